Context: an optimization exercise on an open-source flow, tuned for small area, a short achievable clock period and few clock cycles. The choices shown serve that exercise and are no tape-out recipe.
At most, simulation tests tie the RTL to the original design; equivalence was not proved.
Order is by start time. A run may have started before the one above it ended, and the first run may already hold edits.
The series may have gaps, and a smaller design here may also do less where the tests do not look.
No functional check of the RTL was part of runs 2 to 9, 15 to 18, 21, 33, 34 and 41.

$ cat design/flow/config.mk
export PLATFORM = sky130hd
export DESIGN_NAME = fpga_disp_ctrl
export DESIGN_NICKNAME = fpga_disp_ctrl
export VERILOG_FILES = /design/flow/design.v
export SDC_FILE = /design/flow/constraint.sdc
export NUM_CORES = 4
export LEC_CHECK = 0
export CAP_MARGIN = 20
export CORE_MARGIN = 2
export CORE_UTILIZATION = 40
export SLEW_MARGIN = 20
$ cat design/flow/constraint.sdc
create_clock -name core_clock -period 8.0 [get_ports {clk}]
set_input_delay 1.6000 -clock core_clock [delete_from_list [all_inputs] [get_ports {clk}]]
set_output_delay 1.6000 -clock core_clock [all_outputs]
set_load 0.01 [all_outputs]
$ cat design/flow/design.v
module fpga_disp_ctrl (
  input  wire        clk,
  input  wire        rst,        
  input  wire        ev_valid,
  output wire        ev_ready,
  input  wire [2:0]  ev_type,
  input  wire [7:0]  ev_data,
  output reg         intn,
  output reg         cdone,
  output reg         redraw,
  output reg         fb_we,
  output reg  [14:0] fb_addr,
  output reg  [7:0]  fb_data
);
  localparam integer COLS = 148;
  localparam [1:0] C_MATCH = 2'd0,    
                   C_SKIP  = 2'd1,    
                   C_SET0  = 2'd2,    
                   C_SET1  = 2'd3;    
  reg        rdy;                     
  reg        prog;                    
  reg        s_cmd, s_param, s_scene, s_line, s_data;
  reg        set0;                    
  reg [1:0]  poff;                    
  reg        cs, rst_l, sclk;
  reg [5:0]  scnt;                    
  reg [8:0]  hlen;                    
  reg [1:0]  cmode;                   
  reg [4:0]  cpos;                    
  reg [7:0]  k;                       
  reg        fresh;                   
  reg [1:0]  fscene;                  
  reg [7:0]  fr, fc;                  
  assign ev_ready = rdy;
  wire       acc    = ev_valid && rdy;
  wire [7:0] b      = ev_data;
  wire       e_byte = acc && ev_type == 3'd0 && cs;
  wire       e_cs   = acc && ev_type == 3'd1 && b[0] != cs;
  wire       e_sclk = acc && ev_type == 3'd2;
  wire       e_rst  = acc && ev_type == 3'd3 && b[0] != rst_l;
  wire       e_rend = acc && ev_type == 3'd4;
  reg [7:0] exp_c;
  always @(*) begin
    case (cpos)
      5'd0: exp_c = "D";  5'd1: exp_c = "a";  5'd2: exp_c = "t";
      5'd3: exp_c = "e";  5'd4: exp_c = ":";  5'd5: exp_c = " ";
      5'd6: exp_c = "D";  5'd7: exp_c = "e";  5'd8: exp_c = "c";
      5'd9: exp_c = " ";  5'd10: exp_c = "1"; 5'd11: exp_c = "0";
      5'd12: exp_c = " "; 5'd13: exp_c = "2"; 5'd14: exp_c = "0";
      5'd15: exp_c = "1"; 5'd16: exp_c = "4"; 5'd17: exp_c = " ";
      5'd18: exp_c = "0"; 5'd19: exp_c = "8"; 5'd20: exp_c = ":";
      5'd21: exp_c = "3"; 5'd22: exp_c = "0";
      default: exp_c = 8'h00;
    endcase
  end
  wire in_splash = (fr >= 8'd62) && (fr <= 8'd109) && (fc >= 8'd50) && (fc <= 8'd97);
  reg [7:0] fill_color;
  always @(*) begin
    case (fscene)
      2'd0:    fill_color = 8'h00;
      2'd1:    fill_color = in_splash ? 8'hFC : 8'h00;
      2'd2:    fill_color = 8'h30;
      default: fill_color = 8'h0C;
    endcase
  end
  wire fill_last = (fr == 8'd171) && (fc == COLS - 1);
  task complete;
    begin
      intn    <= 1'b0;
      s_cmd   <= 1'b1;
      s_param <= 1'b0;
      s_scene <= 1'b0;
      s_line  <= 1'b0;
      s_data  <= 1'b0;
      poff    <= 2'd0;
    end
  endtask
  always @(posedge clk) begin
    if (rst) begin
      rdy    <= 1'b1;
      prog   <= 1'b1;
      s_cmd  <= 1'b0; s_param <= 1'b0; s_scene <= 1'b0; s_line <= 1'b0; s_data <= 1'b0;
      set0   <= 1'b0;
      poff   <= 2'd0;
      cs     <= 1'b0;
      rst_l  <= 1'b0;
      sclk   <= 1'b0;
      scnt   <= 6'd0;
      hlen   <= 9'd0;
      cmode  <= C_MATCH;
      cpos   <= 5'd0;
      fresh  <= 1'b0;
      intn   <= 1'b1;
      cdone  <= 1'b0;
      redraw <= 1'b0;
      fb_we  <= 1'b0;
    end else begin
      fb_we <= 1'b0;
      fresh <= 1'b0;
      if (!rdy)
        fb_addr <= fb_addr + 15'd1;
      else if (fresh)
        fb_addr <= 15'd25308 + ((fb_addr[7:0] < COLS) ? fb_addr[7:0] : 8'd0);
      else if (fb_we)
        fb_addr <= fb_addr - 15'd148;
      if (!rdy) begin
        fb_we   <= 1'b1;
        fb_data <= fill_color;
        if (fc == COLS - 1) begin
          fc <= 8'd0;
          fr <= fr + 8'd1;
        end else begin
          fc <= fc + 8'd1;
        end
        if (fill_last) rdy <= 1'b1;
      end
      if (e_byte) begin
        if (prog) begin
          if (!hlen[8]) begin
            hlen <= hlen + 9'd1;
            if (hlen[8:1] != 8'd0) begin
              case (cmode)
                C_MATCH: begin
                  if (b == 8'h00) begin
                    if (cpos >= 5'd5) cmode <= C_SET1;
                    else cpos <= 5'd0;
                  end else if (b == exp_c) begin
                    cpos <= cpos + 5'd1;
                    if (cpos == 5'd22) cmode <= C_SET0;
                  end else begin
                    cmode <= (cpos < 5'd5) ? C_SKIP : C_SET1;
                  end
                end
                C_SKIP: begin
                  if (b == 8'h00) begin
                    cmode <= C_MATCH;
                    cpos  <= 5'd0;
                  end
                end
                default: ;
              endcase
            end
          end
        end
        if (s_cmd) begin
          intn <= 1'b1;
          if (set0) begin
            if (b == 8'h01) begin s_cmd <= 1'b0; s_param <= 1'b1; end
            else if (b == 8'h04) begin s_cmd <= 1'b0; s_scene <= 1'b1; end
            else complete;
          end else begin
            if (b == 8'h00) ;
            else if (b == 8'h01) begin s_cmd <= 1'b0; s_line <= 1'b1; end
            else if (b == 8'h02) begin redraw <= 1'b1; complete; end
            else complete;
          end
        end
        if (s_param) begin
          if (poff == 2'd3) complete;
          else poff <= poff + 2'd1;
        end
        if (s_scene) begin
          complete;
          if (b[7:2] == 6'd0) begin
            redraw  <= 1'b1;
            rdy     <= 1'b0;
            fscene  <= b[1:0];
            fb_we   <= 1'b1;
            fb_addr <= 15'd0;
            fb_data <= (b[1:0] == 2'd2) ? 8'h30 : (b[1:0] == 2'd3) ? 8'h0C : 8'h00;
            fr      <= 8'd0;
            fc      <= 8'd1;
          end
        end
        if (s_line) begin
          fb_addr <= {7'd0, b};
          fresh   <= 1'b1;
          k       <= 8'd0;
          s_line  <= 1'b0;
          s_data  <= 1'b1;
          intn    <= 1'b1;
        end
        if (s_data) begin
          if (k == 8'd204) begin
            s_data <= 1'b0;
            s_line <= 1'b1;
            intn   <= 1'b0;
          end else begin
            if (k >= 8'd16 && k <= 8'd187) begin
              fb_we   <= 1'b1;
              fb_data <= b;
            end
            k <= k + 8'd1;
          end
        end
      end
      if (e_cs) begin
        cs <= b[0];
        if (!b[0] && !prog) complete;
      end
      if (e_sclk) begin
        sclk <= b[0];
        if (!sclk && b[0] && !cs && prog) begin
          scnt <= scnt + 6'd1;
          if (scnt == 6'd50) begin
            cdone <= 1'b1;
            prog  <= 1'b0;
            set0  <= (cmode == C_SET0);
            complete;
          end
        end
      end
      if (e_rst) begin
        rst_l <= b[0];
        if (b[0]) begin
          cdone <= 1'b0;
        end else begin
          intn   <= 1'b1;
          scnt   <= 6'd0;
          prog   <= 1'b1;
          s_cmd  <= 1'b0; s_param <= 1'b0; s_scene <= 1'b0; s_line <= 1'b0; s_data <= 1'b0;
          hlen   <= 9'd0;
          cmode  <= C_MATCH;
          cpos   <= 5'd0;
          set0   <= 1'b0;
          poff   <= 2'd0;
        end
      end
      if (e_rend) redraw <= 1'b0;
    end
  end
endmodule
$ cat design/flow/run.sh
#!/bin/bash
# synth_recipe.tcl (not shown) runs the flow's synth.tcl, then flattens the netlist and writes it again
# the make line also repeats each setting of config.mk as NAME=value (left out here)
make -C /OpenROAD-flow-scripts/flow DESIGN_CONFIG=/design/flow/config.mk WORK_HOME=/design/flow/orfs CLKGATE_MAP_FILE= SYNTH_SCRIPT=/design/flow/synth_recipe.tcl finish
==> results.txt, run 1 <==
- Placed cell areas: 6510 um2
- Post-synthesis cell area: between 6000 and 7000 um2
- Via density: about 5.7
- TritonCTS Buffers: 9
- Post-detail-place hpwl: 10300 um
- Ant diodes: 0
- CORE AREA: approximately 15000 um2
- Number of max-cap violations: 0
- Area Overhead vs Synth: 12.5%
- Worst setup EP type: flip-flop
- Synthesized-area fraction occupied by and/or/nand/nor cells: 0.263
- Clock Latency Late Sink: about 350 ps
- Worst reg-to-reg path cell count: 8
- Commonest non-fill, non-tap cell in the layout: nor2_1
- Total clock sinks: 96
- Flops & latches, synth: 96
- H-tree Lvls: 3
- Top delay family on crit path: simple AND/OR/NAND/NOR gates
- Leading area contributor after synthesis: edfxtp_1
- CTS root buf: clkbuf_16
- Worst endpoint data arrival time: around 5300 ps
- Initial Util: 0.413
- I/O pin count: 42
- Final antenna-violating net count: 0
- WS Path Type: input port to flip-flop
- Worst Path Max Fanout: 19
- FFs w/ async S/R, synth: 0
- RSZ-0062 raised after global routing: no
- Post-cts resize count: 0
- Hold crit path type: flip-flop to flip-flop
- Yosys top cell area share: 0.243
- Post-synth EDFFs: 49
- Min-Delay Endpoint: sclk
- CTS tree: built
- First-pass GRT wire length: 24500 um
- Port buffer count: just over 40
- Clk slew on worst S/H paths: ~70 ps
- Total global routing overflow: 0
- Routed len/inst: between 15 and 20 um
- Pins over their slew limit: 0
- Antenna violations before repair: 0
- Syn Area/Cell: roughly 8.4 um2
- Post-synthesis compound-gate area fraction: 0.155
- Reg2Reg Setup Slack: 4710 ps
- Sequential area share after synthesis: 0.399
- Die Area: 16100 um2
- Post-synthesis cell type count: 64
- Post-synthesis cell count: a little over 700
- Crit Reg-Reg Endpoint: exp_c[1]
- Die Y: about 130 um
- Post-synthesis adder-cell area fraction: 0.0434
- Final worst-path cycle share: 0.637
- Peak Freq: ~200 MHz
- Endpoints failing hold: 0
- CTS Hold Bufs: 0
- Yosys warns: 1
- Slew headroom: 0.270
- Worst slew pin tran: 1090 ps
- Clk_skew: 8.48 ps
- Post-synthesis mux area share: 0.0151
- Reg2reg start: prog
- Critical Path RT: between 8000 and 9000 ps
- Remaining DRCs: 0
- Filler cells: about 1400
- HP Start: sclk
- Nets@finish: 767
- Setup TNS: 0 ps
- Setup crit start: ev_data[0]
- Min-Delay Path Depth: 2
- GP Congestion: 0.923
- Vias in the first global route: around 4900
- Main combinational cell family by area after synthesis: simple AND/OR/NAND/NOR gates
- Post-CTS Repair Setup Buffers: 0
- Hold WS: ~460 ps
- Slowest cell on crit path: a31oi_1
- Final Cell Area: between 6000 and 7000 um2
- Post-synthesis net count: around 760
- Die Wd: 127 um
- Pin count of the biggest net entering global routing: 42
- Largest cells by area after synthesis: edfxtp_1 24%, dfxtp_1 16%, nor2_1 5.8%
- Share of cells above drive strength 1: 0.0407
- Status: timing/DRC/antenna clean
- Setup crit start kind: input port
- Vias: between 5000 and 6000
- Clock tree buffer depth: 2
- Detailed Routing Iterations Pass 1: 5
- Drt initial violations: 347
- Post-layout minimum cycle time: 5090 ps
- GRT Overall Usage: 0.184
- Commonest non-fill, non-tap cells in the layout: 94 x nor2_1, 80 x nand2_1, 49 x edfxtp_1
- Num rows: between 40 and 50
- Most used DFF post-synth: edfxtp_1
- Xor/xnor share of the synthesized area: 0.0753
- Final Setup Violations: 0
- DRT Wirelength: 14600 um
- Crit path cell chain: clkdlybuf4s50_1 > xor2_1 > nor4_1 > nand2_1 > or4_1 > a31oi_1 > nand2_1 > nand3b_1 > a31oi_1
- WP buf/inv: 1
- Critical Path Max Stage Delay: just over 800 ps
## worst max path at each step
stage                     slack (ps)  endpoint  depth (start not counted)
after floorplan                 3620  exp_c[4]                          9
after global placement          2860  exp_c[4]                          9
after detailed placement        2650  exp_c[1]                          9
after CTS                       3030  exp_c[1]                          9
after global routing            2650  exp_c[1]                          9
final                           2910  exp_c[1]                          9
## cell families after synthesis
logic type / Yosys count
buf+inv: 70
mux: 9
compound gates: 149
simple gates: 324
xor+xnor: 52
flops: 96
fa+ha+maj: 21
## flip-flops by register name, summed over array words and instances, names as in the netlist, 2 cells and up
name / cells
exp_c: 7
fb_addr: 15
fc: 8
fr: 8
cmode: 2
k: 8
scnt: 6
fscene: 2
poff: 2
cpos: 5
fb_data: 8
hlen: 9
## worst reg2reg max path: stages (launching register included)
cell	delay, ps
dfxtp_1	400
nor4bb_1	360
nand2_1	190
or4_1	500
or4_1	410
a31oi_1	830
nand2_1	230
nand3b_1	160
a31oi_1	80
## routing by layer
metal	vias up	share of wire	track usage
met4	0	0.0097	0.0388
li1	2602	-	-
met1	2487	0.48	0.263
met2	148	0.46	0.291
met3	15	0.053	0.0352
met5	-	0	0
## through the flow
stage               std cells  setup WS, ps   util
finish                    921          2910  0.465
detailed placement        905          2650  0.445
global placement          905          2860  0.445
floorplan                 721          3620      -
CTS                       921          3030  0.465
global route              921          2650  0.465
## cells in the mapped netlist (all sizes together), types with 2 or more instances
cell	n
o211ai	6
a22o	3
ha	21
nor4b	2
or4	11
or2	6
nand3b	5
and2	7
a31oi	7
o31a	2
dfxtp	47
nor2b	10
a22oi	3
o311ai	2
a2111oi	2
nand3	34
a21oi	36
a41oi	2
or3	9
nor2	94
nor3b	5
nand4b	3
o21ai	48
xnor2	20
clkbuf	35
o31ai	10
buf	9
mux2i	8
nor3	21
nor4	9
nand4	14
edfxtp	49
o21a	4
inv	26
a211oi	7
a221oi	3
nand2b	4
and3	5
nand2	80
a221o	2
a21boi	2
xor2	32
o22ai	3
## cell type report
type	instances	area (um2)	area share
multi-input combinational	555	3340	0.490
sequential	96	2410	0.354
timing repair buffer	44	433	0.0636
tap	184	230	0.0338
clock buffer	10	229	0.0336
inverter	26	97.6	0.0143
clock inverter	6	67.6	0.00992
Testbench counts, summed over its fixed seeds: cycles 661,295.
Power of run 1 is not shown: the default activity estimate is doubtful for this run.
==> run 2, diff against run 1 <==
==> design/flow/design.v (replaced) <==
module fpga_disp_ctrl (
  input  wire        clk,
  input  wire        rst,        
  input  wire        ev_valid,
  output wire        ev_ready,
  input  wire [2:0]  ev_type,
  input  wire [7:0]  ev_data,
  output reg         intn,
  output reg         cdone,
  output reg         redraw,
  output reg         fb_we,
  output reg  [14:0] fb_addr,
  output reg  [7:0]  fb_data
);
  localparam [2:0] S_PROG  = 3'd0,
                   S_CMD   = 3'd1,
                   S_PARAM = 3'd2,
                   S_SCENE = 3'd3,
                   S_LINE  = 3'd4,
                   S_DATA  = 3'd5;
  localparam [1:0] C_MATCH = 2'd0,    
                   C_SKIP  = 2'd1,    
                   C_SET0  = 2'd2,    
                   C_SET1  = 2'd3;    
  localparam [14:0] A_TOP = 15'd25308;
  reg        rdy;           
  reg [2:0]  st;
  reg        set0;          
  reg        cs, rst_l, sclk;
  reg [5:0]  scnt;          
  reg [8:0]  cnt;
  reg [1:0]  cmode;
  reg [4:0]  cpos;          
  assign ev_ready = rdy;
  wire       acc    = ev_valid && rdy;
  wire [7:0] b      = ev_data;
  wire       e_byte = acc && ev_type == 3'd0 && cs;
  wire       e_cs   = acc && ev_type == 3'd1 && b[0] != cs;
  wire       e_sclk = acc && ev_type == 3'd2;
  wire       e_rst  = acc && ev_type == 3'd3 && b[0] != rst_l;
  wire       e_rend = acc && ev_type == 3'd4;
  wire       s_prog  = st == S_PROG;
  wire       s_cmd   = st == S_CMD;
  wire       s_param = st == S_PARAM;
  wire       s_scene = st == S_SCENE;
  wire       s_line  = st == S_LINE;
  wire       s_data  = st == S_DATA;
  reg [7:0] exp_c;
  always @(*) begin
    case (cpos)
      5'd0: exp_c = "D";  5'd1: exp_c = "a";  5'd2: exp_c = "t";
      5'd3: exp_c = "e";  5'd4: exp_c = ":";  5'd5: exp_c = " ";
      5'd6: exp_c = "D";  5'd7: exp_c = "e";  5'd8: exp_c = "c";
      5'd9: exp_c = " ";  5'd10: exp_c = "1"; 5'd11: exp_c = "0";
      5'd12: exp_c = " "; 5'd13: exp_c = "2"; 5'd14: exp_c = "0";
      5'd15: exp_c = "1"; 5'd16: exp_c = "4"; 5'd17: exp_c = " ";
      5'd18: exp_c = "0"; 5'd19: exp_c = "8"; 5'd20: exp_c = ":";
      5'd21: exp_c = "3"; 5'd22: exp_c = "0";
      default: exp_c = 8'h00;
    endcase
  end
  wire [7:0] lo      = fb_addr[7:0];
  wire       col_end = cnt[7:0] == 8'd172;          
  wire [14:0] a_adj  = A_TOP + ((lo < 8'd148) ? lo : 8'd0) + col_end;
  task complete;
    begin
      intn <= 1'b0;
      st   <= S_CMD;
    end
  endtask
  always @(posedge clk) begin
    if (rst) begin
      rdy    <= 1'b1;
      st     <= S_PROG;
      set0   <= 1'b0;
      cs     <= 1'b0;
      rst_l  <= 1'b0;
      sclk   <= 1'b0;
      scnt   <= 6'd0;
      cnt    <= 9'd0;
      cmode  <= C_MATCH;
      cpos   <= 5'd0;
      intn   <= 1'b1;
      cdone  <= 1'b0;
      redraw <= 1'b0;
      fb_we  <= 1'b0;
    end else begin
      fb_we <= 1'b0;
      if (fb_we)
        fb_addr <= col_end ? a_adj : fb_addr - 15'd148;
      if (!rdy) begin
        fb_we <= 1'b1;
        cnt   <= col_end ? 9'd1 : cnt + 9'd1;
        if (col_end) cmode[1] <= (lo >= 8'd49) && (lo <= 8'd96);
        if (cmode[0])
          fb_data <= (cmode[1] && cnt[7:0] >= 8'd62 && cnt[7:0] <= 8'd109) ? 8'hFC : 8'h00;
        if (fb_addr == 15'd295) rdy <= 1'b1;          
      end
      if (e_byte) begin
        case (st)
          S_PROG: begin
            if (!cnt[8]) begin
              cnt <= cnt + 9'd1;
              if (cnt[8:1] != 8'd0) begin
                case (cmode)
                  C_MATCH: begin
                    if (b == 8'h00) begin
                      if (cpos >= 5'd5) cmode <= C_SET1;
                      else cpos <= 5'd0;
                    end else if (b == exp_c) begin
                      cpos <= cpos + 5'd1;
                      if (cpos == 5'd22) cmode <= C_SET0;
                    end else begin
                      cmode <= (cpos < 5'd5) ? C_SKIP : C_SET1;
                    end
                  end
                  C_SKIP: begin
                    if (b == 8'h00) begin
                      cmode <= C_MATCH;
                      cpos  <= 5'd0;
                    end
                  end
                  default: ;
                endcase
              end
            end
          end
          S_CMD: begin
            intn <= 1'b1;
            if (set0) begin
              if (b == 8'h01) begin st <= S_PARAM; cnt <= 9'd0; end
              else if (b == 8'h04) st <= S_SCENE;
              else complete;
            end else begin
              if (b == 8'h00) ;
              else if (b == 8'h01) st <= S_LINE;
              else if (b == 8'h02) begin redraw <= 1'b1; complete; end
              else complete;
            end
          end
          S_PARAM: begin
            if (cnt[1:0] == 2'd3) complete;
            else cnt <= cnt + 9'd1;
          end
          S_SCENE: begin
            complete;
            if (b[7:2] == 6'd0) begin
              redraw  <= 1'b1;
              rdy     <= 1'b0;
              cmode   <= {1'b0, b[1:0] == 2'd1};
              fb_we   <= 1'b1;
              fb_addr <= A_TOP;
              fb_data <= (b[1:0] == 2'd2) ? 8'h30 : (b[1:0] == 2'd3) ? 8'h0C : 8'h00;
              cnt     <= 9'd1;
            end
          end
          S_LINE: begin
            fb_addr <= {7'd0, b};
            cnt     <= 9'd240;
            st      <= S_DATA;
            intn    <= 1'b1;
          end
          default: begin             
            if (cnt[7:0] == 8'd188) begin
              st   <= S_LINE;
              intn <= 1'b0;
            end else begin
              if (cnt[7:0] == 8'd240) fb_addr <= a_adj;
              if (cnt[7:0] < 8'd172) begin
                fb_we   <= 1'b1;
                fb_data <= b;
              end
              cnt <= cnt + 9'd1;
            end
          end
        endcase
      end
      if (e_cs) begin
        cs <= b[0];
        if (!b[0] && !s_prog) complete;
      end
      if (e_sclk) begin
        sclk <= b[0];
        if (!sclk && b[0] && !cs && s_prog) begin
          scnt <= scnt + 6'd1;
          if (scnt == 6'd50) begin
            cdone <= 1'b1;
            set0  <= (cmode == C_SET0);
            complete;
          end
        end
      end
      if (e_rst) begin
        rst_l <= b[0];
        if (b[0]) begin
          cdone <= 1'b0;
        end else begin
          intn  <= 1'b1;
          scnt  <= 6'd0;
          st    <= S_PROG;
          cnt   <= 9'd0;
          cmode <= C_MATCH;
          cpos  <= 5'd0;
          set0  <= 1'b0;
        end
      end
      if (e_rend) redraw <= 1'b0;
    end
  end
endmodule
--- a/design/flow/config.mk
+++ b/design/flow/config.mk
@@ -8,4 +8,5 @@
 export CAP_MARGIN = 20
 export CORE_MARGIN = 2
 export CORE_UTILIZATION = 40
+export SETUP_SLACK_MARGIN = 5
 export SLEW_MARGIN = 20
==> results.txt, run 2 <==
- Final antenna-violating net count: 0
- Yosys warns: 1
- Global Route met2 Usage: 0.451
- Crit Reg-Reg Endpoint: exp_c[4]
- Die Y: about 120 um
- Worst reg-to-reg path cell count: 7
- Drt initial violations: between 400 and 500
- WP buf/inv: 1
- Commonest non-fill, non-tap cells in the layout: 60 x buf_4, 54 x nand2_1, 43 x nor2_1
- Worst setup endpoint: exp_c[4]
- Die Wd: 116 um
- Setup slack after layout: roughly 4500 ps
- Hold crit path type: flip-flop to flip-flop
- Met3 Use GR: 0.0664
- Worst slew pin tran: between 1000 and 1500 ps
- Number of max-cap violations: 0
- Most numerous cell in the Yosys netlist: nand2_1
- Clk_skew: roughly 6.6 ps
- Commonest non-fill, non-tap cell in the layout: buf_4
- Post-synthesis cell area: ~5000 um2
- Area Overhead vs Synth: 45.3%
- Final Setup Violations: 0
- Worst Path Max Fanout: 7
- Status: timing/DRC/antenna clean
- CP Depth: 9
- TritonCTS Buffers: 9
- WS Path Type: input port to flip-flop
- Slew headroom: 0.314
- Post-detail-place hpwl: around 11000 um
- Peak Freq: ~290 MHz
- Placement Setup Slack: 2960 ps
- Setup crit start: ev_type[1]
- Reg2Reg Setup Slack: approximately 5000 ps
- Top delay family on crit path: simple AND/OR/NAND/NOR gates
- CORE AREA: ~12000 um2
- Largest cells by area after synthesis: dfxtp_1 16%, edfxtp_1 14%, a21oi_1 4.8%
- Final worst-path cycle share: 0.437
- Remaining DRCs: 0
- Num rows: 40
- Ant diodes: 0
- Clock Latency Late Sink: about 340 ps
- Via density: just over 6
- Nets@finish: between 700 and 800
- Endpoints failing hold: 0
- DRT Wirelength: 18400 um
- Final core utilization: 0.602
- Pin count of the biggest net entering global routing: 27
- Largest regs: fb_addr x15, cnt x9, fb_data x8
- Sequential area share after synthesis: 0.301
- Total global routing overflow: 0
- Clock tree buffer depth: 2
- CTS root buf: clkbuf_16
- Total clock sinks: 64
- Worst setup EP type: flip-flop
- First-pass GRT wire length: between 20000 and 30000 um
- Post-synthesis net count: about 650
- RSZ-0062 raised after global routing: yes
- Share of cells above drive strength 1: 0.334
- Syn Area/Cell: just over 8 um2
- Initial Util: 0.414
- Max reg flops: 15
- Setup crit start kind: input port
- Slowest cell on crit path: nor4_2
- GRT Overall Usage: 0.271
- Crit path cell chain: buf_6 > and4bb_2 > and3b_4 > nand3_4 > nor4_2 > nor2_4 > or3_1 > a31oi_1 > a2111oi_2
- Most used DFF post-synth: dfxtp_1
- Most Used Layer, Global Route: met2
- FFs w/ async S/R, synth: 0
- Antenna violations before repair: 0
- Post-synthesis cell count: slightly above 600
- Setup TNS: 0 ps
- Yosys top cell area share: 0.164
- Synth cell count leaders: 62 x nand2_1, 53 x nor2_1, 48 x a21oi_1
- Met1 usage: 0.334
- Clk slew on worst S/H paths: 60 ps
- Leading area contributor after synthesis: dfxtp_1
- Post-synthesis cell type count: 85
- Die Area: roughly 13000 um2
- I/O pin count: 42
- Pins over their slew limit: 0
- Routed len/inst: ~21 um
- Vias: ~5400
- Reg2reg start: st[2]
- CTS Hold Bufs: 0
- Worst endpoint data arrival time: 3720 ps
- H-tree Lvls: 3
- Reg with most FFs: fb_addr
- Critical Path RT: 8220 ps
- GP Congestion: just under 0.9
- Post-synth EDFFs: 23
- Vias in the first global route: 5122
- Flops & latches, synth: 64
- Port buffer count: 41
- Critical Path Max Stage Delay: 450 ps
- Detailed Routing Iterations Pass 1: 7
- CTS tree: built
- Post-layout minimum cycle time: roughly 3500 ps
[run 2: kinds of logic after synthesis]
family                   share of synthesized area
AND/OR/NAND/NOR                              0.270
AO/OA/AOI/OAI                                0.270
flip-flops                                   0.301
buffers and inverters                       0.0576
XOR/XNOR                                    0.0541
adder cells (fa/ha/maj)                     0.0374
multiplexers                                0.0105
[run 2: how the worst min path moves through the flow]
stage | start | endpoint | slack, ps | depth (start not counted)
after floorplan | sclk | sclk | 460 | 2
after global placement | sclk | sclk | 480 | 2
after detailed placement | rst_l | rst_l | 520 | 2
after CTS | sclk | sclk | 530 | 2
after global routing | scnt[5] | scnt[5] | 560 | 2
final | sclk | sclk | 530 | 2
[run 2: worst reg2reg max path: cells and delay by family (launching register included)]
| kind | cells | cell delay, ps |
|---|---|---|
| AND/OR/NAND/NOR | 5 | 2160 |
| flip-flops | 1 | 500 |
| AO/OA/AOI/OAI | 2 | 310 |
[run 2: layout make-up]
class | instances | area, um2
fill | 1050 | 4820
multi-input combinational | 492 | 3870
sequential | 64 | 1520
timing repair buffer | 128 | 1270
clock buffer | 9 | 225
tap | 168 | 210
clock inverter | 7 | 120
inverter | 19 | 77.6
[run 2: repair_timing]
item                                    in CTS  in global routing
pin swaps                                   56                 30
gates resized for setup                    186                 59
cloned                                       1                  0
setup buffers                               53                 27
endpoints found under the setup margin      95                 57
[run 2: routing by layer]
metal | vias up | share of wire
met5 | - | 0
met4 | 0 | 0.036
met3 | 46 | 0.060
met2 | 237 | 0.50
met1 | 2650 | 0.40
li1 | 2513 | -
[run 2: stage by stage]
stage | instances | hold WS [ps] | area, um2
2_1_floorplan | 619 | 461 | 5140
3_3_place_gp | 790 | 478 | 5550
3_5_place_dp | 790 | 515 | 5550
4_1_cts | 860 | 529 | 6840
5_1_grt | 887 | 559 | 7290
6_report | 887 | 531 | 7290
Power of run 2 is not shown: the default activity estimate is doubtful for this run.
==> run 3, diff against run 2 <==
--- a/design/flow/config.mk
+++ b/design/flow/config.mk
@@ -5,6 +5,7 @@
 export SDC_FILE = /design/flow/constraint.sdc
 export NUM_CORES = 4
 export LEC_CHECK = 0
+export ABC_CLOCK_PERIOD_IN_PS = 2500
 export CAP_MARGIN = 20
 export CORE_MARGIN = 2
 export CORE_UTILIZATION = 40
==> results.txt, run 3 <==
- Status: timing/DRC/antenna clean
- Critical Path RT: between 8000 and 9000 ps
- Final worst-path cycle share: 0.437
- HP Start: sclk
- Leading area contributor after synthesis: dfxtp_1
- Min-Delay Path Depth: 2
- Reg2Reg Setup Slack: ~4900 ps
- WS Path Type: input port to flip-flop
- Post-detail-place hpwl: between 10000 and 15000 um
- Worst setup EP type: flip-flop
- Post-synthesis net count: 648
- Drt initial violations: 496
- Area Overhead vs Synth: 45.3%
- Post-layout minimum cycle time: 3490 ps
- Endpoints failing hold: 0
- Final antenna-violating net count: 0
- Initial Util: 0.414
- CORE AREA: 12100 um2
- Share of cells above drive strength 1: 0.334
- Worst reg-to-reg path cell count: 7
- Syn Area/Cell: ~8.1 um2
- Yosys top cell area share: 0.164
- GRT Overall Usage: 0.271
- Critical Path Max Stage Delay: 450 ps
- Largest regs: fb_addr x15, cnt x9, fb_data x8
- Most used DFF post-synth: dfxtp_1
- Post-synthesis cell count: ~620
- Remaining DRCs: 0
- Setup TNS: 0 ps
- Reg with most FFs: fb_addr
- Worst slew pin tran: between 1000 and 1500 ps
- CTS tree: built
- Total global routing overflow: 0
- Commonest non-fill, non-tap cells in the layout: 60 x buf_4, 54 x nand2_1, 43 x nor2_1
- Post-synthesis cell type count: between 80 and 90
- Via density: a little over 6
- Hold crit path type: flip-flop to flip-flop
- Vias: ~5400
- Pin count of the biggest net entering global routing: 27
- Worst endpoint data arrival time: 3720 ps
- Vias in the first global route: between 5000 and 6000
- DRT Wirelength: ~18000 um
- Die Area: ~13000 um2
- Slowest cell on crit path: nor4_2
- Total clock sinks: 64
- Commonest non-fill, non-tap cell in the layout: buf_4
- Largest cells by area after synthesis: dfxtp_1 16%, edfxtp_1 14%, a21oi_1 4.8%
- Port buffer count: just over 40
- Sequential area share after synthesis: 0.301
- Num rows: 40
- Clock tree buffer depth: 2
- Clock Latency Late Sink: roughly 340 ps
- Peak Freq: ~290 MHz
- Reg2reg start: st[2]
- Max reg flops: 15
- I/O pin count: 42
- Synth cell count leaders: 62 x nand2_1, 53 x nor2_1, 48 x a21oi_1
- Die Wd: roughly 120 um
- Final core utilization: 0.602
- Post-synth EDFFs: 23
- First-pass GRT wire length: approximately 28000 um
- Antenna violations before repair: 0
- Post-synthesis cell area: ~5000 um2
- Clk_skew: 6.63 ps
- Crit path cell chain: buf_6 > and4bb_2 > and3b_4 > nand3_4 > nor4_2 > nor2_4 > or3_1 > a31oi_1 > a2111oi_2
- Worst Path Max Fanout: 7
- RSZ-0062 raised after global routing: yes
- TritonCTS Buffers: 9
- Clk slew on worst S/H paths: 60 ps
- Final Setup Violations: 0
- Most numerous cell in the Yosys netlist: nand2_1
- Min-Delay Endpoint: sclk
- Flops & latches, synth: 64
- Nets@finish: roughly 740
- Routed len/inst: approximately 21 um
- CTS root buf: clkbuf_16
- Crit Reg-Reg Endpoint: exp_c[4]
- Yosys warns: 1
- Setup crit start kind: input port
- H-tree Lvls: 3
- Slew headroom: 0.314
- Number of max-cap violations: 0
- GP Congestion: roughly 0.88
- Pins over their slew limit: 0
- FFs w/ async S/R, synth: 0
- Detailed Routing Iterations Pass 1: 7
- Die Y: roughly 120 um
- Ant diodes: 0
[run 3: cell counts in the layout (fill, tap and decap cells not counted)]
Identical to the previous run, type by type.
[run 3: cell families after synthesis]
| family | count (synthesis) | synth area share |
|---|---|---|
| AO/OA/AOI/OAI | 197 | 0.270 |
| XOR/XNOR | 31 | 0.0541 |
| adder cells (fa/ha/maj) | 15 | 0.0374 |
| buffers and inverters | 63 | 0.0576 |
| flip-flops | 64 | 0.301 |
| multiplexers | 4 | 0.0105 |
| AND/OR/NAND/NOR | 245 | 0.270 |
[run 3: how the worst max path moves through the flow]
stage                    start          to  slack (ps)  depth (start not counted)
floorplan           ev_data[7]  fb_data[6]        4290                          7
global placement    ev_data[0]    exp_c[4]        3070                          9
detailed placement  ev_data[0]    exp_c[4]        2960                          9
CTS                 ev_data[6]    exp_c[1]        4650                         11
global route        ev_type[1]    exp_c[4]        4460                          9
finish              ev_type[1]    exp_c[4]        4510                          9
[run 3: cell type report]
type / instances / area (um2)
multi-input cells: 492 / 3870
clock inverters: 7 / 120
flip-flops and latches: 64 / 1520
well taps: 168 / 210
clock buffers: 9 / 225
inverters: 19 / 77.6
repair buffers: 128 / 1270
fillers: 1050 / 4820
[run 3: metal layers]
metal,vias to the layer above,global-route usage,wire (um)
met5,-,0,0
met4,0,0.119,667
met3,46,0.0664,1100
met2,237,0.451,9190
met1,2650,0.334,7420
li1,2513,-,-
[run 3: stage by stage]
stage          instance area, um2  hold WS, ps  setup WS [ps]  std cells
2_1_floorplan                5140          461           4290        619
3_3_place_gp                 5550          478           3070        790
3_5_place_dp                 5550          515           2960        790
4_1_cts                      6840          529           4650        860
5_1_grt                      7290          559           4460        887
6_report                     7290          531           4510        887
[run 3: critical path, delay by kind of cell]
family,cells,cell delay (ps)
buf+inv,1,90
compound gates,2,310
simple gates,6,1700
[run 3: what timing repair did]
action | 4_1_cts | 5_1_grt
setup buffers | 53 | 27
pin swaps | 56 | 30
endpoints found under the setup margin | 95 | 57
gates cloned | 1 | 0
resized for setup | 186 | 59
hold buffers | 0 | 0
Power of run 3 is not shown: the default activity estimate is doubtful for this run.
==> run 4, diff against run 3 <==
==> design/flow/design.v (replaced) <==
module fpga_disp_ctrl (
  input  wire        clk,
  input  wire        rst,        
  input  wire        ev_valid,
  output wire        ev_ready,
  input  wire [2:0]  ev_type,
  input  wire [7:0]  ev_data,
  output reg         intn,
  output reg         cdone,
  output reg         redraw,
  output reg         fb_we,
  output reg  [14:0] fb_addr,
  output reg  [7:0]  fb_data
);
  localparam [2:0] S_PROG  = 3'd0,
                   S_CMD   = 3'd1,
                   S_PARAM = 3'd2,
                   S_SCENE = 3'd3,
                   S_LINE  = 3'd4,
                   S_DATA  = 3'd5,
                   S_FILL  = 3'd6;
  localparam [1:0] C_MATCH = 2'd0,    
                   C_SKIP  = 2'd1,    
                   C_SET0  = 2'd2,    
                   C_SET1  = 2'd3;    
  localparam [14:0] A_TOP = 15'd25308;
  reg        rdy;           
  reg [2:0]  st;
  reg        cs, rst_l, sclk;
  reg [5:0]  scnt;          
  reg [8:0]  cnt;
  reg [1:0]  cmode;
  reg [4:0]  cpos;
  reg        aux;
  assign ev_ready = rdy;
  wire       acc    = ev_valid && rdy;
  wire [7:0] b      = ev_data;
  wire       e_byte = acc && ev_type == 3'd0 && cs;
  wire       e_cs   = acc && ev_type == 3'd1 && b[0] != cs;
  wire       e_sclk = acc && ev_type == 3'd2;
  wire       e_rst  = acc && ev_type == 3'd3 && b[0] != rst_l;
  wire       e_rend = acc && ev_type == 3'd4;
  wire       s_prog  = st == S_PROG;
  wire       s_cmd   = st == S_CMD;
  wire       s_param = st == S_PARAM;
  wire       s_scene = st == S_SCENE;
  wire       s_line  = st == S_LINE;
  wire       s_data  = st == S_DATA;
  wire       s_fill  = st == S_FILL;
  wire       set0    = cmode == C_SET0;
  wire [7:0] d       = fb_data;           
  wire [7:0] exp_c =
    (cpos == 5'd0) ? "D" :
    (cpos == 5'd1) ? "a" :
    (cpos == 5'd2) ? "t" :
    (cpos == 5'd3) ? "e" :
    (cpos == 5'd4) ? ":" :
    (cpos == 5'd5) ? " " :
    (cpos == 5'd6) ? "D" :
    (cpos == 5'd7) ? "e" :
    (cpos == 5'd8) ? "c" :
    (cpos == 5'd9) ? " " :
    (cpos == 5'd10) ? "1" :
    (cpos == 5'd11) ? "0" :
    (cpos == 5'd12) ? " " :
    (cpos == 5'd13) ? "2" :
    (cpos == 5'd14) ? "0" :
    (cpos == 5'd15) ? "1" :
    (cpos == 5'd16) ? "4" :
    (cpos == 5'd17) ? " " :
    (cpos == 5'd18) ? "0" :
    (cpos == 5'd19) ? "8" :
    (cpos == 5'd20) ? ":" :
    (cpos == 5'd21) ? "3" :
    (cpos == 5'd22) ? "0" :
    8'h00;
  wire       col_end = cnt[7:0] == 8'd172;    
  wire       fresh   = aux && s_data;
  wire [7:0] adj_col = fresh ? ((d < 8'd148) ? d : 8'd0) : fb_addr[7:0];
  wire [14:0] a_adj  = A_TOP + adj_col + !fresh;
  task complete;
    begin
      intn <= 1'b0;
      st   <= S_CMD;
    end
  endtask
  always @(posedge clk) begin
    if (rst) begin
      rdy    <= 1'b1;
      st     <= S_PROG;
      cs     <= 1'b0;
      rst_l  <= 1'b0;
      sclk   <= 1'b0;
      scnt   <= 6'd0;
      cnt    <= 9'd0;
      cmode  <= C_MATCH;
      cpos   <= 5'd0;
      aux    <= 1'b0;
      intn   <= 1'b1;
      cdone  <= 1'b0;
      redraw <= 1'b0;
      fb_we  <= 1'b0;
    end else begin
      fb_we <= 1'b0;
      aux   <= 1'b0;
      if (rdy) fb_data <= b;
      if (fb_we || fresh)
        fb_addr <= (col_end || fresh) ? a_adj : fb_addr - 15'd148;
      if (s_scene)
        fb_addr <= A_TOP;
      if (aux && s_prog) begin
        case (cmode)
          C_MATCH: begin
            if (d == 8'h00) begin
              if (cpos >= 5'd5) cmode <= C_SET1;
              else cpos <= 5'd0;
            end else if (d == exp_c) begin
              cpos <= cpos + 5'd1;
              if (cpos == 5'd22) cmode <= C_SET0;
            end else begin
              cmode <= (cpos < 5'd5) ? C_SKIP : C_SET1;
            end
          end
          C_SKIP: begin
            if (d == 8'h00) begin
              cmode <= C_MATCH;
              cpos  <= 5'd0;
            end
          end
          default: ;
        endcase
      end
      if (!rdy && s_cmd) begin
        rdy  <= 1'b1;
        intn <= 1'b1;
        if (set0) begin
          if (d == 8'h01) begin st <= S_PARAM; cnt <= 9'd0; end
          else if (d == 8'h04) st <= S_SCENE;
          else complete;
        end else begin
          if (d == 8'h00) ;
          else if (d == 8'h01) st <= S_LINE;
          else if (d == 8'h02) begin redraw <= 1'b1; complete; end
          else complete;
        end
      end
      if (!rdy && s_scene) begin
        complete;
        if (d[7:2] == 6'd0) begin
          st      <= S_FILL;
          redraw  <= 1'b1;
          cpos[0] <= d[1:0] == 2'd1;
          cpos[1] <= 1'b0;
          fb_we   <= 1'b1;
          fb_data <= (d[1:0] == 2'd2) ? 8'h30 : (d[1:0] == 2'd3) ? 8'h0C : 8'h00;
          cnt     <= 9'd1;
        end else begin
          rdy <= 1'b1;
        end
      end
      if (s_fill) begin
        fb_we <= 1'b1;
        cnt   <= col_end ? 9'd1 : cnt + 9'd1;
        if (col_end) cpos[1] <= (fb_addr[7:0] >= 8'd49) && (fb_addr[7:0] <= 8'd96);
        if (cpos[0])
          fb_data <= (cpos[1] && cnt[7:0] >= 8'd62 && cnt[7:0] <= 8'd109) ? 8'hFC : 8'h00;
        if (fb_addr == 15'd295) begin               
          rdy <= 1'b1;
          st  <= S_CMD;
        end
      end
      if (e_byte) begin
        case (st)
          S_PROG: begin
            if (!cnt[8]) begin
              cnt <= cnt + 9'd1;
              aux <= cnt[8:1] != 8'd0;
            end
          end
          S_CMD, S_SCENE: rdy <= 1'b0;
          S_PARAM: begin
            if (cnt[1:0] == 2'd3) complete;
            else cnt <= cnt + 9'd1;
          end
          S_LINE: begin
            aux  <= 1'b1;
            cnt  <= 9'd240;
            st   <= S_DATA;
            intn <= 1'b1;
          end
          default: begin             
            if (cnt[7:0] == 8'd188) begin
              st   <= S_LINE;
              intn <= 1'b0;
            end else begin
              if (cnt[7:0] < 8'd172) fb_we <= 1'b1;
              cnt <= cnt + 9'd1;
            end
          end
        endcase
      end
      if (e_cs) begin
        cs <= b[0];
        if (!b[0] && !s_prog) complete;
      end
      if (e_sclk) begin
        sclk <= b[0];
        if (!sclk && b[0] && !cs && s_prog) begin
          scnt <= scnt + 6'd1;
          if (scnt == 6'd50) begin
            cdone <= 1'b1;
            complete;
          end
        end
      end
      if (e_rst) begin
        rst_l <= b[0];
        if (b[0]) begin
          cdone <= 1'b0;
        end else begin
          intn  <= 1'b1;
          scnt  <= 6'd0;
          st    <= S_PROG;
          cnt   <= 9'd0;
          cmode <= C_MATCH;
          cpos  <= 5'd0;
        end
      end
      if (e_rend) redraw <= 1'b0;
    end
  end
endmodule
--- a/design/flow/config.mk
+++ b/design/flow/config.mk
@@ -5,7 +5,6 @@
 export SDC_FILE = /design/flow/constraint.sdc
 export NUM_CORES = 4
 export LEC_CHECK = 0
-export ABC_CLOCK_PERIOD_IN_PS = 2500
 export CAP_MARGIN = 20
 export CORE_MARGIN = 2
 export CORE_UTILIZATION = 40
==> results.txt, run 4 <==
- Slew headroom: 0.450
- GRT Overall Usage: 0.227
- H-tree Lvls: 3
- Peak Freq: between 300 and 400 MHz
- Global Route met2 Usage: 0.379
- Max reg flops: 15
- Nets@finish: approximately 700
- Largest cells by area after synthesis: edfxtp_1 14%, dfxtp_1 14%, nor2_1 5.5%
- Post-synthesis cell type count: 76
- Syn Area/Cell: between 7 and 8 um2
- Critical Path RT: 8260 ps
- Worst setup EP type: flip-flop
- DRT Wirelength: about 15000 um
- Die Area: 13000 um2
- Filler cells: 1148
- CTS Hold Bufs: 0
- GP Congestion: approximately 0.9
- CORE AREA: 11900 um2
- Routed len/inst: 17.7 um
- Met3 Use GR: 0.0372
- Flops & latches, synth: 57
- Post-layout minimum cycle time: ~3000 ps
- Leading area contributor after synthesis: edfxtp_1
- RSZ-0062 raised after global routing: yes
- Post-detail-place hpwl: a little under 10000 um
- Via density: roughly 6.0
- Clk_skew: 8.69 ps
- Worst Path Max Fanout: 4
- Pin count of the biggest net entering global routing: 30
- Endpoints failing hold: 0
- Most numerous cell in the Yosys netlist: nor2_1
- TritonCTS Buffers: 9
- Setup crit start kind: input port
- Final antenna-violating net count: 0
- Final Setup Violations: 0
- Die Y: approximately 110 um
- Total clock sinks: 57
- Most Used Layer, Global Route: met2
- Commonest non-fill, non-tap cell in the layout: nor2_1
- Antenna violations before repair: 0
- Num rows: 40
- Post-synthesis cell area: between 4000 and 5000 um2
- Clk slew on worst S/H paths: 50 ps
- Ant diodes: 0
- Number of max-cap violations: 0
- Synth cell count leaders: 71 x nor2_1, 56 x nand2_1, 48 x o21ai_0
- Pins over their slew limit: 0
- CTS tree: built
- Yosys warns: 1
- Share of cells above drive strength 1: 0.181
- Commonest non-fill, non-tap cells in the layout: 71 x nor2_1, 56 x nand2_1, 47 x buf_4
- I/O pin count: 42
- Sequential area share after synthesis: 0.283
- Final worst-path cycle share: 0.375
- Port buffer count: slightly above 40
- Setup TNS: 0 ps
- Post-synthesis net count: ~660
- Most used DFF post-synth: dfxtp_1
- Status: timing/DRC/antenna clean
- Initial Util: 0.406
- Met1 usage: 0.299
- Worst endpoint data arrival time: roughly 3300 ps
- Drt initial violations: 414
- Hold crit path type: flip-flop to flip-flop
- Post-synth EDFFs: 23
- Clock tree buffer depth: 2
- Largest regs: fb_addr x15, cnt x9, fb_data x8
- Vias: 5101
- FFs w/ async S/R, synth: 0
- Detailed Routing Iterations Pass 1: 5
- Die Wd: approximately 110 um
- Total global routing overflow: 0
- Yosys top cell area share: 0.143
- Area Overhead vs Synth: 28.4%
- Vias in the first global route: 4674
- Remaining DRCs: 0
- Reg with most FFs: fb_addr
- Clock Latency Late Sink: roughly 330 ps
- Worst slew pin tran: slightly above 800 ps
- CTS root buf: clkbuf_16
- WS Path Type: input port to flip-flop
- Post-synthesis cell count: approximately 630
- First-pass GRT wire length: 23800 um
## run 4: cell types whose count changed after synthesis, sizes merged, moves of 9 or more
cell   change
mux2i      +9
o21ai     +14
nor2      +18
a21oi     -11
## run 4: worst max-delay path, cell delays in order
cell	delay, ps
dlygate4sd2_1	270
nor2b_4	130
nor2b_4	200
buf_6	130
buf_4	100
nand3_2	130
buf_4	180
nor3_1	250
a21oi_1	120
o21ai_0	140
## run 4: final timing paths
check	startpoint	to	slack [ps]	depth (start not counted)
hold / removal	redraw	redraw	510	2
setup / recovery	ev_type[2]	intn	5000	10
setup reg to reg	cpos[0]	cpos[3]	5090	10
hold reg to reg	redraw	redraw	510	2
## run 4: final cells by class
| type | count | area, um2 | share of cell area |
|---|---|---|---|
| clock buffers | 12 | 246 | 0.0397 |
| clock inverters | 4 | 45.0 | 0.00725 |
| flip-flops and latches | 57 | 1390 | 0.224 |
| well taps | 147 | 184 | 0.0296 |
| repair buffers | 90 | 788 | 0.127 |
| inverters | 21 | 86.3 | 0.0139 |
| multi-input cells | 513 | 3470 | 0.559 |
## run 4: layer usage
metal	up-vias	part of all wire	routed length, um
met5	-	0	0
met4	0	0.021	311
met3	25	0.049	725
met2	161	0.49	7270
met1	2466	0.44	6640
li1	2449	-	-
## run 4: per-stage QoR
stage	util	cell area [um2]	hold WS (ps)	cells	worst slack, ps
2_1_floorplan	-	4870	463	633	4980
3_3_place_gp	0.445	5300	478	781	3980
3_5_place_dp	0.445	5300	491	781	3870
4_1_cts	0.497	5920	500	825	5000
5_1_grt	0.522	6210	562	844	4940
6_report	0.522	6210	513	844	5000
## run 4: kinds of logic after synthesis
group	Yosys count	share of synthesized area
and+or+nand+nor	271	0.286
AOI/OAI and AO/OA	182	0.251
buffers and inverters	65	0.0564
DFF	57	0.283
xor gates and xnor gates	30	0.0574
adders and majority gates	15	0.0388
muxes	13	0.0269
## run 4: repair_timing
action / 4_1_cts / 5_1_grt
gates resized for setup: 37 / 28
cloned: 0 / 2
pin swaps: 10 / 9
setup endpoints to repair: 46 / 27
setup buffers: 28 / 17
Power of run 4 is not shown: the default activity estimate is doubtful for this run.
==> run 5, diff against run 4 <==
--- a/design/flow/config.mk
+++ b/design/flow/config.mk
@@ -8,5 +8,4 @@
 export CAP_MARGIN = 20
 export CORE_MARGIN = 2
 export CORE_UTILIZATION = 40
-export SETUP_SLACK_MARGIN = 5
 export SLEW_MARGIN = 20
==> results.txt, run 5 <==
- Total global routing overflow: 0
- Routed len/inst: 17.5 um
- Worst endpoint data arrival time: 4260 ps
- Post-synthesis cell area: about 4800 um2
- Post-detail-place hpwl: roughly 10000 um
- Reg with most FFs: fb_addr
- Endpoints failing hold: 0
- Hold crit path type: flip-flop to flip-flop
- CTS root buf: clkbuf_16
- First-pass GRT wire length: roughly 23000 um
- Via density: just over 6
- Total clock sinks: between 50 and 60
- Flops & latches, synth: 57
- WS Path Type: input port to flip-flop
- Yosys top cell area share: 0.143
- Number of max-cap violations: 0
- Remaining DRCs: 0
- Leading area contributor after synthesis: edfxtp_1
- Post-CTS Repair Setup Buffers: 0
- Final worst-path cycle share: 0.507
- Worst Path Max Fanout: 7
- Post-Layout Cell Count: 797
- Multi-input logic area: 3190 um2
- Largest cells by area after synthesis: edfxtp_1 14%, dfxtp_1 14%, nor2_1 5.5%
- Final antenna-violating net count: 0
- Post-placement cell count: between 700 and 800
- Post-synth EDFFs: 23
- Ant diodes: 0
- RSZ-0062 raised after global routing: no
- Register area: 1370 um2
- Setup TNS: 0 ps
- Share of cells above drive strength 1: 0.0569
- Max reg flops: 15
- Antenna violations before repair: 0
- Post-cts resize count: 0
- Status: timing/DRC/antenna clean
- Sequential area share after synthesis: 0.283
- Worst slew pin tran: 1030 ps
- Peak Freq: 247 MHz
- Clock tree buffer depth: 2
- Slew headroom: 0.305
- DRT Wirelength: approximately 14000 um
- Die Wd: 114 um
- CTS Hold Bufs: 0
- Commonest non-fill, non-tap cell in the layout: nor2_1
- H-tree Lvls: 3
- Slowest cell on crit path: nor4_1
- Initial Util: 0.406
- Clk slew on worst S/H paths: 50 ps
- Final core utilization: 0.469
- Largest regs: fb_addr x15, cnt x9, fb_data x8
- GP Congestion: between 0.8 and 0.9
- Vias in the first global route: 4593
- Synth cell count leaders: 71 x nor2_1, 56 x nand2_1, 48 x o21ai_0
- Die Area: ~13000 um2
- TritonCTS Buffers: 9
- Most used DFF post-synth: dfxtp_1
- Port buffer count: approximately 40
- Crit path cell chain: clkdlybuf4s50_1 > nor2b_1 > nor2b_1 > nand3_1 > nor4_1 > and4_1 > nand3_1 > xor2_1 > nor2_1
- Post-synthesis net count: approximately 660
- Syn Area/Cell: 7.64 um2
- CORE AREA: approximately 12000 um2
- Pin count of the biggest net entering global routing: 31
- Area Overhead vs Synth: 15.5%
- Filler cells: roughly 1100
- Post-synthesis cell count: approximately 630
- Clk_skew: about 8 ps
- Post-layout minimum cycle time: between 4000 and 5000 ps
- Clock Latency Late Sink: ~340 ps
- Drt initial violations: approximately 370
- Critical Path Max Stage Delay: approximately 930 ps
- Nets@finish: 674
- Pins over their slew limit: 0
- Most numerous cell in the Yosys netlist: nor2_1
- Yosys warns: 1
- Critical Path RT: 8210 ps
- Worst setup EP type: flip-flop
- Hold WS: 493 ps
- Vias: slightly below 5000
- Num rows: 40
- CTS tree: built
- Setup crit start kind: input port
- Commonest non-fill, non-tap cells in the layout: 71 x nor2_1, 56 x nand2_1, 48 x o21ai_0
- Final Setup Violations: 0
- Detailed Routing Iterations Pass 1: 5
- GRT Overall Usage: 0.221
- FFs w/ async S/R, synth: 0
- Post-synthesis cell type count: 76
- I/O pin count: 42
- Die Y: around 110 um
==> run 5: cell count changes in the layout (fill, tap and decap cells not counted), sizes merged <==
| cell | previous run | this run |
|---|---|---|
| nand3 | 22 | 21 |
| clkdlybuf4s50 | 36 | 41 |
| buf | 49 | 4 |
| clkbuf | 12 | 10 |
| clkinvlp | 2 | 1 |
| bufinv | 1 | 2 |
| inv | 19 | 21 |
| dlygate4sd2 | 5 | 0 |
| a31o | 2 | 1 |
==> run 5: path summary, 6_finish.rpt <==
kind	cells past startpoint	slack, ps	startpoint	endpoint
worst min-delay path	2	490	rst_l	rst_l
worst max-delay path	9	3950	ev_valid	scnt[5]
worst max register to register	11	4320	cpos[2]	cpos[3]
worst min register to register	2	490	rst_l	rst_l
==> run 5: layout make-up <==
class	count	share of cell area
multi-input cells	511	0.571
flip-flops and latches	57	0.245
repair buffers	45	0.0788
clock buffers	10	0.0428
well taps	147	0.0329
clock inverters	6	0.0146
inverters	21	0.0141
==> run 5: worst max-delay path: cells and delay by family <==
kind	cells	cell delay (ps)
buf+inv	1	480
simple gates	7	2030
xor+xnor	1	160
==> run 5: metal layers <==
| metal | track usage | up-vias | wire (um) | share of wire |
|---|---|---|---|---|
| li1 | - | 2356 | - | - |
| met1 | 0.298 | 2349 | 6460 | 0.46 |
| met2 | 0.360 | 140 | 6580 | 0.47 |
| met3 | 0.0388 | 23 | 626 | 0.045 |
| met4 | 0.0756 | 0 | 267 | 0.019 |
| met5 | 0 | - | 0 | 0 |
==> run 5: metrics by stage <==
| stage | setup WS [ps] | area [um2] |
|---|---|---|
| 2_1_floorplan | 4530 | 4840 |
| 3_3_place_gp | 3730 | 5270 |
| 3_5_place_dp | 3580 | 5270 |
| 4_1_cts | 3930 | 5590 |
| 5_1_grt | 3690 | 5590 |
| 6_report | 3950 | 5590 |
==> run 5: kinds of logic (layout without fill, tap and decap cells) <==
kind of cell    count (synthesis)  count (layout)  synth area share
xor+xnor                       30              30            0.0574
mux                            13              13            0.0269
buf+inv                        65              82            0.0564
flops                          57              57             0.283
compound gates                182             182             0.251
simple gates                  271             271             0.286
fa+ha+maj                      15              15            0.0388
Power of run 5 is not shown: the default activity estimate is doubtful for this run.
==> run 6, diff against run 5 <==
==> design/flow/design.v (replaced) <==
module fpga_disp_ctrl (
  input  wire        clk,
  input  wire        rst,        
  input  wire        ev_valid,
  output wire        ev_ready,
  input  wire [2:0]  ev_type,
  input  wire [7:0]  ev_data,
  output reg         intn,
  output reg         cdone,
  output reg         redraw,
  output reg         fb_we,
  output reg  [14:0] fb_addr,
  output reg  [7:0]  fb_data
);
  localparam [2:0] S_PROG   = 3'd0,
                   S_CMD    = 3'd1,
                   S_PARAM  = 3'd2,
                   S_SCENE  = 3'd3,
                   S_LINE   = 3'd4,
                   S_DATA   = 3'd5,
                   S_FILL   = 3'd6,
                   S_FILLS  = 3'd7;
  localparam [1:0] C_MATCH = 2'd0,    
                   C_SKIP  = 2'd1,    
                   C_SET0  = 2'd2,    
                   C_SET1  = 2'd3;    
  localparam [14:0] A_TOP = 15'd25308;
  reg        rdy;           
  reg [2:0]  st;
  reg        cs, rst_l, sclk;
  reg        set0;          
  reg [8:0]  cnt;
  reg        aux;
  wire [4:0] cpos  = fb_addr[4:0];    
  wire [1:0] cmode = fb_addr[6:5];
  wire [5:0] scnt  = fb_addr[12:7];   
  assign ev_ready = rdy;
  wire       acc    = ev_valid && rdy;
  wire [7:0] b      = ev_data;
  wire       e_byte = acc && ev_type == 3'd0 && cs;
  wire       e_cs   = acc && ev_type == 3'd1 && b[0] != cs;
  wire       e_sclk = acc && ev_type == 3'd2;
  wire       e_rst  = acc && ev_type == 3'd3 && b[0] != rst_l;
  wire       e_rend = acc && ev_type == 3'd4;
  wire       s_prog  = st == S_PROG;
  wire       s_cmd   = st == S_CMD;
  wire       s_scene = st == S_SCENE;
  wire       s_data  = st == S_DATA;
  wire       s_fill  = st[2:1] == 2'b11;
  wire [7:0] d       = fb_data;           
  wire [7:0] exp_c =
    (cpos == 5'd0)  ? "D" : (cpos == 5'd1)  ? "a" : (cpos == 5'd2)  ? "t" :
    (cpos == 5'd3)  ? "e" : (cpos == 5'd4)  ? ":" : (cpos == 5'd5)  ? " " :
    (cpos == 5'd6)  ? "D" : (cpos == 5'd7)  ? "e" : (cpos == 5'd8)  ? "c" :
    (cpos == 5'd9)  ? " " : (cpos == 5'd10) ? "1" : (cpos == 5'd11) ? "0" :
    (cpos == 5'd12) ? " " : (cpos == 5'd13) ? "2" : (cpos == 5'd14) ? "0" :
    (cpos == 5'd15) ? "1" : (cpos == 5'd16) ? "4" : (cpos == 5'd17) ? " " :
    (cpos == 5'd18) ? "0" : (cpos == 5'd19) ? "8" : (cpos == 5'd20) ? ":" :
    (cpos == 5'd21) ? "3" : (cpos == 5'd22) ? "0" : 8'h00;
  reg [1:0] cmode_n;
  reg [4:0] cpos_n;
  always @(*) begin
    cmode_n = cmode;
    cpos_n  = cpos;
    case (cmode)
      C_MATCH: begin
        if (d == 8'h00) begin
          if (cpos >= 5'd5) cmode_n = C_SET1;
          else cpos_n = 5'd0;
        end else if (d == exp_c) begin
          cpos_n = cpos + 5'd1;
          if (cpos == 5'd22) cmode_n = C_SET0;
        end else begin
          cmode_n = (cpos < 5'd5) ? C_SKIP : C_SET1;
        end
      end
      C_SKIP: begin
        if (d == 8'h00) begin
          cmode_n = C_MATCH;
          cpos_n  = 5'd0;
        end
      end
      default: ;
    endcase
  end
  wire       col_end = cnt[7:0] == 8'd172;    
  wire       fresh   = aux && s_data;
  wire [7:0] adj_col = fresh ? ((d < 8'd148) ? d : 8'd0) : fb_addr[7:0];
  wire [14:0] a_adj  = A_TOP + adj_col + !fresh;
  task complete;
    begin
      intn <= 1'b0;
      st   <= S_CMD;
    end
  endtask
  task prog_init;
    begin
      st            <= S_PROG;
      cnt           <= 9'd0;
      fb_addr[12:0] <= 13'd0;           
    end
  endtask
  always @(posedge clk) begin
    if (rst) begin
      rdy    <= 1'b1;
      prog_init;
      cs     <= 1'b0;
      rst_l  <= 1'b0;
      sclk   <= 1'b0;
      aux    <= 1'b0;
      intn   <= 1'b1;
      cdone  <= 1'b0;
      redraw <= 1'b0;
      fb_we  <= 1'b0;
    end else begin
      fb_we <= 1'b0;
      aux   <= 1'b0;
      if (rdy) fb_data <= b;
      if (fb_we || fresh)
        fb_addr <= (col_end || fresh) ? a_adj : fb_addr - 15'd148;
      if (s_scene)
        fb_addr <= A_TOP;
      if (s_prog) begin
        if (aux) begin
          fb_addr[6:5] <= cmode_n;
          fb_addr[4:0] <= cpos_n;
        end
        set0 <= (aux ? cmode_n : cmode) == C_SET0;
      end
      if (!rdy && s_cmd) begin
        rdy  <= 1'b1;
        intn <= 1'b1;
        if (set0) begin
          if (d == 8'h01) begin st <= S_PARAM; cnt <= 9'd0; end
          else if (d == 8'h04) st <= S_SCENE;
          else complete;
        end else begin
          if (d == 8'h00) ;
          else if (d == 8'h01) st <= S_LINE;
          else if (d == 8'h02) begin redraw <= 1'b1; complete; end
          else complete;
        end
      end
      if (!rdy && s_scene) begin
        complete;
        if (d[7:2] == 6'd0) begin
          st      <= (d[1:0] == 2'd1) ? S_FILLS : S_FILL;
          redraw  <= 1'b1;
          fb_we   <= 1'b1;
          fb_data <= (d[1:0] == 2'd2) ? 8'h30 : (d[1:0] == 2'd3) ? 8'h0C : 8'h00;
          cnt     <= 9'd1;
        end else begin
          rdy <= 1'b1;
        end
      end
      if (s_fill) begin
        fb_we <= 1'b1;
        if (col_end)
          cnt <= {(fb_addr[7:0] >= 8'd49) && (fb_addr[7:0] <= 8'd96), 8'd1};
        else
          cnt[7:0] <= cnt[7:0] + 8'd1;
        if (st[0])
          fb_data <= (cnt[8] && cnt[7:0] >= 8'd62 && cnt[7:0] <= 8'd109) ? 8'hFC : 8'h00;
        if (fb_addr == 15'd295) begin               
          rdy <= 1'b1;
          st  <= S_CMD;
        end
      end
      if (e_byte) begin
        case (st)
          S_PROG: begin
            if (!cnt[8]) begin
              cnt <= cnt + 9'd1;
              aux <= cnt[8:1] != 8'd0;
            end
          end
          S_CMD, S_SCENE: rdy <= 1'b0;
          S_PARAM: begin
            if (cnt[1:0] == 2'd3) complete;
            else cnt <= cnt + 9'd1;
          end
          S_LINE: begin
            aux  <= 1'b1;
            cnt  <= 9'd240;
            st   <= S_DATA;
            intn <= 1'b1;
          end
          default: begin             
            if (cnt[7:0] == 8'd188) begin
              st   <= S_LINE;
              intn <= 1'b0;
            end else begin
              if (cnt[7:0] < 8'd172) fb_we <= 1'b1;
              cnt <= cnt + 9'd1;
            end
          end
        endcase
      end
      if (e_cs) begin
        cs <= b[0];
        if (!b[0] && !s_prog) complete;
      end
      if (e_sclk) begin
        sclk <= b[0];
        if (!sclk && b[0] && !cs && s_prog) begin
          fb_addr[12:7] <= scnt + 6'd1;
          if (scnt == 6'd50) begin
            cdone <= 1'b1;
            complete;
          end
        end
      end
      if (e_rst) begin
        rst_l <= b[0];
        if (b[0]) begin
          cdone <= 1'b0;
        end else begin
          intn <= 1'b1;
          prog_init;
        end
      end
      if (e_rend) redraw <= 1'b0;
    end
  end
endmodule
==> design/flow/flow/run.sh (new file) <==
#!/bin/bash
# Layout flow: the standard ORFS flow (standard.sh, unchanged synthesis,
# floorplan, power grid and tap cells), with two changes:
#  - the port buffers are plain buffers (buffer_ports -buffer_cell) instead of
#    the delay cells buffer_ports picks by default;
#  - settings from flow/extra.env, passed to make as VAR=value.
# Each tool's full output goes to a log file in this folder.
set -euo pipefail
here=$(pwd)
extra=()
if [[ -f flow/extra.env ]]; then
  while IFS= read -r line; do
    [[ -z "$line" || "$line" == \#* ]] && continue
    extra+=("$line")
  done < flow/extra.env
fi
bash standard.sh "${extra[@]}" finish > "$here/orfs_flow.log" 2>&1
==> design/flow/flow/extra.env (new file) <==
BUFFER_PORTS_ARGS=-buffer_cell sky130_fd_sc_hd__buf_2
==> design/flow/standard.sh (new file) <==
#!/bin/bash
# synth_recipe.tcl (not shown) runs the flow's synth.tcl, then flattens the netlist and writes it again
# the make line also repeats each setting of config.mk as NAME=value (left out here)
make -C /OpenROAD-flow-scripts/flow DESIGN_CONFIG=/design/flow/config.mk WORK_HOME=/design/flow/orfs CLKGATE_MAP_FILE= SYNTH_SCRIPT=/design/flow/synth_recipe.tcl "${@:-finish}"
--- a/design/flow/config.mk
+++ b/design/flow/config.mk
@@ -5,7 +5,10 @@
 export SDC_FILE = /design/flow/constraint.sdc
 export NUM_CORES = 4
 export LEC_CHECK = 0
+export ABC_AREA = 1
 export CAP_MARGIN = 20
 export CORE_MARGIN = 2
 export CORE_UTILIZATION = 40
+export CTS_BUF_LIST = sky130_fd_sc_hd__clkbuf_8
+export SETUP_SLACK_MARGIN = 5
 export SLEW_MARGIN = 20
removed: design/flow/run.sh
==> results.txt, run 6 <==
- Post-layout minimum cycle time: just under 3000 ps
- Sequential area share after synthesis: 0.229
- Hold crit path type: flip-flop to flip-flop
- Port buffer count: between 40 and 50
- Flops & latches, synth: 45
- Die Y: 109 um
- Most used DFF post-synth: dfxtp_1
- Post-synth EDFFs: 11
- Slew headroom: 0.449
- Vias in the first global route: 4649
- Post-synthesis cell type count: between 40 and 50
- Worst reg-to-reg path cell count: 25
- Pin count of the biggest net entering global routing: 20
- Status: timing/DRC/antenna clean
- Min-Delay Path Depth: 2
- WP buf/inv: 3
- GP Congestion: about 1
- Die Area: 11900 um2
- WS Path Type: flip-flop to flip-flop
- Die Wd: 109 um
- Endpoints failing hold: 0
- Syn Area/Cell: just over 6 um2
- Clk_skew: approximately 7.0 ps
- Largest regs: fb_addr x15, cnt x9, fb_data x8
- FFs w/ async S/R, synth: 0
- CTS Hold Bufs: 0
- Clk slew on worst S/H paths: roughly 90 ps
- Area Overhead vs Synth: 21.0%
- Slowest cell on crit path: dfxtp_4
- Max reg flops: 15
- Final Setup Violations: 0
- Setup crit start kind: flip-flop
- Num rows: 38
- Remaining DRCs: 0
- Yosys top cell area share: 0.154
- CP dominant cell by count: nand2_1
- Critical Path Max Stage Delay: between 400 and 500 ps
- Initial Util: 0.410
- Worst Path Max Fanout: 8
- CTS root buf: clkbuf_8
- GRT Overall Usage: 0.248
- Largest cells by area after synthesis: dfxtp_1 15%, nand2_1 15%, inv_1 8.7%
- TritonCTS Buffers: 5
- Setup TNS: 0 ps
- CORE AREA: ~11000 um2
- Worst setup EP type: flip-flop
- RSZ-0062 raised after global routing: yes
- Post-synthesis cell count: around 730
- I/O pin count: 42
- First-pass GRT wire length: between 20000 and 25000 um
- Nets@finish: 825
- Most numerous cell in the Yosys netlist: nand2_1
- H-tree Lvls: 2
- Final antenna-violating net count: 0
- Number of max-cap violations: 0
- Synth cell count leaders: 174 x nand2_1, 103 x inv_1, 93 x nor2_1
- Worst endpoint data arrival time: 3140 ps
- Critical Path RT: approximately 8200 ps
- Via density: ~5.5
- Routed len/inst: approximately 16 um
- Commonest non-fill, non-tap cells in the layout: 166 x nand2_1, 97 x inv_1, 88 x nor2_1
- Total global routing overflow: 0
- Clock Latency Late Sink: ~320 ps
- CTS tree: built
- Detailed Routing Iterations Pass 1: 5
- Leading area contributor after synthesis: dfxtp_1
- Post-synthesis cell area: approximately 4400 um2
- DRT Wirelength: around 15000 um
- Ant diodes: 0
- Final worst-path cycle share: 0.370
- Top delay family on crit path: simple AND/OR/NAND/NOR gates
- Worst slew pin tran: around 820 ps
- Post-synthesis net count: between 700 and 800
- CP Depth: 25
- Vias: just over 5000
- Clock tree buffer depth: 2
- Hold WS: between 400 and 500 ps
- Reg with most FFs: fb_addr
- Share of cells above drive strength 1: 0.188
- Post-detail-place hpwl: ~11000 um
- Yosys warns: 1
- Drt initial violations: 360
- Total clock sinks: 45
- Peak Freq: 338 MHz
- Pins over their slew limit: 0
- Commonest non-fill, non-tap cell in the layout: nand2_1
- Antenna violations before repair: 0
[run 6: routing by layer]
| metal | vias to the layer above | track usage | share of wire |
|---|---|---|---|
| met4 | 0 | 0.0741 | 0.026 |
| met3 | 32 | 0.0365 | 0.060 |
| met1 | 2375 | 0.336 | 0.45 |
| met2 | 179 | 0.408 | 0.46 |
| met5 | - | 0 | 0 |
| li1 | 2559 | - | - |
[run 6: metrics by stage]
stage / util / cells / cell area, um2 / setup WS [ps]
global placement: 0.437 / 893 / 4720 / 4520
detailed placement: 0.437 / 893 / 4720 / 4580
global route: 0.496 / 934 / 5350 / 4840
CTS: 0.451 / 903 / 4860 / 4980
finish: 0.496 / 934 / 5350 / 5040
floorplan: - / 727 / 4430 / 5020
[run 6: area by class of cell]
class	count	area (um2)
clock inverter	2	11.3
multi-input combinational	560	3140
clock buffer	6	82.6
sequential	45	1030
tap	140	175
fill	1113	5440
timing repair buffer	75	483
inverter	106	428
[run 6: worst register-to-register path: stages, from the launching register on]
cell	delay (ps)
dfxtp_4	410
clkinvlp_4	190
buf_6	160
ha_4	190
buf_4	160
nand3_4	80
nand3_1	100
nand2_1	70
nand2_1	50
nand2_2	60
nand2_1	50
nand2_1	60
nand3_2	70
nor2_1	100
nand3_1	80
nor2_1	120
nand2_1	90
nor2_4	170
nand2_4	110
nor2_8	160
nand2_2	70
nand2_2	60
nand2_2	50
nand2_1	50
nand2_1	40
nor2_1	80
[run 6: logic make-up after synthesis]
family          synth area share
compound gates             0.182
xor+xnor                  0.0337
fa+ha+maj                 0.0509
buf+inv                    0.115
flops                      0.229
simple gates               0.390
[run 6: what timing repair did]
item	in CTS	in global routing
gates resized for setup	9	68
setup endpoints to repair	13	23
pin swaps	1	23
setup buffers	2	31
cloned	0	0
[run 6: path summary, 6_finish.rpt]
check	from	to	slack, ps
max reg2reg	fb_addr[3]	set0	5040
min	cdone	cdone	480
min reg2reg	cdone	cdone	480
max	fb_addr[3]	set0	5040
Power of run 6 is not shown: the default activity estimate is doubtful for this run.
==> run 7, diff against run 6 <==
==> design/flow/design.v (replaced) <==
module fpga_disp_next (
  input  wire        rdy,
  input  wire [2:0]  st,
  input  wire        cs,
  input  wire        rst_l,
  input  wire        sclk,
  input  wire        set0,
  input  wire [8:0]  cnt,
  input  wire        aux,
  input  wire        intn,
  input  wire        redraw,
  input  wire        fb_we,
  input  wire [14:0] fb_addr,
  input  wire [7:0]  fb_data,
  output reg         rdy_i,
  output reg  [2:0]  st_i,
  output reg         set0_i,
  output reg  [8:0]  cnt_i,
  output reg         intn_i,
  output reg         redraw_i,
  output reg         we_i,
  output reg  [14:0] addr_i,
  output reg  [7:0]  data_i,
  output wire        stall_b,       
  output reg  [2:0]  st_b,
  output reg  [8:0]  cnt_b,
  output wire        aux_b,
  output reg         intn_b,
  output wire        we_b,
  output wire        cs_fall,       
  output wire        sclk_inc,      
  output wire        sclk_hit,      
  output wire [5:0]  scnt_inc,
  output wire        rst_fall,      
  output wire        rst_rise       
);
  localparam [1:0] C_MATCH = 2'd0,    
                   C_SKIP  = 2'd1,    
                   C_SET0  = 2'd2,    
                   C_SET1  = 2'd3;    
  localparam [14:0] A_TOP = 15'd25308;
  wire [4:0] cpos  = fb_addr[4:0];    
  wire [1:0] cmode = fb_addr[6:5];
  wire [5:0] scnt  = fb_addr[12:7];   
  wire       s_prog  = st == 3'd0;
  wire       s_cmd   = st == 3'd1;
  wire       s_param = st == 3'd2;
  wire       s_scene = st == 3'd3;
  wire       s_line  = st == 3'd4;
  wire       s_data  = st == 3'd5;
  wire       s_fill  = st[2:1] == 2'b11;
  wire [7:0] d = fb_data;             
  wire [7:0] exp_c =
    (cpos == 5'd0)  ? "D" : (cpos == 5'd1)  ? "a" : (cpos == 5'd2)  ? "t" :
    (cpos == 5'd3)  ? "e" : (cpos == 5'd4)  ? ":" : (cpos == 5'd5)  ? " " :
    (cpos == 5'd6)  ? "D" : (cpos == 5'd7)  ? "e" : (cpos == 5'd8)  ? "c" :
    (cpos == 5'd9)  ? " " : (cpos == 5'd10) ? "1" : (cpos == 5'd11) ? "0" :
    (cpos == 5'd12) ? " " : (cpos == 5'd13) ? "2" : (cpos == 5'd14) ? "0" :
    (cpos == 5'd15) ? "1" : (cpos == 5'd16) ? "4" : (cpos == 5'd17) ? " " :
    (cpos == 5'd18) ? "0" : (cpos == 5'd19) ? "8" : (cpos == 5'd20) ? ":" :
    (cpos == 5'd21) ? "3" : (cpos == 5'd22) ? "0" : 8'h00;
  reg [1:0] cmode_n;
  reg [4:0] cpos_n;
  always @(*) begin
    cmode_n = cmode;
    cpos_n  = cpos;
    case (cmode)
      C_MATCH: begin
        if (d == 8'h00) begin
          if (cpos >= 5'd5) cmode_n = C_SET1;
          else cpos_n = 5'd0;
        end else if (d == exp_c) begin
          cpos_n = cpos + 5'd1;
          if (cpos == 5'd22) cmode_n = C_SET0;
        end else begin
          cmode_n = (cpos < 5'd5) ? C_SKIP : C_SET1;
        end
      end
      C_SKIP: begin
        if (d == 8'h00) begin
          cmode_n = C_MATCH;
          cpos_n  = 5'd0;
        end
      end
      default: ;
    endcase
  end
  wire       col_end = cnt[7:0] == 8'd172;    
  wire       fresh   = aux && s_data;
  wire [7:0] adj_col = fresh ? ((d < 8'd148) ? d : 8'd0) : fb_addr[7:0];
  wire [14:0] a_adj  = A_TOP + adj_col + !fresh;
  always @(*) begin
    rdy_i    = rdy;
    st_i     = st;
    set0_i   = set0;
    cnt_i    = cnt;
    intn_i   = intn;
    redraw_i = redraw;
    we_i     = 1'b0;
    addr_i   = fb_addr;
    data_i   = fb_data;
    if (fb_we || fresh)
      addr_i = (col_end || fresh) ? a_adj : fb_addr - 15'd148;
    if (s_scene)
      addr_i = A_TOP;
    if (s_prog) begin
      if (aux) addr_i[6:0] = {cmode_n, cpos_n};
      set0_i = (aux ? cmode_n : cmode) == C_SET0;
    end
    if (!rdy && s_cmd) begin
      rdy_i  = 1'b1;
      intn_i = 1'b1;
      if (set0) begin
        if (d == 8'h01) begin st_i = 3'd2; cnt_i = 9'd0; end
        else if (d == 8'h04) st_i = 3'd3;
        else begin intn_i = 1'b0; st_i = 3'd1; end
      end else begin
        if (d == 8'h00) ;
        else if (d == 8'h01) st_i = 3'd4;
        else if (d == 8'h02) begin redraw_i = 1'b1; intn_i = 1'b0; st_i = 3'd1; end
        else begin intn_i = 1'b0; st_i = 3'd1; end
      end
    end
    if (!rdy && s_scene) begin
      intn_i = 1'b0;
      st_i   = 3'd1;
      if (d[7:2] == 6'd0) begin
        st_i     = (d[1:0] == 2'd1) ? 3'd7 : 3'd6;
        redraw_i = 1'b1;
        we_i     = 1'b1;
        data_i   = (d[1:0] == 2'd2) ? 8'h30 : (d[1:0] == 2'd3) ? 8'h0C : 8'h00;
        cnt_i    = 9'd1;
      end else begin
        rdy_i = 1'b1;
      end
    end
    if (s_fill) begin
      we_i = 1'b1;
      if (col_end)
        cnt_i = {(fb_addr[7:0] >= 8'd49) && (fb_addr[7:0] <= 8'd96), 8'd1};
      else
        cnt_i[7:0] = cnt[7:0] + 8'd1;
      if (st[0])
        data_i = (cnt[8] && cnt[7:0] >= 8'd62 && cnt[7:0] <= 8'd109) ? 8'hFC : 8'h00;
      if (fb_addr == 15'd295) begin               
        rdy_i = 1'b1;
        st_i  = 3'd1;
      end
    end
  end
  wire trig = cnt[7:0] == 8'd188;
  assign stall_b = cs && (s_cmd || s_scene);
  assign aux_b   = cs && ((s_prog && !cnt[8] && cnt[8:1] != 8'd0) || s_line);
  assign we_b    = cs && s_data && !trig && cnt[7:0] < 8'd172;
  always @(*) begin
    st_b   = st;
    cnt_b  = cnt;
    intn_b = intn;
    if (cs) begin
      case (st)
        3'd0:  if (!cnt[8]) cnt_b = cnt + 9'd1;
        3'd2: begin
          if (cnt[1:0] == 2'd3) begin intn_b = 1'b0; st_b = 3'd1; end
          else cnt_b = cnt + 9'd1;
        end
        3'd4: begin
          cnt_b  = 9'd240;
          st_b   = 3'd5;
          intn_b = 1'b1;
        end
        3'd5: begin
          if (trig) begin
            st_b   = 3'd4;
            intn_b = 1'b0;
          end else begin
            cnt_b = cnt + 9'd1;
          end
        end
        default: ;
      endcase
    end
  end
  assign cs_fall  = cs && !s_prog;
  assign sclk_inc = !sclk && !cs && s_prog;
  assign sclk_hit = sclk_inc && scnt == 6'd50;
  assign scnt_inc = scnt + 6'd1;
  assign rst_fall = rst_l;
  assign rst_rise = !rst_l;
endmodule
module fpga_disp_ctrl (
  input  wire        clk,
  input  wire        rst,        
  input  wire        ev_valid,
  output wire        ev_ready,
  input  wire [2:0]  ev_type,
  input  wire [7:0]  ev_data,
  output reg         intn,
  output reg         cdone,
  output reg         redraw,
  output reg         fb_we,
  output reg  [14:0] fb_addr,
  output reg  [7:0]  fb_data
);
  reg        rdy;           
  reg [2:0]  st;
  reg        cs, rst_l, sclk;
  reg        set0;          
  reg [8:0]  cnt;
  reg        aux;
  assign ev_ready = rdy;
  wire        rdy_i, set0_i, intn_i, redraw_i, we_i;
  wire [2:0]  st_i, st_b;
  wire [8:0]  cnt_i, cnt_b;
  wire [14:0] addr_i;
  wire [7:0]  data_i;
  wire        stall_b, aux_b, intn_b, we_b;
  wire        cs_fall, sclk_inc, sclk_hit, rst_fall, rst_rise;
  wire [5:0]  scnt_inc;
  fpga_disp_next u_next (
    .rdy(rdy), .st(st), .cs(cs), .rst_l(rst_l), .sclk(sclk), .set0(set0),
    .cnt(cnt), .aux(aux), .intn(intn), .redraw(redraw), .fb_we(fb_we),
    .fb_addr(fb_addr), .fb_data(fb_data),
    .rdy_i(rdy_i), .st_i(st_i), .set0_i(set0_i), .cnt_i(cnt_i), .intn_i(intn_i),
    .redraw_i(redraw_i), .we_i(we_i), .addr_i(addr_i), .data_i(data_i),
    .stall_b(stall_b), .st_b(st_b), .cnt_b(cnt_b), .aux_b(aux_b), .intn_b(intn_b),
    .we_b(we_b),
    .cs_fall(cs_fall), .sclk_inc(sclk_inc), .sclk_hit(sclk_hit), .scnt_inc(scnt_inc),
    .rst_fall(rst_fall), .rst_rise(rst_rise)
  );
  wire acc  = ev_valid && rdy;
  wire b0   = ev_data[0];
  wire e_b  = acc && ev_type == 3'd0;                   
  wire e_c0 = acc && ev_type == 3'd1 && !b0 && cs_fall;  
  wire e_s  = acc && ev_type == 3'd2;                   
  wire e_s1 = e_s && b0 && sclk_inc;                    
  wire e_r  = acc && ev_type == 3'd3;                   
  wire e_r0 = e_r && !b0 && rst_fall;                   
  wire e_r1 = e_r && b0 && rst_rise;                    
  wire e_n  = acc && ev_type == 3'd4;                   
  always @(posedge clk) begin
    if (rst) begin
      rdy    <= 1'b1;
      st     <= 3'd0;
      cnt    <= 9'd0;
      cs     <= 1'b0;
      rst_l  <= 1'b0;
      sclk   <= 1'b0;
      aux    <= 1'b0;
      intn   <= 1'b1;
      cdone  <= 1'b0;
      redraw <= 1'b0;
      fb_we  <= 1'b0;
    end else begin
      rdy    <= acc ? !(e_b && stall_b) : rdy_i;
      st     <= e_r0 ? 3'd0 :
                (e_c0 || (e_s1 && sclk_hit)) ? 3'd1 :
                e_b ? st_b :
                acc ? st : st_i;
      cnt    <= e_r0 ? 9'd0 : e_b ? cnt_b : acc ? cnt : cnt_i;
      if (acc && ev_type == 3'd1) cs <= b0;
      if (e_r) rst_l <= b0;
      if (e_s) sclk <= b0;
      aux    <= e_b && aux_b;
      intn   <= e_r0 ? 1'b1 :
                (e_c0 || (e_s1 && sclk_hit)) ? 1'b0 :
                e_b ? intn_b :
                acc ? intn : intn_i;
      cdone  <= (e_s1 && sclk_hit) ? 1'b1 : e_r1 ? 1'b0 : cdone;
      redraw <= e_n ? 1'b0 : redraw_i;
      fb_we  <= e_b ? we_b : we_i;
    end
    set0 <= set0_i;
    fb_data <= rdy ? ev_data : data_i;
    fb_addr[14:13] <= addr_i[14:13];
    fb_addr[12:7]  <= (rst || e_r0) ? 6'd0 : e_s1 ? scnt_inc : addr_i[12:7];
    fb_addr[6:0]   <= (rst || e_r0) ? 7'd0 : addr_i[6:0];
  end
endmodule
--- a/design/flow/config.mk
+++ b/design/flow/config.mk
@@ -12,3 +12,5 @@
 export CTS_BUF_LIST = sky130_fd_sc_hd__clkbuf_8
 export SETUP_SLACK_MARGIN = 5
 export SLEW_MARGIN = 20
+export SYNTH_HIERARCHICAL = 1
+export SYNTH_MINIMUM_KEEP_SIZE = 0
==> results.txt, run 7 <==
- Status: timing/DRC/antenna clean
- Port buffer count: 41
- Main combinational cell family by area after synthesis: simple AND/OR/NAND/NOR gates
- Routed len/inst: 14.3 um
- GP Congestion: about 0.94
- Clock Latency Late Sink: around 330 ps
- FFs w/ async S/R, synth: 0
- Area Overhead vs Synth: 12.6%
- Pins over their slew limit: 0
- CTS root buf: clkbuf_8
- Vias in the first global route: around 5000
- Clk_skew: 16.6 ps
- RSZ-0062 raised after global routing: yes
- Worst endpoint data arrival time: about 3000 ps
- Post-synthesis mux area share: 0.0156
- Post-layout minimum cycle time: 2750 ps
- Drt initial violations: about 480
- Peak Freq: approximately 360 MHz
- Ant diodes: 0
- Post-synthesis compound-gate area fraction: 0.173
- First-pass GRT wire length: between 20000 and 25000 um
- Post-synthesis cell count: around 860
- Final worst-path cycle share: 0.344
- WS Path Type: flip-flop to flip-flop
- Post-placement cell count: between 1000 and 1500
- Final Setup Violations: 0
- Num rows: between 40 and 50
- Clock tree buffer depth: 2
- Total global routing overflow: 0
- Die Wd: roughly 120 um
- Pin count of the biggest net entering global routing: 25
- Final antenna-violating net count: 0
- Initial Util: 0.404
- Xor/xnor share of the synthesized area: 0.0174
- Commonest non-fill, non-tap cell in the layout: nand2_1
- Most used DFF post-synth: dfxtp_1
- Final core utilization: 0.455
- Flops & latches, synth: 45
- Post-synth EDFFs: 0
- Worst slew pin tran: 934 ps
- TritonCTS Buffers: 5
- Worst Path Max Fanout: 8
- Worst reg-to-reg path cell count: 22
- Sequential area share after synthesis: 0.179
- Synth cell count leaders: 237 x nand2_1, 121 x inv_1, 77 x nor2_1
- Yosys warns: 8
- Min-Delay Path Depth: 2
- Critical Path RT: between 8000 and 9000 ps
- Antenna violations before repair: 0
- Detailed Routing Iterations Pass 1: 7
- Commonest non-fill, non-tap cells in the layout: 235 x nand2_1, 118 x inv_1, 76 x nor2_1
- CTS tree: built
- Worst setup EP type: flip-flop
- Synthesized-area fraction occupied by and/or/nand/nor cells: 0.424
- Via density: 5.24
- Number of max-cap violations: 0
- Post-synthesis adder-cell area fraction: 0.0571
- Largest cells by area after synthesis: dfxtp_1 18%, nand2_1 18%, inv_1 9.0%
- Vias: between 5000 and 6000
- CORE AREA: roughly 12000 um2
- Setup TNS: 0 ps
- Reg with most FFs: fb_addr
- Total clock sinks: 45
- Leading area contributor after synthesis: dfxtp_1
- Largest regs: fb_addr x15, cnt x9, fb_data x8
- Post-synthesis cell type count: 51
- Share of cells above drive strength 1: 0.175
- I/O pin count: 42
- Hold crit path type: flip-flop to flip-flop
- Clk slew on worst S/H paths: ~110 ps
- DRT Wirelength: about 15000 um
- Slew headroom: 0.373
- Most numerous cell in the Yosys netlist: nand2_1
- GRT Overall Usage: 0.226
- Setup crit start kind: flip-flop
- Die Area: approximately 14000 um2
- Endpoints failing hold: 0
- H-tree Lvls: 2
- CTS Hold Bufs: 0
- Syn Area/Cell: a little under 6 um2
- Post-synthesis cell area: approximately 5000 um2
- Remaining DRCs: 0
- Hold WS: 465 ps
- Post-detail-place hpwl: ~12000 um
- Max reg flops: 15
- Nets@finish: between 900 and 1000
- Post-Layout Cell Count: 1069
- Yosys top cell area share: 0.179
- Post-synthesis net count: 894
- Die Y: 116 um
==> run 7: metrics by stage <==
step                      worst slack [ps]  area (um2)
after floorplan                       5290        5040
after global placement                4860        5290
after detailed placement              4830        5290
after CTS                             5020        5410
after global routing                  4960        5680
final                                 5250        5680
==> run 7: timing repair <==
item	4_1_cts	5_1_grt
setup endpoints to repair	9	18
pin swaps	0	8
resized for setup	4	31
setup buffers	0	18
==> run 7: metal layers <==
metal | wire [um] | GRT usage | vias up
li1 | - | - | 2873
met1 | 7420 | 0.313 | 2573
met2 | 7110 | 0.383 | 148
met3 | 595 | 0.0228 | 11
met4 | 129 | 0.0484 | 0
met5 | 0 | 0 | -
==> run 7: path summary, 6_finish.rpt <==
path,start,end,slack (ps)
worst max register to register,fb_addr[0],fb_addr[2],5250
worst min-delay path,cdone,cdone,460
worst max-delay path,fb_addr[0],fb_addr[2],5250
worst min register to register,cdone,cdone,460
==> run 7: modules after synthesis (local to each module, per instance) <==
module,area [um2],times used,flip-flops and latches
fpga_disp_next,3230,1,0
fpga_disp_ctrl,1810,1,45
==> run 7: worst max-delay path, cell delays in order, from the launching register on <==
cell	delay, ps
dfxtp_4	430
clkinvlp_4	160
ha_4	230
nand3_1	120
nand2_2	70
nor2_2	140
buf_4	120
nand4_1	90
nand2_1	90
nand2_1	80
nand3_1	70
nand2_1	80
inv_1	60
nand2_1	40
nor2_1	90
nand3_1	120
nor2_4	170
nand3_1	80
nand2_1	70
nand3_1	90
a21oi_2	170
inv_1	50
nor2_1	80
==> run 7: layout make-up <==
| type | count | area [um2] |
|---|---|---|
| Clock buffer | 5 | 68.8 |
| Clock inverter | 3 | 47.5 |
| Fill cell | 1403 | 6790 |
| Inverter | 130 | 508 |
| Multi-Input combinational cell | 654 | 3570 |
| Sequential cell | 45 | 921 |
| Tap cell | 172 | 215 |
| Timing Repair Buffer | 60 | 345 |
==> run 7: cells by family (layout without fill, tap and decap cells) <==
group                      count (synthesis)  in the layout
buffers and inverters                    158            198
xor gates and xnor gates                  10             10
and+or+nand+nor                          468            468
DFF                                       45             45
adders and majority gates                 23             23
AOI/OAI and AO/OA                        146            146
muxes                                      7              7
Power of run 7 is not shown: the default activity estimate is doubtful for this run.
==> run 8, diff against run 7 <==
==> design/flow/design.v: back to that of run 6 <==
==> design/flow/flow/extra.env (replaced) <==
BUFFER_PORTS_ARGS=-buffer_cell sky130_fd_sc_hd__buf_2
SETUP_SLACK_MARGIN=5.4
--- a/design/flow/config.mk
+++ b/design/flow/config.mk
@@ -12,5 +12,3 @@
 export CTS_BUF_LIST = sky130_fd_sc_hd__clkbuf_8
 export SETUP_SLACK_MARGIN = 5
 export SLEW_MARGIN = 20
-export SYNTH_HIERARCHICAL = 1
-export SYNTH_MINIMUM_KEEP_SIZE = 0
==> results.txt, run 8 <==
- Setup crit start kind: flip-flop
- Sequential area share after synthesis: 0.229
- Slew headroom: 0.537
- Filler cells: approximately 1000
- Nets@finish: roughly 870
- Die Area: ~12000 um2
- Worst Path Max Fanout: 6
- Initial Util: 0.410
- Worst setup EP type: flip-flop
- Antenna violations before repair: 0
- CORE AREA: around 11000 um2
- CTS root buf: clkbuf_8
- Largest regs: fb_addr x15, cnt x9, fb_data x8
- CP dominant cell by count: nand2_1
- Pin count of the biggest net entering global routing: 17
- H-tree Lvls: 2
- Total clock sinks: 45
- Hold WS: 475 ps
- Critical Path Max Stage Delay: approximately 400 ps
- Port buffer count: 41
- First-pass GRT wire length: 25200 um
- Hold crit path type: flip-flop to flip-flop
- Flops & latches, synth: 45
- Vias: 5522
- GP Congestion: between 0.9 and 1
- Reg with most FFs: fb_addr
- Die Y: about 110 um
- Largest cells by area after synthesis: dfxtp_1 15%, nand2_1 15%, inv_1 8.7%
- Yosys warns: 1
- Number of max-cap violations: 0
- Peak Freq: roughly 330 MHz
- Critical Path RT: about 8300 ps
- CTS Hold Bufs: 0
- Most used DFF post-synth: dfxtp_1
- Share of cells above drive strength 1: 0.282
- Post-synthesis net count: around 760
- Remaining DRCs: 0
- WS Path Type: flip-flop to flip-flop
- GRT Overall Usage: 0.271
- Post-layout minimum cycle time: ~3000 ps
- Detailed Routing Iterations Pass 1: 6
- Worst endpoint data arrival time: between 3000 and 4000 ps
- Commonest non-fill, non-tap cells in the layout: 165 x nand2_1, 90 x inv_1, 82 x nor2_1
- Endpoints failing hold: 0
- Top delay family on crit path: simple AND/OR/NAND/NOR gates
- Clk_skew: just over 20 ps
- Post-synthesis cell area: about 4400 um2
- Synth cell count leaders: 174 x nand2_1, 103 x inv_1, 93 x nor2_1
- Slowest cell on crit path: dfxtp_4
- Vias in the first global route: ~5100
- Syn Area/Cell: 6.09 um2
- TritonCTS Buffers: 5
- Most numerous cell in the Yosys netlist: nand2_1
- Num rows: 38
- Leading area contributor after synthesis: dfxtp_1
- Post-synthesis cell type count: between 40 and 50
- Area Overhead vs Synth: 36.5%
- Yosys top cell area share: 0.154
- DRT Wirelength: between 15000 and 20000 um
- Worst slew pin tran: slightly below 700 ps
- Routed len/inst: 17.1 um
- Clk slew on worst S/H paths: 90 ps
- Final antenna-violating net count: 0
- Post-detail-place hpwl: 11200 um
- Final Setup Violations: 0
- Max reg flops: 15
- Reg2Reg Setup Slack: 4990 ps
- WP buf/inv: 3
- RSZ-0062 raised after global routing: yes
- Pins over their slew limit: 0
- I/O pin count: between 40 and 50
- Post-synth EDFFs: 11
- Die Wd: about 110 um
- Final worst-path cycle share: 0.376
- Commonest non-fill, non-tap cell in the layout: nand2_1
- Drt initial violations: between 400 and 500
- Post-synthesis cell count: between 700 and 800
- CTS tree: built
- FFs w/ async S/R, synth: 0
- Setup TNS: 0 ps
- Clock Latency Late Sink: approximately 330 ps
- Ant diodes: 0
- Crit path cell chain: clkinvlp_4 > ha_4 > clkbuf_2 > nand3_2 > nand3_1 > nor2_1 > nand4_1 > nand2_1 > nand2_1 > nand3_1 > nand3_2 > nor2_2 > nand2_2 > nor2_4 > nand2_4 > nor2_8 > buf_4 > nand2_1 > nand2_1 > nand3_1 > a21oi_2
- Total global routing overflow: 0
- Status: timing/DRC/antenna clean
- Clock tree buffer depth: 2
- Via density: approximately 5.7
run 8: changes by cell type after synthesis, moves of 9 or more:
cell      before  now
a211oi_1       1   10
inv_1        121  103
edfxtp_1       0   11
nor2_1        77   93
o22ai_1       10    1
nand2_1      237  174
a21oi_2       10    0
dfxtp_1       45   34
nand2_2       10    1
a21oi_1       48   31
run 8: kinds of logic (layout without fill, tap and decap cells):
logic type,count (synthesis),count (layout),synth area share
AND/OR/NAND/NOR,389,390,0.390
adder cells (fa/ha/maj),18,18,0.0509
flip-flops,45,45,0.229
AO/OA/AOI/OAI,136,136,0.182
buffers and inverters,122,228,0.115
XOR/XNOR,17,17,0.0337
run 8: path summary, 6_finish.rpt:
check,start,endpoint,cells after the start
setup / recovery,fb_addr[3],fb_addr[2],21
hold / removal,cdone,cdone,2
setup reg to reg,fb_addr[3],fb_addr[2],21
hold reg to reg,cdone,cdone,2
run 8: layout make-up:
cell class                      instances  area [um2]  share of cell area
Inverter                              106         445              0.0738
Timing Repair Buffer                  114         895               0.148
Clock inverter                          3        15.0             0.00249
Tap cell                              140         175              0.0290
Multi-Input combinational cell        561        3400               0.563
Sequential cell                        45        1040               0.172
Clock buffer                            5        68.8              0.0114
run 8: per-stage QoR:
stage	setup slack, ps	util	instance area [um2]	std cells
after floorplan	5040	-	4500	727
after global placement	4670	0.442	4770	892
after detailed placement	4590	0.442	4770	892
after CTS	5230	0.509	5500	946
after global routing	4830	0.559	6040	974
final	4990	0.559	6040	974
run 8: worst reg2reg max path: stages (launching register included):
cell        delay, ps
dfxtp_4           410
clkinvlp_4        180
ha_4              230
clkbuf_2          170
nand3_2           120
nand3_1           110
nor2_1            130
nand4_1           120
nand2_1            80
nand2_1            90
nand3_1           100
nand3_2           100
nor2_2            120
nand2_2            70
nor2_4            120
nand2_4           120
nor2_8            150
buf_4             130
nand2_1            70
nand2_1            80
nand3_1           100
a21oi_2           160
run 8: layer usage:
layer  wire length (um)  up-vias  track usage
li1                   -     2645            -
met1               6890     2568        0.349
met2               8190      279        0.468
met3               1220       30       0.0359
met4                340        0       0.0850
met5                  0        -            0
run 8: timing repair:
| item | 4_1_cts | 5_1_grt |
|---|---|---|
| cloned | 0 | 2 |
| pin swaps | 19 | 26 |
| setup buffers | 46 | 26 |
| resized for setup | 72 | 77 |
| endpoints found under the setup margin | 44 | 43 |
Power of run 8 is not shown: the default activity estimate is doubtful for this run.
==> run 9, diff against run 8 <==
==> design/flow/design.v: back to that of run 7 <==
--- a/design/flow/config.mk
+++ b/design/flow/config.mk
@@ -12,3 +12,5 @@
 export CTS_BUF_LIST = sky130_fd_sc_hd__clkbuf_8
 export SETUP_SLACK_MARGIN = 5
 export SLEW_MARGIN = 20
+export SYNTH_HIERARCHICAL = 1
+export SYNTH_MINIMUM_KEEP_SIZE = 0
==> results.txt, run 9 <==
- Clk slew on worst S/H paths: approximately 100 ps
- Reg with most FFs: fb_addr
- Top delay family on crit path: simple AND/OR/NAND/NOR gates
- Synthesized-area fraction occupied by and/or/nand/nor cells: 0.424
- CORE AREA: around 12000 um2
- Total global routing overflow: 0
- Setup TNS: 0 ps
- Leading area contributor after synthesis: dfxtp_1
- Total clock sinks: between 40 and 50
- Sequential area share after synthesis: 0.179
- Post-synthesis cell count: between 800 and 900
- Crit path cell chain: clkinvlp_4 > buf_6 > ha_4 > buf_6 > nand3_4 > nand2_2 > o21ai_2 > nand2_1 > nand2_2 > nand3_2 > nand2_2 > nand3_2 > inv_2 > nand2_2 > nor2_4 > nand3_2 > nor2_4 > nand4_1 > nand2_1 > nand2_1 > a21oi_2 > inv_1 > nor2_1
- Status: timing/DRC/antenna clean
- Multi-input logic area: 3860 um2
- WS Path Type: flip-flop to flip-flop
- Worst setup EP type: flip-flop
- GRT Overall Usage: 0.239
- Flops & latches, synth: between 40 and 50
- Drt initial violations: approximately 480
- Die Wd: 116 um
- Post-synthesis adder-cell area fraction: 0.0571
- Post-synthesis cell type count: 51
- Die Area: 13500 um2
- Worst endpoint data arrival time: 2940 ps
- First-pass GRT wire length: about 26000 um
- Critical Path Max Stage Delay: between 300 and 400 ps
- Remaining DRCs: 0
- Clock tree buffer depth: 2
- Slowest cell on crit path: dfxtp_4
- CTS tree: built
- Final Setup Violations: 0
- Worst Path Max Fanout: 6
- Post-synthesis mux area share: 0.0156
- Vias: ~5800
- Xor/xnor share of the synthesized area: 0.0174
- Post-synthesis cell area: slightly above 5000 um2
- Max reg flops: 15
- Post-detail-place hpwl: between 10000 and 15000 um
- Largest cells by area after synthesis: dfxtp_1 18%, nand2_1 18%, inv_1 9.0%
- Worst slew pin tran: between 800 and 900 ps
- FFs w/ async S/R, synth: 0
- Yosys top cell area share: 0.179
- Final antenna-violating net count: 0
- Setup crit start: fb_addr[3]
- Main combinational cell family by area after synthesis: simple AND/OR/NAND/NOR gates
- Setup crit start kind: flip-flop
- Most numerous cell in the Yosys netlist: nand2_1
- Filler cells: 1329
- Slew headroom: 0.425
- Clock Latency Late Sink: 320 ps
- Critical Path RT: slightly above 8000 ps
- Area Overhead vs Synth: 25.1%
- Final worst-path cycle share: 0.335
- Post-layout minimum cycle time: approximately 2700 ps
- Peak Freq: around 370 MHz
- Routed len/inst: between 10 and 15 um
- CTS Hold Bufs: 0
- Via density: 5.30
- H-tree Lvls: 2
- Most used DFF post-synth: dfxtp_1
- Clk_skew: 10.2 ps
- Share of cells above drive strength 1: 0.275
- Port buffer count: between 40 and 50
- Number of max-cap violations: 0
- TritonCTS Buffers: 5
- Nets@finish: 962
- Hold crit path type: flip-flop to flip-flop
- Synth cell count leaders: 237 x nand2_1, 121 x inv_1, 77 x nor2_1
- Post-synth EDFFs: 0
- Yosys warns: 8
- Commonest non-fill, non-tap cell in the layout: nand2_1
- Detailed Routing Iterations Pass 1: 5
- Ant diodes: 0
- RSZ-0062 raised after global routing: yes
- GP Congestion: between 0.9 and 1
- Register area: 950 um2
- Pin count of the biggest net entering global routing: 25
- Antenna violations before repair: 0
- Endpoints failing hold: 0
- Largest regs: fb_addr x15, cnt x9, fb_data x8
- CTS root buf: clkbuf_8
- Die Y: between 100 and 150 um
- I/O pin count: 42
- Commonest non-fill, non-tap cells in the layout: 220 x nand2_1, 109 x inv_1, 68 x nor2_1
- Syn Area/Cell: about 5.9 um2
- CP dominant cell by count: nand2_2
- HP Start: cdone
- Post-synthesis compound-gate area fraction: 0.173
- DRT Wirelength: approximately 16000 um
- Reg2reg start: fb_addr[3]
- WP buf/inv: 5
- Pins over their slew limit: 0
- Post-synthesis net count: slightly below 900
- Num rows: 41
- Vias in the first global route: approximately 5400
- Initial Util: 0.404
-- run 9: final timing paths --
kind / endpoint / slack [ps] / cells past startpoint
hold reg to reg: cdone / 470 / 2
hold / removal: cdone / 470 / 2
setup reg to reg: fb_addr[3] / 5320 / 23
setup / recovery: fb_addr[3] / 5320 / 23
-- run 9: worst reg2reg max path, stage by stage (launching register included) --
cell	delay, ps
dfxtp_4	380
clkinvlp_4	110
buf_6	140
ha_4	180
buf_6	140
nand3_4	90
nand2_2	70
o21ai_2	120
nand2_1	80
nand2_2	80
nand3_2	80
nand2_2	70
nand3_2	110
inv_2	70
nand2_2	60
nor2_4	100
nand3_2	80
nor2_4	130
nand4_1	110
nand2_1	80
nand2_1	60
a21oi_2	160
inv_1	50
nor2_1	70
-- run 9: repair_timing --
item,in CTS,in global routing
resized for setup,66,76
endpoints found under the hold margin,0,0
pin swaps,11,38
setup buffers,27,19
cloned,0,1
endpoints found under the setup margin,33,34
-- run 9: cell type report --
class,count,share of cell area
Sequential cell,45,0.151
Inverter,130,0.0820
Timing Repair Buffer,88,0.0990
Clock buffer,5,0.0109
Clock inverter,3,0.0109
Multi-Input combinational cell,655,0.612
Tap cell,172,0.0341
-- run 9: through the flow --
| stage | hold WS, ps | utilization | area, um2 | instances | worst slack, ps |
|---|---|---|---|---|---|
| 5_1_grt | 488 | 0.506 | 6300 | 1098 | 5090 |
| 3_3_place_gp | 452 | 0.424 | 5290 | 1043 | 4880 |
| 3_5_place_dp | 455 | 0.424 | 5290 | 1043 | 4860 |
| 2_1_floorplan | 444 | - | 5040 | 857 | 5410 |
| 4_1_cts | 472 | 0.470 | 5860 | 1078 | 5310 |
| 6_report | 465 | 0.506 | 6300 | 1098 | 5320 |
-- run 9: Yosys stat by module, one instance, submodules excluded --
| module | copies in the design | flops+latches | cells |
|---|---|---|---|
| fpga_disp_ctrl | 1 | 45 | 226 |
| fpga_disp_next | 1 | 0 | 631 |
-- run 9: kinds of logic after synthesis --
logic type                 count (synthesis)
AOI/OAI and AO/OA                        146
xor gates and xnor gates                  10
adders and majority gates                 23
buffers and inverters                    158
DFF                                       45
muxes                                      7
and+or+nand+nor                          468
-- run 9: per-layer routing --
metal / vias to the layer above / track usage / share of wire
li1: 2948 / - / -
met1: 2638 / 0.317 / 0.44
met2: 196 / 0.403 / 0.47
met3: 34 / 0.0311 / 0.055
met4: 0 / 0.0770 / 0.025
met5: - / 0 / 0
Power of run 9 is not shown: the default activity estimate is doubtful for this run.
==> run 10, diff against run 9 <==
--- a/design/flow/design.v
+++ b/design/flow/design.v
@@ -51,14 +51,32 @@
   wire       s_fill  = st[2:1] == 2'b11;
   wire [7:0] d = fb_data;             
   wire [7:0] exp_c =
-    (cpos == 5'd0)  ? "D" : (cpos == 5'd1)  ? "a" : (cpos == 5'd2)  ? "t" :
-    (cpos == 5'd3)  ? "e" : (cpos == 5'd4)  ? ":" : (cpos == 5'd5)  ? " " :
-    (cpos == 5'd6)  ? "D" : (cpos == 5'd7)  ? "e" : (cpos == 5'd8)  ? "c" :
-    (cpos == 5'd9)  ? " " : (cpos == 5'd10) ? "1" : (cpos == 5'd11) ? "0" :
-    (cpos == 5'd12) ? " " : (cpos == 5'd13) ? "2" : (cpos == 5'd14) ? "0" :
-    (cpos == 5'd15) ? "1" : (cpos == 5'd16) ? "4" : (cpos == 5'd17) ? " " :
-    (cpos == 5'd18) ? "0" : (cpos == 5'd19) ? "8" : (cpos == 5'd20) ? ":" :
-    (cpos == 5'd21) ? "3" : (cpos == 5'd22) ? "0" : 8'h00;
+    (cpos == 5'd0) ? "D" :
+    (cpos == 5'd1) ? "a" :
+    (cpos == 5'd3) ? "t" :
+    (cpos == 5'd7) ? "e" :
+    (cpos == 5'd14) ? ":" :
+    (cpos == 5'd28) ? " " :
+    (cpos == 5'd25) ? "D" :
+    (cpos == 5'd18) ? "e" :
+    (cpos == 5'd4) ? "c" :
+    (cpos == 5'd8) ? " " :
+    (cpos == 5'd17) ? "1" :
+    (cpos == 5'd2) ? "0" :
+    (cpos == 5'd5) ? " " :
+    (cpos == 5'd10) ? "2" :
+    (cpos == 5'd21) ? "0" :
+    (cpos == 5'd11) ? "1" :
+    (cpos == 5'd23) ? "4" :
+    (cpos == 5'd15) ? " " :
+    (cpos == 5'd30) ? "0" :
+    (cpos == 5'd29) ? "8" :
+    (cpos == 5'd27) ? ":" :
+    (cpos == 5'd22) ? "3" :
+    (cpos == 5'd13) ? "0" :
+    8'h00;
+  wire [4:0] cpos_inc = {cpos[3:0], ~(cpos[4] ^ cpos[2])};
+  wire       cpos_lt5 = cpos == 5'd0 || cpos == 5'd1 || cpos == 5'd3 || cpos == 5'd7 || cpos == 5'd14;
   reg [1:0] cmode_n;
   reg [4:0] cpos_n;
   always @(*) begin
@@ -67,13 +85,13 @@
     case (cmode)
       C_MATCH: begin
         if (d == 8'h00) begin
-          if (cpos >= 5'd5) cmode_n = C_SET1;
+          if (!cpos_lt5) cmode_n = C_SET1;
           else cpos_n = 5'd0;
         end else if (d == exp_c) begin
-          cpos_n = cpos + 5'd1;
-          if (cpos == 5'd22) cmode_n = C_SET0;
+          cpos_n = cpos_inc;
+          if (cpos == 5'd13) cmode_n = C_SET0;
         end else begin
-          cmode_n = (cpos < 5'd5) ? C_SKIP : C_SET1;
+          cmode_n = cpos_lt5 ? C_SKIP : C_SET1;
         end
       end
       C_SKIP: begin
@@ -182,8 +200,8 @@
   end
   assign cs_fall  = cs && !s_prog;
   assign sclk_inc = !sclk && !cs && s_prog;
-  assign sclk_hit = sclk_inc && scnt == 6'd50;
-  assign scnt_inc = scnt + 6'd1;
+  assign sclk_hit = sclk_inc && scnt == 6'd19;        
+  assign scnt_inc = {scnt[4:0], ~(scnt[5] ^ scnt[4])};
   assign rst_fall = rst_l;
   assign rst_rise = !rst_l;
 endmodule
@@ -251,20 +269,18 @@
       redraw <= 1'b0;
       fb_we  <= 1'b0;
     end else begin
-      rdy    <= acc ? !(e_b && stall_b) : rdy_i;
+      rdy    <= rdy_i && !(e_b && stall_b);
       st     <= e_r0 ? 3'd0 :
                 (e_c0 || (e_s1 && sclk_hit)) ? 3'd1 :
-                e_b ? st_b :
-                acc ? st : st_i;
-      cnt    <= e_r0 ? 9'd0 : e_b ? cnt_b : acc ? cnt : cnt_i;
+                e_b ? st_b : st_i;
+      cnt    <= e_r0 ? 9'd0 : e_b ? cnt_b : cnt_i;
       if (acc && ev_type == 3'd1) cs <= b0;
       if (e_r) rst_l <= b0;
       if (e_s) sclk <= b0;
       aux    <= e_b && aux_b;
       intn   <= e_r0 ? 1'b1 :
                 (e_c0 || (e_s1 && sclk_hit)) ? 1'b0 :
-                e_b ? intn_b :
-                acc ? intn : intn_i;
+                e_b ? intn_b : intn_i;
       cdone  <= (e_s1 && sclk_hit) ? 1'b1 : e_r1 ? 1'b0 : cdone;
       redraw <= e_n ? 1'b0 : redraw_i;
       fb_we  <= e_b ? we_b : we_i;
==> design/flow/flow/extra.env (replaced) <==
BUFFER_PORTS_ARGS=-buffer_cell sky130_fd_sc_hd__buf_2
--- a/design/flow/config.mk
+++ b/design/flow/config.mk
@@ -10,7 +10,7 @@
 export CORE_MARGIN = 2
 export CORE_UTILIZATION = 40
 export CTS_BUF_LIST = sky130_fd_sc_hd__clkbuf_8
-export SETUP_SLACK_MARGIN = 5
+export SETUP_SLACK_MARGIN = 4.7
 export SLEW_MARGIN = 20
 export SYNTH_HIERARCHICAL = 1
 export SYNTH_MINIMUM_KEEP_SIZE = 0
==> results.txt, run 10 <==
- Status: timing/DRC/antenna clean
- Slew headroom: 0.399
- CTS tree: built
- Reg2reg start: fb_addr[0]
- Critical Path RT: 8200 ps
- Port buffer count: between 40 and 50
- Remaining DRCs: 0
- Total global routing overflow: 0
- Final Cell Area: about 5100 um2
- Most numerous cell in the Yosys netlist: nand2_1
- CP dominant cell by count: nand2_1
- Vias in the first global route: slightly above 5000
- Total clock sinks: 45
- Number of max-cap violations: 0
- Final Setup Violations: 0
- Hold WS: ~500 ps
- Clk slew on worst S/H paths: approximately 100 ps
- Post-synthesis net count: 826
- Post-cts resize count: 0
- Commonest non-fill, non-tap cell in the layout: nand2_1
- Final worst-path cycle share: 0.379
- Final antenna-violating net count: 0
- Antenna violations before repair: 0
- Slowest cell on crit path: dfxtp_1
- WS Path Type: flip-flop to flip-flop
- Placed cell areas: approximately 5000 um2
- GRT Overall Usage: 0.234
- Post-synth EDFFs: 0
- Yosys top cell area share: 0.188
- Flops & latches, synth: 45
- Ant diodes: 0
- Clk_skew: 11.9 ps
- Routed len/inst: around 15 um
- Critical Path Max Stage Delay: about 850 ps
- Clock Latency Late Sink: about 320 ps
- Commonest non-fill, non-tap cells in the layout: 190 x nand2_1, 108 x inv_1, 83 x nor2_1
- Worst slew pin tran: 890 ps
- Largest cells by area after synthesis: dfxtp_1 19%, nand2_1 15%, inv_1 8.5%
- Leading area contributor after synthesis: dfxtp_1
- Via density: between 5 and 6
- Drt initial violations: 377
- Initial Util: 0.415
- Sequential area share after synthesis: 0.188
- Most used DFF post-synth: dfxtp_1
- Hold crit path type: flip-flop to flip-flop
- Post-synthesis cell area: 4780 um2
- Reg2Reg Setup Slack: just under 5000 ps
- GP Congestion: just over 0.9
- Max reg flops: 15
- Post-synthesis cell type count: 53
- CTS root buf: clkbuf_8
- Pin count of the biggest net entering global routing: 24
- Post-detail-place hpwl: 11600 um
- Nets@finish: between 800 and 900
- Reg with most FFs: fb_addr
- Crit path cell chain: nand2_2 > nor2_1 > a21oi_2 > nand2_1 > nor2_1 > nand2_1 > nand3_1 > nand2_1 > nand3_2 > nor2_4 > nand2_4 > nand2_1 > nand3_1 > nand2_1 > nand3_1 > nand2_1 > inv_1 > inv_1 > nor2_1
- Endpoints failing hold: 0
- Die Area: between 10000 and 15000 um2
- DRT Wirelength: roughly 15000 um
- CORE AREA: between 10000 and 15000 um2
- First-pass GRT wire length: ~25000 um
- H-tree Lvls: 2
- Worst Path Max Fanout: 12
- Post-CTS Repair Setup Buffers: 0
- Pins over their slew limit: 0
- FFs w/ async S/R, synth: 0
- Num rows: 39
- Worst setup EP type: flip-flop
- Setup TNS: 0 ps
- Peak Freq: 329 MHz
- Synth cell count leaders: 190 x nand2_1, 108 x inv_1, 83 x nor2_1
- Area Overhead vs Synth: 6.15%
- CTS Hold Bufs: 0
- Setup crit start kind: flip-flop
- Vias: around 5400
- Syn Area/Cell: 6.01 um2
- Largest regs: fb_addr x15, cnt x9, fb_data x8
- Share of cells above drive strength 1: 0.144
- Filler cells: ~1300
- Die Y: approximately 110 um
- Post-synthesis cell count: 795
- Setup crit start: fb_addr[0]
- Post-layout minimum cycle time: 3040 ps
- RSZ-0062 raised after global routing: no
- HP Start: rst_l
- Clock tree buffer depth: 2
- Yosys warns: 8
- Die Wd: 113 um
- Worst endpoint data arrival time: about 3200 ps
- I/O pin count: 42
- TritonCTS Buffers: 5
- Detailed Routing Iterations Pass 1: 5
==> run 10: layout make-up <==
class / instances / area (um2) / share of cell area
clock buffer: 5 / 68.8 / 0.0136
clock inverter: 3 / 28.8 / 0.00567
inverter: 126 / 480 / 0.0947
multi-input combinational: 597 / 3200 / 0.631
sequential: 45 / 903 / 0.178
tap: 143 / 179 / 0.0353
timing repair buffer: 42 / 213 / 0.0419
==> run 10: kinds of logic after synthesis <==
family	after synthesis	share of synthesized area
compound gates	146	0.180
xor+xnor	10	0.0183
fa+ha+maj	17	0.0445
buf+inv	153	0.143
flops	45	0.188
mux	7	0.0165
simple gates	417	0.409
==> run 10: per-module statistics from Yosys (local to each module, per instance) <==
module          cell area (um2)  flip-flops and latches
fpga_disp_next             3080                       0
fpga_disp_ctrl             1700                      45
==> run 10: worst paths after layout <==
path	to	depth (start not counted)
hold / removal	rst_l	2
hold reg to reg	rst_l	2
setup / recovery	fb_addr[6]	19
setup reg to reg	fb_addr[6]	19
==> run 10: worst max-delay path, delay by kind of cell (launching register included) <==
family / cells / cell delay (ps)
buffers and inverters: 2 / 80
AO/OA/AOI/OAI: 1 / 110
flip-flops: 1 / 850
AND/OR/NAND/NOR: 16 / 1860
==> run 10: stage by stage <==
stage	std cells	setup slack, ps	util
2_1_floorplan	795	5510	-
3_5_place_dp	953	4680	0.431
6_report	961	4960	0.441
4_1_cts	961	4980	0.440
5_1_grt	961	4710	0.441
3_3_place_gp	953	4780	0.431
==> run 10: metal layers <==
metal | routed length (um) | vias to the layer above | global-route usage
li1 | - | 2648 | -
met1 | 6570 | 2511 | 0.305
met2 | 7010 | 168 | 0.393
met3 | 905 | 30 | 0.0332
met4 | 315 | 0 | 0.0870
met5 | 0 | - | 0
Testbench counts for the RTL of run 10, summed over its fixed seeds: cycles 661,383.
Power of run 10 is not shown: the default activity estimate is doubtful for this run.
==> run 11, diff against run 10 <==
--- a/design/flow/config.mk
+++ b/design/flow/config.mk
@@ -10,7 +10,7 @@
 export CORE_MARGIN = 2
 export CORE_UTILIZATION = 40
 export CTS_BUF_LIST = sky130_fd_sc_hd__clkbuf_8
-export SETUP_SLACK_MARGIN = 4.7
+export SETUP_SLACK_MARGIN = 5
 export SLEW_MARGIN = 20
 export SYNTH_HIERARCHICAL = 1
 export SYNTH_MINIMUM_KEEP_SIZE = 0
==> results.txt, run 11 <==
- Yosys warns: 8
- Commonest non-fill, non-tap cell in the layout: nand2_1
- Slowest cell on crit path: dfxtp_1
- Number of max-cap violations: 0
- Clock Latency Late Sink: 320 ps
- Clk_skew: between 10 and 15 ps
- Slew headroom: 0.383
- Worst slew pin tran: between 900 and 1000 ps
- GP Congestion: 0.935
- Register area: between 900 and 1000 um2
- Post-synthesis cell count: just under 800
- CORE AREA: ~12000 um2
- Filler cells: 1255
- Post-synthesis cell type count: 53
- Total clock sinks: 45
- Syn Area/Cell: ~6 um2
- WP buf/inv: 1
- Remaining DRCs: 0
- Reg with most FFs: fb_addr
- Clock tree buffer depth: 2
- Most numerous cell in the Yosys netlist: nand2_1
- Worst endpoint data arrival time: 1150 ps
- Top delay family on crit path: flip-flops
- Vias: between 5000 and 6000
- Die Area: between 10000 and 15000 um2
- Post-layout minimum cycle time: between 2000 and 3000 ps
- Final worst-path cycle share: 0.344
- GRT Overall Usage: 0.234
- Critical Path RT: 6400 ps
- Yosys top cell area share: 0.188
- TritonCTS Buffers: 5
- Post-synth EDFFs: 0
- Pins over their slew limit: 0
- Drt initial violations: between 400 and 500
- First-pass GRT wire length: between 20000 and 25000 um
- Clk slew on worst S/H paths: ~100 ps
- H-tree Lvls: 2
- CTS tree: built
- Via density: about 5.6
- Initial Util: 0.415
- Worst Path Max Fanout: 9
- Most Used Layer, Global Route: met2
- Global Route met2 Usage: 0.393
- Largest regs: fb_addr x15, cnt x9, fb_data x8
- Final antenna-violating net count: 0
- Multi-input logic area: between 3000 and 4000 um2
- DRT Wirelength: 14800 um
- Placement Setup Slack: approximately 4700 ps
- Num rows: 39
- Post-detail-place hpwl: between 10000 and 15000 um
- WS Path Type: flip-flop to output pin
- Detailed Routing Iterations Pass 1: 5
- CTS Hold Bufs: 0
- Met3 Use GR: 0.0332
- Endpoints failing hold: 0
- FFs w/ async S/R, synth: 0
- Antenna violations before repair: 0
- Final Setup Violations: 0
- Routed len/inst: ~15 um
- Leading area contributor after synthesis: dfxtp_1
- Post-synthesis net count: about 830
- Worst setup EP type: output pin
- Share of cells above drive strength 1: 0.160
- Flops & latches, synth: 45
- RSZ-0062 raised after global routing: no
- Ant diodes: 0
- Post-synthesis cell area: around 4800 um2
- Setup TNS: 0 ps
- Pin count of the biggest net entering global routing: 24
- Commonest non-fill, non-tap cells in the layout: 188 x nand2_1, 108 x inv_1, 80 x nor2_1
- I/O pin count: between 40 and 50
- Most used DFF post-synth: dfxtp_1
- Met1 usage: 0.305
- Hold crit path type: flip-flop to flip-flop
- Max reg flops: 15
- Die Wd: 113 um
- Synth cell count leaders: 190 x nand2_1, 108 x inv_1, 83 x nor2_1
- Sequential area share after synthesis: 0.188
- Area Overhead vs Synth: 7.57%
- Die Y: around 110 um
- Nets@finish: 851
- Setup slack after layout: 5250 ps
- Crit path cell chain: buf_2
- Critical Path Max Stage Delay: 620 ps
- Vias in the first global route: between 5000 and 6000
- Setup crit start kind: flip-flop
- Status: timing/DRC/antenna clean
- Peak Freq: ~360 MHz
- Total global routing overflow: 0
- Port buffer count: just over 40
- Largest cells by area after synthesis: dfxtp_1 19%, nand2_1 15%, inv_1 8.5%
- CTS root buf: clkbuf_8
## run 11: cell types whose count changed in the layout (fill, tap and decap cells not counted), moves of 2 or more
cell,before,now
buf_4,1,4
nand2_2,9,11
nor2_1,83,80
nor2_4,7,9
dfxtp_1,43,40
dfxtp_4,0,2
nand2_1,190,188
## run 11: final timing paths
check / from / to / slack (ps) / cells after the start
setup reg to reg: fb_addr[3] / fb_addr[6] / 5290 / 19
hold / removal: rst_l / rst_l / 490 / 2
setup / recovery: fb_addr[1] / fb_addr[1] / 5250 / 1
hold reg to reg: rst_l / rst_l / 490 / 2
## run 11: cell type report
class,count,share of cell area
multi-input cells,597,0.629
flip-flops and latches,45,0.177
inverters,126,0.0942
repair buffers,45,0.0458
well taps,143,0.0348
clock buffers,5,0.0134
clock inverters,3,0.00560
## run 11: worst reg2reg max path: stages, from the launching register on
cell and delay [ps]:
dfxtp_4 390, inv_1 130, ha_1 260, inv_2 90
nor2_4 210, inv_1 110, nor2_1 190, a41oi_2 70
xor2_1 150, nand3_1 120, nor2_4 250, nand2_4 110
nand2_1 70, nand3_1 60, nand2_1 120, nand3_1 80
nand2_1 70, inv_1 40, inv_1 40, nor2_1 30
## run 11: modules after synthesis (local to each module, per instance)
module	cell area, um2	flip-flops and latches	cells	times used
fpga_disp_next	3080	0	604	1
fpga_disp_ctrl	1700	45	191	1
## run 11: through the flow
| stage | instances | hold WS (ps) | instance area (um2) | utilization |
|---|---|---|---|---|
| 2_1_floorplan | 795 | 444 | 4780 | - |
| 5_1_grt | 964 | 515 | 5140 | 0.446 |
| 4_1_cts | 961 | 488 | 5070 | 0.440 |
| 6_report | 964 | 490 | 5140 | 0.446 |
| 3_5_place_dp | 953 | 473 | 4970 | 0.431 |
| 3_3_place_gp | 953 | 460 | 4970 | 0.431 |
## run 11: logic make-up (layout without fill, tap and decap cells)
| group | Yosys count | in the layout | synth area share |
|---|---|---|---|
| DFF | 45 | 45 | 0.188 |
| muxes | 7 | 7 | 0.0165 |
| buffers and inverters | 153 | 179 | 0.143 |
| xor gates and xnor gates | 10 | 10 | 0.0183 |
| AOI/OAI and AO/OA | 146 | 146 | 0.180 |
| and+or+nand+nor | 417 | 417 | 0.409 |
| adders and majority gates | 17 | 17 | 0.0445 |
## run 11: layer usage
metal | share of wire | up-vias
met5 | 0 | -
met4 | 0.021 | 0
met3 | 0.062 | 30
met2 | 0.48 | 179
met1 | 0.44 | 2502
li1 | - | 2654
## run 11: what timing repair did
| item | 4_1_cts | 5_1_grt |
|---|---|---|
| gates resized for setup | 2 | 15 |
| cloned | 0 | 0 |
| pin swaps | 0 | 2 |
| setup buffers | 0 | 3 |
| setup endpoints to repair | 2 | 24 |
Power of run 11 is not shown: the default activity estimate is doubtful for this run.
==> run 12, diff against run 11 <==
==> design/flow/flow/run.sh (replaced) <==
#!/bin/bash
# Layout flow: the standard ORFS flow (standard.sh: ORFS synthesis with
# synth_recipe.tcl, floorplan, power grid, tap cells, placement, CTS, routing),
# with these changes, all passed to make as VAR=value:
#  - synthesis runs synth_recipe.tcl through flow/synth_abc.tcl, which only
#    swaps ABC's mapping script for flow/area.abc (an area-oriented mapping;
#    the flip-flops are mapped before ABC and stay as synth_recipe.tcl maps them);
#  - ADDER_MAP_FILE is empty, so adders are left to ABC as plain gates;
#  - the port buffers are plain buffers (buffer_ports -buffer_cell);
#  - any further settings in flow/extra.env, one VAR=value per line.
# make's full output goes to orfs_flow.log here; ORFS writes each step's log
# under orfs/logs/.
set -euo pipefail
here=$(pwd)
export FLOW_SYNTH_TCL="$here/synth_recipe.tcl"
export FLOW_ABC_SCRIPT="$here/flow/area.abc"
extra=("SYNTH_SCRIPT=$here/flow/synth_abc.tcl" "ADDER_MAP_FILE="
       "BUFFER_PORTS_ARGS=-buffer_cell sky130_fd_sc_hd__buf_2")
if [[ -f flow/extra.env ]]; then
  while IFS= read -r line; do
    [[ -z "$line" || "$line" == \#* ]] && continue
    extra+=("$line")
  done < flow/extra.env
fi
bash standard.sh "${extra[@]}" finish > "$here/orfs_flow.log" 2>&1
==> design/flow/flow/area.abc (new file) <==
strash
dch
map -a
topo
dnsize
==> design/flow/flow/synth_abc.tcl (new file) <==
# The standard flow's synthesis script (synth_recipe.tcl, unchanged), with the ABC
# technology-mapping script replaced by the one in FLOW_ABC_SCRIPT. ABC maps
# only the combinational logic; the flip-flops are mapped before it.
proc abc {args} {
  set i [lsearch -exact $args -script]
  if {$i >= 0 && [info exists ::env(FLOW_ABC_SCRIPT)]} {
    lset args [expr {$i + 1}] $::env(FLOW_ABC_SCRIPT)
  }
  yosys abc {*}$args
}
source $::env(FLOW_SYNTH_TCL)
removed: design/flow/flow/extra.env
==> results.txt, run 12 <==
- Status: timing/DRC/antenna clean
- Clock Latency Late Sink: 310 ps
- Area Overhead vs Synth: 21.2%
- Post-placement cell count: roughly 800
- RSZ-0062 raised after global routing: yes
- Clk slew on worst S/H paths: approximately 100 ps
- WS Path Type: flip-flop to flip-flop
- Post-synthesis cell type count: 34
- Final Setup Violations: 0
- Final worst-path cycle share: 0.365
- Share of cells above drive strength 1: 0.182
- Routed len/inst: between 15 and 20 um
- Initial Util: 0.412
- GP Congestion: 1.06
- Worst setup EP type: flip-flop
- Post-Layout Cell Count: around 840
- Post-synth EDFFs: 0
- CTS root buf: clkbuf_8
- Die Y: approximately 100 um
- Slew headroom: 0.386
- Setup TNS: 0 ps
- DRT Wirelength: 13300 um
- Antenna violations before repair: 0
- Vias: a little under 5000
- Synth cell count leaders: 143 x nor2_1, 124 x nand2_1, 119 x clkinv_1
- Total global routing overflow: 0
- Num rows: 35
- TritonCTS Buffers: 5
- Drt initial violations: roughly 470
- Worst slew pin tran: ~900 ps
- Most numerous cell in the Yosys netlist: nor2_1
- I/O pin count: 42
- Die Wd: between 100 and 150 um
- Port buffer count: 41
- Worst endpoint data arrival time: 3110 ps
- Vias in the first global route: roughly 4200
- Reg2Reg Setup Slack: about 5100 ps
- Max reg flops: 15
- First-pass GRT wire length: around 21000 um
- Worst Path Max Fanout: 7
- Leading area contributor after synthesis: dfxtp_1
- Most used DFF post-synth: dfxtp_1
- Yosys top cell area share: 0.238
- Pin count of the biggest net entering global routing: 18
- Critical Path RT: a little over 8000 ps
- Post-synthesis net count: about 700
- Setup crit start kind: flip-flop
- Total clock sinks: 45
- Hold crit path type: flip-flop to flip-flop
- Remaining DRCs: 0
- Die Area: between 10000 and 15000 um2
- H-tree Lvls: 2
- Post-synthesis cell count: between 600 and 700
- Pins over their slew limit: 0
- CTS tree: built
- Endpoints failing hold: 0
- Peak Freq: around 340 MHz
- CORE AREA: a little over 9000 um2
- FFs w/ async S/R, synth: 0
- GRT Overall Usage: 0.255
- Sequential area share after synthesis: 0.238
- Via density: 5.79
- Clock tree buffer depth: 2
- Number of max-cap violations: 0
- Final antenna-violating net count: 0
- Largest regs: fb_addr x15, cnt x9, fb_data x8
- Yosys warns: 8
- Syn Area/Cell: 5.61 um2
- Nets@finish: 745
- Flops & latches, synth: 45
- Post-layout minimum cycle time: 2920 ps
- Reg with most FFs: fb_addr
- Post-detail-place hpwl: 9910 um
- Largest cells by area after synthesis: dfxtp_1 24%, nor2_1 14%, nand2_1 12%
- Detailed Routing Iterations Pass 1: 5
- Post-synthesis cell area: approximately 3800 um2
- Clk_skew: approximately 15 ps
- Ant diodes: 0
- CTS Hold Bufs: 0
- Commonest non-fill, non-tap cells in the layout: 121 x nor2_1, 120 x nand2_1, 102 x clkinv_1
- Commonest non-fill, non-tap cell in the layout: nor2_1
## run 12: changes by cell type after synthesis, moves of 17 or more
cell / change
clkinv_1: +117
inv_1: -108
nand2_1: -66
nor2_1: +60
nand3_1: -49
ha_1: -17
## run 12: per-layer routing
metal	vias to the layer above	track usage	part of all wire
met3	22	0.0393	0.083
met5	-	0	0
met1	2245	0.373	0.46
met2	240	0.399	0.45
met4	0	0.0499	0.012
li1	2373	-	-
## run 12: final cells by class
| cell class | count | area (um2) |
|---|---|---|
| fill | 1003 | 4600 |
| sequential | 45 | 926 |
| inverter | 119 | 478 |
| clock buffer | 5 | 68.8 |
| timing repair buffer | 56 | 322 |
| tap | 111 | 139 |
| multi-input combinational | 504 | 2620 |
| clock inverter | 3 | 42.5 |
## run 12: what timing repair did
| item | CTS | global route |
|---|---|---|
| pin swaps | 5 | 17 |
| endpoints found under the setup margin | 29 | 27 |
| gates resized for setup | 33 | 66 |
| setup buffers | 5 | 10 |
## run 12: worst max-delay path, cell delays in order, from the launching register on
cell and delay, ps:
dfxtp_4 420, clkinvlp_4 150, nor2_4 160, inv_4 70, nor3_1 280, a21oi_1 150
clkinv_1 90, a21oi_1 80, xnor2_1 130, nor3_1 190, clkinv_1 130, nor2_4 170
buf_6 150, o21ai_2 80, a31oi_4 180, nor3_2 60, a21oi_1 120, o22ai_1 110
clkinv_1 50, nor2_1 30
## run 12: final timing paths
| path | endpoint | depth (start not counted) | from |
|---|---|---|---|
| setup / recovery | fb_addr[0] | 19 | fb_addr[0] |
| hold / removal | sclk | 2 | sclk |
| setup reg to reg | fb_addr[0] | 19 | fb_addr[0] |
| hold reg to reg | sclk | 2 | sclk |
## run 12: cells by family (layout without fill, tap and decap cells)
group,Yosys count,count (layout),share of synthesized area
AO/OA/AOI/OAI,173,173,0.270
flip-flops,45,45,0.238
AND/OR/NAND/NOR,323,323,0.343
buffers and inverters,126,183,0.131
XOR/XNOR,8,8,0.0185
## run 12: modules after synthesis (local to each module, per instance)
module          copies in the design  cells inside
fpga_disp_ctrl                     1           187
fpga_disp_next                     1           488
## run 12: through the flow
stage	setup WS (ps)	hold WS [ps]	util	instance area, um2
3_5_place_dp	4190	456	0.446	4100
6_report	5080	467	0.499	4590
2_1_floorplan	5000	434	-	3800
5_1_grt	4900	512	0.499	4590
4_1_cts	5000	472	0.471	4330
3_3_place_gp	4230	450	0.446	4100
Power of run 12 is not shown: the default activity estimate is doubtful for this run.
==> run 13, diff against run 12 <==
==> design/flow/flow/area.abc (replaced) <==
strash
dch
amap
topo
dnsize
==> results.txt, run 13 <==
- Critical Path RT: a little over 8000 ps
- Post-synthesis net count: 576
- Leading area contributor after synthesis: dfxtp_1
- Filler cells: roughly 870
- Nets@finish: approximately 650
- Num rows: 34
- Pin count of the biggest net entering global routing: 25
- Slowest cell on crit path: a2111oi_4
- Detailed Routing Iterations Pass 1: 5
- Post-synthesis cell type count: 43
- Ant diodes: 0
- Yosys top cell area share: 0.250
- Total global routing overflow: 0
- First-pass GRT wire length: roughly 21000 um
- DRT Wirelength: about 13000 um
- HP Start: cdone
- Post-synth EDFFs: 0
- Total clock sinks: 45
- Post-synthesis cell count: roughly 560
- GRT Overall Usage: 0.261
- Vias: roughly 4500
- Critical Path Max Stage Delay: 430 ps
- Worst setup EP type: flip-flop
- Post-detail-place hpwl: about 9400 um
- CTS root buf: clkbuf_8
- Worst slew pin tran: ~690 ps
- Commonest non-fill, non-tap cells in the layout: 112 x nor2_1, 66 x clkinv_1, 41 x buf_2
- Slew headroom: 0.533
- GP Congestion: a little under 1
- Flops & latches, synth: 45
- Status: timing/DRC/antenna clean
- Clock Latency Late Sink: 300 ps
- Pins over their slew limit: 0
- Clock tree buffer depth: 2
- Worst reg-to-reg path cell count: 14
- Most numerous cell in the Yosys netlist: nor2_1
- I/O pin count: 42
- Area Overhead vs Synth: 27.1%
- Setup crit start kind: flip-flop
- H-tree Lvls: 2
- Min-Delay Path Depth: 2
- Yosys warns: 8
- Reg2reg start: fb_addr[0]
- Routed len/inst: approximately 17 um
- RSZ-0062 raised after global routing: yes
- Number of max-cap violations: 0
- Worst endpoint data arrival time: 3710 ps
- Die Wd: between 90 and 100 um
- Die Area: about 9800 um2
- Most used DFF post-synth: dfxtp_1
- Reg2Reg Setup Slack: 4480 ps
- Antenna violations before repair: 0
- Reg with most FFs: fb_addr
- Post-layout minimum cycle time: 3520 ps
- CTS Hold Bufs: 0
- Post-synthesis cell area: 3600 um2
- Final worst-path cycle share: 0.440
- Initial Util: 0.413
- CORE AREA: 8720 um2
- Syn Area/Cell: between 6 and 7 um2
- Largest cells by area after synthesis: dfxtp_1 25%, nor2_1 13%, clkinv_1 8.4%
- Max reg flops: 15
- Share of cells above drive strength 1: 0.222
- Final Setup Violations: 0
- Peak Freq: 284 MHz
- Port buffer count: 41
- Min-Delay Endpoint: cdone
- Die Y: approximately 99 um
- Vias in the first global route: slightly above 4000
- Worst Path Max Fanout: 8
- CTS tree: built
- FFs w/ async S/R, synth: 0
- Final antenna-violating net count: 0
- TritonCTS Buffers: 5
- Clk_skew: about 3.4 ps
- Largest regs: fb_addr x15, cnt x9, fb_data x8
- CP dominant cell by count: nor3_1
- Drt initial violations: between 300 and 400
- Via density: slightly above 6
- WS Path Type: flip-flop to flip-flop
- Crit Reg-Reg Endpoint: fb_addr[1]
- Synth cell count leaders: 123 x nor2_1, 81 x clkinv_1, 45 x dfxtp_1
- Crit path cell chain: clkinv_4 > buf_4 > nand2_2 > nor3_1 > or2_1 > or4_1 > nor3_1 > o21ai_0 > a2111oi_4 > clkinv_2 > a221oi_1 > o32a_1 > o22ai_1 > nor2b_1
- Commonest non-fill, non-tap cell in the layout: nor2_1
- Endpoints failing hold: 0
- Clk slew on worst S/H paths: around 90 ps
- Hold crit path type: flip-flop to flip-flop
- Sequential area share after synthesis: 0.250
- Remaining DRCs: 0
- Setup TNS: 0 ps
## run 13: changes by cell type after synthesis, moves of 8 or more
cell	previous run	this run
nand2_1	124	42
clkinv_1	119	81
a21oi_1	52	27
o21ai_0	57	34
nor2_1	143	123
a22oi_1	5	24
nand3_1	19	9
nor3_1	26	36
o22ai_1	12	21
a221oi_1	1	9
o32ai_1	2	10
## run 13: per-stage QoR
step                hold WS [ps]  cells   util  area [um2]  worst slack, ps
floorplan                    463    562      -        3720             4590
global placement             476    704  0.460        4020             4160
detailed placement           485    704  0.460        4020             4100
CTS                          510    736  0.509        4440             4290
global route                 532    740  0.525        4580             4320
finish                       502    740  0.525        4580             4480
## run 13: metal layers
layer / global-route usage / up-vias / part of all wire
met5: 0 / - / 0
met4: 0.0706 / 0 / 0.025
met3: 0.0589 / 35 / 0.086
met2: 0.409 / 238 / 0.44
met1: 0.363 / 2044 / 0.44
li1: - / 2213 / -
## run 13: what timing repair did
action,4_1_cts,5_1_grt
hold endpoints to repair,0,0
gates resized for setup,35,27
pin swaps,14,10
setup buffers,24,4
endpoints found under the setup margin,32,27
## run 13: worst max-delay path by stage
| stage | cells past startpoint | endpoint | from | slack [ps] |
|---|---|---|---|---|
| floorplan | 18 | fb_addr[0] | fb_addr[2] | 4590 |
| global placement | 17 | fb_addr[0] | fb_addr[3] | 4160 |
| detailed placement | 17 | fb_addr[0] | fb_addr[3] | 4100 |
| CTS | 18 | fb_addr[0] | fb_addr[2] | 4290 |
| global route | 17 | set0 | fb_addr[2] | 4320 |
| finish | 14 | fb_addr[1] | fb_addr[0] | 4480 |
## run 13: logic make-up after synthesis
family,after synthesis,share of synthesized area
simple gates,246,0.298
compound gates,183,0.353
buf+inv,88,0.0980
flops,45,0.250
## run 13: cell type report
class	instances	area, um2	share of cell area
multi-input cells	429	2640	0.577
flip-flops and latches	45	920	0.201
repair buffers	69	419	0.0916
inverters	81	347	0.0757
well taps	108	135	0.0295
clock buffers	6	82.6	0.0180
clock inverters	2	33.8	0.00738
## run 13: per-module statistics from Yosys, one instance, submodules excluded
module          flops+latches  cells  copies in the design
fpga_disp_ctrl             45    136                     1
fpga_disp_next              0    426                     1
## run 13: worst max-delay path: cells and delay by family, from the launching register on
family | cells | cell delay [ps]
compound gates | 5 | 1300
buf+inv | 3 | 460
flops | 1 | 400
simple gates | 6 | 1260
Power of run 13 is not shown: the default activity estimate is doubtful for this run.
==> run 14, diff against run 13 <==
--- a/design/flow/config.mk
+++ b/design/flow/config.mk
@@ -12,5 +12,3 @@
 export CTS_BUF_LIST = sky130_fd_sc_hd__clkbuf_8
 export SETUP_SLACK_MARGIN = 5
 export SLEW_MARGIN = 20
-export SYNTH_HIERARCHICAL = 1
-export SYNTH_MINIMUM_KEEP_SIZE = 0
==> results.txt, run 14 <==
- Via density: roughly 6.1
- Flops & latches, synth: 45
- CP dominant cell by count: a21oi_1
- Routed len/inst: ~17 um
- Max reg flops: 15
- Setup TNS: 0 ps
- Clock Latency Late Sink: roughly 310 ps
- Detailed Routing Iterations Pass 1: 5
- Yosys warns: 2
- Setup crit start kind: flip-flop
- Hold crit path type: flip-flop to flip-flop
- Peak Freq: approximately 300 MHz
- Initial Util: 0.414
- Die Y: ~96 um
- Pins over their slew limit: 0
- Post-synthesis cell count: roughly 540
- Vias in the first global route: slightly below 4000
- Synth cell count leaders: 117 x nor2_1, 70 x clkinv_1, 52 x nand2_1
- Critical Path RT: about 8200 ps
- WS Path Type: flip-flop to flip-flop
- Post-synth EDFFs: 1
- Crit path cell chain: clkinv_4 > nand2_4 > nor4_2 > or2_1 > or3_4 > nor4_4 > a21oi_1 > or4_1 > nor2_2 > o22ai_1 > a21oi_1 > nand4_1 > buf_4 > a21oi_2 > a21oi_1 > a211oi_2 > nand2_1 > a21oi_2
- Vias: 4478
- Antenna violations before repair: 0
- First-pass GRT wire length: between 15000 and 20000 um
- Area Overhead vs Synth: 36.0%
- Share of cells above drive strength 1: 0.271
- Ant diodes: 0
- Total global routing overflow: 0
- Worst setup EP type: flip-flop
- Worst endpoint data arrival time: roughly 3600 ps
- DR WL met2: between 5000 and 6000 um
- Sequential area share after synthesis: 0.267
- Slew headroom: 0.424
- Syn Area/Cell: approximately 6.3 um2
- Clock tree buffer depth: 2
- DR top layer: met4
- Nets@finish: 641
- RSZ-0062 raised after global routing: yes
- Die Wd: around 96 um
- Clk slew on worst S/H paths: roughly 100 ps
- GP Congestion: 0.946
- Largest cells by area after synthesis: dfxtp_1 26%, nor2_1 13%, clkinv_1 7.7%
- Reg with most FFs: fb_addr
- Total clock sinks: 45
- Drt initial violations: roughly 280
- Post-synthesis cell type count: 43
- Post-layout minimum cycle time: between 3000 and 4000 ps
- Final antenna-violating net count: 0
- CTS Hold Bufs: 0
- FFs w/ async S/R, synth: 0
- Post-synthesis net count: between 500 and 600
- Leading area contributor after synthesis: dfxtp_1
- I/O pin count: 42
- Final Setup Violations: 0
- Largest regs: fb_addr x15, cnt x9, fb_data x8
- Endpoints failing hold: 0
- Clk_skew: 11.7 ps
- Commonest non-fill, non-tap cells in the layout: 101 x nor2_1, 54 x clkinv_1, 46 x nand2_1
- Met1 WL: about 5500 um
- Commonest non-fill, non-tap cell in the layout: nor2_1
- Remaining DRCs: 0
- Register area: roughly 930 um2
- Filler cells: approximately 820
- Num rows: 33
- Die Area: ~9300 um2
- DR WL met3: approximately 800 um
- Number of max-cap violations: 0
- Yosys top cell area share: 0.258
- CTS tree: built
- Multi-input logic area: 2680 um2
- H-tree Lvls: 2
- CTS root buf: clkbuf_8
- Worst Path Max Fanout: 6
- Most numerous cell in the Yosys netlist: nor2_1
- Post-synthesis cell area: 3420 um2
- Critical Path Max Stage Delay: between 400 and 500 ps
- Status: timing/DRC/antenna clean
- Port buffer count: between 40 and 50
- Reg2Reg Setup Slack: 4610 ps
- Post-detail-place hpwl: about 9000 um
- GRT Overall Usage: 0.265
- Pin count of the biggest net entering global routing: 17
- Final worst-path cycle share: 0.423
- CORE AREA: roughly 8300 um2
- Worst slew pin tran: 857 ps
- DRT Wirelength: around 12000 um
- Most used DFF post-synth: dfxtp_1
- Slowest cell on crit path: or4_1
- TritonCTS Buffers: 5
-- run 14: cell count changes after synthesis, moves of 5 or more --
cell | before | now
a22oi_1 | 24 | 2
clkinv_1 | 81 | 70
nand2_1 | 42 | 52
o22ai_1 | 21 | 11
a21oi_1 | 27 | 35
a221oi_1 | 9 | 2
a22o_1 | 7 | 0
buf_4 | 6 | 0
nor2_1 | 123 | 117
o22a_1 | 1 | 7
nor2b_1 | 7 | 2
nor4_1 | 7 | 12
-- run 14: timing repair --
item	in CTS	in global routing
setup buffers	28	12
pin swaps	10	24
cloned	0	1
hold endpoints to repair	0	0
setup endpoints to repair	34	32
resized for setup	29	48
-- run 14: final timing paths --
kind	start	endpoint	depth (start not counted)
setup / recovery	fb_addr[2]	set0	18
hold / removal	sclk	sclk	2
setup reg to reg	fb_addr[2]	set0	18
hold reg to reg	sclk	sclk	2
-- run 14: layer usage --
| layer | vias up | GRT usage |
|---|---|---|
| li1 | 2157 | - |
| met2 | 205 | 0.448 |
| met5 | - | 0 |
| met4 | 0 | 0.0927 |
| met3 | 28 | 0.0349 |
| met1 | 2088 | 0.348 |
-- run 14: final cells by class --
| cell class | count | area share |
|---|---|---|
| Inverter | 70 | 0.0654 |
| Clock buffer | 5 | 0.0148 |
| Clock inverter | 3 | 0.00458 |
| Multi-Input combinational cell | 424 | 0.576 |
| Tap cell | 105 | 0.0283 |
| Sequential cell | 45 | 0.201 |
| Timing Repair Buffer | 81 | 0.110 |
-- run 14: cell families (layout without fill, tap and decap cells) --
family,after synthesis,count (layout),synth area share
AO/OA/AOI/OAI,165,166,0.323
AND/OR/NAND/NOR,258,258,0.333
buffers and inverters,70,159,0.0769
flip-flops,45,45,0.267
-- run 14: critical path, delay by kind of cell, from the launching register on --
family | cells | cell delay (ps)
and+or+nand+nor | 9 | 1780
AOI/OAI and AO/OA | 7 | 780
DFF | 1 | 420
buffers and inverters | 2 | 250
-- run 14: per-stage QoR --
stage / std cells / setup WS, ps / hold slack, ps / cell area [um2] / utilization
3_5_place_dp: 684 / 4150 / 465 / 3920 / 0.475
6_report: 733 / 4610 / 477 / 4650 / 0.563
4_1_cts: 720 / 4660 / 479 / 4340 / 0.526
3_3_place_gp: 684 / 4250 / 453 / 3920 / 0.475
2_1_floorplan: 538 / 4610 / 440 / 3590 / -
5_1_grt: 733 / 4400 / 511 / 4650 / 0.563
Power of run 14 is not shown: the default activity estimate is doubtful for this run.
==> run 15, diff against run 14 <==
--- a/design/flow/design.v
+++ b/design/flow/design.v
@@ -34,13 +34,11 @@
   output wire        rst_fall,      
   output wire        rst_rise       
 );
-  localparam [1:0] C_MATCH = 2'd0,    
-                   C_SKIP  = 2'd1,    
-                   C_SET0  = 2'd2,    
-                   C_SET1  = 2'd3;    
+  localparam [4:0] C_SKIP = 5'd28,    
+                   C_SET0 = 5'd23,    
+                   C_SET1 = 5'd31;    
   localparam [14:0] A_TOP = 15'd25308;
-  wire [4:0] cpos  = fb_addr[4:0];    
-  wire [1:0] cmode = fb_addr[6:5];
+  wire [4:0] cls   = fb_addr[4:0];    
   wire [5:0] scnt  = fb_addr[12:7];   
   wire       s_prog  = st == 3'd0;
   wire       s_cmd   = st == 3'd1;
@@ -51,57 +49,40 @@
   wire       s_fill  = st[2:1] == 2'b11;
   wire [7:0] d = fb_data;             
   wire [7:0] exp_c =
-    (cpos == 5'd0) ? "D" :
-    (cpos == 5'd1) ? "a" :
-    (cpos == 5'd3) ? "t" :
-    (cpos == 5'd7) ? "e" :
-    (cpos == 5'd14) ? ":" :
-    (cpos == 5'd28) ? " " :
-    (cpos == 5'd25) ? "D" :
-    (cpos == 5'd18) ? "e" :
-    (cpos == 5'd4) ? "c" :
-    (cpos == 5'd8) ? " " :
-    (cpos == 5'd17) ? "1" :
-    (cpos == 5'd2) ? "0" :
-    (cpos == 5'd5) ? " " :
-    (cpos == 5'd10) ? "2" :
-    (cpos == 5'd21) ? "0" :
-    (cpos == 5'd11) ? "1" :
-    (cpos == 5'd23) ? "4" :
-    (cpos == 5'd15) ? " " :
-    (cpos == 5'd30) ? "0" :
-    (cpos == 5'd29) ? "8" :
-    (cpos == 5'd27) ? ":" :
-    (cpos == 5'd22) ? "3" :
-    (cpos == 5'd13) ? "0" :
+    (cls == 5'd0) ? "D" :
+    (cls == 5'd1) ? "a" :
+    (cls == 5'd2) ? "t" :
+    (cls == 5'd3) ? "e" :
+    (cls == 5'd4) ? ":" :
+    (cls == 5'd5) ? " " :
+    (cls == 5'd6) ? "D" :
+    (cls == 5'd7) ? "e" :
+    (cls == 5'd8) ? "c" :
+    (cls == 5'd9) ? " " :
+    (cls == 5'd10) ? "1" :
+    (cls == 5'd11) ? "0" :
+    (cls == 5'd12) ? " " :
+    (cls == 5'd13) ? "2" :
+    (cls == 5'd14) ? "0" :
+    (cls == 5'd15) ? "1" :
+    (cls == 5'd16) ? "4" :
+    (cls == 5'd17) ? " " :
+    (cls == 5'd18) ? "0" :
+    (cls == 5'd19) ? "8" :
+    (cls == 5'd20) ? ":" :
+    (cls == 5'd21) ? "3" :
+    (cls == 5'd22) ? "0" :
     8'h00;
-  wire [4:0] cpos_inc = {cpos[3:0], ~(cpos[4] ^ cpos[2])};
-  wire       cpos_lt5 = cpos == 5'd0 || cpos == 5'd1 || cpos == 5'd3 || cpos == 5'd7 || cpos == 5'd14;
-  reg [1:0] cmode_n;
-  reg [4:0] cpos_n;
+  reg [4:0] cls_n;
   always @(*) begin
-    cmode_n = cmode;
-    cpos_n  = cpos;
-    case (cmode)
-      C_MATCH: begin
-        if (d == 8'h00) begin
-          if (!cpos_lt5) cmode_n = C_SET1;
-          else cpos_n = 5'd0;
-        end else if (d == exp_c) begin
-          cpos_n = cpos_inc;
-          if (cpos == 5'd13) cmode_n = C_SET0;
-        end else begin
-          cmode_n = cpos_lt5 ? C_SKIP : C_SET1;
-        end
-      end
-      C_SKIP: begin
-        if (d == 8'h00) begin
-          cmode_n = C_MATCH;
-          cpos_n  = 5'd0;
-        end
-      end
-      default: ;
-    endcase
+    cls_n = cls;
+    if (cls < 5'd23) begin
+      if (d == 8'h00) cls_n = (cls < 5'd5) ? 5'd0 : C_SET1;
+      else if (d == exp_c) cls_n = cls + 5'd1;    
+      else cls_n = (cls < 5'd5) ? C_SKIP : C_SET1;
+    end else if (cls == C_SKIP && d == 8'h00) begin
+      cls_n = 5'd0;
+    end
   end
   wire       col_end = cnt[7:0] == 8'd172;    
   wire       fresh   = aux && s_data;
@@ -122,8 +103,8 @@
     if (s_scene)
       addr_i = A_TOP;
     if (s_prog) begin
-      if (aux) addr_i[6:0] = {cmode_n, cpos_n};
-      set0_i = (aux ? cmode_n : cmode) == C_SET0;
+      if (aux) addr_i[4:0] = cls_n;
+      set0_i = (aux ? cls_n : cls) == C_SET0;
     end
     if (!rdy && s_cmd) begin
       rdy_i  = 1'b1;
@@ -289,6 +270,7 @@
     fb_data <= rdy ? ev_data : data_i;
     fb_addr[14:13] <= addr_i[14:13];
     fb_addr[12:7]  <= (rst || e_r0) ? 6'd0 : e_s1 ? scnt_inc : addr_i[12:7];
-    fb_addr[6:0]   <= (rst || e_r0) ? 7'd0 : addr_i[6:0];
+    fb_addr[6:5]   <= addr_i[6:5];
+    fb_addr[4:0]   <= (rst || e_r0) ? 5'd0 : addr_i[4:0];
   end
 endmodule
==> design/flow/flow/area.abc (replaced) <==
strash
dch
map -a
topo
dnsize
--- a/design/flow/config.mk
+++ b/design/flow/config.mk
@@ -12,3 +12,5 @@
 export CTS_BUF_LIST = sky130_fd_sc_hd__clkbuf_8
 export SETUP_SLACK_MARGIN = 5
 export SLEW_MARGIN = 20
+export SYNTH_HIERARCHICAL = 1
+export SYNTH_MINIMUM_KEEP_SIZE = 0
==> results.txt, run 15 <==
- Remaining DRCs: 0
- Post-synthesis cell area: between 3000 and 4000 um2
- Share of cells above drive strength 1: 0.197
- Reg with most FFs: fb_addr
- Post-synthesis adder-cell area fraction: 0
- Clock Latency Late Sink: ~310 ps
- RSZ-0062 raised after global routing: yes
- Synth cell count leaders: 124 x nor2_1, 121 x nand2_1, 100 x clkinv_1
- Setup crit start: fb_addr[2]
- Clock tree buffer depth: 2
- H-tree Lvls: 2
- Post-synthesis cell count: around 630
- Num rows: 34
- Yosys warns: 8
- WS Path Type: flip-flop to flip-flop
- Worst slew pin tran: just under 700 ps
- First-pass GRT wire length: 20700 um
- Reg2reg start: fb_addr[2]
- Slew headroom: 0.547
- Worst Path Max Fanout: 7
- Worst endpoint data arrival time: between 3000 and 4000 ps
- Hold crit path type: flip-flop to flip-flop
- Flops & latches, synth: 45
- Initial Util: 0.415
- Drt initial violations: approximately 450
- Vias: between 4000 and 5000
- Largest cells by area after synthesis: dfxtp_1 25%, nor2_1 13%, nand2_1 12%
- DRT Wirelength: about 13000 um
- Post-synthesis net count: between 600 and 700
- Crit Reg-Reg Endpoint: set0
- Total global routing overflow: 0
- Critical Path RT: a little over 8000 ps
- Xor/xnor share of the synthesized area: 0.0216
- FFs w/ async S/R, synth: 0
- Pin count of the biggest net entering global routing: 17
- Worst reg-to-reg path cell count: 19
- Post-synth EDFFs: 0
- Die Area: ~9900 um2
- Endpoints failing hold: 0
- Final worst-path cycle share: 0.369
- Die Wd: roughly 100 um
- Most numerous cell in the Yosys netlist: nor2_1
- Pins over their slew limit: 0
- TritonCTS Buffers: 5
- Final Setup Violations: 0
- Synthesized-area fraction occupied by and/or/nand/nor cells: 0.335
- I/O pin count: 42
- Status: timing/DRC/antenna clean
- Detailed Routing Iterations Pass 1: 5
- CTS root buf: clkbuf_8
- Post-synthesis compound-gate area fraction: 0.281
- Largest regs: fb_addr x15, cnt x9, fb_data x8
- CTS tree: built
- Most used DFF post-synth: dfxtp_1
- GRT Overall Usage: 0.256
- CTS Hold Bufs: 0
- Setup TNS: 0 ps
- Clk slew on worst S/H paths: ~90 ps
- Syn Area/Cell: 5.77 um2
- Peak Freq: between 300 and 400 MHz
- Final antenna-violating net count: 0
- Post-layout minimum cycle time: 2950 ps
- Worst setup endpoint: set0
- Port buffer count: a little over 40
- Leading area contributor after synthesis: dfxtp_1
- Ant diodes: 0
- Clk_skew: between 5 and 6 ps
- Antenna violations before repair: 0
- Slowest cell on crit path: dfxtp_4
- Commonest non-fill, non-tap cell in the layout: nand2_1
- Max reg flops: 15
- Worst setup EP type: flip-flop
- Total clock sinks: 45
- GP Congestion: 0.996
- Yosys top cell area share: 0.246
- Main combinational cell family by area after synthesis: simple AND/OR/NAND/NOR gates
- Via density: 5.78
- Commonest non-fill, non-tap cells in the layout: 117 x nand2_1, 105 x nor2_1, 84 x clkinv_1
- Nets@finish: 718
- Post-detail-place hpwl: 9540 um
- Crit path cell chain: buf_6 > inv_4 > nor2_4 > nand2_2 > nor2_2 > a21oi_2 > o21ai_1 > nor3_1 > nand4_1 > xor2_1 > nand2_1 > a2111oi_4 > nand2_2 > inv_2 > o21ai_1 > a22oi_2 > clkinv_1 > a32oi_1 > o22ai_1
- Setup crit start kind: flip-flop
- Routed len/inst: 16.2 um
- Critical Path Max Stage Delay: 390 ps
- Sequential area share after synthesis: 0.246
- Number of max-cap violations: 0
- Post-synthesis mux area share: 0
- Reg2Reg Setup Slack: around 5000 ps
- Area Overhead vs Synth: 24.0%
- Vias in the first global route: between 4000 and 5000
- CORE AREA: between 8000 and 9000 um2
- Filler cells: 910
- Post-synthesis cell type count: 34
- Die Y: 99.6 um
==> run 15: per-stage QoR <==
stage | std cells | hold slack [ps] | setup slack, ps | area [um2] | utilization
6_report | 813 | 466 | 5050 | 4540 | 0.515
5_1_grt | 813 | 495 | 4750 | 4540 | 0.515
4_1_cts | 789 | 471 | 5000 | 4180 | 0.475
3_5_place_dp | 777 | 458 | 4140 | 3970 | 0.451
3_3_place_gp | 777 | 455 | 4230 | 3970 | 0.451
2_1_floorplan | 634 | 434 | 5000 | 3670 | -
==> run 15: modules after synthesis, one instance, submodules excluded <==
| module | copies in the design | area (um2) |
|---|---|---|
| fpga_disp_next | 1 | 2190 |
| fpga_disp_ctrl | 1 | 1470 |
==> run 15: how the worst min path moves through the flow <==
stage | startpoint | to | cells after the start
6_report | sclk | sclk | 2
5_1_grt | sclk | sclk | 2
4_1_cts | sclk | sclk | 2
3_5_place_dp | sclk | sclk | 2
3_3_place_gp | sclk | sclk | 2
2_1_floorplan | sclk | sclk | 2
==> run 15: per-layer routing <==
layer | GRT usage | routed length [um] | share of wire
met1 | 0.364 | 5840 | 0.44
met2 | 0.413 | 6070 | 0.46
met3 | 0.0323 | 945 | 0.072
met4 | 0.0632 | 287 | 0.022
met5 | 0 | 0 | 0
==> run 15: timing repair <==
action / CTS / global route
pin swaps: 2 / 19
gates resized for setup: 32 / 57
setup buffers: 4 / 24
setup endpoints to repair: 29 / 30
==> run 15: worst max-delay path, delay by kind of cell, from the launching register on <==
family / cells / cell delay [ps]
and+or+nand+nor: 7 / 840
buffers and inverters: 4 / 400
xor gates and xnor gates: 1 / 190
DFF: 1 / 390
AOI/OAI and AO/OA: 7 / 1040
==> run 15: area by class of cell <==
type,count,area [um2],share of cell area
Clock buffer,5,68.8,0.0152
Multi-Input combinational cell,482,2550,0.563
Tap cell,108,135,0.0298
Sequential cell,45,922,0.203
Inverter,100,397,0.0874
Timing Repair Buffer,70,439,0.0968
Clock inverter,3,18.8,0.00414
==> run 15: cells by family (layout without fill, tap and decap cells) <==
| logic type | after synthesis | after routing |
|---|---|---|
| simple gates | 303 | 303 |
| xor+xnor | 9 | 9 |
| compound gates | 170 | 170 |
| buf+inv | 107 | 178 |
| flops | 45 | 45 |
Power of run 15 is not shown: the default activity estimate is doubtful for this run.
==> run 16, diff against run 15 <==
--- a/design/flow/config.mk
+++ b/design/flow/config.mk
@@ -8,7 +8,7 @@
 export ABC_AREA = 1
 export CAP_MARGIN = 20
 export CORE_MARGIN = 2
-export CORE_UTILIZATION = 40
+export CORE_UTILIZATION = 65
 export CTS_BUF_LIST = sky130_fd_sc_hd__clkbuf_8
 export SETUP_SLACK_MARGIN = 5
 export SLEW_MARGIN = 20
==> results.txt, run 16 <==
- Status: timing/DRC/antenna clean
- Post-layout minimum cycle time: around 3000 ps
- Clk slew on worst S/H paths: about 100 ps
- Die Y: 79.0 um
- Setup crit start kind: flip-flop
- Largest regs: fb_addr x15, cnt x9, fb_data x8
- Clock tree buffer depth: 2
- RSZ-0062 raised after global routing: yes
- Commonest non-fill, non-tap cell in the layout: nand2_1
- Filler cells: 384
- Port buffer count: 41
- Post-synth EDFFs: 0
- Leading area contributor after synthesis: dfxtp_1
- Final worst-path cycle share: 0.377
- Peak Freq: about 330 MHz
- Post-synthesis cell type count: 34
- CTS root buf: clkbuf_8
- Worst reg-to-reg path cell count: 16
- Hold crit path type: flip-flop to flip-flop
- Worst Path Max Fanout: 7
- Via density: 6.57
- Share of cells above drive strength 1: 0.191
- Synth cell count leaders: 124 x nor2_1, 121 x nand2_1, 100 x clkinv_1
- Vias: roughly 5000
- Pins over their slew limit: 0
- I/O pin count: 42
- Worst endpoint data arrival time: 3210 ps
- Most Used Layer, Global Route: met2
- TritonCTS Buffers: 5
- Critical Path RT: approximately 8200 ps
- Die Wd: 79.0 um
- Reg with most FFs: fb_addr
- Total global routing overflow: 0
- Remaining DRCs: 0
- Antenna violations before repair: 0
- Flops & latches, synth: 45
- Routed len/inst: about 17 um
- Yosys warns: 8
- Detailed Routing Iterations Pass 1: 7
- Setup slack after layout: around 5000 ps
- Setup TNS: 0 ps
- Num rows: 27
- Syn Area/Cell: between 5 and 6 um2
- Endpoints failing hold: 0
- CTS Hold Bufs: 0
- Slew headroom: 0.460
- Final antenna-violating net count: 0
- Min-Delay Path Depth: 2
- GP Congestion: between 1 and 1.5
- Placement Setup Slack: 4310 ps
- Commonest non-fill, non-tap cells in the layout: 117 x nand2_1, 106 x nor2_1, 83 x clkinv_1
- CORE AREA: 5470 um2
- Global Route met2 Usage: 0.659
- Vias in the first global route: about 4300
- Largest cells by area after synthesis: dfxtp_1 25%, nor2_1 13%, nand2_1 12%
- Post-synthesis net count: approximately 650
- Clock Latency Late Sink: about 300 ps
- Most numerous cell in the Yosys netlist: nor2_1
- Post-synthesis cell count: ~630
- Clk_skew: between 7 and 8 ps
- Initial Util: 0.668
- H-tree Lvls: 2
- FFs w/ async S/R, synth: 0
- Area Overhead vs Synth: 20.3%
- Met3 Use GR: 0.0659
- Final Setup Violations: 0
- Die Area: about 6200 um2
- Total clock sinks: 45
- Nets@finish: between 700 and 800
- Met1 usage: 0.504
- Post-detail-place hpwl: approximately 8900 um
- Ant diodes: 0
- Pin count of the biggest net entering global routing: 17
- Sequential area share after synthesis: 0.246
- WS Path Type: flip-flop to flip-flop
- Hold WS: about 470 ps
- First-pass GRT wire length: ~20000 um
- Post-synthesis cell area: 3660 um2
- GRT Overall Usage: 0.394
- Worst setup EP type: flip-flop
- Drt initial violations: between 800 and 900
- DRT Wirelength: ~13000 um
- Most used DFF post-synth: dfxtp_1
- Number of max-cap violations: 0
- Worst slew pin tran: 807 ps
- Yosys top cell area share: 0.246
- CTS tree: built
- Max reg flops: 15
==> run 16: critical path, cell delays in order, from the launching register on <==
cell       delay (ps)
dfxtp_4           400
buf_4             170
nor2_2            190
nand3_1           140
o22ai_1           210
a2111oi_2          50
nand3_1           140
xor2_1            160
nand4_1           150
a2111oi_4         350
nand2_2           110
inv_2              90
o21ai_0            90
a22oi_1           290
inv_2              60
a32oi_2           200
o22ai_1           100
==> run 16: path summary, 6_finish.rpt <==
| path | startpoint | end | slack, ps |
|---|---|---|---|
| max reg2reg | fb_addr[3] | set0 | 4980 |
| min reg2reg | sclk | sclk | 470 |
| min | sclk | sclk | 470 |
| max | fb_addr[3] | set0 | 4980 |
==> run 16: logic make-up after synthesis <==
family                    after synthesis  share of synthesized area
and+or+nand+nor                       303                      0.335
AOI/OAI and AO/OA                     170                      0.281
buffers and inverters                 107                      0.116
DFF                                    45                      0.246
xor gates and xnor gates                9                     0.0216
==> run 16: per-module statistics from Yosys (local to each module, per instance) <==
| module | cell area [um2] | times used |
|---|---|---|
| fpga_disp_ctrl | 1470 | 1 |
| fpga_disp_next | 2190 | 1 |
==> run 16: what timing repair did <==
item / in CTS / in global routing
pin swaps: 2 / 12
setup buffers: 3 / 16
endpoints found under the setup margin: 27 / 24
resized for setup: 28 / 58
==> run 16: metrics by stage <==
step / instance area, um2 / std cells / utilization
2_1_floorplan: 3670 / 634 / -
3_3_place_gp: 3920 / 740 / 0.716
3_5_place_dp: 3920 / 740 / 0.716
4_1_cts: 4110 / 751 / 0.751
5_1_grt: 4400 / 767 / 0.804
6_report: 4400 / 767 / 0.804
==> run 16: per-layer routing <==
layer	routed length, um	vias up
met5	0	-
met4	743	0
met3	1830	102
met2	5890	472
met1	4640	2182
li1	-	2281
==> run 16: final cells by class <==
| type | count | area (um2) | share of cell area |
|---|---|---|---|
| tap | 72 | 90.1 | 0.0205 |
| clock buffer | 6 | 82.6 | 0.0188 |
| inverter | 100 | 398 | 0.0904 |
| clock inverter | 2 | 16.3 | 0.00370 |
| timing repair buffer | 60 | 345 | 0.0785 |
| sequential | 45 | 925 | 0.210 |
| multi-input combinational | 482 | 2540 | 0.578 |
Power of run 16 is not shown: the default activity estimate is doubtful for this run.
==> run 17, diff against run 16 <==
==> design/flow/flow/extra.env (new file) <==
SETUP_SLACK_MARGIN=5.25
--- a/design/flow/config.mk
+++ b/design/flow/config.mk
@@ -8,7 +8,7 @@
 export ABC_AREA = 1
 export CAP_MARGIN = 20
 export CORE_MARGIN = 2
-export CORE_UTILIZATION = 65
+export CORE_UTILIZATION = 40
 export CTS_BUF_LIST = sky130_fd_sc_hd__clkbuf_8
 export SETUP_SLACK_MARGIN = 5
 export SLEW_MARGIN = 20
==> results.txt, run 17 <==
- Slew headroom: 0.510
- Post-synthesis cell type count: 34
- Antenna violations before repair: 0
- Post-layout minimum cycle time: between 2000 and 3000 ps
- Post-synth EDFFs: 0
- Synth cell count leaders: 124 x nor2_1, 121 x nand2_1, 100 x clkinv_1
- Total global routing overflow: 0
- Clock tree buffer depth: 2
- Critical Path RT: approximately 8200 ps
- Worst endpoint data arrival time: just over 3000 ps
- Hold crit path type: flip-flop to flip-flop
- Via density: around 5.8
- Port buffer count: 41
- Leading area contributor after synthesis: dfxtp_1
- Post-synthesis net count: 648
- Most numerous cell in the Yosys netlist: nor2_1
- Share of cells above drive strength 1: 0.245
- Die Area: 9920 um2
- Die Y: roughly 100 um
- Total clock sinks: 45
- Flops & latches, synth: between 40 and 50
- Worst slew pin tran: 732 ps
- Clk slew on worst S/H paths: about 100 ps
- Area Overhead vs Synth: 27.6%
- Slowest cell on crit path: dfxtp_4
- Vias: between 4000 and 5000
- Endpoints failing hold: 0
- Worst setup EP type: flip-flop
- Number of max-cap violations: 0
- H-tree Lvls: 2
- Clock Latency Late Sink: about 300 ps
- Post-synthesis cell area: approximately 3700 um2
- Final Setup Violations: 0
- Clk_skew: about 6.7 ps
- Initial Util: 0.415
- Vias in the first global route: roughly 4100
- Setup crit start kind: flip-flop
- I/O pin count: 42
- Reg with most FFs: fb_addr
- Sequential area share after synthesis: 0.246
- Pin count of the biggest net entering global routing: 17
- Commonest non-fill, non-tap cell in the layout: nand2_1
- Crit path cell chain: buf_4 > nor2_2 > nand2_1 > o21ai_0 > nor3_1 > nand4_1 > xor2_1 > nand2_1 > a2111oi_4 > nand2_1 > inv_2 > nand2_1 > a21oi_2 > nor2_1 > a32oi_1 > o22ai_1
- Ant diodes: 0
- WP buf/inv: 2
- Post-synthesis cell count: 634
- Post-detail-place hpwl: 9970 um
- Pins over their slew limit: 0
- Syn Area/Cell: 5.77 um2
- FFs w/ async S/R, synth: 0
- Yosys warns: 8
- CTS tree: built
- Yosys top cell area share: 0.246
- Largest regs: fb_addr x15, cnt x9, fb_data x8
- Status: timing/DRC/antenna clean
- Nets@finish: 723
- TritonCTS Buffers: 5
- First-pass GRT wire length: approximately 22000 um
- Top delay family on crit path: compound AO/OA/AOI/OAI gates
- Final antenna-violating net count: 0
- Detailed Routing Iterations Pass 1: 6
- CTS root buf: clkbuf_8
- CP dominant cell by count: nand2_1
- Filler cells: just over 900
- GP Congestion: between 0.9 and 1
- Most used DFF post-synth: dfxtp_1
- Worst Path Max Fanout: 4
- Commonest non-fill, non-tap cells in the layout: 117 x nand2_1, 97 x nor2_1, 74 x clkinv_1
- Max reg flops: 15
- Die Wd: 99.6 um
- Final worst-path cycle share: 0.354
- WS Path Type: flip-flop to flip-flop
- Drt initial violations: 403
- RSZ-0062 raised after global routing: yes
- Critical Path Max Stage Delay: between 300 and 400 ps
- Largest cells by area after synthesis: dfxtp_1 25%, nor2_1 13%, nand2_1 12%
- CORE AREA: slightly below 9000 um2
- DRT Wirelength: about 14000 um
- Remaining DRCs: 0
- GRT Overall Usage: 0.273
- Routed len/inst: around 17 um
- Setup TNS: 0 ps
- Num rows: 34
- Peak Freq: 353 MHz
## run 17: cell types whose count changed in the layout (fill, tap and decap cells not counted), moves of 3 or more
cell,before,now
nor2_1,106,97
dfxtp_2,4,7
nor2_4,6,14
dfxtp_1,36,31
buf_4,18,34
clkinv_2,2,10
clkinv_1,83,74
o21ai_1,1,4
o21ai_0,53,49
## run 17: kinds of logic (layout without fill, tap and decap cells)
kind of cell,after synthesis,after routing,synth area share
AO/OA/AOI/OAI,170,170,0.281
XOR/XNOR,9,9,0.0216
flip-flops,45,45,0.246
buffers and inverters,107,183,0.116
AND/OR/NAND/NOR,303,303,0.335
## run 17: modules after synthesis, one instance, submodules excluded
| module | cell area [um2] | cells inside | copies in the design |
|---|---|---|---|
| fpga_disp_next | 2190 | 453 | 1 |
| fpga_disp_ctrl | 1470 | 181 | 1 |
## run 17: per-stage QoR
stage	utilization	cells	setup slack [ps]	area [um2]	hold slack, ps
floorplan	-	634	5200	3710	434
global placement	0.454	776	4560	4000	454
detailed placement	0.454	776	4550	4000	455
CTS	0.501	801	5170	4410	469
global route	0.530	818	5050	4670	518
finish	0.530	818	5170	4670	468
## run 17: repair_timing
| item | 4_1_cts | 5_1_grt |
|---|---|---|
| hold buffers | 0 | 0 |
| hold endpoints to repair | 0 | 0 |
| pin swaps | 8 | 19 |
| setup endpoints to repair | 39 | 25 |
| setup buffers | 17 | 17 |
| gates resized for setup | 60 | 53 |
## run 17: final timing paths
path / from / end / slack, ps / depth (start not counted)
worst min-delay path: sclk / sclk / 470 / 2
worst min register to register: sclk / sclk / 470 / 2
worst max register to register: fb_addr[0] / set0 / 5170 / 16
worst max-delay path: fb_addr[0] / set0 / 5170 / 16
## run 17: area by class of cell
type	count	area [um2]	share of cell area
Clock buffer	5	68.8	0.0147
Clock inverter	3	17.5	0.00375
Inverter	100	427	0.0914
Multi-Input combinational cell	482	2620	0.562
Sequential cell	45	936	0.201
Tap cell	108	135	0.0290
Timing Repair Buffer	75	460	0.0987
## run 17: routing by layer
layer / wire, um / track usage / vias up
li1: - / - / 2336
met1: 6380 / 0.401 / 2155
met2: 6160 / 0.417 / 203
met3: 919 / 0.0387 / 41
met4: 365 / 0.0780 / 0
met5: 0 / 0 / -
## run 17: worst min-delay path, stage by stage, from the launching register on
cell,delay [ps]
dfxtp_1,320
nand2_1,60
a21oi_1,50
Power of run 17 is not shown: the default activity estimate is doubtful for this run.
==> run 18, diff against run 17 <==
==> design/flow/flow/extra.env (replaced) <==
SETUP_SLACK_MARGIN=5.5
==> results.txt, run 18 <==
- Post-synthesis cell count: approximately 630
- Commonest non-fill, non-tap cells in the layout: 110 x nand2_1, 91 x nor2_1, 66 x clkinv_1
- Syn Area/Cell: roughly 5.8 um2
- Post-synth EDFFs: 0
- Drt initial violations: ~440
- Worst slew pin tran: around 750 ps
- Area Overhead vs Synth: 46.2%
- Num rows: 34
- Pins over their slew limit: 0
- Peak Freq: between 300 and 400 MHz
- FFs w/ async S/R, synth: 0
- Most numerous cell in the Yosys netlist: nor2_1
- GRT Overall Usage: 0.285
- Clock tree buffer depth: 2
- Most used DFF post-synth: dfxtp_1
- TritonCTS Buffers: 5
- Die Area: 9920 um2
- Clk_skew: roughly 13 ps
- CORE AREA: roughly 8800 um2
- Vias in the first global route: roughly 4500
- Slew headroom: 0.493
- First-pass GRT wire length: between 20000 and 25000 um
- H-tree Lvls: 2
- CTS root buf: clkbuf_8
- Post-synthesis cell area: between 3000 and 4000 um2
- Via density: 5.85
- Synth cell count leaders: 124 x nor2_1, 121 x nand2_1, 100 x clkinv_1
- Remaining DRCs: 0
- Setup crit start kind: flip-flop
- Post-layout minimum cycle time: 3000 ps
- Detailed Routing Iterations Pass 1: 8
- Post-detail-place hpwl: just under 10000 um
- Final antenna-violating net count: 0
- Yosys warns: 8
- Setup TNS: 0 ps
- Clk slew on worst S/H paths: ~100 ps
- Port buffer count: 41
- Worst endpoint data arrival time: about 3300 ps
- Post-synthesis net count: between 600 and 700
- Share of cells above drive strength 1: 0.361
- Ant diodes: 0
- CTS tree: built
- Critical Path RT: between 8000 and 9000 ps
- Final worst-path cycle share: 0.375
- Clock Latency Late Sink: approximately 320 ps
- Max reg flops: 15
- Yosys top cell area share: 0.246
- Hold crit path type: flip-flop to flip-flop
- Number of max-cap violations: 0
- Post-synthesis cell type count: 34
- Vias: ~5000
- Die Y: about 100 um
- RSZ-0062 raised after global routing: yes
- Reg with most FFs: fb_addr
- Sequential area share after synthesis: 0.246
- Endpoints failing hold: 0
- Largest regs: fb_addr x15, cnt x9, fb_data x8
- WS Path Type: flip-flop to flip-flop
- Largest cells by area after synthesis: dfxtp_1 25%, nor2_1 13%, nand2_1 12%
- CTS Hold Bufs: 0
- I/O pin count: 42
- Leading area contributor after synthesis: dfxtp_1
- Reg2Reg Setup Slack: around 5000 ps
- Total clock sinks: 45
- Routed len/inst: around 18 um
- GP Congestion: approximately 1
- Pin count of the biggest net entering global routing: 17
- Status: timing/DRC/antenna clean
- Initial Util: 0.415
- Register area: roughly 970 um2
- Flops & latches, synth: 45
- Antenna violations before repair: 0
- Commonest non-fill, non-tap cell in the layout: nand2_1
- Nets@finish: 760
- Worst setup EP type: flip-flop
- Die Wd: 99.6 um
- Total global routing overflow: 0
- Multi-input logic area: ~2900 um2
- Filler cells: just over 800
- Final Setup Violations: 0
- DRT Wirelength: around 15000 um
- Worst Path Max Fanout: 7
run 18: cell counts after synthesis:
Identical to the previous run, type by type.
run 18: kinds of logic after synthesis:
kind of cell    synth area share
compound gates             0.281
xor+xnor                  0.0216
buf+inv                    0.116
flops                      0.246
simple gates               0.335
run 18: final cells by class:
type	count	area share
multi-input cells	483	0.537
flip-flops and latches	45	0.181
repair buffers	109	0.150
inverters	100	0.0857
well taps	108	0.0253
clock buffers	5	0.0129
clock inverters	3	0.00468
repair inverters	2	0.00257
run 18: final timing paths:
kind                            cells past startpoint  endpoint  startpoint
worst max-delay path                               18      set0  fb_addr[2]
worst min-delay path                                2      sclk        sclk
worst max register to register                     18      set0  fb_addr[2]
worst min register to register                      2      sclk        sclk
run 18: worst max-delay path, cell delays in order, from the launching register on:
cell and delay [ps]:
dfxtp_4 460, clkinv_4 110, nor2_4 150, buf_4 160, nand2_1 70, o21ai_1 170, nor3_2 70, nand4_1 150
xor2_1 150, nand2_1 100, a2111oi_4 380, nand2_2 130, inv_4 100, buf_6 100, buf_6 90, nand2_4 40
a22oi_2 220, a32oi_2 150, o22ai_1 130
run 18: per-stage QoR:
step / std cells / setup WS, ps / area (um2) / hold WS [ps] / util
2_1_floorplan: 634 / 5240 / 3850 / 434 / -
3_3_place_gp: 776 / 4620 / 4150 / 451 / 0.471
3_5_place_dp: 776 / 4570 / 4150 / 458 / 0.471
4_1_cts: 825 / 5120 / 4810 / 472 / 0.546
5_1_grt: 855 / 4830 / 5350 / 517 / 0.607
6_report: 855 / 5000 / 5350 / 471 / 0.607
run 18: repair_timing:
action | in CTS | in global routing
cloned | 3 | 1
pin swaps | 26 | 40
setup endpoints to repair | 59 | 56
resized for setup | 83 | 96
setup buffers | 38 | 29
run 18: layer usage:
metal / vias to the layer above / wire length (um) / track usage
li1: 2395 / - / -
met1: 2327 / 6190 / 0.376
met2: 240 / 7240 / 0.473
met3: 42 / 1080 / 0.0316
met4: 0 / 445 / 0.118
met5: - / 0 / 0
run 18: Yosys stat by module, one instance, submodules excluded:
module	cells	copies in the design
fpga_disp_next	453	1
fpga_disp_ctrl	181	1
Power of run 18 is not shown: the default activity estimate is doubtful for this run.
==> run 19, diff against run 18 <==
--- a/design/flow/design.v
+++ b/design/flow/design.v
@@ -102,10 +102,10 @@
       addr_i = (col_end || fresh) ? a_adj : fb_addr - 15'd148;
     if (s_scene)
       addr_i = A_TOP;
-    if (s_prog) begin
-      if (aux) addr_i[4:0] = cls_n;
-      set0_i = (aux ? cls_n : cls) == C_SET0;
-    end
+    if (s_prog && aux)
+      addr_i[4:0] = cls_n;
+    if (s_prog || (s_cmd && aux))
+      set0_i = cls == C_SET0;
     if (!rdy && s_cmd) begin
       rdy_i  = 1'b1;
       intn_i = 1'b1;
@@ -258,7 +258,7 @@
       if (acc && ev_type == 3'd1) cs <= b0;
       if (e_r) rst_l <= b0;
       if (e_s) sclk <= b0;
-      aux    <= e_b && aux_b;
+      aux    <= (e_b && aux_b) || (e_s1 && sclk_hit);
       intn   <= e_r0 ? 1'b1 :
                 (e_c0 || (e_s1 && sclk_hit)) ? 1'b0 :
                 e_b ? intn_b : intn_i;
==> design/flow/flow/extra.env (replaced) <==
SETUP_SLACK_MARGIN=5.4
==> results.txt, run 19 <==
- Die Area: around 9900 um2
- Pins over their slew limit: 0
- Reg with most FFs: fb_addr
- RSZ-0062 raised after global routing: yes
- Post-synth EDFFs: 0
- Sequential area share after synthesis: 0.247
- Critical Path Max Stage Delay: ~390 ps
- Slew headroom: 0.437
- Remaining DRCs: 0
- Total global routing overflow: 0
- Pin count of the biggest net entering global routing: 17
- Endpoints failing hold: 0
- Area Overhead vs Synth: 34.0%
- H-tree Lvls: 2
- First-pass GRT wire length: 21300 um
- Worst setup EP type: flip-flop
- Clk slew on worst S/H paths: approximately 100 ps
- Die Wd: ~99 um
- Commonest non-fill, non-tap cell in the layout: nand2_1
- Synth cell count leaders: 128 x nand2_1, 125 x nor2_1, 104 x clkinv_1
- Final worst-path cycle share: 0.333
- CTS Hold Bufs: 0
- Nets@finish: approximately 740
- Port buffer count: between 40 and 50
- Drt initial violations: 321
- Post-layout minimum cycle time: about 2700 ps
- WP buf/inv: 5
- Yosys top cell area share: 0.247
- WS Path Type: flip-flop to flip-flop
- Peak Freq: between 300 and 400 MHz
- GP Congestion: 0.958
- Min-Delay Path Depth: 2
- HP Start: cdone
- Min-Delay Endpoint: cdone
- I/O pin count: between 40 and 50
- Antenna violations before repair: 0
- Worst reg-to-reg path cell count: 17
- Hold WS: around 480 ps
- Routed len/inst: about 16 um
- Num rows: 34
- Most numerous cell in the Yosys netlist: nand2_1
- Clock Latency Late Sink: 320 ps
- Final antenna-violating net count: 0
- CTS tree: built
- Ant diodes: 0
- Total clock sinks: 45
- Slowest cell on crit path: dfxtp_4
- Setup TNS: 0 ps
- Yosys warns: 8
- Share of cells above drive strength 1: 0.275
- Post-synthesis cell area: ~3600 um2
- Max reg flops: 15
- Via density: approximately 5.8
- TritonCTS Buffers: 5
- Clock tree buffer depth: 2
- Crit path cell chain: clkinv_4 > nor3_4 > clkinv_2 > nor2_4 > buf_12 > buf_4 > nand3_1 > o21ai_2 > nor2_2 > nand2_1 > inv_2 > nor2_4 > nor2_4 > xor2_2 > o311ai_2 > nor2_1 > nor2_1
- Flops & latches, synth: between 40 and 50
- Detailed Routing Iterations Pass 1: 7
- Top delay family on crit path: simple AND/OR/NAND/NOR gates
- CP dominant cell by count: nor2_4
- Post-synthesis net count: around 660
- Commonest non-fill, non-tap cells in the layout: 123 x nand2_1, 91 x nor2_1, 77 x clkinv_1
- Worst Path Max Fanout: 8
- Initial Util: 0.416
- Post-synthesis cell type count: 33
- Post-synthesis cell count: roughly 640
- Most used DFF post-synth: dfxtp_1
- Status: timing/DRC/antenna clean
- Leading area contributor after synthesis: dfxtp_1
- Setup crit start kind: flip-flop
- Vias: slightly below 5000
- Filler cells: roughly 900
- Crit Reg-Reg Endpoint: fb_addr[7]
- Final Setup Violations: 0
- Number of max-cap violations: 0
- FFs w/ async S/R, synth: 0
- Reg2reg start: st[0]
- CORE AREA: around 9000 um2
- Reg2Reg Setup Slack: 5340 ps
- Die Y: roughly 99 um
- Worst slew pin tran: approximately 840 ps
- DRT Wirelength: 13100 um
- Largest regs: fb_addr x15, cnt x9, fb_data x8
- Critical Path RT: 8250 ps
- Syn Area/Cell: roughly 5.7 um2
- Post-detail-place hpwl: around 9300 um
- GRT Overall Usage: 0.264
- Vias in the first global route: between 4000 and 5000
- CTS root buf: clkbuf_8
- Largest cells by area after synthesis: dfxtp_1 25%, nand2_1 13%, nor2_1 13%
- Clk_skew: around 18 ps
- Worst endpoint data arrival time: between 2000 and 3000 ps
- Hold crit path type: flip-flop to flip-flop
[run 19: per-module statistics from Yosys (local to each module, per instance)]
module | area [um2] | cells | times used
fpga_disp_ctrl | 1470 | 183 | 1
fpga_disp_next | 2170 | 458 | 1
[run 19: through the flow]
stage	cells	area, um2	setup WS, ps	util
floorplan	641	3740	5230	-
global placement	783	4030	4660	0.460
detailed placement	783	4030	4600	0.460
CTS	816	4480	5300	0.511
global route	836	4880	5210	0.557
finish	836	4880	5340	0.557
[run 19: per-layer routing]
| layer | global-route usage | part of all wire |
|---|---|---|
| met1 | 0.362 | 0.44 |
| met2 | 0.429 | 0.47 |
| met3 | 0.0443 | 0.069 |
| met4 | 0.0706 | 0.018 |
| met5 | 0 | 0 |
[run 19: how the worst max path moves through the flow]
stage	startpoint	end	slack, ps	depth (start not counted)
floorplan	ev_valid	intn	5230	9
global placement	ev_valid	intn	4660	10
detailed placement	ev_valid	intn	4600	10
CTS	st[1]	fb_data[5]	5300	10
global route	st[0]	fb_addr[7]	5210	17
finish	st[0]	fb_addr[7]	5340	17
[run 19: logic make-up (layout without fill, tap and decap cells)]
kind of cell / Yosys count / count (layout) / synth area share
buffers and inverters: 111 / 198 / 0.121
xor gates and xnor gates: 9 / 9 / 0.0216
DFF: 45 / 45 / 0.247
AOI/OAI and AO/OA: 175 / 175 / 0.280
and+or+nand+nor: 301 / 301 / 0.331
[run 19: area by class of cell]
| type | instances | area [um2] | area share |
|---|---|---|---|
| inverters | 104 | 458 | 0.0938 |
| clock inverters | 3 | 18.8 | 0.00385 |
| flip-flops and latches | 45 | 941 | 0.193 |
| well taps | 108 | 135 | 0.0277 |
| multi-input cells | 485 | 2690 | 0.551 |
| clock buffers | 5 | 68.8 | 0.0141 |
| repair buffers | 86 | 571 | 0.117 |
[run 19: timing repair]
action / CTS / global route
pin swaps: 14 / 27
setup endpoints to repair: 43 / 44
setup buffers: 25 / 20
hold endpoints to repair: 0 / 0
resized for setup: 59 / 79
[run 19: worst reg2reg max path: stages (launching register included)]
cell and delay [ps]:
dfxtp_4 390, clkinv_4 70, nor3_4 190, clkinv_2 110
nor2_4 220, buf_12 140, buf_4 150, nand3_1 120
o21ai_2 120, nor2_2 60, nand2_1 70, inv_2 70
nor2_4 140, nor2_4 70, xor2_2 150, o311ai_2 380
nor2_1 70, nor2_1 100
Testbench counts for the RTL of run 19, summed over its fixed seeds: cycles 661,383.
Power of run 19 is not shown: the default activity estimate is doubtful for this run.
==> run 20, diff against run 19 <==
==> design/flow/flow/extra.env (replaced) <==
SETUP_SLACK_MARGIN=5.25
==> results.txt, run 20 <==
- Post-synthesis cell area: 3640 um2
- Min-Delay Endpoint: cdone
- HP Start: cdone
- Commonest non-fill, non-tap cells in the layout: 127 x nand2_1, 100 x nor2_1, 85 x clkinv_1
- Reg2reg start: fb_addr[0]
- Top delay family on crit path: compound AO/OA/AOI/OAI gates
- Setup crit start kind: flip-flop
- CTS tree: built
- Commonest non-fill, non-tap cell in the layout: nand2_1
- Largest regs: fb_addr x15, cnt x9, fb_data x8
- Flops & latches, synth: 45
- Routed len/inst: around 17 um
- Most used DFF post-synth: dfxtp_1
- Detailed Routing Iterations Pass 1: 7
- Post-synthesis cell count: between 600 and 700
- Crit path cell chain: clkinv_4 > nor2_4 > inv_4 > nor2_4 > nor2_2 > a32oi_1 > o211ai_1 > a21oi_1 > o21ai_1 > a21oi_1 > xor2_1 > nand3_1 > nor2_2 > nand2_1 > o21ai_0 > a32o_1 > clkinv_1 > nor2_1
- First-pass GRT wire length: around 21000 um
- Critical Path Max Stage Delay: 410 ps
- Clock Latency Late Sink: about 320 ps
- Remaining DRCs: 0
- Ant diodes: 0
- Peak Freq: between 300 and 400 MHz
- Yosys top cell area share: 0.247
- Total global routing overflow: 0
- Reg with most FFs: fb_addr
- CTS root buf: clkbuf_8
- Worst slew pin tran: 918 ps
- Critical Path RT: between 8000 and 9000 ps
- GRT Overall Usage: 0.268
- Slew headroom: 0.381
- Number of max-cap violations: 0
- Die Area: between 9000 and 10000 um2
- Port buffer count: a little over 40
- Die Wd: 99.4 um
- Pin count of the biggest net entering global routing: 17
- Reg2Reg Setup Slack: between 5000 and 6000 ps
- TritonCTS Buffers: 5
- FFs w/ async S/R, synth: 0
- Post-synthesis net count: 655
- Total clock sinks: 45
- H-tree Lvls: 2
- I/O pin count: 42
- Initial Util: 0.416
- Most Used Layer, Global Route: met2
- Hold crit path type: flip-flop to flip-flop
- Post-layout minimum cycle time: roughly 2700 ps
- Antenna violations before repair: 0
- Leading area contributor after synthesis: dfxtp_1
- Worst Path Max Fanout: 7
- WS Path Type: flip-flop to flip-flop
- Drt initial violations: just under 400
- Global Route met2 Usage: 0.429
- Final worst-path cycle share: 0.340
- Final Setup Violations: 0
- Clk slew on worst S/H paths: approximately 100 ps
- Syn Area/Cell: between 5 and 6 um2
- Die Y: just under 100 um
- Area Overhead vs Synth: 23.7%
- Slowest cell on crit path: dfxtp_4
- Met1 usage: 0.356
- Vias in the first global route: between 4000 and 5000
- Yosys warns: 8
- Most numerous cell in the Yosys netlist: nand2_1
- Setup TNS: 0 ps
- Post-detail-place hpwl: 10100 um
- Num rows: 34
- Crit Reg-Reg Endpoint: fb_addr[0]
- Pins over their slew limit: 0
- Status: timing/DRC/antenna clean
- Sequential area share after synthesis: 0.247
- Max reg flops: 15
- Met3 Use GR: 0.0471
- Synth cell count leaders: 128 x nand2_1, 125 x nor2_1, 104 x clkinv_1
- Largest cells by area after synthesis: dfxtp_1 25%, nand2_1 13%, nor2_1 13%
- Worst reg-to-reg path cell count: 18
- Post-synth EDFFs: 0
- Clk_skew: roughly 9 ps
- RSZ-0062 raised after global routing: yes
- Min-Delay Path Depth: 2
- DRT Wirelength: approximately 14000 um
- Post-synthesis cell type count: 33
- Share of cells above drive strength 1: 0.203
- Vias: approximately 4700
- Clock tree buffer depth: 2
- Final antenna-violating net count: 0
- GP Congestion: just under 1
- Endpoints failing hold: 0
- Via density: between 5 and 6
- CORE AREA: roughly 8800 um2
- Worst endpoint data arrival time: 2970 ps
- Nets@finish: between 700 and 800
- Worst setup EP type: flip-flop
- WP buf/inv: 3
## run 20: cell counts after synthesis
No cell type changed its count.
## run 20: stage by stage
stage          instance area, um2  hold WS, ps  utilization  setup WS [ps]  std cells
2_1_floorplan                3690          434            -           5200        641
3_3_place_gp                 3980          454        0.454           4630        783
3_5_place_dp                 3980          461        0.454           4660        783
4_1_cts                      4260          481        0.486           5230        797
5_1_grt                      4500          492        0.514           5050        811
6_report                     4500          475        0.514           5280        811
## run 20: per-module statistics from Yosys (local to each module, per instance)
module | flops+latches | copies in the design | area (um2)
fpga_disp_ctrl | 45 | 1 | 1470
fpga_disp_next | 0 | 1 | 2170
## run 20: worst min-delay path: stages, from the launching register on
cell	delay, ps
dfxtp_1	320
nand2_1	60
a21oi_1	60
## run 20: routing by layer
layer  up-vias  wire length [um]
li1       2301                 -
met1      2132              5830
met2       234              6170
met3        46              1060
met4         0               476
met5         -                 0
## run 20: layout make-up
class	count	area (um2)
fillers	940	4260
multi-input cells	485	2530
flip-flops and latches	45	935
inverters	104	425
repair buffers	62	367
well taps	108	135
clock buffers	5	68.8
clock inverters	2	38.8
## run 20: cell families (layout without fill, tap and decap cells)
group | count (synthesis) | count (layout) | synth area share
flip-flops | 45 | 45 | 0.247
buffers and inverters | 111 | 173 | 0.121
AND/OR/NAND/NOR | 301 | 301 | 0.331
XOR/XNOR | 9 | 9 | 0.0216
AO/OA/AOI/OAI | 175 | 175 | 0.280
## run 20: worst max path at each step
stage	from	endpoint	slack (ps)	cells after the start
finish	fb_addr[0]	fb_addr[0]	5280	18
global route	fb_addr[3]	fb_addr[1]	5050	20
CTS	fb_addr[1]	fb_addr[3]	5230	18
detailed placement	ev_valid	st[0]	4660	8
global placement	st[1]	fb_data[2]	4630	10
floorplan	ev_valid	intn	5200	9
## run 20: repair_timing
| item | 4_1_cts | 5_1_grt |
|---|---|---|
| setup buffers | 7 | 14 |
| pin swaps | 6 | 19 |
| hold buffers | 0 | 0 |
| setup endpoints to repair | 35 | 33 |
| resized for setup | 41 | 55 |
Power of run 20 is not shown: the default activity estimate is doubtful for this run.
==> run 21, diff against run 20 <==
--- a/design/flow/design.v
+++ b/design/flow/design.v
@@ -34,12 +34,13 @@
   output wire        rst_fall,      
   output wire        rst_rise       
 );
-  localparam [4:0] C_SKIP = 5'd28,    
-                   C_SET0 = 5'd23,    
-                   C_SET1 = 5'd31;    
+  localparam [8:0] C_POS0 = 9'h1c4,   
+                   C_SKIP = 9'h000,   
+                   C_SET0 = 9'h080,   
+                   C_SET1 = 9'h100;   
   localparam [14:0] A_TOP = 15'd25308;
-  wire [4:0] cls   = fb_addr[4:0];    
-  wire [5:0] scnt  = fb_addr[12:7];   
+  wire [8:0] cls   = fb_addr[8:0];    
+  wire [5:0] scnt  = fb_addr[14:9];   
   wire       s_prog  = st == 3'd0;
   wire       s_cmd   = st == 3'd1;
   wire       s_param = st == 3'd2;
@@ -48,40 +49,47 @@
   wire       s_data  = st == 3'd5;
   wire       s_fill  = st[2:1] == 2'b11;
   wire [7:0] d = fb_data;             
-  wire [7:0] exp_c =
-    (cls == 5'd0) ? "D" :
-    (cls == 5'd1) ? "a" :
-    (cls == 5'd2) ? "t" :
-    (cls == 5'd3) ? "e" :
-    (cls == 5'd4) ? ":" :
-    (cls == 5'd5) ? " " :
-    (cls == 5'd6) ? "D" :
-    (cls == 5'd7) ? "e" :
-    (cls == 5'd8) ? "c" :
-    (cls == 5'd9) ? " " :
-    (cls == 5'd10) ? "1" :
-    (cls == 5'd11) ? "0" :
-    (cls == 5'd12) ? " " :
-    (cls == 5'd13) ? "2" :
-    (cls == 5'd14) ? "0" :
-    (cls == 5'd15) ? "1" :
-    (cls == 5'd16) ? "4" :
-    (cls == 5'd17) ? " " :
-    (cls == 5'd18) ? "0" :
-    (cls == 5'd19) ? "8" :
-    (cls == 5'd20) ? ":" :
-    (cls == 5'd21) ? "3" :
-    (cls == 5'd22) ? "0" :
-    8'h00;
-  reg [4:0] cls_n;
+  reg [8:0] cls_adv;
+  always @(*) begin
+    case (cls)
+      9'h1c4: cls_adv = 9'h1e1;
+      9'h1e1: cls_adv = 9'h1f4;
+      9'h1f4: cls_adv = 9'h1e5;
+      9'h1e5: cls_adv = 9'h1ba;
+      9'h1ba: cls_adv = 9'h020;
+      9'h020: cls_adv = 9'h044;
+      9'h044: cls_adv = 9'h065;
+      9'h065: cls_adv = 9'h063;
+      9'h063: cls_adv = 9'h0a0;
+      9'h0a0: cls_adv = 9'h031;
+      9'h031: cls_adv = 9'h030;
+      9'h030: cls_adv = 9'h120;
+      9'h120: cls_adv = 9'h032;
+      9'h032: cls_adv = 9'h0b0;
+      9'h0b0: cls_adv = 9'h0b1;
+      9'h0b1: cls_adv = 9'h034;
+      9'h034: cls_adv = 9'h1a0;
+      9'h1a0: cls_adv = 9'h130;
+      9'h130: cls_adv = 9'h038;
+      9'h038: cls_adv = 9'h03a;
+      9'h03a: cls_adv = 9'h033;
+      9'h033: cls_adv = 9'h1b0;
+      9'h1b0: cls_adv = 9'h080;
+      default: cls_adv = C_SET1;
+    endcase
+  end
+  wire cls_match = cls[6] | cls[5];                       
+  wire cls_lt5   = cls[8:7] == 2'd3 && cls[3:0] != 4'd0;  
+  wire cls_eq    = d == {1'b0, cls[6:0]};
+  reg [8:0] cls_n;
   always @(*) begin
     cls_n = cls;
-    if (cls < 5'd23) begin
-      if (d == 8'h00) cls_n = (cls < 5'd5) ? 5'd0 : C_SET1;
-      else if (d == exp_c) cls_n = cls + 5'd1;    
-      else cls_n = (cls < 5'd5) ? C_SKIP : C_SET1;
+    if (cls_match) begin
+      if (d == 8'h00) cls_n = cls_lt5 ? C_POS0 : C_SET1;
+      else if (cls_eq) cls_n = cls_adv;
+      else cls_n = cls_lt5 ? C_SKIP : C_SET1;
     end else if (cls == C_SKIP && d == 8'h00) begin
-      cls_n = 5'd0;
+      cls_n = C_POS0;
     end
   end
   wire       col_end = cnt[7:0] == 8'd172;    
@@ -103,7 +111,7 @@
     if (s_scene)
       addr_i = A_TOP;
     if (s_prog && aux)
-      addr_i[4:0] = cls_n;
+      addr_i[8:0] = cls_n;
     if (s_prog || (s_cmd && aux))
       set0_i = cls == C_SET0;
     if (!rdy && s_cmd) begin
@@ -200,6 +208,7 @@
   output reg  [14:0] fb_addr,
   output reg  [7:0]  fb_data
 );
+  localparam [8:0] C_POS0 = 9'h1c4;    
   reg        rdy;           
   reg [2:0]  st;
   reg        cs, rst_l, sclk;
@@ -268,9 +277,7 @@
     end
     set0 <= set0_i;
     fb_data <= rdy ? ev_data : data_i;
-    fb_addr[14:13] <= addr_i[14:13];
-    fb_addr[12:7]  <= (rst || e_r0) ? 6'd0 : e_s1 ? scnt_inc : addr_i[12:7];
-    fb_addr[6:5]   <= addr_i[6:5];
-    fb_addr[4:0]   <= (rst || e_r0) ? 5'd0 : addr_i[4:0];
+    fb_addr[14:9]  <= (rst || e_r0) ? 6'd0 : e_s1 ? scnt_inc : addr_i[14:9];
+    fb_addr[8:0]   <= (rst || e_r0) ? C_POS0 : addr_i[8:0];
   end
 endmodule
==> design/flow/flow/extra.env (replaced) <==
SETUP_SLACK_MARGIN=5.3
==> results.txt, run 21 <==
- Status: timing/DRC/antenna clean
- Post-synthesis cell count: ~690
- Flops & latches, synth: 45
- Worst Path Max Fanout: 5
- HP Start: cdone
- Reg with most FFs: fb_addr
- DRT Wirelength: approximately 15000 um
- Commonest non-fill, non-tap cell in the layout: nand2_1
- Die Wd: approximately 100 um
- Final worst-path cycle share: 0.341
- CTS tree: built
- Slew headroom: 0.375
- Via density: ~5.8
- Yosys warns: 8
- Worst slew pin tran: between 900 and 1000 ps
- Setup TNS: 0 ps
- Reg2Reg Setup Slack: 5270 ps
- Most used DFF post-synth: dfxtp_1
- Detailed Routing Iterations Pass 1: 5
- Sequential area share after synthesis: 0.235
- Post-layout minimum cycle time: about 2700 ps
- Post-synthesis cell area: ~3800 um2
- Antenna violations before repair: 0
- Clk slew on worst S/H paths: roughly 100 ps
- Ant diodes: 0
- Hold crit path type: flip-flop to flip-flop
- Crit Reg-Reg Endpoint: fb_addr[8]
- Initial Util: 0.414
- Worst reg-to-reg path cell count: 19
- Drt initial violations: about 470
- Area Overhead vs Synth: 27.9%
- Peak Freq: between 300 and 400 MHz
- WS Path Type: flip-flop to flip-flop
- H-tree Lvls: 2
- Worst setup EP type: flip-flop
- Vias in the first global route: about 4600
- First-pass GRT wire length: around 23000 um
- Num rows: 35
- Final antenna-violating net count: 0
- Port buffer count: 41
- Pins over their slew limit: 0
- Routed len/inst: about 17 um
- Total clock sinks: 45
- Critical Path RT: 8210 ps
- FFs w/ async S/R, synth: 0
- Post-synthesis cell type count: 32
- Largest cells by area after synthesis: dfxtp_1 23%, nand2_1 13%, nor2_1 13%
- Final Setup Violations: 0
- Share of cells above drive strength 1: 0.242
- Post-synth EDFFs: 0
- Commonest non-fill, non-tap cells in the layout: 131 x nand2_1, 98 x nor2_1, 83 x clkinv_1
- I/O pin count: 42
- Clock Latency Late Sink: ~310 ps
- Post-synthesis net count: 700
- RSZ-0062 raised after global routing: yes
- Setup slack after layout: 5270 ps
- Min-Delay Path Depth: 2
- Nets@finish: about 770
- GRT Overall Usage: 0.278
- Pin count of the biggest net entering global routing: 20
- Setup crit start kind: flip-flop
- Die Y: 102 um
- Yosys top cell area share: 0.235
- Die Area: ~10000 um2
- TritonCTS Buffers: 5
- Reg2reg start: fb_addr[5]
- Clk_skew: around 6 ps
- Synth cell count leaders: 134 x nand2_1, 131 x nor2_1, 116 x clkinv_1
- Remaining DRCs: 0
- CORE AREA: between 9000 and 10000 um2
- Post-detail-place hpwl: 10600 um
- Clock tree buffer depth: 2
- Vias: 5104
- Leading area contributor after synthesis: dfxtp_1
- GP Congestion: between 0.9 and 1
- CTS root buf: clkbuf_8
- Syn Area/Cell: between 5 and 6 um2
- Endpoints failing hold: 0
- CTS Hold Bufs: 0
- Largest regs: fb_addr x15, cnt x9, fb_data x8
- Min-Delay Endpoint: cdone
- Most numerous cell in the Yosys netlist: nand2_1
- Worst endpoint data arrival time: roughly 2900 ps
- Total global routing overflow: 0
- Number of max-cap violations: 0
- Max reg flops: 15
- Placement Setup Slack: 4810 ps
[run 21: cell types whose count changed in the layout (fill, tap and decap cells not counted), sizes merged, moves of 6 or more]
cell,previous run,this run
nor4,2,10
nand2,128,134
nand3,16,29
a21oi,63,53
inv,14,20
nor2,125,131
[run 21: modules after synthesis, one instance, submodules excluded]
module	flops+latches	cell area, um2	cells
fpga_disp_ctrl	45	1490	185
fpga_disp_next	0	2350	501
[run 21: timing repair]
item | CTS | global route
setup endpoints to repair | 28 | 31
pin swaps | 8 | 17
gates resized for setup | 55 | 71
setup buffers | 13 | 11
[run 21: cells by family after synthesis]
group                  share of synthesized area
AO/OA/AOI/OAI                              0.262
XOR/XNOR                                  0.0114
buffers and inverters                      0.126
flip-flops                                 0.235
AND/OR/NAND/NOR                            0.366
[run 21: area by class of cell]
cell class / instances / area [um2]
Inverter: 116 / 502
Timing Repair Buffer: 65 / 389
Clock inverter: 1 / 8.76
Sequential cell: 45 / 938
Tap cell: 129 / 161
Fill cell: 1014 / 4370
Multi-Input combinational cell: 518 / 2820
Clock buffer: 7 / 96.3
[run 21: worst max path at each step]
| stage | end | slack, ps | start | depth (start not counted) |
|---|---|---|---|---|
| 3_5_place_dp | fb_addr[7] | 4810 | st[2] | 18 |
| 3_3_place_gp | fb_addr[7] | 4840 | st[2] | 18 |
| 2_1_floorplan | intn | 5290 | ev_valid | 9 |
| 5_1_grt | fb_addr[8] | 5130 | fb_addr[7] | 17 |
| 4_1_cts | fb_addr[7] | 5200 | st[2] | 19 |
| 6_report | fb_addr[8] | 5270 | fb_addr[5] | 19 |
[run 21: critical path: stages, from the launching register on]
cell	delay, ps
dfxtp_4	410
inv_6	40
nor2_4	130
inv_4	60
nor2_4	130
inv_4	50
nor2_4	110
clkinv_4	100
nor4_4	160
nor4_1	80
nand4_1	140
nor4_2	60
and2_1	180
inv_2	60
nor3_2	40
inv_2	60
nand4_1	130
a2111oi_4	330
o22ai_1	120
or2_4	230
[run 21: metrics by stage]
step                hold WS [ps]  instance area (um2)  std cells  utilization
detailed placement           465                 4270        849        0.460
global placement             450                 4270        849        0.460
global route                 498                 4910        881        0.529
CTS                          480                 4620        870        0.498
floorplan                    433                 3950        686            -
finish                       476                 4910        881        0.529
[run 21: routing by layer]
| metal | wire length, um | up-vias | GRT usage |
|---|---|---|---|
| met5 | 0 | - | 0 |
| met4 | 540 | 0 | 0.105 |
| met3 | 1220 | 60 | 0.0404 |
| met2 | 6630 | 266 | 0.451 |
| met1 | 6240 | 2323 | 0.374 |
| li1 | - | 2455 | - |
Power of run 21 is not shown: the default activity estimate is doubtful for this run.
==> run 22, diff against run 21 <==
--- a/design/flow/design.v
+++ b/design/flow/design.v
@@ -34,13 +34,12 @@
   output wire        rst_fall,      
   output wire        rst_rise       
 );
-  localparam [8:0] C_POS0 = 9'h1c4,   
-                   C_SKIP = 9'h000,   
-                   C_SET0 = 9'h080,   
-                   C_SET1 = 9'h100;   
+  localparam [4:0] C_SKIP = 5'd28,    
+                   C_SET0 = 5'd23,    
+                   C_SET1 = 5'd31;    
   localparam [14:0] A_TOP = 15'd25308;
-  wire [8:0] cls   = fb_addr[8:0];    
-  wire [5:0] scnt  = fb_addr[14:9];   
+  wire [4:0] cls   = fb_addr[4:0];    
+  wire [5:0] scnt  = fb_addr[12:7];   
   wire       s_prog  = st == 3'd0;
   wire       s_cmd   = st == 3'd1;
   wire       s_param = st == 3'd2;
@@ -49,47 +48,40 @@
   wire       s_data  = st == 3'd5;
   wire       s_fill  = st[2:1] == 2'b11;
   wire [7:0] d = fb_data;             
-  reg [8:0] cls_adv;
-  always @(*) begin
-    case (cls)
-      9'h1c4: cls_adv = 9'h1e1;
-      9'h1e1: cls_adv = 9'h1f4;
-      9'h1f4: cls_adv = 9'h1e5;
-      9'h1e5: cls_adv = 9'h1ba;
-      9'h1ba: cls_adv = 9'h020;
-      9'h020: cls_adv = 9'h044;
-      9'h044: cls_adv = 9'h065;
-      9'h065: cls_adv = 9'h063;
-      9'h063: cls_adv = 9'h0a0;
-      9'h0a0: cls_adv = 9'h031;
-      9'h031: cls_adv = 9'h030;
-      9'h030: cls_adv = 9'h120;
-      9'h120: cls_adv = 9'h032;
-      9'h032: cls_adv = 9'h0b0;
-      9'h0b0: cls_adv = 9'h0b1;
-      9'h0b1: cls_adv = 9'h034;
-      9'h034: cls_adv = 9'h1a0;
-      9'h1a0: cls_adv = 9'h130;
-      9'h130: cls_adv = 9'h038;
-      9'h038: cls_adv = 9'h03a;
-      9'h03a: cls_adv = 9'h033;
-      9'h033: cls_adv = 9'h1b0;
-      9'h1b0: cls_adv = 9'h080;
-      default: cls_adv = C_SET1;
-    endcase
-  end
-  wire cls_match = cls[6] | cls[5];                       
-  wire cls_lt5   = cls[8:7] == 2'd3 && cls[3:0] != 4'd0;  
-  wire cls_eq    = d == {1'b0, cls[6:0]};
-  reg [8:0] cls_n;
+  wire [7:0] exp_c =
+    (cls == 5'd0) ? "D" :
+    (cls == 5'd1) ? "a" :
+    (cls == 5'd2) ? "t" :
+    (cls == 5'd3) ? "e" :
+    (cls == 5'd4) ? ":" :
+    (cls == 5'd5) ? " " :
+    (cls == 5'd6) ? "D" :
+    (cls == 5'd7) ? "e" :
+    (cls == 5'd8) ? "c" :
+    (cls == 5'd9) ? " " :
+    (cls == 5'd10) ? "1" :
+    (cls == 5'd11) ? "0" :
+    (cls == 5'd12) ? " " :
+    (cls == 5'd13) ? "2" :
+    (cls == 5'd14) ? "0" :
+    (cls == 5'd15) ? "1" :
+    (cls == 5'd16) ? "4" :
+    (cls == 5'd17) ? " " :
+    (cls == 5'd18) ? "0" :
+    (cls == 5'd19) ? "8" :
+    (cls == 5'd20) ? ":" :
+    (cls == 5'd21) ? "3" :
+    (cls == 5'd22) ? "0" :
+    8'h00;
+  reg [4:0] cls_n;
   always @(*) begin
     cls_n = cls;
-    if (cls_match) begin
-      if (d == 8'h00) cls_n = cls_lt5 ? C_POS0 : C_SET1;
-      else if (cls_eq) cls_n = cls_adv;
-      else cls_n = cls_lt5 ? C_SKIP : C_SET1;
+    if (cls < 5'd23) begin
+      if (d == 8'h00) cls_n = (cls < 5'd5) ? 5'd0 : C_SET1;
+      else if (d == exp_c) cls_n = cls + 5'd1;    
+      else cls_n = (cls < 5'd5) ? C_SKIP : C_SET1;
     end else if (cls == C_SKIP && d == 8'h00) begin
-      cls_n = C_POS0;
+      cls_n = 5'd0;
     end
   end
   wire       col_end = cnt[7:0] == 8'd172;    
@@ -111,7 +103,14 @@
     if (s_scene)
       addr_i = A_TOP;
     if (s_prog && aux)
-      addr_i[8:0] = cls_n;
+      addr_i[4:0] = cls_n;
+    if (s_prog && !rdy) begin
+      rdy_i        = 1'b1;
+      intn_i       = 1'b1;
+      cnt_i        = 9'd0;
+      addr_i[12:7] = 6'd0;
+      addr_i[4:0]  = 5'd0;
+    end
     if (s_prog || (s_cmd && aux))
       set0_i = cls == C_SET0;
     if (!rdy && s_cmd) begin
@@ -208,7 +207,6 @@
   output reg  [14:0] fb_addr,
   output reg  [7:0]  fb_data
 );
-  localparam [8:0] C_POS0 = 9'h1c4;    
   reg        rdy;           
   reg [2:0]  st;
   reg        cs, rst_l, sclk;
@@ -247,37 +245,33 @@
   wire e_n  = acc && ev_type == 3'd4;                   
   always @(posedge clk) begin
     if (rst) begin
-      rdy    <= 1'b1;
+      rdy    <= 1'b0;           
       st     <= 3'd0;
-      cnt    <= 9'd0;
       cs     <= 1'b0;
       rst_l  <= 1'b0;
       sclk   <= 1'b0;
-      aux    <= 1'b0;
-      intn   <= 1'b1;
       cdone  <= 1'b0;
       redraw <= 1'b0;
       fb_we  <= 1'b0;
     end else begin
-      rdy    <= rdy_i && !(e_b && stall_b);
+      rdy    <= !e_r0 && rdy_i && !(e_b && stall_b);
       st     <= e_r0 ? 3'd0 :
                 (e_c0 || (e_s1 && sclk_hit)) ? 3'd1 :
                 e_b ? st_b : st_i;
-      cnt    <= e_r0 ? 9'd0 : e_b ? cnt_b : cnt_i;
       if (acc && ev_type == 3'd1) cs <= b0;
       if (e_r) rst_l <= b0;
       if (e_s) sclk <= b0;
-      aux    <= (e_b && aux_b) || (e_s1 && sclk_hit);
-      intn   <= e_r0 ? 1'b1 :
-                (e_c0 || (e_s1 && sclk_hit)) ? 1'b0 :
-                e_b ? intn_b : intn_i;
       cdone  <= (e_s1 && sclk_hit) ? 1'b1 : e_r1 ? 1'b0 : cdone;
       redraw <= e_n ? 1'b0 : redraw_i;
       fb_we  <= e_b ? we_b : we_i;
     end
-    set0 <= set0_i;
+    cnt    <= e_b ? cnt_b : cnt_i;
+    aux    <= (e_b && aux_b) || (e_s1 && sclk_hit);
+    intn   <= (e_c0 || (e_s1 && sclk_hit)) ? 1'b0 : e_b ? intn_b : intn_i;
+    set0   <= set0_i;
     fb_data <= rdy ? ev_data : data_i;
-    fb_addr[14:9]  <= (rst || e_r0) ? 6'd0 : e_s1 ? scnt_inc : addr_i[14:9];
-    fb_addr[8:0]   <= (rst || e_r0) ? C_POS0 : addr_i[8:0];
+    fb_addr[14:13] <= addr_i[14:13];
+    fb_addr[12:7]  <= e_s1 ? scnt_inc : addr_i[12:7];
+    fb_addr[6:0]   <= addr_i[6:0];
   end
 endmodule
==> design/flow/flow/extra.env (replaced) <==
SETUP_SLACK_MARGIN=5.25
==> results.txt, run 22 <==
- Commonest non-fill, non-tap cells in the layout: 137 x nand2_1, 91 x nor2_1, 86 x clkinv_1
- Worst setup EP type: output pin
- Final antenna-violating net count: 0
- Pins over their slew limit: 0
- WS Path Type: flip-flop to output pin
- CTS root buf: clkbuf_8
- GP Congestion: a little over 0.9
- Yosys warns: 8
- Post-synthesis cell area: around 3600 um2
- FFs w/ async S/R, synth: 0
- Detailed Routing Iterations Pass 1: 5
- Worst endpoint data arrival time: 1060 ps
- First-pass GRT wire length: around 19000 um
- DRT Wirelength: approximately 12000 um
- Post-synth EDFFs: 0
- Final Cell Area: 4460 um2
- Yosys top cell area share: 0.250
- Setup TNS: 0 ps
- Setup slack after layout: between 5000 and 6000 ps
- Share of cells above drive strength 1: 0.218
- Clock Latency Late Sink: 310 ps
- Min-Delay Endpoint: cdone
- Placed cell areas: approximately 4000 um2
- Port buffer count: 41
- Area Overhead vs Synth: 23.9%
- Routed len/inst: approximately 15 um
- Initial Util: 0.413
- Filler cells: 928
- Nets@finish: between 700 and 800
- Worst Path Max Fanout: 15
- Most numerous cell in the Yosys netlist: nand2_1
- Die Y: a little under 100 um
- Post-layout minimum cycle time: between 2000 and 3000 ps
- Reg with most FFs: fb_addr
- Clock tree buffer depth: 2
- Number of max-cap violations: 0
- Num rows: 34
- TritonCTS Buffers: 5
- Worst slew pin tran: roughly 730 ps
- CTS tree: built
- Die Wd: just under 100 um
- Peak Freq: 377 MHz
- Reg2reg start: fb_addr[2]
- Syn Area/Cell: around 6 um2
- Post-detail-place hpwl: 9060 um
- Vias in the first global route: 3806
- Vias: roughly 4400
- I/O pin count: 42
- Final Setup Violations: 0
- Total global routing overflow: 0
- Slowest cell on crit path: dfxtp_1
- Hold crit path type: flip-flop to flip-flop
- Total clock sinks: 45
- Worst reg-to-reg path cell count: 16
- Largest regs: fb_addr x15, cnt x9, fb_data x8
- Slew headroom: 0.514
- HP Start: cdone
- Clk slew on worst S/H paths: 90 ps
- Drt initial violations: 367
- Placement Setup Slack: approximately 4600 ps
- Sequential area share after synthesis: 0.250
- Critical Path Max Stage Delay: 320 ps
- Final worst-path cycle share: 0.332
- Remaining DRCs: 0
- Max reg flops: 15
- Via density: 5.58
- Post-synthesis cell count: 617
- RSZ-0062 raised after global routing: yes
- Crit path cell chain: buf_4 > buf_2
- Setup crit start kind: flip-flop
- CORE AREA: ~8700 um2
- Final core utilization: 0.512
- Reg2Reg Setup Slack: approximately 5400 ps
- Status: timing/DRC/antenna clean
- Min-Delay Path Depth: 2
- H-tree Lvls: 2
- Largest cells by area after synthesis: dfxtp_1 25%, nand2_1 15%, nor2_1 12%
- Crit Reg-Reg Endpoint: fb_addr[3]
- Flops & latches, synth: 45
- Ant diodes: 0
- Clk_skew: approximately 8.6 ps
- Critical Path RT: 6400 ps
- Die Area: 9780 um2
- Antenna violations before repair: 0
- Post-synthesis cell type count: 36
- Commonest non-fill, non-tap cell in the layout: nand2_1
- Most used DFF post-synth: dfxtp_1
- Endpoints failing hold: 0
- GRT Overall Usage: 0.239
- Leading area contributor after synthesis: dfxtp_1
- Post-synthesis net count: 631
- Pin count of the biggest net entering global routing: 20
- Synth cell count leaders: 140 x nand2_1, 114 x nor2_1, 100 x clkinv_1
- CTS Hold Bufs: 0
[run 22: changes by cell type after synthesis, moves of 5 or more]
cell / delta
o21ai_0: -23
nor2_1: -17
clkinv_1: -16
nand3_1: -14
a21oi_1: -11
a31oi_1: -7
mux2_2: +7
nand2_1: +6
a22oi_1: -5
nand4_1: +5
xor2_1: +5
[run 22: routing by layer]
metal	GRT usage	share of wire	vias up
met5	0	0	-
met4	0.0558	0.012	0
met3	0.0319	0.069	16
met2	0.365	0.44	183
met1	0.355	0.48	2023
li1	-	-	2214
[run 22: how the worst max path moves through the flow]
stage | from | endpoint
final | rdy | ev_ready
after global routing | fb_addr[2] | fb_addr[14]
after CTS | fb_addr[2] | fb_addr[3]
after detailed placement | fb_addr[4] | fb_addr[3]
after global placement | fb_addr[4] | fb_addr[3]
after floorplan | ev_valid | st[1]
[run 22: timing repair]
action / in CTS / in global routing
setup endpoints to repair: 25 / 36
pin swaps: 2 / 13
gates resized for setup: 25 / 48
setup buffers: 5 / 23
[run 22: through the flow]
step / hold slack (ps) / std cells
6_report: 466 / 795
5_1_grt: 498 / 795
2_1_floorplan: 434 / 617
3_5_place_dp: 454 / 760
3_3_place_gp: 447 / 760
4_1_cts: 470 / 772
[run 22: logic make-up (layout without fill, tap and decap cells)]
group / Yosys count / count (layout) / synth area share
buf+inv: 107 / 177 / 0.118
xor+xnor: 10 / 10 / 0.0243
flops: 45 / 45 / 0.250
simple gates: 316 / 316 / 0.359
mux: 7 / 7 / 0.0219
compound gates: 132 / 132 / 0.227
[run 22: modules after synthesis, one instance, submodules excluded]
| module | area, um2 | flops+latches | cells | copies in the design |
|---|---|---|---|---|
| fpga_disp_next | 2200 | 0 | 460 | 1 |
| fpga_disp_ctrl | 1400 | 45 | 157 | 1 |
[run 22: final cells by class]
cell class,count,area [um2],area share
Clock buffer,5,68.8,0.0154
Clock inverter,2,35.0,0.00785
Inverter,100,399,0.0895
Multi-Input combinational cell,465,2460,0.552
Sequential cell,45,930,0.208
Tap cell,108,135,0.0303
Timing Repair Buffer,70,430,0.0965
[run 22: worst max-delay path: cells and delay by family (launching register included)]
kind	cells	cell delay, ps
flip-flops	1	320
buffers and inverters	2	420
Testbench counts for the RTL of run 22, summed over its fixed seeds: cycles 661,407.
Power of run 22 is not shown: the default activity estimate is doubtful for this run.
==> run 23, diff against run 22 <==
==> design/flow/flow/area.abc (replaced) <==
strash
dch -f
map -a
strash
dch -f
map -a
strash
dch -f
map -a
topo
dnsize
==> results.txt, run 23 <==
- Post-synthesis adder-cell area fraction: 0
- Commonest non-fill, non-tap cell in the layout: nand2_1
- Min-Delay Path Depth: 2
- Clock Latency Late Sink: approximately 310 ps
- CTS Hold Bufs: 0
- Final antenna-violating net count: 0
- Antenna violations before repair: 0
- Flops & latches, synth: 45
- Clk slew on worst S/H paths: around 100 ps
- Xor/xnor share of the synthesized area: 0.0175
- DRT Wirelength: roughly 12000 um
- Post-layout minimum cycle time: ~2700 ps
- Yosys warns: 8
- Post-synthesis cell area: between 3000 and 4000 um2
- Critical Path Max Stage Delay: 570 ps
- Number of max-cap violations: 0
- RSZ-0062 raised after global routing: yes
- H-tree Lvls: 2
- Slowest cell on crit path: dfxtp_1
- Port buffer count: 41
- Share of cells above drive strength 1: 0.204
- First-pass GRT wire length: 18900 um
- Post-synthesis compound-gate area fraction: 0.257
- Synthesized-area fraction occupied by and/or/nand/nor cells: 0.318
- I/O pin count: 42
- Worst endpoint data arrival time: about 1100 ps
- Routed len/inst: 15.3 um
- Num rows: 34
- Post-synthesis cell count: between 600 and 700
- CTS tree: built
- Post-synth EDFFs: 0
- Pins over their slew limit: 0
- Hold WS: about 460 ps
- Reg2reg start: st[2]
- Clock tree buffer depth: 2
- Peak Freq: about 370 MHz
- GP Congestion: 0.954
- Top delay family on crit path: flip-flops
- CTS root buf: clkbuf_8
- Syn Area/Cell: slightly below 6 um2
- Largest regs: fb_addr x15, cnt x9, fb_data x8
- Die Wd: 97.5 um
- Most numerous cell in the Yosys netlist: nand2_1
- Sequential area share after synthesis: 0.258
- Placement Setup Slack: about 4600 ps
- Setup crit start kind: flip-flop
- Most used DFF post-synth: dfxtp_1
- Slew headroom: 0.606
- Worst slew pin tran: 584 ps
- Yosys top cell area share: 0.258
- Ant diodes: 0
- Register area: roughly 910 um2
- Synth cell count leaders: 124 x nand2_1, 107 x nor2_1, 105 x clkinv_1
- Pin count of the biggest net entering global routing: 17
- Largest cells by area after synthesis: dfxtp_1 26%, nand2_1 13%, nor2_1 11%
- Critical Path RT: about 6400 ps
- GRT Overall Usage: 0.240
- Vias: about 4300
- Die Area: 9500 um2
- Setup slack after layout: 5320 ps
- Met1 usage: 0.283
- Main combinational cell family by area after synthesis: simple AND/OR/NAND/NOR gates
- Multi-input logic area: between 2000 and 2500 um2
- Global Route met2 Usage: 0.438
- Worst setup EP type: output pin
- Setup TNS: 0 ps
- Placed cell areas: about 3900 um2
- Via density: 5.66
- Remaining DRCs: 0
- Initial Util: 0.407
- Commonest non-fill, non-tap cells in the layout: 115 x nand2_1, 86 x nor2_1, 83 x clkinv_1
- Total global routing overflow: 0
- Post-synthesis cell type count: 29
- Reg2Reg Setup Slack: between 5000 and 6000 ps
- Worst Path Max Fanout: 9
- Final Cell Area: between 4000 and 5000 um2
- Status: timing/DRC/antenna clean
- Filler cells: 916
- Die Y: between 90 and 100 um
- Crit path cell chain: buf_2
- Drt initial violations: 264
- FFs w/ async S/R, synth: 0
- Hold crit path type: flip-flop to flip-flop
- Final worst-path cycle share: 0.335
- Area Overhead vs Synth: 21.3%
- Clk_skew: approximately 18 ps
- Post-synthesis net count: 616
- Reg with most FFs: fb_addr
- CORE AREA: ~8600 um2
- TritonCTS Buffers: 5
- Total clock sinks: 45
- Max reg flops: 15
- WP buf/inv: 1
- Worst reg-to-reg path cell count: 19
- Min-Delay Endpoint: cdone
- Crit Reg-Reg Endpoint: fb_addr[2]
- Leading area contributor after synthesis: dfxtp_1
- WS Path Type: flip-flop to output pin
- Post-detail-place hpwl: a little under 9000 um
- Most Used Layer, Global Route: met2
- HP Start: cdone
- Final Setup Violations: 0
- Post-synthesis mux area share: 0.0225
- Endpoints failing hold: 0
- Vias in the first global route: approximately 4000
- Detailed Routing Iterations Pass 1: 7
- Nets@finish: between 600 and 700
- Met3 Use GR: 0.0345
## run 23: changes by cell type in the layout (fill, tap and decap cells not counted), moves of 5 or more
cell	before	now
dfxtp_1	34	40
a21oi_1	41	52
clkinv_2	3	8
inv_2	5	11
nand2_1	137	115
o22ai_1	9	14
nor2_1	91	86
nor2_2	15	10
o21ai_0	34	45
buf_4	27	14
o211ai_1	7	2
## run 23: metal layers
layer / part of all wire / wire, um / vias up
met5: 0 / 0 / -
met4: 0.034 / 402 / 0
met3: 0.061 / 715 / 36
met2: 0.50 / 5890 / 181
met1: 0.40 / 4690 / 1980
li1: - / - / 2135
## run 23: worst max path at each step
| stage | depth (start not counted) | slack [ps] | startpoint | end |
|---|---|---|---|---|
| 2_1_floorplan | 11 | 5260 | ev_valid | st[1] |
| 3_3_place_gp | 25 | 4610 | st[2] | fb_addr[7] |
| 3_5_place_dp | 24 | 4640 | st[2] | fb_addr[8] |
| 4_1_cts | 24 | 5230 | st[2] | fb_addr[8] |
| 5_1_grt | 19 | 5170 | st[2] | fb_addr[2] |
| 6_report | 1 | 5320 | fb_addr[7] | fb_addr[7] |
## run 23: final cells by class
class / count / area share
Inverter: 105 / 0.0980
Clock buffer: 5 / 0.0162
Clock inverter: 3 / 0.0100
Timing Repair Buffer: 55 / 0.0732
Multi-Input combinational cell: 445 / 0.556
Tap cell: 108 / 0.0319
Sequential cell: 45 / 0.215
## run 23: modules after synthesis (local to each module, per instance)
module	cell area (um2)	times used
fpga_disp_ctrl	1400	1
fpga_disp_next	2100	1
## run 23: cell families (layout without fill, tap and decap cells)
| family | after synthesis | in the layout |
|---|---|---|
| xor+xnor | 7 | 7 |
| flops | 45 | 45 |
| mux | 7 | 7 |
| buf+inv | 112 | 168 |
| simple gates | 277 | 277 |
| compound gates | 154 | 154 |
## run 23: what timing repair did
item                       CTS  global route
setup buffers                7             6
pin swaps                    2             7
resized for setup           26            44
setup endpoints to repair   34            35
## run 23: stage by stage
step                      instances   util
after floorplan                 602      -
after detailed placement        745  0.448
after global placement          745  0.448
after CTS                       760  0.474
final                           766  0.493
after global routing            766  0.493
Power of run 23 is not shown: the default activity estimate is doubtful for this run.
==> run 24, diff against run 23 <==
==> design/flow/flow/area.abc (replaced) <==
strash
dch
map -a
topo
dnsize
==> design/flow/flow/extra.env (replaced) <==
SETUP_SLACK_MARGIN=5.25
BUFFER_PORTS_ARGS=-buffer_cell sky130_fd_sc_hd__buf_1
==> results.txt, run 24 <==
- Worst setup EP type: flip-flop
- Worst reg-to-reg path cell count: 16
- Commonest non-fill, non-tap cell in the layout: nand2_1
- Most numerous cell in the Yosys netlist: nand2_1
- TritonCTS Buffers: 5
- Worst Path Max Fanout: 6
- Reg2reg start: fb_addr[1]
- Filler cells: 921
- Routed len/inst: 15.2 um
- Die Area: between 9000 and 10000 um2
- Slew headroom: 0.513
- Post-detail-place hpwl: between 9000 and 10000 um
- Post-synthesis cell area: between 3000 and 4000 um2
- Pin count of the biggest net entering global routing: 18
- Sequential area share after synthesis: 0.250
- Post-synthesis cell count: 617
- GRT Overall Usage: 0.243
- Status: timing/DRC/antenna clean
- Number of max-cap violations: 0
- Detailed Routing Iterations Pass 1: 5
- Clock tree buffer depth: 2
- WS Path Type: flip-flop to flip-flop
- Setup TNS: 0 ps
- H-tree Lvls: 2
- Via density: between 5 and 6
- Total global routing overflow: 0
- HP Start: sclk
- Crit Reg-Reg Endpoint: fb_addr[1]
- Share of cells above drive strength 1: 0.172
- Leading area contributor after synthesis: dfxtp_1
- Flops & latches, synth: 45
- Worst endpoint data arrival time: 2860 ps
- Remaining DRCs: 0
- Area Overhead vs Synth: 22.8%
- Antenna violations before repair: 0
- DRT Wirelength: between 10000 and 15000 um
- Syn Area/Cell: roughly 5.8 um2
- Largest regs: fb_addr x15, cnt x9, fb_data x8
- Clk slew on worst S/H paths: approximately 100 ps
- RSZ-0062 raised after global routing: yes
- Final Setup Violations: 0
- Clock Latency Late Sink: slightly above 300 ps
- CTS tree: built
- Hold crit path type: flip-flop to flip-flop
- Reg with most FFs: fb_addr
- Die Wd: roughly 99 um
- Min-Delay Endpoint: sclk
- CORE AREA: slightly below 9000 um2
- Num rows: 34
- Pins over their slew limit: 0
- Critical Path RT: between 8000 and 9000 ps
- Post-synthesis net count: 631
- Port buffer count: 41
- Synth cell count leaders: 140 x nand2_1, 114 x nor2_1, 100 x clkinv_1
- Endpoints failing hold: 0
- Drt initial violations: ~330
- Clk_skew: 8.18 ps
- Nets@finish: 698
- Reg2Reg Setup Slack: between 5000 and 6000 ps
- Vias: approximately 4500
- I/O pin count: 42
- CTS root buf: clkbuf_8
- Initial Util: 0.413
- Die Y: between 90 and 100 um
- FFs w/ async S/R, synth: 0
- First-pass GRT wire length: approximately 20000 um
- Final Cell Area: between 4000 and 5000 um2
- Min-Delay Path Depth: 2
- Vias in the first global route: about 4000
- Commonest non-fill, non-tap cells in the layout: 136 x nand2_1, 87 x nor2_1, 83 x clkinv_1
- Worst slew pin tran: 727 ps
- Most used DFF post-synth: dfxtp_1
- Placed cell areas: 3920 um2
- Max reg flops: 15
- Ant diodes: 0
- GP Congestion: ~0.9
- Final antenna-violating net count: 0
- Final core utilization: 0.507
- Post-synth EDFFs: 0
- Setup crit start kind: flip-flop
- Post-synthesis cell type count: 36
- Peak Freq: approximately 380 MHz
- Total clock sinks: 45
- Largest cells by area after synthesis: dfxtp_1 25%, nand2_1 15%, nor2_1 12%
- Post-layout minimum cycle time: between 2000 and 3000 ps
- Final worst-path cycle share: 0.332
- Yosys top cell area share: 0.250
- Yosys warns: 8
run 24: cell count changes in the layout (fill, tap and decap cells not counted), sizes merged, moves of 6 or more:
cell	before	now
a21oi	53	42
o22ai	15	9
buf	55	67
o21ai	46	34
nand2	124	140
nor3	20	26
nor2	107	114
run 24: what timing repair did:
item	4_1_cts	5_1_grt
gates resized for setup	24	57
setup endpoints to repair	24	35
pin swaps	2	9
setup buffers	5	19
hold buffers	0	0
run 24: area by class of cell:
type / count / area, um2 / area share
Tap cell: 108 / 135 / 0.0306
Sequential cell: 45 / 932 / 0.211
Inverter: 100 / 403 / 0.0911
Multi-Input combinational cell: 465 / 2490 / 0.564
Clock inverter: 2 / 13.8 / 0.00311
Clock buffer: 6 / 82.6 / 0.0187
Timing Repair Buffer: 67 / 362 / 0.0818
run 24: cell families (layout without fill, tap and decap cells):
kind of cell,count (synthesis),after routing,synth area share
buffers and inverters,107,175,0.118
DFF,45,45,0.250
muxes,7,7,0.0219
AOI/OAI and AO/OA,132,132,0.227
and+or+nand+nor,316,316,0.359
xor gates and xnor gates,10,10,0.0243
run 24: worst max-delay path by stage:
| stage | from | endpoint | slack, ps | cells past startpoint |
|---|---|---|---|---|
| after floorplan | ev_valid | st[1] | 5250 | 10 |
| after global placement | fb_addr[4] | fb_addr[3] | 4700 | 16 |
| after global routing | fb_addr[1] | fb_addr[1] | 5140 | 16 |
| after CTS | fb_addr[1] | fb_addr[1] | 5210 | 16 |
| final | fb_addr[1] | fb_addr[1] | 5350 | 16 |
| after detailed placement | fb_addr[4] | fb_addr[1] | 4500 | 15 |
run 24: modules after synthesis (local to each module, per instance):
module          copies in the design  cell area, um2
fpga_disp_next                     1            2200
fpga_disp_ctrl                     1            1400
run 24: routing by layer:
layer  vias to the layer above  GRT usage  share of wire
met5                         -          0              0
met4                         0     0.0611          0.015
met3                        17     0.0390          0.066
met2                       174      0.361           0.43
met1                      2058      0.367           0.49
li1                       2207          -              -
run 24: critical path, stage by stage (launching register included):
cell	delay [ps]
dfxtp_4	420
clkinvlp_4	120
nor2_4	140
inv_4	70
nor2_2	100
nor2_1	90
a32oi_2	210
o211ai_1	140
a311oi_2	360
nand2_1	90
nand4_1	110
nor3_2	70
nand2_2	90
clkinv_1	110
nor2_2	120
o22ai_1	80
a221oi_1	230
run 24: per-stage QoR:
step	setup slack [ps]	std cells	hold slack [ps]
CTS	5210	774	474
global placement	4700	761	447
finish	5350	793	475
detailed placement	4500	761	457
floorplan	5250	617	434
global route	5140	793	484
Power of run 24 is not shown: the default activity estimate is doubtful for this run.
==> run 25, diff against run 24 <==
==> design/flow/flow/area.abc (replaced) <==
strash
dch -f
map -a
strash
dch -f
map -a
strash
dch -f
map -a
topo
dnsize
==> design/flow/flow/extra.env (replaced) <==
SETUP_SLACK_MARGIN=5.35
BUFFER_PORTS_ARGS=-buffer_cell sky130_fd_sc_hd__buf_1
==> results.txt, run 25 <==
- Final worst-path cycle share: 0.332
- First-pass GRT wire length: 19100 um
- CTS tree: built
- Post-synthesis mux area share: 0.0225
- Initial Util: 0.407
- Die Area: roughly 9500 um2
- Setup crit start kind: flip-flop
- Hold WS: approximately 460 ps
- Status: timing/DRC/antenna clean
- TritonCTS Buffers: 5
- Worst endpoint data arrival time: roughly 1100 ps
- Via density: 5.64
- Post-synthesis compound-gate area fraction: 0.257
- Leading area contributor after synthesis: dfxtp_1
- FFs w/ async S/R, synth: 0
- GRT Overall Usage: 0.243
- Endpoints failing hold: 0
- Yosys warns: 8
- Detailed Routing Iterations Pass 1: 5
- Final antenna-violating net count: 0
- Post-synthesis cell type count: 29
- Synth cell count leaders: 124 x nand2_1, 107 x nor2_1, 105 x clkinv_1
- Clk_skew: 13.1 ps
- Drt initial violations: ~320
- Final Setup Violations: 0
- Nets@finish: between 600 and 700
- Clk slew on worst S/H paths: 90 ps
- Yosys top cell area share: 0.258
- Placed cell areas: roughly 3800 um2
- Register area: approximately 930 um2
- Post-synthesis adder-cell area fraction: 0
- Share of cells above drive strength 1: 0.193
- WS Path Type: flip-flop to output pin
- Critical Path RT: about 6400 ps
- DRT Wirelength: between 10000 and 15000 um
- RSZ-0062 raised after global routing: yes
- Post-placement cell count: 744
- Pin count of the biggest net entering global routing: 17
- Remaining DRCs: 0
- Xor/xnor share of the synthesized area: 0.0175
- Post-synthesis cell area: ~3500 um2
- I/O pin count: 42
- Routed len/inst: between 15 and 20 um
- Vias in the first global route: slightly above 4000
- CTS Hold Bufs: 0
- H-tree Lvls: 2
- Largest cells by area after synthesis: dfxtp_1 26%, nand2_1 13%, nor2_1 11%
- Filler cells: between 800 and 900
- Commonest non-fill, non-tap cells in the layout: 113 x nand2_1, 81 x nor2_1, 78 x clkinv_1
- Num rows: 34
- Reg with most FFs: fb_addr
- Flops & latches, synth: between 40 and 50
- Largest regs: fb_addr x15, cnt x9, fb_data x8
- Post-synthesis cell count: between 600 and 700
- Sequential area share after synthesis: 0.258
- Ant diodes: 0
- Setup TNS: 0 ps
- Antenna violations before repair: 0
- Worst slew pin tran: 611 ps
- Multi-input logic area: between 2000 and 2500 um2
- Post-Layout Cell Count: between 700 and 800
- Main combinational cell family by area after synthesis: simple AND/OR/NAND/NOR gates
- Post-synth EDFFs: 0
- Port buffer count: 41
- Vias: about 4400
- Total clock sinks: between 40 and 50
- Final Cell Area: approximately 4400 um2
- Slew headroom: 0.588
- Post-layout minimum cycle time: ~2700 ps
- Most numerous cell in the Yosys netlist: nand2_1
- Synthesized-area fraction occupied by and/or/nand/nor cells: 0.318
- CORE AREA: approximately 8600 um2
- Worst Path Max Fanout: 7
- Max reg flops: 15
- Clock tree buffer depth: 2
- Clock Latency Late Sink: slightly above 300 ps
- Number of max-cap violations: 0
- Die Wd: approximately 97 um
- Most used DFF post-synth: dfxtp_1
- Die Y: between 90 and 100 um
- Area Overhead vs Synth: 25.7%
- CTS root buf: clkbuf_8
- Total global routing overflow: 0
- Post-synthesis net count: approximately 600
- Worst setup EP type: output pin
- Pins over their slew limit: 0
- Hold crit path type: flip-flop to flip-flop
- Commonest non-fill, non-tap cell in the layout: nand2_1
- GP Congestion: approximately 0.97
- Peak Freq: around 380 MHz
- Syn Area/Cell: between 5 and 6 um2
- Post-detail-place hpwl: approximately 9000 um
run 25: changes by cell type after synthesis, moves of 4 or more:
cell      change
a211oi_1      +4
nor3_1        -6
nand4_1       -4
nand2_1      -16
nor2_1        -7
a21oi_1      +11
o22ai_1       +6
o211ai_1      -5
o21ai_0      +12
clkinv_1      +5
or2_2         -4
run 25: kinds of logic after synthesis:
kind of cell              count (synthesis)
xor gates and xnor gates                  7
and+or+nand+nor                         277
DFF                                      45
AOI/OAI and AO/OA                       154
buffers and inverters                   112
muxes                                     7
run 25: worst paths after layout:
check,from,end,slack (ps),cells past startpoint
max,fb_addr[2],fb_addr[2],5340,2
min,cdone,cdone,460,2
max reg2reg,fb_addr[3],fb_addr[1],5400,13
min reg2reg,cdone,cdone,460,2
run 25: layer usage:
| layer | up-vias | GRT usage | share of wire |
|---|---|---|---|
| met5 | - | 0 | 0 |
| met4 | 0 | 0.118 | 0.041 |
| met3 | 53 | 0.0345 | 0.056 |
| met2 | 187 | 0.429 | 0.49 |
| met1 | 1992 | 0.289 | 0.41 |
| li1 | 2166 | - | - |
run 25: area by class of cell:
cell class	count	share of cell area
repair buffers	69	0.0832
inverters	105	0.0980
multi-input cells	445	0.551
flip-flops and latches	45	0.211
clock inverters	3	0.00968
clock buffers	5	0.0157
well taps	108	0.0308
run 25: through the flow:
stage / setup WS [ps] / utilization
2_1_floorplan: 5260 / -
3_3_place_gp: 4700 / 0.443
3_5_place_dp: 4560 / 0.443
4_1_cts: 5350 / 0.480
5_1_grt: 5300 / 0.511
6_report: 5340 / 0.511
run 25: per-module statistics from Yosys, one instance, submodules excluded:
module / cell area [um2] / copies in the design
fpga_disp_ctrl: 1400 / 1
fpga_disp_next: 2100 / 1
run 25: what timing repair did:
action                     in CTS  in global routing
setup buffers                  12                 16
setup endpoints to repair      39                 35
gates resized for setup        46                 57
pin swaps                       5                 11
run 25: critical path: stages, from the launching register on:
cell	delay [ps]
dfxtp_4	410
buf_4	180
buf_1	160
Power of run 25 is not shown: the default activity estimate is doubtful for this run.
==> run 26, diff against run 25 <==
==> design/flow/flow/extra.env (replaced) <==
SETUP_SLACK_MARGIN=5.25
BUFFER_PORTS_ARGS=-buffer_cell sky130_fd_sc_hd__buf_1
--- a/design/flow/config.mk
+++ b/design/flow/config.mk
@@ -12,5 +12,3 @@
 export CTS_BUF_LIST = sky130_fd_sc_hd__clkbuf_8
 export SETUP_SLACK_MARGIN = 5
 export SLEW_MARGIN = 20
-export SYNTH_HIERARCHICAL = 1
-export SYNTH_MINIMUM_KEEP_SIZE = 0
==> results.txt, run 26 <==
- Post-synthesis cell type count: 33
- Post-synthesis mux area share: 0
- Total global routing overflow: 0
- Xor/xnor share of the synthesized area: 0.0107
- Final Setup Violations: 0
- Filler cells: a little under 800
- Hold crit path type: flip-flop to flip-flop
- Worst endpoint data arrival time: 3070 ps
- Synthesized-area fraction occupied by and/or/nand/nor cells: 0.292
- Main combinational cell family by area after synthesis: simple AND/OR/NAND/NOR gates
- CTS root buf: clkbuf_8
- Final antenna-violating net count: 0
- Post-synthesis cell count: 520
- Num rows: 32
- Vias in the first global route: approximately 3600
- Nets@finish: about 610
- Routed len/inst: about 16 um
- Setup crit start kind: input port
- Antenna violations before repair: 0
- Commonest non-fill, non-tap cells in the layout: 82 x nor2_1, 69 x clkinv_1, 47 x o21ai_0
- Clock tree buffer depth: 2
- Initial Util: 0.419
- Final worst-path cycle share: 0.356
- Clk_skew: 12.3 ps
- Placement Setup Slack: 4550 ps
- Via density: about 5.7
- Area Overhead vs Synth: 33.8%
- Vias: a little under 4000
- Leading area contributor after synthesis: dfxtp_1
- Slew headroom: 0.562
- TritonCTS Buffers: 5
- Port buffer count: 41
- Clk slew on worst S/H paths: ~90 ps
- Post-synthesis compound-gate area fraction: 0.265
- Clock Latency Late Sink: approximately 300 ps
- Share of cells above drive strength 1: 0.250
- Post-synthesis adder-cell area fraction: 0
- Reg with most FFs: fb_addr
- First-pass GRT wire length: 17700 um
- Setup TNS: 0 ps
- Max reg flops: 15
- Worst slew pin tran: about 650 ps
- Sequential area share after synthesis: 0.324
- Post-layout minimum cycle time: between 2000 and 3000 ps
- Crit path cell chain: buf_8 > nand2_8 > nor2_4 > inv_4 > nor3_4 > buf_4 > clkinv_4 > buf_4 > a31oi_2 > o21ai_0 > a31oi_1
- Largest cells by area after synthesis: dfxtp_1 18%, edfxtp_1 15%, nor2_1 13%
- I/O pin count: between 40 and 50
- Post-Layout Cell Count: about 700
- Flops & latches, synth: 45
- Post-placement cell count: ~660
- Most numerous cell in the Yosys netlist: nor2_1
- Peak Freq: 352 MHz
- Detailed Routing Iterations Pass 1: 5
- Critical Path RT: roughly 8000 ps
- Setup slack after layout: 5160 ps
- CTS Hold Bufs: 0
- GRT Overall Usage: 0.250
- Most used DFF post-synth: dfxtp_1
- Post-synthesis net count: around 530
- Syn Area/Cell: 6.29 um2
- Endpoints failing hold: 0
- Yosys top cell area share: 0.177
- Post-detail-place hpwl: 8310 um
- Critical Path Max Stage Delay: 240 ps
- Reg2Reg Setup Slack: ~5300 ps
- H-tree Lvls: 2
- Die Area: 8920 um2
- Yosys warns: 2
- Worst Path Max Fanout: 8
- Synth cell count leaders: 110 x nor2_1, 94 x clkinv_1, 61 x o21ai_0
- Pins over their slew limit: 0
- CTS tree: built
- Ant diodes: 0
- Pin count of the biggest net entering global routing: 16
- Die Wd: between 90 and 100 um
- CORE AREA: 7810 um2
- FFs w/ async S/R, synth: 0
- Slowest cell on crit path: nor3_4
- Total clock sinks: 45
- Status: timing/DRC/antenna clean
- Remaining DRCs: 0
- Worst setup EP type: flip-flop
- Commonest non-fill, non-tap cell in the layout: nor2_1
- Post-synthesis cell area: 3270 um2
- DRT Wirelength: 11300 um
- CP dominant cell by count: buf_4
- Number of max-cap violations: 0
- Post-synth EDFFs: 16
- GP Congestion: 0.919
- Die Y: around 94 um
- RSZ-0062 raised after global routing: yes
- Largest regs: fb_addr x15, cnt x9, fb_data x8
- WS Path Type: input port to flip-flop
- Drt initial violations: about 330
==> run 26: cell types whose count changed in the layout (fill, tap and decap cells not counted), sizes merged, moves of 7 or more <==
cell / change
a21oi: -15
clkinv: -9
dfxtp: -16
edfxtp: +16
mux2: -7
nand2: -71
nor3: +11
o21ai: +15
o22ai: -9
==> run 26: critical path: cells and delay by family <==
family / cells / cell delay (ps)
AO/OA/AOI/OAI: 3 / 470
buffers and inverters: 5 / 550
AND/OR/NAND/NOR: 3 / 450
==> run 26: cell type report <==
| type | count | area, um2 | area share |
|---|---|---|---|
| clock buffers | 5 | 68.8 | 0.0157 |
| multi-input cells | 381 | 2240 | 0.512 |
| repair buffers | 71 | 414 | 0.0946 |
| clock inverters | 3 | 43.8 | 0.0100 |
| flip-flops and latches | 45 | 1090 | 0.249 |
| inverters | 94 | 390 | 0.0891 |
| well taps | 102 | 128 | 0.0291 |
==> run 26: cells by family after synthesis <==
kind of cell,after synthesis
XOR/XNOR,4
AO/OA/AOI/OAI,149
buffers and inverters,94
AND/OR/NAND/NOR,228
flip-flops,45
==> run 26: timing repair <==
item	4_1_cts	5_1_grt
gates resized for setup	43	89
setup buffers	16	14
pin swaps	13	22
endpoints found under the setup margin	50	34
==> run 26: per-stage QoR <==
stage	utilization	hold WS [ps]	cell area, um2
global placement	0.470	466	3670
finish	0.561	487	4380
global route	0.561	528	4380
floorplan	-	448	3380
CTS	0.511	486	3990
detailed placement	0.470	470	3670
==> run 26: path summary, 6_finish.rpt <==
path	startpoint	to	cells past startpoint
worst max-delay path	ev_valid	intn	11
worst min-delay path	sclk	sclk	2
worst max register to register	cnt[3]	intn	12
worst min register to register	sclk	sclk	2
==> run 26: per-layer routing <==
layer / share of wire / GRT usage / vias to the layer above / wire length (um)
met2: 0.44 / 0.379 / 163 / 5010
met1: 0.48 / 0.381 / 1832 / 5420
li1: - / - / 1958 / -
met4: 0.010 / 0.0507 / 0 / 117
met5: 0 / 0 / - / 0
met3: 0.066 / 0.0295 / 12 / 741
Power of run 26 is not shown: the default activity estimate is doubtful for this run.
==> run 27, diff against run 26 <==
==> design/flow/flow/extra.env (replaced) <==
SETUP_SLACK_MARGIN=5.15
BUFFER_PORTS_ARGS=-buffer_cell sky130_fd_sc_hd__buf_1
--- a/design/flow/config.mk
+++ b/design/flow/config.mk
@@ -12,3 +12,5 @@
 export CTS_BUF_LIST = sky130_fd_sc_hd__clkbuf_8
 export SETUP_SLACK_MARGIN = 5
 export SLEW_MARGIN = 20
+export SYNTH_HIERARCHICAL = 1
+export SYNTH_MINIMUM_KEEP_SIZE = 0
==> results.txt, run 27 <==
- Post-synthesis cell count: about 600
- Peak Freq: 367 MHz
- HP Start: cdone
- Reg with most FFs: fb_addr
- Leading area contributor after synthesis: dfxtp_1
- Post-detail-place hpwl: 8710 um
- Pins over their slew limit: 0
- WS Path Type: flip-flop to flip-flop
- Clk slew on worst S/H paths: around 100 ps
- Worst slew pin tran: 619 ps
- GRT Overall Usage: 0.232
- Routed len/inst: 14.8 um
- Port buffer count: 41
- Worst setup EP type: flip-flop
- Post-layout minimum cycle time: 2730 ps
- Setup crit start: fb_addr[2]
- Post-synth EDFFs: 0
- Hold crit path type: flip-flop to flip-flop
- Die Area: 9500 um2
- Vias: between 4000 and 5000
- Yosys top cell area share: 0.258
- First-pass GRT wire length: around 18000 um
- I/O pin count: 42
- Clock tree buffer depth: 2
- Share of cells above drive strength 1: 0.122
- Total global routing overflow: 0
- Sequential area share after synthesis: 0.258
- Endpoints failing hold: 0
- Total clock sinks: 45
- Die Wd: approximately 100 um
- Yosys warns: 8
- Detailed Routing Iterations Pass 1: 5
- Commonest non-fill, non-tap cell in the layout: nand2_1
- Worst Path Max Fanout: 11
- Setup crit start kind: flip-flop
- Syn Area/Cell: approximately 5.8 um2
- H-tree Lvls: 2
- Via density: approximately 5.6
- Antenna violations before repair: 0
- Nets@finish: 670
- GP Congestion: roughly 1.0
- Final Setup Violations: 0
- Max reg flops: 15
- Status: timing/DRC/antenna clean
- Post-synthesis cell type count: 29
- Clk_skew: 11.2 ps
- Pin count of the biggest net entering global routing: 17
- Post-synthesis cell area: 3500 um2
- Vias in the first global route: ~4000
- Synth cell count leaders: 124 x nand2_1, 107 x nor2_1, 105 x clkinv_1
- RSZ-0062 raised after global routing: yes
- TritonCTS Buffers: 5
- Clock Latency Late Sink: between 300 and 400 ps
- Commonest non-fill, non-tap cells in the layout: 120 x nand2_1, 91 x nor2_1, 86 x clkinv_1
- Most used DFF post-synth: dfxtp_1
- Largest cells by area after synthesis: dfxtp_1 26%, nand2_1 13%, nor2_1 11%
- Num rows: 34
- Critical Path RT: between 8000 and 9000 ps
- Most numerous cell in the Yosys netlist: nand2_1
- Ant diodes: 0
- CORE AREA: 8590 um2
- Final worst-path cycle share: 0.341
- Initial Util: 0.407
- Die Y: ~97 um
- Flops & latches, synth: between 40 and 50
- Setup TNS: 0 ps
- Slew headroom: 0.586
- CTS root buf: clkbuf_8
- CTS Hold Bufs: 0
- Worst endpoint data arrival time: 2900 ps
- Area Overhead vs Synth: 17.6%
- Number of max-cap violations: 0
- Remaining DRCs: 0
- CTS tree: built
- FFs w/ async S/R, synth: 0
- Drt initial violations: roughly 290
- Final antenna-violating net count: 0
- Post-synthesis net count: 616
- Reg2reg start: fb_addr[2]
- Largest regs: fb_addr x15, cnt x9, fb_data x8
- DRT Wirelength: between 10000 and 15000 um
-- run 27: critical path, stage by stage (launching register included) --
cell and delay [ps]:
dfxtp_2 500, clkinv_1 280, nor2_1 300, nand2_1 160, clkinv_1 90, nand2_1 100, o221ai_1 110, nor2_1 80
xor2_1 160, nand4_1 150, nor2_2 200, buf_4 150, o21ai_0 80, a21oi_1 160, nor3_1 70
-- run 27: path summary, 6_finish.rpt --
check	to	cells after the start	slack [ps]
max	fb_addr[2]	14	5270
min	cdone	2	470
max reg2reg	fb_addr[2]	14	5270
min reg2reg	cdone	2	470
-- run 27: area by class of cell --
type                    count  area (um2)
flip-flops and latches     45         918
clock buffers               5        68.8
repair buffers             54         251
multi-input cells         445        2300
well taps                 108         135
fillers                   936        4480
clock inverters             3        21.3
inverters                 105         417
-- run 27: what timing repair did --
item / 4_1_cts / 5_1_grt
pin swaps: 0 / 4
resized for setup: 22 / 38
setup endpoints to repair: 36 / 36
setup buffers: 0 / 13
-- run 27: stage by stage --
step	instances	util	hold slack (ps)	cell area, um2	worst slack (ps)
after floorplan	602	-	434	3530	5150
after global routing	765	0.478	487	4110	5080
final	765	0.478	466	4110	5270
after global placement	744	0.439	447	3770	4680
after CTS	752	0.456	470	3920	5150
after detailed placement	744	0.439	454	3770	4660
-- run 27: per-layer routing --
| metal | GRT usage | routed length (um) |
|---|---|---|
| met1 | 0.279 | 4880 |
| met2 | 0.420 | 5640 |
| met3 | 0.0353 | 543 |
| met4 | 0.0748 | 286 |
| met5 | 0 | 0 |
-- run 27: modules after synthesis (local to each module, per instance) --
module          times used  area (um2)  flops+latches  cells
fpga_disp_ctrl           1        1400             45    155
fpga_disp_next           1        2100              0    447
-- run 27: cell families after synthesis --
family                    share of synthesized area
and+or+nand+nor                               0.318
AOI/OAI and AO/OA                             0.257
buffers and inverters                         0.127
DFF                                           0.258
xor gates and xnor gates                     0.0175
muxes                                        0.0225
Power of run 27 is not shown: the default activity estimate is doubtful for this run.
==> run 28, diff against run 27 <==
==> design/flow/flow/extra.env (replaced) <==
SETUP_SLACK_MARGIN=5.25
BUFFER_PORTS_ARGS=-buffer_cell sky130_fd_sc_hd__buf_1
==> results.txt, run 28 <==
- Status: timing/DRC/antenna clean
- Slew headroom: 0.572
- Die Y: a little under 100 um
- Max reg flops: 15
- Setup TNS: 0 ps
- Pins over their slew limit: 0
- Num rows: 34
- Via density: around 5.6
- Reg2Reg Setup Slack: 5400 ps
- Post-detail-place hpwl: between 8000 and 9000 um
- FFs w/ async S/R, synth: 0
- Clk slew on worst S/H paths: about 100 ps
- Nets@finish: about 670
- Ant diodes: 0
- WP buf/inv: 1
- Setup crit start kind: flip-flop
- Setup crit start: fb_addr[7]
- Crit Reg-Reg Endpoint: fb_addr[1]
- Post-synthesis cell type count: 29
- I/O pin count: 42
- Initial Util: 0.407
- Total clock sinks: between 40 and 50
- Commonest non-fill, non-tap cells in the layout: 116 x nand2_1, 85 x clkinv_1, 85 x nor2_1
- Clock tree buffer depth: 2
- RSZ-0062 raised after global routing: yes
- CTS tree: built
- Top delay family on crit path: flip-flops
- Worst setup EP type: output pin
- Clock Latency Late Sink: around 310 ps
- Most numerous cell in the Yosys netlist: nand2_1
- Antenna violations before repair: 0
- Syn Area/Cell: between 5 and 6 um2
- Peak Freq: approximately 370 MHz
- First-pass GRT wire length: 18600 um
- Post-synth EDFFs: 0
- Endpoints failing hold: 0
- Vias in the first global route: just under 4000
- Post-synthesis net count: 616
- Area Overhead vs Synth: 18.6%
- Worst Path Max Fanout: 9
- Final worst-path cycle share: 0.334
- Share of cells above drive strength 1: 0.132
- HP Start: cdone
- Final Setup Violations: 0
- TritonCTS Buffers: 5
- Synth cell count leaders: 124 x nand2_1, 107 x nor2_1, 105 x clkinv_1
- Remaining DRCs: 0
- Reg2reg start: fb_addr[3]
- Drt initial violations: 241
- Multi-input logic area: ~2300 um2
- Reg with most FFs: fb_addr
- Worst setup endpoint: fb_addr[7]
- Worst reg-to-reg path cell count: 12
- CORE AREA: 8590 um2
- Critical Path RT: 6400 ps
- Post-synthesis cell count: approximately 600
- Routed len/inst: 15.2 um
- Leading area contributor after synthesis: dfxtp_1
- Register area: just over 900 um2
- Largest cells by area after synthesis: dfxtp_1 26%, nand2_1 13%, nor2_1 11%
- Total global routing overflow: 0
- Final core utilization: 0.483
- Most used DFF post-synth: dfxtp_1
- WS Path Type: flip-flop to output pin
- Sequential area share after synthesis: 0.258
- Largest regs: fb_addr x15, cnt x9, fb_data x8
- Critical Path Max Stage Delay: around 560 ps
- Commonest non-fill, non-tap cell in the layout: nand2_1
- Post-layout minimum cycle time: about 2700 ps
- Die Area: approximately 9500 um2
- Die Wd: 97.5 um
- Port buffer count: about 40
- GRT Overall Usage: 0.237
- Filler cells: 960
- Yosys top cell area share: 0.258
- CTS Hold Bufs: 0
- Flops & latches, synth: 45
- Slowest cell on crit path: dfxtp_1
- Vias: 4235
- Post-synthesis cell area: about 3500 um2
- H-tree Lvls: 2
- Crit path cell chain: buf_1
- Worst slew pin tran: approximately 640 ps
- Pin count of the biggest net entering global routing: 17
- GP Congestion: approximately 0.95
- Yosys warns: 8
- Hold crit path type: flip-flop to flip-flop
- Number of max-cap violations: 0
- Final antenna-violating net count: 0
- Clk_skew: roughly 15 ps
- Worst endpoint data arrival time: roughly 1100 ps
- DRT Wirelength: ~12000 um
- CTS root buf: clkbuf_8
- CP Depth: 1
- Detailed Routing Iterations Pass 1: 5
[run 28: cell counts after synthesis]
Identical to the previous run, type by type.
[run 28: metrics by stage]
| step | instance area [um2] | setup WS, ps | hold slack (ps) | cells |
|---|---|---|---|---|
| 2_1_floorplan | 3550 | 5260 | 434 | 602 |
| 3_3_place_gp | 3800 | 4660 | 450 | 745 |
| 3_5_place_dp | 3800 | 4620 | 455 | 745 |
| 4_1_cts | 3980 | 5230 | 469 | 753 |
| 5_1_grt | 4150 | 5200 | 496 | 760 |
| 6_report | 4150 | 5330 | 464 | 760 |
[run 28: metal layers]
layer  up-vias  global-route usage  part of all wire
met5         -                   0                 0
met4         0               0.105             0.031
met3        32              0.0302             0.052
met2       141               0.416              0.50
met1      1941               0.288              0.42
li1       2121                   -                 -
[run 28: cell type report]
| class | instances | area share |
|---|---|---|
| inverters | 105 | 0.101 |
| clock buffers | 5 | 0.0166 |
| multi-input cells | 445 | 0.565 |
| repair buffers | 49 | 0.0516 |
| well taps | 108 | 0.0326 |
| clock inverters | 3 | 0.0103 |
| flip-flops and latches | 45 | 0.222 |
[run 28: how the worst min path moves through the flow]
stage / endpoint / cells past startpoint
5_1_grt: cdone / 2
2_1_floorplan: sclk / 2
3_5_place_dp: cdone / 2
6_report: cdone / 2
3_3_place_gp: cdone / 2
4_1_cts: cdone / 2
[run 28: worst register-to-register path: cells and delay by family (launching register included)]
kind,cells,cell delay [ps]
flip-flops,1,400
AND/OR/NAND/NOR,6,940
buffers and inverters,2,410
XOR/XNOR,1,170
AO/OA/AOI/OAI,3,590
[run 28: repair_timing]
item	CTS	global route
pin swaps	0	5
endpoints found under the setup margin	36	31
setup buffers	0	7
gates resized for setup	27	42
[run 28: logic make-up (layout without fill, tap and decap cells)]
group,count (synthesis),after routing,share of synthesized area
AO/OA/AOI/OAI,154,154,0.257
XOR/XNOR,7,7,0.0175
buffers and inverters,112,162,0.127
flip-flops,45,45,0.258
multiplexers,7,7,0.0225
AND/OR/NAND/NOR,277,277,0.318
[run 28: per-module statistics from Yosys, one instance, submodules excluded]
| module | cells | flops+latches | area (um2) |
|---|---|---|---|
| fpga_disp_ctrl | 155 | 45 | 1400 |
| fpga_disp_next | 447 | 0 | 2100 |
Power of run 28 is not shown: the default activity estimate is doubtful for this run.
==> run 29, diff against run 28 <==
==> design/flow/flow/area.abc (replaced) <==
strash
dch -f
map -a
strash
dch -f
map -a
strash
dch -f
map -a
strash
dch -f
map -a
strash
dch -f
map -a
topo
dnsize
==> results.txt, run 29 <==
- Post-synthesis cell count: 593
- Worst slew pin tran: roughly 660 ps
- Leading area contributor after synthesis: dfxtp_1
- Status: timing/DRC/antenna clean
- Sequential area share after synthesis: 0.261
- WP buf/inv: 1
- Vias in the first global route: 4052
- CTS Hold Bufs: 0
- GRT Overall Usage: 0.238
- Final Setup Violations: 0
- Final worst-path cycle share: 0.338
- Syn Area/Cell: approximately 6 um2
- Total clock sinks: 45
- Clock tree buffer depth: 2
- Port buffer count: about 40
- Area Overhead vs Synth: 21.8%
- DRT Wirelength: between 10000 and 15000 um
- Critical Path RT: 6400 ps
- Commonest non-fill, non-tap cell in the layout: nand2_1
- Post-synthesis net count: 607
- Post-layout minimum cycle time: between 2000 and 3000 ps
- Most used DFF post-synth: dfxtp_1
- Setup TNS: 0 ps
- Via density: ~5.5
- Clk_skew: just under 8 ps
- Num rows: 33
- Initial Util: 0.416
- Crit path cell chain: buf_1
- Die Area: between 9000 and 10000 um2
- CTS root buf: clkbuf_8
- Critical Path Max Stage Delay: about 600 ps
- Pin count of the biggest net entering global routing: 17
- Clk slew on worst S/H paths: about 100 ps
- Most numerous cell in the Yosys netlist: nand2_1
- Max reg flops: 15
- Slew headroom: 0.557
- Largest regs: fb_addr x15, cnt x9, fb_data x8
- Synth cell count leaders: 123 x nand2_1, 104 x nor2_1, 99 x clkinv_1
- FFs w/ async S/R, synth: 0
- Worst reg-to-reg path cell count: 25
- Yosys top cell area share: 0.261
- H-tree Lvls: 2
- Setup crit start kind: flip-flop
- Post-detail-place hpwl: roughly 8700 um
- Share of cells above drive strength 1: 0.159
- Clock Latency Late Sink: between 300 and 400 ps
- Filler cells: 883
- Die Y: ~97 um
- Reg with most FFs: fb_addr
- HP Start: sclk
- Vias: 4217
- First-pass GRT wire length: approximately 19000 um
- WS Path Type: flip-flop to output pin
- Detailed Routing Iterations Pass 1: 5
- I/O pin count: 42
- Worst endpoint data arrival time: 1100 ps
- Worst setup EP type: output pin
- Antenna violations before repair: 0
- Ant diodes: 0
- Multi-input logic area: 2340 um2
- CTS tree: built
- Reg2Reg Setup Slack: ~5400 ps
- Register area: ~920 um2
- GP Congestion: ~0.94
- Remaining DRCs: 0
- CORE AREA: 8300 um2
- Post-synthesis cell type count: 34
- Hold crit path type: flip-flop to flip-flop
- Flops & latches, synth: between 40 and 50
- Number of max-cap violations: 0
- Min-Delay Endpoint: sclk
- Commonest non-fill, non-tap cells in the layout: 117 x nand2_1, 81 x clkinv_1, 78 x nor2_1
- Largest cells by area after synthesis: dfxtp_1 26%, nand2_1 13%, nor2_1 11%
- Hold WS: ~480 ps
- Drt initial violations: between 200 and 300
- Reg2reg start: st[2]
- TritonCTS Buffers: 5
- Peak Freq: around 370 MHz
- Crit Reg-Reg Endpoint: fb_addr[8]
- Post-synthesis cell area: 3460 um2
- Routed len/inst: 15.0 um
- Total global routing overflow: 0
- Pins over their slew limit: 0
- Min-Delay Path Depth: 2
- Slowest cell on crit path: dfxtp_1
- Yosys warns: 8
- Die Wd: just under 100 um
- Post-synth EDFFs: 0
- RSZ-0062 raised after global routing: yes
- Endpoints failing hold: 0
- Top delay family on crit path: flip-flops
- Final antenna-violating net count: 0
- Nets@finish: 668
- Worst Path Max Fanout: 11
[run 29: cell types whose count changed in the layout (fill, tap and decap cells not counted), moves of 3 or more]
cell and change:
nor3_1 +4, o22ai_1 -3, buf_4 +11, a21oi_1 -6, a31oi_1 +3, xor2_1 -4, inv_2 -3, nor2_1 -7
o21ai_0 +3, nor2_2 +4, clkinv_1 -4
[run 29: cell type report]
cell class | count | area share
timing repair buffer | 61 | 0.0734
multi-input combinational | 442 | 0.556
clock inverter | 3 | 0.0104
inverter | 99 | 0.0946
sequential | 45 | 0.218
clock buffer | 5 | 0.0164
tap | 105 | 0.0312
[run 29: per-layer routing]
layer / global-route usage / share of wire
met1: 0.294 / 0.44
met2: 0.425 / 0.49
met3: 0.0303 / 0.039
met4: 0.0813 / 0.027
met5: 0 / 0
[run 29: worst max-delay path by stage]
| stage | startpoint | to | slack (ps) | cells after the start |
|---|---|---|---|---|
| floorplan | st[2] | fb_addr[7] | 5240 | 25 |
| global placement | ev_type[0] | fb_we | 4730 | 6 |
| detailed placement | ev_type[0] | st[0] | 4650 | 6 |
| CTS | st[2] | fb_addr[7] | 5250 | 25 |
| global route | st[2] | fb_addr[7] | 5130 | 25 |
| finish | fb_addr[7] | fb_addr[7] | 5300 | 1 |
[run 29: modules after synthesis, one instance, submodules excluded]
| module | copies in the design | area [um2] |
|---|---|---|
| fpga_disp_ctrl | 1 | 1400 |
| fpga_disp_next | 1 | 2060 |
[run 29: timing repair]
action                                  4_1_cts  5_1_grt
endpoints found under the setup margin       35       32
setup buffers                                11        8
resized for setup                            27       37
pin swaps                                     5        8
[run 29: per-stage QoR]
stage / worst slack, ps / area [um2] / utilization / instances
final: 5300 / 4210 / 0.507 / 760
after global routing: 5130 / 4210 / 0.507 / 760
after CTS: 5250 / 4050 / 0.487 / 752
after detailed placement: 4650 / 3780 / 0.456 / 733
after global placement: 4730 / 3780 / 0.456 / 733
after floorplan: 5240 / 3540 / - / 593
[run 29: kinds of logic (layout without fill, tap and decap cells)]
family                    after synthesis  in the layout  share of synthesized area
muxes                                   7              7                     0.0228
xor gates and xnor gates                3              3                    0.00760
AOI/OAI and AO/OA                     154            154                      0.264
buffers and inverters                 106            168                      0.122
DFF                                    45             45                      0.261
and+or+nand+nor                       278            278                      0.324
Power of run 29 is not shown: the default activity estimate is doubtful for this run.
==> run 30, diff against run 29 <==
--- a/design/flow/design.v
+++ b/design/flow/design.v
@@ -84,10 +84,11 @@
       cls_n = 5'd0;
     end
   end
+  wire [8:0] cnt_inc = cnt + 9'd1;
   wire       col_end = cnt[7:0] == 8'd172;    
   wire       fresh   = aux && s_data;
-  wire [7:0] adj_col = fresh ? ((d < 8'd148) ? d : 8'd0) : fb_addr[7:0];
-  wire [14:0] a_adj  = A_TOP + adj_col + !fresh;
+  wire [7:0] adj_col = fresh ? ((d < 8'd148) ? d : 8'd0) : s_scene ? 8'd0 : fb_addr[7:0];
+  wire [14:0] a_adj  = A_TOP + adj_col + (!fresh && !s_scene);
   always @(*) begin
     rdy_i    = rdy;
     st_i     = st;
@@ -98,10 +99,8 @@
     we_i     = 1'b0;
     addr_i   = fb_addr;
     data_i   = fb_data;
-    if (fb_we || fresh)
-      addr_i = (col_end || fresh) ? a_adj : fb_addr - 15'd148;
-    if (s_scene)
-      addr_i = A_TOP;
+    if (fb_we || fresh || s_scene)
+      addr_i = (col_end || fresh || s_scene) ? a_adj : fb_addr - 15'd148;
     if (s_prog && aux)
       addr_i[4:0] = cls_n;
     if (s_prog && !rdy) begin
@@ -145,7 +144,7 @@
       if (col_end)
         cnt_i = {(fb_addr[7:0] >= 8'd49) && (fb_addr[7:0] <= 8'd96), 8'd1};
       else
-        cnt_i[7:0] = cnt[7:0] + 8'd1;
+        cnt_i[7:0] = cnt_inc[7:0];
       if (st[0])
         data_i = (cnt[8] && cnt[7:0] >= 8'd62 && cnt[7:0] <= 8'd109) ? 8'hFC : 8'h00;
       if (fb_addr == 15'd295) begin               
@@ -164,10 +163,10 @@
     intn_b = intn;
     if (cs) begin
       case (st)
-        3'd0:  if (!cnt[8]) cnt_b = cnt + 9'd1;
+        3'd0:  if (!cnt[8]) cnt_b = cnt_inc;
         3'd2: begin
           if (cnt[1:0] == 2'd3) begin intn_b = 1'b0; st_b = 3'd1; end
-          else cnt_b = cnt + 9'd1;
+          else cnt_b = cnt_inc;
         end
         3'd4: begin
           cnt_b  = 9'd240;
@@ -179,7 +178,7 @@
             st_b   = 3'd4;
             intn_b = 1'b0;
           end else begin
-            cnt_b = cnt + 9'd1;
+            cnt_b = cnt_inc;
           end
         end
         default: ;
==> design/flow/flow/area.abc (replaced) <==
strash
dch -f
map -a
strash
dch -f
map -a
strash
dch -f
map -a
topo
dnsize
==> results.txt, run 30 <==
- Worst setup EP type: output pin
- GRT Overall Usage: 0.237
- Nets@finish: about 670
- Ant diodes: 0
- Post-detail-place hpwl: about 8700 um
- FFs w/ async S/R, synth: 0
- WP buf/inv: 1
- H-tree Lvls: 2
- Yosys warns: 8
- Die Area: around 9400 um2
- Clock tree buffer depth: 2
- Via density: 5.58
- Share of cells above drive strength 1: 0.161
- Initial Util: 0.416
- Max reg flops: 15
- Pins over their slew limit: 0
- First-pass GRT wire length: between 15000 and 20000 um
- TritonCTS Buffers: 5
- Peak Freq: 371 MHz
- Largest regs: fb_addr x15, cnt x9, fb_data x8
- Filler cells: roughly 860
- GP Congestion: 0.984
- Post-synth EDFFs: 0
- Num rows: 33
- Commonest non-fill, non-tap cell in the layout: nand2_1
- Area Overhead vs Synth: 21.7%
- Detailed Routing Iterations Pass 1: 5
- Status: timing/DRC/antenna clean
- Setup crit start kind: flip-flop
- Die Wd: a little under 100 um
- Worst Path Max Fanout: 9
- Number of max-cap violations: 0
- HP Start: sclk
- Post-synthesis cell type count: 30
- CTS tree: built
- Vias: 4237
- Endpoints failing hold: 0
- Reg2Reg Setup Slack: 5400 ps
- Reg2reg start: st[0]
- Most numerous cell in the Yosys netlist: nand2_1
- Post-layout minimum cycle time: 2700 ps
- Drt initial violations: around 240
- Post-synthesis cell area: between 3000 and 4000 um2
- Reg with most FFs: fb_addr
- Post-placement cell count: 731
- Clk slew on worst S/H paths: 100 ps
- Register area: around 930 um2
- Final antenna-violating net count: 0
- Min-Delay Endpoint: sclk
- Yosys top cell area share: 0.261
- Setup TNS: 0 ps
- Flops & latches, synth: 45
- Min-Delay Path Depth: 2
- Clk_skew: ~6.0 ps
- Remaining DRCs: 0
- Sequential area share after synthesis: 0.261
- DRT Wirelength: ~12000 um
- WS Path Type: flip-flop to output pin
- Commonest non-fill, non-tap cells in the layout: 118 x nand2_1, 82 x clkinv_1, 79 x nor2_1
- RSZ-0062 raised after global routing: yes
- Total clock sinks: 45
- Post-synthesis net count: roughly 610
- Worst endpoint data arrival time: about 1100 ps
- Pin count of the biggest net entering global routing: 17
- Slew headroom: 0.542
- CTS Hold Bufs: 0
- Slowest cell on crit path: dfxtp_1
- Leading area contributor after synthesis: dfxtp_1
- Antenna violations before repair: 0
- Hold crit path type: flip-flop to flip-flop
- Post-Layout Cell Count: roughly 760
- Most used DFF post-synth: dfxtp_1
- Final Setup Violations: 0
- Worst slew pin tran: between 600 and 700 ps
- Final worst-path cycle share: 0.337
- Worst reg-to-reg path cell count: 17
- Top delay family on crit path: flip-flops
- Clock Latency Late Sink: 310 ps
- Critical Path Max Stage Delay: between 500 and 600 ps
- Synth cell count leaders: 125 x nand2_1, 102 x clkinv_1, 99 x nor2_1
- Multi-input logic area: between 2000 and 2500 um2
- I/O pin count: 42
- Largest cells by area after synthesis: dfxtp_1 26%, nand2_1 14%, clkinv_1 11%
- Crit path cell chain: buf_1
- Port buffer count: between 40 and 50
- Syn Area/Cell: ~6 um2
- Vias in the first global route: about 3800
- Critical Path RT: 6400 ps
- Total global routing overflow: 0
- Setup slack after layout: roughly 5300 ps
- Routed len/inst: between 15 and 20 um
- Placement Setup Slack: ~4700 ps
- CTS root buf: clkbuf_8
- CORE AREA: between 8000 and 9000 um2
- Post-synthesis cell count: 592
- Crit Reg-Reg Endpoint: fb_addr[8]
- Die Y: around 97 um
==> run 30: how the worst max path moves through the flow <==
stage | from | endpoint | slack, ps | cells after the start
after global placement | st[2] | fb_addr[8] | 4760 | 21
after global routing | st[2] | fb_addr[14] | 5210 | 19
after detailed placement | st[2] | fb_addr[8] | 4730 | 21
final | fb_data[0] | fb_data[0] | 5300 | 1
after CTS | st[2] | fb_addr[7] | 5100 | 22
after floorplan | ev_valid | st[1] | 5260 | 11
==> run 30: metrics by stage <==
stage	hold WS [ps]	util	area, um2
after floorplan	434	-	3510
after global placement	453	0.452	3750
after detailed placement	457	0.452	3750
after CTS	473	0.471	3910
after global routing	492	0.506	4200
final	471	0.506	4200
==> run 30: routing by layer <==
layer  track usage  wire length, um  up-vias
met1         0.315             5160     1903
met4        0.0802              307        0
li1              -                -     2114
met3        0.0303              749       35
met5             0                0        -
met2         0.396             5350      185
==> run 30: area by class of cell <==
class | instances | area share
clock buffer | 5 | 0.0164
inverter | 102 | 0.0980
timing repair buffer | 61 | 0.0724
sequential | 45 | 0.221
clock inverter | 3 | 0.00596
multi-input combinational | 438 | 0.555
tap | 105 | 0.0313
==> run 30: Yosys stat by module, one instance, submodules excluded <==
| module | cells | area [um2] | times used | flip-flops and latches |
|---|---|---|---|---|
| fpga_disp_next | 437 | 2050 | 1 | 0 |
| fpga_disp_ctrl | 155 | 1400 | 1 | 45 |
==> run 30: cells by family after synthesis <==
logic type,after synthesis,share of synthesized area
AO/OA/AOI/OAI,149,0.250
XOR/XNOR,8,0.0203
buffers and inverters,109,0.125
flip-flops,45,0.261
multiplexers,7,0.0228
AND/OR/NAND/NOR,274,0.321
==> run 30: repair_timing <==
action / 4_1_cts / 5_1_grt
endpoints found under the setup margin: 31 / 38
pin swaps: 1 / 12
setup buffers: 3 / 17
resized for setup: 20 / 60
Testbench counts for the RTL of run 30, summed over its fixed seeds: cycles 661,407.
Power of run 30 is not shown: the default activity estimate is doubtful for this run.
==> run 31, diff against run 30 <==
==> design/flow/flow/extra.env (replaced) <==
SETUP_SLACK_MARGIN=5.3
BUFFER_PORTS_ARGS=-buffer_cell sky130_fd_sc_hd__buf_1
==> results.txt, run 31 <==
- Yosys top cell area share: 0.261
- Register area: 936 um2
- Commonest non-fill, non-tap cell in the layout: nand2_1
- First-pass GRT wire length: roughly 18000 um
- Post-synthesis cell area: between 3000 and 4000 um2
- Multi-input logic area: between 2000 and 2500 um2
- I/O pin count: 42
- Largest regs: fb_addr x15, cnt x9, fb_data x8
- Clock Latency Late Sink: around 310 ps
- H-tree Lvls: 2
- Antenna violations before repair: 0
- WP buf/inv: 1
- Area Overhead vs Synth: 21.0%
- Pin count of the biggest net entering global routing: 17
- Port buffer count: around 40
- Num rows: 33
- Crit path cell chain: buf_1
- Most Used Layer, Global Route: met2
- Pins over their slew limit: 0
- Final Setup Violations: 0
- Hold WS: 472 ps
- TritonCTS Buffers: 5
- GRT Overall Usage: 0.236
- Worst slew pin tran: 762 ps
- Peak Freq: 382 MHz
- Max reg flops: 15
- Met3 Use GR: 0.0325
- CTS Hold Bufs: 0
- Sequential area share after synthesis: 0.261
- WS Path Type: flip-flop to output pin
- Final worst-path cycle share: 0.328
- Leading area contributor after synthesis: dfxtp_1
- DRT Wirelength: about 11000 um
- Post-layout minimum cycle time: around 2600 ps
- Routed len/inst: ~15 um
- Global Route met2 Usage: 0.400
- Placed cell areas: between 3000 and 4000 um2
- Initial Util: 0.416
- Commonest non-fill, non-tap cells in the layout: 118 x nand2_1, 80 x clkinv_1, 73 x nor2_1
- Total global routing overflow: 0
- Post-synthesis net count: between 600 and 700
- Setup TNS: 0 ps
- Vias in the first global route: roughly 3800
- Top delay family on crit path: flip-flops
- Most used DFF post-synth: dfxtp_1
- Clock tree buffer depth: 2
- Final Cell Area: roughly 4200 um2
- Via density: 5.50
- RSZ-0062 raised after global routing: yes
- Met1 usage: 0.312
- Clk slew on worst S/H paths: roughly 100 ps
- Die Y: 96.9 um
- Post-synthesis cell type count: 30
- Post-synth EDFFs: 0
- Synth cell count leaders: 125 x nand2_1, 102 x clkinv_1, 99 x nor2_1
- Post-synthesis cell count: 592
- Drt initial violations: around 280
- Critical Path RT: roughly 6400 ps
- Slowest cell on crit path: dfxtp_4
- Hold crit path type: flip-flop to flip-flop
- Worst reg-to-reg path cell count: 12
- Vias: between 4000 and 5000
- Largest cells by area after synthesis: dfxtp_1 26%, nand2_1 14%, clkinv_1 11%
- Remaining DRCs: 0
- Final antenna-violating net count: 0
- Yosys warns: 8
- Setup crit start kind: flip-flop
- Syn Area/Cell: between 5 and 6 um2
- CP Depth: 1
- Slew headroom: 0.488
- CTS root buf: clkbuf_8
- Ant diodes: 0
- Post-detail-place hpwl: a little under 9000 um
- Reg with most FFs: fb_addr
- FFs w/ async S/R, synth: 0
- Critical Path Max Stage Delay: 530 ps
- Die Wd: just under 100 um
- Final core utilization: 0.503
- Worst setup EP type: output pin
- GP Congestion: a little under 1
- Filler cells: between 800 and 900
- CORE AREA: between 8000 and 9000 um2
- Most numerous cell in the Yosys netlist: nand2_1
- Clk_skew: around 8.9 ps
- Worst Path Max Fanout: 15
- Worst endpoint data arrival time: approximately 1000 ps
- Number of max-cap violations: 0
- Share of cells above drive strength 1: 0.169
- CTS tree: built
- Min-Delay Path Depth: 2
- Endpoints failing hold: 0
- Status: timing/DRC/antenna clean
- Nets@finish: 664
- Die Area: 9390 um2
- Flops & latches, synth: 45
- Detailed Routing Iterations Pass 1: 5
- Total clock sinks: between 40 and 50
## run 31: cell count changes in the layout (fill, tap and decap cells not counted), sizes merged
cell / delta
clkinvlp: -2
buf: -3
clkinv: -1
inv: +3
## run 31: metrics by stage
stage	worst slack, ps	instances
after floorplan	5260	592
after global placement	4740	731
after detailed placement	4700	731
after CTS	5300	742
after global routing	5190	756
final	5380	756
## run 31: final timing paths
| path | to | slack (ps) | start |
|---|---|---|---|
| worst max-delay path | ev_ready | 5380 | rdy |
| worst min-delay path | sclk | 470 | sclk |
| worst max register to register | fb_addr[1] | 5430 | fb_addr[3] |
| worst min register to register | sclk | 470 | sclk |
## run 31: final cells by class
class                           instances  area share
Multi-Input combinational cell        438       0.555
Sequential cell                        45       0.224
Inverter                              102      0.0995
Timing Repair Buffer                   58      0.0677
Tap cell                              105      0.0315
Clock buffer                            5      0.0165
Clock inverter                          3     0.00599
## run 31: per-layer routing
layer / vias up / part of all wire
li1: 2094 / -
met1: 1883 / 0.45
met2: 155 / 0.48
met3: 29 / 0.056
met4: 0 / 0.022
met5: - / 0
## run 31: per-module statistics from Yosys, one instance, submodules excluded
module,times used,cell area [um2],flip-flops and latches,cells inside
fpga_disp_next,1,2050,0,437
fpga_disp_ctrl,1,1400,45,155
## run 31: what timing repair did
item,in CTS,in global routing
endpoints found under the setup margin,31,36
pin swaps,5,7
resized for setup,42,44
setup buffers,3,14
## run 31: cells by family after synthesis
group | Yosys count | share of synthesized area
buffers and inverters | 109 | 0.125
DFF | 45 | 0.261
and+or+nand+nor | 274 | 0.321
xor gates and xnor gates | 8 | 0.0203
AOI/OAI and AO/OA | 149 | 0.250
muxes | 7 | 0.0228
## run 31: tightest hold or removal path, delay by kind of cell, from the launching register on
| family | cells | cell delay [ps] |
|---|---|---|
| AO/OA/AOI/OAI | 1 | 50 |
| flip-flops | 1 | 330 |
| AND/OR/NAND/NOR | 1 | 60 |
Power of run 31 is not shown: the default activity estimate is doubtful for this run.
==> run 32, diff against run 31 <==
--- a/design/flow/config.mk
+++ b/design/flow/config.mk
@@ -10,6 +10,7 @@
 export CORE_MARGIN = 2
 export CORE_UTILIZATION = 40
 export CTS_BUF_LIST = sky130_fd_sc_hd__clkbuf_8
+export CTS_CLUSTER_SIZE = 25
 export SETUP_SLACK_MARGIN = 5
 export SLEW_MARGIN = 20
 export SYNTH_HIERARCHICAL = 1
==> results.txt, run 32 <==
- Post-detail-place hpwl: 8730 um
- H-tree Lvls: 2
- Flops & latches, synth: 45
- Slew headroom: 0.488
- Worst slew pin tran: ~760 ps
- Routed len/inst: ~15 um
- Clk slew on worst S/H paths: 100 ps
- Worst reg-to-reg path cell count: 12
- Most used DFF post-synth: dfxtp_1
- Largest cells by area after synthesis: dfxtp_1 26%, nand2_1 14%, clkinv_1 11%
- Number of max-cap violations: 0
- Post-layout minimum cycle time: around 2600 ps
- Post-synthesis cell area: 3450 um2
- Commonest non-fill, non-tap cells in the layout: 118 x nand2_1, 80 x clkinv_1, 73 x nor2_1
- Num rows: 33
- CTS tree: built
- Post-synthesis cell count: between 500 and 600
- Initial Util: 0.416
- GRT Overall Usage: 0.236
- Sequential area share after synthesis: 0.261
- I/O pin count: 42
- Port buffer count: 41
- Area Overhead vs Synth: 21.0%
- Most numerous cell in the Yosys netlist: nand2_1
- CP Depth: 1
- Final worst-path cycle share: 0.328
- Drt initial violations: 279
- Final Setup Violations: 0
- Ant diodes: 0
- Share of cells above drive strength 1: 0.169
- Nets@finish: 664
- Top delay family on crit path: flip-flops
- Total global routing overflow: 0
- Leading area contributor after synthesis: dfxtp_1
- Syn Area/Cell: just under 6 um2
- Most Used Layer, Global Route: met2
- Critical Path Max Stage Delay: approximately 530 ps
- Die Area: roughly 9400 um2
- Peak Freq: between 300 and 400 MHz
- Worst setup EP type: output pin
- Min-Delay Path Depth: 2
- Total clock sinks: 45
- Crit path cell chain: buf_1
- WS Path Type: flip-flop to output pin
- Worst endpoint data arrival time: 1020 ps
- Max reg flops: 15
- Setup crit start kind: flip-flop
- Clk_skew: about 9 ps
- CTS Hold Bufs: 0
- Setup TNS: 0 ps
- Endpoints failing hold: 0
- Yosys warns: 8
- Global Route met2 Usage: 0.400
- Synth cell count leaders: 125 x nand2_1, 102 x clkinv_1, 99 x nor2_1
- Vias: between 4000 and 5000
- Post-synthesis net count: just over 600
- Reg with most FFs: fb_addr
- Commonest non-fill, non-tap cell in the layout: nand2_1
- Detailed Routing Iterations Pass 1: 5
- Worst Path Max Fanout: 15
- FFs w/ async S/R, synth: 0
- Post-synth EDFFs: 0
- Clock tree buffer depth: 2
- Die Wd: 96.9 um
- Vias in the first global route: about 3800
- CORE AREA: roughly 8300 um2
- Yosys top cell area share: 0.261
- Status: timing/DRC/antenna clean
- Final antenna-violating net count: 0
- GP Congestion: 0.992
- First-pass GRT wire length: around 18000 um
- Met1 usage: 0.312
- Largest regs: fb_addr x15, cnt x9, fb_data x8
- Final core utilization: 0.503
- Pin count of the biggest net entering global routing: 17
- Clock Latency Late Sink: 310 ps
- Hold crit path type: flip-flop to flip-flop
- WP buf/inv: 1
- Via density: roughly 5.5
- Antenna violations before repair: 0
- RSZ-0062 raised after global routing: yes
- Pins over their slew limit: 0
- Critical Path RT: roughly 6400 ps
- Slowest cell on crit path: dfxtp_4
- Met3 Use GR: 0.0325
- Remaining DRCs: 0
- TritonCTS Buffers: 5
- Post-synthesis cell type count: 30
- DRT Wirelength: 11400 um
- Die Y: between 90 and 100 um
- CTS root buf: clkbuf_8
run 32: cells by family after synthesis:
| group | after synthesis | share of synthesized area |
|---|---|---|
| compound gates | 149 | 0.250 |
| xor+xnor | 8 | 0.0203 |
| buf+inv | 109 | 0.125 |
| flops | 45 | 0.261 |
| mux | 7 | 0.0228 |
| simple gates | 274 | 0.321 |
run 32: routing by layer:
layer | wire length (um) | part of all wire
met5 | 0 | 0
met2 | 5410 | 0.48
met1 | 5070 | 0.45
met3 | 642 | 0.056
met4 | 256 | 0.022
run 32: worst paths after layout:
| kind | end | slack [ps] | startpoint |
|---|---|---|---|
| worst max-delay path | ev_ready | 5380 | rdy |
| worst min register to register | sclk | 470 | sclk |
| worst min-delay path | sclk | 470 | sclk |
| worst max register to register | fb_addr[1] | 5430 | fb_addr[3] |
run 32: final cells by class:
class | count | area [um2]
tap | 105 | 131
clock buffer | 5 | 68.8
inverter | 102 | 415
timing repair buffer | 58 | 283
sequential | 45 | 936
fill | 881 | 4120
multi-input combinational | 438 | 2320
clock inverter | 3 | 25.0
run 32: repair_timing:
| action | in CTS | in global routing |
|---|---|---|
| endpoints found under the hold margin | 0 | 0 |
| endpoints found under the setup margin | 31 | 36 |
| pin swaps | 5 | 7 |
| setup buffers | 3 | 14 |
| gates resized for setup | 42 | 44 |
run 32: metrics by stage:
| step | setup slack, ps | cell area (um2) | cells | hold WS (ps) |
|---|---|---|---|---|
| floorplan | 5260 | 3520 | 592 | 434 |
| global placement | 4740 | 3760 | 731 | 450 |
| detailed placement | 4700 | 3760 | 731 | 458 |
| CTS | 5300 | 3970 | 742 | 472 |
| global route | 5190 | 4180 | 756 | 498 |
| finish | 5380 | 4180 | 756 | 472 |
run 32: Yosys stat by module (local to each module, per instance):
module	copies in the design	cells inside	flip-flops and latches	cell area [um2]
fpga_disp_ctrl	1	155	45	1400
fpga_disp_next	1	437	0	2050
Power of run 32 is not shown: the default activity estimate is doubtful for this run.
==> run 33, diff against run 32 <==
--- a/design/flow/design.v
+++ b/design/flow/design.v
@@ -34,9 +34,10 @@
   output wire        rst_fall,      
   output wire        rst_rise       
 );
-  localparam [4:0] C_SKIP = 5'd28,    
-                   C_SET0 = 5'd23,    
-                   C_SET1 = 5'd31;    
+  localparam [4:0] C_POS0 = 5'd23,    
+                   C_SKIP = 5'd21,    
+                   C_SET0 = 5'd14,    
+                   C_SET1 = 5'd20;    
   localparam [14:0] A_TOP = 15'd25308;
   wire [4:0] cls   = fb_addr[4:0];    
   wire [5:0] scnt  = fb_addr[12:7];   
@@ -49,39 +50,40 @@
   wire       s_fill  = st[2:1] == 2'b11;
   wire [7:0] d = fb_data;             
   wire [7:0] exp_c =
-    (cls == 5'd0) ? "D" :
-    (cls == 5'd1) ? "a" :
-    (cls == 5'd2) ? "t" :
-    (cls == 5'd3) ? "e" :
-    (cls == 5'd4) ? ":" :
-    (cls == 5'd5) ? " " :
-    (cls == 5'd6) ? "D" :
-    (cls == 5'd7) ? "e" :
-    (cls == 5'd8) ? "c" :
-    (cls == 5'd9) ? " " :
-    (cls == 5'd10) ? "1" :
-    (cls == 5'd11) ? "0" :
-    (cls == 5'd12) ? " " :
-    (cls == 5'd13) ? "2" :
-    (cls == 5'd14) ? "0" :
-    (cls == 5'd15) ? "1" :
-    (cls == 5'd16) ? "4" :
-    (cls == 5'd17) ? " " :
-    (cls == 5'd18) ? "0" :
-    (cls == 5'd19) ? "8" :
-    (cls == 5'd20) ? ":" :
-    (cls == 5'd21) ? "3" :
-    (cls == 5'd22) ? "0" :
+    (cls == 5'd23) ? "D" :
+    (cls == 5'd24) ? "a" :
+    (cls == 5'd25) ? "t" :
+    (cls == 5'd26) ? "e" :
+    (cls == 5'd27) ? ":" :
+    (cls == 5'd28) ? " " :
+    (cls == 5'd29) ? "D" :
+    (cls == 5'd30) ? "e" :
+    (cls == 5'd31) ? "c" :
+    (cls == 5'd0) ? " " :
+    (cls == 5'd1) ? "1" :
+    (cls == 5'd2) ? "0" :
+    (cls == 5'd3) ? " " :
+    (cls == 5'd4) ? "2" :
+    (cls == 5'd5) ? "0" :
+    (cls == 5'd6) ? "1" :
+    (cls == 5'd7) ? "4" :
+    (cls == 5'd8) ? " " :
+    (cls == 5'd9) ? "0" :
+    (cls == 5'd10) ? "8" :
+    (cls == 5'd11) ? ":" :
+    (cls == 5'd12) ? "3" :
+    (cls == 5'd13) ? "0" :
     8'h00;
+  wire cls_lt5 = cls >= 5'd23 && cls <= 5'd27;             
   reg [4:0] cls_n;
   always @(*) begin
     cls_n = cls;
-    if (cls < 5'd23) begin
-      if (d == 8'h00) cls_n = (cls < 5'd5) ? 5'd0 : C_SET1;
-      else if (d == exp_c) cls_n = cls + 5'd1;    
-      else cls_n = (cls < 5'd5) ? C_SKIP : C_SET1;
+    if (cls >= 5'd23 || cls <= 5'd13) begin                  
+      if (d == 8'h00) cls_n = cls_lt5 ? C_POS0 : C_SET1;
+      else if (d == exp_c) cls_n = cls + 5'd1;              
+      else cls_n = cls_lt5 ? C_SKIP : C_SET1;
     end else if (cls == C_SKIP && d == 8'h00) begin
-      cls_n = 5'd0;
+      cls_n = C_POS0;
     end
   end
   wire [8:0] cnt_inc = cnt + 9'd1;
@@ -108,7 +110,7 @@
       intn_i       = 1'b1;
       cnt_i        = 9'd0;
       addr_i[12:7] = 6'd0;
-      addr_i[4:0]  = 5'd0;
+      addr_i[4:0]  = C_POS0;
     end
     if (s_prog || (s_cmd && aux))
       set0_i = cls == C_SET0;
--- a/design/flow/config.mk
+++ b/design/flow/config.mk
@@ -10,7 +10,6 @@
 export CORE_MARGIN = 2
 export CORE_UTILIZATION = 40
 export CTS_BUF_LIST = sky130_fd_sc_hd__clkbuf_8
-export CTS_CLUSTER_SIZE = 25
 export SETUP_SLACK_MARGIN = 5
 export SLEW_MARGIN = 20
 export SYNTH_HIERARCHICAL = 1
==> results.txt, run 33 <==
- Port buffer count: slightly above 40
- I/O pin count: 42
- Setup TNS: 0 ps
- CTS Hold Bufs: 0
- RSZ-0062 raised after global routing: yes
- Top delay family on crit path: flip-flops
- Most numerous cell in the Yosys netlist: nand2_1
- Nets@finish: ~660
- Share of cells above drive strength 1: 0.194
- Synthesized-area fraction occupied by and/or/nand/nor cells: 0.315
- Clk_skew: around 11 ps
- Vias: 4244
- Slowest cell on crit path: dfxtp_1
- First-pass GRT wire length: ~19000 um
- TritonCTS Buffers: 5
- Worst slew pin tran: 846 ps
- Post-synthesis cell count: between 500 and 600
- Via density: between 5 and 6
- Pins over their slew limit: 0
- DRT Wirelength: about 12000 um
- Endpoints failing hold: 0
- Die Area: 9300 um2
- Critical Path RT: between 6000 and 7000 ps
- FFs w/ async S/R, synth: 0
- Die Y: 96.5 um
- Critical Path Max Stage Delay: between 500 and 600 ps
- Post-synth EDFFs: 0
- Peak Freq: roughly 380 MHz
- Sequential area share after synthesis: 0.263
- CTS tree: built
- Final Setup Violations: 0
- Post-Layout Cell Count: approximately 750
- Worst Path Max Fanout: 7
- GRT Overall Usage: 0.256
- Register area: between 900 and 1000 um2
- Status: timing/DRC/antenna clean
- Leading area contributor after synthesis: dfxtp_1
- Commonest non-fill, non-tap cells in the layout: 114 x nand2_1, 81 x nor2_1, 71 x clkinv_1
- Initial Util: 0.414
- Remaining DRCs: 0
- Placement Setup Slack: 4690 ps
- Main combinational cell family by area after synthesis: simple AND/OR/NAND/NOR gates
- Synth cell count leaders: 121 x nand2_1, 103 x nor2_1, 100 x clkinv_1
- Largest cells by area after synthesis: dfxtp_1 26%, nand2_1 13%, nor2_1 11%
- Yosys warns: 8
- GP Congestion: roughly 1.0
- Pin count of the biggest net entering global routing: 17
- Post-synthesis adder-cell area fraction: 0
- Die Wd: just under 100 um
- Slew headroom: 0.432
- WP buf/inv: 1
- Routed len/inst: 15.7 um
- Flops & latches, synth: 45
- Crit path cell chain: buf_1
- Vias in the first global route: roughly 3900
- Worst setup EP type: output pin
- Post-synthesis cell type count: 34
- Post-placement cell count: 720
- Clk slew on worst S/H paths: 100 ps
- Drt initial violations: around 260
- Clock tree buffer depth: 2
- WS Path Type: flip-flop to output pin
- Post-layout minimum cycle time: 2600 ps
- Reg with most FFs: fb_addr
- Filler cells: 846
- Setup slack after layout: around 5400 ps
- Clock Latency Late Sink: about 310 ps
- DR WL met2: 5710 um
- Met1 WL: between 4000 and 5000 um
- Post-synthesis cell area: ~3400 um2
- Yosys top cell area share: 0.263
- Final antenna-violating net count: 0
- Post-synthesis mux area share: 0.0231
- Xor/xnor share of the synthesized area: 0.0128
- Total clock sinks: 45
- Syn Area/Cell: 5.91 um2
- Hold crit path type: flip-flop to flip-flop
- H-tree Lvls: 2
- Largest regs: fb_addr x15, cnt x9, fb_data x8
- DR WL met3: about 700 um
- Area Overhead vs Synth: 26.2%
- Worst endpoint data arrival time: 1000 ps
- Detailed Routing Iterations Pass 1: 5
- Commonest non-fill, non-tap cell in the layout: nand2_1
- Multi-input logic area: 2360 um2
- Total global routing overflow: 0
- Num rows: 33
- Number of max-cap violations: 0
- Setup crit start kind: flip-flop
- Ant diodes: 0
- CTS root buf: clkbuf_8
- Post-synthesis net count: 593
- CORE AREA: between 8000 and 9000 um2
- Post-detail-place hpwl: between 8000 and 9000 um
- DR top layer: met4
- Most used DFF post-synth: dfxtp_1
- Max reg flops: 15
- Post-synthesis compound-gate area fraction: 0.262
- Antenna violations before repair: 0
- Final worst-path cycle share: 0.325
- Final core utilization: 0.523
==> run 33: changes by cell type in the layout (fill, tap and decap cells not counted), moves of 5 or more <==
cell	previous run	this run
clkinv_1	80	71
nor2_4	9	14
nor2_1	73	81
clkinv_2	6	11
o21ai_0	47	34
buf_4	17	22
nor2_2	17	8
nor3_1	24	16
==> run 33: timing repair <==
| item | CTS | global route |
|---|---|---|
| endpoints found under the setup margin | 30 | 27 |
| endpoints found under the hold margin | 0 | 0 |
| gates resized for setup | 45 | 56 |
| setup buffers | 10 | 11 |
| pin swaps | 11 | 14 |
==> run 33: logic make-up after synthesis <==
group,Yosys count
compound gates,147
xor+xnor,5
buf+inv,107
flops,45
mux,7
simple gates,268
==> run 33: worst paths after layout <==
kind,start,endpoint,slack [ps],cells after the start
min reg2reg,sclk,sclk,470,2
max reg2reg,fb_addr[0],fb_addr[2],5430,11
min,sclk,sclk,470,2
max,fb_addr[7],fb_addr[7],5400,1
==> run 33: through the flow <==
step / instance area [um2] / hold WS [ps]
floorplan: 3500 / 434
global placement: 3750 / 452
detailed placement: 3750 / 455
CTS: 4060 / 469
global route: 4320 / 498
finish: 4320 / 468
==> run 33: cell type report <==
type / count / share of cell area
Sequential cell: 45 / 0.215
Tap cell: 105 / 0.0304
Inverter: 100 / 0.0980
Clock buffer: 5 / 0.0159
Multi-Input combinational cell: 427 / 0.548
Clock inverter: 3 / 0.0159
Timing Repair Buffer: 64 / 0.0768
==> run 33: modules after synthesis (local to each module, per instance) <==
| module | cell area (um2) | flops+latches |
|---|---|---|
| fpga_disp_next | 2020 | 0 |
| fpga_disp_ctrl | 1400 | 45 |
==> run 33: routing by layer <==
layer,global-route usage,vias up
met3,0.0349,36
met5,0,-
met2,0.437,181
met4,0.0927,0
met1,0.330,1945
li1,-,2082
Power of run 33 is not shown: the default activity estimate is doubtful for this run.
==> run 34, diff against run 33 <==
==> design/flow/flow/extra.env (replaced) <==
SETUP_SLACK_MARGIN=5.35
BUFFER_PORTS_ARGS=-buffer_cell sky130_fd_sc_hd__buf_1
==> results.txt, run 34 <==
- Die Y: between 90 and 100 um
- DRT Wirelength: 11800 um
- Most used DFF post-synth: dfxtp_1
- Filler cells: between 800 and 900
- Syn Area/Cell: between 5 and 6 um2
- Min-Delay Path Depth: 2
- Post-placement cell count: 720
- Clock tree buffer depth: 2
- Die Wd: 96.5 um
- Crit path cell chain: inv_4 > nor3_4 > clkinv_2 > nor2_4 > inv_4 > buf_6 > nor2_4 > inv_4 > o22ai_4 > nand3_2 > clkinv_2 > nor2_2 > clkinv_2 > nor2_2 > clkinv_2 > nor2_4 > nor2_4 > nor2_4 > a21oi_2 > o21ai_1 > a21oi_1 > a211oi_2 > nand2_1 > nand2_1
- Slowest cell on crit path: dfxtp_4
- Clock Latency Late Sink: 310 ps
- CTS tree: built
- Peak Freq: 375 MHz
- Reg with most FFs: fb_addr
- Post-synthesis cell type count: 34
- Worst reg-to-reg path cell count: 24
- Leading area contributor after synthesis: dfxtp_1
- First-pass GRT wire length: around 19000 um
- Endpoints failing hold: 0
- Multi-input logic area: around 2400 um2
- Post-synthesis cell area: ~3400 um2
- Area Overhead vs Synth: 29.6%
- Num rows: 33
- GRT Overall Usage: 0.257
- Most numerous cell in the Yosys netlist: nand2_1
- Max reg flops: 15
- Yosys warns: 8
- Yosys top cell area share: 0.263
- Vias in the first global route: about 3900
- Slew headroom: 0.438
- Setup crit start kind: flip-flop
- Worst Path Max Fanout: 6
- Commonest non-fill, non-tap cell in the layout: nand2_1
- Die Area: around 9300 um2
- Pin count of the biggest net entering global routing: 17
- Antenna violations before repair: 0
- CORE AREA: roughly 8300 um2
- CP dominant cell by count: nor2_4
- GP Congestion: ~1
- Post-synthesis cell count: around 580
- Largest regs: fb_addr x15, cnt x9, fb_data x8
- Detailed Routing Iterations Pass 1: 5
- Routed len/inst: approximately 15 um
- CTS root buf: clkbuf_8
- Post-detail-place hpwl: around 8700 um
- Clk slew on worst S/H paths: 100 ps
- Sequential area share after synthesis: 0.263
- Post-synthesis net count: 593
- Setup TNS: 0 ps
- Critical Path Max Stage Delay: between 300 and 400 ps
- FFs w/ async S/R, synth: 0
- Total global routing overflow: 0
- Ant diodes: 0
- Critical Path RT: 8210 ps
- Port buffer count: 41
- Hold crit path type: flip-flop to flip-flop
- TritonCTS Buffers: 5
- Worst endpoint data arrival time: about 2900 ps
- Synth cell count leaders: 121 x nand2_1, 103 x nor2_1, 100 x clkinv_1
- Drt initial violations: around 260
- Register area: 931 um2
- H-tree Lvls: 2
- Final Setup Violations: 0
- Clk_skew: around 11 ps
- CTS Hold Bufs: 0
- Final worst-path cycle share: 0.334
- Post-layout minimum cycle time: about 2700 ps
- RSZ-0062 raised after global routing: yes
- Vias: approximately 4300
- I/O pin count: 42
- Largest cells by area after synthesis: dfxtp_1 26%, nand2_1 13%, nor2_1 11%
- Reg2Reg Setup Slack: roughly 5300 ps
- Initial Util: 0.414
- Status: timing/DRC/antenna clean
- Pins over their slew limit: 0
- Total clock sinks: 45
- Worst setup EP type: flip-flop
- Post-Layout Cell Count: between 700 and 800
- Worst slew pin tran: about 840 ps
- Share of cells above drive strength 1: 0.215
- Flops & latches, synth: 45
- Post-synth EDFFs: 0
- Remaining DRCs: 0
- Commonest non-fill, non-tap cells in the layout: 114 x nand2_1, 79 x nor2_1, 71 x clkinv_1
- Number of max-cap violations: 0
- Final antenna-violating net count: 0
- Via density: between 5 and 6
- Nets@finish: 670
- WS Path Type: flip-flop to flip-flop
==> run 34: kinds of logic after synthesis <==
kind of cell | count (synthesis) | share of synthesized area
XOR/XNOR | 5 | 0.0128
buffers and inverters | 107 | 0.124
multiplexers | 7 | 0.0231
AND/OR/NAND/NOR | 268 | 0.315
flip-flops | 45 | 0.263
AO/OA/AOI/OAI | 147 | 0.262
==> run 34: worst max-delay path, delay by kind of cell, from the launching register on <==
| kind | cells | cell delay [ps] |
|---|---|---|
| DFF | 1 | 380 |
| and+or+nand+nor | 11 | 960 |
| AOI/OAI and AO/OA | 5 | 650 |
| buffers and inverters | 8 | 560 |
==> run 34: cell type report <==
class | count | area share
Multi-Input combinational cell | 427 | 0.534
Clock buffer | 5 | 0.0155
Inverter | 100 | 0.0977
Sequential cell | 45 | 0.210
Timing Repair Buffer | 77 | 0.0977
Tap cell | 105 | 0.0296
Clock inverter | 3 | 0.0155
==> run 34: path summary, 6_finish.rpt <==
kind          from         end
min           sclk        sclk
max reg2reg  st[2]  fb_addr[7]
min reg2reg   sclk        sclk
max          st[2]  fb_addr[7]
==> run 34: stage by stage <==
step                      utilization  hold WS [ps]  instance area [um2]  setup WS, ps
after floorplan                     -           434                 3500          5260
after global placement          0.454           452                 3750          4750
after detailed placement        0.454           455                 3750          4690
after CTS                       0.500           469                 4130          5260
after global routing            0.537           498                 4430          5150
final                           0.537           468                 4430          5330
==> run 34: layer usage <==
layer / routed length (um) / global-route usage
met4: 451 / 0.0962
met3: 599 / 0.0326
met2: 5700 / 0.442
met1: 5020 / 0.329
met5: 0 / 0
==> run 34: per-module statistics from Yosys (local to each module, per instance) <==
module,cells,copies in the design,cell area (um2),flip-flops and latches
fpga_disp_ctrl,155,1,1400,45
fpga_disp_next,424,1,2020,0
==> run 34: what timing repair did <==
action,4_1_cts,5_1_grt
endpoints found under the setup margin,31,30
resized for setup,51,54
gates cloned,0,0
pin swaps,11,21
setup buffers,15,19
Power of run 34 is not shown: the default activity estimate is doubtful for this run.
==> run 35, diff against run 34 <==
==> design/flow/design.v: back to that of run 30 <==
==> design/flow/flow/area.abc (replaced) <==
strash
dch -f
map -a
strash
dch -f
map -a
strash
dch -f
map -D 1200
topo
dnsize
==> design/flow/flow/extra.env (replaced) <==
SETUP_SLACK_MARGIN=5.3
BUFFER_PORTS_ARGS=-buffer_cell sky130_fd_sc_hd__buf_1
==> results.txt, run 35 <==
- Most numerous cell in the Yosys netlist: nand2_1
- H-tree Lvls: 2
- Post-synth EDFFs: 0
- Final core utilization: 0.462
- Die Y: 97.7 um
- Top delay family on crit path: flip-flops
- Die Wd: between 90 and 100 um
- Critical Path Max Stage Delay: approximately 550 ps
- Vias in the first global route: between 4000 and 5000
- Final Setup Violations: 0
- Clk slew on worst S/H paths: roughly 110 ps
- Placement Setup Slack: 4720 ps
- Area Overhead vs Synth: 13.6%
- Post-synthesis cell area: 3510 um2
- GRT Overall Usage: 0.254
- Commonest non-fill, non-tap cells in the layout: 146 x nand2_1, 73 x clkinv_1, 62 x nor2_1
- Sequential area share after synthesis: 0.256
- Reg with most FFs: fb_addr
- Num rows: 34
- Worst endpoint data arrival time: 1060 ps
- Reg2Reg Setup Slack: ~5500 ps
- Clk_skew: about 11 ps
- I/O pin count: between 40 and 50
- Via density: 5.82
- WS Path Type: flip-flop to output pin
- Drt initial violations: about 300
- Setup TNS: 0 ps
- Synthesized-area fraction occupied by and/or/nand/nor cells: 0.351
- Ant diodes: 0
- Pin count of the biggest net entering global routing: 18
- Worst reg-to-reg path cell count: 11
- Worst slew pin tran: approximately 650 ps
- Flops & latches, synth: between 40 and 50
- Nets@finish: approximately 650
- Routed len/inst: between 15 and 20 um
- Total clock sinks: 45
- Leading area contributor after synthesis: dfxtp_1
- Most used DFF post-synth: dfxtp_1
- RSZ-0062 raised after global routing: yes
- GP Congestion: between 0.9 and 1
- Status: timing/DRC/antenna clean
- DRT Wirelength: 12100 um
- Port buffer count: 41
- Post-synthesis adder-cell area fraction: 0
- CTS root buf: clkbuf_8
- Post-synthesis cell type count: 37
- Post-detail-place hpwl: about 9200 um
- Hold crit path type: flip-flop to flip-flop
- Main combinational cell family by area after synthesis: simple AND/OR/NAND/NOR gates
- First-pass GRT wire length: roughly 20000 um
- Antenna violations before repair: 0
- Die Area: 9550 um2
- Largest cells by area after synthesis: dfxtp_1 26%, nand2_1 16%, clkinv_1 8.4%
- Syn Area/Cell: about 5.9 um2
- Total global routing overflow: 0
- CP Depth: 1
- Largest regs: fb_addr x15, cnt x9, fb_data x8
- TritonCTS Buffers: 5
- Post-synthesis cell count: between 500 and 600
- Clock tree buffer depth: 2
- Post-synthesis compound-gate area fraction: 0.267
- Vias: between 4000 and 5000
- CTS Hold Bufs: 0
- Slew headroom: 0.566
- Final worst-path cycle share: 0.332
- Placed cell areas: ~3800 um2
- Peak Freq: roughly 380 MHz
- CTS tree: built
- Pins over their slew limit: 0
- Endpoints failing hold: 0
- Post-layout minimum cycle time: 2660 ps
- Number of max-cap violations: 0
- Post-synthesis mux area share: 0.0224
- Xor/xnor share of the synthesized area: 0.00498
- Detailed Routing Iterations Pass 1: 5
- Yosys warns: 8
- Final antenna-violating net count: 0
- HP Start: sclk
- Crit path cell chain: buf_1
- Setup slack after layout: around 5300 ps
- CORE AREA: between 8000 and 9000 um2
- Worst setup EP type: output pin
- Critical Path RT: 6400 ps
- Setup crit start: fb_addr[4]
- FFs w/ async S/R, synth: 0
- Synth cell count leaders: 150 x nand2_1, 79 x clkinv_1, 72 x nor2_1
- Initial Util: 0.407
- Max reg flops: 15
- Commonest non-fill, non-tap cell in the layout: nand2_1
- Yosys top cell area share: 0.256
- Slowest cell on crit path: dfxtp_2
- Clock Latency Late Sink: 320 ps
- Final Cell Area: 3990 um2
- Min-Delay Path Depth: 2
- Reg2reg start: st[2]
- Share of cells above drive strength 1: 0.0882
- WP buf/inv: 1
- Setup crit start kind: flip-flop
- Post-synthesis net count: 605
- Remaining DRCs: 0
- Worst Path Max Fanout: 16
run 35: cell count changes in the layout (fill, tap and decap cells not counted), sizes merged, moves of 4 or more:
cell	change
buf	-34
nor2	-31
nand2	+29
o21ai	+14
inv	-9
nand3	+8
nand4	+8
clkinv	-5
clkinvlp	-5
a211oi	-4
nand3b	+4
run 35: layout make-up:
cell class                      instances  area [um2]
Clock buffer                            5        68.8
Clock inverter                          3        28.8
Fill cell                             945        4640
Inverter                               79         307
Multi-Input combinational cell        460        2370
Sequential cell                        45         913
Tap cell                              108         135
Timing Repair Buffer                   43         169
run 35: per-module statistics from Yosys (local to each module, per instance):
module | cell area (um2) | flip-flops and latches
fpga_disp_next | 2110 | 0
fpga_disp_ctrl | 1400 | 45
run 35: what timing repair did:
item,in CTS,in global routing
endpoints found under the setup margin,31,39
resized for setup,11,20
setup buffers,0,2
pin swaps,0,1
run 35: stage by stage:
stage          cells  hold WS (ps)
2_1_floorplan    591           434
3_3_place_gp     733           454
3_5_place_dp     733           454
4_1_cts          741           470
5_1_grt          743           501
6_report         743           467
run 35: path summary, 6_finish.rpt:
path	to
min reg2reg	sclk
max reg2reg	cnt[1]
max	fb_addr[4]
min	sclk
run 35: logic make-up after synthesis:
family	count (synthesis)
AOI/OAI and AO/OA	158
muxes	7
DFF	45
and+or+nand+nor	293
xor gates and xnor gates	2
buffers and inverters	86
run 35: layer usage:
metal,track usage,share of wire,up-vias
met5,0,0,-
met4,0.113,0.031,0
li1,-,-,2143
met3,0.0351,0.063,30
met1,0.339,0.45,1971
met2,0.411,0.46,179
Testbench counts for the RTL of run 35, summed over its fixed seeds: cycles 661,407.
Power of run 35 is not shown: the default activity estimate is doubtful for this run.
==> run 36, diff against run 35 <==
==> design/flow/flow/area.abc (replaced) <==
strash
dch -f
map -a
strash
dch -f
map -a
strash
dch -f
map -D 1800
topo
dnsize
==> results.txt, run 36 <==
- Status: timing/DRC/antenna clean
- Post-detail-place hpwl: around 8700 um
- Final Cell Area: approximately 4200 um2
- Clock tree buffer depth: 2
- Setup slack after layout: ~5400 ps
- Post-synth EDFFs: 0
- Clock Latency Late Sink: a little over 300 ps
- WS Path Type: flip-flop to output pin
- Die Y: a little under 100 um
- Post-synthesis cell count: roughly 580
- Worst setup EP type: output pin
- Antenna violations before repair: 0
- Detailed Routing Iterations Pass 1: 7
- Most used DFF post-synth: dfxtp_1
- Area Overhead vs Synth: 22.3%
- Die Wd: 96.7 um
- Max reg flops: 15
- Top delay family on crit path: flip-flops
- First-pass GRT wire length: between 15000 and 20000 um
- Largest regs: fb_addr x15, cnt x9, fb_data x8
- Reg with most FFs: fb_addr
- GP Congestion: roughly 0.94
- Total clock sinks: 45
- Number of max-cap violations: 0
- CTS Hold Bufs: 0
- Leading area contributor after synthesis: dfxtp_1
- Worst slew pin tran: between 700 and 800 ps
- Commonest non-fill, non-tap cell in the layout: nand2_1
- Ant diodes: 0
- Share of cells above drive strength 1: 0.167
- DRT Wirelength: 11500 um
- Placed cell areas: between 3000 and 4000 um2
- Num rows: 33
- Post-synthesis cell area: 3440 um2
- Placement Setup Slack: 4750 ps
- CORE AREA: 8260 um2
- Slowest cell on crit path: dfxtp_1
- Sequential area share after synthesis: 0.262
- Most numerous cell in the Yosys netlist: nand2_1
- Post-layout minimum cycle time: about 2600 ps
- Met1 usage: 0.317
- CTS root buf: clkbuf_8
- Critical Path RT: around 6400 ps
- Clk_skew: about 13 ps
- Setup crit start kind: flip-flop
- Setup TNS: 0 ps
- WP buf/inv: 1
- Yosys top cell area share: 0.262
- Commonest non-fill, non-tap cells in the layout: 125 x nand2_1, 80 x clkinv_1, 62 x nor2_1
- Final worst-path cycle share: 0.330
- Largest cells by area after synthesis: dfxtp_1 26%, nand2_1 15%, clkinv_1 10%
- Clk slew on worst S/H paths: 100 ps
- Total global routing overflow: 0
- Die Area: slightly above 9000 um2
- Syn Area/Cell: roughly 5.9 um2
- Vias: between 4000 and 5000
- FFs w/ async S/R, synth: 0
- Slew headroom: 0.518
- Global Route met2 Usage: 0.405
- Drt initial violations: 290
- Peak Freq: roughly 380 MHz
- Routed len/inst: about 15 um
- Port buffer count: 41
- Pin count of the biggest net entering global routing: 17
- Met3 Use GR: 0.0325
- Final Setup Violations: 0
- RSZ-0062 raised after global routing: yes
- Pins over their slew limit: 0
- Remaining DRCs: 0
- Crit path cell chain: buf_1
- Worst endpoint data arrival time: ~1000 ps
- Via density: about 5.6
- GRT Overall Usage: 0.242
- Endpoints failing hold: 0
- Critical Path Max Stage Delay: 550 ps
- H-tree Lvls: 2
- CTS tree: built
- Most Used Layer, Global Route: met2
- Worst Path Max Fanout: 9
- TritonCTS Buffers: 5
- Nets@finish: ~660
- Synth cell count leaders: 136 x nand2_1, 93 x clkinv_1, 81 x nor2_1
- Post-synthesis cell type count: 30
- I/O pin count: 42
- Hold crit path type: flip-flop to flip-flop
- Final antenna-violating net count: 0
- Yosys warns: 8
- Post-synthesis net count: around 600
- Vias in the first global route: between 3000 and 4000
- Initial Util: 0.416
- Flops & latches, synth: 45
## run 36: cell types whose count changed in the layout (fill, tap and decap cells not counted), sizes merged, moves of 7 or more
| cell | delta |
|---|---|
| nand3 | -8 |
| nand2 | -14 |
| buf | +18 |
| nor2 | +9 |
| nand4 | -7 |
| clkinv | +10 |
## run 36: final timing paths
path                end  slack [ps]  startpoint  cells after the start
min reg2reg        sclk         470        sclk                      2
max          fb_data[1]        5360  fb_data[1]                      1
min                sclk         470        sclk                      2
max reg2reg  fb_addr[8]        5380       st[1]                     19
## run 36: area by class of cell
cell class	instances	area [um2]
Clock buffer	5	68.8
Clock inverter	3	22.5
Fill cell	887	4060
Inverter	93	378
Multi-Input combinational cell	438	2340
Sequential cell	45	938
Tap cell	105	131
Timing Repair Buffer	61	318
## run 36: cell families (layout without fill, tap and decap cells)
family / Yosys count / count (layout) / synth area share
AND/OR/NAND/NOR: 275 / 275 / 0.328
buffers and inverters: 100 / 162 / 0.116
flip-flops: 45 / 45 / 0.262
AO/OA/AOI/OAI: 148 / 148 / 0.250
XOR/XNOR: 8 / 8 / 0.0204
multiplexers: 7 / 7 / 0.0229
## run 36: stage by stage
step,cells,hold slack [ps],utilization
global route,750,491,0.509
detailed placement,722,459,0.455
global placement,722,454,0.455
finish,750,470,0.509
CTS,734,473,0.479
floorplan,583,434,-
## run 36: per-layer routing
layer	vias up	routed length [um]
met4	0	353
li1	2090	-
met3	26	570
met1	1938	5140
met5	-	0
met2	138	5410
## run 36: per-module statistics from Yosys (local to each module, per instance)
| module | flops+latches | cells | copies in the design |
|---|---|---|---|
| fpga_disp_ctrl | 45 | 155 | 1 |
| fpga_disp_next | 0 | 428 | 1 |
## run 36: what timing repair did
action	CTS	global route
resized for setup	30	47
setup buffers	4	16
pin swaps	4	15
endpoints found under the setup margin	31	35
Power of run 36 is not shown: the default activity estimate is doubtful for this run.
==> run 37, diff against run 36 <==
==> design/flow/flow/area.abc (replaced) <==
strash
dch -f
map -a
strash
dch -f
map -a
strash
dch -f
map -D 1500
topo
dnsize
==> design/flow/flow/extra.env (replaced) <==
SETUP_SLACK_MARGIN=5.4
BUFFER_PORTS_ARGS=-buffer_cell sky130_fd_sc_hd__buf_1
==> results.txt, run 37 <==
- Syn Area/Cell: approximately 5.9 um2
- Post-Layout Cell Count: around 740
- Num rows: 33
- Routed len/inst: 15.3 um
- Leading area contributor after synthesis: dfxtp_1
- Most used DFF post-synth: dfxtp_1
- GP Congestion: slightly below 1
- Worst endpoint data arrival time: about 950 ps
- Area Overhead vs Synth: 18.7%
- Final Setup Violations: 0
- Synth cell count leaders: 152 x nand2_1, 84 x clkinv_1, 75 x nor2_1
- Clock tree buffer depth: 2
- Sequential area share after synthesis: 0.263
- RSZ-0062 raised after global routing: yes
- Yosys warns: 8
- Reg with most FFs: fb_addr
- Post-synthesis adder-cell area fraction: 0
- Final Cell Area: ~4100 um2
- Hold crit path type: flip-flop to flip-flop
- Clk_skew: roughly 10 ps
- Pin count of the biggest net entering global routing: 17
- Post-synthesis cell area: between 3000 and 4000 um2
- FFs w/ async S/R, synth: 0
- Post-synthesis compound-gate area fraction: 0.253
- CTS root buf: clkbuf_8
- Largest cells by area after synthesis: dfxtp_1 26%, nand2_1 17%, clkinv_1 9.2%
- Die Area: 9330 um2
- Critical Path RT: 6400 ps
- Initial Util: 0.415
- Yosys top cell area share: 0.263
- Via density: 5.69
- Final worst-path cycle share: 0.319
- Die Y: 96.6 um
- Endpoints failing hold: 0
- Main combinational cell family by area after synthesis: simple AND/OR/NAND/NOR gates
- Post-synthesis cell count: around 580
- H-tree Lvls: 2
- Most numerous cell in the Yosys netlist: nand2_1
- Setup TNS: 0 ps
- Critical Path Max Stage Delay: 460 ps
- DRT Wirelength: 11300 um
- Post-synthesis mux area share: 0.0230
- Vias: around 4200
- Total global routing overflow: 0
- Clk slew on worst S/H paths: roughly 90 ps
- Setup crit start kind: flip-flop
- Commonest non-fill, non-tap cells in the layout: 144 x nand2_1, 74 x clkinv_1, 60 x nor2_1
- Flops & latches, synth: 45
- I/O pin count: 42
- Post-placement cell count: about 720
- Placed cell areas: 3740 um2
- Remaining DRCs: 0
- GRT Overall Usage: 0.249
- Final core utilization: 0.493
- Commonest non-fill, non-tap cell in the layout: nand2_1
- Crit path cell chain: buf_1
- Peak Freq: between 300 and 400 MHz
- CTS tree: built
- Slew headroom: 0.569
- Total clock sinks: 45
- Slowest cell on crit path: dfxtp_1
- Status: timing/DRC/antenna clean
- Largest regs: fb_addr x15, cnt x9, fb_data x8
- Max reg flops: 15
- Pins over their slew limit: 0
- WP buf/inv: 1
- Clock Latency Late Sink: about 310 ps
- Ant diodes: 0
- CORE AREA: between 8000 and 9000 um2
- Final antenna-violating net count: 0
- Post-layout minimum cycle time: about 2600 ps
- Top delay family on crit path: flip-flops
- WS Path Type: flip-flop to output pin
- Antenna violations before repair: 0
- Nets@finish: about 650
- Drt initial violations: 290
- Number of max-cap violations: 0
- Xor/xnor share of the synthesized area: 0.0128
- First-pass GRT wire length: approximately 18000 um
- Post-synthesis cell type count: 30
- Post-synthesis net count: between 500 and 600
- Worst setup EP type: output pin
- Post-detail-place hpwl: between 8000 and 9000 um
- Port buffer count: around 40
- Synthesized-area fraction occupied by and/or/nand/nor cells: 0.342
- Vias in the first global route: 3923
- Detailed Routing Iterations Pass 1: 5
- CTS Hold Bufs: 0
- Die Wd: 96.6 um
- Share of cells above drive strength 1: 0.139
- TritonCTS Buffers: 5
- Worst Path Max Fanout: 6
- Post-synth EDFFs: 0
- Worst slew pin tran: 640 ps
-- run 37: final timing paths --
check	startpoint	to	slack, ps	cells after the start
max	fb_addr[6]	fb_addr[6]	5450	1
min	sclk	sclk	470	2
max reg2reg	st[1]	fb_addr[7]	5490	17
min reg2reg	sclk	sclk	470	2
-- run 37: routing by layer --
| metal | GRT usage | share of wire |
|---|---|---|
| met4 | 0.0904 | 0.029 |
| met5 | 0 | 0 |
| met2 | 0.425 | 0.49 |
| met1 | 0.318 | 0.43 |
| met3 | 0.0372 | 0.052 |
-- run 37: Yosys stat by module (local to each module, per instance) --
| module | cells | flops+latches |
|---|---|---|
| fpga_disp_next | 428 | 0 |
| fpga_disp_ctrl | 155 | 45 |
-- run 37: cells by family (layout without fill, tap and decap cells) --
| logic type | count (synthesis) | after routing |
|---|---|---|
| AND/OR/NAND/NOR | 286 | 286 |
| AO/OA/AOI/OAI | 149 | 149 |
| buffers and inverters | 91 | 141 |
| flip-flops | 45 | 45 |
| multiplexers | 7 | 7 |
| XOR/XNOR | 5 | 5 |
-- run 37: area by class of cell --
class / instances / area (um2)
flip-flops and latches: 45 / 927
clock inverters: 3 / 18.8
fillers: 883 / 4190
well taps: 105 / 131
inverters: 84 / 338
repair buffers: 49 / 231
clock buffers: 5 / 68.8
multi-input cells: 447 / 2350
-- run 37: worst reg2reg max path: stages (launching register included) --
cell,delay [ps]
dfxtp_2,360
inv_2,110
nand2_2,100
nor2_4,150
nand2_2,100
or2_2,340
o22ai_2,140
nand2_1,100
nand2_1,130
nor2_2,60
nand2_1,100
nand2_1,90
nand2_1,120
o21ai_2,80
o21ai_0,230
a21oi_1,90
nand2_1,70
nand2_1,40
-- run 37: timing repair --
item                                    CTS  global route
endpoints found under the setup margin   41            43
setup buffers                             4             3
pin swaps                                 1             3
gates resized for setup                  32            37
-- run 37: through the flow --
stage / worst slack, ps / hold slack, ps
after detailed placement: 4690 / 455
after global placement: 4720 / 450
after global routing: 5270 / 505
after floorplan: 5260 / 434
final: 5450 / 469
after CTS: 5400 / 468
Power of run 37 is not shown: the default activity estimate is doubtful for this run.
==> run 38, diff against run 37 <==
==> design/flow/flow/extra.env (replaced) <==
SETUP_SLACK_MARGIN=5.3
BUFFER_PORTS_ARGS=-buffer_cell sky130_fd_sc_hd__buf_1
==> results.txt, run 38 <==
- Status: timing/DRC/antenna clean
- Min-Delay Path Depth: 2
- WS Path Type: flip-flop to output pin
- Sequential area share after synthesis: 0.263
- Yosys warns: 8
- Peak Freq: 380 MHz
- Clk_skew: 11.9 ps
- Die Area: slightly above 9000 um2
- Remaining DRCs: 0
- Slowest cell on crit path: dfxtp_1
- Nets@finish: between 600 and 700
- CTS tree: built
- Clock tree buffer depth: 2
- CTS root buf: clkbuf_8
- Worst Path Max Fanout: 15
- Clk slew on worst S/H paths: approximately 90 ps
- Critical Path RT: around 6400 ps
- Worst reg-to-reg path cell count: 14
- Crit path cell chain: buf_6 > buf_1
- Detailed Routing Iterations Pass 1: 5
- Setup slack after layout: approximately 5400 ps
- Port buffer count: a little over 40
- H-tree Lvls: 2
- Commonest non-fill, non-tap cells in the layout: 145 x nand2_1, 75 x clkinv_1, 62 x nor2_1
- Placement Setup Slack: roughly 4700 ps
- Total global routing overflow: 0
- Min-Delay Endpoint: sclk
- Die Wd: just under 100 um
- Top delay family on crit path: buffers and inverters
- Yosys top cell area share: 0.263
- Reg2Reg Setup Slack: ~5500 ps
- Most used DFF post-synth: dfxtp_1
- Final worst-path cycle share: 0.329
- Ant diodes: 0
- HP Start: sclk
- Die Y: 96.6 um
- I/O pin count: 42
- DRT Wirelength: about 11000 um
- RSZ-0062 raised after global routing: yes
- Synth cell count leaders: 152 x nand2_1, 84 x clkinv_1, 75 x nor2_1
- Drt initial violations: approximately 250
- Commonest non-fill, non-tap cell in the layout: nand2_1
- Crit Reg-Reg Endpoint: fb_addr[1]
- CORE AREA: about 8300 um2
- Number of max-cap violations: 0
- Post-synthesis cell count: about 580
- Vias in the first global route: 3855
- Reg2reg start: fb_addr[3]
- Largest cells by area after synthesis: dfxtp_1 26%, nand2_1 17%, clkinv_1 9.2%
- Critical Path Max Stage Delay: 340 ps
- Max reg flops: 15
- Via density: roughly 5.7
- Post-synthesis net count: between 500 and 600
- Most numerous cell in the Yosys netlist: nand2_1
- Vias: 4167
- Leading area contributor after synthesis: dfxtp_1
- First-pass GRT wire length: roughly 18000 um
- Share of cells above drive strength 1: 0.110
- Pins over their slew limit: 0
- Reg with most FFs: fb_addr
- TritonCTS Buffers: 5
- Setup crit start kind: flip-flop
- Flops & latches, synth: 45
- Pin count of the biggest net entering global routing: 17
- Post-detail-place hpwl: roughly 8600 um
- Largest regs: fb_addr x15, cnt x9, fb_data x8
- Final antenna-violating net count: 0
- Initial Util: 0.415
- Hold WS: about 470 ps
- Total clock sinks: between 40 and 50
- Post-synthesis cell area: about 3400 um2
- GP Congestion: about 1
- Clock Latency Late Sink: roughly 310 ps
- CTS Hold Bufs: 0
- Hold crit path type: flip-flop to flip-flop
- Worst slew pin tran: between 600 and 700 ps
- Post-synthesis cell type count: 30
- GRT Overall Usage: 0.247
- Endpoints failing hold: 0
- Post-layout minimum cycle time: ~2600 ps
- Worst endpoint data arrival time: around 1000 ps
- FFs w/ async S/R, synth: 0
- Post-synth EDFFs: 0
- Antenna violations before repair: 0
- Routed len/inst: 15.2 um
- Final Setup Violations: 0
- Area Overhead vs Synth: 15.8%
- Num rows: 33
- Syn Area/Cell: approximately 6 um2
- WP buf/inv: 2
- Setup TNS: 0 ps
- Worst setup EP type: output pin
- Slew headroom: 0.572
[run 38: cell counts after synthesis]
Identical to the previous run, type by type.
[run 38: cell type report]
type	instances	area [um2]
timing repair buffer	46	196
multi-input combinational	447	2310
inverter	84	334
clock inverter	3	18.8
fill	903	4290
tap	105	131
sequential	45	912
clock buffer	5	68.8
[run 38: worst register-to-register path: cells and delay by family (launching register included)]
kind	cells	cell delay (ps)
AND/OR/NAND/NOR	9	1060
AO/OA/AOI/OAI	4	690
flip-flops	1	490
buffers and inverters	1	220
[run 38: cell families after synthesis]
| kind of cell | Yosys count | share of synthesized area |
|---|---|---|
| buffers and inverters | 91 | 0.106 |
| multiplexers | 7 | 0.0230 |
| XOR/XNOR | 5 | 0.0128 |
| flip-flops | 45 | 0.263 |
| AND/OR/NAND/NOR | 286 | 0.342 |
| AO/OA/AOI/OAI | 149 | 0.253 |
[run 38: modules after synthesis (local to each module, per instance)]
module          area, um2  cells  times used
fpga_disp_next       2030    428           1
fpga_disp_ctrl       1400    155           1
[run 38: worst max-delay path by stage]
stage	startpoint	end	slack [ps]	depth (start not counted)
floorplan	ev_valid	st[1]	5260	11
global placement	ev_type[0]	st[0]	4720	6
detailed placement	ev_type[0]	st[0]	4690	6
CTS	fb_addr[3]	fb_addr[4]	5300	15
global route	st[1]	fb_addr[8]	5210	16
finish	rdy	ev_ready	5370	2
[run 38: repair_timing]
action | 4_1_cts | 5_1_grt
endpoints found under the setup margin | 30 | 36
setup buffers | 0 | 4
gates resized for setup | 12 | 31
pin swaps | 1 | 1
[run 38: layer usage]
metal / up-vias / global-route usage / share of wire / routed length [um]
li1: 2078 / - / - / -
met4: 0 / 0.0880 / 0.028 / 314
met5: - / 0 / 0 / 0
met3: 29 / 0.0372 / 0.048 / 535
met2: 123 / 0.416 / 0.49 / 5450
met1: 1937 / 0.319 / 0.44 / 4850
[run 38: stage by stage]
step,std cells,cell area [um2],utilization
after global routing,735,3970,0.481
final,735,3970,0.481
after CTS,731,3850,0.467
after floorplan,583,3500,-
after global placement,723,3740,0.453
after detailed placement,723,3740,0.453
Power of run 38 is not shown: the default activity estimate is doubtful for this run.
==> run 39, diff against run 38 <==
==> design/flow/flow/area.abc (replaced) <==
strash
dch -f
map -a
strash
dch -f
map -a
strash
dch -f
map -D 1400
topo
dnsize
==> results.txt, run 39 <==
- Worst slew pin tran: 671 ps
- Worst reg-to-reg path cell count: 14
- RSZ-0062 raised after global routing: yes
- Critical Path RT: between 6000 and 7000 ps
- Detailed Routing Iterations Pass 1: 6
- Post-synthesis cell area: between 3000 and 4000 um2
- First-pass GRT wire length: about 19000 um
- GRT Overall Usage: 0.242
- CORE AREA: between 8000 and 9000 um2
- Share of cells above drive strength 1: 0.118
- Post-layout minimum cycle time: between 2000 and 3000 ps
- TritonCTS Buffers: 5
- Most used DFF post-synth: dfxtp_1
- Hold crit path type: flip-flop to flip-flop
- WP buf/inv: 1
- Worst setup EP type: output pin
- Synth cell count leaders: 148 x nand2_1, 84 x clkinv_1, 74 x nor2_1
- Worst setup endpoint: fb_addr[4]
- Via density: between 5 and 6
- Max reg flops: 15
- Antenna violations before repair: 0
- Worst endpoint data arrival time: between 1000 and 1500 ps
- GP Congestion: 0.997
- Ant diodes: 0
- Top delay family on crit path: flip-flops
- Post-synthesis net count: 598
- Num rows: 33
- Status: timing/DRC/antenna clean
- Post-detail-place hpwl: 8990 um
- Initial Util: 0.415
- Filler cells: ~900
- Vias in the first global route: between 4000 and 5000
- Largest cells by area after synthesis: dfxtp_1 26%, nand2_1 16%, clkinv_1 9.2%
- Register area: between 900 and 1000 um2
- Clock tree buffer depth: 2
- Number of max-cap violations: 0
- Area Overhead vs Synth: 16.7%
- FFs w/ async S/R, synth: 0
- Clk slew on worst S/H paths: 100 ps
- Slew headroom: 0.549
- Multi-input logic area: approximately 2300 um2
- CP Depth: 1
- Final core utilization: 0.485
- Reg with most FFs: fb_addr
- Flops & latches, synth: 45
- Pin count of the biggest net entering global routing: 17
- Clock Latency Late Sink: between 300 and 400 ps
- CTS root buf: clkbuf_8
- Yosys warns: 8
- Die Y: 96.8 um
- Reg2Reg Setup Slack: 5440 ps
- Post-synthesis cell type count: 33
- Crit path cell chain: buf_1
- Most numerous cell in the Yosys netlist: nand2_1
- Final Setup Violations: 0
- Final worst-path cycle share: 0.330
- Placement Setup Slack: ~4700 ps
- Die Wd: between 90 and 100 um
- DRT Wirelength: 11500 um
- Critical Path Max Stage Delay: ~540 ps
- Slowest cell on crit path: dfxtp_2
- CTS Hold Bufs: 0
- Pins over their slew limit: 0
- Largest regs: fb_addr x15, cnt x9, fb_data x8
- Yosys top cell area share: 0.261
- Clk_skew: between 10 and 15 ps
- Crit Reg-Reg Endpoint: fb_addr[12]
- Syn Area/Cell: 5.90 um2
- Commonest non-fill, non-tap cell in the layout: nand2_1
- Sequential area share after synthesis: 0.261
- Routed len/inst: 15.6 um
- Port buffer count: slightly above 40
- Endpoints failing hold: 0
- CTS tree: built
- Vias: 4276
- Nets@finish: roughly 650
- Commonest non-fill, non-tap cells in the layout: 141 x nand2_1, 75 x clkinv_1, 65 x nor2_1
- I/O pin count: between 40 and 50
- Peak Freq: roughly 380 MHz
- Worst Path Max Fanout: 15
- Setup TNS: 0 ps
- Reg2reg start: st[1]
- Total global routing overflow: 0
- H-tree Lvls: 2
- Setup slack after layout: 5360 ps
- Setup crit start kind: flip-flop
- Final antenna-violating net count: 0
- Remaining DRCs: 0
- Total clock sinks: between 40 and 50
- Post-synthesis cell count: between 500 and 600
- Drt initial violations: approximately 250
- Post-synth EDFFs: 0
- WS Path Type: flip-flop to output pin
- Setup crit start: fb_addr[4]
- Die Area: about 9400 um2
- Leading area contributor after synthesis: dfxtp_1
-- run 39: repair_timing --
action / in CTS / in global routing
setup buffers: 2 / 7
pin swaps: 2 / 3
setup endpoints to repair: 30 / 33
gates resized for setup: 19 / 20
-- run 39: layout make-up --
type / count / share of cell area
clock buffers: 5 / 0.0171
repair buffers: 50 / 0.0554
clock inverters: 3 / 0.0115
multi-input cells: 448 / 0.572
well taps: 105 / 0.0327
inverters: 84 / 0.0830
flip-flops and latches: 45 / 0.228
-- run 39: cells by family after synthesis --
kind of cell / share of synthesized area
xor+xnor: 0.0127
buf+inv: 0.106
simple gates: 0.337
flops: 0.261
compound gates: 0.261
mux: 0.0229
-- run 39: worst min path at each step --
stage | start | to | slack, ps | cells after the start
after global routing | sclk | sclk | 500 | 2
after detailed placement | sclk | sclk | 460 | 2
after global placement | sclk | sclk | 460 | 2
after CTS | sclk | sclk | 480 | 2
after floorplan | sclk | sclk | 430 | 2
final | sclk | sclk | 470 | 2
-- run 39: stage by stage --
step           instances  instance area [um2]  hold WS, ps
6_report             740                 4020          471
4_1_cts              733                 3920          475
2_1_floorplan        584                 3510          434
5_1_grt              740                 4020          496
3_3_place_gp         723                 3750          456
3_5_place_dp         723                 3750          460
-- run 39: worst register-to-register path, delay by kind of cell (launching register included) --
family	cells	cell delay, ps
and+or+nand+nor	10	1620
buffers and inverters	3	360
DFF	1	370
AOI/OAI and AO/OA	1	160
-- run 39: routing by layer --
layer | up-vias | track usage | routed length, um
li1 | 2096 | - | -
met3 | 36 | 0.0491 | 760
met5 | - | 0 | 0
met4 | 0 | 0.105 | 423
met2 | 159 | 0.402 | 5330
met1 | 1985 | 0.304 | 5020
-- run 39: per-module statistics from Yosys (local to each module, per instance) --
| module | flops+latches | area, um2 | cells inside | copies in the design |
|---|---|---|---|---|
| fpga_disp_next | 0 | 2050 | 429 | 1 |
| fpga_disp_ctrl | 45 | 1400 | 155 | 1 |
Power of run 39 is not shown: the default activity estimate is doubtful for this run.
==> run 40, diff against run 39 <==
==> design/flow/flow/area.abc (replaced) <==
strash
dch -f
map -D 1500
strash
dch -f
map -D 1500
strash
dch -f
map -D 1500
topo
dnsize
==> results.txt, run 40 <==
- RSZ-0062 raised after global routing: yes
- CTS Hold Bufs: 0
- Yosys warns: 8
- Post-synthesis cell area: ~3500 um2
- Worst reg-to-reg path cell count: 16
- Most Used Layer, Global Route: met2
- Largest cells by area after synthesis: dfxtp_1 26%, nand2_1 14%, clkinv_1 9.3%
- Initial Util: 0.407
- Critical Path Max Stage Delay: 420 ps
- GP Congestion: 0.933
- Die Wd: 97.5 um
- Num rows: 34
- Endpoints failing hold: 0
- Nets@finish: approximately 670
- First-pass GRT wire length: roughly 19000 um
- Syn Area/Cell: 5.93 um2
- DRT Wirelength: approximately 12000 um
- Post-placement cell count: approximately 730
- Met1 usage: 0.316
- Worst slew pin tran: 735 ps
- Post-synth EDFFs: 0
- Final worst-path cycle share: 0.342
- Post-Layout Cell Count: about 770
- WS Path Type: flip-flop to output pin
- Final antenna-violating net count: 0
- Commonest non-fill, non-tap cell in the layout: nand2_1
- Vias: roughly 4500
- Post-synthesis cell type count: 34
- Met3 Use GR: 0.0266
- CTS root buf: clkbuf_8
- Clock Latency Late Sink: between 300 and 400 ps
- Routed len/inst: approximately 16 um
- Pin count of the biggest net entering global routing: 17
- Post-layout minimum cycle time: around 2700 ps
- I/O pin count: 42
- Clock tree buffer depth: 2
- CP Depth: 3
- Top delay family on crit path: flip-flops
- CP dominant cell by count: buf_4
- Pins over their slew limit: 0
- Post-synthesis net count: ~600
- TritonCTS Buffers: 5
- CTS tree: built
- Antenna violations before repair: 0
- Most numerous cell in the Yosys netlist: nand2_1
- Final Setup Violations: 0
- Slew headroom: 0.505
- Critical Path RT: around 6400 ps
- Final Cell Area: 4320 um2
- Clk slew on worst S/H paths: roughly 100 ps
- Worst Path Max Fanout: 9
- Commonest non-fill, non-tap cells in the layout: 122 x nand2_1, 75 x clkinv_1, 70 x nor2_1
- FFs w/ async S/R, synth: 0
- Setup TNS: 0 ps
- Global Route met2 Usage: 0.407
- Total global routing overflow: 0
- Min-Delay Path Depth: 2
- Worst endpoint data arrival time: 1130 ps
- Port buffer count: approximately 40
- Synth cell count leaders: 130 x nand2_1, 87 x clkinv_1, 86 x nor2_1
- Detailed Routing Iterations Pass 1: 5
- Area Overhead vs Synth: 23.5%
- Drt initial violations: roughly 270
- Most used DFF post-synth: dfxtp_1
- Reg with most FFs: fb_addr
- Post-detail-place hpwl: 8900 um
- Status: timing/DRC/antenna clean
- Crit path cell chain: buf_4 > buf_4 > clkbuf_2
- WP buf/inv: 3
- Post-synthesis cell count: between 500 and 600
- Peak Freq: between 300 and 400 MHz
- CORE AREA: 8590 um2
- Number of max-cap violations: 0
- Setup crit start kind: flip-flop
- GRT Overall Usage: 0.242
- Vias in the first global route: around 4000
- H-tree Lvls: 2
- Worst setup EP type: output pin
- Sequential area share after synthesis: 0.257
- Die Y: between 90 and 100 um
- Via density: 5.83
- Remaining DRCs: 0
- Slowest cell on crit path: dfxtp_4
- Max reg flops: 15
- Hold crit path type: flip-flop to flip-flop
- Total clock sinks: 45
- Clk_skew: a little under 7 ps
- Leading area contributor after synthesis: dfxtp_1
- Ant diodes: 0
- Largest regs: fb_addr x15, cnt x9, fb_data x8
- Share of cells above drive strength 1: 0.171
- Flops & latches, synth: 45
- Die Area: ~9500 um2
- Placed cell areas: 3810 um2
- Yosys top cell area share: 0.257
run 40: cell count changes after synthesis, sizes merged, moves of 3 or more:
cell,delta
nand4,+5
a22oi,-3
nand2,-18
nor3,+5
clkinv,+3
nor2,+12
nand3,+5
o21ai,-9
a211oi,+3
a31oi,+3
run 40: final cells by class:
class | count | area (um2)
tap | 108 | 135
inverter | 87 | 355
clock inverter | 3 | 25.0
sequential | 45 | 932
fill | 943 | 4270
clock buffer | 5 | 68.8
timing repair buffer | 69 | 364
multi-input combinational | 451 | 2440
run 40: repair_timing:
item | 4_1_cts | 5_1_grt
setup endpoints to repair | 35 | 25
pin swaps | 2 | 8
resized for setup | 27 | 45
setup buffers | 3 | 24
run 40: final timing paths:
kind	slack, ps	to	start
worst max-delay path	5270	fb_addr[2]	fb_addr[2]
worst max register to register	5360	fb_addr[7]	st[0]
worst min register to register	480	cdone	cdone
worst min-delay path	480	cdone	cdone
run 40: logic make-up (layout without fill, tap and decap cells):
group | Yosys count | in the layout | share of synthesized area
AOI/OAI and AO/OA | 150 | 150 | 0.254
xor gates and xnor gates | 6 | 6 | 0.0150
buffers and inverters | 94 | 164 | 0.107
DFF | 45 | 45 | 0.257
muxes | 7 | 7 | 0.0225
and+or+nand+nor | 288 | 288 | 0.344
run 40: per-layer routing:
metal  share of wire  vias up  wire length [um]
met2            0.48      213              5900
met1            0.43     2059              5270
li1                -     2172                 -
met3           0.066       34               812
met5               0        -                 0
met4           0.032        0               400
run 40: per-stage QoR:
step,hold WS (ps),utilization,worst slack [ps]
after floorplan,434,-,5260
after global placement,455,0.444,4720
after detailed placement,462,0.444,4640
after CTS,477,0.465,5290
after global routing,516,0.503,5180
final,476,0.503,5270
run 40: worst reg2reg max path, cell delays in order, from the launching register on:
cell	delay, ps
dfxtp_4	400
clkinvlp_4	140
nor2_4	130
nand2_1	130
nand2_4	160
clkinvlp_4	140
a22oi_2	230
o21bai_2	140
nor3b_2	280
nor2_2	90
o22ai_2	130
o21ai_0	130
o21ai_0	120
nand2_1	70
a21oi_1	150
nand2_1	80
nand2_1	60
run 40: per-module statistics from Yosys, one instance, submodules excluded:
module	area, um2	flip-flops and latches	copies in the design	cells inside
fpga_disp_ctrl	1400	45	1	155
fpga_disp_next	2100	0	1	435
Power of run 40 is not shown: the default activity estimate is doubtful for this run.
==> run 41, diff against run 40 <==
==> design/flow/design.v: back to that of run 33 <==
==> design/flow/flow/area.abc (replaced) <==
strash
dch -f
map -a
strash
dch -f
map -a
strash
dch -f
map -D 1500
topo
dnsize
==> results.txt, run 41 <==
- I/O pin count: 42
- Post-synthesis cell count: 570
- Slew headroom: 0.401
- Antenna violations before repair: 0
- Most used DFF post-synth: dfxtp_1
- Placed cell areas: about 3700 um2
- Routed len/inst: 15.2 um
- Hold crit path type: flip-flop to flip-flop
- Pins over their slew limit: 0
- Top delay family on crit path: flip-flops
- Yosys top cell area share: 0.265
- Worst slew pin tran: just under 900 ps
- RSZ-0062 raised after global routing: yes
- Via density: around 5.6
- Reg with most FFs: fb_addr
- Worst setup EP type: output pin
- Worst Path Max Fanout: 9
- Drt initial violations: ~240
- WS Path Type: flip-flop to output pin
- Sequential area share after synthesis: 0.265
- Filler cells: ~870
- Final Cell Area: 4150 um2
- Clock tree buffer depth: 2
- DRT Wirelength: ~11000 um
- Die Y: roughly 96 um
- Vias: 4154
- FFs w/ async S/R, synth: 0
- Post-synthesis net count: between 500 and 600
- Leading area contributor after synthesis: dfxtp_1
- Endpoints failing hold: 0
- CTS root buf: clkbuf_8
- Final worst-path cycle share: 0.329
- WP buf/inv: 1
- Die Area: a little over 9000 um2
- Detailed Routing Iterations Pass 1: 5
- Post-synthesis cell area: ~3400 um2
- Vias in the first global route: around 3800
- CTS tree: built
- GP Congestion: between 0.9 and 1
- Port buffer count: 41
- Crit path cell chain: buf_1
- Ant diodes: 0
- Post-placement cell count: 709
- Worst endpoint data arrival time: approximately 1000 ps
- H-tree Lvls: 2
- Critical Path Max Stage Delay: 540 ps
- Clk_skew: 11.8 ps
- Total clock sinks: 45
- Number of max-cap violations: 0
- CORE AREA: roughly 8200 um2
- Status: timing/DRC/antenna clean
- Nets@finish: approximately 640
- Share of cells above drive strength 1: 0.158
- Syn Area/Cell: between 5 and 6 um2
- Post-synth EDFFs: 0
- Post-synthesis cell type count: 34
- Total global routing overflow: 0
- Pin count of the biggest net entering global routing: 17
- TritonCTS Buffers: 5
- Commonest non-fill, non-tap cells in the layout: 122 x nand2_1, 69 x clkinv_1, 62 x nor2_1
- Area Overhead vs Synth: 22.3%
- Slowest cell on crit path: dfxtp_1
- Initial Util: 0.413
- Largest regs: fb_addr x15, cnt x9, fb_data x8
- Post-detail-place hpwl: 8280 um
- First-pass GRT wire length: between 15000 and 20000 um
- Commonest non-fill, non-tap cell in the layout: nand2_1
- Die Wd: about 96 um
- Max reg flops: 15
- GRT Overall Usage: 0.248
- Clock Latency Late Sink: 310 ps
- Remaining DRCs: 0
- Post-Layout Cell Count: approximately 740
- Final Setup Violations: 0
- CTS Hold Bufs: 0
- Most numerous cell in the Yosys netlist: nand2_1
- Clk slew on worst S/H paths: 100 ps
- Setup TNS: 0 ps
- Num rows: 33
- Largest cells by area after synthesis: dfxtp_1 27%, nand2_1 14%, clkinv_1 9.2%
- Yosys warns: 8
- Post-layout minimum cycle time: 2630 ps
- Synth cell count leaders: 131 x nand2_1, 83 x clkinv_1, 80 x nor2_1
- Flops & latches, synth: 45
- Peak Freq: between 300 and 400 MHz
- Critical Path RT: 6400 ps
- Final core utilization: 0.505
- Setup crit start kind: flip-flop
- Final antenna-violating net count: 0
run 41: final timing paths:
check	start	to	slack, ps	cells after the start
setup / recovery	fb_addr[7]	fb_addr[7]	5370	1
hold / removal	cdone	cdone	480	2
setup reg to reg	st[2]	fb_addr[14]	5390	14
hold reg to reg	cdone	cdone	480	2
run 41: metal layers:
metal / up-vias / global-route usage / wire length [um]
met4: 0 / 0.0583 / 144
met2: 182 / 0.402 / 5240
met1: 1877 / 0.348 / 5040
met3: 16 / 0.0313 / 761
met5: - / 0 / 0
li1: 2079 / - / -
run 41: cells by family (layout without fill, tap and decap cells):
family / after synthesis / in the layout / share of synthesized area
AO/OA/AOI/OAI: 151 / 151 / 0.262
AND/OR/NAND/NOR: 272 / 272 / 0.330
buffers and inverters: 90 / 151 / 0.106
flip-flops: 45 / 45 / 0.265
multiplexers: 7 / 7 / 0.0232
XOR/XNOR: 5 / 5 / 0.0129
run 41: layout make-up:
type | instances | area, um2 | share of cell area
clock buffers | 5 | 68.8 | 0.0166
clock inverters | 3 | 68.8 | 0.0166
inverters | 83 | 342 | 0.0823
multi-input cells | 435 | 2320 | 0.558
flip-flops and latches | 45 | 925 | 0.223
well taps | 105 | 131 | 0.0317
repair buffers | 60 | 298 | 0.0718
run 41: stage by stage:
step,setup slack [ps],hold WS (ps)
after floorplan,5260,434
after global placement,4710,456
after detailed placement,4630,462
after CTS,5120,478
after global routing,5170,506
final,5370,477
run 41: what timing repair did:
action                                  CTS  global route
setup buffers                             3            16
endpoints found under the setup margin   36            35
pin swaps                                 2             4
hold endpoints to repair                  0             0
gates resized for setup                  22            39
run 41: modules after synthesis (local to each module, per instance):
module / area [um2] / cells
fpga_disp_next: 2000 / 415
fpga_disp_ctrl: 1400 / 155
Power of run 41 is not shown: the default activity estimate is doubtful for this run.
==> run 42, diff against run 41 <==
==> design/flow/design.v: back to that of run 30 <==
==> design/flow/flow/extra.env (replaced) <==
SETUP_SLACK_MARGIN=5.4
BUFFER_PORTS_ARGS=-buffer_cell sky130_fd_sc_hd__buf_1
SKIP_INCREMENTAL_REPAIR=1
==> results.txt, run 42 <==
- Post-layout minimum cycle time: 2720 ps
- Drt initial violations: roughly 280
- Via density: approximately 5.7
- Detailed Routing Iterations Pass 1: 5
- Final antenna-violating net count: 0
- Ant diodes: 0
- Reg2Reg Setup Slack: around 5300 ps
- Commonest non-fill, non-tap cells in the layout: 146 x nand2_1, 78 x clkinv_1, 67 x nor2_1
- Multi-input logic area: roughly 2300 um2
- Post-cts resize count: 32
- Post-synthesis net count: 597
- Post-synthesis cell type count: 30
- Vias in the first global route: 3923
- Commonest non-fill, non-tap cell in the layout: nand2_1
- Post-detail-place hpwl: roughly 8600 um
- CP Depth: 16
- Post-synth EDFFs: 0
- Total global routing overflow: 0
- Syn Area/Cell: between 5 and 6 um2
- Total clock sinks: 45
- Crit path cell chain: clkinv_2 > nor2_2 > nand2_1 > nand2_4 > clkinv_1 > a22oi_1 > nand2_1 > nor2_1 > nand2_1 > nand2_1 > nand2_1 > o21ai_0 > o21ai_0 > a21oi_1 > nand2_1 > nand2_1
- CTS root buf: clkbuf_8
- Worst reg-to-reg path cell count: 16
- Clock tree buffer depth: 2
- Worst setup endpoint: fb_addr[7]
- Post-placement cell count: roughly 720
- Setup crit start kind: flip-flop
- Largest regs: fb_addr x15, cnt x9, fb_data x8
- Leading area contributor after synthesis: dfxtp_1
- Sequential area share after synthesis: 0.263
- Most numerous cell in the Yosys netlist: nand2_1
- DRT Wirelength: between 10000 and 15000 um
- Reg with most FFs: fb_addr
- Reg2reg start: st[0]
- CTS Hold Bufs: 0
- Setup crit start: st[0]
- Port buffer count: 41
- Status: timing/DRC/antenna clean
- Hold crit path type: flip-flop to flip-flop
- Max reg flops: 15
- Post-synthesis cell count: 583
- Post-Layout Cell Count: between 700 and 800
- Register area: 916 um2
- CTS tree: built
- GP Congestion: around 0.99
- Synth cell count leaders: 152 x nand2_1, 84 x clkinv_1, 75 x nor2_1
- CORE AREA: a little over 8000 um2
- Post-CTS Repair Setup Buffers: 4
- Crit Reg-Reg Endpoint: fb_addr[7]
- Final Setup Violations: 0
- First-pass GRT wire length: 18200 um
- Slowest cell on crit path: dfxtp_2
- Hold WS: 467 ps
- Nets@finish: roughly 640
- Worst setup EP type: flip-flop
- Peak Freq: roughly 370 MHz
- Antenna violations before repair: 0
- GRT Overall Usage: 0.249
- Critical Path RT: just over 8000 ps
- Clock Latency Late Sink: approximately 310 ps
- Share of cells above drive strength 1: 0.0968
- Num rows: 33
- Die Wd: around 97 um
- Vias: between 4000 and 5000
- FFs w/ async S/R, synth: 0
- Area Overhead vs Synth: 14.8%
- Clk slew on worst S/H paths: ~90 ps
- Worst slew pin tran: between 600 and 700 ps
- Yosys warns: 8
- Remaining DRCs: 0
- WP buf/inv: 2
- Die Area: approximately 9300 um2
- Final worst-path cycle share: 0.340
- Endpoints failing hold: 0
- Routed len/inst: around 15 um
- Critical Path Max Stage Delay: between 400 and 500 ps
- Pin count of the biggest net entering global routing: 17
- Filler cells: 909
- TritonCTS Buffers: 5
- Yosys top cell area share: 0.263
- WS Path Type: flip-flop to flip-flop
- I/O pin count: between 40 and 50
- CP dominant cell by count: nand2_1
- Number of max-cap violations: 0
- Setup TNS: 0 ps
- H-tree Lvls: 2
- Clk_skew: ~12 ps
- Top delay family on crit path: simple AND/OR/NAND/NOR gates
- Worst endpoint data arrival time: between 2000 and 3000 ps
- Post-synthesis cell area: 3430 um2
- Slew headroom: 0.574
- Most used DFF post-synth: dfxtp_1
- Largest cells by area after synthesis: dfxtp_1 26%, nand2_1 17%, clkinv_1 9.2%
- Initial Util: 0.415
- Pins over their slew limit: 0
- Flops & latches, synth: between 40 and 50
- Die Y: a little under 100 um
- Worst Path Max Fanout: 9
## run 42: cell types whose count changed in the layout (fill, tap and decap cells not counted), moves of 4 or more
cell	delta
buf_4	-15
nand3_1	-9
o32ai_1	-4
nor3_1	+7
clkinv_1	+9
nand2_1	+24
o21ai_0	+7
a21oi_1	-5
nor2_2	-8
o31ai_1	+6
nor2_1	+5
## run 42: worst reg2reg max path, stage by stage (launching register included)
cell and delay, ps:
dfxtp_2 420, clkinv_2 190, nor2_2 200, nand2_1 180, nand2_4 180, clkinv_1 120, a22oi_1 210, nand2_1 120
nor2_1 180, nand2_1 110, nand2_1 110, nand2_1 90, o21ai_0 200, o21ai_0 130, a21oi_1 130, nand2_1 60
nand2_1 50
## run 42: logic make-up after synthesis
kind of cell    synth area share
xor+xnor                  0.0128
flops                      0.263
compound gates             0.253
buf+inv                    0.106
mux                       0.0230
simple gates               0.342
## run 42: modules after synthesis (local to each module, per instance)
module / cells inside / times used / area [um2] / flip-flops and latches
fpga_disp_ctrl: 155 / 1 / 1400 / 45
fpga_disp_next: 428 / 1 / 2030 / 0
## run 42: how the worst min path moves through the flow
stage | startpoint | to | slack [ps] | depth (start not counted)
5_1_grt | sclk | sclk | 500 | 2
3_3_place_gp | cdone | cdone | 450 | 2
2_1_floorplan | sclk | sclk | 430 | 2
3_5_place_dp | sclk | sclk | 450 | 2
6_report | sclk | sclk | 470 | 2
4_1_cts | sclk | sclk | 470 | 2
## run 42: final cells by class
cell class	count	area share
Tap cell	105	0.0334
Multi-Input combinational cell	447	0.576
Sequential cell	45	0.233
Timing Repair Buffer	46	0.0525
Clock inverter	3	0.00477
Clock buffer	5	0.0175
Inverter	84	0.0830
## run 42: per-stage QoR
stage	setup slack, ps	instance area, um2	util
2_1_floorplan	5260	3500	-
3_3_place_gp	4720	3740	0.453
3_5_place_dp	4690	3740	0.453
4_1_cts	5400	3940	0.477
5_1_grt	4980	3940	0.477
6_report	5280	3940	0.477
## run 42: metal layers
metal | share of wire | vias up | wire, um | GRT usage
li1 | - | 2078 | - | -
met1 | 0.42 | 1895 | 4720 | 0.318
met2 | 0.49 | 158 | 5460 | 0.425
met3 | 0.057 | 36 | 632 | 0.0372
met4 | 0.030 | 0 | 335 | 0.0904
met5 | 0 | - | 0 | 0
Testbench counts for the RTL of run 42, summed over its fixed seeds: cycles 661,407.
Power of run 42 is not shown: the default activity estimate is doubtful for this run.
==> run 43, diff against run 42 <==
==> design/flow/flow/area.abc (replaced) <==
strash
dch -f
map -a
strash
dch -f
map -a
strash
dch -f
map -D 1500
topo
==> design/flow/flow/extra.env (replaced) <==
SETUP_SLACK_MARGIN=5.3
BUFFER_PORTS_ARGS=-buffer_cell sky130_fd_sc_hd__buf_1
==> results.txt, run 43 <==
- Status: timing/DRC/antenna clean
- FFs w/ async S/R, synth: 0
- Flops & latches, synth: 45
- Die Y: between 90 and 100 um
- Via density: 5.72
- DRT Wirelength: around 11000 um
- Pins over their slew limit: 0
- Remaining DRCs: 0
- CORE AREA: 8260 um2
- Worst setup EP type: output pin
- WS Path Type: flip-flop to output pin
- Die Area: around 9300 um2
- GRT Overall Usage: 0.246
- Hold crit path type: flip-flop to flip-flop
- Drt initial violations: slightly below 300
- Worst Path Max Fanout: 8
- Top delay family on crit path: flip-flops
- Syn Area/Cell: 5.88 um2
- Num rows: 33
- Post-synthesis net count: 597
- Post-detail-place hpwl: slightly below 9000 um
- Setup TNS: 0 ps
- Routed len/inst: 15.3 um
- Most used DFF post-synth: dfxtp_1
- Detailed Routing Iterations Pass 1: 6
- Vias in the first global route: around 3700
- Pin count of the biggest net entering global routing: 17
- Commonest non-fill, non-tap cells in the layout: 145 x nand2_1, 76 x clkinv_1, 62 x nor2_1
- Total global routing overflow: 0
- I/O pin count: 42
- Clock Latency Late Sink: roughly 310 ps
- Synth cell count leaders: 152 x nand2_1, 84 x clkinv_1, 75 x nor2_1
- Post-synth EDFFs: 0
- Worst endpoint data arrival time: 1040 ps
- Worst slew pin tran: approximately 720 ps
- Vias: approximately 4200
- Share of cells above drive strength 1: 0.104
- Sequential area share after synthesis: 0.263
- Number of max-cap violations: 0
- Area Overhead vs Synth: 15.5%
- Post-synthesis cell type count: 30
- Nets@finish: 641
- Clock tree buffer depth: 2
- WP buf/inv: 1
- Post-synthesis cell area: 3430 um2
- Critical Path Max Stage Delay: approximately 530 ps
- Yosys top cell area share: 0.263
- CTS root buf: clkbuf_8
- Ant diodes: 0
- Clk slew on worst S/H paths: roughly 100 ps
- RSZ-0062 raised after global routing: yes
- Final worst-path cycle share: 0.330
- CTS tree: built
- Total clock sinks: 45
- Final Setup Violations: 0
- Max reg flops: 15
- Clk_skew: roughly 8.3 ps
- GP Congestion: between 0.9 and 1
- Port buffer count: slightly above 40
- Largest cells by area after synthesis: dfxtp_1 26%, nand2_1 17%, clkinv_1 9.2%
- Yosys warns: 8
- Slowest cell on crit path: dfxtp_1
- Largest regs: fb_addr x15, cnt x9, fb_data x8
- TritonCTS Buffers: 5
- Reg with most FFs: fb_addr
- Endpoints failing hold: 0
- First-pass GRT wire length: ~18000 um
- Most numerous cell in the Yosys netlist: nand2_1
- Setup crit start kind: flip-flop
- Antenna violations before repair: 0
- Post-layout minimum cycle time: about 2600 ps
- Crit path cell chain: buf_1
- Peak Freq: between 300 and 400 MHz
- Leading area contributor after synthesis: dfxtp_1
- Commonest non-fill, non-tap cell in the layout: nand2_1
- Die Wd: 96.6 um
- Filler cells: about 900
- Initial Util: 0.415
- Slew headroom: 0.513
- Post-synthesis cell count: 583
- H-tree Lvls: 2
- Final antenna-violating net count: 0
- Critical Path RT: 6400 ps
==> run 43: cell types whose count changed in the layout (fill, tap and decap cells not counted), sizes merged <==
cell,before,now
clkinvlp,2,1
bufinv,0,1
buf,46,44
clkinv,84,81
inv,1,4
==> run 43: repair_timing <==
| item | in CTS | in global routing |
|---|---|---|
| setup buffers | 0 | 3 |
| cloned | 0 | 0 |
| pin swaps | 1 | 3 |
| gates resized for setup | 16 | 24 |
| endpoints found under the setup margin | 31 | 33 |
| hold buffers | 0 | 0 |
==> run 43: logic make-up after synthesis <==
kind of cell / share of synthesized area
multiplexers: 0.0230
XOR/XNOR: 0.0128
AND/OR/NAND/NOR: 0.343
AO/OA/AOI/OAI: 0.253
buffers and inverters: 0.106
flip-flops: 0.263
==> run 43: per-module statistics from Yosys (local to each module, per instance) <==
| module | copies in the design | cells | flops+latches |
|---|---|---|---|
| fpga_disp_ctrl | 1 | 155 | 45 |
| fpga_disp_next | 1 | 428 | 0 |
==> run 43: tightest hold or removal path, delay by kind of cell, from the launching register on <==
| family | cells | cell delay [ps] |
|---|---|---|
| simple gates | 1 | 60 |
| flops | 1 | 320 |
| compound gates | 1 | 50 |
==> run 43: layout make-up <==
class                      count  area (um2)  share of cell area
multi-input combinational    447        2300               0.580
sequential                    45         913               0.231
inverter                      84         330              0.0834
timing repair buffer          44         178              0.0448
tap                          105         131              0.0332
clock buffer                   5        68.8              0.0174
clock inverter                 3        42.5              0.0107
==> run 43: layer usage <==
layer,track usage,part of all wire,up-vias
li1,-,-,2085
met4,0.0739,0.021,0
met1,0.319,0.43,1951
met5,0,0,-
met3,0.0248,0.051,20
met2,0.431,0.49,135
==> run 43: per-stage QoR <==
step,worst slack [ps],instance area (um2),std cells,util,hold WS [ps]
global placement,4760,3730,722,0.452,448
finish,5360,3960,733,0.480,469
floorplan,5260,3500,583,-,434
CTS,5310,3880,730,0.470,471
detailed placement,4690,3730,722,0.452,458
global route,5240,3960,733,0.480,480
==> run 43: final timing paths <==
path / from / cells after the start / slack, ps / endpoint
worst max-delay path: fb_addr[0] / 1 / 5360 / fb_addr[0]
worst min register to register: cdone / 2 / 470 / cdone
worst max register to register: st[1] / 17 / 5430 / fb_addr[7]
worst min-delay path: cdone / 2 / 470 / cdone
Power of run 43 is not shown: the default activity estimate is doubtful for this run.
==> run 44, diff against run 43 <==
==> design/flow/flow/area.abc (replaced) <==
strash
dch -f
map -a
strash
dch -f
map -a
strash
dch -f
map -D 1600
topo
dnsize
==> results.txt, run 44 <==
- Vias: between 4000 and 5000
- Initial Util: 0.417
- CTS root buf: clkbuf_8
- Max reg flops: 15
- Hold crit path type: flip-flop to flip-flop
- Critical Path RT: 6400 ps
- Post-detail-place hpwl: between 8000 and 9000 um
- CORE AREA: 8260 um2
- Post-synthesis cell area: between 3000 and 4000 um2
- Setup crit start kind: flip-flop
- Reg2Reg Setup Slack: 5380 ps
- Slowest cell on crit path: dfxtp_1
- Pins over their slew limit: 0
- Flops & latches, synth: between 40 and 50
- Via density: 5.64
- Clk_skew: 4.72 ps
- I/O pin count: 42
- Largest regs: fb_addr x15, cnt x9, fb_data x8
- Detailed Routing Iterations Pass 1: 5
- CTS tree: built
- Most used DFF post-synth: dfxtp_1
- Port buffer count: just over 40
- Worst Path Max Fanout: 8
- Post-layout minimum cycle time: ~2700 ps
- Critical Path Max Stage Delay: 560 ps
- Final Setup Violations: 0
- Min-Delay Path Depth: 2
- Commonest non-fill, non-tap cell in the layout: nand2_1
- Clk slew on worst S/H paths: around 90 ps
- Remaining DRCs: 0
- H-tree Lvls: 2
- Antenna violations before repair: 0
- Vias in the first global route: roughly 4000
- Clock Latency Late Sink: approximately 310 ps
- HP Start: sclk
- RSZ-0062 raised after global routing: yes
- Number of max-cap violations: 0
- Yosys top cell area share: 0.262
- Area Overhead vs Synth: 20.0%
- Post-synth EDFFs: 0
- Reg2reg start: st[1]
- Post-synthesis cell type count: 31
- Die Area: 9360 um2
- Num rows: 33
- Die Wd: between 90 and 100 um
- Post-synthesis net count: between 500 and 600
- CP Depth: 1
- Leading area contributor after synthesis: dfxtp_1
- Crit path cell chain: buf_1
- Crit Reg-Reg Endpoint: fb_addr[7]
- Final worst-path cycle share: 0.335
- First-pass GRT wire length: 19000 um
- Nets@finish: between 600 and 700
- Post-synthesis cell count: around 600
- Setup TNS: 0 ps
- Total clock sinks: 45
- Clock tree buffer depth: 2
- Final antenna-violating net count: 0
- Total global routing overflow: 0
- Most numerous cell in the Yosys netlist: nand2_1
- Synth cell count leaders: 136 x nand2_1, 90 x clkinv_1, 85 x nor2_1
- Peak Freq: 373 MHz
- Endpoints failing hold: 0
- Drt initial violations: around 210
- Status: timing/DRC/antenna clean
- Min-Delay Endpoint: sclk
- WS Path Type: flip-flop to output pin
- Slew headroom: 0.558
- Die Y: 96.7 um
- GRT Overall Usage: 0.241
- Ant diodes: 0
- Pin count of the biggest net entering global routing: 17
- Worst slew pin tran: between 600 and 700 ps
- Commonest non-fill, non-tap cells in the layout: 129 x nand2_1, 76 x clkinv_1, 70 x nor2_1
- Routed len/inst: around 16 um
- Hold WS: a little under 500 ps
- Yosys warns: 8
- FFs w/ async S/R, synth: 0
- Share of cells above drive strength 1: 0.143
- Sequential area share after synthesis: 0.262
- Largest cells by area after synthesis: dfxtp_1 26%, nand2_1 15%, clkinv_1 9.8%
- Worst setup EP type: output pin
- Worst endpoint data arrival time: approximately 1100 ps
- DRT Wirelength: 11600 um
- Worst reg-to-reg path cell count: 18
- WP buf/inv: 1
- TritonCTS Buffers: 5
- Top delay family on crit path: flip-flops
- Syn Area/Cell: just under 6 um2
- GP Congestion: 0.968
- Reg with most FFs: fb_addr
## run 44: cell count changes after synthesis, sizes merged, moves of 2 or more
cell    delta
o21ai      +2
a221oi     -2
nand3      -3
nand2     -16
o31ai      -2
a22oi      +2
or2        -2
a21oi      +2
nor2      +10
clkinv     +6
## run 44: layout make-up
cell class | instances | area, um2
inverters | 90 | 367
clock buffers | 5 | 68.8
multi-input cells | 442 | 2400
fillers | 898 | 4130
repair buffers | 50 | 223
flip-flops and latches | 45 | 923
well taps | 105 | 131
clock inverters | 3 | 21.3
## run 44: kinds of logic (layout without fill, tap and decap cells)
| kind of cell | Yosys count | count (layout) | share of synthesized area |
|---|---|---|---|
| simple gates | 274 | 274 | 0.325 |
| buf+inv | 97 | 148 | 0.112 |
| compound gates | 155 | 155 | 0.263 |
| flops | 45 | 45 | 0.262 |
| mux | 7 | 7 | 0.0229 |
| xor+xnor | 6 | 6 | 0.0153 |
## run 44: repair_timing
| item | in CTS | in global routing |
|---|---|---|
| setup buffers | 1 | 7 |
| hold buffers | 0 | 0 |
| pin swaps | 1 | 4 |
| setup endpoints to repair | 32 | 36 |
| gates resized for setup | 28 | 46 |
## run 44: how the worst max path moves through the flow
stage / start / end / slack (ps)
after floorplan: ev_valid / st[1] / 5260
after global placement: st[1] / fb_addr[12] / 4590
after detailed placement: st[1] / fb_addr[12] / 4550
after CTS: st[1] / fb_addr[12] / 5290
after global routing: st[1] / fb_addr[7] / 5150
final: fb_addr[7] / fb_addr[7] / 5320
## run 44: metal layers
metal  track usage  vias to the layer above  part of all wire
met1         0.300                     1885              0.43
met2         0.409                      164              0.48
li1              -                     2089                 -
met5             0                        -                 0
met4         0.120                        0             0.044
met3        0.0318                       38             0.049
## run 44: Yosys stat by module (local to each module, per instance)
module	flip-flops and latches	copies in the design	cells
fpga_disp_next	0	1	429
fpga_disp_ctrl	45	1	155
## run 44: through the flow
stage	worst slack, ps	std cells	utilization	cell area, um2
floorplan	5260	584	-	3510
global placement	4590	724	0.454	3750
detailed placement	4550	724	0.454	3750
CTS	5290	733	0.475	3920
global route	5150	740	0.500	4130
finish	5320	740	0.500	4130
Power of run 44 is not shown: the default activity estimate is doubtful for this run.
==> run 45, diff against run 44 <==
==> design/flow/flow/area.abc (replaced) <==
strash
dch -f
map -a
strash
dch -f
map -a
strash
dch -f
map -D 1500
topo
dnsize
--- a/design/flow/config.mk
+++ b/design/flow/config.mk
@@ -8,7 +8,7 @@
 export ABC_AREA = 1
 export CAP_MARGIN = 20
 export CORE_MARGIN = 2
-export CORE_UTILIZATION = 40
+export CORE_UTILIZATION = 55
 export CTS_BUF_LIST = sky130_fd_sc_hd__clkbuf_8
 export SETUP_SLACK_MARGIN = 5
 export SLEW_MARGIN = 20
==> results.txt, run 45 <==
- Status: timing/DRC/antenna clean
- Remaining DRCs: 0
- Clock Latency Late Sink: 310 ps
- Pins over their slew limit: 0
- Post-synthesis cell count: approximately 600
- Critical Path RT: a little over 8000 ps
- Total clock sinks: 45
- Synth cell count leaders: 152 x nand2_1, 84 x clkinv_1, 75 x nor2_1
- Most used DFF post-synth: dfxtp_1
- Critical Path Max Stage Delay: 230 ps
- Peak Freq: ~370 MHz
- Reg with most FFs: fb_addr
- H-tree Lvls: 2
- Yosys warns: 8
- Top delay family on crit path: simple AND/OR/NAND/NOR gates
- CORE AREA: between 5000 and 6000 um2
- Die Y: between 80 and 90 um
- Number of max-cap violations: 0
- Final antenna-violating net count: 0
- Setup crit start kind: input port
- Placement Setup Slack: about 4700 ps
- Post-synthesis cell type count: 30
- Routed len/inst: 15.8 um
- Die Wd: just over 80 um
- Final Setup Violations: 0
- Post-synth EDFFs: 0
- Hold crit path type: flip-flop to flip-flop
- Commonest non-fill, non-tap cell in the layout: nand2_1
- Initial Util: 0.576
- GP Congestion: a little over 1
- Drt initial violations: 400
- Post-detail-place hpwl: around 8400 um
- Yosys top cell area share: 0.263
- Nets@finish: ~640
- Endpoints failing hold: 0
- Total global routing overflow: 0
- Die Area: a little under 7000 um2
- Slowest cell on crit path: nor3_4
- Worst Path Max Fanout: 7
- Vias: roughly 4300
- Max reg flops: 15
- Slew headroom: 0.531
- Commonest non-fill, non-tap cells in the layout: 144 x nand2_1, 77 x clkinv_1, 63 x nor2_1
- Detailed Routing Iterations Pass 1: 6
- TritonCTS Buffers: 5
- Most numerous cell in the Yosys netlist: nand2_1
- WS Path Type: input port to flip-flop
- Ant diodes: 0
- Worst setup EP type: flip-flop
- Leading area contributor after synthesis: dfxtp_1
- FFs w/ async S/R, synth: 0
- CTS Hold Bufs: 0
- Setup slack after layout: between 5000 and 6000 ps
- Antenna violations before repair: 0
- Port buffer count: 41
- RSZ-0062 raised after global routing: yes
- Vias in the first global route: between 3000 and 4000
- Clk slew on worst S/H paths: roughly 90 ps
- First-pass GRT wire length: 18100 um
- Crit path cell chain: buf_2 > nand2_8 > nor2_4 > clkinv_2 > nor3_4 > nand3_4 > clkinv_4 > nand2_4 > nand2_2 > clkinv_2 > nand2_2 > a21oi_1
- Post-layout minimum cycle time: approximately 2700 ps
- Worst slew pin tran: ~700 ps
- Clock tree buffer depth: 2
- Pin count of the biggest net entering global routing: 17
- DRT Wirelength: 11100 um
- Area Overhead vs Synth: 14.2%
- WP buf/inv: 4
- Setup TNS: 0 ps
- Post-synthesis net count: between 500 and 600
- Syn Area/Cell: slightly below 6 um2
- Num rows: 28
- GRT Overall Usage: 0.314
- Largest cells by area after synthesis: dfxtp_1 26%, nand2_1 17%, clkinv_1 9.2%
- Share of cells above drive strength 1: 0.107
- Largest regs: fb_addr x15, cnt x9, fb_data x8
- Sequential area share after synthesis: 0.263
- Worst endpoint data arrival time: between 2000 and 3000 ps
- CTS root buf: clkbuf_8
- Flops & latches, synth: 45
- Via density: between 6 and 7
- CTS tree: built
- Post-synthesis cell area: approximately 3400 um2
- Hold WS: 472 ps
- I/O pin count: 42
- Final worst-path cycle share: 0.335
- Clk_skew: 7.38 ps
run 45: path summary, 6_finish.rpt:
check / from / to / slack, ps / cells after the start
setup / recovery: ev_valid / st[2] / 5320 / 12
hold / removal: sclk / sclk / 470 / 2
setup reg to reg: st[1] / fb_addr[3] / 5400 / 11
hold reg to reg: sclk / sclk / 470 / 2
run 45: kinds of logic (layout without fill, tap and decap cells):
logic type / after synthesis / after routing / share of synthesized area
simple gates: 286 / 286 / 0.342
compound gates: 149 / 149 / 0.253
buf+inv: 91 / 136 / 0.106
flops: 45 / 45 / 0.263
mux: 7 / 7 / 0.0230
xor+xnor: 5 / 5 / 0.0128
run 45: worst min-delay path, stage by stage, from the launching register on:
cell,delay (ps)
dfxtp_1,320
nand2_1,60
a21oi_1,50
run 45: metal layers:
layer | up-vias | part of all wire | global-route usage
li1 | 2068 | - | -
met5 | - | 0 | 0
met2 | 228 | 0.50 | 0.541
met1 | 1949 | 0.40 | 0.386
met4 | 0 | 0.027 | 0.155
met3 | 30 | 0.076 | 0.0378
run 45: timing repair:
| action | CTS | global route |
|---|---|---|
| resized for setup | 14 | 27 |
| pin swaps | 1 | 1 |
| setup buffers | 1 | 2 |
| setup endpoints to repair | 31 | 36 |
run 45: Yosys stat by module (local to each module, per instance):
module          cells inside  area [um2]  flip-flops and latches
fpga_disp_ctrl           155        1400                      45
fpga_disp_next           428        2030                       0
run 45: stage by stage:
step	cell area, um2	utilization	cells
global placement	3690	0.620	692
detailed placement	3690	0.620	692
finish	3920	0.657	703
floorplan	3500	-	583
global route	3920	0.657	703
CTS	3820	0.642	701
run 45: area by class of cell:
type                       instances  area [um2]
inverter                          84         332
timing repair buffer              44         178
clock buffer                       5        68.8
multi-input combinational        447        2310
clock inverter                     3        21.3
sequential                        45         913
tap                               75        93.8
fill                             577        2040
Power of run 45 is not shown: the default activity estimate is doubtful for this run.
==> run 46, diff against run 45 <==
--- a/design/flow/config.mk
+++ b/design/flow/config.mk
@@ -8,7 +8,7 @@
 export ABC_AREA = 1
 export CAP_MARGIN = 20
 export CORE_MARGIN = 2
-export CORE_UTILIZATION = 55
+export CORE_UTILIZATION = 30
 export CTS_BUF_LIST = sky130_fd_sc_hd__clkbuf_8
 export SETUP_SLACK_MARGIN = 5
 export SLEW_MARGIN = 20
==> results.txt, run 46 <==
- Flops & latches, synth: 45
- H-tree Lvls: 2
- CTS Hold Bufs: 0
- Status: timing/DRC/antenna clean
- Number of max-cap violations: 0
- Slew headroom: 0.526
- Initial Util: 0.304
- First-pass GRT wire length: ~19000 um
- WP buf/inv: 1
- Post-placement cell count: 760
- Syn Area/Cell: about 5.9 um2
- HP Start: sclk
- Post-synth EDFFs: 0
- Synthesized-area fraction occupied by and/or/nand/nor cells: 0.342
- Critical Path Max Stage Delay: 540 ps
- CTS tree: built
- Endpoints failing hold: 0
- Yosys warns: 8
- Commonest non-fill, non-tap cell in the layout: nand2_1
- Vias: 4283
- Synth cell count leaders: 152 x nand2_1, 84 x clkinv_1, 75 x nor2_1
- Setup TNS: 0 ps
- Post-detail-place hpwl: 9010 um
- Die Wd: 111 um
- Clk slew on worst S/H paths: around 90 ps
- CTS root buf: clkbuf_8
- Commonest non-fill, non-tap cells in the layout: 145 x nand2_1, 74 x clkinv_1, 64 x nor2_1
- Worst endpoint data arrival time: 1050 ps
- Setup crit start kind: flip-flop
- Post-synthesis cell count: between 500 and 600
- GRT Overall Usage: 0.185
- Area Overhead vs Synth: 17.6%
- Peak Freq: approximately 380 MHz
- Post-Layout Cell Count: about 770
- Post-synthesis cell area: 3430 um2
- Register area: between 900 and 1000 um2
- Remaining DRCs: 0
- Clk_skew: approximately 9.4 ps
- Port buffer count: slightly above 40
- Main combinational cell family by area after synthesis: simple AND/OR/NAND/NOR gates
- Worst setup EP type: output pin
- Worst slew pin tran: 708 ps
- Die Area: approximately 12000 um2
- Post-synthesis mux area share: 0.0230
- Multi-input logic area: roughly 2300 um2
- DRT Wirelength: roughly 12000 um
- Total global routing overflow: 0
- Largest regs: fb_addr x15, cnt x9, fb_data x8
- Most numerous cell in the Yosys netlist: nand2_1
- Xor/xnor share of the synthesized area: 0.0128
- Final antenna-violating net count: 0
- Critical Path RT: about 6400 ps
- Antenna violations before repair: 0
- Clock Latency Late Sink: 310 ps
- Crit path cell chain: buf_1
- Post-synthesis net count: approximately 600
- Share of cells above drive strength 1: 0.110
- Clock tree buffer depth: 2
- Post-synthesis adder-cell area fraction: 0
- Min-Delay Endpoint: sclk
- Total clock sinks: between 40 and 50
- Filler cells: roughly 1200
- Via density: approximately 5.6
- Final Setup Violations: 0
- Routed len/inst: around 15 um
- Num rows: 39
- Hold crit path type: flip-flop to flip-flop
- Reg with most FFs: fb_addr
- Max reg flops: 15
- Vias in the first global route: approximately 4000
- WS Path Type: flip-flop to output pin
- Most used DFF post-synth: dfxtp_1
- Reg2reg start: st[2]
- RSZ-0062 raised after global routing: yes
- Ant diodes: 0
- Detailed Routing Iterations Pass 1: 5
- Largest cells by area after synthesis: dfxtp_1 26%, nand2_1 17%, clkinv_1 9.2%
- Reg2Reg Setup Slack: 5450 ps
- Sequential area share after synthesis: 0.263
- Yosys top cell area share: 0.263
- Final worst-path cycle share: 0.331
- Slowest cell on crit path: dfxtp_1
- I/O pin count: 42
- Nets@finish: around 640
- Worst Path Max Fanout: 8
- Post-layout minimum cycle time: 2650 ps
- Top delay family on crit path: flip-flops
- FFs w/ async S/R, synth: 0
- Post-synthesis compound-gate area fraction: 0.253
- Die Y: 111 um
- Drt initial violations: about 390
- Leading area contributor after synthesis: dfxtp_1
- Min-Delay Path Depth: 2
- Pin count of the biggest net entering global routing: 17
- Worst reg-to-reg path cell count: 7
- Crit Reg-Reg Endpoint: fb_data[2]
- CORE AREA: 11300 um2
- Pins over their slew limit: 0
- TritonCTS Buffers: 5
- GP Congestion: 0.984
- Post-synthesis cell type count: 30
-- run 46: layout make-up --
cell class              count  area share
clock buffers               5      0.0171
clock inverters             2     0.00869
inverters                  84      0.0835
multi-input cells         447       0.572
flip-flops and latches     45       0.228
well taps                 143      0.0444
repair buffers             45      0.0459
-- run 46: cell families after synthesis --
| logic type | Yosys count |
|---|---|
| multiplexers | 7 |
| buffers and inverters | 91 |
| AND/OR/NAND/NOR | 286 |
| flip-flops | 45 |
| XOR/XNOR | 5 |
| AO/OA/AOI/OAI | 149 |
-- run 46: worst max-delay path by stage --
stage | from | end | slack [ps] | cells after the start
finish | fb_data[1] | fb_data[1] | 5350 | 1
global route | fb_data[2] | fb_addr[7] | 5130 | 15
CTS | st[2] | fb_addr[7] | 5270 | 16
detailed placement | ev_type[0] | st[0] | 4740 | 6
global placement | ev_type[0] | st[0] | 4730 | 6
floorplan | ev_valid | st[1] | 5260 | 11
-- run 46: layer usage --
layer / GRT usage / part of all wire
met1: 0.242 / 0.42
met2: 0.301 / 0.47
met3: 0.0334 / 0.076
met4: 0.0767 / 0.032
met5: 0 / 0
-- run 46: per-module statistics from Yosys (local to each module, per instance) --
module	cells	cell area, um2	flops+latches	copies in the design
fpga_disp_ctrl	155	1400	45	1
fpga_disp_next	428	2030	0	1
-- run 46: what timing repair did --
action	4_1_cts	5_1_grt
resized for setup	14	31
pin swaps	1	2
setup buffers	0	4
cloned	0	0
setup endpoints to repair	33	33
-- run 46: stage by stage --
| stage | hold WS (ps) | cell area (um2) | utilization | worst slack [ps] |
|---|---|---|---|---|
| after floorplan | 434 | 3500 | - | 5260 |
| after global placement | 467 | 3780 | 0.335 | 4730 |
| after detailed placement | 476 | 3780 | 0.335 | 4740 |
| after CTS | 489 | 3910 | 0.347 | 5270 |
| after global routing | 514 | 4030 | 0.358 | 5130 |
| final | 480 | 4030 | 0.358 | 5350 |
Power of run 46 is not shown: the default activity estimate is doubtful for this run.
==> run 47, diff against run 46 <==
==> design/flow/flow/run.sh (replaced) <==
#!/bin/bash
# Layout flow: the standard ORFS flow (standard.sh: ORFS synthesis with
# synth_recipe.tcl, floorplan, power grid, tap cells, placement, CTS, routing),
# with these changes, all passed to make as VAR=value:
#  - synthesis runs synth_recipe.tcl through flow/synth_abc.tcl, which only
#    swaps ABC's mapping script for flow/area.abc (area-oriented mapping passes,
#    then a last pass with a 1.5 ns delay target); the flip-flops are mapped
#    before ABC and stay as synth_recipe.tcl maps them;
#  - ADDER_MAP_FILE is empty, so adders are left to ABC as plain gates;
#  - the port buffers are plain buf_1 buffers (buffer_ports -buffer_cell)
#    instead of the delay cells buffer_ports picks by default;
#  - timing repair aims at 5.3 ns of setup slack (SETUP_SLACK_MARGIN).
# make's full output goes to orfs_flow.log here; ORFS writes each step's log
# under orfs/logs/.
set -euo pipefail
here=$(pwd)
export FLOW_SYNTH_TCL="$here/synth_recipe.tcl"
export FLOW_ABC_SCRIPT="$here/flow/area.abc"
bash standard.sh "SYNTH_SCRIPT=$here/flow/synth_abc.tcl" "ADDER_MAP_FILE=" \
  "BUFFER_PORTS_ARGS=-buffer_cell sky130_fd_sc_hd__buf_1" \
  "SETUP_SLACK_MARGIN=5.3" finish > "$here/orfs_flow.log" 2>&1
--- a/design/flow/config.mk
+++ b/design/flow/config.mk
@@ -8,7 +8,7 @@
 export ABC_AREA = 1
 export CAP_MARGIN = 20
 export CORE_MARGIN = 2
-export CORE_UTILIZATION = 30
+export CORE_UTILIZATION = 40
 export CTS_BUF_LIST = sky130_fd_sc_hd__clkbuf_8
 export SETUP_SLACK_MARGIN = 5
 export SLEW_MARGIN = 20
removed: design/flow/flow/extra.env
==> results.txt, run 47 <==
- Hold crit path type: flip-flop to flip-flop
- Post-synthesis cell area: approximately 3400 um2
- Via density: around 5.7
- Detailed Routing Iterations Pass 1: 5
- Nets@finish: roughly 640
- Setup TNS: 0 ps
- Ant diodes: 0
- Final antenna-violating net count: 0
- Port buffer count: a little over 40
- Pin count of the biggest net entering global routing: 17
- Yosys top cell area share: 0.263
- Clock tree buffer depth: 2
- Post-synth EDFFs: 0
- Initial Util: 0.415
- Flops & latches, synth: between 40 and 50
- Placed cell areas: between 3000 and 4000 um2
- Yosys warns: 8
- GP Congestion: between 0.9 and 1
- Post-synthesis cell type count: 30
- Reg with most FFs: fb_addr
- DRT Wirelength: ~11000 um
- Post-synthesis cell count: just under 600
- Final Setup Violations: 0
- Antenna violations before repair: 0
- Total clock sinks: 45
- GRT Overall Usage: 0.247
- Worst endpoint data arrival time: 1030 ps
- Post-synthesis net count: 597
- Slew headroom: 0.572
- Largest cells by area after synthesis: dfxtp_1 26%, nand2_1 17%, clkinv_1 9.2%
- Worst slew pin tran: about 640 ps
- Most used DFF post-synth: dfxtp_1
- Vias in the first global route: between 3000 and 4000
- Num rows: 33
- CTS tree: built
- Routed len/inst: roughly 15 um
- Commonest non-fill, non-tap cell in the layout: nand2_1
- I/O pin count: 42
- Largest regs: fb_addr x15, cnt x9, fb_data x8
- Vias: ~4200
- Total global routing overflow: 0
- Sequential area share after synthesis: 0.263
- Pins over their slew limit: 0
- Post-detail-place hpwl: 8630 um
- Clk slew on worst S/H paths: around 90 ps
- Number of max-cap violations: 0
- Die Wd: between 90 and 100 um
- Final worst-path cycle share: 0.329
- Synth cell count leaders: 152 x nand2_1, 84 x clkinv_1, 75 x nor2_1
- Area Overhead vs Synth: 15.8%
- WS Path Type: flip-flop to output pin
- Most numerous cell in the Yosys netlist: nand2_1
- Final Cell Area: about 4000 um2
- Clock Latency Late Sink: 310 ps
- Endpoints failing hold: 0
- Worst Path Max Fanout: 15
- Leading area contributor after synthesis: dfxtp_1
- First-pass GRT wire length: about 18000 um
- Max reg flops: 15
- Commonest non-fill, non-tap cells in the layout: 145 x nand2_1, 75 x clkinv_1, 62 x nor2_1
- CORE AREA: 8260 um2
- TritonCTS Buffers: 5
- Setup crit start kind: flip-flop
- FFs w/ async S/R, synth: 0
- RSZ-0062 raised after global routing: yes
- Critical Path RT: roughly 6400 ps
- Post-layout minimum cycle time: ~2600 ps
- Filler cells: 903
- Worst setup EP type: output pin
- Remaining DRCs: 0
- Die Area: between 9000 and 10000 um2
- Share of cells above drive strength 1: 0.110
- Peak Freq: around 380 MHz
- Die Y: 96.6 um
- H-tree Lvls: 2
- Drt initial violations: 254
- Clk_skew: roughly 12 ps
- Status: timing/DRC/antenna clean
- Syn Area/Cell: roughly 6 um2
- CTS root buf: clkbuf_8
## run 47: cell types whose count changed in the layout (fill, tap and decap cells not counted), moves of 2 or more
cell      previous run  this run
dfxtp_4              3         1
clkinv_2             5         3
dfxtp_1             36        38
nor2_2               5         8
nor2_1              64        62
## run 47: area by class of cell
| type | count | area, um2 | area share |
|---|---|---|---|
| clock buffer | 5 | 68.8 | 0.0173 |
| clock inverter | 3 | 18.8 | 0.00473 |
| inverter | 84 | 334 | 0.0842 |
| multi-input combinational | 447 | 2310 | 0.581 |
| sequential | 45 | 912 | 0.230 |
| tap | 105 | 131 | 0.0331 |
| timing repair buffer | 46 | 196 | 0.0495 |
## run 47: worst paths after layout
path,endpoint,start,slack [ps],cells after the start
max,ev_ready,rdy,5370,2
min,sclk,sclk,470,2
max reg2reg,fb_addr[1],fb_addr[3],5460,14
min reg2reg,sclk,sclk,470,2
## run 47: timing repair
item | CTS | global route
setup buffers | 0 | 4
hold buffers | 0 | 0
resized for setup | 12 | 31
pin swaps | 1 | 1
endpoints found under the setup margin | 30 | 36
## run 47: per-stage QoR
step	setup slack, ps	utilization	instances	hold WS (ps)
CTS	5300	0.467	731	468
finish	5370	0.481	735	471
global route	5210	0.481	735	505
floorplan	5260	-	583	434
global placement	4720	0.453	723	450
detailed placement	4690	0.453	723	455
## run 47: cells by family after synthesis
| logic type | count (synthesis) | synth area share |
|---|---|---|
| buffers and inverters | 91 | 0.106 |
| AOI/OAI and AO/OA | 149 | 0.253 |
| DFF | 45 | 0.263 |
| and+or+nand+nor | 286 | 0.342 |
| muxes | 7 | 0.0230 |
| xor gates and xnor gates | 5 | 0.0128 |
## run 47: layer usage
metal | part of all wire | GRT usage
met1 | 0.44 | 0.319
met2 | 0.49 | 0.416
met3 | 0.048 | 0.0372
met4 | 0.028 | 0.0880
met5 | 0 | 0
## run 47: worst max-delay path: stages (launching register included)
cell	delay, ps
dfxtp_1	340
buf_6	210
buf_1	180
## run 47: Yosys stat by module, one instance, submodules excluded
module	flops+latches	cells
fpga_disp_next	0	428
fpga_disp_ctrl	45	155
Power of run 47 is not shown: the default activity estimate is doubtful for this run.
==> run 48, diff against run 47 <==
==> design/flow/flow/run.sh (replaced) <==
#!/bin/bash
# Layout flow: the standard ORFS flow (standard.sh: ORFS synthesis with
# synth_recipe.tcl, floorplan, power grid, tap cells, placement, CTS, routing),
# with these changes, all passed to make as VAR=value:
#  - synthesis runs synth_recipe.tcl through flow/synth_abc.tcl, which only
#    swaps ABC's mapping script for flow/area.abc (an area-oriented mapping;
#    the flip-flops are mapped before ABC and stay as synth_recipe.tcl maps them);
#  - ADDER_MAP_FILE is empty, so adders are left to ABC as plain gates;
#  - the port buffers are plain buffers (buffer_ports -buffer_cell);
#  - any further settings in flow/extra.env, one VAR=value per line.
# make's full output goes to orfs_flow.log here; ORFS writes each step's log
# under orfs/logs/.
set -euo pipefail
here=$(pwd)
export FLOW_SYNTH_TCL="$here/synth_recipe.tcl"
export FLOW_ABC_SCRIPT="$here/flow/area.abc"
extra=("SYNTH_SCRIPT=$here/flow/synth_abc.tcl" "ADDER_MAP_FILE="
       "BUFFER_PORTS_ARGS=-buffer_cell sky130_fd_sc_hd__buf_2")
if [[ -f flow/extra.env ]]; then
  while IFS= read -r line; do
    [[ -z "$line" || "$line" == \#* ]] && continue
    extra+=("$line")
  done < flow/extra.env
fi
bash standard.sh "${extra[@]}" finish > "$here/orfs_flow.log" 2>&1
==> design/flow/flow/extra.env (new file) <==
SETUP_SLACK_MARGIN=5.35
BUFFER_PORTS_ARGS=-buffer_cell sky130_fd_sc_hd__buf_1
==> results.txt, run 48 <==
- Status: timing/DRC/antenna clean
- Most numerous cell in the Yosys netlist: nand2_1
- Post-synthesis net count: 597
- Clock tree buffer depth: 2
- Final worst-path cycle share: 0.328
- Commonest non-fill, non-tap cells in the layout: 145 x nand2_1, 75 x clkinv_1, 61 x nor2_1
- H-tree Lvls: 2
- Setup crit start: fb_data[2]
- Most used DFF post-synth: dfxtp_1
- WS Path Type: flip-flop to output pin
- Final core utilization: 0.488
- Filler cells: 883
- Crit Reg-Reg Endpoint: fb_addr[7]
- Yosys top cell area share: 0.263
- Ant diodes: 0
- Reg2reg start: st[1]
- Post-Layout Cell Count: approximately 740
- CORE AREA: roughly 8300 um2
- RSZ-0062 raised after global routing: yes
- Remaining DRCs: 0
- Share of cells above drive strength 1: 0.128
- Post-synthesis cell area: approximately 3400 um2
- Yosys warns: 8
- Post-synth EDFFs: 0
- FFs w/ async S/R, synth: 0
- Port buffer count: 41
- Routed len/inst: ~15 um
- CTS tree: built
- Critical Path RT: ~6400 ps
- Syn Area/Cell: slightly below 6 um2
- Worst endpoint data arrival time: a little over 1000 ps
- Max reg flops: 15
- Synth cell count leaders: 152 x nand2_1, 84 x clkinv_1, 75 x nor2_1
- Flops & latches, synth: 45
- GP Congestion: a little under 1
- Crit path cell chain: buf_1
- Clk_skew: 12.3 ps
- Critical Path Max Stage Delay: approximately 540 ps
- Post-layout minimum cycle time: approximately 2600 ps
- Final antenna-violating net count: 0
- Die Area: ~9300 um2
- Hold crit path type: flip-flop to flip-flop
- Nets@finish: roughly 650
- Worst setup endpoint: fb_data[2]
- Via density: 5.71
- GRT Overall Usage: 0.247
- Clk slew on worst S/H paths: approximately 90 ps
- CTS root buf: clkbuf_8
- Sequential area share after synthesis: 0.263
- Commonest non-fill, non-tap cell in the layout: nand2_1
- Top delay family on crit path: flip-flops
- TritonCTS Buffers: 5
- Worst Path Max Fanout: 7
- Detailed Routing Iterations Pass 1: 7
- Vias: 4205
- Endpoints failing hold: 0
- Worst slew pin tran: between 600 and 700 ps
- Post-detail-place hpwl: 8630 um
- Total global routing overflow: 0
- Vias in the first global route: about 3900
- DRT Wirelength: 11200 um
- Num rows: 33
- Number of max-cap violations: 0
- Largest cells by area after synthesis: dfxtp_1 26%, nand2_1 17%, clkinv_1 9.2%
- CP Depth: 1
- I/O pin count: 42
- Die Wd: roughly 97 um
- Setup crit start kind: flip-flop
- Total clock sinks: 45
- CTS Hold Bufs: 0
- Worst setup EP type: output pin
- Reg2Reg Setup Slack: 5450 ps
- WP buf/inv: 1
- Final Setup Violations: 0
- Worst reg-to-reg path cell count: 17
- Slowest cell on crit path: dfxtp_1
- Die Y: between 90 and 100 um
- Post-synthesis cell type count: 30
- Peak Freq: approximately 380 MHz
- Post-placement cell count: between 700 and 800
- Reg with most FFs: fb_addr
- Area Overhead vs Synth: 17.6%
- Drt initial violations: approximately 240
- Antenna violations before repair: 0
- Pins over their slew limit: 0
- Leading area contributor after synthesis: dfxtp_1
- Largest regs: fb_addr x15, cnt x9, fb_data x8
- Post-synthesis cell count: between 500 and 600
- Slew headroom: 0.590
- First-pass GRT wire length: ~18000 um
- Pin count of the biggest net entering global routing: 17
- Initial Util: 0.415
- Setup TNS: 0 ps
- Clock Latency Late Sink: between 300 and 400 ps
==> run 48: cell counts after synthesis <==
No cell type changed its count.
==> run 48: worst min-delay path by stage <==
stage | from | to | slack, ps | cells after the start
6_report | sclk | sclk | 470 | 2
2_1_floorplan | sclk | sclk | 430 | 2
3_3_place_gp | cdone | cdone | 450 | 2
3_5_place_dp | sclk | sclk | 450 | 2
4_1_cts | sclk | sclk | 470 | 2
5_1_grt | sclk | sclk | 500 | 2
==> run 48: through the flow <==
| step | area [um2] | setup slack (ps) | hold WS, ps |
|---|---|---|---|
| detailed placement | 3740 | 4690 | 455 |
| global route | 4030 | 5210 | 505 |
| floorplan | 3500 | 5260 | 434 |
| global placement | 3740 | 4720 | 450 |
| finish | 4030 | 5370 | 473 |
| CTS | 3880 | 5320 | 468 |
==> run 48: modules after synthesis (local to each module, per instance) <==
module	cell area, um2	flops+latches	cells	times used
fpga_disp_next	2030	0	428	1
fpga_disp_ctrl	1400	45	155	1
==> run 48: what timing repair did <==
action	CTS	global route
endpoints found under the setup margin	36	40
pin swaps	1	1
cloned	0	1
setup buffers	2	3
resized for setup	17	42
==> run 48: worst reg2reg max path, stage by stage, from the launching register on <==
cell,delay [ps]
dfxtp_2,360
inv_2,110
nand2_2,110
nor2_4,140
nand2_1,130
or2_2,350
o22ai_2,140
nand2_1,100
nand2_1,130
nor2_2,60
nand2_1,100
nand2_1,90
nand2_1,120
o21ai_2,80
o21ai_0,230
a21oi_1,90
nand2_1,70
nand2_1,40
==> run 48: area by class of cell <==
cell class | instances | area [um2] | share of cell area
inverters | 84 | 337 | 0.0835
multi-input cells | 447 | 2340 | 0.580
well taps | 105 | 131 | 0.0326
repair inverters | 1 | 5.00 | 0.00124
flip-flops and latches | 45 | 920 | 0.228
repair buffers | 47 | 214 | 0.0531
clock inverters | 3 | 18.8 | 0.00466
clock buffers | 5 | 68.8 | 0.0171
==> run 48: kinds of logic after synthesis <==
group,after synthesis,share of synthesized area
simple gates,286,0.342
mux,7,0.0230
buf+inv,91,0.106
compound gates,149,0.253
flops,45,0.263
xor+xnor,5,0.0128
==> run 48: metal layers <==
layer | track usage | up-vias | wire length [um]
met5 | 0 | - | 0
met4 | 0.0880 | 0 | 315
met3 | 0.0372 | 33 | 555
met2 | 0.417 | 148 | 5480
met1 | 0.319 | 1938 | 4890
li1 | - | 2086 | -
Power of run 48 is not shown: the default activity estimate is doubtful for this run.
==> run 49, diff against run 48 <==
==> design/flow/flow/run.sh (replaced) <==
#!/bin/bash
# Layout flow: the standard ORFS flow (standard.sh: ORFS synthesis with
# synth_recipe.tcl, floorplan, power grid, tap cells, placement, CTS, routing),
# with these changes, all passed to make as VAR=value:
#  - synthesis runs synth_recipe.tcl through flow/synth_abc.tcl, which only
#    swaps ABC's mapping script for flow/area.abc (area-oriented mapping passes,
#    then a last pass with a 1.5 ns delay target); the flip-flops are mapped
#    before ABC and stay as synth_recipe.tcl maps them;
#  - ADDER_MAP_FILE is empty, so adders are left to ABC as plain gates;
#  - the port buffers are plain buf_1 buffers (buffer_ports -buffer_cell)
#    instead of the delay cells buffer_ports picks by default;
#  - timing repair aims at 5.3 ns of setup slack (SETUP_SLACK_MARGIN).
# make's full output goes to orfs_flow.log here; ORFS writes each step's log
# under orfs/logs/.
set -euo pipefail
here=$(pwd)
export FLOW_SYNTH_TCL="$here/synth_recipe.tcl"
export FLOW_ABC_SCRIPT="$here/flow/area.abc"
bash standard.sh "SYNTH_SCRIPT=$here/flow/synth_abc.tcl" "ADDER_MAP_FILE=" \
  "BUFFER_PORTS_ARGS=-buffer_cell sky130_fd_sc_hd__buf_1" \
  "SETUP_SLACK_MARGIN=5.3" finish > "$here/orfs_flow.log" 2>&1
==> design/flow/flow/area.abc (replaced) <==
strash
dch -f
amap
strash
dch -f
amap
strash
dch -f
map -D 1500
topo
dnsize
removed: design/flow/flow/extra.env
==> results.txt, run 49 <==
- Status: timing/DRC/antenna clean
- Setup slack after layout: between 5000 and 6000 ps
- Slew headroom: 0.662
- Pins over their slew limit: 0
- Post-synth EDFFs: 0
- Post-synthesis cell type count: 33
- Post-layout minimum cycle time: ~2600 ps
- Placement Setup Slack: approximately 4700 ps
- Worst slew pin tran: 503 ps
- Pin count of the biggest net entering global routing: 18
- Detailed Routing Iterations Pass 1: 4
- Post-synthesis adder-cell area fraction: 0
- TritonCTS Buffers: 5
- Slowest cell on crit path: dfxtp_1
- RSZ-0062 raised after global routing: no
- Drt initial violations: approximately 250
- Leading area contributor after synthesis: dfxtp_1
- Clock tree buffer depth: 2
- First-pass GRT wire length: around 19000 um
- Total global routing overflow: 0
- Clk slew on worst S/H paths: around 100 ps
- Worst endpoint data arrival time: between 1000 and 1500 ps
- Vias in the first global route: a little under 4000
- Nets@finish: about 640
- Placed cell areas: 3760 um2
- FFs w/ async S/R, synth: 0
- Vias: a little over 4000
- Main combinational cell family by area after synthesis: simple AND/OR/NAND/NOR gates
- Critical Path Max Stage Delay: 530 ps
- Xor/xnor share of the synthesized area: 0.0228
- Crit path cell chain: buf_1
- CORE AREA: slightly above 8000 um2
- Total clock sinks: 45
- Routed len/inst: between 15 and 20 um
- Port buffer count: slightly above 40
- Die Wd: 96.9 um
- Number of max-cap violations: 0
- Post-synthesis cell count: ~580
- Yosys warns: 8
- HP Start: sclk
- Die Y: around 97 um
- Commonest non-fill, non-tap cells in the layout: 120 x nand2_1, 79 x nor2_1, 68 x clkinv_1
- GRT Overall Usage: 0.247
- Synth cell count leaders: 126 x nand2_1, 95 x nor2_1, 81 x clkinv_1
- GP Congestion: ~0.95
- Num rows: 33
- Top delay family on crit path: flip-flops
- Via density: approximately 5.6
- DRT Wirelength: 11500 um
- Commonest non-fill, non-tap cell in the layout: nand2_1
- Most numerous cell in the Yosys netlist: nand2_1
- Syn Area/Cell: ~6 um2
- Final Setup Violations: 0
- WP buf/inv: 1
- Setup TNS: 0 ps
- Worst setup EP type: output pin
- Clk_skew: 10.8 ps
- Post-synthesis net count: ~600
- Hold crit path type: flip-flop to flip-flop
- Share of cells above drive strength 1: 0.146
- CTS Hold Bufs: 0
- Post-synthesis mux area share: 0.0228
- Ant diodes: 0
- CTS tree: built
- Largest cells by area after synthesis: dfxtp_1 26%, nand2_1 14%, nor2_1 10%
- Multi-input logic area: about 2400 um2
- Max reg flops: 15
- Setup crit start kind: flip-flop
- Largest regs: fb_addr x15, cnt x9, fb_data x8
- Synthesized-area fraction occupied by and/or/nand/nor cells: 0.331
- Final antenna-violating net count: 0
- Sequential area share after synthesis: 0.261
- I/O pin count: 42
- Area Overhead vs Synth: 19.0%
- Yosys top cell area share: 0.261
- Clock Latency Late Sink: 320 ps
- Remaining DRCs: 0
- Register area: a little over 900 um2
- Final core utilization: 0.495
- Critical Path RT: between 6000 and 7000 ps
- CTS root buf: clkbuf_8
- Final worst-path cycle share: 0.330
- Reg with most FFs: fb_addr
- Worst Path Max Fanout: 10
- Setup crit start: fb_addr[7]
- Post-synthesis compound-gate area fraction: 0.260
- Initial Util: 0.416
- Most used DFF post-synth: dfxtp_1
- Post-detail-place hpwl: 8850 um
- Post-synthesis cell area: 3450 um2
- Filler cells: roughly 900
- Flops & latches, synth: 45
- Antenna violations before repair: 0
- Reg2reg start: fb_addr[3]
- Die Area: 9390 um2
- Final Cell Area: around 4100 um2
- WS Path Type: flip-flop to output pin
- Endpoints failing hold: 0
- H-tree Lvls: 2
- Peak Freq: 378 MHz
run 49: final timing paths:
path           endpoint  cells past startpoint  slack [ps]
max          fb_addr[7]                      1        5360
max reg2reg  fb_addr[0]                     12        5520
min                sclk                      2         480
min reg2reg        sclk                      2         480
run 49: cells by family (layout without fill, tap and decap cells):
logic type,count (synthesis),in the layout
simple gates,279,279
flops,45,45
compound gates,153,153
xor+xnor,9,9
mux,7,7
buf+inv,88,137
run 49: modules after synthesis (local to each module, per instance):
module | cell area, um2 | flip-flops and latches | cells
fpga_disp_next | 2060 | 0 | 427
fpga_disp_ctrl | 1390 | 45 | 154
run 49: area by class of cell:
class,count,area share
Multi-Input combinational cell,448,0.586
Sequential cell,45,0.226
Inverter,81,0.0804
Timing Repair Buffer,48,0.0515
Tap cell,105,0.0320
Clock buffer,5,0.0168
Clock inverter,3,0.00701
run 49: metal layers:
layer | vias to the layer above | routed length [um] | GRT usage
met5 | - | 0 | 0
met4 | 0 | 204 | 0.0628
met3 | 15 | 557 | 0.0325
li1 | 2090 | - | -
met2 | 131 | 5590 | 0.428
met1 | 1915 | 5140 | 0.324
run 49: timing repair:
item	in CTS	in global routing
setup endpoints to repair	33	30
hold endpoints to repair	0	0
pin swaps	0	5
gates cloned	0	0
resized for setup	29	40
setup buffers	1	5
run 49: stage by stage:
step | hold WS (ps) | cells
final | 479 | 735
after global routing | 493 | 735
after CTS | 481 | 730
after detailed placement | 463 | 721
after global placement | 452 | 721
after floorplan | 434 | 581
Power of run 49 is not shown: the default activity estimate is doubtful for this run.

[port drivers added, routing unchanged]
How much do the figures lean on ideal ports? The routed layouts below were timed once more, with nothing changed but the port constraints. Step 1 sets driving cells, clkbuf_16 on the clock port and buf_2 on the other inputs (assumed; they add their load-dependent delay and slew). Step 2 times the ports against the registers' clock, not the clock port: input delays grow and output delays shrink by t, the midpoint of the rising clock arrivals with the driver on. Three values: no drivers, after step 1, after step 2; two values: the first two.
run	shift t [ns]	slack for setup (ns)	worst setup path at the end	worst register clock-pin slew, ns	worst slew at a driven data input, ns
run 1	0.383	2.906 / 2.923 / 2.540	input to register	0.07 / 0.07	0.04
run 2	0.382	4.506 / 4.503 / 4.122	input to register	0.06 / 0.06	0.08
run 3	0.382	4.506 / 4.503 / 4.122	input to register	0.06 / 0.06	0.08
run 4	0.367	5.003 / 5.002 / 4.658	input to register	0.05 / 0.05	0.04
run 5	0.374	3.948 / 3.959 / 3.584	input to register	0.05 / 0.05	0.04
run 6	0.353	5.041 / 5.041 / 4.797	input to register	0.09 / 0.09	0.03
run 7	0.353	5.246 / 5.246 / 4.937	input to register	0.11 / 0.11	0.03
run 8	0.354	4.991 / 4.991 / 4.846	input to register	0.10 / 0.10	0.05
run 9	0.351	5.321 / 5.321 / 5.117	input to register	0.10 / 0.10	0.03
run 10	0.348	4.965 / 4.940 / 4.713	input to register	0.10 / 0.10	0.03
run 11	0.349	5.250 / 5.218 / 5.005	input to register	0.10 / 0.10	0.03
run 12	0.341	5.081 / 5.081 / 4.825	input to register	0.10 / 0.10	0.03
run 13	0.336	4.480 / 4.480 / 4.480	register to register	0.09 / 0.09	0.04
run 14	0.338	4.613 / 4.613 / 4.613	register to register	0.10 / 0.10	0.03
run 15	0.339	5.049 / 5.049 / 4.876	input to register	0.09 / 0.09	0.03
run 16	0.329	4.982 / 4.982 / 4.857	input to register	0.10 / 0.10	0.05
run 17	0.328	5.170 / 5.170 / 5.063	input to register	0.10 / 0.10	0.03
run 18	0.349	4.998 / 4.998 / 4.998	register to register	0.10 / 0.10	0.05
run 19	0.343	5.335 / 5.335 / 5.130	input to register	0.11 / 0.11	0.03
run 20	0.348	5.284 / 5.262 / 5.043	input to register	0.10 / 0.10	0.04
run 21	0.340	5.275 / 5.275 / 5.078	input to register	0.10 / 0.10	0.03
run 22	0.337	5.344 / 5.312 / 5.084	input to register	0.09 / 0.09	0.03
run 23	0.333	5.317 / 5.287 / 5.048	input to register	0.10 / 0.10	0.03
run 24	0.337	5.346 / 5.337 / 5.043	input to register	0.10 / 0.10	0.03
run 25	0.336	5.344 / 5.312 / 5.098	input to register	0.10 / 0.10	0.04
run 26	0.327	5.155 / 5.139 / 4.813	input to register	0.10 / 0.10	0.05
run 27	0.332	5.273 / 5.273 / 4.995	input to register	0.10 / 0.10	0.03
run 28	0.338	5.330 / 5.297 / 5.035	input to register	0.10 / 0.10	0.03
run 29	0.336	5.298 / 5.265 / 5.050	input to register	0.10 / 0.10	0.03
run 30	0.342	5.305 / 5.270 / 5.075	input to register	0.10 / 0.10	0.03
run 31	0.339	5.380 / 5.351 / 5.066	input to register	0.10 / 0.10	0.03
run 32	0.339	5.380 / 5.351 / 5.066	input to register	0.10 / 0.10	0.03
run 33	0.333	5.398 / 5.368 / 5.077	input to register	0.10 / 0.10	0.04
run 34	0.335	5.330 / 5.330 / 5.102	input to register	0.10 / 0.10	0.04
run 35	0.347	5.341 / 5.306 / 5.100	input to register	0.11 / 0.11	0.04
run 36	0.336	5.359 / 5.325 / 5.085	input to register	0.10 / 0.10	0.04
run 37	0.334	5.449 / 5.416 / 5.170	input to register	0.09 / 0.09	0.04
run 38	0.334	5.367 / 5.335 / 5.096	input to register	0.10 / 0.10	0.03
run 39	0.339	5.361 / 5.327 / 5.089	input to register	0.10 / 0.10	0.03
run 40	0.340	5.268 / 5.237 / 5.106	input to register	0.10 / 0.10	0.03
run 41	0.336	5.366 / 5.335 / 5.092	input to register	0.10 / 0.10	0.03
run 42	0.335	5.283 / 5.283 / 5.097	input to register	0.09 / 0.09	0.04
run 43	0.336	5.362 / 5.330 / 5.076	input to register	0.10 / 0.10	0.03
run 44	0.346	5.317 / 5.282 / 5.073	input to register	0.09 / 0.09	0.04
run 45	0.337	5.317 / 5.320 / 4.983	input to register	0.09 / 0.09	0.05
run 46	0.341	5.354 / 5.322 / 5.057	input to register	0.09 / 0.09	0.04
run 47	0.334	5.367 / 5.335 / 5.096	input to register	0.10 / 0.10	0.03
run 48	0.333	5.372 / 5.341 / 5.129	input to register	0.10 / 0.10	0.04
run 49	0.350	5.356 / 5.322 / 5.082	input to register	0.11 / 0.11	0.03
After both steps setup and hold are still met in every run listed.
